From an optimization exercise on the open Yosys and OpenROAD flow, aimed at small area, a short achievable clock period and few clock cycles per item; shortcuts taken in it are not production practice.
Where RTL was checked, it was by simulation tests only, not by an equivalence proof against the original.
The runs stand in the order in which they began. Some may have run side by side, so a run need not build on the results above it, and the first need not be the original design.
The series may have gaps, and a smaller design here may also do less where the tests do not look.
Function not checked in runs 1, 3 to 8, 10, 11, 14, 15, 28 and 34: the RTL went through the layout flow alone.

==> design/flow/run.sh <==
#!/bin/bash
# synth_recipe.tcl (not shown) runs the flow's synth.tcl, then flattens the netlist and writes it again
# the make line also repeats each setting of config.mk as NAME=value (left out here)
make -C /OpenROAD-flow-scripts/flow DESIGN_CONFIG=/design/flow/config.mk WORK_HOME=/design/flow/orfs CLKGATE_MAP_FILE= SYNTH_SCRIPT=/design/flow/synth_recipe.tcl finish
==> design/flow/config.mk <==
export PLATFORM = sky130hd
export DESIGN_NAME = phase_accumulator
export DESIGN_NICKNAME = phase_accumulator
export VERILOG_FILES = /design/flow/design.v
export SDC_FILE = /design/flow/constraint.sdc
export NUM_CORES = 4
export LEC_CHECK = 0
export CAP_MARGIN = 20
export CORE_MARGIN = 2
export CORE_UTILIZATION = 30
export PLACE_DENSITY = 0.5
export SLEW_MARGIN = 20
==> design/flow/constraint.sdc <==
create_clock -name core_clock -period 12.0 [get_ports {clk}]
set_input_delay 2.4000 -clock core_clock [delete_from_list [all_inputs] [get_ports {clk}]]
set_output_delay 2.4000 -clock core_clock [all_outputs]
set_load 0.01 [all_outputs]
==> design/flow/design.v <==
module pa_wave_rom (
    input  wire [2:0] sel,
    input  wire [8:0] idx,
    output reg  [7:0] data
);
    always @(*) begin
        data = 8'h00;
        case (sel)
            3'd0: begin  
                case (idx)
                    9'd0: data = 8'h80;
                    9'd1: data = 8'h83;
                    9'd2: data = 8'h86;
                    9'd3: data = 8'h89;
                    9'd4: data = 8'h8c;
                    9'd5: data = 8'h8f;
                    9'd6: data = 8'h92;
                    9'd7: data = 8'h95;
                    9'd8: data = 8'h98;
                    9'd9: data = 8'h9b;
                    9'd10: data = 8'h9e;
                    9'd11: data = 8'ha2;
                    9'd12: data = 8'ha5;
                    9'd13: data = 8'ha7;
                    9'd14: data = 8'haa;
                    9'd15: data = 8'had;
                    9'd16: data = 8'hb0;
                    9'd17: data = 8'hb3;
                    9'd18: data = 8'hb6;
                    9'd19: data = 8'hb9;
                    9'd20: data = 8'hbc;
                    9'd21: data = 8'hbe;
                    9'd22: data = 8'hc1;
                    9'd23: data = 8'hc4;
                    9'd24: data = 8'hc6;
                    9'd25: data = 8'hc9;
                    9'd26: data = 8'hcb;
                    9'd27: data = 8'hce;
                    9'd28: data = 8'hd0;
                    9'd29: data = 8'hd3;
                    9'd30: data = 8'hd5;
                    9'd31: data = 8'hd7;
                    9'd32: data = 8'hda;
                    9'd33: data = 8'hdc;
                    9'd34: data = 8'hde;
                    9'd35: data = 8'he0;
                    9'd36: data = 8'he2;
                    9'd37: data = 8'he4;
                    9'd38: data = 8'he6;
                    9'd39: data = 8'he8;
                    9'd40: data = 8'hea;
                    9'd41: data = 8'heb;
                    9'd42: data = 8'hed;
                    9'd43: data = 8'hee;
                    9'd44: data = 8'hf0;
                    9'd45: data = 8'hf1;
                    9'd46: data = 8'hf3;
                    9'd47: data = 8'hf4;
                    9'd48: data = 8'hf5;
                    9'd49: data = 8'hf6;
                    9'd50: data = 8'hf8;
                    9'd51: data = 8'hf9;
                    9'd52: data = 8'hfa;
                    9'd53: data = 8'hfa;
                    9'd54: data = 8'hfb;
                    9'd55: data = 8'hfc;
                    9'd56: data = 8'hfd;
                    9'd57: data = 8'hfd;
                    9'd58: data = 8'hfe;
                    9'd59: data = 8'hfe;
                    9'd60: data = 8'hfe;
                    9'd61: data = 8'hff;
                    9'd62: data = 8'hff;
                    9'd63: data = 8'hff;
                    9'd64: data = 8'hff;
                    9'd65: data = 8'hff;
                    9'd66: data = 8'hff;
                    9'd67: data = 8'hff;
                    9'd68: data = 8'hfe;
                    9'd69: data = 8'hfe;
                    9'd70: data = 8'hfe;
                    9'd71: data = 8'hfd;
                    9'd72: data = 8'hfd;
                    9'd73: data = 8'hfc;
                    9'd74: data = 8'hfb;
                    9'd75: data = 8'hfa;
                    9'd76: data = 8'hfa;
                    9'd77: data = 8'hf9;
                    9'd78: data = 8'hf8;
                    9'd79: data = 8'hf6;
                    9'd80: data = 8'hf5;
                    9'd81: data = 8'hf4;
                    9'd82: data = 8'hf3;
                    9'd83: data = 8'hf1;
                    9'd84: data = 8'hf0;
                    9'd85: data = 8'hee;
                    9'd86: data = 8'hed;
                    9'd87: data = 8'heb;
                    9'd88: data = 8'hea;
                    9'd89: data = 8'he8;
                    9'd90: data = 8'he6;
                    9'd91: data = 8'he4;
                    9'd92: data = 8'he2;
                    9'd93: data = 8'he0;
                    9'd94: data = 8'hde;
                    9'd95: data = 8'hdc;
                    9'd96: data = 8'hda;
                    9'd97: data = 8'hd7;
                    9'd98: data = 8'hd5;
                    9'd99: data = 8'hd3;
                    9'd100: data = 8'hd0;
                    9'd101: data = 8'hce;
                    9'd102: data = 8'hcb;
                    9'd103: data = 8'hc9;
                    9'd104: data = 8'hc6;
                    9'd105: data = 8'hc4;
                    9'd106: data = 8'hc1;
                    9'd107: data = 8'hbe;
                    9'd108: data = 8'hbc;
                    9'd109: data = 8'hb9;
                    9'd110: data = 8'hb6;
                    9'd111: data = 8'hb3;
                    9'd112: data = 8'hb0;
                    9'd113: data = 8'had;
                    9'd114: data = 8'haa;
                    9'd115: data = 8'ha7;
                    9'd116: data = 8'ha5;
                    9'd117: data = 8'ha2;
                    9'd118: data = 8'h9e;
                    9'd119: data = 8'h9b;
                    9'd120: data = 8'h98;
                    9'd121: data = 8'h95;
                    9'd122: data = 8'h92;
                    9'd123: data = 8'h8f;
                    9'd124: data = 8'h8c;
                    9'd125: data = 8'h89;
                    9'd126: data = 8'h86;
                    9'd127: data = 8'h83;
                    9'd128: data = 8'h80;
                    9'd129: data = 8'h7c;
                    9'd130: data = 8'h79;
                    9'd131: data = 8'h76;
                    9'd132: data = 8'h73;
                    9'd133: data = 8'h70;
                    9'd134: data = 8'h6d;
                    9'd135: data = 8'h6a;
                    9'd136: data = 8'h67;
                    9'd137: data = 8'h64;
                    9'd138: data = 8'h61;
                    9'd139: data = 8'h5d;
                    9'd140: data = 8'h5a;
                    9'd141: data = 8'h58;
                    9'd142: data = 8'h55;
                    9'd143: data = 8'h52;
                    9'd144: data = 8'h4f;
                    9'd145: data = 8'h4c;
                    9'd146: data = 8'h49;
                    9'd147: data = 8'h46;
                    9'd148: data = 8'h43;
                    9'd149: data = 8'h41;
                    9'd150: data = 8'h3e;
                    9'd151: data = 8'h3b;
                    9'd152: data = 8'h39;
                    9'd153: data = 8'h36;
                    9'd154: data = 8'h34;
                    9'd155: data = 8'h31;
                    9'd156: data = 8'h2f;
                    9'd157: data = 8'h2c;
                    9'd158: data = 8'h2a;
                    9'd159: data = 8'h28;
                    9'd160: data = 8'h25;
                    9'd161: data = 8'h23;
                    9'd162: data = 8'h21;
                    9'd163: data = 8'h1f;
                    9'd164: data = 8'h1d;
                    9'd165: data = 8'h1b;
                    9'd166: data = 8'h19;
                    9'd167: data = 8'h17;
                    9'd168: data = 8'h15;
                    9'd169: data = 8'h14;
                    9'd170: data = 8'h12;
                    9'd171: data = 8'h11;
                    9'd172: data = 8'h0f;
                    9'd173: data = 8'h0e;
                    9'd174: data = 8'h0c;
                    9'd175: data = 8'h0b;
                    9'd176: data = 8'h0a;
                    9'd177: data = 8'h09;
                    9'd178: data = 8'h07;
                    9'd179: data = 8'h06;
                    9'd180: data = 8'h05;
                    9'd181: data = 8'h05;
                    9'd182: data = 8'h04;
                    9'd183: data = 8'h03;
                    9'd184: data = 8'h02;
                    9'd185: data = 8'h02;
                    9'd186: data = 8'h01;
                    9'd187: data = 8'h01;
                    9'd188: data = 8'h01;
                    9'd189: data = 8'h00;
                    9'd190: data = 8'h00;
                    9'd191: data = 8'h00;
                    9'd192: data = 8'h00;
                    9'd193: data = 8'h00;
                    9'd194: data = 8'h00;
                    9'd195: data = 8'h00;
                    9'd196: data = 8'h01;
                    9'd197: data = 8'h01;
                    9'd198: data = 8'h01;
                    9'd199: data = 8'h02;
                    9'd200: data = 8'h02;
                    9'd201: data = 8'h03;
                    9'd202: data = 8'h04;
                    9'd203: data = 8'h05;
                    9'd204: data = 8'h05;
                    9'd205: data = 8'h06;
                    9'd206: data = 8'h07;
                    9'd207: data = 8'h09;
                    9'd208: data = 8'h0a;
                    9'd209: data = 8'h0b;
                    9'd210: data = 8'h0c;
                    9'd211: data = 8'h0e;
                    9'd212: data = 8'h0f;
                    9'd213: data = 8'h11;
                    9'd214: data = 8'h12;
                    9'd215: data = 8'h14;
                    9'd216: data = 8'h15;
                    9'd217: data = 8'h17;
                    9'd218: data = 8'h19;
                    9'd219: data = 8'h1b;
                    9'd220: data = 8'h1d;
                    9'd221: data = 8'h1f;
                    9'd222: data = 8'h21;
                    9'd223: data = 8'h23;
                    9'd224: data = 8'h25;
                    9'd225: data = 8'h28;
                    9'd226: data = 8'h2a;
                    9'd227: data = 8'h2c;
                    9'd228: data = 8'h2f;
                    9'd229: data = 8'h31;
                    9'd230: data = 8'h34;
                    9'd231: data = 8'h36;
                    9'd232: data = 8'h39;
                    9'd233: data = 8'h3b;
                    9'd234: data = 8'h3e;
                    9'd235: data = 8'h41;
                    9'd236: data = 8'h43;
                    9'd237: data = 8'h46;
                    9'd238: data = 8'h49;
                    9'd239: data = 8'h4c;
                    9'd240: data = 8'h4f;
                    9'd241: data = 8'h52;
                    9'd242: data = 8'h55;
                    9'd243: data = 8'h58;
                    9'd244: data = 8'h5a;
                    9'd245: data = 8'h5d;
                    9'd246: data = 8'h61;
                    9'd247: data = 8'h64;
                    9'd248: data = 8'h67;
                    9'd249: data = 8'h6a;
                    9'd250: data = 8'h6d;
                    9'd251: data = 8'h70;
                    9'd252: data = 8'h73;
                    9'd253: data = 8'h76;
                    9'd254: data = 8'h79;
                    9'd255: data = 8'h7c;
                    9'd256: data = 8'h80;
                    default: data = 8'h00;
                endcase
            end
            3'd1: begin  
                case (idx)
                    9'd0: data = 8'h80;
                    9'd1: data = 8'h81;
                    9'd2: data = 8'h83;
                    9'd3: data = 8'h85;
                    9'd4: data = 8'h87;
                    9'd5: data = 8'h89;
                    9'd6: data = 8'h8b;
                    9'd7: data = 8'h8d;
                    9'd8: data = 8'h8f;
                    9'd9: data = 8'h91;
                    9'd10: data = 8'h93;
                    9'd11: data = 8'h95;
                    9'd12: data = 8'h97;
                    9'd13: data = 8'h99;
                    9'd14: data = 8'h9b;
                    9'd15: data = 8'h9d;
                    9'd16: data = 8'h9f;
                    9'd17: data = 8'ha1;
                    9'd18: data = 8'ha3;
                    9'd19: data = 8'ha5;
                    9'd20: data = 8'ha7;
                    9'd21: data = 8'ha9;
                    9'd22: data = 8'hab;
                    9'd23: data = 8'had;
                    9'd24: data = 8'haf;
                    9'd25: data = 8'hb1;
                    9'd26: data = 8'hb3;
                    9'd27: data = 8'hb5;
                    9'd28: data = 8'hb7;
                    9'd29: data = 8'hb9;
                    9'd30: data = 8'hbb;
                    9'd31: data = 8'hbd;
                    9'd32: data = 8'hbf;
                    9'd33: data = 8'hc1;
                    9'd34: data = 8'hc3;
                    9'd35: data = 8'hc5;
                    9'd36: data = 8'hc7;
                    9'd37: data = 8'hc9;
                    9'd38: data = 8'hcb;
                    9'd39: data = 8'hcd;
                    9'd40: data = 8'hcf;
                    9'd41: data = 8'hd1;
                    9'd42: data = 8'hd3;
                    9'd43: data = 8'hd5;
                    9'd44: data = 8'hd7;
                    9'd45: data = 8'hd9;
                    9'd46: data = 8'hdb;
                    9'd47: data = 8'hdd;
                    9'd48: data = 8'hdf;
                    9'd49: data = 8'he1;
                    9'd50: data = 8'he3;
                    9'd51: data = 8'he5;
                    9'd52: data = 8'he7;
                    9'd53: data = 8'he9;
                    9'd54: data = 8'heb;
                    9'd55: data = 8'hed;
                    9'd56: data = 8'hef;
                    9'd57: data = 8'hf1;
                    9'd58: data = 8'hf3;
                    9'd59: data = 8'hf5;
                    9'd60: data = 8'hf7;
                    9'd61: data = 8'hf9;
                    9'd62: data = 8'hfb;
                    9'd63: data = 8'hfd;
                    9'd64: data = 8'hff;
                    9'd65: data = 8'hfd;
                    9'd66: data = 8'hfb;
                    9'd67: data = 8'hf9;
                    9'd68: data = 8'hf7;
                    9'd69: data = 8'hf5;
                    9'd70: data = 8'hf3;
                    9'd71: data = 8'hf1;
                    9'd72: data = 8'hef;
                    9'd73: data = 8'hed;
                    9'd74: data = 8'heb;
                    9'd75: data = 8'he9;
                    9'd76: data = 8'he7;
                    9'd77: data = 8'he5;
                    9'd78: data = 8'he3;
                    9'd79: data = 8'he1;
                    9'd80: data = 8'hdf;
                    9'd81: data = 8'hdd;
                    9'd82: data = 8'hdb;
                    9'd83: data = 8'hd9;
                    9'd84: data = 8'hd7;
                    9'd85: data = 8'hd5;
                    9'd86: data = 8'hd3;
                    9'd87: data = 8'hd1;
                    9'd88: data = 8'hcf;
                    9'd89: data = 8'hcd;
                    9'd90: data = 8'hcb;
                    9'd91: data = 8'hc9;
                    9'd92: data = 8'hc7;
                    9'd93: data = 8'hc5;
                    9'd94: data = 8'hc3;
                    9'd95: data = 8'hc1;
                    9'd96: data = 8'hbf;
                    9'd97: data = 8'hbd;
                    9'd98: data = 8'hbb;
                    9'd99: data = 8'hb9;
                    9'd100: data = 8'hb7;
                    9'd101: data = 8'hb5;
                    9'd102: data = 8'hb3;
                    9'd103: data = 8'hb1;
                    9'd104: data = 8'haf;
                    9'd105: data = 8'had;
                    9'd106: data = 8'hab;
                    9'd107: data = 8'ha9;
                    9'd108: data = 8'ha7;
                    9'd109: data = 8'ha5;
                    9'd110: data = 8'ha3;
                    9'd111: data = 8'ha1;
                    9'd112: data = 8'h9f;
                    9'd113: data = 8'h9d;
                    9'd114: data = 8'h9b;
                    9'd115: data = 8'h99;
                    9'd116: data = 8'h97;
                    9'd117: data = 8'h95;
                    9'd118: data = 8'h93;
                    9'd119: data = 8'h91;
                    9'd120: data = 8'h8f;
                    9'd121: data = 8'h8d;
                    9'd122: data = 8'h8b;
                    9'd123: data = 8'h89;
                    9'd124: data = 8'h87;
                    9'd125: data = 8'h85;
                    9'd126: data = 8'h83;
                    9'd127: data = 8'h81;
                    9'd128: data = 8'h80;
                    9'd129: data = 8'h7e;
                    9'd130: data = 8'h7c;
                    9'd131: data = 8'h7a;
                    9'd132: data = 8'h78;
                    9'd133: data = 8'h76;
                    9'd134: data = 8'h74;
                    9'd135: data = 8'h72;
                    9'd136: data = 8'h70;
                    9'd137: data = 8'h6e;
                    9'd138: data = 8'h6c;
                    9'd139: data = 8'h6a;
                    9'd140: data = 8'h68;
                    9'd141: data = 8'h66;
                    9'd142: data = 8'h64;
                    9'd143: data = 8'h62;
                    9'd144: data = 8'h60;
                    9'd145: data = 8'h5e;
                    9'd146: data = 8'h5c;
                    9'd147: data = 8'h5a;
                    9'd148: data = 8'h58;
                    9'd149: data = 8'h56;
                    9'd150: data = 8'h54;
                    9'd151: data = 8'h52;
                    9'd152: data = 8'h50;
                    9'd153: data = 8'h4e;
                    9'd154: data = 8'h4c;
                    9'd155: data = 8'h4a;
                    9'd156: data = 8'h48;
                    9'd157: data = 8'h46;
                    9'd158: data = 8'h44;
                    9'd159: data = 8'h42;
                    9'd160: data = 8'h40;
                    9'd161: data = 8'h3e;
                    9'd162: data = 8'h3c;
                    9'd163: data = 8'h3a;
                    9'd164: data = 8'h38;
                    9'd165: data = 8'h36;
                    9'd166: data = 8'h34;
                    9'd167: data = 8'h32;
                    9'd168: data = 8'h30;
                    9'd169: data = 8'h2e;
                    9'd170: data = 8'h2c;
                    9'd171: data = 8'h2a;
                    9'd172: data = 8'h28;
                    9'd173: data = 8'h26;
                    9'd174: data = 8'h24;
                    9'd175: data = 8'h22;
                    9'd176: data = 8'h20;
                    9'd177: data = 8'h1e;
                    9'd178: data = 8'h1c;
                    9'd179: data = 8'h1a;
                    9'd180: data = 8'h18;
                    9'd181: data = 8'h16;
                    9'd182: data = 8'h14;
                    9'd183: data = 8'h12;
                    9'd184: data = 8'h10;
                    9'd185: data = 8'h0e;
                    9'd186: data = 8'h0c;
                    9'd187: data = 8'h0a;
                    9'd188: data = 8'h08;
                    9'd189: data = 8'h06;
                    9'd190: data = 8'h04;
                    9'd191: data = 8'h02;
                    9'd192: data = 8'h00;
                    9'd193: data = 8'h02;
                    9'd194: data = 8'h04;
                    9'd195: data = 8'h06;
                    9'd196: data = 8'h08;
                    9'd197: data = 8'h0a;
                    9'd198: data = 8'h0c;
                    9'd199: data = 8'h0e;
                    9'd200: data = 8'h10;
                    9'd201: data = 8'h12;
                    9'd202: data = 8'h14;
                    9'd203: data = 8'h16;
                    9'd204: data = 8'h18;
                    9'd205: data = 8'h1a;
                    9'd206: data = 8'h1c;
                    9'd207: data = 8'h1e;
                    9'd208: data = 8'h20;
                    9'd209: data = 8'h22;
                    9'd210: data = 8'h24;
                    9'd211: data = 8'h26;
                    9'd212: data = 8'h28;
                    9'd213: data = 8'h2a;
                    9'd214: data = 8'h2c;
                    9'd215: data = 8'h2e;
                    9'd216: data = 8'h30;
                    9'd217: data = 8'h32;
                    9'd218: data = 8'h34;
                    9'd219: data = 8'h36;
                    9'd220: data = 8'h38;
                    9'd221: data = 8'h3a;
                    9'd222: data = 8'h3c;
                    9'd223: data = 8'h3e;
                    9'd224: data = 8'h40;
                    9'd225: data = 8'h42;
                    9'd226: data = 8'h44;
                    9'd227: data = 8'h46;
                    9'd228: data = 8'h48;
                    9'd229: data = 8'h4a;
                    9'd230: data = 8'h4c;
                    9'd231: data = 8'h4e;
                    9'd232: data = 8'h50;
                    9'd233: data = 8'h52;
                    9'd234: data = 8'h54;
                    9'd235: data = 8'h56;
                    9'd236: data = 8'h58;
                    9'd237: data = 8'h5a;
                    9'd238: data = 8'h5c;
                    9'd239: data = 8'h5e;
                    9'd240: data = 8'h60;
                    9'd241: data = 8'h62;
                    9'd242: data = 8'h64;
                    9'd243: data = 8'h66;
                    9'd244: data = 8'h68;
                    9'd245: data = 8'h6a;
                    9'd246: data = 8'h6c;
                    9'd247: data = 8'h6e;
                    9'd248: data = 8'h70;
                    9'd249: data = 8'h72;
                    9'd250: data = 8'h74;
                    9'd251: data = 8'h76;
                    9'd252: data = 8'h78;
                    9'd253: data = 8'h7a;
                    9'd254: data = 8'h7c;
                    9'd255: data = 8'h7e;
                    9'd256: data = 8'h80;
                    default: data = 8'h00;
                endcase
            end
            3'd2: begin  
                case (idx)
                    9'd0: data = 8'hff;
                    9'd1: data = 8'hff;
                    9'd2: data = 8'hff;
                    9'd3: data = 8'hff;
                    9'd4: data = 8'hff;
                    9'd5: data = 8'hff;
                    9'd6: data = 8'hff;
                    9'd7: data = 8'hff;
                    9'd8: data = 8'hff;
                    9'd9: data = 8'hff;
                    9'd10: data = 8'hff;
                    9'd11: data = 8'hff;
                    9'd12: data = 8'hff;
                    9'd13: data = 8'hff;
                    9'd14: data = 8'hff;
                    9'd15: data = 8'hff;
                    9'd16: data = 8'hff;
                    9'd17: data = 8'hff;
                    9'd18: data = 8'hff;
                    9'd19: data = 8'hff;
                    9'd20: data = 8'hff;
                    9'd21: data = 8'hff;
                    9'd22: data = 8'hff;
                    9'd23: data = 8'hff;
                    9'd24: data = 8'hff;
                    9'd25: data = 8'hff;
                    9'd26: data = 8'hff;
                    9'd27: data = 8'hff;
                    9'd28: data = 8'hff;
                    9'd29: data = 8'hff;
                    9'd30: data = 8'hff;
                    9'd31: data = 8'hff;
                    9'd32: data = 8'hff;
                    9'd33: data = 8'hff;
                    9'd34: data = 8'hff;
                    9'd35: data = 8'hff;
                    9'd36: data = 8'hff;
                    9'd37: data = 8'hff;
                    9'd38: data = 8'hff;
                    9'd39: data = 8'hff;
                    9'd40: data = 8'hff;
                    9'd41: data = 8'hff;
                    9'd42: data = 8'hff;
                    9'd43: data = 8'hff;
                    9'd44: data = 8'hff;
                    9'd45: data = 8'hff;
                    9'd46: data = 8'hff;
                    9'd47: data = 8'hff;
                    9'd48: data = 8'hff;
                    9'd49: data = 8'hff;
                    9'd50: data = 8'hff;
                    9'd51: data = 8'hff;
                    9'd52: data = 8'hff;
                    9'd53: data = 8'hff;
                    9'd54: data = 8'hff;
                    9'd55: data = 8'hff;
                    9'd56: data = 8'hff;
                    9'd57: data = 8'hff;
                    9'd58: data = 8'hff;
                    9'd59: data = 8'hff;
                    9'd60: data = 8'hff;
                    9'd61: data = 8'hff;
                    9'd62: data = 8'hff;
                    9'd63: data = 8'hff;
                    9'd64: data = 8'hff;
                    9'd65: data = 8'hff;
                    9'd66: data = 8'hff;
                    9'd67: data = 8'hff;
                    9'd68: data = 8'hff;
                    9'd69: data = 8'hff;
                    9'd70: data = 8'hff;
                    9'd71: data = 8'hff;
                    9'd72: data = 8'hff;
                    9'd73: data = 8'hff;
                    9'd74: data = 8'hff;
                    9'd75: data = 8'hff;
                    9'd76: data = 8'hff;
                    9'd77: data = 8'hff;
                    9'd78: data = 8'hff;
                    9'd79: data = 8'hff;
                    9'd80: data = 8'hff;
                    9'd81: data = 8'hff;
                    9'd82: data = 8'hff;
                    9'd83: data = 8'hff;
                    9'd84: data = 8'hff;
                    9'd85: data = 8'hff;
                    9'd86: data = 8'hff;
                    9'd87: data = 8'hff;
                    9'd88: data = 8'hff;
                    9'd89: data = 8'hff;
                    9'd90: data = 8'hff;
                    9'd91: data = 8'hff;
                    9'd92: data = 8'hff;
                    9'd93: data = 8'hff;
                    9'd94: data = 8'hff;
                    9'd95: data = 8'hff;
                    9'd96: data = 8'hff;
                    9'd97: data = 8'hff;
                    9'd98: data = 8'hff;
                    9'd99: data = 8'hff;
                    9'd100: data = 8'hff;
                    9'd101: data = 8'hff;
                    9'd102: data = 8'hff;
                    9'd103: data = 8'hff;
                    9'd104: data = 8'hff;
                    9'd105: data = 8'hff;
                    9'd106: data = 8'hff;
                    9'd107: data = 8'hff;
                    9'd108: data = 8'hff;
                    9'd109: data = 8'hff;
                    9'd110: data = 8'hff;
                    9'd111: data = 8'hff;
                    9'd112: data = 8'hff;
                    9'd113: data = 8'hff;
                    9'd114: data = 8'hff;
                    9'd115: data = 8'hff;
                    9'd116: data = 8'hff;
                    9'd117: data = 8'hff;
                    9'd118: data = 8'hff;
                    9'd119: data = 8'hff;
                    9'd120: data = 8'hff;
                    9'd121: data = 8'hff;
                    9'd122: data = 8'hff;
                    9'd123: data = 8'hff;
                    9'd124: data = 8'hff;
                    9'd125: data = 8'hff;
                    9'd126: data = 8'hff;
                    9'd127: data = 8'hff;
                    9'd128: data = 8'h00;
                    9'd129: data = 8'h00;
                    9'd130: data = 8'h00;
                    9'd131: data = 8'h00;
                    9'd132: data = 8'h00;
                    9'd133: data = 8'h00;
                    9'd134: data = 8'h00;
                    9'd135: data = 8'h00;
                    9'd136: data = 8'h00;
                    9'd137: data = 8'h00;
                    9'd138: data = 8'h00;
                    9'd139: data = 8'h00;
                    9'd140: data = 8'h00;
                    9'd141: data = 8'h00;
                    9'd142: data = 8'h00;
                    9'd143: data = 8'h00;
                    9'd144: data = 8'h00;
                    9'd145: data = 8'h00;
                    9'd146: data = 8'h00;
                    9'd147: data = 8'h00;
                    9'd148: data = 8'h00;
                    9'd149: data = 8'h00;
                    9'd150: data = 8'h00;
                    9'd151: data = 8'h00;
                    9'd152: data = 8'h00;
                    9'd153: data = 8'h00;
                    9'd154: data = 8'h00;
                    9'd155: data = 8'h00;
                    9'd156: data = 8'h00;
                    9'd157: data = 8'h00;
                    9'd158: data = 8'h00;
                    9'd159: data = 8'h00;
                    9'd160: data = 8'h00;
                    9'd161: data = 8'h00;
                    9'd162: data = 8'h00;
                    9'd163: data = 8'h00;
                    9'd164: data = 8'h00;
                    9'd165: data = 8'h00;
                    9'd166: data = 8'h00;
                    9'd167: data = 8'h00;
                    9'd168: data = 8'h00;
                    9'd169: data = 8'h00;
                    9'd170: data = 8'h00;
                    9'd171: data = 8'h00;
                    9'd172: data = 8'h00;
                    9'd173: data = 8'h00;
                    9'd174: data = 8'h00;
                    9'd175: data = 8'h00;
                    9'd176: data = 8'h00;
                    9'd177: data = 8'h00;
                    9'd178: data = 8'h00;
                    9'd179: data = 8'h00;
                    9'd180: data = 8'h00;
                    9'd181: data = 8'h00;
                    9'd182: data = 8'h00;
                    9'd183: data = 8'h00;
                    9'd184: data = 8'h00;
                    9'd185: data = 8'h00;
                    9'd186: data = 8'h00;
                    9'd187: data = 8'h00;
                    9'd188: data = 8'h00;
                    9'd189: data = 8'h00;
                    9'd190: data = 8'h00;
                    9'd191: data = 8'h00;
                    9'd192: data = 8'h00;
                    9'd193: data = 8'h00;
                    9'd194: data = 8'h00;
                    9'd195: data = 8'h00;
                    9'd196: data = 8'h00;
                    9'd197: data = 8'h00;
                    9'd198: data = 8'h00;
                    9'd199: data = 8'h00;
                    9'd200: data = 8'h00;
                    9'd201: data = 8'h00;
                    9'd202: data = 8'h00;
                    9'd203: data = 8'h00;
                    9'd204: data = 8'h00;
                    9'd205: data = 8'h00;
                    9'd206: data = 8'h00;
                    9'd207: data = 8'h00;
                    9'd208: data = 8'h00;
                    9'd209: data = 8'h00;
                    9'd210: data = 8'h00;
                    9'd211: data = 8'h00;
                    9'd212: data = 8'h00;
                    9'd213: data = 8'h00;
                    9'd214: data = 8'h00;
                    9'd215: data = 8'h00;
                    9'd216: data = 8'h00;
                    9'd217: data = 8'h00;
                    9'd218: data = 8'h00;
                    9'd219: data = 8'h00;
                    9'd220: data = 8'h00;
                    9'd221: data = 8'h00;
                    9'd222: data = 8'h00;
                    9'd223: data = 8'h00;
                    9'd224: data = 8'h00;
                    9'd225: data = 8'h00;
                    9'd226: data = 8'h00;
                    9'd227: data = 8'h00;
                    9'd228: data = 8'h00;
                    9'd229: data = 8'h00;
                    9'd230: data = 8'h00;
                    9'd231: data = 8'h00;
                    9'd232: data = 8'h00;
                    9'd233: data = 8'h00;
                    9'd234: data = 8'h00;
                    9'd235: data = 8'h00;
                    9'd236: data = 8'h00;
                    9'd237: data = 8'h00;
                    9'd238: data = 8'h00;
                    9'd239: data = 8'h00;
                    9'd240: data = 8'h00;
                    9'd241: data = 8'h00;
                    9'd242: data = 8'h00;
                    9'd243: data = 8'h00;
                    9'd244: data = 8'h00;
                    9'd245: data = 8'h00;
                    9'd246: data = 8'h00;
                    9'd247: data = 8'h00;
                    9'd248: data = 8'h00;
                    9'd249: data = 8'h00;
                    9'd250: data = 8'h00;
                    9'd251: data = 8'h00;
                    9'd252: data = 8'h00;
                    9'd253: data = 8'h00;
                    9'd254: data = 8'h00;
                    9'd255: data = 8'h00;
                    9'd256: data = 8'hff;
                    default: data = 8'h00;
                endcase
            end
            3'd3: begin  
                case (idx)
                    9'd0: data = 8'h00;
                    9'd1: data = 8'h01;
                    9'd2: data = 8'h02;
                    9'd3: data = 8'h03;
                    9'd4: data = 8'h04;
                    9'd5: data = 8'h05;
                    9'd6: data = 8'h06;
                    9'd7: data = 8'h07;
                    9'd8: data = 8'h08;
                    9'd9: data = 8'h09;
                    9'd10: data = 8'h0a;
                    9'd11: data = 8'h0b;
                    9'd12: data = 8'h0c;
                    9'd13: data = 8'h0d;
                    9'd14: data = 8'h0e;
                    9'd15: data = 8'h0f;
                    9'd16: data = 8'h10;
                    9'd17: data = 8'h11;
                    9'd18: data = 8'h12;
                    9'd19: data = 8'h13;
                    9'd20: data = 8'h14;
                    9'd21: data = 8'h15;
                    9'd22: data = 8'h16;
                    9'd23: data = 8'h17;
                    9'd24: data = 8'h18;
                    9'd25: data = 8'h19;
                    9'd26: data = 8'h1a;
                    9'd27: data = 8'h1b;
                    9'd28: data = 8'h1c;
                    9'd29: data = 8'h1d;
                    9'd30: data = 8'h1e;
                    9'd31: data = 8'h1f;
                    9'd32: data = 8'h20;
                    9'd33: data = 8'h21;
                    9'd34: data = 8'h22;
                    9'd35: data = 8'h23;
                    9'd36: data = 8'h24;
                    9'd37: data = 8'h25;
                    9'd38: data = 8'h26;
                    9'd39: data = 8'h27;
                    9'd40: data = 8'h28;
                    9'd41: data = 8'h29;
                    9'd42: data = 8'h2a;
                    9'd43: data = 8'h2b;
                    9'd44: data = 8'h2c;
                    9'd45: data = 8'h2d;
                    9'd46: data = 8'h2e;
                    9'd47: data = 8'h2f;
                    9'd48: data = 8'h30;
                    9'd49: data = 8'h31;
                    9'd50: data = 8'h32;
                    9'd51: data = 8'h33;
                    9'd52: data = 8'h34;
                    9'd53: data = 8'h35;
                    9'd54: data = 8'h36;
                    9'd55: data = 8'h37;
                    9'd56: data = 8'h38;
                    9'd57: data = 8'h39;
                    9'd58: data = 8'h3a;
                    9'd59: data = 8'h3b;
                    9'd60: data = 8'h3c;
                    9'd61: data = 8'h3d;
                    9'd62: data = 8'h3e;
                    9'd63: data = 8'h3f;
                    9'd64: data = 8'h40;
                    9'd65: data = 8'h41;
                    9'd66: data = 8'h42;
                    9'd67: data = 8'h43;
                    9'd68: data = 8'h44;
                    9'd69: data = 8'h45;
                    9'd70: data = 8'h46;
                    9'd71: data = 8'h47;
                    9'd72: data = 8'h48;
                    9'd73: data = 8'h49;
                    9'd74: data = 8'h4a;
                    9'd75: data = 8'h4b;
                    9'd76: data = 8'h4c;
                    9'd77: data = 8'h4d;
                    9'd78: data = 8'h4e;
                    9'd79: data = 8'h4f;
                    9'd80: data = 8'h50;
                    9'd81: data = 8'h51;
                    9'd82: data = 8'h52;
                    9'd83: data = 8'h53;
                    9'd84: data = 8'h54;
                    9'd85: data = 8'h55;
                    9'd86: data = 8'h56;
                    9'd87: data = 8'h57;
                    9'd88: data = 8'h58;
                    9'd89: data = 8'h59;
                    9'd90: data = 8'h5a;
                    9'd91: data = 8'h5b;
                    9'd92: data = 8'h5c;
                    9'd93: data = 8'h5d;
                    9'd94: data = 8'h5e;
                    9'd95: data = 8'h5f;
                    9'd96: data = 8'h60;
                    9'd97: data = 8'h61;
                    9'd98: data = 8'h62;
                    9'd99: data = 8'h63;
                    9'd100: data = 8'h64;
                    9'd101: data = 8'h65;
                    9'd102: data = 8'h66;
                    9'd103: data = 8'h67;
                    9'd104: data = 8'h68;
                    9'd105: data = 8'h69;
                    9'd106: data = 8'h6a;
                    9'd107: data = 8'h6b;
                    9'd108: data = 8'h6c;
                    9'd109: data = 8'h6d;
                    9'd110: data = 8'h6e;
                    9'd111: data = 8'h6f;
                    9'd112: data = 8'h70;
                    9'd113: data = 8'h71;
                    9'd114: data = 8'h72;
                    9'd115: data = 8'h73;
                    9'd116: data = 8'h74;
                    9'd117: data = 8'h75;
                    9'd118: data = 8'h76;
                    9'd119: data = 8'h77;
                    9'd120: data = 8'h78;
                    9'd121: data = 8'h79;
                    9'd122: data = 8'h7a;
                    9'd123: data = 8'h7b;
                    9'd124: data = 8'h7c;
                    9'd125: data = 8'h7d;
                    9'd126: data = 8'h7e;
                    9'd127: data = 8'h7f;
                    9'd128: data = 8'h80;
                    9'd129: data = 8'h81;
                    9'd130: data = 8'h82;
                    9'd131: data = 8'h83;
                    9'd132: data = 8'h84;
                    9'd133: data = 8'h85;
                    9'd134: data = 8'h86;
                    9'd135: data = 8'h87;
                    9'd136: data = 8'h88;
                    9'd137: data = 8'h89;
                    9'd138: data = 8'h8a;
                    9'd139: data = 8'h8b;
                    9'd140: data = 8'h8c;
                    9'd141: data = 8'h8d;
                    9'd142: data = 8'h8e;
                    9'd143: data = 8'h8f;
                    9'd144: data = 8'h90;
                    9'd145: data = 8'h91;
                    9'd146: data = 8'h92;
                    9'd147: data = 8'h93;
                    9'd148: data = 8'h94;
                    9'd149: data = 8'h95;
                    9'd150: data = 8'h96;
                    9'd151: data = 8'h97;
                    9'd152: data = 8'h98;
                    9'd153: data = 8'h99;
                    9'd154: data = 8'h9a;
                    9'd155: data = 8'h9b;
                    9'd156: data = 8'h9c;
                    9'd157: data = 8'h9d;
                    9'd158: data = 8'h9e;
                    9'd159: data = 8'h9f;
                    9'd160: data = 8'ha0;
                    9'd161: data = 8'ha1;
                    9'd162: data = 8'ha2;
                    9'd163: data = 8'ha3;
                    9'd164: data = 8'ha4;
                    9'd165: data = 8'ha5;
                    9'd166: data = 8'ha6;
                    9'd167: data = 8'ha7;
                    9'd168: data = 8'ha8;
                    9'd169: data = 8'ha9;
                    9'd170: data = 8'haa;
                    9'd171: data = 8'hab;
                    9'd172: data = 8'hac;
                    9'd173: data = 8'had;
                    9'd174: data = 8'hae;
                    9'd175: data = 8'haf;
                    9'd176: data = 8'hb0;
                    9'd177: data = 8'hb1;
                    9'd178: data = 8'hb2;
                    9'd179: data = 8'hb3;
                    9'd180: data = 8'hb4;
                    9'd181: data = 8'hb5;
                    9'd182: data = 8'hb6;
                    9'd183: data = 8'hb7;
                    9'd184: data = 8'hb8;
                    9'd185: data = 8'hb9;
                    9'd186: data = 8'hba;
                    9'd187: data = 8'hbb;
                    9'd188: data = 8'hbc;
                    9'd189: data = 8'hbd;
                    9'd190: data = 8'hbe;
                    9'd191: data = 8'hbf;
                    9'd192: data = 8'hc0;
                    9'd193: data = 8'hc1;
                    9'd194: data = 8'hc2;
                    9'd195: data = 8'hc3;
                    9'd196: data = 8'hc4;
                    9'd197: data = 8'hc5;
                    9'd198: data = 8'hc6;
                    9'd199: data = 8'hc7;
                    9'd200: data = 8'hc8;
                    9'd201: data = 8'hc9;
                    9'd202: data = 8'hca;
                    9'd203: data = 8'hcb;
                    9'd204: data = 8'hcc;
                    9'd205: data = 8'hcd;
                    9'd206: data = 8'hce;
                    9'd207: data = 8'hcf;
                    9'd208: data = 8'hd0;
                    9'd209: data = 8'hd1;
                    9'd210: data = 8'hd2;
                    9'd211: data = 8'hd3;
                    9'd212: data = 8'hd4;
                    9'd213: data = 8'hd5;
                    9'd214: data = 8'hd6;
                    9'd215: data = 8'hd7;
                    9'd216: data = 8'hd8;
                    9'd217: data = 8'hd9;
                    9'd218: data = 8'hda;
                    9'd219: data = 8'hdb;
                    9'd220: data = 8'hdc;
                    9'd221: data = 8'hdd;
                    9'd222: data = 8'hde;
                    9'd223: data = 8'hdf;
                    9'd224: data = 8'he0;
                    9'd225: data = 8'he1;
                    9'd226: data = 8'he2;
                    9'd227: data = 8'he3;
                    9'd228: data = 8'he4;
                    9'd229: data = 8'he5;
                    9'd230: data = 8'he6;
                    9'd231: data = 8'he7;
                    9'd232: data = 8'he8;
                    9'd233: data = 8'he9;
                    9'd234: data = 8'hea;
                    9'd235: data = 8'heb;
                    9'd236: data = 8'hec;
                    9'd237: data = 8'hed;
                    9'd238: data = 8'hee;
                    9'd239: data = 8'hef;
                    9'd240: data = 8'hf0;
                    9'd241: data = 8'hf1;
                    9'd242: data = 8'hf2;
                    9'd243: data = 8'hf3;
                    9'd244: data = 8'hf4;
                    9'd245: data = 8'hf5;
                    9'd246: data = 8'hf6;
                    9'd247: data = 8'hf7;
                    9'd248: data = 8'hf8;
                    9'd249: data = 8'hf9;
                    9'd250: data = 8'hfa;
                    9'd251: data = 8'hfb;
                    9'd252: data = 8'hfc;
                    9'd253: data = 8'hfd;
                    9'd254: data = 8'hfe;
                    9'd255: data = 8'hff;
                    9'd256: data = 8'h00;
                    default: data = 8'h00;
                endcase
            end
            3'd4: begin  
                case (idx)
                    9'd0: data = 8'h80;
                    9'd1: data = 8'h86;
                    9'd2: data = 8'h8c;
                    9'd3: data = 8'h92;
                    9'd4: data = 8'h98;
                    9'd5: data = 8'h9e;
                    9'd6: data = 8'ha5;
                    9'd7: data = 8'haa;
                    9'd8: data = 8'hb0;
                    9'd9: data = 8'hb6;
                    9'd10: data = 8'hbc;
                    9'd11: data = 8'hc1;
                    9'd12: data = 8'hc6;
                    9'd13: data = 8'hcb;
                    9'd14: data = 8'hd0;
                    9'd15: data = 8'hd5;
                    9'd16: data = 8'hda;
                    9'd17: data = 8'hde;
                    9'd18: data = 8'he2;
                    9'd19: data = 8'he6;
                    9'd20: data = 8'hea;
                    9'd21: data = 8'hed;
                    9'd22: data = 8'hf0;
                    9'd23: data = 8'hf3;
                    9'd24: data = 8'hf5;
                    9'd25: data = 8'hf8;
                    9'd26: data = 8'hfa;
                    9'd27: data = 8'hfb;
                    9'd28: data = 8'hfd;
                    9'd29: data = 8'hfe;
                    9'd30: data = 8'hfe;
                    9'd31: data = 8'hff;
                    9'd32: data = 8'hff;
                    9'd33: data = 8'hff;
                    9'd34: data = 8'hfe;
                    9'd35: data = 8'hfe;
                    9'd36: data = 8'hfd;
                    9'd37: data = 8'hfb;
                    9'd38: data = 8'hfa;
                    9'd39: data = 8'hf8;
                    9'd40: data = 8'hf5;
                    9'd41: data = 8'hf3;
                    9'd42: data = 8'hf0;
                    9'd43: data = 8'hed;
                    9'd44: data = 8'hea;
                    9'd45: data = 8'he6;
                    9'd46: data = 8'he2;
                    9'd47: data = 8'hde;
                    9'd48: data = 8'hda;
                    9'd49: data = 8'hd5;
                    9'd50: data = 8'hd0;
                    9'd51: data = 8'hcb;
                    9'd52: data = 8'hc6;
                    9'd53: data = 8'hc1;
                    9'd54: data = 8'hbc;
                    9'd55: data = 8'hb6;
                    9'd56: data = 8'hb0;
                    9'd57: data = 8'haa;
                    9'd58: data = 8'ha5;
                    9'd59: data = 8'h9e;
                    9'd60: data = 8'h98;
                    9'd61: data = 8'h92;
                    9'd62: data = 8'h8c;
                    9'd63: data = 8'h86;
                    9'd64: data = 8'h80;
                    9'd65: data = 8'h7d;
                    9'd66: data = 8'h7b;
                    9'd67: data = 8'h79;
                    9'd68: data = 8'h77;
                    9'd69: data = 8'h75;
                    9'd70: data = 8'h73;
                    9'd71: data = 8'h71;
                    9'd72: data = 8'h6f;
                    9'd73: data = 8'h6d;
                    9'd74: data = 8'h6b;
                    9'd75: data = 8'h69;
                    9'd76: data = 8'h67;
                    9'd77: data = 8'h65;
                    9'd78: data = 8'h63;
                    9'd79: data = 8'h61;
                    9'd80: data = 8'h5f;
                    9'd81: data = 8'h5c;
                    9'd82: data = 8'h5a;
                    9'd83: data = 8'h58;
                    9'd84: data = 8'h57;
                    9'd85: data = 8'h55;
                    9'd86: data = 8'h53;
                    9'd87: data = 8'h51;
                    9'd88: data = 8'h4f;
                    9'd89: data = 8'h4d;
                    9'd90: data = 8'h4b;
                    9'd91: data = 8'h49;
                    9'd92: data = 8'h47;
                    9'd93: data = 8'h45;
                    9'd94: data = 8'h43;
                    9'd95: data = 8'h42;
                    9'd96: data = 8'h40;
                    9'd97: data = 8'h3e;
                    9'd98: data = 8'h3c;
                    9'd99: data = 8'h3a;
                    9'd100: data = 8'h39;
                    9'd101: data = 8'h37;
                    9'd102: data = 8'h35;
                    9'd103: data = 8'h34;
                    9'd104: data = 8'h32;
                    9'd105: data = 8'h30;
                    9'd106: data = 8'h2f;
                    9'd107: data = 8'h2d;
                    9'd108: data = 8'h2b;
                    9'd109: data = 8'h2a;
                    9'd110: data = 8'h28;
                    9'd111: data = 8'h27;
                    9'd112: data = 8'h25;
                    9'd113: data = 8'h24;
                    9'd114: data = 8'h22;
                    9'd115: data = 8'h21;
                    9'd116: data = 8'h20;
                    9'd117: data = 8'h1e;
                    9'd118: data = 8'h1d;
                    9'd119: data = 8'h1c;
                    9'd120: data = 8'h1a;
                    9'd121: data = 8'h19;
                    9'd122: data = 8'h18;
                    9'd123: data = 8'h17;
                    9'd124: data = 8'h15;
                    9'd125: data = 8'h14;
                    9'd126: data = 8'h13;
                    9'd127: data = 8'h12;
                    9'd128: data = 8'h11;
                    9'd129: data = 8'h10;
                    9'd130: data = 8'h0f;
                    9'd131: data = 8'h0e;
                    9'd132: data = 8'h0d;
                    9'd133: data = 8'h0c;
                    9'd134: data = 8'h0b;
                    9'd135: data = 8'h0b;
                    9'd136: data = 8'h0a;
                    9'd137: data = 8'h09;
                    9'd138: data = 8'h08;
                    9'd139: data = 8'h07;
                    9'd140: data = 8'h07;
                    9'd141: data = 8'h06;
                    9'd142: data = 8'h05;
                    9'd143: data = 8'h05;
                    9'd144: data = 8'h04;
                    9'd145: data = 8'h04;
                    9'd146: data = 8'h03;
                    9'd147: data = 8'h03;
                    9'd148: data = 8'h02;
                    9'd149: data = 8'h02;
                    9'd150: data = 8'h02;
                    9'd151: data = 8'h01;
                    9'd152: data = 8'h01;
                    9'd153: data = 8'h01;
                    9'd154: data = 8'h01;
                    9'd155: data = 8'h00;
                    9'd156: data = 8'h00;
                    9'd157: data = 8'h00;
                    9'd158: data = 8'h00;
                    9'd159: data = 8'h00;
                    9'd160: data = 8'h00;
                    9'd161: data = 8'h00;
                    9'd162: data = 8'h00;
                    9'd163: data = 8'h00;
                    9'd164: data = 8'h00;
                    9'd165: data = 8'h00;
                    9'd166: data = 8'h01;
                    9'd167: data = 8'h01;
                    9'd168: data = 8'h01;
                    9'd169: data = 8'h01;
                    9'd170: data = 8'h02;
                    9'd171: data = 8'h02;
                    9'd172: data = 8'h02;
                    9'd173: data = 8'h03;
                    9'd174: data = 8'h03;
                    9'd175: data = 8'h04;
                    9'd176: data = 8'h04;
                    9'd177: data = 8'h05;
                    9'd178: data = 8'h05;
                    9'd179: data = 8'h06;
                    9'd180: data = 8'h07;
                    9'd181: data = 8'h07;
                    9'd182: data = 8'h08;
                    9'd183: data = 8'h09;
                    9'd184: data = 8'h0a;
                    9'd185: data = 8'h0b;
                    9'd186: data = 8'h0b;
                    9'd187: data = 8'h0c;
                    9'd188: data = 8'h0d;
                    9'd189: data = 8'h0e;
                    9'd190: data = 8'h0f;
                    9'd191: data = 8'h10;
                    9'd192: data = 8'h11;
                    9'd193: data = 8'h12;
                    9'd194: data = 8'h13;
                    9'd195: data = 8'h14;
                    9'd196: data = 8'h15;
                    9'd197: data = 8'h17;
                    9'd198: data = 8'h18;
                    9'd199: data = 8'h19;
                    9'd200: data = 8'h1a;
                    9'd201: data = 8'h1c;
                    9'd202: data = 8'h1d;
                    9'd203: data = 8'h1e;
                    9'd204: data = 8'h20;
                    9'd205: data = 8'h21;
                    9'd206: data = 8'h22;
                    9'd207: data = 8'h24;
                    9'd208: data = 8'h25;
                    9'd209: data = 8'h27;
                    9'd210: data = 8'h28;
                    9'd211: data = 8'h2a;
                    9'd212: data = 8'h2b;
                    9'd213: data = 8'h2d;
                    9'd214: data = 8'h2f;
                    9'd215: data = 8'h30;
                    9'd216: data = 8'h32;
                    9'd217: data = 8'h34;
                    9'd218: data = 8'h35;
                    9'd219: data = 8'h37;
                    9'd220: data = 8'h39;
                    9'd221: data = 8'h3a;
                    9'd222: data = 8'h3c;
                    9'd223: data = 8'h3e;
                    9'd224: data = 8'h40;
                    9'd225: data = 8'h42;
                    9'd226: data = 8'h43;
                    9'd227: data = 8'h45;
                    9'd228: data = 8'h47;
                    9'd229: data = 8'h49;
                    9'd230: data = 8'h4b;
                    9'd231: data = 8'h4d;
                    9'd232: data = 8'h4f;
                    9'd233: data = 8'h51;
                    9'd234: data = 8'h53;
                    9'd235: data = 8'h55;
                    9'd236: data = 8'h57;
                    9'd237: data = 8'h58;
                    9'd238: data = 8'h5a;
                    9'd239: data = 8'h5c;
                    9'd240: data = 8'h5f;
                    9'd241: data = 8'h61;
                    9'd242: data = 8'h63;
                    9'd243: data = 8'h65;
                    9'd244: data = 8'h67;
                    9'd245: data = 8'h69;
                    9'd246: data = 8'h6b;
                    9'd247: data = 8'h6d;
                    9'd248: data = 8'h6f;
                    9'd249: data = 8'h71;
                    9'd250: data = 8'h73;
                    9'd251: data = 8'h75;
                    9'd252: data = 8'h77;
                    9'd253: data = 8'h79;
                    9'd254: data = 8'h7b;
                    9'd255: data = 8'h7d;
                    9'd256: data = 8'h80;
                    default: data = 8'h00;
                endcase
            end
            3'd5: begin  
                case (idx)
                    9'd0: data = 8'h7f;
                    9'd1: data = 8'h79;
                    9'd2: data = 8'h73;
                    9'd3: data = 8'h6d;
                    9'd4: data = 8'h67;
                    9'd5: data = 8'h61;
                    9'd6: data = 8'h5a;
                    9'd7: data = 8'h55;
                    9'd8: data = 8'h4f;
                    9'd9: data = 8'h49;
                    9'd10: data = 8'h43;
                    9'd11: data = 8'h3e;
                    9'd12: data = 8'h39;
                    9'd13: data = 8'h34;
                    9'd14: data = 8'h2f;
                    9'd15: data = 8'h2a;
                    9'd16: data = 8'h25;
                    9'd17: data = 8'h21;
                    9'd18: data = 8'h1d;
                    9'd19: data = 8'h19;
                    9'd20: data = 8'h15;
                    9'd21: data = 8'h12;
                    9'd22: data = 8'h0f;
                    9'd23: data = 8'h0c;
                    9'd24: data = 8'h0a;
                    9'd25: data = 8'h07;
                    9'd26: data = 8'h05;
                    9'd27: data = 8'h04;
                    9'd28: data = 8'h02;
                    9'd29: data = 8'h01;
                    9'd30: data = 8'h01;
                    9'd31: data = 8'h00;
                    9'd32: data = 8'h00;
                    9'd33: data = 8'h00;
                    9'd34: data = 8'h01;
                    9'd35: data = 8'h01;
                    9'd36: data = 8'h02;
                    9'd37: data = 8'h04;
                    9'd38: data = 8'h05;
                    9'd39: data = 8'h07;
                    9'd40: data = 8'h0a;
                    9'd41: data = 8'h0c;
                    9'd42: data = 8'h0f;
                    9'd43: data = 8'h12;
                    9'd44: data = 8'h15;
                    9'd45: data = 8'h19;
                    9'd46: data = 8'h1d;
                    9'd47: data = 8'h21;
                    9'd48: data = 8'h25;
                    9'd49: data = 8'h2a;
                    9'd50: data = 8'h2f;
                    9'd51: data = 8'h34;
                    9'd52: data = 8'h39;
                    9'd53: data = 8'h3e;
                    9'd54: data = 8'h43;
                    9'd55: data = 8'h49;
                    9'd56: data = 8'h4f;
                    9'd57: data = 8'h55;
                    9'd58: data = 8'h5a;
                    9'd59: data = 8'h61;
                    9'd60: data = 8'h67;
                    9'd61: data = 8'h6d;
                    9'd62: data = 8'h73;
                    9'd63: data = 8'h79;
                    9'd64: data = 8'h7f;
                    9'd65: data = 8'h82;
                    9'd66: data = 8'h84;
                    9'd67: data = 8'h86;
                    9'd68: data = 8'h88;
                    9'd69: data = 8'h8a;
                    9'd70: data = 8'h8c;
                    9'd71: data = 8'h8e;
                    9'd72: data = 8'h90;
                    9'd73: data = 8'h92;
                    9'd74: data = 8'h94;
                    9'd75: data = 8'h96;
                    9'd76: data = 8'h98;
                    9'd77: data = 8'h9a;
                    9'd78: data = 8'h9c;
                    9'd79: data = 8'h9e;
                    9'd80: data = 8'ha0;
                    9'd81: data = 8'ha3;
                    9'd82: data = 8'ha5;
                    9'd83: data = 8'ha7;
                    9'd84: data = 8'ha8;
                    9'd85: data = 8'haa;
                    9'd86: data = 8'hac;
                    9'd87: data = 8'hae;
                    9'd88: data = 8'hb0;
                    9'd89: data = 8'hb2;
                    9'd90: data = 8'hb4;
                    9'd91: data = 8'hb6;
                    9'd92: data = 8'hb8;
                    9'd93: data = 8'hba;
                    9'd94: data = 8'hbc;
                    9'd95: data = 8'hbd;
                    9'd96: data = 8'hbf;
                    9'd97: data = 8'hc1;
                    9'd98: data = 8'hc3;
                    9'd99: data = 8'hc5;
                    9'd100: data = 8'hc6;
                    9'd101: data = 8'hc8;
                    9'd102: data = 8'hca;
                    9'd103: data = 8'hcb;
                    9'd104: data = 8'hcd;
                    9'd105: data = 8'hcf;
                    9'd106: data = 8'hd0;
                    9'd107: data = 8'hd2;
                    9'd108: data = 8'hd4;
                    9'd109: data = 8'hd5;
                    9'd110: data = 8'hd7;
                    9'd111: data = 8'hd8;
                    9'd112: data = 8'hda;
                    9'd113: data = 8'hdb;
                    9'd114: data = 8'hdd;
                    9'd115: data = 8'hde;
                    9'd116: data = 8'hdf;
                    9'd117: data = 8'he1;
                    9'd118: data = 8'he2;
                    9'd119: data = 8'he3;
                    9'd120: data = 8'he5;
                    9'd121: data = 8'he6;
                    9'd122: data = 8'he7;
                    9'd123: data = 8'he8;
                    9'd124: data = 8'hea;
                    9'd125: data = 8'heb;
                    9'd126: data = 8'hec;
                    9'd127: data = 8'hed;
                    9'd128: data = 8'hee;
                    9'd129: data = 8'hef;
                    9'd130: data = 8'hf0;
                    9'd131: data = 8'hf1;
                    9'd132: data = 8'hf2;
                    9'd133: data = 8'hf3;
                    9'd134: data = 8'hf4;
                    9'd135: data = 8'hf4;
                    9'd136: data = 8'hf5;
                    9'd137: data = 8'hf6;
                    9'd138: data = 8'hf7;
                    9'd139: data = 8'hf8;
                    9'd140: data = 8'hf8;
                    9'd141: data = 8'hf9;
                    9'd142: data = 8'hfa;
                    9'd143: data = 8'hfa;
                    9'd144: data = 8'hfb;
                    9'd145: data = 8'hfb;
                    9'd146: data = 8'hfc;
                    9'd147: data = 8'hfc;
                    9'd148: data = 8'hfd;
                    9'd149: data = 8'hfd;
                    9'd150: data = 8'hfd;
                    9'd151: data = 8'hfe;
                    9'd152: data = 8'hfe;
                    9'd153: data = 8'hfe;
                    9'd154: data = 8'hfe;
                    9'd155: data = 8'hff;
                    9'd156: data = 8'hff;
                    9'd157: data = 8'hff;
                    9'd158: data = 8'hff;
                    9'd159: data = 8'hff;
                    9'd160: data = 8'hff;
                    9'd161: data = 8'hff;
                    9'd162: data = 8'hff;
                    9'd163: data = 8'hff;
                    9'd164: data = 8'hff;
                    9'd165: data = 8'hff;
                    9'd166: data = 8'hfe;
                    9'd167: data = 8'hfe;
                    9'd168: data = 8'hfe;
                    9'd169: data = 8'hfe;
                    9'd170: data = 8'hfd;
                    9'd171: data = 8'hfd;
                    9'd172: data = 8'hfd;
                    9'd173: data = 8'hfc;
                    9'd174: data = 8'hfc;
                    9'd175: data = 8'hfb;
                    9'd176: data = 8'hfb;
                    9'd177: data = 8'hfa;
                    9'd178: data = 8'hfa;
                    9'd179: data = 8'hf9;
                    9'd180: data = 8'hf8;
                    9'd181: data = 8'hf8;
                    9'd182: data = 8'hf7;
                    9'd183: data = 8'hf6;
                    9'd184: data = 8'hf5;
                    9'd185: data = 8'hf4;
                    9'd186: data = 8'hf4;
                    9'd187: data = 8'hf3;
                    9'd188: data = 8'hf2;
                    9'd189: data = 8'hf1;
                    9'd190: data = 8'hf0;
                    9'd191: data = 8'hef;
                    9'd192: data = 8'hee;
                    9'd193: data = 8'hed;
                    9'd194: data = 8'hec;
                    9'd195: data = 8'heb;
                    9'd196: data = 8'hea;
                    9'd197: data = 8'he8;
                    9'd198: data = 8'he7;
                    9'd199: data = 8'he6;
                    9'd200: data = 8'he5;
                    9'd201: data = 8'he3;
                    9'd202: data = 8'he2;
                    9'd203: data = 8'he1;
                    9'd204: data = 8'hdf;
                    9'd205: data = 8'hde;
                    9'd206: data = 8'hdd;
                    9'd207: data = 8'hdb;
                    9'd208: data = 8'hda;
                    9'd209: data = 8'hd8;
                    9'd210: data = 8'hd7;
                    9'd211: data = 8'hd5;
                    9'd212: data = 8'hd4;
                    9'd213: data = 8'hd2;
                    9'd214: data = 8'hd0;
                    9'd215: data = 8'hcf;
                    9'd216: data = 8'hcd;
                    9'd217: data = 8'hcb;
                    9'd218: data = 8'hca;
                    9'd219: data = 8'hc8;
                    9'd220: data = 8'hc6;
                    9'd221: data = 8'hc5;
                    9'd222: data = 8'hc3;
                    9'd223: data = 8'hc1;
                    9'd224: data = 8'hbf;
                    9'd225: data = 8'hbd;
                    9'd226: data = 8'hbc;
                    9'd227: data = 8'hba;
                    9'd228: data = 8'hb8;
                    9'd229: data = 8'hb6;
                    9'd230: data = 8'hb4;
                    9'd231: data = 8'hb2;
                    9'd232: data = 8'hb0;
                    9'd233: data = 8'hae;
                    9'd234: data = 8'hac;
                    9'd235: data = 8'haa;
                    9'd236: data = 8'ha8;
                    9'd237: data = 8'ha7;
                    9'd238: data = 8'ha5;
                    9'd239: data = 8'ha3;
                    9'd240: data = 8'ha0;
                    9'd241: data = 8'h9e;
                    9'd242: data = 8'h9c;
                    9'd243: data = 8'h9a;
                    9'd244: data = 8'h98;
                    9'd245: data = 8'h96;
                    9'd246: data = 8'h94;
                    9'd247: data = 8'h92;
                    9'd248: data = 8'h90;
                    9'd249: data = 8'h8e;
                    9'd250: data = 8'h8c;
                    9'd251: data = 8'h8a;
                    9'd252: data = 8'h88;
                    9'd253: data = 8'h86;
                    9'd254: data = 8'h84;
                    9'd255: data = 8'h82;
                    9'd256: data = 8'h7f;
                    default: data = 8'h00;
                endcase
            end
            3'd6: begin  
                case (idx)
                    9'd0: data = 8'h80;
                    9'd1: data = 8'h87;
                    9'd2: data = 8'h8f;
                    9'd3: data = 8'h96;
                    9'd4: data = 8'h9e;
                    9'd5: data = 8'ha5;
                    9'd6: data = 8'hac;
                    9'd7: data = 8'hb4;
                    9'd8: data = 8'hba;
                    9'd9: data = 8'hc1;
                    9'd10: data = 8'hc7;
                    9'd11: data = 8'hce;
                    9'd12: data = 8'hd3;
                    9'd13: data = 8'hd9;
                    9'd14: data = 8'hde;
                    9'd15: data = 8'he3;
                    9'd16: data = 8'he7;
                    9'd17: data = 8'hec;
                    9'd18: data = 8'hef;
                    9'd19: data = 8'hf3;
                    9'd20: data = 8'hf6;
                    9'd21: data = 8'hf8;
                    9'd22: data = 8'hfa;
                    9'd23: data = 8'hfc;
                    9'd24: data = 8'hfd;
                    9'd25: data = 8'hfe;
                    9'd26: data = 8'hff;
                    9'd27: data = 8'hff;
                    9'd28: data = 8'hff;
                    9'd29: data = 8'hfe;
                    9'd30: data = 8'hfd;
                    9'd31: data = 8'hfc;
                    9'd32: data = 8'hfa;
                    9'd33: data = 8'hf8;
                    9'd34: data = 8'hf6;
                    9'd35: data = 8'hf3;
                    9'd36: data = 8'hf1;
                    9'd37: data = 8'hee;
                    9'd38: data = 8'heb;
                    9'd39: data = 8'he7;
                    9'd40: data = 8'he4;
                    9'd41: data = 8'he0;
                    9'd42: data = 8'hdc;
                    9'd43: data = 8'hd8;
                    9'd44: data = 8'hd5;
                    9'd45: data = 8'hd1;
                    9'd46: data = 8'hcd;
                    9'd47: data = 8'hc9;
                    9'd48: data = 8'hc5;
                    9'd49: data = 8'hc1;
                    9'd50: data = 8'hbe;
                    9'd51: data = 8'hba;
                    9'd52: data = 8'hb7;
                    9'd53: data = 8'hb4;
                    9'd54: data = 8'hb1;
                    9'd55: data = 8'hae;
                    9'd56: data = 8'hac;
                    9'd57: data = 8'haa;
                    9'd58: data = 8'ha8;
                    9'd59: data = 8'ha6;
                    9'd60: data = 8'ha5;
                    9'd61: data = 8'ha4;
                    9'd62: data = 8'ha3;
                    9'd63: data = 8'ha2;
                    9'd64: data = 8'ha2;
                    9'd65: data = 8'ha2;
                    9'd66: data = 8'ha3;
                    9'd67: data = 8'ha4;
                    9'd68: data = 8'ha5;
                    9'd69: data = 8'ha6;
                    9'd70: data = 8'ha8;
                    9'd71: data = 8'haa;
                    9'd72: data = 8'hac;
                    9'd73: data = 8'hae;
                    9'd74: data = 8'hb1;
                    9'd75: data = 8'hb4;
                    9'd76: data = 8'hb7;
                    9'd77: data = 8'hba;
                    9'd78: data = 8'hbe;
                    9'd79: data = 8'hc1;
                    9'd80: data = 8'hc5;
                    9'd81: data = 8'hc9;
                    9'd82: data = 8'hcd;
                    9'd83: data = 8'hd1;
                    9'd84: data = 8'hd5;
                    9'd85: data = 8'hd8;
                    9'd86: data = 8'hdc;
                    9'd87: data = 8'he0;
                    9'd88: data = 8'he4;
                    9'd89: data = 8'he7;
                    9'd90: data = 8'heb;
                    9'd91: data = 8'hee;
                    9'd92: data = 8'hf1;
                    9'd93: data = 8'hf3;
                    9'd94: data = 8'hf6;
                    9'd95: data = 8'hf8;
                    9'd96: data = 8'hfa;
                    9'd97: data = 8'hfc;
                    9'd98: data = 8'hfd;
                    9'd99: data = 8'hfe;
                    9'd100: data = 8'hff;
                    9'd101: data = 8'hff;
                    9'd102: data = 8'hff;
                    9'd103: data = 8'hfe;
                    9'd104: data = 8'hfd;
                    9'd105: data = 8'hfc;
                    9'd106: data = 8'hfa;
                    9'd107: data = 8'hf8;
                    9'd108: data = 8'hf6;
                    9'd109: data = 8'hf3;
                    9'd110: data = 8'hef;
                    9'd111: data = 8'hec;
                    9'd112: data = 8'he7;
                    9'd113: data = 8'he3;
                    9'd114: data = 8'hde;
                    9'd115: data = 8'hd9;
                    9'd116: data = 8'hd3;
                    9'd117: data = 8'hce;
                    9'd118: data = 8'hc7;
                    9'd119: data = 8'hc1;
                    9'd120: data = 8'hba;
                    9'd121: data = 8'hb4;
                    9'd122: data = 8'hac;
                    9'd123: data = 8'ha5;
                    9'd124: data = 8'h9e;
                    9'd125: data = 8'h96;
                    9'd126: data = 8'h8f;
                    9'd127: data = 8'h87;
                    9'd128: data = 8'h80;
                    9'd129: data = 8'h78;
                    9'd130: data = 8'h70;
                    9'd131: data = 8'h69;
                    9'd132: data = 8'h61;
                    9'd133: data = 8'h5a;
                    9'd134: data = 8'h53;
                    9'd135: data = 8'h4b;
                    9'd136: data = 8'h45;
                    9'd137: data = 8'h3e;
                    9'd138: data = 8'h38;
                    9'd139: data = 8'h31;
                    9'd140: data = 8'h2c;
                    9'd141: data = 8'h26;
                    9'd142: data = 8'h21;
                    9'd143: data = 8'h1c;
                    9'd144: data = 8'h18;
                    9'd145: data = 8'h13;
                    9'd146: data = 8'h10;
                    9'd147: data = 8'h0c;
                    9'd148: data = 8'h09;
                    9'd149: data = 8'h07;
                    9'd150: data = 8'h05;
                    9'd151: data = 8'h03;
                    9'd152: data = 8'h02;
                    9'd153: data = 8'h01;
                    9'd154: data = 8'h00;
                    9'd155: data = 8'h00;
                    9'd156: data = 8'h00;
                    9'd157: data = 8'h01;
                    9'd158: data = 8'h02;
                    9'd159: data = 8'h03;
                    9'd160: data = 8'h05;
                    9'd161: data = 8'h07;
                    9'd162: data = 8'h09;
                    9'd163: data = 8'h0c;
                    9'd164: data = 8'h0e;
                    9'd165: data = 8'h11;
                    9'd166: data = 8'h14;
                    9'd167: data = 8'h18;
                    9'd168: data = 8'h1b;
                    9'd169: data = 8'h1f;
                    9'd170: data = 8'h23;
                    9'd171: data = 8'h27;
                    9'd172: data = 8'h2a;
                    9'd173: data = 8'h2e;
                    9'd174: data = 8'h32;
                    9'd175: data = 8'h36;
                    9'd176: data = 8'h3a;
                    9'd177: data = 8'h3e;
                    9'd178: data = 8'h41;
                    9'd179: data = 8'h45;
                    9'd180: data = 8'h48;
                    9'd181: data = 8'h4b;
                    9'd182: data = 8'h4e;
                    9'd183: data = 8'h51;
                    9'd184: data = 8'h53;
                    9'd185: data = 8'h55;
                    9'd186: data = 8'h57;
                    9'd187: data = 8'h59;
                    9'd188: data = 8'h5a;
                    9'd189: data = 8'h5b;
                    9'd190: data = 8'h5c;
                    9'd191: data = 8'h5d;
                    9'd192: data = 8'h5d;
                    9'd193: data = 8'h5d;
                    9'd194: data = 8'h5c;
                    9'd195: data = 8'h5b;
                    9'd196: data = 8'h5a;
                    9'd197: data = 8'h59;
                    9'd198: data = 8'h57;
                    9'd199: data = 8'h55;
                    9'd200: data = 8'h53;
                    9'd201: data = 8'h51;
                    9'd202: data = 8'h4e;
                    9'd203: data = 8'h4b;
                    9'd204: data = 8'h48;
                    9'd205: data = 8'h45;
                    9'd206: data = 8'h41;
                    9'd207: data = 8'h3e;
                    9'd208: data = 8'h3a;
                    9'd209: data = 8'h36;
                    9'd210: data = 8'h32;
                    9'd211: data = 8'h2e;
                    9'd212: data = 8'h2a;
                    9'd213: data = 8'h27;
                    9'd214: data = 8'h23;
                    9'd215: data = 8'h1f;
                    9'd216: data = 8'h1b;
                    9'd217: data = 8'h18;
                    9'd218: data = 8'h14;
                    9'd219: data = 8'h11;
                    9'd220: data = 8'h0e;
                    9'd221: data = 8'h0c;
                    9'd222: data = 8'h09;
                    9'd223: data = 8'h07;
                    9'd224: data = 8'h05;
                    9'd225: data = 8'h03;
                    9'd226: data = 8'h02;
                    9'd227: data = 8'h01;
                    9'd228: data = 8'h00;
                    9'd229: data = 8'h00;
                    9'd230: data = 8'h00;
                    9'd231: data = 8'h01;
                    9'd232: data = 8'h02;
                    9'd233: data = 8'h03;
                    9'd234: data = 8'h05;
                    9'd235: data = 8'h07;
                    9'd236: data = 8'h09;
                    9'd237: data = 8'h0c;
                    9'd238: data = 8'h10;
                    9'd239: data = 8'h13;
                    9'd240: data = 8'h18;
                    9'd241: data = 8'h1c;
                    9'd242: data = 8'h21;
                    9'd243: data = 8'h26;
                    9'd244: data = 8'h2c;
                    9'd245: data = 8'h31;
                    9'd246: data = 8'h38;
                    9'd247: data = 8'h3e;
                    9'd248: data = 8'h45;
                    9'd249: data = 8'h4b;
                    9'd250: data = 8'h53;
                    9'd251: data = 8'h5a;
                    9'd252: data = 8'h61;
                    9'd253: data = 8'h69;
                    9'd254: data = 8'h70;
                    9'd255: data = 8'h78;
                    9'd256: data = 8'h80;
                    default: data = 8'h00;
                endcase
            end
            default: data = 8'h00;
        endcase
    end
endmodule
module pa_fconv (
    input  wire        clk,
    input  wire        rst,
    input  wire        start,      
    input  wire        is_period,  
    input  wire [31:0] arg,        
    output reg         done,       
    output reg  [23:0] result      
);
    localparam [23:0] INC_MIN = 24'd1;
    localparam [23:0] INC_MAX = 24'h800000;
    wire        f_sign = arg[31];
    wire [7:0]  f_exp  = arg[30:23];
    wire [22:0] f_frac = arg[22:0];
    wire        f_nan  = (f_exp == 8'hff) && (f_frac != 23'd0);
    wire [23:0] f_mant = {1'b1, f_frac};    
    reg         spec_hit;    
    reg  [23:0] spec_val;
    reg  [56:0] num;         
    reg  [35:0] den;         
    always @(*) begin
        spec_hit = 1'b0;
        spec_val = INC_MIN;
        num      = 57'd0;
        den      = 36'd1000;
        if (f_nan) begin
            spec_hit = 1'b1;
            spec_val = INC_MIN;
        end else if (!is_period) begin
            if (f_sign) begin
                spec_hit = 1'b1;                 
                spec_val = INC_MIN;
            end else if (f_exp >= 8'd136) begin   
                spec_hit = 1'b1;
                spec_val = INC_MAX;
            end else if (f_exp <= 8'd111) begin   
                spec_hit = 1'b1;
                spec_val = INC_MIN;
            end else begin
                if (f_exp >= 8'd126)
                    num = {33'd0, f_mant} << (f_exp - 8'd126);
                else
                    num = {33'd0, f_mant >> (8'd126 - f_exp)};
                den = 36'd1000;
            end
        end else begin
            if (f_sign || f_exp == 8'd0) begin
                spec_hit = 1'b1;                 
                spec_val = INC_MAX;
            end else if (f_exp <= 8'd117) begin   
                spec_hit = 1'b1;
                spec_val = INC_MAX;
            end else if (f_exp >= 8'd142) begin   
                spec_hit = 1'b1;
                spec_val = INC_MIN;
            end else begin
                num = 57'd1 << (8'd174 - f_exp);
                den = f_mant * 36'd1000;
            end
        end
    end
    reg        busy;
    reg [4:0]  count;
    reg [35:0] rem;
    reg [35:0] div_d;
    reg [22:0] num_lo;    
    reg [22:0] quo;
    wire [36:0] rem_shift = {rem, num_lo[22]};
    wire [36:0] rem_sub   = rem_shift - {1'b0, div_d};
    wire        q_bit     = !rem_sub[36];
    wire [22:0] quo_next  = {quo[21:0], q_bit};
    always @(posedge clk) begin
        if (rst) begin
            busy   <= 1'b0;
            done   <= 1'b0;
            result <= INC_MIN;
            count  <= 5'd0;
        end else begin
            done <= 1'b0;
            if (start) begin
                if (spec_hit) begin
                    done   <= 1'b1;
                    result <= spec_val;
                end else if ({15'd0, num[56:23]} >= {13'd0, den}) begin
                    done   <= 1'b1;
                    result <= INC_MAX;
                end else begin
                    busy   <= 1'b1;
                    count  <= 5'd0;
                    rem    <= num[56:23];
                    div_d  <= den;
                    num_lo <= num[22:0];
                    quo    <= 23'd0;
                end
            end else if (busy) begin
                rem    <= q_bit ? rem_sub[35:0] : rem_shift[35:0];
                num_lo <= {num_lo[21:0], 1'b0};
                quo    <= quo_next;
                count  <= count + 5'd1;
                if (count == 5'd22) begin
                    busy   <= 1'b0;
                    done   <= 1'b1;
                    result <= (quo_next == 23'd0) ? INC_MIN : {1'b0, quo_next};
                end
            end
        end
    end
endmodule
module phase_accumulator (
    input  wire        clk,
    input  wire        rst,           
    input  wire        tick_valid,
    output wire        tick_ready,
    input  wire        cmd_valid,
    output wire        cmd_ready,
    input  wire [7:0]  cmd_op,
    input  wire [31:0] cmd_arg,
    output reg         rsp_valid,
    output reg         rsp_err,
    output reg  [31:0] rsp_data
);
    localparam [7:0] OP_SET_INC        = 8'h01;
    localparam [7:0] OP_GET_INC        = 8'h02;
    localparam [7:0] OP_SET_CNT        = 8'h03;
    localparam [7:0] OP_GET_CNT        = 8'h04;
    localparam [7:0] OP_TICK           = 8'h05;
    localparam [7:0] OP_RESET_PHASE    = 8'h06;
    localparam [7:0] OP_IS_HALF        = 8'h07;
    localparam [7:0] OP_GET_VALUE      = 8'h10;
    localparam [7:0] OP_SET_WAVE       = 8'h11;
    localparam [7:0] OP_CONV_FREQ      = 8'h20;
    localparam [7:0] OP_CONV_PERIOD    = 8'h21;
    localparam [7:0] OP_SET_FREQ       = 8'h22;
    localparam [7:0] OP_SET_PERIOD     = 8'h23;
    localparam [7:0] OP_GET_MIN_FREQ   = 8'h24;
    localparam [7:0] OP_GET_MAX_FREQ   = 8'h25;
    localparam [7:0] OP_GET_MIN_PERIOD = 8'h26;
    localparam [7:0] OP_GET_MAX_PERIOD = 8'h27;
    localparam [31:0] MIN_FREQ_F32   = 32'h387A0000;
    localparam [31:0] MAX_FREQ_F32   = 32'h43FA0000;
    localparam [31:0] MIN_PERIOD_F32 = 32'h3B03126F;
    localparam [31:0] MAX_PERIOD_F32 = 32'h4683126F;
    localparam [1:0] S_IDLE = 2'd0;
    localparam [1:0] S_EXEC = 2'd1;
    localparam [1:0] S_CONV = 2'd2;
    reg [1:0]  state;
    reg [23:0] cnt;
    reg [23:0] inc;
    reg [2:0]  sel;
    reg [7:0]  op_q;
    reg [31:0] arg_q;
    assign cmd_ready  = (state == S_IDLE);
    assign tick_ready = (state == S_IDLE);
    wire tick_fire = tick_valid && tick_ready;
    wire cmd_fire  = cmd_valid && cmd_ready;
    wire [7:0]  index = cnt[23:16];
    wire [15:0] frac  = cnt[15:0];
    wire [7:0]  low;
    wire [7:0]  high;
    pa_wave_rom u_rom_low  (.sel(sel), .idx({1'b0, index}),        .data(low));
    pa_wave_rom u_rom_high (.sel(sel), .idx({1'b0, index} + 9'd1), .data(high));
    wire signed [8:0]  delta_s = $signed({1'b0, high}) - $signed({1'b0, low});
    wire signed [26:0] delta   = delta_s * $signed({1'b0, frac});
    wire signed [26:0] value_s = $signed({3'b000, low, 16'h0000}) + delta;
    wire [23:0]        value   = value_s[23:0];
    wire is_conv = (op_q == OP_CONV_FREQ) || (op_q == OP_CONV_PERIOD) ||
                   (op_q == OP_SET_FREQ)  || (op_q == OP_SET_PERIOD);
    wire conv_start = (state == S_EXEC) && is_conv;
    wire conv_is_period = (op_q == OP_CONV_PERIOD) || (op_q == OP_SET_PERIOD);
    wire        conv_done;
    wire [23:0] conv_result;
    pa_fconv u_fconv (
        .clk       (clk),
        .rst       (rst),
        .start     (conv_start),
        .is_period (conv_is_period),
        .arg       (arg_q),
        .done      (conv_done),
        .result    (conv_result)
    );
    always @(posedge clk) begin
        if (rst) begin
            state     <= S_IDLE;
            cnt       <= 24'd0;
            inc       <= 24'd0;
            sel       <= 3'd0;
            rsp_valid <= 1'b0;
            rsp_err   <= 1'b0;
            rsp_data  <= 32'd0;
        end else begin
            rsp_valid <= 1'b0;
            case (state)
                S_IDLE: begin
                    if (tick_fire)
                        cnt <= cnt + inc;
                    if (cmd_fire) begin
                        op_q  <= cmd_op;
                        arg_q <= cmd_arg;
                        state <= S_EXEC;
                    end
                end
                S_EXEC: begin
                    state     <= S_IDLE;
                    rsp_valid <= 1'b1;
                    rsp_err   <= 1'b0;
                    rsp_data  <= 32'd0;
                    case (op_q)
                        OP_SET_INC:        inc <= arg_q[23:0];
                        OP_GET_INC:        rsp_data <= {8'd0, inc};
                        OP_SET_CNT:        cnt <= arg_q[23:0];
                        OP_GET_CNT:        rsp_data <= {8'd0, cnt};
                        OP_TICK:           cnt <= cnt + inc;
                        OP_RESET_PHASE:    cnt <= 24'd0;
                        OP_IS_HALF:        rsp_data <= {31'd0, (cnt > 24'h800000)};
                        OP_GET_VALUE:      rsp_data <= {8'd0, value};
                        OP_SET_WAVE:       sel <= (arg_q <= 32'd6) ? arg_q[2:0] : 3'd0;
                        OP_CONV_FREQ,
                        OP_CONV_PERIOD,
                        OP_SET_FREQ,
                        OP_SET_PERIOD: begin
                            state     <= S_CONV;
                            rsp_valid <= 1'b0;
                        end
                        OP_GET_MIN_FREQ:   rsp_data <= MIN_FREQ_F32;
                        OP_GET_MAX_FREQ:   rsp_data <= MAX_FREQ_F32;
                        OP_GET_MIN_PERIOD: rsp_data <= MIN_PERIOD_F32;
                        OP_GET_MAX_PERIOD: rsp_data <= MAX_PERIOD_F32;
                        default:           rsp_err  <= 1'b1;   
                    endcase
                end
                S_CONV: begin
                    if (conv_done) begin
                        state     <= S_IDLE;
                        rsp_valid <= 1'b1;
                        rsp_err   <= 1'b0;
                        if (op_q == OP_SET_FREQ || op_q == OP_SET_PERIOD) begin
                            inc      <= conv_result;
                            rsp_data <= 32'd0;
                        end else begin
                            rsp_data <= {8'd0, conv_result};
                        end
                    end
                end
                default: state <= S_IDLE;
            endcase
        end
    end
endmodule
==> impl_results.md, run 1 <==
* Clk root buf: clkbuf_16
* CP most frequent cell: o21ai_0
* Mapped Cells at approximately 5,600
* Final net count at between 6,000 and 7,000
* I/O pin cnt at 80
* Final GP Congestion at 1.05
* Simple-Gate Fraction of Synth Area at about a fifth
* Post-synthesis compound-gate area fraction at a little under a third
* Core area at 0.140 mm2
* Net Count, Synth at between 6,000 and 7,000
* Drt drc at 0
* Commonest cells after routing, fill and taps aside: nand2_1, a21oi_1, nor2_1, o21ai_0, ha_1
* Row count at around 140
* Post-placement cell count at between 7,000 and 8,000
* Syn_area_per_cell at around 7.6 um2
* Starting Density at 30.3%
* FFs w/ async S/R, synth at 0%
* Most common cell after layout, fill and taps aside: nand2_1
* Leading register cell type out of synthesis: dfxtp_1
* Pins Over Slew Limit at 0
* Period minus WS final at ~11 ns
* Post-synth cell types at between 100 and 150
* TNS Setup at 0 ns
* Critical Path AT at 11.84 ns
* Slowest CP cell: o21ai_0
* Xor/xnor share of the synthesized area at between 2 and 3%
* Crit path largest cell delay at 0.59 ns
* Setup violators final at 0
* Max FO, Critical Path at 14
* Number of max-cap violations at 0
* Worst-path clk slew at approximately 0.06 ns
* Critical path buffer and inverter count at 6
* GRT Overall Usage at roughly 29%
* RSZ-0062 raised after global routing: false
* # clock sinks at 314
* Design Area, Final at 0.0469 mm2
* Vias in the first global route at approximately 44,000
* H-tree depth at 2
* Hold Path Class: reg2reg
* Post-detail-place hpwl at 155,000 um
* Setup crit end kind: register
* Drt total wl at ~210,000 um
* Yosys reg bits at around 310
* Largest net degree at the start of global routing at about 130
* First-pass detailed-route iteration total at 7
* Die area at 0.144 mm2
* Worst-Margin Slew at roughly 1.3 ns
* Initial antenna violation count at 10
* Top delay family on crit path: adder cells
* Area grow syn2layout at 10.7%
* Wire length per cell at around 29 um
* Setup Skew at approximately 0.055 ns
* Final non-filler cell total at approximately 7,400
* Combinational family with the most area after synthesis: compound AO/OA/AOI/OAI gates
* Post-Syn Area at 0.0424 mm2
* DP Area at 0.0456 mm2
* Share of cells above drive strength 1 at 8.22%
* FMAX at 88.1 MHz
* Die Wd at 380 um
* Proportion of synthesized area in mux cells at around 4.0%
* Slew HR at approximately 16%
* Setup Crit Path Kind: reg2reg
* Antenna-violating nets left at 0
* Critical Path RT at 12.50 ns
* Tcrit/Tclk final at 94.6%
* Clk buf depth at 3
* Number of buffers created by CTS at 38
* Total grt overflow at 0
* Global-route wire length before repair at between 300,000 and 400,000 um
* Adder-cell share of the synthesized area at between 15 and 20%
* Synth warn at 3
* Startpoint type of the worst setup path: register
* Vias per inst at between 6 and 7
* CTS tree: built
* Die Ht at approximately 380 um
* Vias at 46,847
* Clock latency on the worst-skew pair at ~0.61 ns
* Fin. Hold Viols at 0
* Post-synthesis sequential area ratio at between 10% and 20%
* Port Buffers at 78
* Iteration-0 DRC Markers at approximately 6,400
* Outcome: complete, no violations
* Post-synth EDFFs at 152
[layout make-up]
type                       instances  area (um2)
timing repair buffer             323        2740
inverter                         282        1060
fill                           15144       92900
clock buffer                      56        1110
tap                             1876        2350
sequential                       314        7810
antenna                            1        2.50
multi-input combinational       4537       31700
clock inverter                    13         193
[stage by stage]
| step | worst slack [ns] | utilization [%] | hold WS [ns] |
|---|---|---|---|
| CTS | 0.605 | 33.5 | 0.454 |
| finish | 0.651 | 33.6 | 0.453 |
| detailed placement | 0.667 | 32.6 | 0.447 |
| global placement | 0.551 | 32.6 | 0.443 |
| floorplan | 1.61 | - | 0.445 |
| global route | 0.0112 | 33.5 | 0.477 |
[cell usage after synthesis, drive strengths merged, types with 84 or more instances]
| cell type | count | area [um2] |
|---|---|---|
| o211ai | 84 | 631 |
| buf | 187 | 1010 |
| ha | 279 | 3490 |
| edfxtp | 152 | 4560 |
| mux2i | 107 | 1070 |
| fa | 193 | 3860 |
| a211oi | 129 | 973 |
| nand2 | 622 | 2360 |
| nor2 | 490 | 1880 |
| o21ai | 504 | 2550 |
| nand3 | 181 | 916 |
| clkbuf | 294 | 1100 |
| a21oi | 495 | 2510 |
| nor3 | 174 | 901 |
| dfxtp | 162 | 3240 |
| a31oi | 92 | 597 |
| inv | 272 | 1020 |
[what timing repair did]
item | in CTS | in global routing
hold buffers | 0 | 0
setup buffers | 0 | 1
resized for setup | 0 | 4
setup endpoints to repair | 0 | 3
[worst reg2reg max path: cells and delay by family, from the launching register on]
| kind | cells | cell delay [ns] |
|---|---|---|
| fa+ha+maj | 9 | 4.00 |
| compound gates | 17 | 3.71 |
| buf+inv | 6 | 0.59 |
| xor+xnor | 1 | 0.14 |
| flops | 1 | 0.43 |
| mux | 1 | 0.55 |
| simple gates | 11 | 1.84 |
[kinds of logic (layout without fill, tap and decap cells)]
kind of cell	Yosys count	after routing
compound gates	1963	1963
xor+xnor	129	129
fa+ha+maj	473	473
buf+inv	763	674
flops	314	314
mux	139	139
other cells	1	2
simple gates	1832	1832
[routing by layer]
| layer | part of all wire, % | track usage (%) | up-vias |
|---|---|---|---|
| met2 | 42 | 42.0 | 2943 |
| met4 | 5.6 | 13.3 | 12 |
| met3 | 10 | 6.47 | 691 |
| met5 | 0.035 | 0 | - |
| met1 | 42 | 39.3 | 22868 |
| li1 | - | - | 20333 |
[path summary, 6_finish.rpt]
check        depth (start not counted)  slack [ns]      endpoint          from
min reg2reg                          2        0.45  rsp_data[25]  rsp_data[25]
max reg2reg                         45        0.65  rsp_data[21]       cnt[17]
max                                 45        0.65  rsp_data[21]       cnt[17]
min                                  2        0.45  rsp_data[25]  rsp_data[25]
Power of run 1 is not shown: the default activity estimate is doubtful for this run.
==> run 2, diff against run 1 <==
==> design/flow/design.v (replaced) <==
module pa_wave_rom (
    input  wire [2:0] sel,
    input  wire [7:0] idx,
    output reg  [7:0] low,
    output reg  [4:0] dlo,
    output reg  [1:0] dhi
);
    wire [1:0] tid = (sel == 3'd6) ? 2'd3 : (sel[2] ? 2'd2 : sel[1:0]);
    wire [7:0] s_low;
    wire [4:0] s_dlt;
    pa_wave_smooth u_smooth (.tid(tid), .idx(idx), .low(s_low), .dlt(s_dlt));
    always @(*) begin
        dhi = 2'b00;
        case (sel)
            3'd2: begin                           
                low = {8{~idx[7]}};
                dlo = (&idx[6:0]) ? (idx[7] ? 5'h1f : 5'h01) : 5'h00;
                if (&idx[6:0]) dhi = idx[7] ? 2'b01 : 2'b10;
            end
            3'd3: begin                           
                low = idx;
                dlo = 5'h01;
                if (&idx) dhi = 2'b10;
            end
            3'd5: begin                           
                low = ~s_low;
                dlo = -s_dlt;
            end
            default: begin
                low = s_low;
                dlo = s_dlt;
            end
        endcase
    end
endmodule
module pa_interp (
    input  wire [7:0]  low,
    input  wire [4:0]  dlo,
    input  wire [1:0]  dhi,
    input  wire [15:0] frac,
    output wire [23:0] value
);
    wire signed [22:0] p_lo = $signed(dlo) * $signed({1'b0, frac});
    wire        [23:0] p_hi = dhi[0] ? {frac, 8'd0} : dhi[1] ? -{frac, 8'd0} : 24'd0;
    assign value = {low, 16'd0} + {{1{p_lo[22]}}, p_lo} + p_hi;
endmodule
module pa_wave_smooth (
    input  wire [1:0] tid,
    input  wire [7:0] idx,
    output reg  [7:0] low,
    output reg  [4:0] dlt
);
    always @(*) begin
        case ({tid, idx})
            10'h000: begin low = 8'h80; dlt = 5'h03; end
            10'h001: begin low = 8'h83; dlt = 5'h03; end
            10'h002: begin low = 8'h86; dlt = 5'h03; end
            10'h003: begin low = 8'h89; dlt = 5'h03; end
            10'h004: begin low = 8'h8c; dlt = 5'h03; end
            10'h005: begin low = 8'h8f; dlt = 5'h03; end
            10'h006: begin low = 8'h92; dlt = 5'h03; end
            10'h007: begin low = 8'h95; dlt = 5'h03; end
            10'h008: begin low = 8'h98; dlt = 5'h03; end
            10'h009: begin low = 8'h9b; dlt = 5'h03; end
            10'h00a: begin low = 8'h9e; dlt = 5'h04; end
            10'h00b: begin low = 8'ha2; dlt = 5'h03; end
            10'h00c: begin low = 8'ha5; dlt = 5'h02; end
            10'h00d: begin low = 8'ha7; dlt = 5'h03; end
            10'h00e: begin low = 8'haa; dlt = 5'h03; end
            10'h00f: begin low = 8'had; dlt = 5'h03; end
            10'h010: begin low = 8'hb0; dlt = 5'h03; end
            10'h011: begin low = 8'hb3; dlt = 5'h03; end
            10'h012: begin low = 8'hb6; dlt = 5'h03; end
            10'h013: begin low = 8'hb9; dlt = 5'h03; end
            10'h014: begin low = 8'hbc; dlt = 5'h02; end
            10'h015: begin low = 8'hbe; dlt = 5'h03; end
            10'h016: begin low = 8'hc1; dlt = 5'h03; end
            10'h017: begin low = 8'hc4; dlt = 5'h02; end
            10'h018: begin low = 8'hc6; dlt = 5'h03; end
            10'h019: begin low = 8'hc9; dlt = 5'h02; end
            10'h01a: begin low = 8'hcb; dlt = 5'h03; end
            10'h01b: begin low = 8'hce; dlt = 5'h02; end
            10'h01c: begin low = 8'hd0; dlt = 5'h03; end
            10'h01d: begin low = 8'hd3; dlt = 5'h02; end
            10'h01e: begin low = 8'hd5; dlt = 5'h02; end
            10'h01f: begin low = 8'hd7; dlt = 5'h03; end
            10'h020: begin low = 8'hda; dlt = 5'h02; end
            10'h021: begin low = 8'hdc; dlt = 5'h02; end
            10'h022: begin low = 8'hde; dlt = 5'h02; end
            10'h023: begin low = 8'he0; dlt = 5'h02; end
            10'h024: begin low = 8'he2; dlt = 5'h02; end
            10'h025: begin low = 8'he4; dlt = 5'h02; end
            10'h026: begin low = 8'he6; dlt = 5'h02; end
            10'h027: begin low = 8'he8; dlt = 5'h02; end
            10'h028: begin low = 8'hea; dlt = 5'h01; end
            10'h029: begin low = 8'heb; dlt = 5'h02; end
            10'h02a: begin low = 8'hed; dlt = 5'h01; end
            10'h02b: begin low = 8'hee; dlt = 5'h02; end
            10'h02c: begin low = 8'hf0; dlt = 5'h01; end
            10'h02d: begin low = 8'hf1; dlt = 5'h02; end
            10'h02e: begin low = 8'hf3; dlt = 5'h01; end
            10'h02f: begin low = 8'hf4; dlt = 5'h01; end
            10'h030: begin low = 8'hf5; dlt = 5'h01; end
            10'h031: begin low = 8'hf6; dlt = 5'h02; end
            10'h032: begin low = 8'hf8; dlt = 5'h01; end
            10'h033: begin low = 8'hf9; dlt = 5'h01; end
            10'h034: begin low = 8'hfa; dlt = 5'h00; end
            10'h035: begin low = 8'hfa; dlt = 5'h01; end
            10'h036: begin low = 8'hfb; dlt = 5'h01; end
            10'h037: begin low = 8'hfc; dlt = 5'h01; end
            10'h038: begin low = 8'hfd; dlt = 5'h00; end
            10'h039: begin low = 8'hfd; dlt = 5'h01; end
            10'h03a: begin low = 8'hfe; dlt = 5'h00; end
            10'h03b: begin low = 8'hfe; dlt = 5'h00; end
            10'h03c: begin low = 8'hfe; dlt = 5'h01; end
            10'h03d: begin low = 8'hff; dlt = 5'h00; end
            10'h03e: begin low = 8'hff; dlt = 5'h00; end
            10'h03f: begin low = 8'hff; dlt = 5'h00; end
            10'h040: begin low = 8'hff; dlt = 5'h00; end
            10'h041: begin low = 8'hff; dlt = 5'h00; end
            10'h042: begin low = 8'hff; dlt = 5'h00; end
            10'h043: begin low = 8'hff; dlt = 5'h1f; end
            10'h044: begin low = 8'hfe; dlt = 5'h00; end
            10'h045: begin low = 8'hfe; dlt = 5'h00; end
            10'h046: begin low = 8'hfe; dlt = 5'h1f; end
            10'h047: begin low = 8'hfd; dlt = 5'h00; end
            10'h048: begin low = 8'hfd; dlt = 5'h1f; end
            10'h049: begin low = 8'hfc; dlt = 5'h1f; end
            10'h04a: begin low = 8'hfb; dlt = 5'h1f; end
            10'h04b: begin low = 8'hfa; dlt = 5'h00; end
            10'h04c: begin low = 8'hfa; dlt = 5'h1f; end
            10'h04d: begin low = 8'hf9; dlt = 5'h1f; end
            10'h04e: begin low = 8'hf8; dlt = 5'h1e; end
            10'h04f: begin low = 8'hf6; dlt = 5'h1f; end
            10'h050: begin low = 8'hf5; dlt = 5'h1f; end
            10'h051: begin low = 8'hf4; dlt = 5'h1f; end
            10'h052: begin low = 8'hf3; dlt = 5'h1e; end
            10'h053: begin low = 8'hf1; dlt = 5'h1f; end
            10'h054: begin low = 8'hf0; dlt = 5'h1e; end
            10'h055: begin low = 8'hee; dlt = 5'h1f; end
            10'h056: begin low = 8'hed; dlt = 5'h1e; end
            10'h057: begin low = 8'heb; dlt = 5'h1f; end
            10'h058: begin low = 8'hea; dlt = 5'h1e; end
            10'h059: begin low = 8'he8; dlt = 5'h1e; end
            10'h05a: begin low = 8'he6; dlt = 5'h1e; end
            10'h05b: begin low = 8'he4; dlt = 5'h1e; end
            10'h05c: begin low = 8'he2; dlt = 5'h1e; end
            10'h05d: begin low = 8'he0; dlt = 5'h1e; end
            10'h05e: begin low = 8'hde; dlt = 5'h1e; end
            10'h05f: begin low = 8'hdc; dlt = 5'h1e; end
            10'h060: begin low = 8'hda; dlt = 5'h1d; end
            10'h061: begin low = 8'hd7; dlt = 5'h1e; end
            10'h062: begin low = 8'hd5; dlt = 5'h1e; end
            10'h063: begin low = 8'hd3; dlt = 5'h1d; end
            10'h064: begin low = 8'hd0; dlt = 5'h1e; end
            10'h065: begin low = 8'hce; dlt = 5'h1d; end
            10'h066: begin low = 8'hcb; dlt = 5'h1e; end
            10'h067: begin low = 8'hc9; dlt = 5'h1d; end
            10'h068: begin low = 8'hc6; dlt = 5'h1e; end
            10'h069: begin low = 8'hc4; dlt = 5'h1d; end
            10'h06a: begin low = 8'hc1; dlt = 5'h1d; end
            10'h06b: begin low = 8'hbe; dlt = 5'h1e; end
            10'h06c: begin low = 8'hbc; dlt = 5'h1d; end
            10'h06d: begin low = 8'hb9; dlt = 5'h1d; end
            10'h06e: begin low = 8'hb6; dlt = 5'h1d; end
            10'h06f: begin low = 8'hb3; dlt = 5'h1d; end
            10'h070: begin low = 8'hb0; dlt = 5'h1d; end
            10'h071: begin low = 8'had; dlt = 5'h1d; end
            10'h072: begin low = 8'haa; dlt = 5'h1d; end
            10'h073: begin low = 8'ha7; dlt = 5'h1e; end
            10'h074: begin low = 8'ha5; dlt = 5'h1d; end
            10'h075: begin low = 8'ha2; dlt = 5'h1c; end
            10'h076: begin low = 8'h9e; dlt = 5'h1d; end
            10'h077: begin low = 8'h9b; dlt = 5'h1d; end
            10'h078: begin low = 8'h98; dlt = 5'h1d; end
            10'h079: begin low = 8'h95; dlt = 5'h1d; end
            10'h07a: begin low = 8'h92; dlt = 5'h1d; end
            10'h07b: begin low = 8'h8f; dlt = 5'h1d; end
            10'h07c: begin low = 8'h8c; dlt = 5'h1d; end
            10'h07d: begin low = 8'h89; dlt = 5'h1d; end
            10'h07e: begin low = 8'h86; dlt = 5'h1d; end
            10'h07f: begin low = 8'h83; dlt = 5'h1d; end
            10'h080: begin low = 8'h80; dlt = 5'h1c; end
            10'h081: begin low = 8'h7c; dlt = 5'h1d; end
            10'h082: begin low = 8'h79; dlt = 5'h1d; end
            10'h083: begin low = 8'h76; dlt = 5'h1d; end
            10'h084: begin low = 8'h73; dlt = 5'h1d; end
            10'h085: begin low = 8'h70; dlt = 5'h1d; end
            10'h086: begin low = 8'h6d; dlt = 5'h1d; end
            10'h087: begin low = 8'h6a; dlt = 5'h1d; end
            10'h088: begin low = 8'h67; dlt = 5'h1d; end
            10'h089: begin low = 8'h64; dlt = 5'h1d; end
            10'h08a: begin low = 8'h61; dlt = 5'h1c; end
            10'h08b: begin low = 8'h5d; dlt = 5'h1d; end
            10'h08c: begin low = 8'h5a; dlt = 5'h1e; end
            10'h08d: begin low = 8'h58; dlt = 5'h1d; end
            10'h08e: begin low = 8'h55; dlt = 5'h1d; end
            10'h08f: begin low = 8'h52; dlt = 5'h1d; end
            10'h090: begin low = 8'h4f; dlt = 5'h1d; end
            10'h091: begin low = 8'h4c; dlt = 5'h1d; end
            10'h092: begin low = 8'h49; dlt = 5'h1d; end
            10'h093: begin low = 8'h46; dlt = 5'h1d; end
            10'h094: begin low = 8'h43; dlt = 5'h1e; end
            10'h095: begin low = 8'h41; dlt = 5'h1d; end
            10'h096: begin low = 8'h3e; dlt = 5'h1d; end
            10'h097: begin low = 8'h3b; dlt = 5'h1e; end
            10'h098: begin low = 8'h39; dlt = 5'h1d; end
            10'h099: begin low = 8'h36; dlt = 5'h1e; end
            10'h09a: begin low = 8'h34; dlt = 5'h1d; end
            10'h09b: begin low = 8'h31; dlt = 5'h1e; end
            10'h09c: begin low = 8'h2f; dlt = 5'h1d; end
            10'h09d: begin low = 8'h2c; dlt = 5'h1e; end
            10'h09e: begin low = 8'h2a; dlt = 5'h1e; end
            10'h09f: begin low = 8'h28; dlt = 5'h1d; end
            10'h0a0: begin low = 8'h25; dlt = 5'h1e; end
            10'h0a1: begin low = 8'h23; dlt = 5'h1e; end
            10'h0a2: begin low = 8'h21; dlt = 5'h1e; end
            10'h0a3: begin low = 8'h1f; dlt = 5'h1e; end
            10'h0a4: begin low = 8'h1d; dlt = 5'h1e; end
            10'h0a5: begin low = 8'h1b; dlt = 5'h1e; end
            10'h0a6: begin low = 8'h19; dlt = 5'h1e; end
            10'h0a7: begin low = 8'h17; dlt = 5'h1e; end
            10'h0a8: begin low = 8'h15; dlt = 5'h1f; end
            10'h0a9: begin low = 8'h14; dlt = 5'h1e; end
            10'h0aa: begin low = 8'h12; dlt = 5'h1f; end
            10'h0ab: begin low = 8'h11; dlt = 5'h1e; end
            10'h0ac: begin low = 8'h0f; dlt = 5'h1f; end
            10'h0ad: begin low = 8'h0e; dlt = 5'h1e; end
            10'h0ae: begin low = 8'h0c; dlt = 5'h1f; end
            10'h0af: begin low = 8'h0b; dlt = 5'h1f; end
            10'h0b0: begin low = 8'h0a; dlt = 5'h1f; end
            10'h0b1: begin low = 8'h09; dlt = 5'h1e; end
            10'h0b2: begin low = 8'h07; dlt = 5'h1f; end
            10'h0b3: begin low = 8'h06; dlt = 5'h1f; end
            10'h0b4: begin low = 8'h05; dlt = 5'h00; end
            10'h0b5: begin low = 8'h05; dlt = 5'h1f; end
            10'h0b6: begin low = 8'h04; dlt = 5'h1f; end
            10'h0b7: begin low = 8'h03; dlt = 5'h1f; end
            10'h0b8: begin low = 8'h02; dlt = 5'h00; end
            10'h0b9: begin low = 8'h02; dlt = 5'h1f; end
            10'h0ba: begin low = 8'h01; dlt = 5'h00; end
            10'h0bb: begin low = 8'h01; dlt = 5'h00; end
            10'h0bc: begin low = 8'h01; dlt = 5'h1f; end
            10'h0bd: begin low = 8'h00; dlt = 5'h00; end
            10'h0be: begin low = 8'h00; dlt = 5'h00; end
            10'h0bf: begin low = 8'h00; dlt = 5'h00; end
            10'h0c0: begin low = 8'h00; dlt = 5'h00; end
            10'h0c1: begin low = 8'h00; dlt = 5'h00; end
            10'h0c2: begin low = 8'h00; dlt = 5'h00; end
            10'h0c3: begin low = 8'h00; dlt = 5'h01; end
            10'h0c4: begin low = 8'h01; dlt = 5'h00; end
            10'h0c5: begin low = 8'h01; dlt = 5'h00; end
            10'h0c6: begin low = 8'h01; dlt = 5'h01; end
            10'h0c7: begin low = 8'h02; dlt = 5'h00; end
            10'h0c8: begin low = 8'h02; dlt = 5'h01; end
            10'h0c9: begin low = 8'h03; dlt = 5'h01; end
            10'h0ca: begin low = 8'h04; dlt = 5'h01; end
            10'h0cb: begin low = 8'h05; dlt = 5'h00; end
            10'h0cc: begin low = 8'h05; dlt = 5'h01; end
            10'h0cd: begin low = 8'h06; dlt = 5'h01; end
            10'h0ce: begin low = 8'h07; dlt = 5'h02; end
            10'h0cf: begin low = 8'h09; dlt = 5'h01; end
            10'h0d0: begin low = 8'h0a; dlt = 5'h01; end
            10'h0d1: begin low = 8'h0b; dlt = 5'h01; end
            10'h0d2: begin low = 8'h0c; dlt = 5'h02; end
            10'h0d3: begin low = 8'h0e; dlt = 5'h01; end
            10'h0d4: begin low = 8'h0f; dlt = 5'h02; end
            10'h0d5: begin low = 8'h11; dlt = 5'h01; end
            10'h0d6: begin low = 8'h12; dlt = 5'h02; end
            10'h0d7: begin low = 8'h14; dlt = 5'h01; end
            10'h0d8: begin low = 8'h15; dlt = 5'h02; end
            10'h0d9: begin low = 8'h17; dlt = 5'h02; end
            10'h0da: begin low = 8'h19; dlt = 5'h02; end
            10'h0db: begin low = 8'h1b; dlt = 5'h02; end
            10'h0dc: begin low = 8'h1d; dlt = 5'h02; end
            10'h0dd: begin low = 8'h1f; dlt = 5'h02; end
            10'h0de: begin low = 8'h21; dlt = 5'h02; end
            10'h0df: begin low = 8'h23; dlt = 5'h02; end
            10'h0e0: begin low = 8'h25; dlt = 5'h03; end
            10'h0e1: begin low = 8'h28; dlt = 5'h02; end
            10'h0e2: begin low = 8'h2a; dlt = 5'h02; end
            10'h0e3: begin low = 8'h2c; dlt = 5'h03; end
            10'h0e4: begin low = 8'h2f; dlt = 5'h02; end
            10'h0e5: begin low = 8'h31; dlt = 5'h03; end
            10'h0e6: begin low = 8'h34; dlt = 5'h02; end
            10'h0e7: begin low = 8'h36; dlt = 5'h03; end
            10'h0e8: begin low = 8'h39; dlt = 5'h02; end
            10'h0e9: begin low = 8'h3b; dlt = 5'h03; end
            10'h0ea: begin low = 8'h3e; dlt = 5'h03; end
            10'h0eb: begin low = 8'h41; dlt = 5'h02; end
            10'h0ec: begin low = 8'h43; dlt = 5'h03; end
            10'h0ed: begin low = 8'h46; dlt = 5'h03; end
            10'h0ee: begin low = 8'h49; dlt = 5'h03; end
            10'h0ef: begin low = 8'h4c; dlt = 5'h03; end
            10'h0f0: begin low = 8'h4f; dlt = 5'h03; end
            10'h0f1: begin low = 8'h52; dlt = 5'h03; end
            10'h0f2: begin low = 8'h55; dlt = 5'h03; end
            10'h0f3: begin low = 8'h58; dlt = 5'h02; end
            10'h0f4: begin low = 8'h5a; dlt = 5'h03; end
            10'h0f5: begin low = 8'h5d; dlt = 5'h04; end
            10'h0f6: begin low = 8'h61; dlt = 5'h03; end
            10'h0f7: begin low = 8'h64; dlt = 5'h03; end
            10'h0f8: begin low = 8'h67; dlt = 5'h03; end
            10'h0f9: begin low = 8'h6a; dlt = 5'h03; end
            10'h0fa: begin low = 8'h6d; dlt = 5'h03; end
            10'h0fb: begin low = 8'h70; dlt = 5'h03; end
            10'h0fc: begin low = 8'h73; dlt = 5'h03; end
            10'h0fd: begin low = 8'h76; dlt = 5'h03; end
            10'h0fe: begin low = 8'h79; dlt = 5'h03; end
            10'h0ff: begin low = 8'h7c; dlt = 5'h04; end
            10'h100: begin low = 8'h80; dlt = 5'h01; end
            10'h101: begin low = 8'h81; dlt = 5'h02; end
            10'h102: begin low = 8'h83; dlt = 5'h02; end
            10'h103: begin low = 8'h85; dlt = 5'h02; end
            10'h104: begin low = 8'h87; dlt = 5'h02; end
            10'h105: begin low = 8'h89; dlt = 5'h02; end
            10'h106: begin low = 8'h8b; dlt = 5'h02; end
            10'h107: begin low = 8'h8d; dlt = 5'h02; end
            10'h108: begin low = 8'h8f; dlt = 5'h02; end
            10'h109: begin low = 8'h91; dlt = 5'h02; end
            10'h10a: begin low = 8'h93; dlt = 5'h02; end
            10'h10b: begin low = 8'h95; dlt = 5'h02; end
            10'h10c: begin low = 8'h97; dlt = 5'h02; end
            10'h10d: begin low = 8'h99; dlt = 5'h02; end
            10'h10e: begin low = 8'h9b; dlt = 5'h02; end
            10'h10f: begin low = 8'h9d; dlt = 5'h02; end
            10'h110: begin low = 8'h9f; dlt = 5'h02; end
            10'h111: begin low = 8'ha1; dlt = 5'h02; end
            10'h112: begin low = 8'ha3; dlt = 5'h02; end
            10'h113: begin low = 8'ha5; dlt = 5'h02; end
            10'h114: begin low = 8'ha7; dlt = 5'h02; end
            10'h115: begin low = 8'ha9; dlt = 5'h02; end
            10'h116: begin low = 8'hab; dlt = 5'h02; end
            10'h117: begin low = 8'had; dlt = 5'h02; end
            10'h118: begin low = 8'haf; dlt = 5'h02; end
            10'h119: begin low = 8'hb1; dlt = 5'h02; end
            10'h11a: begin low = 8'hb3; dlt = 5'h02; end
            10'h11b: begin low = 8'hb5; dlt = 5'h02; end
            10'h11c: begin low = 8'hb7; dlt = 5'h02; end
            10'h11d: begin low = 8'hb9; dlt = 5'h02; end
            10'h11e: begin low = 8'hbb; dlt = 5'h02; end
            10'h11f: begin low = 8'hbd; dlt = 5'h02; end
            10'h120: begin low = 8'hbf; dlt = 5'h02; end
            10'h121: begin low = 8'hc1; dlt = 5'h02; end
            10'h122: begin low = 8'hc3; dlt = 5'h02; end
            10'h123: begin low = 8'hc5; dlt = 5'h02; end
            10'h124: begin low = 8'hc7; dlt = 5'h02; end
            10'h125: begin low = 8'hc9; dlt = 5'h02; end
            10'h126: begin low = 8'hcb; dlt = 5'h02; end
            10'h127: begin low = 8'hcd; dlt = 5'h02; end
            10'h128: begin low = 8'hcf; dlt = 5'h02; end
            10'h129: begin low = 8'hd1; dlt = 5'h02; end
            10'h12a: begin low = 8'hd3; dlt = 5'h02; end
            10'h12b: begin low = 8'hd5; dlt = 5'h02; end
            10'h12c: begin low = 8'hd7; dlt = 5'h02; end
            10'h12d: begin low = 8'hd9; dlt = 5'h02; end
            10'h12e: begin low = 8'hdb; dlt = 5'h02; end
            10'h12f: begin low = 8'hdd; dlt = 5'h02; end
            10'h130: begin low = 8'hdf; dlt = 5'h02; end
            10'h131: begin low = 8'he1; dlt = 5'h02; end
            10'h132: begin low = 8'he3; dlt = 5'h02; end
            10'h133: begin low = 8'he5; dlt = 5'h02; end
            10'h134: begin low = 8'he7; dlt = 5'h02; end
            10'h135: begin low = 8'he9; dlt = 5'h02; end
            10'h136: begin low = 8'heb; dlt = 5'h02; end
            10'h137: begin low = 8'hed; dlt = 5'h02; end
            10'h138: begin low = 8'hef; dlt = 5'h02; end
            10'h139: begin low = 8'hf1; dlt = 5'h02; end
            10'h13a: begin low = 8'hf3; dlt = 5'h02; end
            10'h13b: begin low = 8'hf5; dlt = 5'h02; end
            10'h13c: begin low = 8'hf7; dlt = 5'h02; end
            10'h13d: begin low = 8'hf9; dlt = 5'h02; end
            10'h13e: begin low = 8'hfb; dlt = 5'h02; end
            10'h13f: begin low = 8'hfd; dlt = 5'h02; end
            10'h140: begin low = 8'hff; dlt = 5'h1e; end
            10'h141: begin low = 8'hfd; dlt = 5'h1e; end
            10'h142: begin low = 8'hfb; dlt = 5'h1e; end
            10'h143: begin low = 8'hf9; dlt = 5'h1e; end
            10'h144: begin low = 8'hf7; dlt = 5'h1e; end
            10'h145: begin low = 8'hf5; dlt = 5'h1e; end
            10'h146: begin low = 8'hf3; dlt = 5'h1e; end
            10'h147: begin low = 8'hf1; dlt = 5'h1e; end
            10'h148: begin low = 8'hef; dlt = 5'h1e; end
            10'h149: begin low = 8'hed; dlt = 5'h1e; end
            10'h14a: begin low = 8'heb; dlt = 5'h1e; end
            10'h14b: begin low = 8'he9; dlt = 5'h1e; end
            10'h14c: begin low = 8'he7; dlt = 5'h1e; end
            10'h14d: begin low = 8'he5; dlt = 5'h1e; end
            10'h14e: begin low = 8'he3; dlt = 5'h1e; end
            10'h14f: begin low = 8'he1; dlt = 5'h1e; end
            10'h150: begin low = 8'hdf; dlt = 5'h1e; end
            10'h151: begin low = 8'hdd; dlt = 5'h1e; end
            10'h152: begin low = 8'hdb; dlt = 5'h1e; end
            10'h153: begin low = 8'hd9; dlt = 5'h1e; end
            10'h154: begin low = 8'hd7; dlt = 5'h1e; end
            10'h155: begin low = 8'hd5; dlt = 5'h1e; end
            10'h156: begin low = 8'hd3; dlt = 5'h1e; end
            10'h157: begin low = 8'hd1; dlt = 5'h1e; end
            10'h158: begin low = 8'hcf; dlt = 5'h1e; end
            10'h159: begin low = 8'hcd; dlt = 5'h1e; end
            10'h15a: begin low = 8'hcb; dlt = 5'h1e; end
            10'h15b: begin low = 8'hc9; dlt = 5'h1e; end
            10'h15c: begin low = 8'hc7; dlt = 5'h1e; end
            10'h15d: begin low = 8'hc5; dlt = 5'h1e; end
            10'h15e: begin low = 8'hc3; dlt = 5'h1e; end
            10'h15f: begin low = 8'hc1; dlt = 5'h1e; end
            10'h160: begin low = 8'hbf; dlt = 5'h1e; end
            10'h161: begin low = 8'hbd; dlt = 5'h1e; end
            10'h162: begin low = 8'hbb; dlt = 5'h1e; end
            10'h163: begin low = 8'hb9; dlt = 5'h1e; end
            10'h164: begin low = 8'hb7; dlt = 5'h1e; end
            10'h165: begin low = 8'hb5; dlt = 5'h1e; end
            10'h166: begin low = 8'hb3; dlt = 5'h1e; end
            10'h167: begin low = 8'hb1; dlt = 5'h1e; end
            10'h168: begin low = 8'haf; dlt = 5'h1e; end
            10'h169: begin low = 8'had; dlt = 5'h1e; end
            10'h16a: begin low = 8'hab; dlt = 5'h1e; end
            10'h16b: begin low = 8'ha9; dlt = 5'h1e; end
            10'h16c: begin low = 8'ha7; dlt = 5'h1e; end
            10'h16d: begin low = 8'ha5; dlt = 5'h1e; end
            10'h16e: begin low = 8'ha3; dlt = 5'h1e; end
            10'h16f: begin low = 8'ha1; dlt = 5'h1e; end
            10'h170: begin low = 8'h9f; dlt = 5'h1e; end
            10'h171: begin low = 8'h9d; dlt = 5'h1e; end
            10'h172: begin low = 8'h9b; dlt = 5'h1e; end
            10'h173: begin low = 8'h99; dlt = 5'h1e; end
            10'h174: begin low = 8'h97; dlt = 5'h1e; end
            10'h175: begin low = 8'h95; dlt = 5'h1e; end
            10'h176: begin low = 8'h93; dlt = 5'h1e; end
            10'h177: begin low = 8'h91; dlt = 5'h1e; end
            10'h178: begin low = 8'h8f; dlt = 5'h1e; end
            10'h179: begin low = 8'h8d; dlt = 5'h1e; end
            10'h17a: begin low = 8'h8b; dlt = 5'h1e; end
            10'h17b: begin low = 8'h89; dlt = 5'h1e; end
            10'h17c: begin low = 8'h87; dlt = 5'h1e; end
            10'h17d: begin low = 8'h85; dlt = 5'h1e; end
            10'h17e: begin low = 8'h83; dlt = 5'h1e; end
            10'h17f: begin low = 8'h81; dlt = 5'h1f; end
            10'h180: begin low = 8'h80; dlt = 5'h1e; end
            10'h181: begin low = 8'h7e; dlt = 5'h1e; end
            10'h182: begin low = 8'h7c; dlt = 5'h1e; end
            10'h183: begin low = 8'h7a; dlt = 5'h1e; end
            10'h184: begin low = 8'h78; dlt = 5'h1e; end
            10'h185: begin low = 8'h76; dlt = 5'h1e; end
            10'h186: begin low = 8'h74; dlt = 5'h1e; end
            10'h187: begin low = 8'h72; dlt = 5'h1e; end
            10'h188: begin low = 8'h70; dlt = 5'h1e; end
            10'h189: begin low = 8'h6e; dlt = 5'h1e; end
            10'h18a: begin low = 8'h6c; dlt = 5'h1e; end
            10'h18b: begin low = 8'h6a; dlt = 5'h1e; end
            10'h18c: begin low = 8'h68; dlt = 5'h1e; end
            10'h18d: begin low = 8'h66; dlt = 5'h1e; end
            10'h18e: begin low = 8'h64; dlt = 5'h1e; end
            10'h18f: begin low = 8'h62; dlt = 5'h1e; end
            10'h190: begin low = 8'h60; dlt = 5'h1e; end
            10'h191: begin low = 8'h5e; dlt = 5'h1e; end
            10'h192: begin low = 8'h5c; dlt = 5'h1e; end
            10'h193: begin low = 8'h5a; dlt = 5'h1e; end
            10'h194: begin low = 8'h58; dlt = 5'h1e; end
            10'h195: begin low = 8'h56; dlt = 5'h1e; end
            10'h196: begin low = 8'h54; dlt = 5'h1e; end
            10'h197: begin low = 8'h52; dlt = 5'h1e; end
            10'h198: begin low = 8'h50; dlt = 5'h1e; end
            10'h199: begin low = 8'h4e; dlt = 5'h1e; end
            10'h19a: begin low = 8'h4c; dlt = 5'h1e; end
            10'h19b: begin low = 8'h4a; dlt = 5'h1e; end
            10'h19c: begin low = 8'h48; dlt = 5'h1e; end
            10'h19d: begin low = 8'h46; dlt = 5'h1e; end
            10'h19e: begin low = 8'h44; dlt = 5'h1e; end
            10'h19f: begin low = 8'h42; dlt = 5'h1e; end
            10'h1a0: begin low = 8'h40; dlt = 5'h1e; end
            10'h1a1: begin low = 8'h3e; dlt = 5'h1e; end
            10'h1a2: begin low = 8'h3c; dlt = 5'h1e; end
            10'h1a3: begin low = 8'h3a; dlt = 5'h1e; end
            10'h1a4: begin low = 8'h38; dlt = 5'h1e; end
            10'h1a5: begin low = 8'h36; dlt = 5'h1e; end
            10'h1a6: begin low = 8'h34; dlt = 5'h1e; end
            10'h1a7: begin low = 8'h32; dlt = 5'h1e; end
            10'h1a8: begin low = 8'h30; dlt = 5'h1e; end
            10'h1a9: begin low = 8'h2e; dlt = 5'h1e; end
            10'h1aa: begin low = 8'h2c; dlt = 5'h1e; end
            10'h1ab: begin low = 8'h2a; dlt = 5'h1e; end
            10'h1ac: begin low = 8'h28; dlt = 5'h1e; end
            10'h1ad: begin low = 8'h26; dlt = 5'h1e; end
            10'h1ae: begin low = 8'h24; dlt = 5'h1e; end
            10'h1af: begin low = 8'h22; dlt = 5'h1e; end
            10'h1b0: begin low = 8'h20; dlt = 5'h1e; end
            10'h1b1: begin low = 8'h1e; dlt = 5'h1e; end
            10'h1b2: begin low = 8'h1c; dlt = 5'h1e; end
            10'h1b3: begin low = 8'h1a; dlt = 5'h1e; end
            10'h1b4: begin low = 8'h18; dlt = 5'h1e; end
            10'h1b5: begin low = 8'h16; dlt = 5'h1e; end
            10'h1b6: begin low = 8'h14; dlt = 5'h1e; end
            10'h1b7: begin low = 8'h12; dlt = 5'h1e; end
            10'h1b8: begin low = 8'h10; dlt = 5'h1e; end
            10'h1b9: begin low = 8'h0e; dlt = 5'h1e; end
            10'h1ba: begin low = 8'h0c; dlt = 5'h1e; end
            10'h1bb: begin low = 8'h0a; dlt = 5'h1e; end
            10'h1bc: begin low = 8'h08; dlt = 5'h1e; end
            10'h1bd: begin low = 8'h06; dlt = 5'h1e; end
            10'h1be: begin low = 8'h04; dlt = 5'h1e; end
            10'h1bf: begin low = 8'h02; dlt = 5'h1e; end
            10'h1c0: begin low = 8'h00; dlt = 5'h02; end
            10'h1c1: begin low = 8'h02; dlt = 5'h02; end
            10'h1c2: begin low = 8'h04; dlt = 5'h02; end
            10'h1c3: begin low = 8'h06; dlt = 5'h02; end
            10'h1c4: begin low = 8'h08; dlt = 5'h02; end
            10'h1c5: begin low = 8'h0a; dlt = 5'h02; end
            10'h1c6: begin low = 8'h0c; dlt = 5'h02; end
            10'h1c7: begin low = 8'h0e; dlt = 5'h02; end
            10'h1c8: begin low = 8'h10; dlt = 5'h02; end
            10'h1c9: begin low = 8'h12; dlt = 5'h02; end
            10'h1ca: begin low = 8'h14; dlt = 5'h02; end
            10'h1cb: begin low = 8'h16; dlt = 5'h02; end
            10'h1cc: begin low = 8'h18; dlt = 5'h02; end
            10'h1cd: begin low = 8'h1a; dlt = 5'h02; end
            10'h1ce: begin low = 8'h1c; dlt = 5'h02; end
            10'h1cf: begin low = 8'h1e; dlt = 5'h02; end
            10'h1d0: begin low = 8'h20; dlt = 5'h02; end
            10'h1d1: begin low = 8'h22; dlt = 5'h02; end
            10'h1d2: begin low = 8'h24; dlt = 5'h02; end
            10'h1d3: begin low = 8'h26; dlt = 5'h02; end
            10'h1d4: begin low = 8'h28; dlt = 5'h02; end
            10'h1d5: begin low = 8'h2a; dlt = 5'h02; end
            10'h1d6: begin low = 8'h2c; dlt = 5'h02; end
            10'h1d7: begin low = 8'h2e; dlt = 5'h02; end
            10'h1d8: begin low = 8'h30; dlt = 5'h02; end
            10'h1d9: begin low = 8'h32; dlt = 5'h02; end
            10'h1da: begin low = 8'h34; dlt = 5'h02; end
            10'h1db: begin low = 8'h36; dlt = 5'h02; end
            10'h1dc: begin low = 8'h38; dlt = 5'h02; end
            10'h1dd: begin low = 8'h3a; dlt = 5'h02; end
            10'h1de: begin low = 8'h3c; dlt = 5'h02; end
            10'h1df: begin low = 8'h3e; dlt = 5'h02; end
            10'h1e0: begin low = 8'h40; dlt = 5'h02; end
            10'h1e1: begin low = 8'h42; dlt = 5'h02; end
            10'h1e2: begin low = 8'h44; dlt = 5'h02; end
            10'h1e3: begin low = 8'h46; dlt = 5'h02; end
            10'h1e4: begin low = 8'h48; dlt = 5'h02; end
            10'h1e5: begin low = 8'h4a; dlt = 5'h02; end
            10'h1e6: begin low = 8'h4c; dlt = 5'h02; end
            10'h1e7: begin low = 8'h4e; dlt = 5'h02; end
            10'h1e8: begin low = 8'h50; dlt = 5'h02; end
            10'h1e9: begin low = 8'h52; dlt = 5'h02; end
            10'h1ea: begin low = 8'h54; dlt = 5'h02; end
            10'h1eb: begin low = 8'h56; dlt = 5'h02; end
            10'h1ec: begin low = 8'h58; dlt = 5'h02; end
            10'h1ed: begin low = 8'h5a; dlt = 5'h02; end
            10'h1ee: begin low = 8'h5c; dlt = 5'h02; end
            10'h1ef: begin low = 8'h5e; dlt = 5'h02; end
            10'h1f0: begin low = 8'h60; dlt = 5'h02; end
            10'h1f1: begin low = 8'h62; dlt = 5'h02; end
            10'h1f2: begin low = 8'h64; dlt = 5'h02; end
            10'h1f3: begin low = 8'h66; dlt = 5'h02; end
            10'h1f4: begin low = 8'h68; dlt = 5'h02; end
            10'h1f5: begin low = 8'h6a; dlt = 5'h02; end
            10'h1f6: begin low = 8'h6c; dlt = 5'h02; end
            10'h1f7: begin low = 8'h6e; dlt = 5'h02; end
            10'h1f8: begin low = 8'h70; dlt = 5'h02; end
            10'h1f9: begin low = 8'h72; dlt = 5'h02; end
            10'h1fa: begin low = 8'h74; dlt = 5'h02; end
            10'h1fb: begin low = 8'h76; dlt = 5'h02; end
            10'h1fc: begin low = 8'h78; dlt = 5'h02; end
            10'h1fd: begin low = 8'h7a; dlt = 5'h02; end
            10'h1fe: begin low = 8'h7c; dlt = 5'h02; end
            10'h1ff: begin low = 8'h7e; dlt = 5'h02; end
            10'h200: begin low = 8'h80; dlt = 5'h06; end
            10'h201: begin low = 8'h86; dlt = 5'h06; end
            10'h202: begin low = 8'h8c; dlt = 5'h06; end
            10'h203: begin low = 8'h92; dlt = 5'h06; end
            10'h204: begin low = 8'h98; dlt = 5'h06; end
            10'h205: begin low = 8'h9e; dlt = 5'h07; end
            10'h206: begin low = 8'ha5; dlt = 5'h05; end
            10'h207: begin low = 8'haa; dlt = 5'h06; end
            10'h208: begin low = 8'hb0; dlt = 5'h06; end
            10'h209: begin low = 8'hb6; dlt = 5'h06; end
            10'h20a: begin low = 8'hbc; dlt = 5'h05; end
            10'h20b: begin low = 8'hc1; dlt = 5'h05; end
            10'h20c: begin low = 8'hc6; dlt = 5'h05; end
            10'h20d: begin low = 8'hcb; dlt = 5'h05; end
            10'h20e: begin low = 8'hd0; dlt = 5'h05; end
            10'h20f: begin low = 8'hd5; dlt = 5'h05; end
            10'h210: begin low = 8'hda; dlt = 5'h04; end
            10'h211: begin low = 8'hde; dlt = 5'h04; end
            10'h212: begin low = 8'he2; dlt = 5'h04; end
            10'h213: begin low = 8'he6; dlt = 5'h04; end
            10'h214: begin low = 8'hea; dlt = 5'h03; end
            10'h215: begin low = 8'hed; dlt = 5'h03; end
            10'h216: begin low = 8'hf0; dlt = 5'h03; end
            10'h217: begin low = 8'hf3; dlt = 5'h02; end
            10'h218: begin low = 8'hf5; dlt = 5'h03; end
            10'h219: begin low = 8'hf8; dlt = 5'h02; end
            10'h21a: begin low = 8'hfa; dlt = 5'h01; end
            10'h21b: begin low = 8'hfb; dlt = 5'h02; end
            10'h21c: begin low = 8'hfd; dlt = 5'h01; end
            10'h21d: begin low = 8'hfe; dlt = 5'h00; end
            10'h21e: begin low = 8'hfe; dlt = 5'h01; end
            10'h21f: begin low = 8'hff; dlt = 5'h00; end
            10'h220: begin low = 8'hff; dlt = 5'h00; end
            10'h221: begin low = 8'hff; dlt = 5'h1f; end
            10'h222: begin low = 8'hfe; dlt = 5'h00; end
            10'h223: begin low = 8'hfe; dlt = 5'h1f; end
            10'h224: begin low = 8'hfd; dlt = 5'h1e; end
            10'h225: begin low = 8'hfb; dlt = 5'h1f; end
            10'h226: begin low = 8'hfa; dlt = 5'h1e; end
            10'h227: begin low = 8'hf8; dlt = 5'h1d; end
            10'h228: begin low = 8'hf5; dlt = 5'h1e; end
            10'h229: begin low = 8'hf3; dlt = 5'h1d; end
            10'h22a: begin low = 8'hf0; dlt = 5'h1d; end
            10'h22b: begin low = 8'hed; dlt = 5'h1d; end
            10'h22c: begin low = 8'hea; dlt = 5'h1c; end
            10'h22d: begin low = 8'he6; dlt = 5'h1c; end
            10'h22e: begin low = 8'he2; dlt = 5'h1c; end
            10'h22f: begin low = 8'hde; dlt = 5'h1c; end
            10'h230: begin low = 8'hda; dlt = 5'h1b; end
            10'h231: begin low = 8'hd5; dlt = 5'h1b; end
            10'h232: begin low = 8'hd0; dlt = 5'h1b; end
            10'h233: begin low = 8'hcb; dlt = 5'h1b; end
            10'h234: begin low = 8'hc6; dlt = 5'h1b; end
            10'h235: begin low = 8'hc1; dlt = 5'h1b; end
            10'h236: begin low = 8'hbc; dlt = 5'h1a; end
            10'h237: begin low = 8'hb6; dlt = 5'h1a; end
            10'h238: begin low = 8'hb0; dlt = 5'h1a; end
            10'h239: begin low = 8'haa; dlt = 5'h1b; end
            10'h23a: begin low = 8'ha5; dlt = 5'h19; end
            10'h23b: begin low = 8'h9e; dlt = 5'h1a; end
            10'h23c: begin low = 8'h98; dlt = 5'h1a; end
            10'h23d: begin low = 8'h92; dlt = 5'h1a; end
            10'h23e: begin low = 8'h8c; dlt = 5'h1a; end
            10'h23f: begin low = 8'h86; dlt = 5'h1a; end
            10'h240: begin low = 8'h80; dlt = 5'h1d; end
            10'h241: begin low = 8'h7d; dlt = 5'h1e; end
            10'h242: begin low = 8'h7b; dlt = 5'h1e; end
            10'h243: begin low = 8'h79; dlt = 5'h1e; end
            10'h244: begin low = 8'h77; dlt = 5'h1e; end
            10'h245: begin low = 8'h75; dlt = 5'h1e; end
            10'h246: begin low = 8'h73; dlt = 5'h1e; end
            10'h247: begin low = 8'h71; dlt = 5'h1e; end
            10'h248: begin low = 8'h6f; dlt = 5'h1e; end
            10'h249: begin low = 8'h6d; dlt = 5'h1e; end
            10'h24a: begin low = 8'h6b; dlt = 5'h1e; end
            10'h24b: begin low = 8'h69; dlt = 5'h1e; end
            10'h24c: begin low = 8'h67; dlt = 5'h1e; end
            10'h24d: begin low = 8'h65; dlt = 5'h1e; end
            10'h24e: begin low = 8'h63; dlt = 5'h1e; end
            10'h24f: begin low = 8'h61; dlt = 5'h1e; end
            10'h250: begin low = 8'h5f; dlt = 5'h1d; end
            10'h251: begin low = 8'h5c; dlt = 5'h1e; end
            10'h252: begin low = 8'h5a; dlt = 5'h1e; end
            10'h253: begin low = 8'h58; dlt = 5'h1f; end
            10'h254: begin low = 8'h57; dlt = 5'h1e; end
            10'h255: begin low = 8'h55; dlt = 5'h1e; end
            10'h256: begin low = 8'h53; dlt = 5'h1e; end
            10'h257: begin low = 8'h51; dlt = 5'h1e; end
            10'h258: begin low = 8'h4f; dlt = 5'h1e; end
            10'h259: begin low = 8'h4d; dlt = 5'h1e; end
            10'h25a: begin low = 8'h4b; dlt = 5'h1e; end
            10'h25b: begin low = 8'h49; dlt = 5'h1e; end
            10'h25c: begin low = 8'h47; dlt = 5'h1e; end
            10'h25d: begin low = 8'h45; dlt = 5'h1e; end
            10'h25e: begin low = 8'h43; dlt = 5'h1f; end
            10'h25f: begin low = 8'h42; dlt = 5'h1e; end
            10'h260: begin low = 8'h40; dlt = 5'h1e; end
            10'h261: begin low = 8'h3e; dlt = 5'h1e; end
            10'h262: begin low = 8'h3c; dlt = 5'h1e; end
            10'h263: begin low = 8'h3a; dlt = 5'h1f; end
            10'h264: begin low = 8'h39; dlt = 5'h1e; end
            10'h265: begin low = 8'h37; dlt = 5'h1e; end
            10'h266: begin low = 8'h35; dlt = 5'h1f; end
            10'h267: begin low = 8'h34; dlt = 5'h1e; end
            10'h268: begin low = 8'h32; dlt = 5'h1e; end
            10'h269: begin low = 8'h30; dlt = 5'h1f; end
            10'h26a: begin low = 8'h2f; dlt = 5'h1e; end
            10'h26b: begin low = 8'h2d; dlt = 5'h1e; end
            10'h26c: begin low = 8'h2b; dlt = 5'h1f; end
            10'h26d: begin low = 8'h2a; dlt = 5'h1e; end
            10'h26e: begin low = 8'h28; dlt = 5'h1f; end
            10'h26f: begin low = 8'h27; dlt = 5'h1e; end
            10'h270: begin low = 8'h25; dlt = 5'h1f; end
            10'h271: begin low = 8'h24; dlt = 5'h1e; end
            10'h272: begin low = 8'h22; dlt = 5'h1f; end
            10'h273: begin low = 8'h21; dlt = 5'h1f; end
            10'h274: begin low = 8'h20; dlt = 5'h1e; end
            10'h275: begin low = 8'h1e; dlt = 5'h1f; end
            10'h276: begin low = 8'h1d; dlt = 5'h1f; end
            10'h277: begin low = 8'h1c; dlt = 5'h1e; end
            10'h278: begin low = 8'h1a; dlt = 5'h1f; end
            10'h279: begin low = 8'h19; dlt = 5'h1f; end
            10'h27a: begin low = 8'h18; dlt = 5'h1f; end
            10'h27b: begin low = 8'h17; dlt = 5'h1e; end
            10'h27c: begin low = 8'h15; dlt = 5'h1f; end
            10'h27d: begin low = 8'h14; dlt = 5'h1f; end
            10'h27e: begin low = 8'h13; dlt = 5'h1f; end
            10'h27f: begin low = 8'h12; dlt = 5'h1f; end
            10'h280: begin low = 8'h11; dlt = 5'h1f; end
            10'h281: begin low = 8'h10; dlt = 5'h1f; end
            10'h282: begin low = 8'h0f; dlt = 5'h1f; end
            10'h283: begin low = 8'h0e; dlt = 5'h1f; end
            10'h284: begin low = 8'h0d; dlt = 5'h1f; end
            10'h285: begin low = 8'h0c; dlt = 5'h1f; end
            10'h286: begin low = 8'h0b; dlt = 5'h00; end
            10'h287: begin low = 8'h0b; dlt = 5'h1f; end
            10'h288: begin low = 8'h0a; dlt = 5'h1f; end
            10'h289: begin low = 8'h09; dlt = 5'h1f; end
            10'h28a: begin low = 8'h08; dlt = 5'h1f; end
            10'h28b: begin low = 8'h07; dlt = 5'h00; end
            10'h28c: begin low = 8'h07; dlt = 5'h1f; end
            10'h28d: begin low = 8'h06; dlt = 5'h1f; end
            10'h28e: begin low = 8'h05; dlt = 5'h00; end
            10'h28f: begin low = 8'h05; dlt = 5'h1f; end
            10'h290: begin low = 8'h04; dlt = 5'h00; end
            10'h291: begin low = 8'h04; dlt = 5'h1f; end
            10'h292: begin low = 8'h03; dlt = 5'h00; end
            10'h293: begin low = 8'h03; dlt = 5'h1f; end
            10'h294: begin low = 8'h02; dlt = 5'h00; end
            10'h295: begin low = 8'h02; dlt = 5'h00; end
            10'h296: begin low = 8'h02; dlt = 5'h1f; end
            10'h297: begin low = 8'h01; dlt = 5'h00; end
            10'h298: begin low = 8'h01; dlt = 5'h00; end
            10'h299: begin low = 8'h01; dlt = 5'h00; end
            10'h29a: begin low = 8'h01; dlt = 5'h1f; end
            10'h29b: begin low = 8'h00; dlt = 5'h00; end
            10'h29c: begin low = 8'h00; dlt = 5'h00; end
            10'h29d: begin low = 8'h00; dlt = 5'h00; end
            10'h29e: begin low = 8'h00; dlt = 5'h00; end
            10'h29f: begin low = 8'h00; dlt = 5'h00; end
            10'h2a0: begin low = 8'h00; dlt = 5'h00; end
            10'h2a1: begin low = 8'h00; dlt = 5'h00; end
            10'h2a2: begin low = 8'h00; dlt = 5'h00; end
            10'h2a3: begin low = 8'h00; dlt = 5'h00; end
            10'h2a4: begin low = 8'h00; dlt = 5'h00; end
            10'h2a5: begin low = 8'h00; dlt = 5'h01; end
            10'h2a6: begin low = 8'h01; dlt = 5'h00; end
            10'h2a7: begin low = 8'h01; dlt = 5'h00; end
            10'h2a8: begin low = 8'h01; dlt = 5'h00; end
            10'h2a9: begin low = 8'h01; dlt = 5'h01; end
            10'h2aa: begin low = 8'h02; dlt = 5'h00; end
            10'h2ab: begin low = 8'h02; dlt = 5'h00; end
            10'h2ac: begin low = 8'h02; dlt = 5'h01; end
            10'h2ad: begin low = 8'h03; dlt = 5'h00; end
            10'h2ae: begin low = 8'h03; dlt = 5'h01; end
            10'h2af: begin low = 8'h04; dlt = 5'h00; end
            10'h2b0: begin low = 8'h04; dlt = 5'h01; end
            10'h2b1: begin low = 8'h05; dlt = 5'h00; end
            10'h2b2: begin low = 8'h05; dlt = 5'h01; end
            10'h2b3: begin low = 8'h06; dlt = 5'h01; end
            10'h2b4: begin low = 8'h07; dlt = 5'h00; end
            10'h2b5: begin low = 8'h07; dlt = 5'h01; end
            10'h2b6: begin low = 8'h08; dlt = 5'h01; end
            10'h2b7: begin low = 8'h09; dlt = 5'h01; end
            10'h2b8: begin low = 8'h0a; dlt = 5'h01; end
            10'h2b9: begin low = 8'h0b; dlt = 5'h00; end
            10'h2ba: begin low = 8'h0b; dlt = 5'h01; end
            10'h2bb: begin low = 8'h0c; dlt = 5'h01; end
            10'h2bc: begin low = 8'h0d; dlt = 5'h01; end
            10'h2bd: begin low = 8'h0e; dlt = 5'h01; end
            10'h2be: begin low = 8'h0f; dlt = 5'h01; end
            10'h2bf: begin low = 8'h10; dlt = 5'h01; end
            10'h2c0: begin low = 8'h11; dlt = 5'h01; end
            10'h2c1: begin low = 8'h12; dlt = 5'h01; end
            10'h2c2: begin low = 8'h13; dlt = 5'h01; end
            10'h2c3: begin low = 8'h14; dlt = 5'h01; end
            10'h2c4: begin low = 8'h15; dlt = 5'h02; end
            10'h2c5: begin low = 8'h17; dlt = 5'h01; end
            10'h2c6: begin low = 8'h18; dlt = 5'h01; end
            10'h2c7: begin low = 8'h19; dlt = 5'h01; end
            10'h2c8: begin low = 8'h1a; dlt = 5'h02; end
            10'h2c9: begin low = 8'h1c; dlt = 5'h01; end
            10'h2ca: begin low = 8'h1d; dlt = 5'h01; end
            10'h2cb: begin low = 8'h1e; dlt = 5'h02; end
            10'h2cc: begin low = 8'h20; dlt = 5'h01; end
            10'h2cd: begin low = 8'h21; dlt = 5'h01; end
            10'h2ce: begin low = 8'h22; dlt = 5'h02; end
            10'h2cf: begin low = 8'h24; dlt = 5'h01; end
            10'h2d0: begin low = 8'h25; dlt = 5'h02; end
            10'h2d1: begin low = 8'h27; dlt = 5'h01; end
            10'h2d2: begin low = 8'h28; dlt = 5'h02; end
            10'h2d3: begin low = 8'h2a; dlt = 5'h01; end
            10'h2d4: begin low = 8'h2b; dlt = 5'h02; end
            10'h2d5: begin low = 8'h2d; dlt = 5'h02; end
            10'h2d6: begin low = 8'h2f; dlt = 5'h01; end
            10'h2d7: begin low = 8'h30; dlt = 5'h02; end
            10'h2d8: begin low = 8'h32; dlt = 5'h02; end
            10'h2d9: begin low = 8'h34; dlt = 5'h01; end
            10'h2da: begin low = 8'h35; dlt = 5'h02; end
            10'h2db: begin low = 8'h37; dlt = 5'h02; end
            10'h2dc: begin low = 8'h39; dlt = 5'h01; end
            10'h2dd: begin low = 8'h3a; dlt = 5'h02; end
            10'h2de: begin low = 8'h3c; dlt = 5'h02; end
            10'h2df: begin low = 8'h3e; dlt = 5'h02; end
            10'h2e0: begin low = 8'h40; dlt = 5'h02; end
            10'h2e1: begin low = 8'h42; dlt = 5'h01; end
            10'h2e2: begin low = 8'h43; dlt = 5'h02; end
            10'h2e3: begin low = 8'h45; dlt = 5'h02; end
            10'h2e4: begin low = 8'h47; dlt = 5'h02; end
            10'h2e5: begin low = 8'h49; dlt = 5'h02; end
            10'h2e6: begin low = 8'h4b; dlt = 5'h02; end
            10'h2e7: begin low = 8'h4d; dlt = 5'h02; end
            10'h2e8: begin low = 8'h4f; dlt = 5'h02; end
            10'h2e9: begin low = 8'h51; dlt = 5'h02; end
            10'h2ea: begin low = 8'h53; dlt = 5'h02; end
            10'h2eb: begin low = 8'h55; dlt = 5'h02; end
            10'h2ec: begin low = 8'h57; dlt = 5'h01; end
            10'h2ed: begin low = 8'h58; dlt = 5'h02; end
            10'h2ee: begin low = 8'h5a; dlt = 5'h02; end
            10'h2ef: begin low = 8'h5c; dlt = 5'h03; end
            10'h2f0: begin low = 8'h5f; dlt = 5'h02; end
            10'h2f1: begin low = 8'h61; dlt = 5'h02; end
            10'h2f2: begin low = 8'h63; dlt = 5'h02; end
            10'h2f3: begin low = 8'h65; dlt = 5'h02; end
            10'h2f4: begin low = 8'h67; dlt = 5'h02; end
            10'h2f5: begin low = 8'h69; dlt = 5'h02; end
            10'h2f6: begin low = 8'h6b; dlt = 5'h02; end
            10'h2f7: begin low = 8'h6d; dlt = 5'h02; end
            10'h2f8: begin low = 8'h6f; dlt = 5'h02; end
            10'h2f9: begin low = 8'h71; dlt = 5'h02; end
            10'h2fa: begin low = 8'h73; dlt = 5'h02; end
            10'h2fb: begin low = 8'h75; dlt = 5'h02; end
            10'h2fc: begin low = 8'h77; dlt = 5'h02; end
            10'h2fd: begin low = 8'h79; dlt = 5'h02; end
            10'h2fe: begin low = 8'h7b; dlt = 5'h02; end
            10'h2ff: begin low = 8'h7d; dlt = 5'h03; end
            10'h300: begin low = 8'h80; dlt = 5'h07; end
            10'h301: begin low = 8'h87; dlt = 5'h08; end
            10'h302: begin low = 8'h8f; dlt = 5'h07; end
            10'h303: begin low = 8'h96; dlt = 5'h08; end
            10'h304: begin low = 8'h9e; dlt = 5'h07; end
            10'h305: begin low = 8'ha5; dlt = 5'h07; end
            10'h306: begin low = 8'hac; dlt = 5'h08; end
            10'h307: begin low = 8'hb4; dlt = 5'h06; end
            10'h308: begin low = 8'hba; dlt = 5'h07; end
            10'h309: begin low = 8'hc1; dlt = 5'h06; end
            10'h30a: begin low = 8'hc7; dlt = 5'h07; end
            10'h30b: begin low = 8'hce; dlt = 5'h05; end
            10'h30c: begin low = 8'hd3; dlt = 5'h06; end
            10'h30d: begin low = 8'hd9; dlt = 5'h05; end
            10'h30e: begin low = 8'hde; dlt = 5'h05; end
            10'h30f: begin low = 8'he3; dlt = 5'h04; end
            10'h310: begin low = 8'he7; dlt = 5'h05; end
            10'h311: begin low = 8'hec; dlt = 5'h03; end
            10'h312: begin low = 8'hef; dlt = 5'h04; end
            10'h313: begin low = 8'hf3; dlt = 5'h03; end
            10'h314: begin low = 8'hf6; dlt = 5'h02; end
            10'h315: begin low = 8'hf8; dlt = 5'h02; end
            10'h316: begin low = 8'hfa; dlt = 5'h02; end
            10'h317: begin low = 8'hfc; dlt = 5'h01; end
            10'h318: begin low = 8'hfd; dlt = 5'h01; end
            10'h319: begin low = 8'hfe; dlt = 5'h01; end
            10'h31a: begin low = 8'hff; dlt = 5'h00; end
            10'h31b: begin low = 8'hff; dlt = 5'h00; end
            10'h31c: begin low = 8'hff; dlt = 5'h1f; end
            10'h31d: begin low = 8'hfe; dlt = 5'h1f; end
            10'h31e: begin low = 8'hfd; dlt = 5'h1f; end
            10'h31f: begin low = 8'hfc; dlt = 5'h1e; end
            10'h320: begin low = 8'hfa; dlt = 5'h1e; end
            10'h321: begin low = 8'hf8; dlt = 5'h1e; end
            10'h322: begin low = 8'hf6; dlt = 5'h1d; end
            10'h323: begin low = 8'hf3; dlt = 5'h1e; end
            10'h324: begin low = 8'hf1; dlt = 5'h1d; end
            10'h325: begin low = 8'hee; dlt = 5'h1d; end
            10'h326: begin low = 8'heb; dlt = 5'h1c; end
            10'h327: begin low = 8'he7; dlt = 5'h1d; end
            10'h328: begin low = 8'he4; dlt = 5'h1c; end
            10'h329: begin low = 8'he0; dlt = 5'h1c; end
            10'h32a: begin low = 8'hdc; dlt = 5'h1c; end
            10'h32b: begin low = 8'hd8; dlt = 5'h1d; end
            10'h32c: begin low = 8'hd5; dlt = 5'h1c; end
            10'h32d: begin low = 8'hd1; dlt = 5'h1c; end
            10'h32e: begin low = 8'hcd; dlt = 5'h1c; end
            10'h32f: begin low = 8'hc9; dlt = 5'h1c; end
            10'h330: begin low = 8'hc5; dlt = 5'h1c; end
            10'h331: begin low = 8'hc1; dlt = 5'h1d; end
            10'h332: begin low = 8'hbe; dlt = 5'h1c; end
            10'h333: begin low = 8'hba; dlt = 5'h1d; end
            10'h334: begin low = 8'hb7; dlt = 5'h1d; end
            10'h335: begin low = 8'hb4; dlt = 5'h1d; end
            10'h336: begin low = 8'hb1; dlt = 5'h1d; end
            10'h337: begin low = 8'hae; dlt = 5'h1e; end
            10'h338: begin low = 8'hac; dlt = 5'h1e; end
            10'h339: begin low = 8'haa; dlt = 5'h1e; end
            10'h33a: begin low = 8'ha8; dlt = 5'h1e; end
            10'h33b: begin low = 8'ha6; dlt = 5'h1f; end
            10'h33c: begin low = 8'ha5; dlt = 5'h1f; end
            10'h33d: begin low = 8'ha4; dlt = 5'h1f; end
            10'h33e: begin low = 8'ha3; dlt = 5'h1f; end
            10'h33f: begin low = 8'ha2; dlt = 5'h00; end
            10'h340: begin low = 8'ha2; dlt = 5'h00; end
            10'h341: begin low = 8'ha2; dlt = 5'h01; end
            10'h342: begin low = 8'ha3; dlt = 5'h01; end
            10'h343: begin low = 8'ha4; dlt = 5'h01; end
            10'h344: begin low = 8'ha5; dlt = 5'h01; end
            10'h345: begin low = 8'ha6; dlt = 5'h02; end
            10'h346: begin low = 8'ha8; dlt = 5'h02; end
            10'h347: begin low = 8'haa; dlt = 5'h02; end
            10'h348: begin low = 8'hac; dlt = 5'h02; end
            10'h349: begin low = 8'hae; dlt = 5'h03; end
            10'h34a: begin low = 8'hb1; dlt = 5'h03; end
            10'h34b: begin low = 8'hb4; dlt = 5'h03; end
            10'h34c: begin low = 8'hb7; dlt = 5'h03; end
            10'h34d: begin low = 8'hba; dlt = 5'h04; end
            10'h34e: begin low = 8'hbe; dlt = 5'h03; end
            10'h34f: begin low = 8'hc1; dlt = 5'h04; end
            10'h350: begin low = 8'hc5; dlt = 5'h04; end
            10'h351: begin low = 8'hc9; dlt = 5'h04; end
            10'h352: begin low = 8'hcd; dlt = 5'h04; end
            10'h353: begin low = 8'hd1; dlt = 5'h04; end
            10'h354: begin low = 8'hd5; dlt = 5'h03; end
            10'h355: begin low = 8'hd8; dlt = 5'h04; end
            10'h356: begin low = 8'hdc; dlt = 5'h04; end
            10'h357: begin low = 8'he0; dlt = 5'h04; end
            10'h358: begin low = 8'he4; dlt = 5'h03; end
            10'h359: begin low = 8'he7; dlt = 5'h04; end
            10'h35a: begin low = 8'heb; dlt = 5'h03; end
            10'h35b: begin low = 8'hee; dlt = 5'h03; end
            10'h35c: begin low = 8'hf1; dlt = 5'h02; end
            10'h35d: begin low = 8'hf3; dlt = 5'h03; end
            10'h35e: begin low = 8'hf6; dlt = 5'h02; end
            10'h35f: begin low = 8'hf8; dlt = 5'h02; end
            10'h360: begin low = 8'hfa; dlt = 5'h02; end
            10'h361: begin low = 8'hfc; dlt = 5'h01; end
            10'h362: begin low = 8'hfd; dlt = 5'h01; end
            10'h363: begin low = 8'hfe; dlt = 5'h01; end
            10'h364: begin low = 8'hff; dlt = 5'h00; end
            10'h365: begin low = 8'hff; dlt = 5'h00; end
            10'h366: begin low = 8'hff; dlt = 5'h1f; end
            10'h367: begin low = 8'hfe; dlt = 5'h1f; end
            10'h368: begin low = 8'hfd; dlt = 5'h1f; end
            10'h369: begin low = 8'hfc; dlt = 5'h1e; end
            10'h36a: begin low = 8'hfa; dlt = 5'h1e; end
            10'h36b: begin low = 8'hf8; dlt = 5'h1e; end
            10'h36c: begin low = 8'hf6; dlt = 5'h1d; end
            10'h36d: begin low = 8'hf3; dlt = 5'h1c; end
            10'h36e: begin low = 8'hef; dlt = 5'h1d; end
            10'h36f: begin low = 8'hec; dlt = 5'h1b; end
            10'h370: begin low = 8'he7; dlt = 5'h1c; end
            10'h371: begin low = 8'he3; dlt = 5'h1b; end
            10'h372: begin low = 8'hde; dlt = 5'h1b; end
            10'h373: begin low = 8'hd9; dlt = 5'h1a; end
            10'h374: begin low = 8'hd3; dlt = 5'h1b; end
            10'h375: begin low = 8'hce; dlt = 5'h19; end
            10'h376: begin low = 8'hc7; dlt = 5'h1a; end
            10'h377: begin low = 8'hc1; dlt = 5'h19; end
            10'h378: begin low = 8'hba; dlt = 5'h1a; end
            10'h379: begin low = 8'hb4; dlt = 5'h18; end
            10'h37a: begin low = 8'hac; dlt = 5'h19; end
            10'h37b: begin low = 8'ha5; dlt = 5'h19; end
            10'h37c: begin low = 8'h9e; dlt = 5'h18; end
            10'h37d: begin low = 8'h96; dlt = 5'h19; end
            10'h37e: begin low = 8'h8f; dlt = 5'h18; end
            10'h37f: begin low = 8'h87; dlt = 5'h19; end
            10'h380: begin low = 8'h80; dlt = 5'h18; end
            10'h381: begin low = 8'h78; dlt = 5'h18; end
            10'h382: begin low = 8'h70; dlt = 5'h19; end
            10'h383: begin low = 8'h69; dlt = 5'h18; end
            10'h384: begin low = 8'h61; dlt = 5'h19; end
            10'h385: begin low = 8'h5a; dlt = 5'h19; end
            10'h386: begin low = 8'h53; dlt = 5'h18; end
            10'h387: begin low = 8'h4b; dlt = 5'h1a; end
            10'h388: begin low = 8'h45; dlt = 5'h19; end
            10'h389: begin low = 8'h3e; dlt = 5'h1a; end
            10'h38a: begin low = 8'h38; dlt = 5'h19; end
            10'h38b: begin low = 8'h31; dlt = 5'h1b; end
            10'h38c: begin low = 8'h2c; dlt = 5'h1a; end
            10'h38d: begin low = 8'h26; dlt = 5'h1b; end
            10'h38e: begin low = 8'h21; dlt = 5'h1b; end
            10'h38f: begin low = 8'h1c; dlt = 5'h1c; end
            10'h390: begin low = 8'h18; dlt = 5'h1b; end
            10'h391: begin low = 8'h13; dlt = 5'h1d; end
            10'h392: begin low = 8'h10; dlt = 5'h1c; end
            10'h393: begin low = 8'h0c; dlt = 5'h1d; end
            10'h394: begin low = 8'h09; dlt = 5'h1e; end
            10'h395: begin low = 8'h07; dlt = 5'h1e; end
            10'h396: begin low = 8'h05; dlt = 5'h1e; end
            10'h397: begin low = 8'h03; dlt = 5'h1f; end
            10'h398: begin low = 8'h02; dlt = 5'h1f; end
            10'h399: begin low = 8'h01; dlt = 5'h1f; end
            10'h39a: begin low = 8'h00; dlt = 5'h00; end
            10'h39b: begin low = 8'h00; dlt = 5'h00; end
            10'h39c: begin low = 8'h00; dlt = 5'h01; end
            10'h39d: begin low = 8'h01; dlt = 5'h01; end
            10'h39e: begin low = 8'h02; dlt = 5'h01; end
            10'h39f: begin low = 8'h03; dlt = 5'h02; end
            10'h3a0: begin low = 8'h05; dlt = 5'h02; end
            10'h3a1: begin low = 8'h07; dlt = 5'h02; end
            10'h3a2: begin low = 8'h09; dlt = 5'h03; end
            10'h3a3: begin low = 8'h0c; dlt = 5'h02; end
            10'h3a4: begin low = 8'h0e; dlt = 5'h03; end
            10'h3a5: begin low = 8'h11; dlt = 5'h03; end
            10'h3a6: begin low = 8'h14; dlt = 5'h04; end
            10'h3a7: begin low = 8'h18; dlt = 5'h03; end
            10'h3a8: begin low = 8'h1b; dlt = 5'h04; end
            10'h3a9: begin low = 8'h1f; dlt = 5'h04; end
            10'h3aa: begin low = 8'h23; dlt = 5'h04; end
            10'h3ab: begin low = 8'h27; dlt = 5'h03; end
            10'h3ac: begin low = 8'h2a; dlt = 5'h04; end
            10'h3ad: begin low = 8'h2e; dlt = 5'h04; end
            10'h3ae: begin low = 8'h32; dlt = 5'h04; end
            10'h3af: begin low = 8'h36; dlt = 5'h04; end
            10'h3b0: begin low = 8'h3a; dlt = 5'h04; end
            10'h3b1: begin low = 8'h3e; dlt = 5'h03; end
            10'h3b2: begin low = 8'h41; dlt = 5'h04; end
            10'h3b3: begin low = 8'h45; dlt = 5'h03; end
            10'h3b4: begin low = 8'h48; dlt = 5'h03; end
            10'h3b5: begin low = 8'h4b; dlt = 5'h03; end
            10'h3b6: begin low = 8'h4e; dlt = 5'h03; end
            10'h3b7: begin low = 8'h51; dlt = 5'h02; end
            10'h3b8: begin low = 8'h53; dlt = 5'h02; end
            10'h3b9: begin low = 8'h55; dlt = 5'h02; end
            10'h3ba: begin low = 8'h57; dlt = 5'h02; end
            10'h3bb: begin low = 8'h59; dlt = 5'h01; end
            10'h3bc: begin low = 8'h5a; dlt = 5'h01; end
            10'h3bd: begin low = 8'h5b; dlt = 5'h01; end
            10'h3be: begin low = 8'h5c; dlt = 5'h01; end
            10'h3bf: begin low = 8'h5d; dlt = 5'h00; end
            10'h3c0: begin low = 8'h5d; dlt = 5'h00; end
            10'h3c1: begin low = 8'h5d; dlt = 5'h1f; end
            10'h3c2: begin low = 8'h5c; dlt = 5'h1f; end
            10'h3c3: begin low = 8'h5b; dlt = 5'h1f; end
            10'h3c4: begin low = 8'h5a; dlt = 5'h1f; end
            10'h3c5: begin low = 8'h59; dlt = 5'h1e; end
            10'h3c6: begin low = 8'h57; dlt = 5'h1e; end
            10'h3c7: begin low = 8'h55; dlt = 5'h1e; end
            10'h3c8: begin low = 8'h53; dlt = 5'h1e; end
            10'h3c9: begin low = 8'h51; dlt = 5'h1d; end
            10'h3ca: begin low = 8'h4e; dlt = 5'h1d; end
            10'h3cb: begin low = 8'h4b; dlt = 5'h1d; end
            10'h3cc: begin low = 8'h48; dlt = 5'h1d; end
            10'h3cd: begin low = 8'h45; dlt = 5'h1c; end
            10'h3ce: begin low = 8'h41; dlt = 5'h1d; end
            10'h3cf: begin low = 8'h3e; dlt = 5'h1c; end
            10'h3d0: begin low = 8'h3a; dlt = 5'h1c; end
            10'h3d1: begin low = 8'h36; dlt = 5'h1c; end
            10'h3d2: begin low = 8'h32; dlt = 5'h1c; end
            10'h3d3: begin low = 8'h2e; dlt = 5'h1c; end
            10'h3d4: begin low = 8'h2a; dlt = 5'h1d; end
            10'h3d5: begin low = 8'h27; dlt = 5'h1c; end
            10'h3d6: begin low = 8'h23; dlt = 5'h1c; end
            10'h3d7: begin low = 8'h1f; dlt = 5'h1c; end
            10'h3d8: begin low = 8'h1b; dlt = 5'h1d; end
            10'h3d9: begin low = 8'h18; dlt = 5'h1c; end
            10'h3da: begin low = 8'h14; dlt = 5'h1d; end
            10'h3db: begin low = 8'h11; dlt = 5'h1d; end
            10'h3dc: begin low = 8'h0e; dlt = 5'h1e; end
            10'h3dd: begin low = 8'h0c; dlt = 5'h1d; end
            10'h3de: begin low = 8'h09; dlt = 5'h1e; end
            10'h3df: begin low = 8'h07; dlt = 5'h1e; end
            10'h3e0: begin low = 8'h05; dlt = 5'h1e; end
            10'h3e1: begin low = 8'h03; dlt = 5'h1f; end
            10'h3e2: begin low = 8'h02; dlt = 5'h1f; end
            10'h3e3: begin low = 8'h01; dlt = 5'h1f; end
            10'h3e4: begin low = 8'h00; dlt = 5'h00; end
            10'h3e5: begin low = 8'h00; dlt = 5'h00; end
            10'h3e6: begin low = 8'h00; dlt = 5'h01; end
            10'h3e7: begin low = 8'h01; dlt = 5'h01; end
            10'h3e8: begin low = 8'h02; dlt = 5'h01; end
            10'h3e9: begin low = 8'h03; dlt = 5'h02; end
            10'h3ea: begin low = 8'h05; dlt = 5'h02; end
            10'h3eb: begin low = 8'h07; dlt = 5'h02; end
            10'h3ec: begin low = 8'h09; dlt = 5'h03; end
            10'h3ed: begin low = 8'h0c; dlt = 5'h04; end
            10'h3ee: begin low = 8'h10; dlt = 5'h03; end
            10'h3ef: begin low = 8'h13; dlt = 5'h05; end
            10'h3f0: begin low = 8'h18; dlt = 5'h04; end
            10'h3f1: begin low = 8'h1c; dlt = 5'h05; end
            10'h3f2: begin low = 8'h21; dlt = 5'h05; end
            10'h3f3: begin low = 8'h26; dlt = 5'h06; end
            10'h3f4: begin low = 8'h2c; dlt = 5'h05; end
            10'h3f5: begin low = 8'h31; dlt = 5'h07; end
            10'h3f6: begin low = 8'h38; dlt = 5'h06; end
            10'h3f7: begin low = 8'h3e; dlt = 5'h07; end
            10'h3f8: begin low = 8'h45; dlt = 5'h06; end
            10'h3f9: begin low = 8'h4b; dlt = 5'h08; end
            10'h3fa: begin low = 8'h53; dlt = 5'h07; end
            10'h3fb: begin low = 8'h5a; dlt = 5'h07; end
            10'h3fc: begin low = 8'h61; dlt = 5'h08; end
            10'h3fd: begin low = 8'h69; dlt = 5'h07; end
            10'h3fe: begin low = 8'h70; dlt = 5'h08; end
            10'h3ff: begin low = 8'h78; dlt = 5'h08; end
            default: begin low = 8'h00; dlt = 5'h00; end
        endcase
    end
endmodule
module pa_fconv #(
    parameter integer K = 2             
) (
    input  wire        clk,
    input  wire        rst,
    input  wire        start,      
    input  wire        is_period,  
    input  wire        is_set,     
    input  wire [31:0] arg,        
    output reg         fin,        
    output reg         fin_set,    
    output wire        soon,       
    output wire [23:0] result      
);
    localparam integer NQ = 24 + K - 1;    
    localparam integer LK = (K == 4) ? 2 : (K == 2) ? 1 : 0;
    reg          su;        
    reg          per_q;
    reg          set_q;
    reg          it;        
    reg  [4:0]   cyc;       
    reg          sp;        
    reg          sp_max;    
    reg  [31:0]  a_q;       
    reg  [30:0]  rem;
    reg [NQ-1:0] nq;        
    wire        f_sign = a_q[31];
    wire [7:0]  f_exp  = a_q[30:23];
    wire [23:0] f_m    = {1'b1, a_q[22:0]};
    wire        f_nan  = (&f_exp) && (|a_q[22:0]);
    reg         s_sp, s_max;
    reg  [4:0]  s_n;        
    always @(*) begin
        if (!per_q) begin
            s_sp  = f_nan | f_sign | (f_exp >= 8'd136) | (f_exp <= 8'd111);
            s_max = !f_nan & !f_sign & (f_exp >= 8'd136);
            s_n   = f_exp[4:0] - 5'd16;           
        end else begin
            s_sp  = f_nan | f_sign | (f_exp >= 8'd142) | (f_exp <= 8'd117);
            s_max = !f_nan & (f_sign | (f_exp <= 8'd117));
            s_n   = 5'd13 - f_exp[4:0];           
        end
    end
    wire [4:0]    s_cyc = (s_n >> LK) + 5'd1;            
    wire [1:0]    s_pad = (K == 1) ? 2'd0 : ~s_n[1:0] & (K - 1);  
    reg  [23:0]   keep;
    integer j;
    always @(*)
        for (j = 0; j < 24; j = j + 1)
            keep[j] = (j >= 23 - s_n);
    wire [29:0]   w    = {f_m, 6'd0} & {6'h3f, keep};
    wire [29+K:0] wsh  = {w, {K{1'b0}}} >> (s_pad + 1);    
    wire [NQ-1:0] f_nq  = wsh[NQ-1:0];
    wire [5:0]    f_rem = w[29:24] >> s_pad;
    wire [30:0]   p_den = {m_x128(f_m)} - {5'd0, f_m, 2'd0} + {7'd0, f_m};
    wire [30:0]   p_rem = 31'h20000000 >> s_pad;
    function [30:0] m_x128(input [23:0] m);
        m_x128 = {m, 7'd0};
    endfunction
    reg  [30:0]   r_s  [0:K];
    reg [NQ-1:0]  q_s  [0:K];
    reg  [32:0]   t;
    integer i;
    always @(*) begin
        r_s[0] = rem;
        q_s[0] = nq;
        for (i = 0; i < K; i = i + 1) begin
            t = {1'b0, r_s[i], q_s[i][NQ-1]} - {2'b00, a_q[30:0]};
            r_s[i+1] = t[32] ? {r_s[i][29:0], q_s[i][NQ-1]} : t[30:0];
            q_s[i+1] = {q_s[i][NQ-2:0], !t[32]};
        end
    end
    assign soon = !set_q & ((it & (cyc == 5'd2)) | (su & (s_sp | (s_cyc == 5'd1))));
    always @(posedge clk) begin
        if (rst) begin
            su  <= 1'b0;
            it  <= 1'b0;
            fin <= 1'b0;
        end else begin
            fin <= 1'b0;
            if (start) begin
                su    <= 1'b1;
                per_q <= is_period;
                set_q <= is_set;
                a_q   <= arg;
            end else if (su) begin
                su      <= 1'b0;
                sp      <= s_sp;
                sp_max  <= s_max;
                fin_set <= set_q;
                cyc     <= s_cyc;
                it      <= !s_sp;
                fin     <= s_sp;
                a_q     <= per_q ? {1'b0, p_den} : 32'd125;
                rem     <= per_q ? p_rem : {25'd0, f_rem};
                nq      <= per_q ? {NQ{1'b0}} : f_nq;
            end
            if (it) begin
                rem <= r_s[K];
                nq  <= q_s[K];
                cyc <= cyc - 5'd1;
                if (cyc == 5'd1) begin
                    it  <= 1'b0;
                    fin <= 1'b1;
                end
            end
        end
    end
    wire [23:0] q = nq[23:0];
    assign result = sp ? (sp_max ? 24'h800000 : 24'd1) :
                    (q[23] & |q[22:0]) ? 24'h800000 :
                    (q == 24'd0) ? 24'd1 : q;
endmodule
module phase_accumulator (
    input  wire        clk,
    input  wire        rst,           
    input  wire        tick_valid,
    output wire        tick_ready,
    input  wire        cmd_valid,
    output wire        cmd_ready,
    input  wire [7:0]  cmd_op,
    input  wire [31:0] cmd_arg,
    output reg         rsp_valid,
    output reg         rsp_err,
    output reg  [31:0] rsp_data
);
    localparam [3:0] K_ZERO  = 4'd0;
    localparam [3:0] K_VALUE = 4'd1;
    localparam [3:0] K_CNT   = 4'd2;
    localparam [3:0] K_INC   = 4'd3;
    localparam [3:0] K_HALF  = 4'd4;
    localparam [3:0] K_ERR   = 4'd5;
    localparam [3:0] K_MINF  = 4'd8;    
    localparam [3:0] K_MAXF  = 4'd9;
    localparam [3:0] K_MINP  = 4'd10;
    localparam [3:0] K_MAXP  = 4'd11;
    reg [23:0] cnt;
    reg [23:0] inc;
    reg [2:0]  sel;
    reg        crdy;
    reg        trdy;
    assign cmd_ready  = crdy;
    assign tick_ready = trdy;
    wire cfire = cmd_valid & crdy;
    wire tfire = tick_valid & trdy;
    reg       d_set_inc, d_set_cnt, d_tick, d_rst_ph, d_set_wave, d_conv;
    reg [3:0] d_kind;
    always @(*) begin
        d_set_inc = 1'b0; d_set_cnt = 1'b0; d_tick = 1'b0; d_rst_ph = 1'b0;
        d_set_wave = 1'b0; d_conv = 1'b0;
        d_kind = K_ZERO;
        case (cmd_op)
            8'h01: d_set_inc  = 1'b1;
            8'h02: d_kind     = K_INC;
            8'h03: d_set_cnt  = 1'b1;
            8'h04: d_kind     = K_CNT;
            8'h05: d_tick     = 1'b1;
            8'h06: d_rst_ph   = 1'b1;
            8'h07: d_kind     = K_HALF;
            8'h10: d_kind     = K_VALUE;
            8'h11: d_set_wave = 1'b1;
            8'h20, 8'h21, 8'h22, 8'h23: d_conv = 1'b1;
            8'h24: d_kind     = K_MINF;
            8'h25: d_kind     = K_MAXF;
            8'h26: d_kind     = K_MINP;
            8'h27: d_kind     = K_MAXP;
            default: d_kind   = K_ERR;
        endcase
    end
    wire        cv_fin, cv_fin_set, cv_soon;
    wire [23:0] cv_result;
    pa_fconv u_fconv (
        .clk       (clk),
        .rst       (rst),
        .start     (cfire & d_conv),
        .is_period (cmd_op[0]),
        .is_set    (cmd_op[1]),
        .arg       (cmd_arg),
        .fin       (cv_fin),
        .fin_set   (cv_fin_set),
        .soon      (cv_soon),
        .result    (cv_result)
    );
    wire [23:0] sum1 = cnt + inc;
    wire [23:0] sum2 = cnt + {inc[22:0], 1'b0};
    wire        c_tick = cfire & d_tick;
    always @(posedge clk) begin
        if (rst) begin
            cnt  <= 24'd0;
            inc  <= 24'd0;
            sel  <= 3'd0;
            crdy <= 1'b1;
            trdy <= 1'b1;
        end else begin
            if (cfire & d_set_cnt)
                cnt <= cmd_arg[23:0];
            else if (cfire & d_rst_ph)
                cnt <= 24'd0;
            else if (tfire & c_tick)
                cnt <= sum2;
            else if (tfire | c_tick)
                cnt <= sum1;
            if (cfire & d_set_inc)
                inc <= cmd_arg[23:0];
            else if (cv_fin & cv_fin_set)
                inc <= cv_result;
            if (cfire & d_set_wave)
                sel <= (cmd_arg <= 32'd6) ? cmd_arg[2:0] : 3'd0;
            if (cfire & d_conv) begin
                crdy <= 1'b0;
                trdy <= !cmd_op[1];
            end else if (cv_fin & cv_fin_set) begin
                crdy <= 1'b1;
                trdy <= 1'b1;
            end else if (cv_soon) begin
                crdy <= 1'b1;
            end
        end
    end
    reg        r0_v;
    reg [3:0]  r0_k;
    reg        p1_v;
    reg        p1_val;
    reg        p1_err;
    reg [31:0] p1_d;
    wire [7:0]  w_low;
    wire [4:0]  w_dlo;
    wire [1:0]  w_dhi;
    pa_wave_rom u_rom (.sel(sel), .idx(cnt[23:16]), .low(w_low), .dlo(w_dlo), .dhi(w_dhi));
    reg [31:0] rd;
    always @(*) begin
        case (r0_k)
            K_VALUE: rd = {1'b0, w_low, w_dlo, w_dhi, cnt[15:0]};
            K_CNT:   rd = {8'd0, cnt};
            K_INC:   rd = {8'd0, inc};
            K_HALF:  rd = {31'd0, (cnt > 24'h800000)};
            K_MINF:  rd = 32'h387A0000;
            K_MAXF:  rd = 32'h43FA0000;
            K_MINP:  rd = 32'h3B03126F;
            K_MAXP:  rd = 32'h4683126F;
            default: rd = 32'd0;
        endcase
    end
    wire [23:0] value;
    pa_interp u_interp (.low(p1_d[30:23]), .dlo(p1_d[22:18]), .dhi(p1_d[17:16]),
                        .frac(p1_d[15:0]), .value(value));
    always @(posedge clk) begin
        if (rst) begin
            r0_v      <= 1'b0;
            p1_v      <= 1'b0;
            rsp_valid <= 1'b0;
        end else begin
            r0_v      <= cfire & !d_conv;
            p1_v      <= r0_v;
            rsp_valid <= p1_v | cv_fin;
        end
        r0_k   <= d_kind;
        p1_val <= (r0_k == K_VALUE);
        p1_err <= (r0_k == K_ERR);
        p1_d   <= rd;
        if (cv_fin) begin
            rsp_err  <= 1'b0;
            rsp_data <= cv_fin_set ? 32'd0 : {8'd0, cv_result};
        end else begin
            rsp_err  <= p1_err;
            rsp_data <= p1_val ? {8'd0, value} : p1_d;
        end
    end
endmodule
--- a/design/flow/config.mk
+++ b/design/flow/config.mk
@@ -12 +12,2 @@
 export SLEW_MARGIN = 20
+export SYNTH_MEMORY_MAX_BITS = 32768
==> impl_results.md, run 2 <==
* Post-synth cell types at 100 (-12%)
* Die Wd at 316 um (-17%)
* CP most frequent cell: fa_1
* Top post-synthesis cells by count: nand2_1, nor2_1, a21oi_1, o21ai_0, ha_1
* Top reg by flops: u_fconv.a_q
* Share of cells above drive strength 1 at 6.26% (-2.0 points)
* Worst-Margin Slew at 1.02 ns (-0.235 ns)
* Vias per inst at 5.97 (-5.6%)
* Post-detail-place hpwl at 93,600 um (-40%)
* Critical Path AT at 7.68 ns (-4.16 ns)
* GRT Overall Usage at 24.5% (-4.1 points)
* # clock sinks at 226 (-28%)
* Most common cell in the netlist: nand2_1
* Critical Path RT at 12.57 ns (+0.07 ns)
* Clock latency on the worst-skew pair at 0.63 ns (+0.02 ns)
* Post-Syn Area at 0.0292 mm2 (-31%)
* Grt met2 use at 38.5% (-3.5 points)
* Post-CTS Resized at 0 (unchanged)
* Worst r2r dst: rsp_data[23]
* Max FO, Critical Path at 14 (unchanged)
* Port Buffers at 78 (unchanged)
* Post-synth EDFFs at 98 (-36%)
* Total grt overflow at 0 (unchanged)
* GRT busiest layer: met2
* Vias at 30,241 (-35%)
* Startpoint type of the worst setup path: register
* Core area at 0.0967 mm2 (-31%)
* Clk buf depth at 3 (unchanged)
* Global-route wire length before repair at 188,000 um (-40%)
* Hold Path Class: reg2reg
* Die area at 0.100 mm2 (-31%)
* Post CTS Setup Buffer Count at 0 (unchanged)
* Top-area cell type share of the netlist area at 11.5% (+0.75 points)
* H-tree depth at 1 (-1)
* Critical path buffer and inverter count at 3 (-3)
* Yosys reg bits at 226 (-28%)
* Clk root buf: clkbuf_16
* Fillers at 10,416 (-31%)
* R2r startpoint: p1_d[22]
* Setup Skew at 0.0278 ns (-0.0272 ns)
* Die Ht at 316 um (-17%)
* Reg2Reg Setup Slack at 4.88 ns (+4.23 ns)
* Setup Crit Path Kind: reg2reg
* Commonest cells after routing, fill and taps aside: nand2_1, nor2_1, a21oi_1, o21ai_0, ha_1
* Row count at 114 (-17%)
* FMAX at 140 MHz (+59%)
* Slowest CP cell: fa_1
* I/O pin cnt at 80 (unchanged)
* Mapped Cells at 3,845 (-32%)
* Area grow syn2layout at 9.86%
* Most common cell after layout, fill and taps aside: nand2_1
* TNS Setup at 0 ns (unchanged)
* Syn_area_per_cell at 7.61 um2 (+0.69%)
* Max reg flops at 32
* R2r worst-path depth at 24 (-47%)
* Largest net degree at the start of global routing at 76 (-43%)
* Tcrit/Tclk final at 59.3% (-35 points)
* Worst Hold Path Cells at 1 (-1)
* Wire length per cell at 24.8 um (-14%)
* Number of max-cap violations at 0 (unchanged)
* Pins Over Slew Limit at 0 (unchanged)
* Drt drc at 0 (unchanged)
* CTS Hold Bufs at 0 (unchanged)
* Crit path largest cell delay at 0.63 ns (+0.04 ns)
* Final GP Congestion at 0.980 (-6.3%)
* Synth warn at 6 (+3)
* Slew HR at 32.0% (+16 points)
* Final net count at 4,144 (-31%)
* CTS tree: built
* Worst-path clk slew at 0.06 ns (about the same)
* Critical path cell sequence: inv_1 -> fa_1 -> fa_1 -> fa_1 -> inv_1 -> fa_1 -> a211o_1 -> a211oi_1 -> a2bb2oi_1 -> a21oi_1 -> a41oi_1 -> nand2b_1 -> xnor2_1 -> fa_1 -> inv_1 -> ha_1 -> or2_2 -> a21oi_1 -> a31oi_1 -> a21o_1 -> a21oi_1 -> xnor2_1 -> or3_1 -> nand3_1
* Synth area leader: ha_1
* Iteration-0 DRC Markers at 3,317 (-48%)
* FFs w/ async S/R, synth at 0% (unchanged)
* Period minus WS final at 7.12 ns (-4.23 ns)
* Antenna-violating nets left at 0 (unchanged)
* First-pass detailed-route iteration total at 6 (-1)
* Hold Path End: rsp_err
* Hold_ws at 0.458 ns (+0.00535 ns)
* Routing usage on met1 at 33.1% (-6.2 points)
* Vias in the first global route at 28,827 (-35%)
* Synth top area cells: ha_1, edfxtp_1, dfxtp_1, a21oi_1, o21ai_0
* Post-synthesis sequential area ratio at 18.8% (+0.41 points)
* Setup crit end kind: register
* Fin. Hold Viols at 0 (unchanged)
* RSZ-0062 raised after global routing: false
* Drt total wl at 126,000 um (-41%)
* Outcome: complete, no violations
* Top delay family on crit path: adder cells
* Leading register cell type out of synthesis: dfxtp_1
* Net Count, Synth at 4,229 (-31%)
* Starting Density at 30.2% (-0.079 points)
* Setup violators final at 0 (unchanged)
* Initial antenna violation count at 4 (-6)
* Number of buffers created by CTS at 31 (-18%)
* Hold path startpoint: p1_err
* Met3 Track Usage GR at 4.22% (-2.3 points)
## run 2: final cells by class
cell class	instances	area, um2	share of cell area, %
Antenna cell	1	2.50	0.00779
Clock buffer	43	946	2.94
Clock inverter	15	178	0.553
Inverter	232	871	2.71
Multi-Input combinational cell	3128	21800	67.7
Sequential cell	226	5520	17.2
Tap cell	1276	1600	4.97
Timing Repair Buffer	141	1250	3.89
## run 2: through the flow
stage                     instances  area, um2  worst slack [ns]  util, %
after global placement         5002      31000              4.89     32.1
final                          5062      32100              4.88     33.2
after global routing           5062      32100              4.37     33.2
after floorplan                3845      29200              5.57        -
after detailed placement       5003      31000              4.87     32.1
after CTS                      5061      32100              4.85     33.2
## run 2: per-layer routing
layer	wire length (um)	up-vias
met1	54300	14525
met4	5790	2
met3	10200	314
met2	55300	1459
met5	13	-
li1	-	13941
## run 2: worst max path at each step
| stage | slack (ns) | from | cells past startpoint | end |
|---|---|---|---|---|
| 6_report | 4.88 | p1_d[22] | 24 | rsp_data[23] |
| 5_1_grt | 4.37 | p1_d[22] | 28 | rsp_data[23] |
| 3_3_place_gp | 4.89 | p1_d[22] | 24 | rsp_data[23] |
| 2_1_floorplan | 5.57 | p1_d[22] | 29 | rsp_data[23] |
| 3_5_place_dp | 4.87 | u_fconv.a_q[24] | 21 | u_fconv.rem[4] |
| 4_1_cts | 4.85 | p1_d[22] | 28 | rsp_data[23] |
## run 2: logic make-up (layout without fill, tap and decap cells)
kind of cell	Yosys count	count (layout)	synth area share [%]
compound gates	1309	1309	29.3
simple gates	1221	1221	19.6
buf+inv	491	431	6.89
fa+ha+maj	340	340	16.4
flops	226	226	18.8
xor+xnor	165	165	4.94
mux	92	92	4.01
other cells	1	2	0.0128
Testbench counts for the RTL of run 2, summed over its fixed seeds: cycles 46,356, cmds 24,000.
Power of run 2 is not shown: the default activity estimate is doubtful for this run.
==> run 3: too many edits to list; what changed since run 2 <==
design/flow/design.v: 1351 -> 1005 lines; modules unchanged: 1
  pa_wave_rom: edited, 35 -> 67 lines
  pa_wave_tabs: new, 662 lines, shown in part
  pa_fconv: edited, 113 -> 107 lines, not shown
  phase_accumulator: edited, 156 -> 158 lines
  removed: pa_wave_smooth
==> module pa_wave_rom as of run 3 <==
module pa_wave_rom (
    input  wire [2:0] sel,
    input  wire [7:0] idx,
    output reg  [7:0] low,
    output reg  [4:0] dlo,
    output reg  [1:0] dhi
);
    wire       h     = idx[7];
    wire [6:0] j     = idx[6:0];
    wire       jz    = (j == 7'd0);
    wire [6:0] q_a   = (j[6] & |j[5:0]) ? (7'd64 - {1'b0, j[5:0]}) : j;
    wire [5:0] q_b   = j[6] ? ~j[5:0] : j[5:0];
    wire       q_inv = h & !jz;
    wire       q_neg = j[6] ^ h;
    wire       q_cin = q_neg ? !(h & jz) : (h & (&j));
    wire       hump  = (idx[7:6] == 2'b00);
    wire [7:0] k     = idx - 8'd64;
    wire [6:0] h_a   = (idx[5] & |idx[4:0]) ? (7'd64 - {1'b0, idx[5:0]}) : {1'b0, idx[5:0]};
    wire [6:0] g_a   = (k > 8'd96) ? (8'd192 - k) : k;
    wire [6:0] h_b   = {2'b00, idx[5] ? ~idx[4:0] : idx[4:0]};
    wire [6:0] g_b   = (k >= 8'd96) ? (8'd191 - k) : k;
    wire       a_neg = hump ? idx[5] : (k >= 8'd96);
    reg  [2:0] tid;
    reg  [6:0] a_lo, a_dl;
    reg        inv, neg, cin;
    always @(*) begin
        if (sel[2] & !sel[1]) begin             
            tid  = hump ? 3'd3 : 3'd4;
            a_lo = hump ? h_a : g_a;
            a_dl = hump ? h_b : g_b;
            inv  = sel[0];
            neg  = a_neg ^ sel[0];
            cin  = a_neg ^ sel[0];
        end else begin                          
            tid  = sel[2] ? 3'd2 : {2'b00, sel[0]};
            a_lo = q_a;
            a_dl = {1'b0, q_b};
            inv  = q_inv;
            neg  = q_neg;
            cin  = q_cin;
        end
    end
    wire [7:0] t_low;
    wire [4:0] t_dlt;
    pa_wave_tabs u_tabs (.a_lo({tid, a_lo}), .a_dl({tid, a_dl}), .low(t_low), .dlt(t_dlt));
    wire [7:0] s_low = inv ? ~t_low : t_low;
    wire [4:0] s_dlt = (neg ? ~t_dlt : t_dlt) + {4'd0, cin};
    always @(*) begin
        dhi = 2'b00;
        case (sel)
            3'd2: begin                           
                low = {8{~idx[7]}};
                dlo = (&idx[6:0]) ? (idx[7] ? 5'h1f : 5'h01) : 5'h00;
                if (&idx[6:0]) dhi = idx[7] ? 2'b01 : 2'b10;
            end
            3'd3: begin                           
                low = idx;
                dlo = 5'h01;
                if (&idx) dhi = 2'b10;
            end
            default: begin
                low = s_low;
                dlo = s_dlt;
            end
        endcase
    end
endmodule
==> module pa_wave_tabs as of run 3, first 55 of 662 lines <==
module pa_wave_tabs (
    input  wire [9:0] a_lo,
    input  wire [9:0] a_dl,
    output reg  [7:0] low,
    output reg  [4:0] dlt
);
    always @(*) begin
        case (a_lo)
            10'h000: low = 8'h80;
            10'h001: low = 8'h83;
            10'h002: low = 8'h86;
            10'h003: low = 8'h89;
            10'h004: low = 8'h8c;
            10'h005: low = 8'h8f;
            10'h006: low = 8'h92;
            10'h007: low = 8'h95;
            10'h008: low = 8'h98;
            10'h009: low = 8'h9b;
            10'h00a: low = 8'h9e;
            10'h00b: low = 8'ha2;
            10'h00c: low = 8'ha5;
            10'h00d: low = 8'ha7;
            10'h00e: low = 8'haa;
            10'h00f: low = 8'had;
            10'h010: low = 8'hb0;
            10'h011: low = 8'hb3;
            10'h012: low = 8'hb6;
            10'h013: low = 8'hb9;
            10'h014: low = 8'hbc;
            10'h015: low = 8'hbe;
            10'h016: low = 8'hc1;
            10'h017: low = 8'hc4;
            10'h018: low = 8'hc6;
            10'h019: low = 8'hc9;
            10'h01a: low = 8'hcb;
            10'h01b: low = 8'hce;
            10'h01c: low = 8'hd0;
            10'h01d: low = 8'hd3;
            10'h01e: low = 8'hd5;
            10'h01f: low = 8'hd7;
            10'h020: low = 8'hda;
            10'h021: low = 8'hdc;
            10'h022: low = 8'hde;
            10'h023: low = 8'he0;
            10'h024: low = 8'he2;
            10'h025: low = 8'he4;
            10'h026: low = 8'he6;
            10'h027: low = 8'he8;
            10'h028: low = 8'hea;
            10'h029: low = 8'heb;
            10'h02a: low = 8'hed;
            10'h02b: low = 8'hee;
            10'h02c: low = 8'hf0;
            10'h02d: low = 8'hf1;
            10'h02e: low = 8'hf3;
==> module phase_accumulator, changes in run 3 <==
@@ -1,2 +1,4 @@
-module phase_accumulator (
+module phase_accumulator #(
+    parameter integer CONV_K = 2      
+) (
     input  wire        clk,
@@ -56,5 +58,5 @@
     end
-    wire        cv_fin, cv_fin_set, cv_soon;
+    wire        cv_last, cv_fin, cv_fin_set;
     wire [23:0] cv_result;
-    pa_fconv u_fconv (
+    pa_fconv #(.K(CONV_K)) u_fconv (
         .clk       (clk),
@@ -65,9 +67,11 @@
         .arg       (cmd_arg),
+        .last      (cv_last),
         .fin       (cv_fin),
         .fin_set   (cv_fin_set),
-        .soon      (cv_soon),
         .result    (cv_result)
     );
-    wire [23:0] sum1 = cnt + inc;
-    wire [23:0] sum2 = cnt + {inc[22:0], 1'b0};
+    wire        cv_wr   = cv_fin & cv_fin_set;
+    wire [23:0] inc_eff = cv_wr ? cv_result : inc;
+    wire [23:0] sum1 = cnt + inc_eff;
+    wire [23:0] sum2 = cnt + {inc_eff[22:0], 1'b0};
     wire        c_tick = cfire & d_tick;
@@ -91,3 +95,3 @@
                 inc <= cmd_arg[23:0];
-            else if (cv_fin & cv_fin_set)
+            else if (cv_wr)
                 inc <= cv_result;
@@ -98,7 +102,5 @@
                 trdy <= !cmd_op[1];
-            end else if (cv_fin & cv_fin_set) begin
+            end else if (cv_last) begin
                 crdy <= 1'b1;
                 trdy <= 1'b1;
-            end else if (cv_soon) begin
-                crdy <= 1'b1;
             end
==> impl_results.md, run 3 <==
* Crit path largest cell delay at 0.54 ns (-0.09 ns)
* Final GP Congestion at 0.913 (-6.8%)
* Vias in the first global route at 22,312 (-23%)
* Yosys reg bits at 208 (-8.0%)
* Post-placement cell count at 4,100 (-18%)
* Largest net degree at the start of global routing at 70 (-7.9%)
* Core area at 0.0786 mm2 (-19%)
* Die Wd at 285 um (-9.9%)
* Number of buffers created by CTS at 27 (-13%)
* Most common cell in the netlist: nand2_1
* Vias per inst at 5.62 (-6.0%)
* Post-synth EDFFs at 81 (-17%)
* Starting Density at 30.1% (-0.096 points)
* Setup crit end kind: register
* Reg2Reg Setup Slack at 4.58 ns (-0.30 ns)
* Drt total wl at 88,500 um (-30%)
* Biggest regs: p1_d (31), rsp_data (31), u_fconv.nq (25)
* Hold path startpoint: p1_err
* Vias at 23,308 (-23%)
* CTS tree: built
* TNS Setup at 0 ns (unchanged)
* Post-synthesis sequential area ratio at 21.0% (+2.2 points)
* Net Count, Synth at 3,421 (-19%)
* FFs w/ async S/R, synth at 0% (unchanged)
* Die Ht at 285 um (-9.9%)
* GRT Overall Usage at 21.1% (-3.4 points)
* First-pass detailed-route iteration total at 6 (unchanged)
* Period minus WS final at 7.42 ns (+0.300 ns)
* Number of max-cap violations at 0 (unchanged)
* Hold_ws at 0.440 ns (-0.0185 ns)
* Critical path buffer and inverter count at 4 (+1)
* Die area at 0.0813 mm2 (-19%)
* R2r worst-path depth at 26 (+8.3%)
* H-tree depth at 1 (unchanged)
* Antenna-violating nets left at 0 (unchanged)
* Global-route wire length before repair at 135,000 um (-28%)
* Post-Syn Area at 0.0237 mm2 (-19%)
* Top-area cell type share of the netlist area at 11.2% (-0.26 points)
* Slowest CP cell: fa_1
* Clk buf depth at 3 (unchanged)
* Synth warn at 6 (unchanged)
* Setup violators final at 0 (unchanged)
* Worst Setup SP: p1_d[22]
* Row count at 103 (-9.6%)
* Post-CTS Resized at 0 (unchanged)
* Slew HR at 30.9% (-1.1 points)
* Critical Path AT at 7.91 ns (+0.23 ns)
* DP Area at 0.0254 mm2 (-18%)
* Critical Path RT at 12.49 ns (-0.08 ns)
* Syn_area_per_cell at 7.62 um2 (+0.21%)
* Tcrit/Tclk final at 61.8% (+2.5 points)
* Mapped Cells at 3,109 (-19%)
* Final net count at 3,391 (-18%)
* Port Buffers at 78 (unchanged)
* CTS Hold Bufs at 0 (unchanged)
* Startpoint type of the worst setup path: register
* Initial antenna violation count at 0 (-4)
* Worst r2r dst: rsp_data[23]
* Clk root buf: clkbuf_16
* RSZ-0062 raised after global routing: false
* Fin. Hold Viols at 0 (unchanged)
* Setup Crit Path Kind: reg2reg
* R2r startpoint: p1_d[22]
* Area grow syn2layout at 11.1%
* Synth area leader: ha_1
* I/O pin cnt at 80 (unchanged)
* Leading register cell type out of synthesis: dfxtp_1
* Max FO, Critical Path at 14 (unchanged)
* Pins Over Slew Limit at 0 (unchanged)
* # diodes at 0 (-1)
* Worst-Margin Slew at 1.04 ns (+0.0193 ns)
* Fillers at 8,456 (-19%)
* FMAX at 135 MHz (-4.0%)
* Post-detail-place hpwl at 64,500 um (-31%)
* Worst Hold Path Cells at 1 (unchanged)
* Post CTS Setup Buffer Count at 0 (unchanged)
* Wire length per cell at 21.3 um (-14%)
* # clock sinks at 208 (-8.0%)
* Register area at 0.00498 mm2 (-9.9%)
* Post-synth cell types at 117 (+17%)
* Worst-path clk slew at 0.06 ns (about the same)
* Hold Path Class: reg2reg
* Top post-synthesis cells by count: nand2_1, a21oi_1, nor2_1, o21ai_0, ha_1
* Setup Skew at 0.0157 ns (-0.0121 ns)
* Outcome: complete, no violations
* Share of cells above drive strength 1 at 6.07% (-0.20 points)
* Final non-filler cell total at 4,149 (-18%)
* Multi-input gate area at 0.0173 mm2 (-21%)
* Iteration-0 DRC Markers at 2,098 (-37%)
* Design Area, Final at 0.0263 mm2 (-18%)
* Synth top area cells: ha_1, dfxtp_1, edfxtp_1, a21oi_1, nand2_1
* Top delay family on crit path: adder cells
* Most common cell after layout, fill and taps aside: nand2_1
* Hold Path End: rsp_err
* Clock latency on the worst-skew pair at 0.59 ns (-0.04 ns)
* Total grt overflow at 0 (unchanged)
* Commonest cells after routing, fill and taps aside: nand2_1, a21oi_1, nor2_1, o21ai_0, ha_1
* Drt drc at 0 (unchanged)
==> run 3: logic make-up (layout without fill, tap and decap cells) <==
| family | Yosys count | in the layout | share of synthesized area (%) |
|---|---|---|---|
| buffers and inverters | 378 | 368 | 6.36 |
| muxes | 48 | 48 | 2.07 |
| and+or+nand+nor | 1065 | 1065 | 21.4 |
| AOI/OAI and AO/OA | 999 | 999 | 27.8 |
| adders and majority gates | 269 | 269 | 15.9 |
| DFF | 208 | 208 | 21.0 |
| xor gates and xnor gates | 141 | 141 | 5.38 |
| other | 1 | 1 | 0.0158 |
==> run 3: layer usage <==
metal  global-route usage (%)  vias to the layer above  part of all wire [%]
li1                         -                    11194                     -
met1                     28.4                    11200                    44
met2                     35.4                      772                    47
met3                     2.66                      142                   6.1
met4                     6.10                        0                   2.9
met5                        0                        -                     0
==> run 3: worst max path at each step <==
| stage | to | cells past startpoint |
|---|---|---|
| after global placement | rsp_data[23] | 26 |
| after floorplan | rsp_data[23] | 27 |
| final | rsp_data[23] | 26 |
| after detailed placement | rsp_data[23] | 24 |
| after global routing | rsp_data[23] | 25 |
| after CTS | rsp_data[23] | 24 |
==> run 3: layout make-up <==
class | count | area share [%]
inverter | 183 | 2.61
tap | 1050 | 4.99
multi-input combinational | 2523 | 65.6
clock inverter | 16 | 0.570
sequential | 208 | 18.9
clock buffer | 33 | 2.77
timing repair buffer | 136 | 4.58
==> run 3: per-stage QoR <==
step | util [%] | worst slack, ns
after floorplan | - | 5.33
after global placement | 32.4 | 4.69
after detailed placement | 32.4 | 4.55
after CTS | 33.5 | 4.52
after global routing | 33.5 | 4.01
final | 33.5 | 4.58
Power of run 3 is not shown: the default activity estimate is doubtful for this run.
==> run 4, diff against run 3 <==
--- a/design/flow/design.v
+++ b/design/flow/design.v
@@ -848,3 +848,3 @@
 module phase_accumulator #(
-    parameter integer CONV_K = 2      
+    parameter integer CONV_K = 4      
 ) (
==> impl_results.md, run 4 <==
* Outcome: complete, no violations
* Largest net degree at the start of global routing at 75 (+7.1%)
* Slew HR at 16.1% (-15 points)
* Yosys reg bits at 210 (+0.96%)
* Share of cells above drive strength 1 at 7.05% (+0.98 points)
* Wire length per cell at 22.0 um (+3.1%)
* Mapped Cells at 3,492 (+12%)
* Global-route wire length before repair at 156,000 um (+15%)
* Startpoint type of the worst setup path: register
* Clock latency on the worst-skew pair at 0.59 ns (about the same)
* Number of max-cap violations at 0 (unchanged)
* # clock sinks at 210 (+0.96%)
* CTS tree: built
* Worst-Margin Slew at 1.25 ns (+0.209 ns)
* RSZ-0062 raised after global routing: false
* Vias in the first global route at 25,226 (+13%)
* Setup Crit Path Kind: reg2reg
* Post-synth EDFFs at 83 (+2.5%)
* Drt total wl at 103,000 um (+16%)
* Period minus WS final at 11.37 ns (+3.95 ns)
* TNS Setup at 0 ns (unchanged)
* Worst-path clk slew at 0.06 ns (about the same)
* Row count at 109 (+5.8%)
* Setup Skew at 0.0252 ns (+0.00950 ns)
* Commonest cells after routing, fill and taps aside: nand2_1, nor2_1, a21oi_1, ha_1, o21ai_0
* FMAX at 88.0 MHz (-35%)
* Final GP Congestion at 0.927 (+1.5%)
* H-tree depth at 1 (unchanged)
* CP most frequent cell: a21oi_1
* Synth top area cells: ha_1, dfxtp_1, edfxtp_1, a21oi_1, nand2_1
* Top post-synthesis cells by count: nand2_1, nor2_1, a21oi_1, ha_1, o21ai_0
* Syn_area_per_cell at 7.62 um2 (about the same)
* Drt drc at 0 (unchanged)
* Final net count at 3,844 (+13%)
* GRT Overall Usage at 21.8% (+0.72 points)
* Top-area cell type share of the netlist area at 12.3% (+1.0 points)
* Setup violators final at 0 (unchanged)
* Iteration-0 DRC Markers at 2,420 (+15%)
* Post-Syn Area at 0.0266 mm2 (+12%)
* Synth area leader: ha_1
* Die Wd at 302 um (+5.9%)
* Fillers at 9,494 (+12%)
* Net Count, Synth at 3,854 (+13%)
* Hold_ws at 0.442 ns (+0.00216 ns)
* Area grow syn2layout at 11.6%
* Die area at 0.0911 mm2 (+12%)
* Antenna-violating nets left at 0 (unchanged)
* Synth warn at 6 (unchanged)
* Post-synth cell types at 113 (-3.4%)
* # diodes at 0 (unchanged)
* Core area at 0.0881 mm2 (+12%)
* Initial antenna violation count at 3 (+3)
* First-pass detailed-route iteration total at 5 (-1)
* Vias at 26,740 (+15%)
* Number of buffers created by CTS at 27 (unchanged)
* Critical path buffer and inverter count at 2 (-2)
* Reg2Reg Setup Slack at 0.63 ns (-3.95 ns)
* Port Buffers at 78 (unchanged)
* Total grt overflow at 0 (unchanged)
* Leading register cell type out of synthesis: dfxtp_1
* Critical Path AT at 11.71 ns (+3.80 ns)
* Most common cell after layout, fill and taps aside: nand2_1
* Starting Density at 30.2% (+0.045 points)
* Critical Path RT at 12.34 ns (-0.15 ns)
* Clk root buf: clkbuf_16
* I/O pin cnt at 80 (unchanged)
* CTS Hold Bufs at 0 (unchanged)
* Max FO, Critical Path at 22 (+8)
* Post-synthesis sequential area ratio at 18.9% (-2.1 points)
* Vias per inst at 5.73 (+2.0%)
* Setup crit end kind: register
* Clk buf depth at 3 (unchanged)
* FFs w/ async S/R, synth at 0% (unchanged)
* Fin. Hold Viols at 0 (unchanged)
* Crit path largest cell delay at 0.52 ns (-0.02 ns)
* Hold Path Class: reg2reg
* Most common cell in the netlist: nand2_1
* Biggest regs: p1_d (31), rsp_data (31), u_fconv.nq (27)
* Slowest CP cell: a2111oi_1
* Pins Over Slew Limit at 0 (unchanged)
* Tcrit/Tclk final at 94.7% (+33 points)
* Die Ht at 302 um (+5.9%)
* Post-detail-place hpwl at 77,700 um (+21%)
* Top delay family on crit path: compound AO/OA/AOI/OAI gates
run 4: cell types whose count changed in the layout (fill, tap and decap cells not counted), moves of 21 or more:
cell | previous run | this run
ha_1 | 213 | 261
mux2_2 | 9 | 34
nand2_1 | 350 | 378
buf_4 | 58 | 88
a21oi_1 | 271 | 309
nor2_1 | 265 | 322
a22o_1 | 3 | 24
xnor2_1 | 88 | 122
run 4: worst register-to-register path, delay by kind of cell, from the launching register on:
| family | cells | cell delay, ns |
|---|---|---|
| flops | 1 | 0.40 |
| simple gates | 6 | 1.40 |
| fa+ha+maj | 4 | 1.32 |
| compound gates | 28 | 6.80 |
| xor+xnor | 2 | 0.25 |
| mux | 2 | 0.52 |
| buf+inv | 2 | 0.41 |
run 4: final cells by class:
type / count / area (um2) / area share (%)
Inverter: 166 / 624 / 2.10
Clock buffer: 41 / 778 / 2.62
Clock inverter: 9 / 141 / 0.476
Multi-Input combinational cell: 2909 / 20200 / 68.0
Tap cell: 1165 / 1460 / 4.91
Timing Repair Buffer: 168 / 1470 / 4.96
Sequential cell: 210 / 5040 / 17.0
run 4: cell families (layout without fill, tap and decap cells):
kind of cell	Yosys count	after routing	share of synthesized area (%)
XOR/XNOR	170	170	5.60
adder cells (fa/ha/maj)	319	319	16.6
other	1	1	0.0141
AO/OA/AOI/OAI	1139	1139	28.6
buffers and inverters	373	384	5.57
multiplexers	88	88	3.67
flip-flops	210	210	18.9
AND/OR/NAND/NOR	1192	1192	21.0
run 4: repair_timing:
item	CTS	global route
setup endpoints to repair	6	25
pin swaps	0	0
resized for setup	1	10
setup buffers	0	5
run 4: per-layer routing:
metal  global-route usage, %  share of wire, %  up-vias
li1                        -                 -    12793
met1                    30.0                45    12843
met2                    35.9                46      917
met3                    2.01               5.4      181
met4                    7.21               3.5        6
met5                       0             0.033        -
run 4: path summary, 6_finish.rpt:
kind | from | to | cells past startpoint
max reg2reg | u_fconv.rem[1] | u_fconv.rem[22] | 44
min reg2reg | r0_v | p1_v | 1
max | u_fconv.rem[1] | u_fconv.rem[22] | 44
min | r0_v | p1_v | 1
run 4: stage by stage:
stage,instance area (um2),worst slack (ns),util (%),cells
after floorplan,26600,1.01,-,3492
after global placement,28700,0.165,32.5,4613
after detailed placement,28700,-0.0816,32.5,4613
after CTS,29600,0.0485,33.6,4663
after global routing,29700,0.0272,33.7,4668
final,29700,0.632,33.7,4668
Power of run 4 is not shown: the default activity estimate is doubtful for this run.
## Run 5: large edit since run 4, in outline
design/flow/design.v: 1005 -> 1015 lines; modules unchanged: 1
  pa_wave_rom: edited, 67 -> 67 lines
  pa_interp: edited, 11 -> 17 lines
  pa_wave_tabs: edited, 662 -> 665 lines, shown in part
  phase_accumulator: edited, 158 -> 159 lines
==> module pa_wave_rom as of run 5 <==
module pa_wave_rom (
    input  wire [2:0] sel,
    input  wire [7:0] idx,
    output reg  [7:0] low,
    output reg  [2:0] d0,
    output reg  [2:0] d1,
    output reg  [1:0] dh
);
    wire       h     = idx[7];
    wire [6:0] j     = idx[6:0];
    wire       jz    = (j == 7'd0);
    wire [6:0] q_a   = (j[6] & |j[5:0]) ? (7'd64 - {1'b0, j[5:0]}) : j;
    wire [6:0] q_b   = (h & (jz | (&j))) ? 7'd64 : {1'b0, j[6] ? ~j[5:0] : j[5:0]};
    wire       q_inv = h & !jz;
    wire       q_neg = j[6] ^ h;
    wire       hump  = (idx[7:6] == 2'b00);
    wire [7:0] k     = idx - 8'd64;
    wire [6:0] h_a   = (idx[5] & |idx[4:0]) ? (7'd64 - {1'b0, idx[5:0]}) : {1'b0, idx[5:0]};
    wire [6:0] g_a   = (k > 8'd96) ? (8'd192 - k) : k;
    wire [6:0] h_b   = {2'b00, idx[5] ? ~idx[4:0] : idx[4:0]};
    wire [6:0] g_b   = (k >= 8'd96) ? (8'd191 - k) : k;
    wire       a_neg = hump ? idx[5] : (k >= 8'd96);
    reg  [2:0] tid;
    reg  [6:0] a_lo, a_dl;
    reg        inv, neg;
    always @(*) begin
        if (sel[2] & !sel[1]) begin             
            tid  = hump ? 3'd3 : 3'd4;
            a_lo = hump ? h_a : g_a;
            a_dl = hump ? h_b : g_b;
            inv  = sel[0];
            neg  = a_neg ^ sel[0];
        end else begin                          
            tid  = sel[2] ? 3'd2 : {2'b00, sel[0]};
            a_lo = q_a;
            a_dl = q_b;
            inv  = q_inv;
            neg  = q_neg;
        end
    end
    wire [7:0] t_low;
    wire [5:0] t_dlt;
    pa_wave_tabs u_tabs (.a_lo({tid, a_lo}), .a_dl({tid, a_dl}), .low(t_low), .dlt(t_dlt));
    wire [7:0] s_low = inv ? ~t_low : t_low;
    wire [5:0] s_dlt = t_dlt ^ {neg, 2'b00, neg, 2'b00};
    always @(*) begin
        dh = 2'b00;
        d1 = 3'b000;
        case (sel)
            3'd2: begin                           
                low = {8{~idx[7]}};
                d0  = (&idx[6:0]) ? {idx[7], 2'b01} : 3'b000;
                if (&idx[6:0]) dh = idx[7] ? 2'b01 : 2'b10;
            end
            3'd3: begin                           
                low = idx;
                d0  = 3'b001;
                if (&idx) dh = 2'b10;
            end
            default: begin
                low = s_low;
                d0  = s_dlt[2:0];
                d1  = s_dlt[5:3];
            end
        endcase
    end
endmodule
==> module pa_interp as of run 5 <==
module pa_interp (
    input  wire [7:0]  low,
    input  wire [2:0]  d0,
    input  wire [2:0]  d1,
    input  wire [1:0]  dh,
    input  wire [15:0] frac,
    output wire [23:0] value
);
    wire [16:0] m0 = d0[1] ? {frac, 1'b0} : d0[0] ? {1'b0, frac} : 17'd0;
    wire [16:0] m1 = d1[1] ? {frac, 1'b0} : d1[0] ? {1'b0, frac} : 17'd0;
    wire [15:0] m2 = (dh[0] | dh[1]) ? frac : 16'd0;
    wire [23:0] r0 = {7'd0, m0} ^ {24{d0[2]}};
    wire [23:0] r1 = {{5'd0, m1} ^ {22{d1[2]}}, 2'b00};
    wire [23:0] r2 = {m2 ^ {16{dh[1]}}, 8'd0};
    assign value = {low, 16'd0} + r0 + r1 + r2 +
                   {15'd0, dh[1], 5'd0, d1[2], 1'b0, d0[2]};
endmodule
==> module pa_wave_tabs as of run 5, first 55 of 665 lines <==
module pa_wave_tabs (
    input  wire [9:0] a_lo,
    input  wire [9:0] a_dl,
    output reg  [7:0] low,
    output reg  [5:0] dlt
);
    always @(*) begin
        case (a_lo)
            10'h000: low = 8'h80;
            10'h001: low = 8'h83;
            10'h002: low = 8'h86;
            10'h003: low = 8'h89;
            10'h004: low = 8'h8c;
            10'h005: low = 8'h8f;
            10'h006: low = 8'h92;
            10'h007: low = 8'h95;
            10'h008: low = 8'h98;
            10'h009: low = 8'h9b;
            10'h00a: low = 8'h9e;
            10'h00b: low = 8'ha2;
            10'h00c: low = 8'ha5;
            10'h00d: low = 8'ha7;
            10'h00e: low = 8'haa;
            10'h00f: low = 8'had;
            10'h010: low = 8'hb0;
            10'h011: low = 8'hb3;
            10'h012: low = 8'hb6;
            10'h013: low = 8'hb9;
            10'h014: low = 8'hbc;
            10'h015: low = 8'hbe;
            10'h016: low = 8'hc1;
            10'h017: low = 8'hc4;
            10'h018: low = 8'hc6;
            10'h019: low = 8'hc9;
            10'h01a: low = 8'hcb;
            10'h01b: low = 8'hce;
            10'h01c: low = 8'hd0;
            10'h01d: low = 8'hd3;
            10'h01e: low = 8'hd5;
            10'h01f: low = 8'hd7;
            10'h020: low = 8'hda;
            10'h021: low = 8'hdc;
            10'h022: low = 8'hde;
            10'h023: low = 8'he0;
            10'h024: low = 8'he2;
            10'h025: low = 8'he4;
            10'h026: low = 8'he6;
            10'h027: low = 8'he8;
            10'h028: low = 8'hea;
            10'h029: low = 8'heb;
            10'h02a: low = 8'hed;
            10'h02b: low = 8'hee;
            10'h02c: low = 8'hf0;
            10'h02d: low = 8'hf1;
            10'h02e: low = 8'hf3;
==> module phase_accumulator, changes in run 5 <==
@@ -1,3 +1,3 @@
 module phase_accumulator #(
-    parameter integer CONV_K = 4      
+    parameter integer CONV_K = 2      
 ) (
@@ -115,5 +115,6 @@
     wire [7:0]  w_low;
-    wire [4:0]  w_dlo;
-    wire [1:0]  w_dhi;
-    pa_wave_rom u_rom (.sel(sel), .idx(cnt[23:16]), .low(w_low), .dlo(w_dlo), .dhi(w_dhi));
+    wire [2:0]  w_d0, w_d1;
+    wire [1:0]  w_dh;
+    pa_wave_rom u_rom (.sel(sel), .idx(cnt[23:16]), .low(w_low),
+                       .d0(w_d0), .d1(w_d1), .dh(w_dh));
     reg [31:0] rd;
@@ -121,3 +122,3 @@
         case (r0_k)
-            K_VALUE: rd = {1'b0, w_low, w_dlo, w_dhi, cnt[15:0]};
+            K_VALUE: rd = {w_low, w_d0, w_d1, w_dh, cnt[15:0]};
             K_CNT:   rd = {8'd0, cnt};
@@ -133,4 +134,4 @@
     wire [23:0] value;
-    pa_interp u_interp (.low(p1_d[30:23]), .dlo(p1_d[22:18]), .dhi(p1_d[17:16]),
-                        .frac(p1_d[15:0]), .value(value));
+    pa_interp u_interp (.low(p1_d[31:24]), .d0(p1_d[23:21]), .d1(p1_d[20:18]),
+                        .dh(p1_d[17:16]), .frac(p1_d[15:0]), .value(value));
     always @(posedge clk) begin
==> impl_results.md, run 5 <==
* Antenna-violating nets left at 0 (unchanged)
* Pins Over Slew Limit at 0 (unchanged)
* Die area at 0.0749 mm2 (-18%)
* Post-synthesis compound-gate area fraction at 26.7% (-1.8 points)
* Total grt overflow at 0 (unchanged)
* Combinational family with the most area after synthesis: compound AO/OA/AOI/OAI gates
* Yosys reg bits at 210 (unchanged)
* Hold Path End: rsp_err
* CTS tree: built
* TNS Setup at 0 ns (unchanged)
* Number of buffers created by CTS at 28 (+3.7%)
* Wire length per cell at 22.3 um (+1.6%)
* Critical Path RT at 12.31 ns (-0.03 ns)
* Port Buffers at 79 (+1.3%)
* Post-synth cell types at 108 (-4.4%)
* Syn_area_per_cell at 7.77 um2 (+2.1%)
* Post CTS Setup Buffer Count at 0 (unchanged)
* Share of cells above drive strength 1 at 6.96% (-0.089 points)
* Setup Crit Path Kind: reg2reg
* Setup Skew at 0.0398 ns (+0.0145 ns)
* Synth warn at 6 (unchanged)
* Drt total wl at 83,800 um (-18%)
* H-tree depth at 1 (unchanged)
* Adder-cell share of the synthesized area at 12.9% (-3.7 points)
* Core area at 0.0717 mm2 (-19%)
* Reg2Reg Setup Slack at 4.93 ns (+4.30 ns)
* Row count at 98 (-10%)
* Slew HR at 28.0% (+12 points)
* RSZ-0062 raised after global routing: false
* Net Count, Synth at 3,060 (-21%)
* Mapped Cells at 2,807 (-20%)
* Clk buf depth at 3 (unchanged)
* # clock sinks at 210 (unchanged)
* Max FO, Critical Path at 27 (+23%)
* FMAX at 142 MHz (+61%)
* Simple-Gate Fraction of Synth Area at 21.1% (+0.061 points)
* First-pass detailed-route iteration total at 6 (+1)
* Leading register cell type out of synthesis: dfxtp_1
* Top-area cell type share of the netlist area at 11.8% (-0.44 points)
* Outcome: complete, no violations
* # diodes at 0 (unchanged)
* Die Wd at 274 um (-9.3%)
* Biggest regs: p1_d (32), rsp_data (32), u_fconv.nq (25)
* Global-route wire length before repair at 128,000 um (-18%)
* Clk root buf: clkbuf_16
* Hold path startpoint: p1_err
* Xor/xnor share of the synthesized area at 6.57% (+0.97 points)
* Die Ht at 274 um (-9.3%)
* Setup crit end kind: register
* Post-synthesis sequential area ratio at 23.0% (+4.1 points)
* Drt drc at 0 (unchanged)
* R2r startpoint: u_fconv.den[1]
* Worst-path clk slew at 0.06 ns (about the same)
* Commonest cells after routing, fill and taps aside: nand2_1, nor2_1, o21ai_0, a21oi_1, ha_1
* GRT Overall Usage at 21.6% (-0.24 points)
* Tcrit/Tclk final at 58.9% (-36 points)
* Post-CTS Resized at 0 (-1)
* R2r worst-path depth at 24 (-45%)
* Top post-synthesis cells by count: nand2_1, nor2_1, o21ai_0, a21oi_1, ha_1
* Synth top area cells: dfxtp_1, edfxtp_1, ha_1, nand2_1, o21ai_0
* Area grow syn2layout at 11.7% (about the same)
* Vias in the first global route at 20,917 (-17%)
* Post-Syn Area at 0.0218 mm2 (-18%)
* Setup violators final at 0 (unchanged)
* Iteration-0 DRC Markers at 2,461 (+1.7%)
* I/O pin cnt at 80 (unchanged)
* Number of max-cap violations at 0 (unchanged)
* Clock latency on the worst-skew pair at 0.60 ns (about the same)
* CTS Hold Bufs at 0 (unchanged)
* Most common cell after layout, fill and taps aside: nand2_1
* Most common cell in the netlist: nand2_1
* Vias per inst at 5.87 (+2.4%)
* Worst r2r dst: u_fconv.rem[20]
* Starting Density at 30.4% (+0.23 points)
* Post-detail-place hpwl at 62,000 um (-20%)
* Startpoint type of the worst setup path: register
* Initial antenna violation count at 4 (+1)
* Final GP Congestion at 0.944 (+1.8%)
* Hold Path Class: reg2reg
* Fin. Hold Viols at 0 (unchanged)
* Worst Hold Path Cells at 1 (unchanged)
* Proportion of synthesized area in mux cells at 4.42% (+0.75 points)
* Critical Path AT at 7.38 ns (-4.33 ns)
* FFs w/ async S/R, synth at 0% (unchanged)
* Synth area leader: dfxtp_1
* Period minus WS final at 7.07 ns (-4.30 ns)
* Post-synth EDFFs at 81 (-2.4%)
* Largest net degree at the start of global routing at 68 (-9.3%)
* Final net count at 3,032 (-21%)
* Worst-Margin Slew at 1.08 ns (-0.168 ns)
* Vias at 22,006 (-18%)
[run 5: cell count changes in the layout (fill, tap and decap cells not counted), moves of 18 or more]
cell	delta
a21oi_1	-100
nor2_1	-86
ha_1	-78
inv_1	-63
buf_4	-44
nand2_1	-36
and2_1	-34
fa_1	-31
a22oi_1	+25
nor3_1	-22
a22o_1	-20
o31ai_1	-18
[run 5: worst max path at each step]
| stage | slack (ns) | depth (start not counted) | from | endpoint |
|---|---|---|---|---|
| finish | 4.93 | 24 | u_fconv.den[1] | u_fconv.rem[20] |
| detailed placement | 5.03 | 25 | u_fconv.den[1] | u_fconv.rem[0] |
| global placement | 5.12 | 25 | u_fconv.den[1] | u_fconv.rem[4] |
| CTS | 5.01 | 25 | u_fconv.den[1] | u_fconv.rem[0] |
| floorplan | 5.65 | 5 | cmd_op[7] | u_fconv.cyc[0] |
| global route | 4.46 | 24 | u_fconv.den[1] | u_fconv.rem[22] |
[run 5: cell families after synthesis]
| group | Yosys count |
|---|---|
| muxes | 92 |
| DFF | 210 |
| adders and majority gates | 209 |
| AOI/OAI and AO/OA | 882 |
| xor gates and xnor gates | 162 |
| and+or+nand+nor | 973 |
| buffers and inverters | 279 |
[run 5: per-stage QoR]
| step | setup WS, ns | hold WS, ns | instances | cell area (um2) | util (%) |
|---|---|---|---|---|---|
| 2_1_floorplan | 5.65 | 0.411 | 2807 | 21800 | - |
| 3_3_place_gp | 5.12 | 0.425 | 3699 | 23400 | 32.6 |
| 3_5_place_dp | 5.03 | 0.424 | 3699 | 23400 | 32.6 |
| 4_1_cts | 5.01 | 0.439 | 3751 | 24400 | 34.0 |
| 5_1_grt | 4.46 | 0.467 | 3751 | 24400 | 34.0 |
| 6_report | 4.93 | 0.439 | 3751 | 24400 | 34.0 |
[run 5: per-layer routing]
| layer | up-vias | track usage, % | wire (um) |
|---|---|---|---|
| met2 | 919 | 36.0 | 38800 |
| met4 | 2 | 5.46 | 1890 |
| met3 | 122 | 2.35 | 5570 |
| li1 | 10264 | - | - |
| met1 | 10699 | 29.6 | 37500 |
| met5 | - | 0 | 13 |
[run 5: final cells by class]
type	count	area, um2
timing repair buffer	123	1110
inverter	98	368
fill	7502	47400
clock buffer	34	753
clock inverter	18	235
multi-input combinational	2318	15700
sequential	210	5010
tap	950	1190
[run 5: critical path: stages (launching register included)]
cell and delay, ns:
edfxtp_1 0.39, inv_1 0.11, ha_1 0.28, nor2b_1 0.16
o2111ai_1 0.11, and4b_1 0.25, a2111o_1 0.45, a211o_1 0.40
a221oi_2 0.44, o211a_1 0.28, nand2b_1 0.11, buf_4 0.34
mux2_2 0.40, ha_1 0.34, nor2b_1 0.19, o21ai_0 0.13
a21oi_1 0.27, a21boi_0 0.24, a2111oi_0 0.81, o21ai_0 0.30
a211oi_1 0.29, o21a_1 0.17, nor3_1 0.05, o21ai_0 0.15
a21oi_1 0.08
Power of run 5 is not shown: the default activity estimate is doubtful for this run.
==> run 6, diff against run 5 <==
--- a/design/flow/config.mk
+++ b/design/flow/config.mk
@@ -11,2 +11,3 @@
 export PLACE_DENSITY = 0.5
+export SETUP_SLACK_MARGIN = 5
 export SLEW_MARGIN = 20
==> impl_results.md, run 6 <==
* Max FO, Critical Path at 27 (unchanged)
* Pins Over Slew Limit at 0 (unchanged)
* Post-Syn Area at 0.0218 mm2 (unchanged)
* Die area at 0.0749 mm2 (unchanged)
* Clk root buf: clkbuf_16
* Row count at 98 (unchanged)
* Iteration-0 DRC Markers at 2,537 (+3.1%)
* Total grt overflow at 0 (unchanged)
* Tcrit/Tclk final at 55.1% (-3.8 points)
* Clk buf depth at 3 (unchanged)
* FMAX at 151 MHz (+6.9%)
* Wire length per cell at 22.4 um (+0.25%)
* Setup Crit Path Kind: reg2reg
* TNS Setup at 0 ns (unchanged)
* H-tree depth at 1 (unchanged)
* Most common cell after layout, fill and taps aside: nand2_1
* Final GP Congestion at 0.944 (unchanged)
* Clock latency on the worst-skew pair at 0.60 ns (about the same)
* Commonest cells after routing, fill and taps aside: nand2_1, nor2_1, o21ai_0, a21oi_1, ha_1
* Drt total wl at 84,000 um (+0.25%)
* Synth warn at 6 (unchanged)
* Synth area leader: dfxtp_1
* GRT Overall Usage at 21.6% (unchanged)
* Top-area cell type share of the netlist area at 11.8% (unchanged)
* CTS Hold Bufs at 0 (unchanged)
* Period minus WS final at 6.61 ns (-0.456 ns)
* Starting Density at 30.4% (unchanged)
* Leading register cell type out of synthesis: dfxtp_1
* Port Buffers at 79 (unchanged)
* Slew HR at 28.2% (+0.22 points)
* Yosys reg bits at 210 (unchanged)
* Vias at 22,077 (+0.32%)
* Post-synth cell types at 108 (unchanged)
* Vias in the first global route at 20,917 (unchanged)
* Antenna-violating nets left at 0 (unchanged)
* Mapped Cells at 2,807 (unchanged)
* # diodes at 0 (unchanged)
* Area grow syn2layout at 11.8%
* Reg2Reg Setup Slack at 5.39 ns (+0.46 ns)
* Share of cells above drive strength 1 at 7.10% (+0.14 points)
* Startpoint type of the worst setup path: register
* FFs w/ async S/R, synth at 0% (unchanged)
* # clock sinks at 210 (unchanged)
* Setup violators final at 0 (unchanged)
* I/O pin cnt at 80 (unchanged)
* First-pass detailed-route iteration total at 6 (unchanged)
* Synth top area cells: dfxtp_1, edfxtp_1, ha_1, nand2_1, o21ai_0
* Critical path cell sequence: inv_1 -> ha_1 -> nor2b_1 -> o2111ai_1 -> and4b_1 -> a2111o_1 -> a211o_1 -> a221oi_4 -> o211a_1 -> nand2b_1 -> buf_6 -> mux2_2 -> ha_1 -> a21oi_1 -> o21ai_1 -> nor3_2 -> a211oi_1 -> a311o_1 -> a41oi_1 -> nand2b_1 -> o311ai_4 -> buf_8 -> mux2i_1 -> o21ai_0
* Drt drc at 0 (unchanged)
* Worst-Margin Slew at 1.07 ns (-0.00336 ns)
* Slowest CP cell: a2111o_1
* Setup Skew at 0.0444 ns (+0.00464 ns)
* Most common cell in the netlist: nand2_1
* Critical Path RT at 12.32 ns (about the same)
* Die Wd at 274 um (unchanged)
* Biggest regs: p1_d (32), rsp_data (32), u_fconv.nq (25)
* Initial antenna violation count at 4 (unchanged)
* Vias per inst at 5.89 (+0.32%)
* CTS tree: built
* Post-synthesis sequential area ratio at 23.0% (unchanged)
* Outcome: complete, no violations
* Top post-synthesis cells by count: nand2_1, nor2_1, o21ai_0, a21oi_1, ha_1
* Number of max-cap violations at 0 (unchanged)
* Setup crit end kind: register
* RSZ-0062 raised after global routing: true
* Global-route wire length before repair at 128,000 um (unchanged)
* Largest net degree at the start of global routing at 68 (unchanged)
* Post-detail-place hpwl at 62,000 um (unchanged)
* Die Ht at 274 um (unchanged)
* Final net count at 3,032 (unchanged)
* Crit path largest cell delay at 0.45 ns (-0.36 ns)
* Worst-path clk slew at 0.07 ns (about the same)
* Core area at 0.0717 mm2 (unchanged)
* Critical Path AT at 6.93 ns (-0.45 ns)
* Number of buffers created by CTS at 28 (unchanged)
* Syn_area_per_cell at 7.77 um2 (unchanged)
* Net Count, Synth at 3,060 (unchanged)
* Post CTS Setup Buffer Count at 0 (unchanged)
* Fin. Hold Viols at 0 (unchanged)
* Hold Path Class: reg2reg
* Post-synth EDFFs at 81 (unchanged)
==> run 6: worst max-delay path, delay by kind of cell (launching register included) <==
family | cells | cell delay (ns)
adder cells (fa/ha/maj) | 2 | 0.66
flip-flops | 1 | 0.39
AO/OA/AOI/OAI | 12 | 3.09
AND/OR/NAND/NOR | 5 | 0.87
buffers and inverters | 3 | 0.67
multiplexers | 2 | 0.60
==> run 6: kinds of logic (layout without fill, tap and decap cells) <==
family                     count (synthesis)  after routing  synth area share (%)
xor gates and xnor gates                 162            162                  6.57
adders and majority gates                209            209                  12.9
muxes                                     92             92                  4.42
DFF                                      210            210                  23.0
and+or+nand+nor                          973            973                  21.1
buffers and inverters                    279            273                  5.30
AOI/OAI and AO/OA                        882            882                  26.7
==> run 6: area by class of cell <==
cell class	instances	area, um2
clock inverter	18	235
inverter	98	368
multi-input combinational	2318	15700
fill	7499	47300
timing repair buffer	123	1120
tap	950	1190
sequential	210	5010
clock buffer	34	753
==> run 6: stage by stage <==
step / instances / util, % / setup slack, ns / hold slack [ns] / area [um2]
2_1_floorplan: 2807 / - / 5.65 / 0.411 / 21800
3_3_place_gp: 3699 / 32.6 / 5.12 / 0.425 / 23400
3_5_place_dp: 3699 / 32.6 / 5.03 / 0.424 / 23400
4_1_cts: 3751 / 34.0 / 5.01 / 0.439 / 24400
5_1_grt: 3751 / 34.0 / 4.97 / 0.467 / 24400
6_report: 3751 / 34.0 / 5.39 / 0.439 / 24400
==> run 6: repair_timing <==
| item | 4_1_cts | 5_1_grt |
|---|---|---|
| endpoints found under the hold margin | 0 | 0 |
| endpoints found under the setup margin | 0 | 27 |
| gates resized for setup | 0 | 11 |
==> run 6: worst paths after layout <==
check,from,to,cells past startpoint
worst min-delay path,p1_err,rsp_err,1
worst min register to register,p1_err,rsp_err,1
worst max-delay path,u_fconv.den[1],u_fconv.rem[7],24
worst max register to register,u_fconv.den[1],u_fconv.rem[7],24
==> run 6: metal layers <==
| metal | vias to the layer above | global-route usage [%] | part of all wire [%] |
|---|---|---|---|
| met5 | - | 0 | 0.015 |
| met4 | 2 | 5.46 | 2.4 |
| met3 | 139 | 2.35 | 6.6 |
| met2 | 894 | 36.0 | 46 |
| met1 | 10775 | 29.6 | 45 |
| li1 | 10267 | - | - |
Power of run 6 is not shown: the default activity estimate is doubtful for this run.
==> run 7, diff against run 6 <==
==> design/flow/flow/run.sh (new file) <==
#!/bin/bash
set -euo pipefail
bash standard.sh SETUP_SLACK_MARGIN=7 finish > standard_flow.log 2>&1
==> design/flow/standard.sh (new file) <==
#!/bin/bash
# synth_recipe.tcl (not shown) runs the flow's synth.tcl, then flattens the netlist and writes it again
# the make line also repeats each setting of config.mk as NAME=value (left out here)
make -C /OpenROAD-flow-scripts/flow DESIGN_CONFIG=/design/flow/config.mk WORK_HOME=/design/flow/orfs CLKGATE_MAP_FILE= SYNTH_SCRIPT=/design/flow/synth_recipe.tcl "${@:-finish}"
--- a/design/flow/config.mk
+++ b/design/flow/config.mk
@@ -11,3 +11,2 @@
 export PLACE_DENSITY = 0.5
-export SETUP_SLACK_MARGIN = 5
 export SLEW_MARGIN = 20
removed: design/flow/run.sh
==> impl_results.md, run 7 <==
* Total grt overflow at 0 (unchanged)
* Post-detail-place hpwl at 60,900 um (-1.8%)
* Critical path buffer and inverter count at 3 (unchanged)
* Post-synth EDFFs at 81 (unchanged)
* Critical path cell sequence: ha_4 -> nor2b_4 -> o2111ai_2 -> and4b_2 -> a2111o_1 -> a211o_4 -> a221oi_4 -> o211a_4 -> nand2b_4 -> buf_6 -> mux2_4 -> ha_4 -> or3_4 -> o21ai_4 -> a211oi_2 -> a311o_1 -> a41oi_2 -> nand2b_4 -> o311ai_4 -> buf_12 -> buf_12 -> mux2i_1 -> nor2_1 -> a21oi_1
* Drt drc at 0 (unchanged)
* Slew HR at 28.4% (+0.19 points)
* H-tree depth at 1 (unchanged)
* Vias in the first global route at 21,397 (+2.3%)
* Max FO, Critical Path at 5 (-81%)
* Die Wd at 274 um (unchanged)
* I/O pin cnt at 80 (unchanged)
* CTS Hold Bufs at 0 (unchanged)
* Net Count, Synth at 3,060 (unchanged)
* Iteration-0 DRC Markers at 2,412 (-4.9%)
* Yosys reg bits at 210 (unchanged)
* Synth warn at 6 (unchanged)
* Wire length per cell at 22.4 um (about the same)
* Die Ht at 274 um (unchanged)
* Setup Crit Path Kind: reg2reg
* Critical Path AT at 6.41 ns (-0.52 ns)
* Most common cell in the netlist: nand2_1
* Number of max-cap violations at 0 (unchanged)
* Global-route wire length before repair at 130,000 um (+1.3%)
* Critical Path RT at 12.30 ns (-0.02 ns)
* Row count at 98 (unchanged)
* # diodes at 0 (unchanged)
* Setup crit end kind: register
* Post-Syn Area at 0.0218 mm2 (unchanged)
* Clock latency on the worst-skew pair at 0.57 ns (-0.03 ns)
* RSZ-0062 raised after global routing: true
* Area grow syn2layout at 17.4%
* Startpoint type of the worst setup path: register
* Fillers at 7,474 (-0.33%)
* Outcome: complete, no violations
* First-pass detailed-route iteration total at 6 (unchanged)
* Antenna-violating nets left at 0 (unchanged)
* Syn_area_per_cell at 7.77 um2 (unchanged)
* Pins Over Slew Limit at 0 (unchanged)
* Largest net degree at the start of global routing at 68 (unchanged)
* # clock sinks at 210 (unchanged)
* Commonest cells after routing, fill and taps aside: nand2_1, nor2_1, a21oi_1, o21ai_0, ha_1
* Hold Path Class: reg2reg
* Mapped Cells at 2,807 (unchanged)
* Worst-path clk slew at 0.06 ns (about the same)
* Core area at 0.0717 mm2 (unchanged)
* Leading register cell type out of synthesis: dfxtp_1
* Post-synth cell types at 108 (unchanged)
* Biggest regs: p1_d (32), rsp_data (32), u_fconv.nq (25)
* Vias per inst at 5.82 (-1.2%)
* Synth area leader: dfxtp_1
* Reg2Reg Setup Slack at 5.89 ns (+0.50 ns)
* Starting Density at 30.4% (unchanged)
* Tcrit/Tclk final at 50.9% (-4.2 points)
* Initial antenna violation count at 1 (-3)
* Setup violators final at 0 (unchanged)
* Setup Skew at 0.0251 ns (-0.0193 ns)
* Worst-Margin Slew at 1.07 ns (-0.00774 ns)
* Die area at 0.0749 mm2 (unchanged)
* Top post-synthesis cells by count: nand2_1, nor2_1, o21ai_0, a21oi_1, ha_1
* Fin. Hold Viols at 0 (unchanged)
* Crit path largest cell delay at 0.49 ns (+0.04 ns)
* Number of buffers created by CTS at 26 (-7.1%)
* Most common cell after layout, fill and taps aside: nand2_1
* CTS tree: built
* Clk buf depth at 3 (unchanged)
* Port Buffers at 79 (unchanged)
* Clk root buf: clkbuf_16
* Slowest CP cell: a2111o_1
* Period minus WS final at 6.11 ns (-0.498 ns)
* TNS Setup at 0 ns (unchanged)
* Drt total wl at 85,600 um (+1.8%)
* FFs w/ async S/R, synth at 0% (unchanged)
* Synth top area cells: dfxtp_1, edfxtp_1, ha_1, nand2_1, o21ai_0
* Top-area cell type share of the netlist area at 11.8% (unchanged)
* Final GP Congestion at 0.943 (-0.13%)
* Vias at 22,216 (+0.63%)
* Final net count at 3,103 (+2.3%)
* Share of cells above drive strength 1 at 12.1% (+5.0 points)
* GRT Overall Usage at 22.0% (+0.37 points)
* Top delay family on crit path: compound AO/OA/AOI/OAI gates
* FMAX at 164 MHz (+8.2%)
* Post-synthesis sequential area ratio at 23.0% (unchanged)
==> run 7: cell counts after synthesis <==
No cell type changed its count.
==> run 7: per-stage QoR <==
step / hold WS [ns] / utilization [%] / setup slack (ns) / area, um2 / std cells
6_report: 0.443 / 35.7 / 5.89 / 25600 / 3820
5_1_grt: 0.469 / 35.7 / 5.76 / 25600 / 3820
4_1_cts: 0.452 / 35.1 / 6.03 / 25200 / 3804
3_5_place_dp: 0.434 / 32.8 / 5.44 / 23500 / 3701
3_3_place_gp: 0.433 / 32.8 / 5.53 / 23500 / 3701
2_1_floorplan: 0.411 / - / 6.59 / 22000 / 2807
==> run 7: cells by family (layout without fill, tap and decap cells) <==
family	after synthesis	after routing	share of synthesized area, %
simple gates	973	975	21.1
compound gates	882	882	26.7
buf+inv	279	340	5.30
flops	210	210	23.0
fa+ha+maj	209	209	12.9
xor+xnor	162	162	6.57
mux	92	92	4.42
==> run 7: path summary, 6_finish.rpt <==
| check | start | endpoint | cells past startpoint |
|---|---|---|---|
| worst max-delay path | u_fconv.rem[0] | u_fconv.rem[0] | 24 |
| worst min-delay path | p1_v | rsp_valid | 2 |
| worst max register to register | u_fconv.rem[0] | u_fconv.rem[0] | 24 |
| worst min register to register | p1_v | rsp_valid | 2 |
==> run 7: layer usage <==
layer	up-vias	track usage [%]	part of all wire [%]
met5	-	0	0
met4	0	6.73	3.2
met3	180	2.40	6.9
met2	914	36.7	47
met1	10737	29.6	43
li1	10385	-	-
==> run 7: worst register-to-register path: cells and delay by family, from the launching register on <==
family,cells,cell delay (ns)
muxes,2,0.45
AOI/OAI and AO/OA,11,2.70
and+or+nand+nor,6,1.32
buffers and inverters,3,0.49
adders and majority gates,2,0.46
DFF,1,0.44
==> run 7: final cells by class <==
type / instances / area [um2] / area share [%]
inverter: 98 / 379 / 1.48
multi-input combinational: 2320 / 16300 / 63.5
timing repair buffer: 194 / 1850 / 7.24
sequential: 210 / 5030 / 19.6
clock buffer: 42 / 835 / 3.26
clock inverter: 6 / 66.3 / 0.259
tap: 950 / 1190 / 4.64
==> run 7: timing repair <==
action	4_1_cts	5_1_grt
setup buffers	50	15
cloned	5	1
gates resized for setup	79	69
pin swaps	17	26
endpoints found under the setup margin	89	137
Power of run 7 is not shown: the default activity estimate is doubtful for this run.
==> run 8, diff against run 7 <==
==> design/flow/flow/run.sh (replaced) <==
#!/bin/bash
set -euo pipefail
bash standard.sh SETUP_SLACK_MARGIN=8 finish > standard_flow.log 2>&1
==> impl_results.md, run 8 <==
* Drt total wl at 92,400 um (+8.0%)
* Critical path buffer and inverter count at 3 (unchanged)
* Clock latency on the worst-skew pair at 0.59 ns (+0.02 ns)
* R2r worst-path depth at 24 (unchanged)
* Most common cell after layout, fill and taps aside: nand2_1
* Post-Syn Area at 0.0218 mm2 (unchanged)
* Synth top area cells: dfxtp_1, edfxtp_1, ha_1, nand2_1, o21ai_0
* Fillers at 7,219 (-3.4%)
* Clk buf depth at 3 (unchanged)
* Setup crit end kind: register
* Area grow syn2layout at 33.0%
* Multi-input gate area at 0.0179 mm2 (+10%)
* Vias at 23,455 (+5.6%)
* Final net count at 3,282 (+5.8%)
* Hold Path End: p1_v
* Iteration-0 DRC Markers at 2,350 (-2.6%)
* CTS Hold Bufs at 0 (unchanged)
* Register area at 0.00507 mm2 (+0.95%)
* FFs w/ async S/R, synth at 0% (unchanged)
* Net Count, Synth at 3,060 (unchanged)
* Commonest cells after routing, fill and taps aside: nand2_1, buf_4, nor2_1, a21oi_1, o21ai_0
* Post-synth cell types at 108 (unchanged)
* Worst r2r dst: u_fconv.rem[3]
* Global-route wire length before repair at 137,000 um (+5.3%)
* Biggest regs: p1_d (32), rsp_data (32), u_fconv.nq (25)
* Pins Over Slew Limit at 0 (unchanged)
* CTS tree: built
* Slew HR at 30.5% (+2.1 points)
* RSZ-0062 raised after global routing: true
* H-tree depth at 1 (unchanged)
* Starting Density at 30.4% (unchanged)
* FMAX at 175 MHz (+6.7%)
* Synth warn at 6 (unchanged)
* Reg2Reg Setup Slack at 6.27 ns (+0.39 ns)
* Number of buffers created by CTS at 27 (+3.8%)
* Yosys reg bits at 210 (unchanged)
* Setup violators final at 0 (unchanged)
* Synth area leader: dfxtp_1
* Hold Path Class: reg2reg
* TNS Setup at 0 ns (unchanged)
* Share of cells above drive strength 1 at 25.2% (+13 points)
* Worst Hold Path Cells at 1 (-1)
* Final GP Congestion at 0.926 (-1.8%)
* Setup Crit Path Kind: reg2reg
* Crit path largest cell delay at 0.43 ns (-0.06 ns)
* Hold path startpoint: r0_v
* # clock sinks at 210 (unchanged)
* I/O pin cnt at 80 (unchanged)
* First-pass detailed-route iteration total at 6 (unchanged)
* Post-synth EDFFs at 81 (unchanged)
* Clk root buf: clkbuf_16
* Largest net degree at the start of global routing at 62 (-8.8%)
* Syn_area_per_cell at 7.77 um2 (unchanged)
* Critical Path RT at 12.45 ns (+0.15 ns)
* Vias in the first global route at 22,039 (+3.0%)
* Critical path cell sequence: ha_4 -> nor2b_4 -> o2111ai_2 -> and4b_2 -> a2111o_1 -> a211o_1 -> a221oi_4 -> o211a_4 -> nand2b_4 -> buf_6 -> mux2_4 -> ha_4 -> a21o_1 -> a21o_1 -> a21oi_2 -> nand2_1 -> a311o_1 -> a41oi_2 -> nand2b_4 -> o311ai_4 -> buf_12 -> buf_12 -> a211o_1 -> a21oi_2
* Row count at 98 (unchanged)
* Slowest CP cell: edfxtp_1
* Top delay family on crit path: compound AO/OA/AOI/OAI gates
* Mapped Cells at 2,807 (unchanged)
* Period minus WS final at 5.73 ns (-0.386 ns)
* Worst-Margin Slew at 1.04 ns (-0.0281 ns)
* Max FO, Critical Path at 7 (+2)
* Wire length per cell at 23.1 um (+3.0%)
* Leading register cell type out of synthesis: dfxtp_1
* Initial antenna violation count at 9 (+8)
* R2r startpoint: u_fconv.rem[0]
* Die Ht at 274 um (unchanged)
* Top post-synthesis cells by count: nand2_1, nor2_1, o21ai_0, a21oi_1, ha_1
* Die area at 0.0749 mm2 (unchanged)
* Fin. Hold Viols at 0 (unchanged)
* Post-detail-place hpwl at 61,900 um (+1.6%)
* Critical Path AT at 6.17 ns (-0.24 ns)
* GRT Overall Usage at 23.2% (+1.3 points)
* Post-synthesis sequential area ratio at 23.0% (unchanged)
* Number of max-cap violations at 0 (unchanged)
* Most common cell in the netlist: nand2_1
* Outcome: complete, no violations
* Die Wd at 274 um (unchanged)
* Drt drc at 0 (unchanged)
* Top-area cell type share of the netlist area at 11.8% (unchanged)
* Setup Skew at 0.0320 ns (+0.00691 ns)
* Vias per inst at 5.86 (+0.78%)
* Antenna-violating nets left at 0 (unchanged)
* Core area at 0.0717 mm2 (unchanged)
* Port Buffers at 79 (unchanged)
* Tcrit/Tclk final at 47.7% (-3.2 points)
* Worst-path clk slew at 0.06 ns (about the same)
* Startpoint type of the worst setup path: register
* Total grt overflow at 0 (unchanged)
run 8: per-stage QoR:
stage               cells  worst slack [ns]  hold slack [ns]  util [%]  cell area [um2]
floorplan            2807              6.60            0.411         -            22600
global placement     3694              5.62            0.442      33.2            23800
detailed placement   3694              5.58            0.451      33.2            23800
CTS                  3902              6.23            0.470      38.0            27300
global route         4000              6.07            0.489      40.5            29000
finish               4002              6.27            0.469      40.5            29000
run 8: per-layer routing:
metal | GRT usage [%] | part of all wire [%] | vias up
met2 | 38.7 | 47 | 1048
met5 | 0 | 0 | -
met1 | 31.6 | 43 | 11426
met3 | 2.37 | 6.8 | 188
met4 | 7.00 | 3.1 | 0
li1 | - | - | 10793
run 8: worst max path at each step:
| stage | start | endpoint | slack [ns] | depth (start not counted) |
|---|---|---|---|---|
| 2_1_floorplan | u_fconv.den[1] | u_fconv.rem[16] | 6.60 | 25 |
| 3_3_place_gp | u_fconv.den[1] | u_fconv.rem[20] | 5.62 | 23 |
| 3_5_place_dp | u_fconv.den[1] | u_fconv.rem[20] | 5.58 | 23 |
| 4_1_cts | u_fconv.den[1] | u_fconv.rem[3] | 6.23 | 27 |
| 5_1_grt | u_fconv.rem[0] | u_fconv.rem[0] | 6.07 | 25 |
| 6_report | u_fconv.rem[0] | u_fconv.rem[3] | 6.27 | 24 |
run 8: logic make-up (layout without fill, tap and decap cells):
family,count (synthesis),after routing,synth area share [%]
AOI/OAI and AO/OA,882,882,26.7
and+or+nand+nor,973,979,21.1
xor gates and xnor gates,162,162,6.57
other,0,2,0
muxes,92,92,4.42
DFF,210,210,23.0
buffers and inverters,279,516,5.30
adders and majority gates,209,209,12.9
run 8: final cells by class:
| class | instances | share of cell area (%) |
|---|---|---|
| multi-input cells | 2324 | 61.8 |
| flip-flops and latches | 210 | 17.5 |
| inverters | 98 | 1.47 |
| well taps | 950 | 4.10 |
| diodes | 2 | 0.0172 |
| clock inverters | 17 | 0.720 |
| clock buffers | 33 | 2.48 |
| repair buffers | 368 | 11.9 |
run 8: timing repair:
action                                  in CTS  in global routing
pin swaps                                   89                142
endpoints found under the setup margin     192                117
setup buffers                              145                 92
gates cloned                                13                  6
gates resized for setup                    312                230
Power of run 8 is not shown: the default activity estimate is doubtful for this run.
==> run 9, diff against run 8 <==
--- a/design/flow/design.v
+++ b/design/flow/design.v
@@ -750,3 +750,4 @@
 module pa_fconv #(
-    parameter integer K = 2             
+    parameter integer KP = 2,           
+    parameter integer KF = 6            
 ) (
@@ -763,5 +764,7 @@
 );
-    localparam integer NQ = 24 + K - 1;           
+    localparam integer KM = (KF > KP) ? KF : KP;
+    localparam integer NQ = 24 + KM - 1;          
     localparam [46:0] B = 47'd72057594037927;
     reg          it;         
+    reg          per;        
     reg  [4:0]   cyc;        
@@ -790,3 +793,3 @@
     reg  [4:0] s_cyc;
-    reg  [1:0] s_pad;
+    reg  [2:0] s_pad;
     integer n;
@@ -794,7 +797,12 @@
         s_cyc = 5'd0;
-        s_pad = 2'd0;
+        s_pad = 3'd0;
         for (n = 0; n < 24; n = n + 1)
             if (s_n == n) begin
-                s_cyc = n / K + 1;
-                s_pad = (K - 1) - (n % K);
+                if (is_period) begin
+                    s_cyc = n / KP + 1;
+                    s_pad = (KP - 1) - (n % KP);
+                end else begin
+                    s_cyc = n / KF + 1;
+                    s_pad = (KF - 1) - (n % KF);
+                end
             end
@@ -810,15 +818,25 @@
     wire [46:0] x_s = x >> s_pad;
-    wire [NQ+22:0] x_q = {x, {(K-1){1'b0}}} >> s_pad;
-    assign last   = it & (cyc == 5'd1);
-    reg  [23:0]   r_s [0:K];
-    reg [NQ-1:0]  q_s [0:K];
-    reg  [25:0]   t;
+    wire [NQ+22:0] x_q = {x, {(KM-1){1'b0}}} >> s_pad;
+    assign last = it & (cyc == 5'd1);
+    reg  [23:0]   pr [0:KP];
+    reg [NQ-1:0]  pq [0:KP];
+    reg  [25:0]   pt;
+    reg  [6:0]    fr [0:KF];
+    reg [NQ-1:0]  fq [0:KF];
+    reg  [7:0]    ft;
     integer i;
     always @(*) begin
-        r_s[0] = rem;
-        q_s[0] = nq;
-        for (i = 0; i < K; i = i + 1) begin
-            t = {1'b0, r_s[i], q_s[i][NQ-1]} - {2'b00, den};
-            r_s[i+1] = t[25] ? {r_s[i][22:0], q_s[i][NQ-1]} : t[23:0];
-            q_s[i+1] = {q_s[i][NQ-2:0], !t[25]};
+        pr[0] = rem;
+        pq[0] = nq;
+        for (i = 0; i < KP; i = i + 1) begin
+            pt = {1'b0, pr[i], pq[i][NQ-1]} - {2'b00, den};
+            pr[i+1] = pt[25] ? {pr[i][22:0], pq[i][NQ-1]} : pt[23:0];
+            pq[i+1] = {pq[i][NQ-2:0], !pt[25]};
+        end
+        fr[0] = rem[6:0];
+        fq[0] = nq;
+        for (i = 0; i < KF; i = i + 1) begin
+            ft = {fr[i], fq[i][NQ-1]};
+            fr[i+1] = (ft >= 8'd125) ? (ft - 8'd125) : ft[6:0];
+            fq[i+1] = {fq[i][NQ-2:0], ft >= 8'd125};
         end
@@ -835,5 +853,6 @@
                 fin_set <= is_set;
+                per     <= is_period;
                 cyc     <= s_sp ? 5'd1 : s_cyc;
                 it      <= 1'b1;
-                den     <= is_period ? f_m : 24'd125;
+                den     <= f_m;
                 rem     <= x_s[46:24];
@@ -841,4 +860,4 @@
             end else if (it) begin
-                rem <= r_s[K];
-                nq  <= q_s[K];
+                rem <= per ? pr[KP] : {17'd0, fr[KF]};
+                nq  <= per ? pq[KP] : fq[KF];
                 cyc <= cyc - 5'd1;
@@ -857,3 +876,4 @@
 module phase_accumulator #(
-    parameter integer CONV_K = 2      
+    parameter integer CONV_KP = 2,    
+    parameter integer CONV_KF = 6     
 ) (
@@ -916,3 +936,3 @@
     wire [23:0] cv_result;
-    pa_fconv #(.K(CONV_K)) u_fconv (
+    pa_fconv #(.KP(CONV_KP), .KF(CONV_KF)) u_fconv (
         .clk       (clk),
==> design/flow/run.sh (new file) <==
#!/bin/bash
# synth_recipe.tcl (not shown) runs the flow's synth.tcl, then flattens the netlist and writes it again
# the make line also repeats each setting of config.mk as NAME=value (left out here)
make -C /OpenROAD-flow-scripts/flow DESIGN_CONFIG=/design/flow/config.mk WORK_HOME=/design/flow/orfs CLKGATE_MAP_FILE= SYNTH_SCRIPT=/design/flow/synth_recipe.tcl finish
--- a/design/flow/config.mk
+++ b/design/flow/config.mk
@@ -11,2 +11,3 @@
 export PLACE_DENSITY = 0.5
+export SETUP_SLACK_MARGIN = 5
 export SLEW_MARGIN = 20
removed: design/flow/flow/run.sh
removed: design/flow/standard.sh
==> impl_results.md, run 9 <==
* Total grt overflow at 0 (unchanged)
* Share of cells above drive strength 1 at 8.29% (-17 points)
* Setup Crit Path Kind: reg2reg
* Top post-synthesis cells by count: nand2_1, nor2_1, o21ai_0, a21oi_1, ha_1
* Global-route wire length before repair at 133,000 um (-2.6%)
* Setup violators final at 0 (unchanged)
* CTS tree: built
* Yosys reg bits at 214 (+1.9%)
* Number of max-cap violations at 0 (unchanged)
* Drt total wl at 86,900 um (-6.0%)
* Reg2Reg Setup Slack at 5.29 ns (-0.98 ns)
* Synth area leader: dfxtp_1
* Synth warn at 8 (+2)
* Port Buffers at 79 (unchanged)
* Worst-path clk slew at 0.06 ns (about the same)
* Combinational family with the most area after synthesis: compound AO/OA/AOI/OAI gates
* Top-area cell type share of the netlist area at 11.0% (-0.82 points)
* TNS Setup at 0 ns (unchanged)
* Critical Path RT at 12.34 ns (-0.11 ns)
* Vias in the first global route at 21,905 (-0.61%)
* Period minus WS final at 6.71 ns (+0.984 ns)
* RSZ-0062 raised after global routing: false
* Syn_area_per_cell at 7.57 um2 (-2.7%)
* Biggest regs: p1_d (32), rsp_data (32), u_fconv.nq (29)
* Antenna-violating nets left at 0 (unchanged)
* Clk buf depth at 3 (unchanged)
* Leading register cell type out of synthesis: dfxtp_1
* Vias at 23,396 (-0.25%)
* Outcome: complete, no violations
* Adder-cell share of the synthesized area at 12.1% (-0.73 points)
* Hold Path Class: reg2reg
* Tcrit/Tclk final at 55.9% (+8.2 points)
* # clock sinks at 214 (+1.9%)
* FMAX at 149 MHz (-15%)
* Proportion of synthesized area in mux cells at 6.67% (+2.2 points)
* Largest net degree at the start of global routing at 61 (-1.6%)
* Post-synthesis sequential area ratio at 21.9% (-1.1 points)
* Setup Skew at 0.0185 ns (-0.0135 ns)
* Worst r2r dst: u_fconv.rem[5]
* Multi-input gate area at 0.0175 mm2 (-2.1%)
* Hold Path End: p1_v
* Iteration-0 DRC Markers at 1,836 (-22%)
* Setup crit end kind: register
* Drt drc at 0 (unchanged)
* Starting Density at 30.3% (-0.16 points)
* Worst Hold Path Cells at 1 (unchanged)
* Worst-Margin Slew at 1.04 ns (+0.00102 ns)
* FFs w/ async S/R, synth at 0% (unchanged)
* Critical Path AT at 7.05 ns (+0.88 ns)
* R2r worst-path depth at 26 (+8.3%)
* I/O pin cnt at 80 (unchanged)
* Hold path startpoint: r0_v
* Net Count, Synth at 3,355 (+9.6%)
* Post-detail-place hpwl at 63,700 um (+3.0%)
* Area grow syn2layout at 14.9%
* Core area at 0.0775 mm2 (+8.0%)
* Register area at 0.00514 mm2 (+1.2%)
* Pins Over Slew Limit at 0 (unchanged)
* Synth top area cells: dfxtp_1, edfxtp_1, ha_1, o21ai_0, nand2_1
* Post-synth EDFFs at 85 (+4.9%)
* Die area at 0.0804 mm2 (+7.3%)
* Xor/xnor share of the synthesized area at 6.46% (-0.11 points)
* GRT Overall Usage at 20.6% (-2.6 points)
* Number of buffers created by CTS at 29 (+7.4%)
* Most common cell in the netlist: nand2_1
* Final GP Congestion at 0.905 (-2.3%)
* Wire length per cell at 20.9 um (-9.6%)
* Max FO, Critical Path at 8 (+1)
* CTS Hold Bufs at 0 (unchanged)
* Startpoint type of the worst setup path: register
* Die Ht at 284 um (+3.6%)
* Fin. Hold Viols at 0 (unchanged)
* Clk root buf: clkbuf_16
* Row count at 102 (+4.1%)
* Post-synthesis compound-gate area fraction at 27.8% (+1.0 points)
* Fillers at 8,217 (+14%)
* Simple-Gate Fraction of Synth Area at 20.2% (-0.88 points)
* First-pass detailed-route iteration total at 6 (unchanged)
* R2r startpoint: u_fconv.rem[4]
* Initial antenna violation count at 5 (-4)
* Vias per inst at 5.62 (-4.2%)
* H-tree depth at 1 (unchanged)
* Slew HR at 30.1% (-0.40 points)
* Post-Syn Area at 0.0234 mm2 (+7.4%)
* Die Wd at 284 um (+3.6%)
* Mapped Cells at 3,099 (+10%)
* Post-synth cell types at 100 (-7.4%)
* Final net count at 3,357 (+2.3%)
* Commonest cells after routing, fill and taps aside: nand2_1, nor2_1, o21ai_0, a21oi_1, ha_1
* Clock latency on the worst-skew pair at 0.59 ns (about the same)
* Most common cell after layout, fill and taps aside: nand2_1
run 9: cell types whose count changed after synthesis, moves of 15 or more:
| cell | before | now |
|---|---|---|
| o21ai_0 | 212 | 285 |
| nand2b_1 | 37 | 22 |
| and2_1 | 39 | 23 |
| clkbuf_1 | 120 | 163 |
| nor2_1 | 238 | 295 |
| nand2_1 | 342 | 365 |
| nand3_1 | 67 | 84 |
| buf_2 | 40 | 3 |
| mux2i_1 | 57 | 121 |
| a21oi_1 | 210 | 249 |
run 9: logic make-up (layout without fill, tap and decap cells):
kind of cell,after synthesis,in the layout
simple gates,1040,1040
compound gates,1009,1009
buf+inv,301,326
flops,214,214
fa+ha+maj,212,212
xor+xnor,173,173
mux,150,150
other cells,0,1
run 9: repair_timing:
action                                  in CTS  in global routing
endpoints found under the setup margin      25                 31
setup buffers                                8                 18
gates resized for setup                     28                 33
cloned                                       1                  1
pin swaps                                    6                 17
run 9: worst max-delay path by stage:
stage / start / to / slack [ns] / cells after the start
2_1_floorplan: u_fconv.rem[0] / u_fconv.rem[16] / 5.03 / 33
3_3_place_gp: u_fconv.rem[0] / u_fconv.rem[5] / 4.16 / 31
3_5_place_dp: u_fconv.rem[0] / u_fconv.rem[5] / 4.07 / 31
4_1_cts: u_fconv.den[1] / u_fconv.rem[5] / 4.97 / 32
5_1_grt: u_fconv.nq[28] / u_fconv.rem[5] / 4.95 / 28
6_report: u_fconv.rem[4] / u_fconv.rem[5] / 5.29 / 26
run 9: routing by layer:
metal	vias to the layer above	GRT usage, %	part of all wire [%]
li1	11387	-	-
met1	11186	27.9	45
met2	697	35.2	47
met3	124	1.94	5.2
met4	2	5.22	2.6
met5	-	0	0.015
run 9: stage by stage:
step / cells / area, um2 / worst slack [ns] / hold slack, ns / utilization (%)
after floorplan: 3099 / 23400 / 5.03 / 0.411 / -
after global placement: 4082 / 25300 / 4.16 / 0.420 / 32.6
after detailed placement: 4082 / 25300 / 4.07 / 0.424 / 32.6
after CTS: 4145 / 26600 / 4.97 / 0.438 / 34.3
after global routing: 4164 / 26900 / 4.95 / 0.463 / 34.8
final: 4165 / 26900 / 5.29 / 0.435 / 34.8
run 9: area by class of cell:
type,count,area share (%)
multi-input combinational,2584,65.2
sequential,214,19.1
timing repair buffer,159,5.36
tap,1040,4.83
clock buffer,33,2.87
inverter,113,1.59
clock inverter,21,1.10
antenna,1,0.00929
run 9: worst max-delay path, cell delays in order (launching register included):
cell	delay [ns]
edfxtp_1	0.58
and4_1	0.38
a31oi_4	0.16
o32ai_4	0.46
nor3_4	0.10
a21oi_4	0.21
xnor2_2	0.09
ha_2	0.22
inv_1	0.12
o2111ai_4	0.18
a211oi_4	0.37
a211oi_4	0.13
buf_4	0.19
o41a_1	0.45
xnor2_4	0.29
a31oi_4	0.17
xnor2_2	0.20
inv_1	0.11
ha_1	0.24
inv_1	0.10
nor2_1	0.09
or4_4	0.56
a2111oi_4	0.36
xor2_1	0.16
nand2_1	0.09
a311oi_1	0.09
or3_1	0.35
Testbench counts for the RTL of run 9, summed over its fixed seeds: cycles 35,512, cmds 24,000.
Power of run 9 is not shown: the default activity estimate is doubtful for this run.
==> run 10, diff against run 9 <==
--- a/design/flow/design.v
+++ b/design/flow/design.v
@@ -780,4 +780,9 @@
     reg         s_sp, s_max;
-    reg  [4:0]  s_n;         
+    reg  [4:0]  s_cyc;
+    reg  [2:0]  s_pad;
+    reg  [23:0] keep;        
+    integer j, n;
     always @(*) begin
+        s_cyc = 5'd0;
+        s_pad = 3'd0;
         if (!is_period) begin
@@ -785,3 +790,9 @@
             s_max = !f_nan & !f_sign & (f_exp >= 8'd136);
-            s_n   = {~f_exp[4], f_exp[3:0]};      
+            for (n = 0; n < 24; n = n + 1)
+                if (f_exp[4:0] == ((112 + n) % 32)) begin
+                    s_cyc = n / KF + 1;
+                    s_pad = (KF - 1) - (n % KF);
+                end
+            for (j = 0; j < 24; j = j + 1)
+                keep[j] = (f_exp >= 135 - j);
         end else begin
@@ -789,27 +800,11 @@
             s_max = !f_nan & (f_sign | (f_exp <= 8'd117));
-            s_n   = 5'd13 - f_exp[4:0];           
-        end
-    end
-    reg  [4:0] s_cyc;
-    reg  [2:0] s_pad;
-    integer n;
-    always @(*) begin
-        s_cyc = 5'd0;
-        s_pad = 3'd0;
-        for (n = 0; n < 24; n = n + 1)
-            if (s_n == n) begin
-                if (is_period) begin
+            for (n = 0; n < 24; n = n + 1)
+                if (f_exp[4:0] == ((141 - n) % 32)) begin
                     s_cyc = n / KP + 1;
                     s_pad = (KP - 1) - (n % KP);
-                end else begin
-                    s_cyc = n / KF + 1;
-                    s_pad = (KF - 1) - (n % KF);
                 end
-            end
+            for (j = 0; j < 24; j = j + 1)
+                keep[j] = (f_exp <= 118 + j);
+        end
     end
-    reg  [23:0] keep;
-    integer j;
-    always @(*)
-        for (j = 0; j < 24; j = j + 1)
-            keep[j] = (j >= 23 - s_n);
     wire [46:0] x_f = {17'd0, f_m[23:18], f_m[17:0], 6'd0};    
@@ -820,8 +815,9 @@
     assign last = it & (cyc == 5'd1);
-    reg  [23:0]   pr [0:KP];
-    reg [NQ-1:0]  pq [0:KP];
-    reg  [25:0]   pt;
-    reg  [6:0]    fr [0:KF];
-    reg [NQ-1:0]  fq [0:KF];
-    reg  [7:0]    ft;
+    localparam integer KP2 = KP / 2;
+    wire [25:0]   d1 = {2'b00, den};
+    wire [25:0]   d2 = {1'b0, den, 1'b0};
+    reg  [23:0]   pr [0:KP2];
+    reg [NQ-1:0]  pq [0:KP2];
+    reg  [25:0]   py;
+    reg  [26:0]   p1, p2, p3;
     integer i;
@@ -830,13 +826,27 @@
         pq[0] = nq;
-        for (i = 0; i < KP; i = i + 1) begin
-            pt = {1'b0, pr[i], pq[i][NQ-1]} - {2'b00, den};
-            pr[i+1] = pt[25] ? {pr[i][22:0], pq[i][NQ-1]} : pt[23:0];
-            pq[i+1] = {pq[i][NQ-2:0], !pt[25]};
+        for (i = 0; i < KP2; i = i + 1) begin
+            py = {pr[i], pq[i][NQ-1:NQ-2]};
+            p1 = {1'b0, py} - {1'b0, d1};
+            p2 = {1'b0, py} - {1'b0, d2};
+            p3 = {1'b0, py} - {1'b0, d1} - {1'b0, d2};
+            if (!p3[26])      begin pr[i+1] = p3[23:0]; pq[i+1] = {pq[i][NQ-3:0], 2'd3}; end
+            else if (!p2[26]) begin pr[i+1] = p2[23:0]; pq[i+1] = {pq[i][NQ-3:0], 2'd2}; end
+            else if (!p1[26]) begin pr[i+1] = p1[23:0]; pq[i+1] = {pq[i][NQ-3:0], 2'd1}; end
+            else              begin pr[i+1] = py[23:0]; pq[i+1] = {pq[i][NQ-3:0], 2'd0}; end
         end
+    end
+    localparam integer KF2 = KF / 2;
+    reg  [6:0]    fr [0:KF2];
+    reg [NQ-1:0]  fq [0:KF2];
+    reg  [8:0]    fy;
+    integer f;
+    always @(*) begin
         fr[0] = rem[6:0];
         fq[0] = nq;
-        for (i = 0; i < KF; i = i + 1) begin
-            ft = {fr[i], fq[i][NQ-1]};
-            fr[i+1] = (ft >= 8'd125) ? (ft - 8'd125) : ft[6:0];
-            fq[i+1] = {fq[i][NQ-2:0], ft >= 8'd125};
+        for (f = 0; f < KF2; f = f + 1) begin
+            fy = {fr[f], fq[f][NQ-1:NQ-2]};
+            if (fy >= 9'd375)      begin fr[f+1] = fy - 9'd375; fq[f+1] = {fq[f][NQ-3:0], 2'd3}; end
+            else if (fy >= 9'd250) begin fr[f+1] = fy - 9'd250; fq[f+1] = {fq[f][NQ-3:0], 2'd2}; end
+            else if (fy >= 9'd125) begin fr[f+1] = fy - 9'd125; fq[f+1] = {fq[f][NQ-3:0], 2'd1}; end
+            else                   begin fr[f+1] = fy[6:0];     fq[f+1] = {fq[f][NQ-3:0], 2'd0}; end
         end
@@ -860,4 +870,4 @@
             end else if (it) begin
-                rem <= per ? pr[KP] : {17'd0, fr[KF]};
-                nq  <= per ? pq[KP] : fq[KF];
+                rem <= per ? pr[KP2] : {17'd0, fr[KF2]};
+                nq  <= per ? pq[KP2] : fq[KF2];
                 cyc <= cyc - 5'd1;
@@ -877,3 +887,3 @@
     parameter integer CONV_KP = 2,    
-    parameter integer CONV_KF = 6     
+    parameter integer CONV_KF = 4     
 ) (
==> impl_results.md, run 10 <==
* Outcome: complete, no violations
* Synth warn at 8 (unchanged)
* Net Count, Synth at 3,507 (+4.5%)
* Initial antenna violation count at 5 (unchanged)
* Total grt overflow at 0 (unchanged)
* Clock latency on the worst-skew pair at 0.58 ns (about the same)
* FFs w/ async S/R, synth at 0% (unchanged)
* Drt drc at 0 (unchanged)
* Setup Skew at 0.0142 ns (-0.00424 ns)
* Wire length per cell at 23.1 um (+11%)
* CTS Hold Bufs at 0 (unchanged)
* Post-Syn Area at 0.0247 mm2 (+5.2%)
* Startpoint type of the worst setup path: register
* Top post-synthesis cells by count: nand2_1, a21oi_1, o21ai_0, nor2_1, ha_1
* Drt total wl at 99,000 um (+14%)
* Post-synth EDFFs at 83 (-2.4%)
* FMAX at 157 MHz (+5.2%)
* Row count at 105 (+2.9%)
* Tcrit/Tclk final at 53.1% (-2.8 points)
* I/O pin cnt at 80 (unchanged)
* Register area at 0.00508 mm2 (-1.2%)
* Iteration-0 DRC Markers at 2,526 (+38%)
* Critical Path AT at 6.71 ns (-0.34 ns)
* Area grow syn2layout at 11.4%
* Biggest regs: p1_d (32), rsp_data (32), u_fconv.nq (27)
* Share of cells above drive strength 1 at 6.69% (-1.6 points)
* Final GP Congestion at 0.937 (+3.5%)
* # clock sinks at 212 (-0.93%)
* Die Wd at 291 um (+2.5%)
* Core area at 0.0817 mm2 (+5.5%)
* GRT Overall Usage at 22.5% (+1.9 points)
* Hold Path Class: reg2reg
* Commonest cells after routing, fill and taps aside: nand2_1, a21oi_1, o21ai_0, nor2_1, ha_1
* Vias at 25,210 (+7.8%)
* Multi-input gate area at 0.0184 mm2 (+4.7%)
* Starting Density at 30.2% (-0.070 points)
* Port Buffers at 79 (unchanged)
* Post-detail-place hpwl at 72,500 um (+14%)
* Top-area cell type share of the netlist area at 10.5% (-0.47 points)
* Vias in the first global route at 24,268 (+11%)
* Max FO, Critical Path at 12 (+4)
* CTS tree: built
* Synth top area cells: ha_1, dfxtp_1, edfxtp_1, a21oi_1, nand2_1
* H-tree depth at 1 (unchanged)
* Final net count at 3,476 (+3.5%)
* Period minus WS final at 6.38 ns (-0.332 ns)
* Clk buf depth at 3 (unchanged)
* Syn_area_per_cell at 7.64 um2 (+1.0%)
* Leading register cell type out of synthesis: dfxtp_1
* Number of buffers created by CTS at 25 (-14%)
* Most common cell after layout, fill and taps aside: nand2_1
* Post-synthesis sequential area ratio at 20.6% (-1.3 points)
* Number of max-cap violations at 0 (unchanged)
* Pins Over Slew Limit at 0 (unchanged)
* Fillers at 8,795 (+7.0%)
* Most common cell in the netlist: nand2_1
* Worst-path clk slew at 0.07 ns (about the same)
* Die Ht at 291 um (+2.5%)
* Clk root buf: clkbuf_16
* Global-route wire length before repair at 151,000 um (+13%)
* RSZ-0062 raised after global routing: false
* Mapped Cells at 3,228 (+4.2%)
* Critical Path RT at 12.34 ns (about the same)
* Post-synth cell types at 115 (+15%)
* First-pass detailed-route iteration total at 6 (unchanged)
* Largest net degree at the start of global routing at 57 (-6.6%)
* Antenna-violating nets left at 0 (unchanged)
* Vias per inst at 5.88 (+4.7%)
* Setup Crit Path Kind: reg2reg
* Setup crit end kind: register
* Yosys reg bits at 212 (-0.93%)
* Slew HR at 26.2% (-3.9 points)
* Die area at 0.0846 mm2 (+5.2%)
* Setup violators final at 0 (unchanged)
* TNS Setup at 0 ns (unchanged)
* Synth area leader: ha_1
* Fin. Hold Viols at 0 (unchanged)
* Worst-Margin Slew at 1.10 ns (+0.0591 ns)
==> run 10: cell count changes in the layout (fill, tap and decap cells not counted), sizes merged, moves of 11 or more <==
cell	previous run	this run
nor2	295	245
nand4	13	28
ha	186	208
mux2i	122	77
nor3	86	75
a21o	38	72
a21oi	250	295
o211ai	15	46
a211oi	47	59
o21a	20	36
o22ai	31	17
buf	80	69
==> run 10: path summary, 6_finish.rpt <==
check | end | from | slack, ns | cells after the start
max | u_fconv.rem[15] | u_fconv.rem[5] | 5.62 | 21
min | p1_v | r0_v | 0.44 | 1
max reg2reg | u_fconv.rem[15] | u_fconv.rem[5] | 5.62 | 21
min reg2reg | p1_v | r0_v | 0.44 | 1
==> run 10: what timing repair did <==
| item | 4_1_cts | 5_1_grt |
|---|---|---|
| setup endpoints to repair | 0 | 23 |
| setup buffers | 0 | 2 |
| gates resized for setup | 0 | 3 |
==> run 10: kinds of logic (layout without fill, tap and decap cells) <==
kind of cell	after synthesis	count (layout)	share of synthesized area [%]
DFF	212	212	20.6
and+or+nand+nor	1011	1012	19.3
other	0	1	0
buffers and inverters	319	306	5.25
xor gates and xnor gates	183	183	6.63
AOI/OAI and AO/OA	1167	1167	31.1
muxes	101	101	4.42
adders and majority gates	235	235	12.7
==> run 10: worst max-delay path, stage by stage (launching register included) <==
cell      delay [ns]
edfxtp_1        0.62
ha_1            0.48
and4_1          0.22
a221oi_1        0.23
o21ai_0         0.17
a31o_2          0.26
a21o_1          0.18
a21oi_1         0.32
or4b_2          0.19
nand4_1         0.19
ha_1            0.40
a21oi_1         0.25
o31ai_1         0.11
a31oi_1         0.23
a31oi_2         0.19
a221o_1         0.41
a31oi_1         0.34
o21ai_1         0.17
o21ai_1         0.31
nand3_1         0.27
o221a_2         0.42
a22o_1          0.17
==> run 10: metrics by stage <==
stage	setup WS (ns)	hold slack, ns	instances	util (%)	instance area (um2)
after global routing	5.11	0.461	4286	33.6	27500
after CTS	5.42	0.445	4283	33.5	27400
after global placement	5.54	0.428	4237	32.4	26500
after floorplan	5.21	0.411	3228	-	24700
after detailed placement	5.48	0.430	4237	32.4	26500
final	5.62	0.441	4287	33.6	27500
==> run 10: area by class of cell <==
type	instances	area share [%]
antenna	1	0.00911
clock buffer	34	2.66
clock inverter	12	0.770
inverter	114	1.56
multi-input combinational	2698	66.9
sequential	212	18.5
tap	1070	4.87
timing repair buffer	146	4.76
==> run 10: per-layer routing <==
| metal | share of wire [%] | track usage (%) | up-vias |
|---|---|---|---|
| met5 | 0.041 | 0 | - |
| met4 | 3.1 | 7.11 | 2 |
| met3 | 6.3 | 2.30 | 174 |
| met2 | 47 | 37.8 | 949 |
| met1 | 44 | 30.3 | 12154 |
| li1 | - | - | 11931 |
Power of run 10 is not shown: the default activity estimate is doubtful for this run.
==> run 11, diff against run 10 <==
--- a/design/flow/design.v
+++ b/design/flow/design.v
@@ -887,3 +887,3 @@
     parameter integer CONV_KP = 2,    
-    parameter integer CONV_KF = 4     
+    parameter integer CONV_KF = 6     
 ) (
==> impl_results.md, run 11 <==
* Share of cells above drive strength 1 at 6.07% (-0.62 points)
* Proportion of synthesized area in mux cells at 6.04% (+1.6 points)
* Mapped Cells at 3,236 (+0.25%)
* TNS Setup at 0 ns (unchanged)
* Period minus WS final at 6.58 ns (+0.208 ns)
* Iteration-0 DRC Markers at 2,414 (-4.4%)
* Pre-CTS setup slack at 5.28 ns (-0.200 ns)
* Net Count, Synth at 3,520 (+0.37%)
* Max FO, Critical Path at 37 (+25)
* Setup Skew at 0.0562 ns (+0.0420 ns)
* Total grt overflow at 0 (unchanged)
* Most common cell after layout, fill and taps aside: nand2_1
* Combinational family with the most area after synthesis: compound AO/OA/AOI/OAI gates
* Starting Density at 30.2% (-0.034 points)
* Final net count at 3,477 (+0.029%)
* # diodes at 0 (-1)
* Top-area cell type share of the netlist area at 10.8% (+0.28 points)
* Adder-cell share of the synthesized area at 13.0% (+0.29 points)
* Tcrit/Tclk final at 54.9% (+1.7 points)
* Largest net degree at the start of global routing at 61 (+7.0%)
* FFs w/ async S/R, synth at 0% (unchanged)
* Port Buffers at 79 (unchanged)
* Leading register cell type out of synthesis: dfxtp_1
* Worst-path clk slew at 0.07 ns (about the same)
* Most common cell in the netlist: nand2_1
* Post-Syn Area at 0.0246 mm2 (-0.27%)
* Global-route wire length before repair at 140,000 um (-7.1%)
* Setup crit end kind: register
* Post-synthesis sequential area ratio at 20.9% (+0.30 points)
* Drt drc at 0 (unchanged)
* Fillers at 8,671 (-1.4%)
* Final GP Congestion at 0.925 (-1.3%)
* Reg2Reg Setup Slack at 5.42 ns (-0.21 ns)
* Top post-synthesis cells by count: nand2_1, a21oi_1, nor2_1, o21ai_0, ha_1
* Post-synth cell types at 106 (-7.8%)
* # clock sinks at 214 (+0.94%)
* CTS Hold Bufs at 0 (unchanged)
* Setup violators final at 0 (unchanged)
* Synth area leader: ha_1
* RSZ-0062 raised after global routing: false
* R2r startpoint: u_fconv.nq[28]
* Initial antenna violation count at 4 (-1)
* H-tree depth at 1 (unchanged)
* Hold Path End: p1_v
* Crit path largest cell delay at 0.60 ns (-0.02 ns)
* Critical Path RT at 12.38 ns (+0.04 ns)
* Setup Crit Path Kind: reg2reg
* CTS tree: built
* Syn_area_per_cell at 7.60 um2 (-0.52%)
* Vias at 24,525 (-2.7%)
* Register area at 0.00513 mm2 (+1.2%)
* Slew HR at 29.0% (+2.8 points)
* Synth top area cells: ha_1, dfxtp_1, edfxtp_1, a21oi_1, nand2_1
* Commonest cells after routing, fill and taps aside: nand2_1, a21oi_1, nor2_1, o21ai_0, ha_1
* Antenna-violating nets left at 0 (unchanged)
* Post-synthesis compound-gate area fraction at 28.9% (-2.1 points)
* Post-detail-place hpwl at 68,100 um (-6.2%)
* Clk buf depth at 3 (unchanged)
* GRT Overall Usage at 20.8% (-1.8 points)
* Fin. Hold Viols at 0 (unchanged)
* Final non-filler cell total at 4,285 (-0.047%)
* I/O pin cnt at 80 (unchanged)
* Startpoint type of the worst setup path: register
* Row count at 105 (unchanged)
* Xor/xnor share of the synthesized area at 6.78% (+0.15 points)
* Worst Hold Path Cells at 1 (unchanged)
* Post-placement cell count at 4,231 (-0.14%)
* First-pass detailed-route iteration total at 5 (-1)
* Hold path startpoint: r0_v
* Slowest CP cell: edfxtp_1
* Top delay family on crit path: compound AO/OA/AOI/OAI gates
* Drt total wl at 90,900 um (-8.2%)
* Die Ht at 290 um (-0.14%)
* Wire length per cell at 21.2 um (-8.2%)
* CP most frequent cell: a21o_1
* Yosys reg bits at 214 (+0.94%)
* Hold Path Class: reg2reg
* Number of max-cap violations at 0 (unchanged)
* Biggest regs: p1_d (32), rsp_data (32), u_fconv.nq (29)
* Vias in the first global route at 23,189 (-4.4%)
* Fin worst setup slack at 5.42 ns (-0.208 ns)
* Die Wd at 290 um (-0.14%)
* Vias per inst at 5.72 (-2.7%)
* Critical Path AT at 6.96 ns (+0.25 ns)
* Clk root buf: clkbuf_16
* Multi-input gate area at 0.0183 mm2 (-0.67%)
* Core area at 0.0816 mm2 (-0.16%)
* Number of buffers created by CTS at 28 (+12%)
* Simple-Gate Fraction of Synth Area at 19.1% (-0.22 points)
* Core Util, Final at 33.5% (-0.082 points)
* Die area at 0.0843 mm2 (-0.27%)
* Critical path buffer and inverter count at 3 (+3)
* FMAX at 152 MHz (-3.2%)
* Area grow syn2layout at 11.2%
* Worst-Margin Slew at 1.06 ns (-0.0362 ns)
* R2r worst-path depth at 26 (+24%)
* Clock latency on the worst-skew pair at 0.62 ns (+0.04 ns)
* Worst r2r dst: u_fconv.rem[4]
* Pins Over Slew Limit at 0 (unchanged)
* Synth warn at 8 (unchanged)
* Outcome: complete, no violations
* Post-synth EDFFs at 85 (+2.4%)
run 11: changes by cell type in the layout (fill, tap and decap cells not counted), moves of 10 or more:
| cell | delta |
|---|---|
| o21a_1 | -10 |
| xor2_1 | +11 |
| inv_1 | +20 |
| buf_4 | -15 |
| a22oi_1 | -10 |
| nor2_1 | +49 |
| o21ai_1 | -19 |
| o211ai_1 | -10 |
| mux2i_1 | +42 |
| nand4_1 | -13 |
| o31ai_1 | -13 |
run 11: routing by layer:
metal  global-route usage [%]  routed length [um]  vias to the layer above  share of wire [%]
li1                         -                   -                    11803                  -
met1                     29.0               41700                    11720                 46
met2                     33.8               41000                      847                 45
met3                     2.34                5580                      155                6.1
met4                     5.68                2540                        0                2.8
met5                        0                   0                        -                  0
run 11: worst reg2reg max path, cell delays in order, from the launching register on:
cell	delay [ns]
edfxtp_1	0.60
ha_1	0.37
nor2b_1	0.14
o31a_1	0.28
o311ai_0	0.52
a31o_2	0.30
a21oi_1	0.11
a21o_1	0.22
a21o_1	0.21
a21o_1	0.18
a21oi_1	0.16
xnor2_1	0.17
ha_1	0.33
a21o_1	0.20
a21oi_1	0.13
a21boi_0	0.09
a211oi_1	0.34
o21bai_1	0.10
a21oi_1	0.24
inv_1	0.08
a21o_1	0.21
a211oi_4	0.23
buf_6	0.33
inv_1	0.24
a31oi_1	0.25
o32ai_1	0.12
a21o_1	0.19
run 11: worst max path at each step:
stage | startpoint | to | cells past startpoint
2_1_floorplan | cmd_op[3] | u_fconv.cyc[0] | 8
3_3_place_gp | u_fconv.nq[27] | u_fconv.rem[4] | 26
3_5_place_dp | u_fconv.nq[27] | u_fconv.rem[4] | 27
4_1_cts | u_fconv.nq[27] | u_fconv.rem[4] | 27
5_1_grt | u_fconv.nq[27] | u_fconv.rem[4] | 27
6_report | u_fconv.nq[28] | u_fconv.rem[4] | 26
run 11: cell families (layout without fill, tap and decap cells):
logic type | count (synthesis) | count (layout)
compound gates | 1093 | 1093
xor+xnor | 188 | 188
fa+ha+maj | 240 | 240
buf+inv | 334 | 313
flops | 214 | 214
mux | 142 | 142
simple gates | 1025 | 1025
run 11: area by class of cell:
| cell class | count | area share, % |
|---|---|---|
| timing repair buffer | 130 | 4.28 |
| tap | 1070 | 4.89 |
| clock buffer | 39 | 2.97 |
| sequential | 214 | 18.8 |
| multi-input combinational | 2688 | 66.7 |
| inverter | 131 | 1.80 |
| clock inverter | 13 | 0.576 |
run 11: timing repair:
item	CTS	global route
resized for setup	0	3
setup endpoints to repair	0	8
setup buffers	0	2
run 11: metrics by stage:
step                instance area [um2]  hold WS, ns
floorplan                         24600        0.411
global placement                  26400        0.436
detailed placement                26400        0.435
CTS                               27300        0.455
global route                      27400        0.472
finish                            27400        0.449
Power of run 11 is not shown: the default activity estimate is doubtful for this run.
## Run 12: large edit since run 11, in outline
design/flow/design.v: 1045 -> 1306 lines; modules unchanged: 4
  pa_wave_tabs: edited, 665 -> 926 lines, shown in part
==> module pa_wave_tabs as of run 12, first 124 of 926 lines <==
module pa_wave_tabs(a_lo, a_dl, low, dlt);
  input [9:0] a_lo;
  wire [9:0] a_lo;
  input [9:0] a_dl;
  wire [9:0] a_dl;
  output [7:0] low;
  wire [7:0] low;
  output [5:0] dlt;
  wire [5:0] dlt;
  wire _0_;
  wire _100_;
  wire _101_;
  wire _102_;
  wire _103_;
  wire _104_;
  wire _105_;
  wire _106_;
  wire _107_;
  wire _108_;
  wire _109_;
  wire _10_;
  wire _110_;
  wire _111_;
  wire _112_;
  wire _113_;
  wire _114_;
  wire _115_;
  wire _116_;
  wire _117_;
  wire _118_;
  wire _119_;
  wire _11_;
  wire _120_;
  wire _121_;
  wire _122_;
  wire _123_;
  wire _124_;
  wire _125_;
  wire _126_;
  wire _127_;
  wire _128_;
  wire _129_;
  wire _12_;
  wire _130_;
  wire _131_;
  wire _132_;
  wire _133_;
  wire _134_;
  wire _135_;
  wire _136_;
  wire _137_;
  wire _138_;
  wire _139_;
  wire _13_;
  wire _140_;
  wire _141_;
  wire _142_;
  wire _143_;
  wire _144_;
  wire _145_;
  wire _146_;
  wire _147_;
  wire _148_;
  wire _149_;
  wire _14_;
  wire _150_;
  wire _151_;
  wire _152_;
  wire _153_;
  wire _154_;
  wire _155_;
  wire _156_;
  wire _157_;
  wire _158_;
  wire _159_;
  wire _15_;
  wire _160_;
  wire _161_;
  wire _162_;
  wire _163_;
  wire _164_;
  wire _165_;
  wire _166_;
  wire _167_;
  wire _168_;
  wire _169_;
  wire _16_;
  wire _170_;
  wire _171_;
  wire _172_;
  wire _173_;
  wire _174_;
  wire _175_;
  wire _176_;
  wire _177_;
  wire _178_;
  wire _179_;
  wire _17_;
  wire _180_;
  wire _181_;
  wire _182_;
  wire _183_;
  wire _184_;
  wire _185_;
  wire _186_;
  wire _187_;
  wire _188_;
  wire _189_;
  wire _18_;
  wire _190_;
  wire _191_;
  wire _192_;
  wire _193_;
  wire _194_;
  wire _195_;
  wire _196_;
  wire _197_;
  wire _198_;
  wire _199_;
  wire _19_;
  wire _1_;
  wire _200_;
  wire _201_;
  wire _202_;
removed: design/flow/run.sh
==> design/flow/flow/run.sh (new file) <==
#!/bin/bash
set -euo pipefail
bash standard.sh SETUP_SLACK_MARGIN=7 finish > standard_flow.log 2>&1
==> design/flow/standard.sh (new file) <==
#!/bin/bash
# synth_recipe.tcl (not shown) runs the flow's synth.tcl, then flattens the netlist and writes it again
# the make line also repeats each setting of config.mk as NAME=value (left out here)
make -C /OpenROAD-flow-scripts/flow DESIGN_CONFIG=/design/flow/config.mk WORK_HOME=/design/flow/orfs CLKGATE_MAP_FILE= SYNTH_SCRIPT=/design/flow/synth_recipe.tcl "${@:-finish}"
==> impl_results.md, run 12 <==
* Clk buf depth at 3 (unchanged)
* FFs w/ async S/R, synth at 0% (unchanged)
* CTS Hold Bufs at 0 (unchanged)
* Drt drc at 0 (unchanged)
* Commonest cells after routing, fill and taps aside: nand2_1, nor2_1, a21oi_1, o21ai_0, ha_1
* CTS tree: built
* Clock latency on the worst-skew pair at 0.61 ns (about the same)
* Vias at 24,479 (-0.19%)
* Row count at 103 (-1.9%)
* Die Ht at 286 um (-1.7%)
* Final GP Congestion at 0.897 (-3.0%)
* Clk root buf: clkbuf_16
* Starting Density at 30.2% (+0.048 points)
* Outcome: complete, no violations
* Max FO, Critical Path at 6 (-84%)
* Fillers at 8,218 (-5.2%)
* # clock sinks at 214 (unchanged)
* Number of buffers created by CTS at 29 (+3.6%)
* Syn_area_per_cell at 7.65 um2 (+0.55%)
* Vias in the first global route at 22,816 (-1.6%)
* Synth warn at 7 (-1)
* First-pass detailed-route iteration total at 6 (+1)
* Setup crit end kind: register
* Most common cell after layout, fill and taps aside: nand2_1
* Mapped Cells at 3,111 (-3.9%)
* Post-detail-place hpwl at 66,100 um (-2.8%)
* Worst-Margin Slew at 1.08 ns (+0.0193 ns)
* FMAX at 185 MHz (+22%)
* Share of cells above drive strength 1 at 14.9% (+8.8 points)
* GRT Overall Usage at 21.5% (+0.68 points)
* Post-synth cell types at 95 (-10%)
* Critical Path AT at 5.77 ns (-1.19 ns)
* I/O pin cnt at 80 (unchanged)
* TNS Setup at 0 ns (unchanged)
* H-tree depth at 1 (unchanged)
* Largest net degree at the start of global routing at 61 (unchanged)
* Tcrit/Tclk final at 45.1% (-9.8 points)
* Port Buffers at 79 (unchanged)
* Core area at 0.0787 mm2 (-3.5%)
* Worst-path clk slew at 0.06 ns (about the same)
* Top post-synthesis cells by count: nand2_1, nor2_1, a21oi_1, o21ai_0, ha_1
* Final net count at 3,498 (+0.60%)
* Antenna-violating nets left at 0 (unchanged)
* Setup Skew at 0.0375 ns (-0.0187 ns)
* Initial antenna violation count at 4 (unchanged)
* Period minus WS final at 5.41 ns (-1.17 ns)
* RSZ-0062 raised after global routing: true
* Die Wd at 286 um (-1.7%)
* Startpoint type of the worst setup path: register
* Most common cell in the netlist: nand2_1
* Synth area leader: dfxtp_1
* Fin worst setup slack at 6.59 ns (+1.17 ns)
* Number of max-cap violations at 0 (unchanged)
* Post-placement cell count at 4,109 (-2.9%)
* Wire length per cell at 21.4 um (+0.69%)
* Post-Syn Area at 0.0238 mm2 (-3.3%)
* Net Count, Synth at 3,385 (-3.8%)
* Synth top area cells: dfxtp_1, edfxtp_1, ha_1, a21oi_1, o21ai_0
* Fin. Hold Viols at 0 (unchanged)
* Setup violators final at 0 (unchanged)
* Final non-filler cell total at 4,299 (+0.33%)
* Drt total wl at 91,800 um (+1.0%)
* Iteration-0 DRC Markers at 2,520 (+4.4%)
* Leading register cell type out of synthesis: dfxtp_1
* Pins Over Slew Limit at 0 (unchanged)
* Slew HR at 27.7% (-1.3 points)
* Pre-CTS setup slack at 5.83 ns (+0.547 ns)
* Yosys reg bits at 214 (unchanged)
* Hold Path Class: reg2reg
* Critical Path RT at 12.36 ns (-0.02 ns)
* Biggest regs: p1_d (32), rsp_data (32), u_fconv.nq (29)
* Vias per inst at 5.69 (-0.51%)
* Area grow syn2layout at 20.9%
* Global-route wire length before repair at 139,000 um (-0.74%)
* Setup Crit Path Kind: reg2reg
* Post-synthesis sequential area ratio at 21.6% (+0.72 points)
* Post-synth EDFFs at 85 (unchanged)
* Total grt overflow at 0 (unchanged)
* Die area at 0.0816 mm2 (-3.3%)
* Top-area cell type share of the netlist area at 10.9% (+0.026 points)
run 12: cell types whose count changed in the layout (fill, tap and decap cells not counted), sizes merged, moves of 11 or more:
cell / before / now
a21o: 69 / 57
a211o: 9 / 22
a21oi: 293 / 279
mux2i: 121 / 108
buf: 52 / 182
nand2b: 24 / 35
nand2: 365 / 306
inv: 132 / 107
nand3: 69 / 58
run 12: what timing repair did:
item / in CTS / in global routing
pin swaps: 40 / 65
cloned: 6 / 3
resized for setup: 106 / 132
setup endpoints to repair: 147 / 134
endpoints found under the hold margin: 0 / 0
setup buffers: 59 / 66
run 12: layer usage:
layer	vias to the layer above	share of wire (%)	GRT usage, %
met4	0	2.2	5.04
met5	-	0	0
met3	131	6.2	2.34
met2	829	45	34.2
li1	11730	-	-
met1	11789	46	30.9
run 12: cell families (layout without fill, tap and decap cells):
group / count (synthesis) / after routing / synth area share (%)
compound gates: 1054 / 1055 / 28.4
simple gates: 991 / 991 / 19.4
buf+inv: 296 / 430 / 4.77
fa+ha+maj: 230 / 230 / 13.0
flops: 214 / 214 / 21.6
xor+xnor: 198 / 198 / 7.42
mux: 128 / 128 / 5.49
other cells: 0 / 3 / 0
run 12: area by class of cell:
class / count / area [um2] / area share [%]
inverter: 112 / 443 / 1.54
multi-input combinational: 2602 / 18600 / 64.6
clock inverter: 20 / 175 / 0.609
sequential: 214 / 5160 / 17.9
tap: 1050 / 1310 / 4.57
timing repair buffer: 264 / 2350 / 8.16
clock buffer: 33 / 741 / 2.58
antenna: 3 / 7.51 / 0.0261
timing repair inverter: 1 / 5.00 / 0.0174
run 12: final timing paths:
| path | slack [ns] | from | cells past startpoint | end |
|---|---|---|---|---|
| worst max-delay path | 6.59 | u_fconv.nq[27] | 22 | u_fconv.rem[5] |
| worst min-delay path | 0.44 | r0_v | 1 | p1_v |
| worst max register to register | 6.59 | u_fconv.nq[27] | 22 | u_fconv.rem[5] |
| worst min register to register | 0.44 | r0_v | 1 | p1_v |
run 12: worst max-delay path, stage by stage (launching register included):
cell and delay (ns):
edfxtp_1 0.47, buf_4 0.19, ha_1 0.23, a221oi_2 0.34, nor4_2 0.09, a211oi_2 0.21, buf_4 0.18, xnor2_4 0.16
ha_2 0.25, a21oi_2 0.06, o311a_1 0.17, a21oi_2 0.15, nand4_1 0.21, buf_4 0.21, a21o_1 0.16, o221a_1 0.23
o21ai_2 0.23, nand4_1 0.18, o211a_1 0.33, or4_1 0.55, a21boi_2 0.16, xor2_1 0.11, a211o_1 0.29
run 12: stage by stage:
stage / util [%] / hold WS, ns / area [um2]
after CTS: 35.2 / 0.442 / 27700
after global routing: 36.5 / 0.468 / 28800
after floorplan: - / 0.411 / 24000
after detailed placement: 32.8 / 0.430 / 25800
after global placement: 32.8 / 0.418 / 25800
final: 36.5 / 0.442 / 28800
Testbench counts for the RTL of run 12, summed over its fixed seeds: cycles 35,512, cmds 24,000.
Power of run 12 is not shown: the default activity estimate is doubtful for this run.
==> run 13, diff against run 12 <==
==> design/flow/run.sh (new file) <==
#!/bin/bash
# synth_recipe.tcl (not shown) runs the flow's synth.tcl, then flattens the netlist and writes it again
# the make line also repeats each setting of config.mk as NAME=value (left out here)
make -C /OpenROAD-flow-scripts/flow DESIGN_CONFIG=/design/flow/config.mk WORK_HOME=/design/flow/orfs CLKGATE_MAP_FILE= SYNTH_SCRIPT=/design/flow/synth_recipe.tcl finish
removed: design/flow/flow/run.sh
removed: design/flow/standard.sh
==> impl_results.md, run 13 <==
* Outcome: complete, no violations
* Final net count at 3,368 (-3.7%)
* Post-synth EDFFs at 85 (unchanged)
* Setup Crit Path Kind: reg2reg
* Die Wd at 286 um (unchanged)
* # clock sinks at 214 (unchanged)
* Top delay family on crit path: compound AO/OA/AOI/OAI gates
* Reg2Reg Setup Slack at 5.63 ns (-0.95 ns)
* Yosys reg bits at 214 (unchanged)
* I/O pin cnt at 80 (unchanged)
* Slowest CP cell: edfxtp_1
* Setup violators final at 0 (unchanged)
* Drt total wl at 88,500 um (-3.6%)
* Commonest cells after routing, fill and taps aside: nand2_1, nor2_1, a21oi_1, o21ai_0, ha_1
* Critical Path AT at 6.69 ns (+0.92 ns)
* Initial antenna violation count at 2 (-2)
* Post-Syn Area at 0.0238 mm2 (unchanged)
* Biggest regs: p1_d (32), rsp_data (32), u_fconv.nq (29)
* Starting Density at 30.2% (unchanged)
* Crit path to: u_fconv.rem[4]
* Post-detail-place hpwl at 66,500 um (+0.51%)
* Max FO, Critical Path at 43 (+37)
* Leading register cell type out of synthesis: dfxtp_1
* Clk root buf: clkbuf_16
* FMAX at 157 MHz (-15%)
* GRT Overall Usage at 20.8% (-0.63 points)
* Post-CTS Resized at 0 (-100%)
* CTS tree: built
* Total grt overflow at 0 (unchanged)
* FFs w/ async S/R, synth at 0% (unchanged)
* Fillers at 8,453 (+2.9%)
* First-pass detailed-route iteration total at 6 (unchanged)
* Slew HR at 32.2% (+4.5 points)
* Drt drc at 0 (unchanged)
* Clock latency on the worst-skew pair at 0.62 ns (about the same)
* Worst-path clk slew at 0.06 ns (about the same)
* Vias per inst at 5.69 (about the same)
* Top-area cell type share of the netlist area at 10.9% (unchanged)
* Vias in the first global route at 22,119 (-3.1%)
* Pins Over Slew Limit at 0 (unchanged)
* Worst path depth at 25 (+14%)
* Critical Path RT at 12.33 ns (-0.03 ns)
* Area grow syn2layout at 12.1%
* Worst Setup SP: u_fconv.nq[27]
* Setup Skew at 0.0508 ns (+0.0133 ns)
* Most common cell in the netlist: nand2_1
* Row count at 103 (unchanged)
* Most common cell after layout, fill and taps aside: nand2_1
* Post-synthesis sequential area ratio at 21.6% (unchanged)
* Net Count, Synth at 3,385 (unchanged)
* R2r worst-path depth at 25 (+14%)
* Mapped Cells at 3,111 (unchanged)
* Period minus WS final at 6.37 ns (+0.953 ns)
* Worst r2r dst: u_fconv.rem[4]
* Setup crit end kind: register
* Number of max-cap violations at 0 (unchanged)
* Antenna-violating nets left at 0 (unchanged)
* Die area at 0.0816 mm2 (unchanged)
* Number of buffers created by CTS at 30 (+3.4%)
* Wire length per cell at 21.2 um (-0.58%)
* Startpoint type of the worst setup path: register
* R2r startpoint: u_fconv.nq[27]
* Worst-Margin Slew at 1.01 ns (-0.0677 ns)
* Tcrit/Tclk final at 53.1% (+7.9 points)
* Share of cells above drive strength 1 at 5.97% (-8.9 points)
* Largest net degree at the start of global routing at 61 (unchanged)
* Synth warn at 7 (unchanged)
* Vias at 23,733 (-3.0%)
* H-tree depth at 1 (unchanged)
* Iteration-0 DRC Markers at 2,235 (-11%)
* Post-synth cell types at 95 (unchanged)
* CP most frequent cell: a21oi_1
* Top post-synthesis cells by count: nand2_1, nor2_1, a21oi_1, o21ai_0, ha_1
* Syn_area_per_cell at 7.65 um2 (unchanged)
* Fin. Hold Viols at 0 (unchanged)
* TNS Setup at 0 ns (unchanged)
* Critical path buffer and inverter count at 3 (unchanged)
* Clk buf depth at 3 (unchanged)
* Final GP Congestion at 0.900 (+0.29%)
* Port Buffers at 79 (unchanged)
* Synth area leader: dfxtp_1
* Die Ht at 286 um (unchanged)
* Post CTS Setup Buffer Count at 0 (-100%)
* Crit path largest cell delay at 0.58 ns (+0.03 ns)
* Core area at 0.0787 mm2 (unchanged)
* Global-route wire length before repair at 135,000 um (-2.8%)
* RSZ-0062 raised after global routing: false
* Hold Path Class: reg2reg
* CTS Hold Bufs at 0 (unchanged)
* Synth top area cells: dfxtp_1, edfxtp_1, ha_1, a21oi_1, o21ai_0
run 13: how the worst min path moves through the flow:
stage | startpoint | end | slack (ns) | depth (start not counted)
2_1_floorplan | p1_v | rsp_valid | 0.41 | 2
3_3_place_gp | r0_v | p1_v | 0.43 | 1
3_5_place_dp | r0_v | p1_v | 0.45 | 1
4_1_cts | r0_v | p1_v | 0.47 | 1
5_1_grt | p1_err | rsp_err | 0.48 | 1
6_report | r0_v | p1_v | 0.46 | 1
run 13: cell families after synthesis:
kind of cell	after synthesis	synth area share (%)
flip-flops	214	21.6
XOR/XNOR	198	7.42
buffers and inverters	296	4.77
AO/OA/AOI/OAI	1054	28.4
adder cells (fa/ha/maj)	230	13.0
AND/OR/NAND/NOR	991	19.4
multiplexers	128	5.49
run 13: area by class of cell:
type,count,area [um2],share of cell area (%)
repair buffers,135,1230,4.61
flip-flops and latches,214,5130,19.3
clock inverters,17,145,0.545
clock buffers,39,830,3.11
diodes,1,2.50,0.00939
inverters,112,420,1.58
well taps,1050,1310,4.93
multi-input cells,2601,17600,66.0
run 13: metal layers:
| layer | vias to the layer above | part of all wire (%) | routed length, um | GRT usage, % |
|---|---|---|---|---|
| met3 | 128 | 6.2 | 5520 | 2.59 |
| met4 | 0 | 3.0 | 2650 | 5.34 |
| met5 | - | 0 | 0 | 0 |
| met2 | 827 | 44 | 38800 | 32.9 |
| li1 | 11439 | - | - | - |
| met1 | 11339 | 47 | 41500 | 29.9 |
run 13: worst reg2reg max path, stage by stage (launching register included):
cell	delay, ns
edfxtp_1	0.58
inv_1	0.23
ha_1	0.20
inv_1	0.06
fa_1	0.40
a21o_1	0.18
a21oi_1	0.30
a211oi_1	0.18
nor4b_2	0.35
nor2_1	0.15
a21o_1	0.20
a21oi_1	0.16
xnor2_1	0.15
ha_1	0.32
and4_1	0.23
a221o_1	0.37
a211o_1	0.30
a41oi_1	0.42
nand3_1	0.13
a21oi_1	0.14
o21ai_0	0.09
o211ai_1	0.12
buf_6	0.36
a211o_1	0.16
a21oi_1	0.06
a211o_1	0.26
run 13: per-stage QoR:
stage               worst slack, ns  util, %  cell area (um2)  hold slack [ns]  instances
floorplan                      5.39        -            23800            0.411       3111
global placement               5.59     32.6            25600            0.427       4110
detailed placement             5.38     32.6            25600            0.448       4110
CTS                            5.33     33.8            26600            0.468       4166
global route                   5.06     33.8            26700            0.481       4168
finish                         5.63     33.8            26700            0.465       4169
Power of run 13 is not shown: the default activity estimate is doubtful for this run.
==> run 14, diff against run 13 <==
--- a/design/flow/design.v
+++ b/design/flow/design.v
@@ -1020,3 +1020,3 @@
     input  wire [31:0] arg,        
-    output wire        last,       
+    output wire        soon,       
     output reg         fin,        
@@ -1075,3 +1075,3 @@
     wire [NQ+22:0] x_q = {x, {(KM-1){1'b0}}} >> s_pad;
-    assign last = it & (cyc == 5'd1);
+    assign soon = (start & (s_sp | (s_cyc == 5'd1))) | (it & (cyc == 5'd2));
     localparam integer KP2 = KP / 2;
@@ -1205,3 +1205,29 @@
     end
-    wire        cv_last, cv_fin, cv_fin_set;
+    reg        e_v, e_t;             
+    reg [3:0]  e_k;
+    reg        e_set_inc, e_set_cnt, e_tick, e_rst_ph, e_set_wave, e_conv;
+    reg        e_per, e_cset;
+    reg [31:0] e_arg;                
+    always @(posedge clk) begin
+        if (rst) begin
+            e_v <= 1'b0;
+            e_t <= 1'b0;
+        end else begin
+            e_v <= cfire;
+            e_t <= tfire;
+        end
+        e_k        <= d_kind;
+        e_set_inc  <= d_set_inc;
+        e_set_cnt  <= d_set_cnt;
+        e_tick     <= d_tick;
+        e_rst_ph   <= d_rst_ph;
+        e_set_wave <= d_set_wave;
+        e_conv     <= d_conv;
+        e_per      <= cmd_op[0];
+        e_cset     <= cmd_op[1];
+        e_arg      <= {cmd_arg[31:3],
+                       !d_set_wave ? cmd_arg[2:0] :
+                       (cmd_arg <= 32'd6) ? cmd_arg[2:0] : 3'd0};
+    end
+    wire        cv_soon, cv_fin, cv_fin_set;
     wire [23:0] cv_result;
@@ -1210,7 +1236,7 @@
         .rst       (rst),
-        .start     (cfire & d_conv),
-        .is_period (cmd_op[0]),
-        .is_set    (cmd_op[1]),
-        .arg       (cmd_arg),
-        .last      (cv_last),
+        .start     (e_v & e_conv),
+        .is_period (e_per),
+        .is_set    (e_cset),
+        .arg       (e_arg),
+        .soon      (cv_soon),
         .fin       (cv_fin),
@@ -1223,3 +1249,3 @@
     wire [23:0] sum2 = cnt + {inc_eff[22:0], 1'b0};
-    wire        c_tick = cfire & d_tick;
+    wire        c_tick = e_v & e_tick;
     always @(posedge clk) begin
@@ -1232,16 +1258,16 @@
         end else begin
-            if (cfire & d_set_cnt)
-                cnt <= cmd_arg[23:0];
-            else if (cfire & d_rst_ph)
+            if (e_v & e_set_cnt)
+                cnt <= e_arg[23:0];
+            else if (e_v & e_rst_ph)
                 cnt <= 24'd0;
-            else if (tfire & c_tick)
+            else if (e_t & c_tick)
                 cnt <= sum2;
-            else if (tfire | c_tick)
+            else if (e_t | c_tick)
                 cnt <= sum1;
-            if (cfire & d_set_inc)
-                inc <= cmd_arg[23:0];
+            if (e_v & e_set_inc)
+                inc <= e_arg[23:0];
             else if (cv_wr)
                 inc <= cv_result;
-            if (cfire & d_set_wave)
-                sel <= (cmd_arg <= 32'd6) ? cmd_arg[2:0] : 3'd0;
+            if (e_v & e_set_wave)
+                sel <= e_arg[2:0];
             if (cfire & d_conv) begin
@@ -1249,3 +1275,3 @@
                 trdy <= !cmd_op[1];
-            end else if (cv_last) begin
+            end else if (cv_soon) begin
                 crdy <= 1'b1;
@@ -1289,3 +1315,3 @@
         end else begin
-            r0_v      <= cfire & !d_conv;
+            r0_v      <= e_v & !e_conv;
             p1_v      <= r0_v;
@@ -1293,3 +1319,3 @@
         end
-        r0_k   <= d_kind;
+        r0_k   <= e_k;
         p1_val <= (r0_k == K_VALUE);
==> impl_results.md, run 14 <==
* Reg2Reg Setup Slack at 5.93 ns (+0.30 ns)
* Post-detail-place hpwl at 68,500 um (+3.0%)
* Total grt overflow at 0 (unchanged)
* Synth area leader: dfxtp_1
* Commonest cells after routing, fill and taps aside: nand2_1, nor2_1, a21oi_1, o21ai_0, ha_1
* Hold Path Class: reg2reg
* Syn_area_per_cell at 7.75 um2 (+1.4%)
* Period minus WS final at 6.07 ns (-0.299 ns)
* FMAX at 165 MHz (+4.9%)
* Clk buf depth at 3 (unchanged)
* I/O pin cnt at 80 (unchanged)
* Core area at 0.0836 mm2 (+6.1%)
* Worst Hold Path Cells at 0 (-1)
* Simple-Gate Fraction of Synth Area at 20.6% (+1.2 points)
* Setup Crit Path Kind: reg2reg
* R2r worst-path depth at 20 (-20%)
* Global-route wire length before repair at 142,000 um (+4.9%)
* Adder-cell share of the synthesized area at 12.2% (-0.73 points)
* Number of max-cap violations at 0 (unchanged)
* Post-Syn Area at 0.0253 mm2 (+6.4%)
* Die Ht at 294 um (+3.1%)
* H-tree depth at 1 (unchanged)
* Synth top area cells: dfxtp_1, ha_1, edfxtp_1, a21oi_1, nand2_1
* Vias at 24,601 (+3.7%)
* Drt drc at 0 (unchanged)
* Outcome: complete, no violations
* Post-CTS Resized at 0 (unchanged)
* CTS Hold Bufs at 0 (unchanged)
* Hold path startpoint: e_k[1]
* GRT busiest layer: met2
* RSZ-0062 raised after global routing: false
* Post-synth cell types at 100 (+5.3%)
* Proportion of synthesized area in mux cells at 4.71% (-0.79 points)
* Leading register cell type out of synthesis: dfxtp_1
* Pins Over Slew Limit at 0 (unchanged)
* Starting Density at 30.3% (+0.084 points)
* Slew HR at 27.5% (-4.7 points)
* Port Buffers at 79 (unchanged)
* # clock sinks at 260 (+21%)
* Mapped Cells at 3,264 (+4.9%)
* Vias per inst at 5.69 (-0.13%)
* FFs w/ async S/R, synth at 0% (unchanged)
* Post-synthesis sequential area ratio at 23.9% (+2.3 points)
* Setup violators final at 0 (unchanged)
* Area grow syn2layout at 11.0%
* Clk root buf: clkbuf_16
* Grt met2 use at 34.2% (+1.3 points)
* Vias in the first global route at 23,432 (+5.9%)
* Most common cell in the netlist: nand2_1
* Wire length per cell at 21.2 um (-0.19%)
* Tcrit/Tclk final at 50.6% (-2.5 points)
* Fillers at 8,889 (+5.2%)
* TNS Setup at 0 ns (unchanged)
* Critical Path AT at 6.43 ns (-0.26 ns)
* Top-area cell type share of the netlist area at 13.8% (+3.0 points)
* # diodes at 0 (-1)
* Xor/xnor share of the synthesized area at 6.15% (-1.3 points)
* Met3 Track Usage GR at 2.42% (-0.17 points)
* Net Count, Synth at 3,539 (+4.5%)
* Worst-path clk slew at 0.07 ns (about the same)
* Critical Path RT at 12.36 ns (+0.03 ns)
* Routing usage on met1 at 28.0% (-1.9 points)
* First-pass detailed-route iteration total at 6 (unchanged)
* GRT Overall Usage at 20.7% (-0.18 points)
* Worst r2r dst: u_fconv.rem[6]
* Synth warn at 7 (unchanged)
* CTS tree: built
* Hold Path End: r0_k[1]
* Die area at 0.0867 mm2 (+6.3%)
* Antenna-violating nets left at 0 (unchanged)
* Startpoint type of the worst setup path: register
* R2r startpoint: u_fconv.nq[28]
* Biggest regs: e_arg (32), p1_d (32), rsp_data (32)
* Final net count at 3,498 (+3.9%)
* Max FO, Critical Path at 15 (-65%)
* Largest net degree at the start of global routing at 60 (-1.6%)
* Worst-Margin Slew at 1.09 ns (+0.0710 ns)
* Die Wd at 294 um (+3.1%)
* Row count at 106 (+2.9%)
* Share of cells above drive strength 1 at 5.97% (+0.0094 points)
* Drt total wl at 91,700 um (+3.6%)
* Number of buffers created by CTS at 31 (+3.3%)
* Post-synth EDFFs at 85 (unchanged)
* Clock latency on the worst-skew pair at 0.62 ns (about the same)
* Final GP Congestion at 0.910 (+1.1%)
* Setup crit end kind: register
* Most common cell after layout, fill and taps aside: nand2_1
* Post-synthesis compound-gate area fraction at 27.6% (-0.87 points)
* Fin. Hold Viols at 0 (unchanged)
* Post CTS Setup Buffer Count at 0 (unchanged)
* Setup Skew at 0.0390 ns (-0.0118 ns)
* Combinational family with the most area after synthesis: compound AO/OA/AOI/OAI gates
* Yosys reg bits at 260 (+21%)
* Initial antenna violation count at 0 (-2)
* Top post-synthesis cells by count: nand2_1, nor2_1, a21oi_1, o21ai_0, ha_1
* Iteration-0 DRC Markers at 2,416 (+8.1%)
## run 14: worst max-delay path, stage by stage (launching register included)
cell	delay, ns
edfxtp_1	0.57
inv_1	0.35
ha_1	0.48
a211oi_4	0.16
o311a_1	0.41
nor2_1	0.28
ha_1	0.23
and2_1	0.18
nor4_2	0.08
nor4b_4	0.72
a21oi_2	0.12
xnor2_2	0.35
inv_1	0.15
ha_1	0.23
nand2_1	0.08
o211ai_1	0.15
o31ai_4	0.41
o41a_1	0.24
o22ai_2	0.10
nor4b_1	0.16
or3_1	0.37
## run 14: layout make-up
class	instances	area, um2	share of cell area (%)
Clock inverter	23	206	0.735
Inverter	123	462	1.64
Timing Repair Buffer	123	1120	3.97
Sequential cell	260	6060	21.6
Clock buffer	34	807	2.87
Tap cell	1080	1350	4.81
Multi-Input combinational cell	2684	18100	64.4
## run 14: cell families (layout without fill, tap and decap cells)
| family | Yosys count | in the layout |
|---|---|---|
| flip-flops | 260 | 260 |
| adder cells (fa/ha/maj) | 231 | 231 |
| AO/OA/AOI/OAI | 1053 | 1053 |
| XOR/XNOR | 177 | 177 |
| AND/OR/NAND/NOR | 1107 | 1107 |
| multiplexers | 116 | 116 |
| buffers and inverters | 320 | 303 |
## run 14: worst max-delay path by stage
stage / from / slack, ns / endpoint
3_3_place_gp: u_fconv.nq[27] / 6.10 / u_fconv.rem[6]
2_1_floorplan: rst / 6.32 / u_fconv.cyc[0]
3_5_place_dp: u_fconv.nq[27] / 6.00 / u_fconv.rem[6]
4_1_cts: u_fconv.nq[27] / 5.97 / u_fconv.rem[6]
5_1_grt: u_fconv.nq[27] / 5.44 / u_fconv.rem[6]
6_report: u_fconv.nq[28] / 5.93 / u_fconv.rem[6]
## run 14: per-stage QoR
| stage | hold WS [ns] | worst slack, ns | cells | cell area [um2] | util [%] |
|---|---|---|---|---|---|
| after floorplan | 0.310 | 6.32 | 3264 | 25300 | - |
| after global placement | 0.312 | 6.10 | 4270 | 27100 | 32.4 |
| after detailed placement | 0.315 | 6.00 | 4270 | 27100 | 32.4 |
| after CTS | 0.331 | 5.97 | 4327 | 28100 | 33.6 |
| after global routing | 0.332 | 5.44 | 4327 | 28100 | 33.6 |
| final | 0.329 | 5.93 | 4327 | 28100 | 33.6 |
## run 14: per-layer routing
| layer | vias to the layer above | part of all wire, % |
|---|---|---|
| met5 | - | 0 |
| met4 | 0 | 3.1 |
| met3 | 141 | 5.8 |
| met2 | 814 | 46 |
| met1 | 11707 | 45 |
| li1 | 11939 | - |
Power of run 14 is not shown: the default activity estimate is doubtful for this run.
==> run 15, diff against run 14 <==
==> design/flow/flow/run.sh (new file) <==
#!/bin/bash
set -euo pipefail
bash standard.sh SETUP_SLACK_MARGIN=7 finish > standard_flow.log 2>&1
==> design/flow/standard.sh (new file) <==
#!/bin/bash
# synth_recipe.tcl (not shown) runs the flow's synth.tcl, then flattens the netlist and writes it again
# the make line also repeats each setting of config.mk as NAME=value (left out here)
make -C /OpenROAD-flow-scripts/flow DESIGN_CONFIG=/design/flow/config.mk WORK_HOME=/design/flow/orfs CLKGATE_MAP_FILE= SYNTH_SCRIPT=/design/flow/synth_recipe.tcl "${@:-finish}"
removed: design/flow/run.sh
==> impl_results.md, run 15 <==
* Outcome: complete, no violations
* Period minus WS final at 5.35 ns (-0.713 ns)
* Area grow syn2layout at 21.8%
* Setup Skew at 0.0386 ns (-0.000445 ns)
* Fin. Hold Viols at 0 (unchanged)
* Mapped Cells at 3,264 (unchanged)
* Die Wd at 294 um (unchanged)
* Critical path cell sequence: buf_6 -> buf_6 -> inv_8 -> ha_4 -> a21oi_4 -> buf_6 -> a22o_4 -> o311a_4 -> nor2_4 -> ha_4 -> and2_4 -> nor4_4 -> nor4b_4 -> a21oi_2 -> xnor2_2 -> buf_4 -> buf_4 -> buf_4 -> a221oi_1 -> o31a_1 -> o41a_1 -> o22ai_2 -> nor4b_1 -> or3_1
* I/O pin cnt at 80 (unchanged)
* Hold Path Class: reg2reg
* Share of cells above drive strength 1 at 15.4% (+9.4 points)
* Most common cell after layout, fill and taps aside: nand2_1
* H-tree depth at 2 (+1)
* Register area at 0.00608 mm2 (+0.43%)
* Setup crit end kind: register
* Row count at 106 (unchanged)
* Crit path largest cell delay at 0.51 ns (-0.21 ns)
* Tcrit/Tclk final at 44.6% (-5.9 points)
* Synth area leader: dfxtp_1
* Post-synth EDFFs at 85 (unchanged)
* R2r worst-path depth at 24 (+20%)
* Most common cell in the netlist: nand2_1
* Starting Density at 30.3% (unchanged)
* Critical Path AT at 5.67 ns (-0.76 ns)
* RSZ-0062 raised after global routing: true
* Final GP Congestion at 0.906 (-0.44%)
* FMAX at 187 MHz (+13%)
* Total grt overflow at 0 (unchanged)
* First-pass detailed-route iteration total at 6 (unchanged)
* Slew HR at 28.6% (+1.1 points)
* CTS tree: built
* Drt total wl at 95,800 um (+4.5%)
* Max FO, Critical Path at 8 (-7)
* Syn_area_per_cell at 7.75 um2 (unchanged)
* Vias at 25,760 (+4.7%)
* # clock sinks at 260 (unchanged)
* Critical Path RT at 12.31 ns (-0.05 ns)
* Clk buf depth at 3 (unchanged)
* Post-synthesis sequential area ratio at 23.9% (unchanged)
* TNS Setup at 0 ns (unchanged)
* Number of buffers created by CTS at 34 (+9.7%)
* Largest net degree at the start of global routing at 60 (unchanged)
* Final net count at 3,666 (+4.8%)
* Leading register cell type out of synthesis: dfxtp_1
* CTS Hold Bufs at 0 (unchanged)
* Iteration-0 DRC Markers at 2,414 (-0.083%)
* Wire length per cell at 21.3 um (+0.51%)
* GRT Overall Usage at 21.4% (+0.70 points)
* Worst-path clk slew at 0.07 ns (about the same)
* Global-route wire length before repair at 146,000 um (+3.0%)
* Port Buffers at 79 (unchanged)
* Die Ht at 294 um (unchanged)
* Top post-synthesis cells by count: nand2_1, nor2_1, a21oi_1, o21ai_0, ha_1
* FFs w/ async S/R, synth at 0% (unchanged)
* Commonest cells after routing, fill and taps aside: nand2_1, nor2_1, a21oi_1, o21ai_0, ha_1
* Worst Hold Path Cells at 0 (unchanged)
* Yosys reg bits at 260 (unchanged)
* Initial antenna violation count at 1 (+1)
* Core area at 0.0836 mm2 (unchanged)
* Fillers at 8,737 (-1.7%)
* Post-synth cell types at 100 (unchanged)
* Pins Over Slew Limit at 0 (unchanged)
* Worst-Margin Slew at 1.07 ns (-0.0167 ns)
* Clk root buf: clkbuf_16
* Die area at 0.0867 mm2 (unchanged)
* Biggest regs: e_arg (32), p1_d (32), rsp_data (32)
* Slowest CP cell: nor4b_4
* Vias in the first global route at 24,170 (+3.1%)
* Synth warn at 7 (unchanged)
* Drt drc at 0 (unchanged)
* Setup Crit Path Kind: reg2reg
* Multi-input gate area at 0.0191 mm2 (+5.7%)
* Vias per inst at 5.73 (+0.73%)
* Antenna-violating nets left at 0 (unchanged)
* Synth top area cells: dfxtp_1, ha_1, edfxtp_1, a21oi_1, nand2_1
* Post-Syn Area at 0.0253 mm2 (unchanged)
* Setup violators final at 0 (unchanged)
* Clock latency on the worst-skew pair at 0.57 ns (-0.05 ns)
* Post-detail-place hpwl at 68,300 um (-0.37%)
* Net Count, Synth at 3,539 (unchanged)
* Startpoint type of the worst setup path: register
* Top-area cell type share of the netlist area at 13.8% (unchanged)
* Number of max-cap violations at 0 (unchanged)
-- run 15: cell counts after synthesis --
No cell type changed its count.
-- run 15: repair_timing --
action / 4_1_cts / 5_1_grt
gates cloned: 6 / 2
setup endpoints to repair: 55 / 52
hold endpoints to repair: 0 / 0
gates resized for setup: 152 / 100
pin swaps: 54 / 60
setup buffers: 95 / 60
-- run 15: metrics by stage --
stage | instances | utilization [%] | cell area [um2] | hold slack [ns] | setup WS, ns
6_report | 4498 | 36.9 | 30800 | 0.327 | 6.65
5_1_grt | 4497 | 36.9 | 30800 | 0.332 | 6.44
4_1_cts | 4435 | 35.8 | 29900 | 0.326 | 6.80
3_5_place_dp | 4272 | 32.5 | 27200 | 0.312 | 6.08
3_3_place_gp | 4272 | 32.5 | 27200 | 0.312 | 6.20
2_1_floorplan | 3264 | - | 25400 | 0.310 | 7.00
-- run 15: cell families (layout without fill, tap and decap cells) --
family                   Yosys count  count (layout)  share of synthesized area (%)
adder cells (fa/ha/maj)          231             231                           12.2
AND/OR/NAND/NOR                 1107            1107                           20.6
multiplexers                     116             116                           4.71
buffers and inverters            320             471                           4.86
flip-flops                       260             260                           23.9
AO/OA/AOI/OAI                   1053            1055                           27.6
XOR/XNOR                         177             177                           6.15
other                              0               1                              0
-- run 15: path summary, 6_finish.rpt --
| kind | startpoint | slack [ns] | endpoint |
|---|---|---|---|
| max | u_fconv.nq[28] | 6.65 | u_fconv.rem[6] |
| min | e_k[1] | 0.33 | r0_k[1] |
| max reg2reg | u_fconv.nq[28] | 6.65 | u_fconv.rem[6] |
| min reg2reg | e_k[1] | 0.33 | r0_k[1] |
-- run 15: worst max-delay path, delay by kind of cell (launching register included) --
kind,cells,cell delay (ns)
adders and majority gates,2,0.31
buffers and inverters,7,0.91
DFF,1,0.41
xor gates and xnor gates,1,0.19
and+or+nand+nor,6,1.45
AOI/OAI and AO/OA,8,1.83
-- run 15: layer usage --
layer,share of wire (%),vias to the layer above,global-route usage [%],wire (um)
li1,-,12294,-,-
met1,44,12375,28.5,42400
met2,47,908,35.7,44700
met3,5.6,183,2.14,5340
met4,3.5,0,7.39,3340
met5,0,-,0,0
-- run 15: area by class of cell --
cell class	count	share of cell area, %
multi-input cells	2686	62.0
flip-flops and latches	260	19.7
repair buffers	286	8.24
well taps	1080	4.38
clock buffers	38	2.91
inverters	123	1.57
clock inverters	24	1.14
diodes	1	0.00812
Power of run 15 is not shown: the default activity estimate is doubtful for this run.
==> run 16, diff against run 15 <==
==> design/flow/design.v: back to that of run 12 <==
==> design/flow/flow/run.sh (replaced) <==
#!/bin/bash
set -euo pipefail
bash standard.sh SETUP_SLACK_MARGIN=6 finish > standard_flow.log 2>&1
==> impl_results.md, run 16 <==
* Outcome: complete, no violations
* Pins Over Slew Limit at 0 (unchanged)
* Syn_area_per_cell at 7.65 um2 (-1.4%)
* Top post-synthesis cells by count: nand2_1, nor2_1, a21oi_1, o21ai_0, ha_1
* Startpoint type of the worst setup path: register
* I/O pin cnt at 80 (unchanged)
* Fillers at 8,385 (-4.0%)
* Worst-path clk slew at 0.07 ns (about the same)
* Biggest regs: p1_d (32), rsp_data (32), u_fconv.nq (29)
* Tcrit/Tclk final at 47.9% (+3.3 points)
* Hold Path Class: reg2reg
* Port Buffers at 79 (unchanged)
* CTS Hold Bufs at 0 (unchanged)
* # clock sinks at 214 (-18%)
* Worst-Margin Slew at 1.17 ns (+0.0999 ns)
* First-pass detailed-route iteration total at 6 (unchanged)
* Die area at 0.0816 mm2 (-5.9%)
* Net Count, Synth at 3,385 (-4.4%)
* Area grow syn2layout at 13.8%
* Iteration-0 DRC Markers at 2,327 (-3.6%)
* Vias in the first global route at 22,609 (-6.5%)
* Row count at 103 (-2.8%)
* Core area at 0.0787 mm2 (-5.8%)
* Setup Skew at 0.0682 ns (+0.0296 ns)
* Design Area, Final at 0.0271 mm2 (-12%)
* Max FO, Critical Path at 10 (+2)
* Yosys reg bits at 214 (-18%)
* Setup Crit Path Kind: reg2reg
* RSZ-0062 raised after global routing: false
* Leading register cell type out of synthesis: dfxtp_1
* Synth top area cells: dfxtp_1, edfxtp_1, ha_1, a21oi_1, o21ai_0
* Final net count at 3,396 (-7.4%)
* Multi-input gate area at 0.0177 mm2 (-7.1%)
* GRT Overall Usage at 21.1% (-0.29 points)
* H-tree depth at 1 (-1)
* DP Area at 0.0256 mm2 (-5.7%)
* FFs w/ async S/R, synth at 0% (unchanged)
* FMAX at 174 MHz (-6.8%)
* Die Wd at 286 um (-3.0%)
* Antenna-violating nets left at 0 (unchanged)
* Global-route wire length before repair at 137,000 um (-6.0%)
* Top-area cell type share of the netlist area at 10.9% (-3.0 points)
* TNS Setup at 0 ns (unchanged)
* Mapped Cells at 3,111 (-4.7%)
* Post-detail-place hpwl at 66,400 um (-2.7%)
* Share of cells above drive strength 1 at 7.79% (-7.6 points)
* Largest net degree at the start of global routing at 60 (unchanged)
* Die Ht at 286 um (-3.0%)
* Starting Density at 30.2% (-0.084 points)
* Drt total wl at 89,400 um (-6.7%)
* Clk buf depth at 3 (unchanged)
* Synth warn at 7 (unchanged)
* Clk root buf: clkbuf_16
* Synth area leader: dfxtp_1
* Post-synthesis sequential area ratio at 21.6% (-2.3 points)
* Commonest cells after routing, fill and taps aside: nand2_1, nor2_1, a21oi_1, o21ai_0, ha_1
* Wire length per cell at 21.3 um (about the same)
* Number of buffers created by CTS at 30 (-12%)
* Post-synth cell types at 95 (-5.0%)
* Most common cell in the netlist: nand2_1
* Most common cell after layout, fill and taps aside: nand2_1
* Post-synth EDFFs at 85 (unchanged)
* Critical Path RT at 12.32 ns (about the same)
* Final GP Congestion at 0.914 (+0.96%)
* Post-Syn Area at 0.0238 mm2 (-6.0%)
* Setup crit end kind: register
* Number of max-cap violations at 0 (unchanged)
* Critical Path AT at 6.06 ns (+0.39 ns)
* Fin. Hold Viols at 0 (unchanged)
* Register area at 0.00513 mm2 (-16%)
* Initial antenna violation count at 2 (+1)
* Period minus WS final at 5.75 ns (+0.390 ns)
* Clock latency on the worst-skew pair at 0.63 ns (+0.06 ns)
* CTS tree: built
* Setup violators final at 0 (unchanged)
* Vias per inst at 5.69 (-0.64%)
* Vias at 23,882 (-7.3%)
* Total grt overflow at 0 (unchanged)
* Slew HR at 21.4% (-7.3 points)
* Drt drc at 0 (unchanged)
-- run 16: cell types whose count changed in the layout (fill, tap and decap cells not counted), sizes merged, moves of 13 or more --
cell    previous run  this run
buf              207        83
a21o              43        56
nand3            101        58
mux2i             92       108
xnor2            120       137
a22oi             25        47
nand2            351       306
o211ai            26        40
dfxtp            175       129
inv              124       109
a211oi            52        69
-- run 16: layout make-up --
type	instances	area share (%)
Antenna cell	1	0.00924
Clock buffer	40	3.10
Clock inverter	16	0.652
Inverter	112	1.57
Multi-Input combinational cell	2601	65.6
Sequential cell	214	19.0
Tap cell	1050	4.85
Timing Repair Buffer	163	5.30
-- run 16: what timing repair did --
action	CTS	global route
endpoints found under the setup margin	27	38
gates resized for setup	4	41
cloned	0	1
pin swaps	1	8
setup buffers	15	16
-- run 16: logic make-up after synthesis --
logic type	Yosys count	share of synthesized area [%]
AOI/OAI and AO/OA	1054	28.4
and+or+nand+nor	991	19.4
buffers and inverters	296	4.77
adders and majority gates	230	13.0
DFF	214	21.6
xor gates and xnor gates	198	7.42
muxes	128	5.49
-- run 16: per-stage QoR --
stage / hold WS (ns) / setup WS, ns / util (%) / std cells
after floorplan: 0.411 / 6.11 / - / 3111
after global placement: 0.435 / 5.18 / 32.5 / 4107
after CTS: 0.461 / 5.97 / 34.0 / 4178
final: 0.454 / 6.25 / 34.4 / 4197
after detailed placement: 0.451 / 5.05 / 32.5 / 4107
after global routing: 0.464 / 5.98 / 34.4 / 4196
-- run 16: critical path: stages (launching register included) --
cell      delay (ns)
edfxtp_1        0.41
buf_4           0.21
ha_1            0.28
a22oi_2         0.28
a211oi_2        0.15
a211oi_2        0.23
buf_4           0.18
xnor2_4         0.15
inv_2           0.11
ha_1            0.22
a21boi_0        0.14
or3_1           0.50
o221ai_4        0.29
nand3_1         0.13
and2_2          0.27
inv_1           0.07
ha_1            0.18
o211a_1         0.18
nor3_1          0.06
a21o_1          0.28
or4_1           0.52
a21boi_1        0.18
xor2_1          0.11
a211o_1         0.31
-- run 16: worst paths after layout --
kind	cells past startpoint	to	startpoint	slack, ns
setup / recovery	23	u_fconv.rem[5]	u_fconv.nq[27]	6.25
hold reg to reg	1	p1_v	r0_v	0.45
setup reg to reg	23	u_fconv.rem[5]	u_fconv.nq[27]	6.25
hold / removal	1	p1_v	r0_v	0.45
-- run 16: routing by layer --
layer	wire (um)	vias to the layer above	share of wire [%]	global-route usage, %
li1	-	11509	-	-
met1	41900	11468	47	30.0
met2	40400	772	45	34.1
met3	4940	133	5.5	2.30
met4	2190	0	2.4	4.75
met5	0	-	0	0
Testbench counts for the RTL of run 16, summed over its fixed seeds: cycles 35,512, cmds 24,000.
Power of run 16 is not shown: the default activity estimate is doubtful for this run.
==> run 17, diff against run 16 <==
==> design/flow/flow/run.sh (replaced) <==
#!/bin/bash
set -euo pipefail
bash standard.sh SETUP_SLACK_MARGIN=8 finish > standard_flow.log 2>&1
==> impl_results.md, run 17 <==
* Outcome: complete, no violations
* Global-route wire length before repair at 148,000 um (+7.9%)
* CTS Hold Bufs at 0 (unchanged)
* Synth warn at 7 (unchanged)
* Largest net degree at the start of global routing at 63 (+5.0%)
* Biggest regs: p1_d (32), rsp_data (32), u_fconv.nq (29)
* Worst Setup SP: u_fconv.nq[28]
* Wire length per cell at 22.1 um (+3.7%)
* Antenna-violating nets left at 0 (unchanged)
* H-tree depth at 1 (unchanged)
* DP Area at 0.0261 mm2 (+2.1%)
* Worst-path clk slew at 0.07 ns (about the same)
* Commonest cells after routing, fill and taps aside: nand2_1, nor2_1, buf_4, a21oi_1, ha_1
* # clock sinks at 214 (unchanged)
* I/O pin cnt at 80 (unchanged)
* Leading register cell type out of synthesis: dfxtp_1
* Slew HR at 32.4% (+11 points)
* Starting Density at 30.2% (unchanged)
* Area grow syn2layout at 33.9%
* Clk buf depth at 3 (unchanged)
* Post-synthesis sequential area ratio at 21.6% (unchanged)
* Worst-Margin Slew at 1.01 ns (-0.155 ns)
* Multi-input gate area at 0.0201 mm2 (+13%)
* Pins Over Slew Limit at 0 (unchanged)
* Tcrit/Tclk final at 46.2% (-1.7 points)
* First-pass detailed-route iteration total at 6 (unchanged)
* Syn_area_per_cell at 7.65 um2 (unchanged)
* R2r startpoint: u_fconv.nq[28]
* Die area at 0.0816 mm2 (unchanged)
* Vias in the first global route at 24,117 (+6.7%)
* Row count at 103 (unchanged)
* Period minus WS final at 5.55 ns (-0.199 ns)
* Final GP Congestion at 0.914 (about the same)
* Setup Skew at 0.0379 ns (-0.0303 ns)
* Total grt overflow at 0 (unchanged)
* Pre-CTS setup slack at 5.76 ns (+0.715 ns)
* Max FO, Critical Path at 5 (-5)
* TNS Setup at 0 ns (unchanged)
* Post-Syn Area at 0.0238 mm2 (unchanged)
* Yosys reg bits at 214 (unchanged)
* Top post-synthesis cells by count: nand2_1, nor2_1, a21oi_1, o21ai_0, ha_1
* Hold path startpoint: r0_v
* Fillers at 7,969 (-5.0%)
* Fin. Hold Viols at 0 (unchanged)
* Final net count at 3,645 (+7.3%)
* Critical Path AT at 5.88 ns (-0.18 ns)
* Clk root buf: clkbuf_16
* Net Count, Synth at 3,385 (unchanged)
* Post-synth EDFFs at 85 (unchanged)
* Drt drc at 0 (unchanged)
* Routed wl met2 at 45,000 um (+11%)
* Core area at 0.0787 mm2 (unchanged)
* Critical Path RT at 12.33 ns (about the same)
* Vias per inst at 5.78 (+1.6%)
* Startpoint type of the worst setup path: register
* Setup crit end kind: register
* FFs w/ async S/R, synth at 0% (unchanged)
* FMAX at 180 MHz (+3.6%)
* Iteration-0 DRC Markers at 2,306 (-0.90%)
* Fin worst setup slack at 6.45 ns (+0.199 ns)
* Most common cell after layout, fill and taps aside: nand2_1
* Hold Path Class: reg2reg
* # diodes at 0 (-1)
* Die Wd at 286 um (unchanged)
* Max layer used: met4
* RSZ-0062 raised after global routing: true
* Clock latency on the worst-skew pair at 0.61 ns (-0.02 ns)
* Setup violators final at 0 (unchanged)
* Synth top area cells: dfxtp_1, edfxtp_1, ha_1, a21oi_1, o21ai_0
* Synth area leader: dfxtp_1
* GRT Overall Usage at 22.9% (+1.8 points)
* Routed wl met3 at 6160 um (+25%)
* Die Ht at 286 um (unchanged)
* Top-area cell type share of the netlist area at 10.9% (unchanged)
* Post-synth cell types at 95 (unchanged)
* Setup Crit Path Kind: reg2reg
* CTS tree: built
* Most common cell in the netlist: nand2_1
* Number of max-cap violations at 0 (unchanged)
* DRT met1 WL at 44,000 um (+5.1%)
* Design Area, Final at 0.0319 mm2 (+18%)
* Port Buffers at 79 (unchanged)
* Mapped Cells at 3,111 (unchanged)
* Post-detail-place hpwl at 66,700 um (+0.42%)
* Initial antenna violation count at 2 (unchanged)
* Register area at 0.00518 mm2 (+0.95%)
* Number of buffers created by CTS at 29 (-3.3%)
* Share of cells above drive strength 1 at 25.3% (+18 points)
* Vias at 25,676 (+7.5%)
* Drt total wl at 98,100 um (+9.7%)
==> run 17: cell counts after synthesis <==
No cell type changed its count.
==> run 17: what timing repair did <==
action,CTS,global route
cloned,18,0
pin swaps,142,183
setup endpoints to repair,230,148
resized for setup,369,284
setup buffers,183,95
==> run 17: through the flow <==
stage          instances  utilization, %  hold WS [ns]
2_1_floorplan       3111               -         0.411
3_3_place_gp        4094            33.2         0.436
3_5_place_dp        4094            33.2         0.454
4_1_cts             4346            38.1         0.458
5_1_grt             4441            40.5         0.464
6_report            4441            40.5         0.451
==> run 17: final cells by class <==
type                       instances  area share (%)
sequential                       214            16.3
multi-input combinational       2608            63.1
clock inverter                    10           0.389
inverter                         112            1.53
clock buffer                      41            2.71
timing repair inverter             1          0.0236
tap                             1050            4.12
timing repair buffer             405            11.9
==> run 17: path summary, 6_finish.rpt <==
| path | to | slack, ns | cells after the start |
|---|---|---|---|
| setup / recovery | u_fconv.rem[15] | 6.45 | 26 |
| hold reg to reg | p1_v | 0.45 | 1 |
| setup reg to reg | u_fconv.rem[15] | 6.45 | 26 |
| hold / removal | p1_v | 0.45 | 1 |
==> run 17: cells by family after synthesis <==
family	share of synthesized area [%]
AOI/OAI and AO/OA	28.4
and+or+nand+nor	19.4
buffers and inverters	4.77
adders and majority gates	13.0
DFF	21.6
xor gates and xnor gates	7.42
muxes	5.49
==> run 17: worst max-delay path, cell delays in order (launching register included) <==
cell      delay [ns]
edfxtp_1        0.49
ha_1            0.32
nor2b_1         0.13
o21a_1          0.18
o21ai_2         0.15
a211o_1         0.18
a31oi_2         0.12
a21o_1          0.22
a21o_1          0.19
a21oi_2         0.15
buf_4           0.13
xnor2_1         0.14
ha_1            0.28
a21o_1          0.18
a21o_1          0.18
a221o_1         0.39
a211o_1         0.36
a41oi_4         0.23
nand3_2         0.12
a21oi_2         0.16
o21ai_1         0.07
o211ai_1        0.20
buf_4           0.22
buf_8           0.14
nor3_2          0.04
a31oi_1         0.20
o22ai_1         0.09
==> run 17: routing by layer <==
layer	vias to the layer above	global-route usage, %
li1	12017	-
met1	12493	32.4
met2	974	37.3
met3	192	2.28
met4	0	5.72
met5	-	0
Power of run 17 is not shown: the default activity estimate is doubtful for this run.
==> run 18, diff against run 17 <==
--- a/design/flow/design.v
+++ b/design/flow/design.v
@@ -1120,22 +1120,23 @@
             fin <= 1'b0;
-            if (start) begin
-                sp      <= s_sp;
-                sp_max  <= s_max;
-                fin_set <= is_set;
-                per     <= is_period;
-                cyc     <= s_sp ? 5'd1 : s_cyc;
-                it      <= 1'b1;
-                den     <= f_m;
-                rem     <= x_s[46:24];
-                nq      <= x_q[NQ-1:0];
-            end else if (it) begin
-                rem <= per ? pr[KP2] : {17'd0, fr[KF2]};
-                nq  <= per ? pq[KP2] : fq[KF2];
-                cyc <= cyc - 5'd1;
-                if (cyc == 5'd1) begin
-                    it  <= 1'b0;
-                    fin <= 1'b1;
-                end
+            if (!it)
+                it <= start;
+            else if (cyc == 5'd1) begin
+                it  <= 1'b0;
+                fin <= 1'b1;
             end
         end
+        if (!it) begin
+            sp      <= s_sp;
+            sp_max  <= s_max;
+            fin_set <= is_set;
+            per     <= is_period;
+            cyc     <= s_sp ? 5'd1 : s_cyc;
+            den     <= f_m;
+            rem     <= x_s[46:24];
+            nq      <= x_q[NQ-1:0];
+        end else begin
+            rem <= per ? pr[KP2] : {17'd0, fr[KF2]};
+            nq  <= per ? pq[KP2] : fq[KF2];
+            cyc <= cyc - 5'd1;
+        end
     end
==> design/flow/flow/run.sh (replaced) <==
#!/bin/bash
set -euo pipefail
bash standard.sh SETUP_SLACK_MARGIN=6 finish > standard_flow.log 2>&1
==> impl_results.md, run 18 <==
* Fin. Hold Viols at 0 (unchanged)
* Top delay family on crit path: compound AO/OA/AOI/OAI gates
* Met3 Track Usage GR at 2.52% (+0.24 points)
* Grt met2 use at 31.8% (-5.5 points)
* Number of buffers created by CTS at 30 (+3.4%)
* Die area at 0.0802 mm2 (-1.7%)
* Max FO, Critical Path at 19 (+14)
* Top-area cell type share of the netlist area at 16.0% (+5.2 points)
* Syn_area_per_cell at 7.50 um2 (-1.9%)
* Vias per inst at 5.65 (-2.3%)
* CTS Hold Bufs at 0 (unchanged)
* Period minus WS final at 5.68 ns (+0.133 ns)
* Hold Path Class: reg2reg
* Starting Density at 30.2% (about the same)
* Pins Over Slew Limit at 0 (unchanged)
* Core area at 0.0773 mm2 (-1.8%)
* H-tree depth at 1 (unchanged)
* Slew HR at 28.9% (-3.5 points)
* Wire length per cell at 20.7 um (-6.5%)
* Port Buffers at 79 (unchanged)
* Leading register cell type out of synthesis: dfxtp_1
* Die Ht at 283 um (-0.84%)
* Initial antenna violation count at 1 (-1)
* Critical path buffer and inverter count at 2 (-1)
* Setup Crit Path Kind: reg2reg
* # clock sinks at 214 (unchanged)
* Synth warn at 7 (unchanged)
* Fillers at 8,373 (+5.1%)
* Number of max-cap violations at 0 (unchanged)
* Outcome: complete, no violations
* Tcrit/Tclk final at 47.3% (+1.1 points)
* Share of cells above drive strength 1 at 7.99% (-17 points)
* Final net count at 3,378 (-7.3%)
* Critical Path AT at 6.14 ns (+0.26 ns)
* Slowest CP cell: or4_4
* Global-route wire length before repair at 132,000 um (-10%)
* RSZ-0062 raised after global routing: true
* Drt total wl at 86,100 um (-12%)
* Row count at 102 (-0.97%)
* GRT Overall Usage at 20.6% (-2.4 points)
* Crit path largest cell delay at 0.44 ns (-0.05 ns)
* Critical path cell sequence: inv_2 -> ha_1 -> nor2b_1 -> o31a_1 -> o41ai_2 -> o21ai_1 -> or4_4 -> a41o_4 -> a21o_1 -> a21oi_1 -> xnor2_1 -> ha_2 -> o21a_1 -> a2111oi_4 -> nor3_2 -> a31oi_2 -> a31oi_1 -> o21a_2 -> nand2_4 -> buf_12 -> mux2i_1 -> nor2_1 -> a211o_1
* Post-detail-place hpwl at 64,900 um (-2.7%)
* Setup crit end kind: register
* Vias in the first global route at 22,124 (-8.3%)
* Reg2Reg Setup Slack at 6.32 ns (-0.13 ns)
* I/O pin cnt at 80 (unchanged)
* Post-synth EDFFs at 27 (-68%)
* Drt drc at 0 (unchanged)
* GRT busiest layer: met2
* Post-synthesis sequential area ratio at 19.5% (-2.1 points)
* Setup Skew at 0.0701 ns (+0.0323 ns)
* Clk root buf: clkbuf_16
* Most common cell after layout, fill and taps aside: nor2_1
* Net Count, Synth at 3,392 (+0.21%)
* Yosys reg bits at 214 (unchanged)
* Vias at 23,553 (-8.3%)
* Total grt overflow at 0 (unchanged)
* Antenna-violating nets left at 0 (unchanged)
* TNS Setup at 0 ns (unchanged)
* Die Wd at 283 um (-0.84%)
* Worst-path clk slew at 0.06 ns (about the same)
* Top post-synthesis cells by count: nor2_1, nand2_1, a21oi_1, o21ai_0, ha_1
* FMAX at 176 MHz (-2.3%)
* Synth top area cells: dfxtp_1, ha_1, a21oi_1, nor2_1, xnor2_1
* Most common cell in the netlist: nor2_1
* Routing usage on met1 at 29.9% (-2.5 points)
* Startpoint type of the worst setup path: register
* Iteration-0 DRC Markers at 2,195 (-4.8%)
* Clock latency on the worst-skew pair at 0.64 ns (+0.03 ns)
* FFs w/ async S/R, synth at 0% (unchanged)
* Biggest regs: p1_d (32), rsp_data (32), u_fconv.nq (29)
* Critical Path RT at 12.46 ns (+0.13 ns)
* Mapped Cells at 3,118 (+0.23%)
* CTS tree: built
* Synth area leader: dfxtp_1
* Post-synth cell types at 108 (+14%)
* Worst-Margin Slew at 1.07 ns (+0.0525 ns)
* Clk buf depth at 3 (unchanged)
* Commonest cells after routing, fill and taps aside: nor2_1, nand2_1, a21oi_1, o21ai_0, ha_1
* Area grow syn2layout at 13.3%
* Final GP Congestion at 0.882 (-3.5%)
* First-pass detailed-route iteration total at 5 (-1)
* Largest net degree at the start of global routing at 60 (-4.8%)
* Post-Syn Area at 0.0234 mm2 (-1.7%)
* Setup violators final at 0 (unchanged)
run 18: changes by cell type in the layout (fill, tap and decap cells not counted), sizes merged, moves of 28 or more:
| cell | change |
|---|---|
| nand2 | -28 |
| dfxtp | +58 |
| edfxtp | -58 |
| clkdlybuf4s50 | +39 |
| buf | -273 |
run 18: worst paths after layout:
kind                                      from        endpoint  cells after the start
worst max-delay path            u_fconv.den[1]  u_fconv.rem[2]                     23
worst min-delay path                      r0_v            p1_v                      1
worst max register to register  u_fconv.den[1]  u_fconv.rem[2]                     23
worst min register to register            r0_v            p1_v                      1
run 18: routing by layer:
metal  vias up  share of wire (%)
met5         -                  0
met4         0                2.8
met3       143                6.0
met2       792                 43
met1     11224                 48
li1      11394                  -
run 18: logic make-up after synthesis:
logic type,count (synthesis),synth area share [%]
adder cells (fa/ha/maj),230,13.2
XOR/XNOR,185,7.06
AND/OR/NAND/NOR,1012,20.2
multiplexers,134,5.85
flip-flops,214,19.5
AO/OA/AOI/OAI,1035,29.1
buffers and inverters,308,5.09
run 18: area by class of cell:
cell class                 count  area (um2)  share of cell area, %
antenna                        1        2.50                0.00944
clock buffer                  36         806                   3.04
clock inverter                20         241                  0.911
inverter                     124         469                   1.77
multi-input combinational   2597       17900                   67.5
sequential                   214        4560                   17.2
tap                         1040        1300                   4.91
timing repair buffer         137        1230                   4.64
run 18: what timing repair did:
| item | CTS | global route |
|---|---|---|
| setup buffers | 11 | 5 |
| setup endpoints to repair | 26 | 39 |
| pin swaps | 4 | 7 |
| gates resized for setup | 13 | 43 |
| gates cloned | 0 | 1 |
run 18: stage by stage:
stage	hold slack [ns]	area [um2]	utilization, %	instances	setup WS [ns]
floorplan	0.411	23400	-	3118	6.50
global placement	0.432	25100	32.5	4094	5.44
detailed placement	0.440	25100	32.5	4094	5.42
CTS	0.449	26300	34.0	4161	5.98
global route	0.482	26500	34.3	4168	5.90
finish	0.443	26500	34.3	4169	6.32
Testbench counts for the RTL of run 18, summed over its fixed seeds: cycles 35,512, cmds 24,000.
Power of run 18 is not shown: the default activity estimate is doubtful for this run.
==> run 19, diff against run 18 <==
==> design/flow/flow/run.sh (replaced) <==
#!/bin/bash
set -euo pipefail
bash standard.sh SETUP_SLACK_MARGIN=7 finish > standard_flow.log 2>&1
==> impl_results.md, run 19 <==
* Syn_area_per_cell at 7.50 um2 (unchanged)
* Leading register cell type out of synthesis: dfxtp_1
* Area grow syn2layout at 19.5%
* Clock latency on the worst-skew pair at 0.61 ns (-0.03 ns)
* Tcrit/Tclk final at 43.4% (-3.9 points)
* Die area at 0.0802 mm2 (unchanged)
* CTS Hold Bufs at 0 (unchanged)
* Global-route wire length before repair at 136,000 um (+2.4%)
* Iteration-0 DRC Markers at 2,142 (-2.4%)
* Setup violators final at 0 (unchanged)
* Yosys reg bits at 214 (unchanged)
* Hold Path Class: reg2reg
* Initial antenna violation count at 1 (unchanged)
* Critical Path AT at 5.72 ns (-0.42 ns)
* Core area at 0.0773 mm2 (unchanged)
* Pins Over Slew Limit at 0 (unchanged)
* Final GP Congestion at 0.898 (+1.8%)
* Fin. Hold Viols at 0 (unchanged)
* Post-detail-place hpwl at 64,900 um (about the same)
* Post-Syn Area at 0.0234 mm2 (unchanged)
* Vias at 23,982 (+1.8%)
* Synth warn at 7 (unchanged)
* Die Ht at 283 um (unchanged)
* Setup crit end kind: register
* CTS tree: built
* Clk buf depth at 3 (unchanged)
* I/O pin cnt at 80 (unchanged)
* # clock sinks at 214 (unchanged)
* Vias in the first global route at 22,529 (+1.8%)
* RSZ-0062 raised after global routing: true
* Post-synth EDFFs at 27 (unchanged)
* Setup Crit Path Kind: reg2reg
* Largest net degree at the start of global routing at 60 (unchanged)
* Number of buffers created by CTS at 29 (-3.3%)
* Total grt overflow at 0 (unchanged)
* Biggest regs: p1_d (32), rsp_data (32), u_fconv.nq (29)
* Synth top area cells: dfxtp_1, ha_1, a21oi_1, nor2_1, xnor2_1
* Number of max-cap violations at 0 (unchanged)
* Starting Density at 30.2% (unchanged)
* Final net count at 3,442 (+1.9%)
* Drt total wl at 88,600 um (+2.8%)
* Most common cell after layout, fill and taps aside: nor2_1
* Post-placement cell count at 4,096 (+0.049%)
* Worst-path clk slew at 0.06 ns (about the same)
* Net Count, Synth at 3,392 (unchanged)
* Hold path startpoint: r0_v
* Slew HR at 16.0% (-13 points)
* Vias per inst at 5.67 (+0.33%)
* Worst-Margin Slew at 1.25 ns (+0.180 ns)
* Final non-filler cell total at 4,231 (+1.5%)
* Critical path cell sequence: inv_2 -> ha_4 -> nor2b_4 -> o31a_1 -> o41ai_4 -> o21ai_2 -> or4_4 -> a41o_4 -> a21o_1 -> a21oi_2 -> xnor2_2 -> ha_2 -> o21a_1 -> a2111oi_4 -> nor3_2 -> a31oi_2 -> nor2b_2 -> a2111o_1 -> nand2_2 -> mux2i_1 -> o22ai_1 -> a21oi_1
* Multi-input gate area at 0.0187 mm2 (+4.2%)
* Die Wd at 283 um (unchanged)
* Top post-synthesis cells by count: nor2_1, nand2_1, a21oi_1, o21ai_0, ha_1
* Most common cell in the netlist: nor2_1
* First-pass detailed-route iteration total at 6 (+1)
* Fillers at 8,211 (-1.9%)
* FFs w/ async S/R, synth at 0% (unchanged)
* Clk root buf: clkbuf_16
* Period minus WS final at 5.21 ns (-0.471 ns)
* TNS Setup at 0 ns (unchanged)
* Wire length per cell at 20.9 um (+1.3%)
* Drt drc at 0 (unchanged)
* Port Buffers at 79 (unchanged)
* H-tree depth at 1 (unchanged)
* Synth area leader: dfxtp_1
* GRT Overall Usage at 21.0% (+0.40 points)
* Outcome: complete, no violations
* Mapped Cells at 3,118 (unchanged)
* Max FO, Critical Path at 5 (-14)
* Worst Setup SP: u_fconv.den[1]
* Commonest cells after routing, fill and taps aside: nor2_1, nand2_1, a21oi_1, o21ai_0, ha_1
* Crit path largest cell delay at 0.45 ns (about the same)
* # diodes at 0 (-1)
* Share of cells above drive strength 1 at 14.4% (+6.4 points)
* Register area at 0.00465 mm2 (+1.9%)
* Top-area cell type share of the netlist area at 16.0% (unchanged)
* Setup Skew at 0.0243 ns (-0.0458 ns)
* Core Util, Final at 36.1% (+1.8 points)
* R2r startpoint: u_fconv.den[1]
* Post-synth cell types at 108 (unchanged)
* Post-synthesis sequential area ratio at 19.5% (unchanged)
* Slowest CP cell: or4_4
* Startpoint type of the worst setup path: register
* Critical Path RT at 12.51 ns (+0.05 ns)
* Antenna-violating nets left at 0 (unchanged)
* Row count at 102 (unchanged)
* FMAX at 192 MHz (+9.0%)
==> run 19: changes by cell type in the layout (fill, tap and decap cells not counted), sizes merged <==
cell	change
buf	+62
dlygate4sd2	+1
clkinv	-4
clkdlybuf4s50	-5
a21o	+2
clkbuf	+1
diode	-1
dlymetal6s2s	+4
clkinvlp	+2
==> run 19: worst max-delay path, delay by kind of cell, from the launching register on <==
kind / cells / cell delay, ns
DFF: 1 / 0.41
AOI/OAI and AO/OA: 12 / 2.87
xor gates and xnor gates: 1 / 0.14
muxes: 1 / 0.23
adders and majority gates: 2 / 0.50
and+or+nand+nor: 5 / 0.87
buffers and inverters: 1 / 0.10
==> run 19: kinds of logic (layout without fill, tap and decap cells) <==
| group | Yosys count | after routing | share of synthesized area (%) |
|---|---|---|---|
| AO/OA/AOI/OAI | 1035 | 1037 | 29.1 |
| multiplexers | 134 | 134 | 5.85 |
| adder cells (fa/ha/maj) | 230 | 230 | 13.2 |
| flip-flops | 214 | 214 | 19.5 |
| buffers and inverters | 308 | 378 | 5.09 |
| XOR/XNOR | 185 | 185 | 7.06 |
| AND/OR/NAND/NOR | 1012 | 1013 | 20.2 |
==> run 19: path summary, 6_finish.rpt <==
check / end / slack [ns] / depth (start not counted)
setup / recovery: u_fconv.rem[0] / 6.79 / 22
hold / removal: p1_v / 0.45 / 1
setup reg to reg: u_fconv.rem[0] / 6.79 / 22
hold reg to reg: p1_v / 0.45 / 1
==> run 19: repair_timing <==
action                                  in CTS  in global routing
gates resized for setup                    166                119
endpoints found under the setup margin      68                 79
pin swaps                                   40                 31
hold endpoints to repair                     0                  0
gates cloned                                 4                  3
setup buffers                               36                 38
==> run 19: per-stage QoR <==
stage	worst slack (ns)	hold slack [ns]	area (um2)
2_1_floorplan	6.98	0.411	23400
3_3_place_gp	5.86	0.426	25200
3_5_place_dp	5.82	0.437	25200
4_1_cts	6.76	0.457	27100
5_1_grt	6.57	0.479	27900
6_report	6.79	0.452	27900
==> run 19: area by class of cell <==
type	count	share of cell area, %
clock buffer	37	2.81
clock inverter	17	0.730
inverter	124	1.76
multi-input combinational	2599	66.8
sequential	214	16.6
tap	1040	4.66
timing repair buffer	199	6.60
timing repair inverter	1	0.0179
==> run 19: layer usage <==
metal	track usage, %	vias to the layer above	share of wire (%)
li1	-	11536	-
met1	29.9	11509	47
met2	33.6	822	45
met3	2.62	115	6.3
met4	4.40	0	2.1
met5	0	-	0
Power of run 19 is not shown: the default activity estimate is doubtful for this run.
==> run 20, diff against run 19 <==
==> design/flow/flow/run.sh (replaced) <==
#!/bin/bash
set -euo pipefail
bash standard.sh 'BUFFER_PORTS_ARGS=-buffer_cell sky130_fd_sc_hd__buf_2' SETUP_SLACK_MARGIN=7 finish > standard_flow.log 2>&1
==> impl_results.md, run 20 <==
* Period minus WS final at 5.27 ns (+0.0589 ns)
* # clock sinks at 214 (unchanged)
* Die Ht at 283 um (unchanged)
* Core area at 0.0773 mm2 (unchanged)
* Worst Hold Path Cells at 1 (unchanged)
* Most common cell in the netlist: nor2_1
* Mapped Cells at 3,118 (unchanged)
* Routed wl met2 at 38,700 um (-2.4%)
* DRT met1 WL at 42,500 um (+2.5%)
* Setup Crit Path Kind: reg2reg
* FFs w/ async S/R, synth at 0% (unchanged)
* RSZ-0062 raised after global routing: true
* Post-synthesis sequential area ratio at 19.5% (unchanged)
* Top-area cell type share of the netlist area at 16.0% (unchanged)
* Syn_area_per_cell at 7.50 um2 (unchanged)
* Synth area leader: dfxtp_1
* TNS Setup at 0 ns (unchanged)
* Setup violators final at 0 (unchanged)
* Largest net degree at the start of global routing at 60 (unchanged)
* Hold Path End: p1_v
* Area grow syn2layout at 17.9%
* DP Area at 0.0247 mm2 (-1.7%)
* R2r startpoint: u_fconv.den[1]
* Critical Path RT at 12.54 ns (+0.03 ns)
* Pre-CTS setup slack at 5.85 ns (+0.0234 ns)
* Synth top area cells: dfxtp_1, ha_1, a21oi_1, nor2_1, xnor2_1
* Worst r2r dst: u_fconv.rem[0]
* Net Count, Synth at 3,392 (unchanged)
* Final net count at 3,439 (-0.087%)
* Most common cell after layout, fill and taps aside: nor2_1
* Total grt overflow at 0 (unchanged)
* Post-detail-place hpwl at 65,000 um (+0.28%)
* Post-synth EDFFs at 27 (unchanged)
* Vias at 24,078 (+0.40%)
* Clock latency on the worst-skew pair at 0.63 ns (+0.02 ns)
* First-pass detailed-route iteration total at 6 (unchanged)
* Share of cells above drive strength 1 at 16.6% (+2.2 points)
* Routed wl met3 at 6050 um (+7.7%)
* I/O pin cnt at 80 (unchanged)
* Fillers at 8,316 (+1.3%)
* Port Buffers at 79 (unchanged)
* Final GP Congestion at 0.908 (+1.1%)
* FMAX at 190 MHz (-1.1%)
* GRT Overall Usage at 21.2% (+0.23 points)
* Starting Density at 30.2% (unchanged)
* Setup Skew at 0.0567 ns (+0.0323 ns)
* Die area at 0.0802 mm2 (unchanged)
* CTS tree: built
* Post-Syn Area at 0.0234 mm2 (unchanged)
* Fin. Hold Viols at 0 (unchanged)
* Post-synth cell types at 108 (unchanged)
* Outcome: complete, no violations
* Worst-Margin Slew at 1.23 ns (-0.0207 ns)
* Drt drc at 0 (unchanged)
* Max FO, Critical Path at 5 (unchanged)
* Biggest regs: p1_d (32), rsp_data (32), u_fconv.nq (29)
* Yosys reg bits at 214 (unchanged)
* Multi-input gate area at 0.0187 mm2 (about the same)
* Tcrit/Tclk final at 43.9% (+0.49 points)
* H-tree depth at 1 (unchanged)
* Iteration-0 DRC Markers at 2,550 (+19%)
* Pins Over Slew Limit at 0 (unchanged)
* Leading register cell type out of synthesis: dfxtp_1
* Synth warn at 7 (unchanged)
* Final non-filler cell total at 4,230 (-0.024%)
* Design Area, Final at 0.0276 mm2 (-1.3%)
* Wire length per cell at 21.1 um (+0.88%)
* Hold Path Class: reg2reg
* Slew HR at 17.4% (+1.4 points)
* Max layer used: met4
* Number of buffers created by CTS at 31 (+6.9%)
* Global-route wire length before repair at 136,000 um (+0.45%)
* Clk root buf: clkbuf_16
* Commonest cells after routing, fill and taps aside: nor2_1, nand2_1, a21oi_1, o21ai_0, ha_1
* Row count at 102 (unchanged)
* Vias in the first global route at 22,429 (-0.44%)
* Hold path startpoint: r0_v
* Post-placement cell count at 4,091 (-0.12%)
* Vias per inst at 5.69 (+0.42%)
* R2r worst-path depth at 23 (+4.5%)
* Worst-path clk slew at 0.06 ns (about the same)
* Setup crit end kind: register
* Top post-synthesis cells by count: nor2_1, nand2_1, a21oi_1, o21ai_0, ha_1
* Critical Path AT at 5.80 ns (+0.08 ns)
* Reg2Reg Setup Slack at 6.73 ns (-0.06 ns)
* Clk buf depth at 3 (unchanged)
* Startpoint type of the worst setup path: register
* Drt total wl at 89,300 um (+0.85%)
* Initial antenna violation count at 4 (+3)
* Fin worst setup slack at 6.73 ns (-0.0589 ns)
* Number of max-cap violations at 0 (unchanged)
* Die Wd at 283 um (unchanged)
* Register area at 0.00462 mm2 (-0.70%)
* Antenna-violating nets left at 0 (unchanged)
## run 20: cell count changes in the layout (fill, tap and decap cells not counted), moves of 4 or more
cell             previous run  this run
buf_4                     107       102
buf_6                       3         7
dfxtp_1                   148       152
dfxtp_4                    19         8
buf_2                       2        79
a211oi_2                   10        14
a211oi_4                    5         1
dlymetal6s2s_1              4         0
dfxtp_2                    20        27
a21oi_2                    22        28
clkdlybuf4s50_1            72         0
a21oi_1                   244       240
## run 20: per-stage QoR
| stage | utilization (%) | hold slack (ns) |
|---|---|---|
| 4_1_cts | 34.6 | 0.446 |
| 6_report | 35.7 | 0.440 |
| 3_3_place_gp | 32.0 | 0.424 |
| 3_5_place_dp | 32.0 | 0.432 |
| 2_1_floorplan | - | 0.411 |
| 5_1_grt | 35.7 | 0.463 |
## run 20: what timing repair did
item / CTS / global route
resized for setup: 151 / 116
pin swaps: 38 / 30
endpoints found under the setup margin: 58 / 57
setup buffers: 41 / 35
endpoints found under the hold margin: 0 / 0
gates cloned: 5 / 0
hold buffers: 0 / 0
## run 20: layout make-up
cell class | instances | area share, %
antenna | 2 | 0.0181
multi-input combinational | 2598 | 67.6
timing repair buffer | 196 | 5.12
tap | 1040 | 4.72
sequential | 214 | 16.7
inverter | 124 | 1.76
clock inverter | 14 | 0.735
clock buffer | 42 | 3.26
## run 20: worst max-delay path, stage by stage, from the launching register on
cell and delay (ns):
edfxtp_1 0.42, inv_2 0.11, ha_4 0.20, nor2b_4 0.12
o31a_1 0.27, o41ai_2 0.26, o21ai_1 0.13, or4_4 0.45
a41o_4 0.27, nand2_2 0.07, o21ai_2 0.05, xor2_1 0.16
ha_1 0.33, a21o_1 0.20, a211o_4 0.35, a2111oi_4 0.25
nor3_4 0.09, a31oi_4 0.23, nor2b_4 0.08, a2111o_1 0.43
nand2_2 0.12, mux2i_1 0.26, o22ai_1 0.13, a21oi_1 0.18
## run 20: worst max path at each step
| stage | startpoint | to | slack (ns) |
|---|---|---|---|
| floorplan | u_fconv.den[1] | u_fconv.rem[2] | 6.98 |
| global route | u_fconv.den[0] | u_fconv.rem[0] | 6.55 |
| global placement | u_fconv.nq[27] | u_fconv.rem[6] | 5.80 |
| finish | u_fconv.den[1] | u_fconv.rem[0] | 6.73 |
| CTS | p1_d[19] | rsp_data[22] | 6.79 |
| detailed placement | u_fconv.nq[27] | u_fconv.rem[6] | 5.85 |
## run 20: metal layers
| metal | vias up | track usage, % |
|---|---|---|
| li1 | 11533 | - |
| met1 | 11505 | 31.1 |
| met2 | 929 | 32.4 |
| met3 | 111 | 2.52 |
| met4 | 0 | 5.67 |
| met5 | - | 0 |
## run 20: cells by family after synthesis
logic type	synth area share (%)
DFF	19.5
AOI/OAI and AO/OA	29.1
muxes	5.85
adders and majority gates	13.2
and+or+nand+nor	20.2
buffers and inverters	5.09
xor gates and xnor gates	7.06
Power of run 20 is not shown: the default activity estimate is doubtful for this run.
==> run 21, diff against run 20 <==
==> design/flow/flow/run.sh (replaced) <==
#!/bin/bash
set -euo pipefail
bash standard.sh 'BUFFER_PORTS_ARGS=-buffer_cell sky130_fd_sc_hd__buf_4' SETUP_SLACK_MARGIN=7 finish > standard_flow.log 2>&1
==> impl_results.md, run 21 <==
* Tcrit/Tclk final at 43.6% (-0.27 points)
* Syn_area_per_cell at 7.50 um2 (unchanged)
* Clk buf depth at 3 (unchanged)
* Multi-input gate area at 0.0188 mm2 (+0.60%)
* Global-route wire length before repair at 137,000 um (+0.28%)
* Share of cells above drive strength 1 at 17.4% (+0.80 points)
* Clock latency on the worst-skew pair at 0.60 ns (-0.03 ns)
* Worst-Margin Slew at 1.13 ns (-0.0960 ns)
* Crit path largest cell delay at 0.45 ns (about the same)
* Top delay family on crit path: compound AO/OA/AOI/OAI gates
* Net Count, Synth at 3,392 (unchanged)
* # diodes at 0 (-2)
* Synth warn at 7 (unchanged)
* RSZ-0062 raised after global routing: true
* GRT Overall Usage at 21.1% (-0.041 points)
* Number of buffers created by CTS at 30 (-3.2%)
* Top post-synthesis cells by count: nor2_1, nand2_1, a21oi_1, o21ai_0, ha_1
* Number of max-cap violations at 0 (unchanged)
* Startpoint type of the worst setup path: register
* Most common cell in the netlist: nor2_1
* Worst Setup SP: u_fconv.den[1]
* I/O pin cnt at 80 (unchanged)
* Leading register cell type out of synthesis: dfxtp_1
* Biggest regs: p1_d (32), rsp_data (32), u_fconv.nq (29)
* Max FO, Critical Path at 6 (+1)
* TNS Setup at 0 ns (unchanged)
* Vias at 24,054 (-0.10%)
* # clock sinks at 214 (unchanged)
* First-pass detailed-route iteration total at 9 (+3)
* Core area at 0.0773 mm2 (unchanged)
* Die Wd at 283 um (unchanged)
* Hold Path Class: reg2reg
* Outcome: complete, no violations
* Post-synthesis sequential area ratio at 19.5% (unchanged)
* Drt drc at 0 (unchanged)
* Critical Path AT at 5.72 ns (-0.08 ns)
* Vias in the first global route at 22,653 (+1.0%)
* Hold path startpoint: r0_v
* Most common cell after layout, fill and taps aside: nor2_1
* Wire length per cell at 21.1 um (about the same)
* Synth top area cells: dfxtp_1, ha_1, a21oi_1, nor2_1, xnor2_1
* Area grow syn2layout at 19.5%
* Setup Crit Path Kind: reg2reg
* CTS tree: built
* Post-synth EDFFs at 27 (unchanged)
* Setup violators final at 0 (unchanged)
* Yosys reg bits at 214 (unchanged)
* Top-area cell type share of the netlist area at 16.0% (unchanged)
* Die area at 0.0802 mm2 (unchanged)
* Critical path buffer and inverter count at 3 (+2)
* Starting Density at 30.2% (unchanged)
* Post-synth cell types at 108 (unchanged)
* Commonest cells after routing, fill and taps aside: nor2_1, nand2_1, a21oi_1, o21ai_0, buf_4
* Antenna-violating nets left at 0 (unchanged)
* Worst-path clk slew at 0.06 ns (about the same)
* Hold_ws at 0.447 ns (+0.00667 ns)
* Slowest CP cell: or4_4
* Total grt overflow at 0 (unchanged)
* Die Ht at 283 um (unchanged)
* Slew HR at 23.9% (+6.5 points)
* Vias per inst at 5.66 (-0.52%)
* Critical Path RT at 12.48 ns (-0.06 ns)
* Row count at 102 (unchanged)
* Setup crit end kind: register
* Mapped Cells at 3,118 (unchanged)
* Iteration-0 DRC Markers at 2,378 (-6.7%)
* Setup Skew at 0.0359 ns (-0.0207 ns)
* R2r startpoint: u_fconv.den[1]
* Port Buffers at 79 (unchanged)
* H-tree depth at 1 (unchanged)
* Fillers at 8,232 (-1.0%)
* Register area at 0.00461 mm2 (-0.22%)
* FMAX at 191 MHz (+0.63%)
* Post-detail-place hpwl at 65,100 um (+0.15%)
* Largest net degree at the start of global routing at 60 (unchanged)
* Pins Over Slew Limit at 0 (unchanged)
* Synth area leader: dfxtp_1
* Post-Syn Area at 0.0234 mm2 (unchanged)
* Initial antenna violation count at 2 (-2)
* Final net count at 3,458 (+0.55%)
* Period minus WS final at 5.24 ns (-0.0328 ns)
* Clk root buf: clkbuf_16
* Final GP Congestion at 0.885 (-2.6%)
* Fin. Hold Viols at 0 (unchanged)
* FFs w/ async S/R, synth at 0% (unchanged)
* CTS Hold Bufs at 0 (unchanged)
* Drt total wl at 89,700 um (+0.39%)
[run 21: timing repair]
action,4_1_cts,5_1_grt
cloned,2,3
setup buffers,44,53
endpoints found under the setup margin,56,51
pin swaps,33,53
gates resized for setup,151,140
[run 21: worst reg2reg max path, delay by kind of cell, from the launching register on]
family / cells / cell delay, ns
AOI/OAI and AO/OA: 13 / 2.55
and+or+nand+nor: 6 / 0.94
adders and majority gates: 2 / 0.54
DFF: 1 / 0.40
buffers and inverters: 3 / 0.40
xor gates and xnor gates: 1 / 0.16
muxes: 1 / 0.12
[run 21: layout make-up]
cell class | instances | area share [%]
clock buffers | 42 | 3.23
clock inverters | 14 | 0.448
inverters | 124 | 1.78
multi-input cells | 2598 | 67.2
flip-flops and latches | 214 | 16.5
well taps | 1040 | 4.66
repair buffers | 215 | 6.21
repair inverters | 1 | 0.0179
[run 21: final timing paths]
| kind | cells past startpoint | slack (ns) | end |
|---|---|---|---|
| worst min register to register | 1 | 0.45 | p1_v |
| worst min-delay path | 1 | 0.45 | p1_v |
| worst max register to register | 26 | 6.76 | u_fconv.rem[6] |
| worst max-delay path | 26 | 6.76 | u_fconv.rem[6] |
[run 21: cell families (layout without fill, tap and decap cells)]
kind of cell | after synthesis | in the layout | share of synthesized area, %
AOI/OAI and AO/OA | 1035 | 1037 | 29.1
xor gates and xnor gates | 185 | 185 | 7.06
adders and majority gates | 230 | 230 | 13.2
buffers and inverters | 308 | 396 | 5.09
DFF | 214 | 214 | 19.5
muxes | 134 | 134 | 5.85
and+or+nand+nor | 1012 | 1012 | 20.2
[run 21: routing by layer]
layer	share of wire, %	vias up	GRT usage, %
met5	0	-	0
li1	-	11560	-
met2	44	884	32.7
met3	6.3	135	2.41
met1	48	11475	30.9
met4	2.7	0	5.60
[run 21: per-stage QoR]
stage          setup WS, ns  area, um2  util, %  std cells
2_1_floorplan          6.98      23400        -       3118
3_3_place_gp           5.84      24900     32.2       4090
3_5_place_dp           5.74      24900     32.2       4090
4_1_cts                6.82      26900     34.8       4192
5_1_grt                6.57      27900     36.1       4248
6_report               6.76      27900     36.1       4248
Power of run 21 is not shown: the default activity estimate is doubtful for this run.
==> run 22, diff against run 21 <==
--- a/design/flow/design.v
+++ b/design/flow/design.v
@@ -1223,4 +1223,5 @@
     wire [23:0] sum1 = cnt + inc_eff;
-    wire [23:0] sum2 = cnt + {inc_eff[22:0], 1'b0};
     wire        c_tick = cfire & d_tick;
+    wire        dbl = tfire & c_tick;
+    reg         pend;
     always @(posedge clk) begin
@@ -1232,3 +1233,5 @@
             trdy <= 1'b1;
+            pend <= 1'b0;
         end else begin
+            pend <= dbl;
             if (cfire & d_set_cnt)
@@ -1237,5 +1240,3 @@
                 cnt <= 24'd0;
-            else if (tfire & c_tick)
-                cnt <= sum2;
-            else if (tfire | c_tick)
+            else if (tfire | c_tick | pend)
                 cnt <= sum1;
@@ -1250,3 +1251,6 @@
                 trdy <= !cmd_op[1];
-            end else if (cv_last) begin
+            end else if (dbl) begin
+                crdy <= 1'b0;
+                trdy <= 1'b0;
+            end else if (cv_last | pend) begin
                 crdy <= 1'b1;
==> design/flow/flow/run.sh (replaced) <==
#!/bin/bash
set -euo pipefail
bash standard.sh SETUP_SLACK_MARGIN=6 finish > standard_flow.log 2>&1
==> impl_results.md, run 22 <==
* Outcome: complete, no violations
* Xor/xnor share of the synthesized area at 6.45% (-0.60 points)
* Post-Syn Area at 0.0224 mm2 (-4.3%)
* Final net count at 3,265 (-5.6%)
* Period minus WS final at 5.70 ns (+0.464 ns)
* Largest net degree at the start of global routing at 60 (unchanged)
* Synth top area cells: dfxtp_1, ha_1, o21ai_0, nor2_1, nand2_1
* Setup Crit Path Kind: reg2reg
* Syn_area_per_cell at 7.35 um2 (-2.0%)
* Critical Path AT at 6.17 ns (+0.45 ns)
* Multi-input gate area at 0.0168 mm2 (-10%)
* CTS tree: built
* Post-detail-place hpwl at 61,900 um (-5.0%)
* I/O pin cnt at 80 (unchanged)
* Slowest CP cell: dfxtp_1
* Max FO, Critical Path at 23 (+17)
* Post-placement cell count at 3,941 (-3.6%)
* Most common cell after layout, fill and taps aside: nor2_1
* Total grt overflow at 0 (unchanged)
* Die Wd at 277 um (-2.1%)
* Area grow syn2layout at 12.7%
* Global-route wire length before repair at 129,000 um (-5.6%)
* Initial antenna violation count at 1 (-1)
* Number of buffers created by CTS at 27 (-10%)
* Critical Path RT at 12.47 ns (about the same)
* Drt drc at 0 (unchanged)
* Mapped Cells at 3,046 (-2.3%)
* Leading register cell type out of synthesis: dfxtp_1
* Adder-cell share of the synthesized area at 12.4% (-0.73 points)
* Worst-path clk slew at 0.06 ns (about the same)
* Die area at 0.0768 mm2 (-4.2%)
* H-tree depth at 1 (unchanged)
* Fin. Hold Viols at 0 (unchanged)
* Final non-filler cell total at 4,004 (-5.7%)
* Most common cell in the netlist: nor2_1
* Setup violators final at 0 (unchanged)
* Clock latency on the worst-skew pair at 0.59 ns (about the same)
* FFs w/ async S/R, synth at 0% (unchanged)
* Antenna-violating nets left at 0 (unchanged)
* Die Ht at 277 um (-2.1%)
* Post-synthesis sequential area ratio at 20.4% (+0.96 points)
* Post-synthesis compound-gate area fraction at 28.1% (-1.0 points)
* Setup Skew at 0.0326 ns (-0.00338 ns)
* TNS Setup at 0 ns (unchanged)
* Register area at 0.00459 mm2 (-0.49%)
* Vias per inst at 5.67 (+0.13%)
* Combinational family with the most area after synthesis: compound AO/OA/AOI/OAI gates
* RSZ-0062 raised after global routing: true
* Vias at 22,702 (-5.6%)
* Proportion of synthesized area in mux cells at 5.92% (+0.065 points)
* GRT Overall Usage at 20.9% (-0.27 points)
* Startpoint type of the worst setup path: register
* Simple-Gate Fraction of Synth Area at 21.4% (+1.2 points)
* Tcrit/Tclk final at 47.5% (+3.9 points)
* Iteration-0 DRC Markers at 1,887 (-21%)
* Setup crit end kind: register
* Number of max-cap violations at 0 (unchanged)
* Critical path cell sequence: nor3_1 -> nand4_1 -> nand3b_1 -> a21o_2 -> o21ai_0 -> fa_1 -> a21o_1 -> a21oi_1 -> o21bai_1 -> a21oi_1 -> o21bai_1 -> a21oi_1 -> o21a_1 -> o211ai_1 -> a31oi_1 -> nor2b_1 -> o21a_1 -> o41ai_1 -> nor2b_1 -> or4_1 -> a2111oi_0
* Pins Over Slew Limit at 0 (unchanged)
* Share of cells above drive strength 1 at 6.10% (-11 points)
* Top post-synthesis cells by count: nor2_1, nand2_1, o21ai_0, a21oi_1, dfxtp_1
* Core area at 0.0742 mm2 (-4.1%)
* Fillers at 8,002 (-2.8%)
* Clk buf depth at 3 (unchanged)
* Synth warn at 7 (unchanged)
* Hold Path Class: reg2reg
* Drt total wl at 83,700 um (-6.6%)
* Vias in the first global route at 21,703 (-4.2%)
* Port Buffers at 79 (unchanged)
* Net Count, Synth at 3,297 (-2.8%)
* Final GP Congestion at 0.925 (+4.5%)
* CP most frequent cell: a21oi_1
* Row count at 100 (-2.0%)
* Crit path largest cell delay at 0.55 ns (+0.10 ns)
* Post-synth cell types at 90 (-17%)
* FMAX at 175 MHz (-8.1%)
* Starting Density at 30.2% (-0.061 points)
* Commonest cells after routing, fill and taps aside: nor2_1, nand2_1, o21ai_0, a21oi_1
* Critical path buffer and inverter count at 0 (-3)
* Post-synth EDFFs at 27 (unchanged)
* Slew HR at 28.6% (+4.7 points)
* Yosys reg bits at 215 (+0.47%)
* # clock sinks at 215 (+0.47%)
* Synth area leader: dfxtp_1
* Top delay family on crit path: compound AO/OA/AOI/OAI gates
* Clk root buf: clkbuf_16
* Top-area cell type share of the netlist area at 16.8% (+0.80 points)
* Biggest regs: p1_d (32), rsp_data (32), u_fconv.nq (29)
* Wire length per cell at 20.9 um (-0.94%)
* First-pass detailed-route iteration total at 7 (-2)
* Worst-Margin Slew at 1.07 ns (-0.0586 ns)
-- run 22: cell types whose count changed after synthesis, moves of 9 or more --
cell and change:
nand2_1 +52, a21oi_1 -22, ha_1 -22, o21ai_0 +22, a211oi_1 -20, a22oi_1 -20, or2_2 -13, a31oi_1 +12
buf_1 +12, o211ai_1 +12, xnor2_1 -11, a21o_1 -10, o21bai_1 -10, a222oi_1 -9
-- run 22: area by class of cell --
cell class	instances	area share, %
antenna	1	0.00991
clock buffer	38	3.12
clock inverter	11	0.744
inverter	119	1.80
multi-input combinational	2522	66.6
sequential	215	18.2
tap	969	4.80
timing repair buffer	129	4.79
-- run 22: path summary, 6_finish.rpt --
path / end / start / depth (start not counted) / slack [ns]
worst max-delay path: cnt[22] / u_fconv.nq[10] / 21 / 6.30
worst max register to register: cnt[22] / u_fconv.nq[10] / 21 / 6.30
worst min-delay path: p1_v / r0_v / 1 / 0.45
worst min register to register: p1_v / r0_v / 1 / 0.45
-- run 22: worst reg2reg max path: cells and delay by family, from the launching register on --
kind | cells | cell delay, ns
AOI/OAI and AO/OA | 14 | 3.63
and+or+nand+nor | 6 | 0.93
DFF | 1 | 0.55
adders and majority gates | 1 | 0.49
-- run 22: per-layer routing --
layer / vias to the layer above / global-route usage, % / wire length, um
met2: 709 / 36.8 / 40600
met1: 10785 / 26.6 / 36700
met3: 149 / 1.66 / 3690
met5: - / 0 / 7
met4: 2 / 7.51 / 2790
li1: 11057 / - / -
-- run 22: kinds of logic after synthesis --
group,after synthesis
AND/OR/NAND/NOR,1043
AO/OA/AOI/OAI,977
buffers and inverters,309
flip-flops,215
adder cells (fa/ha/maj),207
XOR/XNOR,165
multiplexers,130
-- run 22: stage by stage --
stage | setup slack [ns] | instance area, um2 | hold WS (ns) | util (%)
after global placement | 5.80 | 24000 | 0.437 | 32.3
after detailed placement | 5.61 | 24000 | 0.447 | 32.3
final | 6.30 | 25200 | 0.455 | 34.0
after CTS | 6.02 | 25000 | 0.456 | 33.7
after global routing | 5.75 | 25200 | 0.478 | 34.0
after floorplan | 6.50 | 22400 | 0.411 | -
-- run 22: what timing repair did --
| item | CTS | global route |
|---|---|---|
| hold buffers | 0 | 0 |
| resized for setup | 9 | 35 |
| setup buffers | 2 | 9 |
| endpoints found under the hold margin | 0 | 0 |
| pin swaps | 1 | 8 |
| endpoints found under the setup margin | 27 | 39 |
| cloned | 0 | 2 |
Testbench counts for the RTL of run 22, summed over its fixed seeds: cycles 35,587, cmds 24,000.
Power of run 22 is not shown: the default activity estimate is doubtful for this run.
==> run 23, diff against run 22 <==
==> design/flow/flow/run.sh (replaced) <==
#!/bin/bash
set -euo pipefail
bash standard.sh SETUP_SLACK_MARGIN=7 finish > standard_flow.log 2>&1
==> impl_results.md, run 23 <==
* # clock sinks at 215 (unchanged)
* Top delay family on crit path: compound AO/OA/AOI/OAI gates
* Yosys reg bits at 215 (unchanged)
* Biggest regs: p1_d (32), rsp_data (32), u_fconv.nq (29)
* CP most frequent cell: o211ai_1
* Top-area cell type share of the netlist area at 16.8% (unchanged)
* Core area at 0.0742 mm2 (unchanged)
* Routed wl met3 at 3940 um (+6.8%)
* GRT Overall Usage at 21.2% (+0.28 points)
* Critical Path RT at 12.40 ns (-0.07 ns)
* Wire length per cell at 21.0 um (+0.35%)
* RSZ-0062 raised after global routing: true
* Tcrit/Tclk final at 43.9% (-3.6 points)
* TNS Setup at 0 ns (unchanged)
* Commonest cells after routing, fill and taps aside: nand2_1, nor2_1, o21ai_0, a21oi_1, ha_1
* Number of max-cap violations at 0 (unchanged)
* Final net count at 3,320 (+1.7%)
* Final GP Congestion at 0.914 (-1.2%)
* Fin. Hold Viols at 0 (unchanged)
* Period minus WS final at 5.26 ns (-0.436 ns)
* R2r startpoint: u_fconv.nq[27]
* Leading register cell type out of synthesis: dfxtp_1
* H-tree depth at 1 (unchanged)
* Setup Skew at 0.0299 ns (-0.00269 ns)
* Most common cell after layout, fill and taps aside: nand2_1
* FFs w/ async S/R, synth at 0% (unchanged)
* Xor/xnor share of the synthesized area at 6.45% (unchanged)
* Worst Hold Path Cells at 1 (unchanged)
* Area grow syn2layout at 17.1%
* I/O pin cnt at 80 (unchanged)
* Port Buffers at 79 (unchanged)
* Hold Path Class: reg2reg
* Antenna-violating nets left at 0 (unchanged)
* CTS tree: built
* Startpoint type of the worst setup path: register
* Post-synthesis sequential area ratio at 20.4% (unchanged)
* Most common cell in the netlist: nor2_1
* Largest net degree at the start of global routing at 60 (unchanged)
* # diodes at 0 (-1)
* Setup violators final at 0 (unchanged)
* Slew HR at 33.3% (+4.7 points)
* Hold path startpoint: r0_v
* Clock latency on the worst-skew pair at 0.57 ns (-0.02 ns)
* Die Wd at 277 um (unchanged)
* FMAX at 190 MHz (+8.3%)
* Vias per inst at 5.66 (-0.14%)
* Proportion of synthesized area in mux cells at 5.92% (unchanged)
* Worst-path clk slew at 0.07 ns (about the same)
* Synth area leader: dfxtp_1
* Synth top area cells: dfxtp_1, ha_1, o21ai_0, nor2_1, nand2_1
* Syn_area_per_cell at 7.35 um2 (unchanged)
* Adder-cell share of the synthesized area at 12.4% (unchanged)
* Hold Path End: p1_v
* Top post-synthesis cells by count: nor2_1, nand2_1, o21ai_0, a21oi_1, dfxtp_1
* Post-synth EDFFs at 27 (unchanged)
* Drt total wl at 85,100 um (+1.7%)
* Fillers at 7,841 (-2.0%)
* Die Ht at 277 um (unchanged)
* DRT met1 WL at 36,800 um (+0.28%)
* R2r worst-path depth at 29 (+38%)
* Die area at 0.0768 mm2 (unchanged)
* Setup Crit Path Kind: reg2reg
* Post-detail-place hpwl at 62,700 um (+1.3%)
* Max layer used: met5
* Setup crit end kind: register
* Vias in the first global route at 22,026 (+1.5%)
* Combinational family with the most area after synthesis: compound AO/OA/AOI/OAI gates
* Initial antenna violation count at 2 (+1)
* Synth warn at 7 (unchanged)
* Routed wl met2 at 41,700 um (+2.8%)
* Iteration-0 DRC Markers at 1,807 (-4.2%)
* Net Count, Synth at 3,297 (unchanged)
* First-pass detailed-route iteration total at 8 (+1)
* Clk buf depth at 3 (unchanged)
* Total grt overflow at 0 (unchanged)
* Row count at 100 (unchanged)
* CTS Hold Bufs at 0 (unchanged)
* Simple-Gate Fraction of Synth Area at 21.4% (unchanged)
* Number of buffers created by CTS at 26 (-3.7%)
* Worst-Margin Slew at 0.998 ns (-0.0731 ns)
* Outcome: complete, no violations
* Drt drc at 0 (unchanged)
* Post-Syn Area at 0.0224 mm2 (unchanged)
* Post-synthesis compound-gate area fraction at 28.1% (unchanged)
* Global-route wire length before repair at 130,000 um (+0.87%)
* Pins Over Slew Limit at 0 (unchanged)
* Reg2Reg Setup Slack at 6.74 ns (+0.44 ns)
* Share of cells above drive strength 1 at 11.8% (+5.8 points)
* Critical Path AT at 5.66 ns (-0.51 ns)
* Worst r2r dst: u_fconv.rem[1]
* Post-synth cell types at 90 (unchanged)
* Max FO, Critical Path at 6 (-74%)
* Crit path largest cell delay at 0.36 ns (-0.19 ns)
* Mapped Cells at 3,046 (unchanged)
* Vias at 22,975 (+1.2%)
* Critical path buffer and inverter count at 4 (+4)
* Slowest CP cell: dfxtp_4
* Starting Density at 30.2% (unchanged)
* Clk root buf: clkbuf_16
-- run 23: worst max path at each step --
stage / start / slack, ns / cells after the start / to
CTS: u_fconv.den[0] / 6.55 / 27 / u_fconv.rem[2]
global route: u_fconv.den[0] / 6.43 / 27 / u_fconv.rem[2]
finish: u_fconv.nq[27] / 6.74 / 29 / u_fconv.rem[1]
detailed placement: u_fconv.nq[27] / 5.73 / 26 / u_fconv.rem[2]
global placement: cmd_op[4] / 5.87 / 8 / cnt[22]
floorplan: u_fconv.nq[28] / 7.01 / 20 / u_fconv.rem[6]
-- run 23: cell type report --
type	instances	area [um2]	share of cell area, %
clock buffers	31	701	2.67
well taps	969	1210	4.62
repair buffers	183	1650	6.31
multi-input cells	2523	17400	66.2
inverters	119	468	1.78
clock inverters	17	186	0.711
flip-flops and latches	215	4630	17.7
repair inverters	1	5.00	0.0191
-- run 23: routing by layer --
metal / vias up / global-route usage, %
li1: 11178 / -
met1: 10933 / 26.9
met2: 692 / 37.4
met3: 170 / 1.93
met4: 2 / 6.97
met5: - / 0
-- run 23: cells by family (layout without fill, tap and decap cells) --
logic type,after synthesis,in the layout
AND/OR/NAND/NOR,1043,1043
adder cells (fa/ha/maj),207,207
AO/OA/AOI/OAI,977,978
XOR/XNOR,165,165
flip-flops,215,215
buffers and inverters,309,351
multiplexers,130,130
-- run 23: through the flow --
stage | util [%] | std cells | setup slack [ns] | area (um2) | hold WS, ns
after floorplan | - | 3046 | 7.01 | 22500 | 0.411
after global placement | 32.4 | 3943 | 5.87 | 24000 | 0.444
after detailed placement | 32.4 | 3943 | 5.73 | 24000 | 0.443
after CTS | 34.6 | 4039 | 6.55 | 25700 | 0.450
after global routing | 35.3 | 4058 | 6.43 | 26200 | 0.464
final | 35.3 | 4058 | 6.74 | 26200 | 0.441
-- run 23: repair_timing --
action	in CTS	in global routing
endpoints found under the hold margin	0	0
gates resized for setup	130	106
setup endpoints to repair	92	62
cloned	2	2
pin swaps	32	39
setup buffers	46	17
Power of run 23 is not shown: the default activity estimate is doubtful for this run.
==> run 24, diff against run 23 <==
--- a/design/flow/config.mk
+++ b/design/flow/config.mk
@@ -9,4 +9,4 @@
 export CORE_MARGIN = 2
-export CORE_UTILIZATION = 30
-export PLACE_DENSITY = 0.5
+export CORE_UTILIZATION = 50
+export PLACE_DENSITY = 0.65
 export SETUP_SLACK_MARGIN = 5
==> impl_results.md, run 24 <==
* Outcome: complete, no violations
* R2r worst-path depth at 35 (+21%)
* Post-synth EDFFs at 27 (unchanged)
* Largest net degree at the start of global routing at 60 (unchanged)
* Leading register cell type out of synthesis: dfxtp_1
* Synth area leader: dfxtp_1
* Drt total wl at 86,600 um (+1.8%)
* Max FO, Critical Path at 2 (-4)
* Row count at 77 (-23%)
* Critical path buffer and inverter count at 19 (+15)
* Xor/xnor share of the synthesized area at 6.45% (unchanged)
* Critical Path RT at 12.44 ns (+0.04 ns)
* Antenna-violating nets left at 0 (unchanged)
* Post-Syn Area at 0.0224 mm2 (unchanged)
* RSZ-0062 raised after global routing: true
* Syn_area_per_cell at 7.35 um2 (unchanged)
* FFs w/ async S/R, synth at 0% (unchanged)
* Post-detail-place hpwl at 59,000 um (-5.9%)
* Die Ht at 216 um (-22%)
* Most common cell in the netlist: nor2_1
* Port Buffers at 79 (unchanged)
* Tcrit/Tclk final at 45.7% (+1.8 points)
* Vias in the first global route at 23,806 (+8.1%)
* Setup violators final at 0 (unchanged)
* Iteration-0 DRC Markers at 2,431 (+35%)
* Vias at 24,761 (+7.8%)
* H-tree depth at 1 (unchanged)
* Core area at 0.0442 mm2 (-40%)
* Worst path depth at 35 (+21%)
* Number of max-cap violations at 0 (unchanged)
* R2r startpoint: u_fconv.den[0]
* Top delay family on crit path: buffers and inverters
* Wire length per cell at 23.1 um (+10%)
* Crit path largest cell delay at 0.40 ns (+0.04 ns)
* Area grow syn2layout at 19.7%
* Commonest cells after routing, fill and taps aside: nand2_1, nor2_1, o21ai_0, a21oi_1, ha_1
* Clk buf depth at 3 (unchanged)
* First-pass detailed-route iteration total at 6 (-2)
* FMAX at 183 MHz (-3.9%)
* I/O pin cnt at 80 (unchanged)
* Post-synthesis sequential area ratio at 20.4% (unchanged)
* Yosys reg bits at 215 (unchanged)
* CTS tree: built
* Global-route wire length before repair at 132,000 um (+1.3%)
* Adder-cell share of the synthesized area at 12.4% (unchanged)
* Biggest regs: p1_d (32), rsp_data (32), u_fconv.nq (29)
* Mapped Cells at 3,046 (unchanged)
* Setup crit end kind: register
* Net Count, Synth at 3,297 (unchanged)
* Post-synth cell types at 90 (unchanged)
* Slowest CP cell: edfxtp_1
* Critical Path AT at 5.92 ns (+0.26 ns)
* Post-synthesis compound-gate area fraction at 28.1% (unchanged)
* Setup Skew at 0.0205 ns (-0.00935 ns)
* Worst r2r dst: u_fconv.rem[20]
* Synth warn at 7 (unchanged)
* Share of cells above drive strength 1 at 15.2% (+3.3 points)
* Top post-synthesis cells by count: nor2_1, nand2_1, o21ai_0, a21oi_1, dfxtp_1
* Total grt overflow at 0 (unchanged)
* Die area at 0.0465 mm2 (-39%)
* Starting Density at 50.6% (+20 points)
* Number of buffers created by CTS at 26 (unchanged)
* Proportion of synthesized area in mux cells at 5.92% (unchanged)
* Final GP Congestion at 0.967 (+5.9%)
* Simple-Gate Fraction of Synth Area at 21.4% (unchanged)
* Slew HR at 22.5% (-11 points)
* Die Wd at 216 um (-22%)
* Worst-path clk slew at 0.06 ns (about the same)
* Clock latency on the worst-skew pair at 0.57 ns (about the same)
* Hold Path End: p1_v
* Most common cell after layout, fill and taps aside: nand2_1
* Final net count at 3,387 (+2.0%)
* Period minus WS final at 5.48 ns (+0.215 ns)
* Worst-Margin Slew at 1.16 ns (+0.165 ns)
* Worst Hold Path Cells at 1 (unchanged)
* Synth top area cells: dfxtp_1, ha_1, o21ai_0, nor2_1, nand2_1
* Startpoint type of the worst setup path: register
* CTS Hold Bufs at 0 (unchanged)
* Initial antenna violation count at 0 (-2)
* Drt drc at 0 (unchanged)
* GRT Overall Usage at 35.2% (+14 points)
* Setup Crit Path Kind: reg2reg
* Vias per inst at 6.61 (+17%)
* Combinational family with the most area after synthesis: compound AO/OA/AOI/OAI gates
* Fin. Hold Viols at 0 (unchanged)
* TNS Setup at 0 ns (unchanged)
* Hold Path Class: reg2reg
* Pins Over Slew Limit at 0 (unchanged)
* # clock sinks at 215 (unchanged)
* Reg2Reg Setup Slack at 6.52 ns (-0.22 ns)
* Hold path startpoint: r0_v
* Clk root buf: clkbuf_16
* Top-area cell type share of the netlist area at 16.8% (unchanged)
-- run 24: logic make-up after synthesis --
kind of cell	count (synthesis)
buffers and inverters	309
adder cells (fa/ha/maj)	207
XOR/XNOR	165
flip-flops	215
AND/OR/NAND/NOR	1043
multiplexers	130
AO/OA/AOI/OAI	977
-- run 24: worst max path at each step --
| stage | startpoint | slack (ns) | to |
|---|---|---|---|
| floorplan | u_fconv.nq[28] | 7.01 | u_fconv.rem[6] |
| global placement | cmd_op[4] | 5.99 | cnt[22] |
| detailed placement | cmd_op[4] | 5.88 | cnt[22] |
| CTS | u_fconv.nq[27] | 6.72 | u_fconv.rem[7] |
| global route | u_fconv.den[0] | 6.38 | u_fconv.rem[2] |
| finish | u_fconv.den[0] | 6.52 | u_fconv.rem[20] |
-- run 24: timing repair --
| item | in CTS | in global routing |
|---|---|---|
| cloned | 8 | 0 |
| setup buffers | 78 | 53 |
| setup endpoints to repair | 85 | 82 |
| pin swaps | 52 | 61 |
| resized for setup | 192 | 150 |
-- run 24: metrics by stage --
stage | cell area, um2 | hold WS (ns) | worst slack, ns | instances | util, %
2_1_floorplan | 22500 | 0.411 | 7.01 | 3046 | -
3_3_place_gp | 23500 | 0.443 | 5.99 | 3561 | 53.2
3_5_place_dp | 23500 | 0.437 | 5.88 | 3561 | 53.2
4_1_cts | 25800 | 0.456 | 6.72 | 3692 | 58.4
5_1_grt | 26800 | 0.466 | 6.38 | 3745 | 60.6
6_report | 26800 | 0.451 | 6.52 | 3746 | 60.6
-- run 24: layer usage --
layer  routed length (um)  track usage [%]  vias to the layer above
met5                    0                0                        -
met2                41100             60.1                     1364
met4                 6090             22.6                        0
li1                     -                -                    11292
met3                 6520             4.13                      385
met1                32900             42.0                    11720
-- run 24: layout make-up --
type	instances	area, um2
Multi-Input combinational cell	2523	17700
Clock inverter	13	158
Clock buffer	32	714
Timing Repair inverter	1	5.00
Antenna cell	1	2.50
Fill cell	3923	17400
Inverter	119	478
Tap cell	592	741
Sequential cell	215	4660
Timing Repair Buffer	250	2370
Power of run 24 is not shown: the default activity estimate is doubtful for this run.
==> run 25, diff against run 24 <==
==> design/flow/flow/run.sh (replaced) <==
#!/bin/bash
set -euo pipefail
bash standard.sh 'BUFFER_PORTS_ARGS=-buffer_cell sky130_fd_sc_hd__buf_4' SETUP_SLACK_MARGIN=7 finish > standard_flow.log 2>&1
--- a/design/flow/config.mk
+++ b/design/flow/config.mk
@@ -9,4 +9,4 @@
 export CORE_MARGIN = 2
-export CORE_UTILIZATION = 50
-export PLACE_DENSITY = 0.65
+export CORE_UTILIZATION = 30
+export PLACE_DENSITY = 0.5
 export SETUP_SLACK_MARGIN = 5
==> impl_results.md, run 25 <==
* Post-synth cell types at 90 (unchanged)
* Syn_area_per_cell at 7.35 um2 (unchanged)
* Top post-synthesis cells by count: nor2_1, nand2_1, o21ai_0, a21oi_1, dfxtp_1
* H-tree depth at 1 (unchanged)
* Die Wd at 277 um (+29%)
* Worst r2r dst: u_fconv.rem[3]
* Setup Crit Path Kind: reg2reg
* Most common cell in the netlist: nor2_1
* Commonest cells after routing, fill and taps aside: nand2_1, nor2_1, o21ai_0, a21oi_1, buf_4
* First-pass detailed-route iteration total at 6 (unchanged)
* Net Count, Synth at 3,297 (unchanged)
* Clock latency on the worst-skew pair at 0.57 ns (about the same)
* Largest net degree at the start of global routing at 60 (unchanged)
* Period minus WS final at 5.25 ns (-0.225 ns)
* GRT Overall Usage at 21.3% (-14 points)
* Routed wl met2 at 41,400 um (+0.61%)
* Starting Density at 30.2% (-20 points)
* Port Buffers at 79 (unchanged)
* FMAX at 190 MHz (+4.3%)
* CTS Hold Bufs at 0 (unchanged)
* Synth warn at 7 (unchanged)
* Global-route wire length before repair at 131,000 um (-0.51%)
* Worst-Margin Slew at 1.15 ns (-0.0102 ns)
* Clk buf depth at 3 (unchanged)
* Routed wl met3 at 4460 um (-32%)
* Synth top area cells: dfxtp_1, ha_1, o21ai_0, nor2_1, nand2_1
* Row count at 100 (+30%)
* Antenna-violating nets left at 0 (unchanged)
* Slew HR at 23.1% (+0.68 points)
* Startpoint type of the worst setup path: register
* Drt drc at 0 (unchanged)
* TNS Setup at 0 ns (unchanged)
* Yosys reg bits at 215 (unchanged)
* Worst path depth at 28 (-20%)
* Mapped Cells at 3,046 (unchanged)
* Share of cells above drive strength 1 at 14.2% (-0.96 points)
* Post-synth EDFFs at 27 (unchanged)
* Leading register cell type out of synthesis: dfxtp_1
* Hold path startpoint: r0_v
* Worst Hold Path Cells at 1 (unchanged)
* Biggest regs: p1_d (32), rsp_data (32), u_fconv.nq (29)
* Area grow syn2layout at 16.6%
* Final net count at 3,321 (-1.9%)
* Top delay family on crit path: compound AO/OA/AOI/OAI gates
* Wire length per cell at 21.1 um (-8.7%)
* DRT met1 WL at 36,700 um (+12%)
* Iteration-0 DRC Markers at 2,028 (-17%)
* Vias per inst at 5.72 (-13%)
* Fillers at 7,868 (+100%)
* Most common cell after layout, fill and taps aside: nand2_1
* Number of max-cap violations at 0 (unchanged)
* Core area at 0.0742 mm2 (+68%)
* Outcome: complete, no violations
* R2r worst-path depth at 28 (-20%)
* Die Ht at 277 um (+29%)
* I/O pin cnt at 80 (unchanged)
* Die area at 0.0768 mm2 (+65%)
* Max FO, Critical Path at 20 (+18)
* Critical Path AT at 5.69 ns (-0.23 ns)
* R2r startpoint: u_fconv.nq[27]
* Clk root buf: clkbuf_16
* Pins Over Slew Limit at 0 (unchanged)
* FFs w/ async S/R, synth at 0% (unchanged)
* CP most frequent cell: o211ai_1
* Crit path largest cell delay at 0.38 ns (-0.02 ns)
* RSZ-0062 raised after global routing: true
* Slowest CP cell: fa_2
* CTS tree: built
* Hold Path Class: reg2reg
* Reg2Reg Setup Slack at 6.75 ns (+0.23 ns)
* Vias at 23,239 (-6.1%)
* Initial antenna violation count at 0 (unchanged)
* Synth area leader: dfxtp_1
* # diodes at 0 (-1)
* Drt total wl at 85,700 um (-1.1%)
* Post-Syn Area at 0.0224 mm2 (unchanged)
* Number of buffers created by CTS at 28 (+7.7%)
* Vias in the first global route at 22,020 (-7.5%)
* Total grt overflow at 0 (unchanged)
* Fin. Hold Viols at 0 (unchanged)
* Hold Path End: p1_v
* Post-detail-place hpwl at 62,200 um (+5.4%)
* Worst-path clk slew at 0.06 ns (about the same)
* Setup crit end kind: register
* Max layer used: met4
* Top-area cell type share of the netlist area at 16.8% (unchanged)
* Setup Skew at 0.0149 ns (-0.00567 ns)
* Critical path buffer and inverter count at 4 (-15)
* Final GP Congestion at 0.929 (-4.0%)
* Critical Path RT at 12.44 ns (about the same)
* Post-synthesis sequential area ratio at 20.4% (unchanged)
* # clock sinks at 215 (unchanged)
* Tcrit/Tclk final at 43.8% (-1.9 points)
* Setup violators final at 0 (unchanged)
-- run 25: layout make-up --
class	count	area, um2	area share [%]
clock inverter	12	104	0.398
inverter	119	473	1.81
timing repair buffer	182	1460	5.60
multi-input combinational	2523	17400	66.5
timing repair inverter	1	5.00	0.0192
tap	969	1210	4.64
sequential	215	4660	17.9
clock buffer	39	836	3.20
-- run 25: repair_timing --
action,CTS,global route
cloned,3,1
setup endpoints to repair,67,49
pin swaps,22,47
gates resized for setup,98,125
setup buffers,34,32
-- run 25: through the flow --
step | cells | instance area (um2) | util, % | hold slack (ns) | setup WS [ns]
finish | 4060 | 26100 | 35.2 | 0.447 | 6.75
global route | 4060 | 26100 | 35.2 | 0.465 | 6.47
CTS | 4027 | 25400 | 34.2 | 0.458 | 6.59
detailed placement | 3939 | 23800 | 32.1 | 0.448 | 5.95
global placement | 3939 | 23800 | 32.1 | 0.438 | 6.10
floorplan | 3046 | 22500 | - | 0.411 | 7.01
-- run 25: how the worst max path moves through the flow --
stage	from	endpoint	slack [ns]
2_1_floorplan	u_fconv.nq[28]	u_fconv.rem[6]	7.01
3_3_place_gp	u_fconv.nq[27]	u_fconv.rem[2]	6.10
3_5_place_dp	u_fconv.nq[27]	u_fconv.rem[2]	5.95
5_1_grt	u_fconv.den[0]	u_fconv.rem[22]	6.47
4_1_cts	u_fconv.nq[27]	u_fconv.rem[10]	6.59
6_report	u_fconv.nq[27]	u_fconv.rem[3]	6.75
-- run 25: worst register-to-register path, delay by kind of cell, from the launching register on --
family	cells	cell delay [ns]
AO/OA/AOI/OAI	15	2.55
adder cells (fa/ha/maj)	3	0.86
AND/OR/NAND/NOR	5	0.60
buffers and inverters	4	0.56
flip-flops	1	0.36
multiplexers	1	0.18
-- run 25: kinds of logic after synthesis --
family                     synth area share [%]
AOI/OAI and AO/OA                          28.1
xor gates and xnor gates                   6.45
adders and majority gates                  12.4
buffers and inverters                      5.24
DFF                                        20.4
muxes                                      5.92
and+or+nand+nor                            21.4
-- run 25: metal layers --
metal,global-route usage [%],vias to the layer above
met5,0,-
met4,7.75,0
met3,1.61,169
met2,37.0,794
met1,27.5,11113
li1,-,11163
Power of run 25 is not shown: the default activity estimate is doubtful for this run.
==> run 26, diff against run 25 <==
--- a/design/flow/design.v
+++ b/design/flow/design.v
@@ -1030,6 +1030,6 @@
     reg          per;        
-    reg  [4:0]   cyc;        
+    reg  [3:0]   cyc;        
     reg          sp;         
     reg          sp_max;     
-    reg  [23:0]  den;        
+    reg  [22:0]  den;        
     reg  [23:0]  rem;
@@ -1041,3 +1041,3 @@
     reg         s_sp, s_max;
-    reg  [4:0]  s_cyc;
+    reg  [3:0]  s_cyc;
     reg  [2:0]  s_pad;
@@ -1046,3 +1046,3 @@
     always @(*) begin
-        s_cyc = 5'd0;
+        s_cyc = 4'd0;
         s_pad = 3'd0;
@@ -1075,6 +1075,6 @@
     wire [NQ+22:0] x_q = {x, {(KM-1){1'b0}}} >> s_pad;
-    assign last = it & (cyc == 5'd1);
+    assign last = it & (cyc == 4'd1);
     localparam integer KP2 = KP / 2;
-    wire [25:0]   d1 = {2'b00, den};
-    wire [25:0]   d2 = {1'b0, den, 1'b0};
+    wire [25:0]   d1 = {3'b001, den};
+    wire [25:0]   d2 = {2'b01, den, 1'b0};
     reg  [23:0]   pr [0:KP2];
@@ -1122,3 +1122,3 @@
                 it <= start;
-            else if (cyc == 5'd1) begin
+            else if (cyc == 4'd1) begin
                 it  <= 1'b0;
@@ -1132,4 +1132,4 @@
             per     <= is_period;
-            cyc     <= s_sp ? 5'd1 : s_cyc;
-            den     <= f_m;
+            cyc     <= s_sp ? 4'd1 : s_cyc;
+            den     <= f_m[22:0];
             rem     <= x_s[46:24];
@@ -1139,3 +1139,3 @@
             nq  <= per ? pq[KP2] : fq[KF2];
-            cyc <= cyc - 5'd1;
+            cyc <= cyc - 4'd1;
         end
==> design/flow/flow/run.sh (replaced) <==
#!/bin/bash
set -euo pipefail
bash standard.sh 'BUFFER_PORTS_ARGS=-buffer_cell sky130_fd_sc_hd__buf_2' SETUP_SLACK_MARGIN=7 finish > standard_flow.log 2>&1
--- a/design/flow/config.mk
+++ b/design/flow/config.mk
@@ -10,2 +10,3 @@
 export CORE_UTILIZATION = 30
+export CTS_BUF_LIST = sky130_fd_sc_hd__clkbuf_4 sky130_fd_sc_hd__clkbuf_8
 export PLACE_DENSITY = 0.5
==> impl_results.md, run 26 <==
* Setup crit end kind: register
* Synth area leader: dfxtp_1
* I/O pin cnt at 80 (unchanged)
* Top-area cell type share of the netlist area at 16.8% (about the same)
* Yosys reg bits at 214 (-0.47%)
* Core area at 0.0732 mm2 (-1.3%)
* Port Buffers at 79 (unchanged)
* FFs w/ async S/R, synth at 0% (unchanged)
* Worst-path clk slew at 0.06 ns (about the same)
* Worst path depth at 19 (-32%)
* Critical path buffer and inverter count at 3 (-1)
* Hold Path Class: reg2reg
* Commonest cells after routing, fill and taps aside: nand2_1, nor2_1, a21oi_1, o21ai_0, ha_1
* Max FO, Critical Path at 13 (-35%)
* Clock latency on the worst-skew pair at 0.66 ns (+0.09 ns)
* Area grow syn2layout at 19.4%
* Largest net degree at the start of global routing at 60 (unchanged)
* Share of cells above drive strength 1 at 18.9% (+4.7 points)
* Drt drc at 0 (unchanged)
* Die Wd at 276 um (-0.25%)
* CTS Hold Bufs at 0 (unchanged)
* Fillers at 7,714 (-2.0%)
* Post-detail-place hpwl at 64,000 um (+2.9%)
* Post-synthesis sequential area ratio at 20.4% (about the same)
* Worst-Margin Slew at 1.21 ns (+0.0553 ns)
* Critical Path AT at 5.73 ns (+0.04 ns)
* Biggest regs: p1_d (32), rsp_data (32), u_fconv.nq (29)
* Post-Syn Area at 0.0223 mm2 (-0.51%)
* Fin. Hold Viols at 0 (unchanged)
* Critical Path RT at 12.54 ns (+0.10 ns)
* Worst Hold Path Cells at 2 (+1)
* Vias per inst at 5.78 (+1.1%)
* # clock sinks at 214 (-0.47%)
* Most common cell after layout, fill and taps aside: nand2_1
* TNS Setup at 0 ns (unchanged)
* R2r worst-path depth at 19 (-32%)
* Top delay family on crit path: compound AO/OA/AOI/OAI gates
* Initial antenna violation count at 10 (+10)
* Setup Skew at 0.0730 ns (+0.0581 ns)
* Final net count at 3,295 (-0.78%)
* Clk buf depth at 3 (unchanged)
* Outcome: complete, no violations
* Total grt overflow at 0 (unchanged)
* RSZ-0062 raised after global routing: true
* Leading register cell type out of synthesis: dfxtp_1
* Mapped Cells at 2,961 (-2.8%)
* Startpoint type of the worst setup path: register
* Row count at 99 (-1.0%)
* Post-synth cell types at 94 (+4.4%)
* Starting Density at 30.4% (+0.25 points)
* Wire length per cell at 21.8 um (+3.3%)
* Most common cell in the netlist: nand2_1
* Die area at 0.0764 mm2 (-0.51%)
* FMAX at 193 MHz (+1.1%)
* Period minus WS final at 5.19 ns (-0.0585 ns)
* Synth warn at 7 (unchanged)
* Global-route wire length before repair at 134,000 um (+2.0%)
* Synth top area cells: dfxtp_1, ha_1, nand2_1, a21oi_1, xnor2_1
* Antenna-violating nets left at 0 (unchanged)
* Vias at 23,374 (+0.58%)
* Post-synth EDFFs at 27 (unchanged)
* Iteration-0 DRC Markers at 2,506 (+24%)
* Critical path cell sequence: clkinvlp_4 -> buf_4 -> ha_1 -> inv_1 -> o211ai_1 -> a311o_1 -> a21oi_4 -> o21ai_4 -> o41a_1 -> o22ai_4 -> xnor2_4 -> ha_1 -> and2_1 -> a211o_1 -> a311o_1 -> a221o_1 -> o211ai_2 -> xnor2_2 -> a221o_1
* GRT Overall Usage at 21.9% (+0.68 points)
* Final GP Congestion at 0.917 (-1.3%)
* Setup Crit Path Kind: reg2reg
* Vias in the first global route at 21,645 (-1.7%)
* Number of buffers created by CTS at 41 (+46%)
* Syn_area_per_cell at 7.52 um2 (+2.3%)
* Slowest CP cell: o41a_1
* Setup violators final at 0 (unchanged)
* Slew HR at 19.3% (-3.9 points)
* Net Count, Synth at 3,212 (-2.6%)
* First-pass detailed-route iteration total at 6 (unchanged)
* H-tree depth at 2 (+1)
* Die Ht at 276 um (-0.25%)
* Tcrit/Tclk final at 43.3% (-0.49 points)
* Clk root buf: clkbuf_8
* Drt total wl at 88,100 um (+2.8%)
* Crit path largest cell delay at 0.50 ns (+0.12 ns)
* Pins Over Slew Limit at 0 (unchanged)
* Number of max-cap violations at 0 (unchanged)
* Top post-synthesis cells by count: nand2_1, nor2_1, a21oi_1, o21ai_0, dfxtp_1
* CTS tree: built
==> run 26: cell count changes after synthesis, moves of 13 or more <==
cell      previous run  this run
nor2_1             329       264
o21ai_0            256       199
nand3_1             62        86
a311oi_1             9        31
mux2i_1            111        89
nor3_1              93        73
or2_2                8        23
a21oi_1            245       231
o21a_1              31        18
==> run 26: timing repair <==
item / CTS / global route
cloned: 3 / 3
gates resized for setup: 150 / 145
pin swaps: 43 / 75
setup buffers: 61 / 44
setup endpoints to repair: 48 / 45
==> run 26: area by class of cell <==
class                      instances  area [um2]  area share, %
antenna                            5        12.5         0.0470
clock buffer                      60         757           2.85
clock inverter                    16         209          0.786
inverter                         116         465           1.75
multi-input combinational       2440       17600           66.2
sequential                       214        4640           17.4
tap                              959        1200           4.51
timing repair buffer             231        1710           6.44
==> run 26: final timing paths <==
path              slack, ns            from        endpoint
setup / recovery       6.81  u_fconv.nq[28]  u_fconv.rem[5]
hold / removal         0.45            p1_v       rsp_valid
setup reg to reg       6.81  u_fconv.nq[28]  u_fconv.rem[5]
hold reg to reg        0.45            p1_v       rsp_valid
==> run 26: logic make-up after synthesis <==
| family | Yosys count | synth area share, % |
|---|---|---|
| muxes | 112 | 5.16 |
| and+or+nand+nor | 975 | 20.2 |
| xor gates and xnor gates | 175 | 6.98 |
| buffers and inverters | 307 | 5.43 |
| adders and majority gates | 207 | 12.5 |
| AOI/OAI and AO/OA | 971 | 29.3 |
| DFF | 214 | 20.4 |
==> run 26: routing by layer <==
metal | up-vias | GRT usage, % | wire (um)
li1 | 11093 | - | -
met1 | 11215 | 31.4 | 40500
met2 | 908 | 34.0 | 38700
met3 | 152 | 3.46 | 6570
met4 | 6 | 5.58 | 2300
met5 | - | 0 | 35
==> run 26: worst register-to-register path: cells and delay by family (launching register included) <==
kind | cells | cell delay (ns)
adder cells (fa/ha/maj) | 2 | 0.47
AO/OA/AOI/OAI | 11 | 3.38
XOR/XNOR | 2 | 0.20
flip-flops | 1 | 0.39
AND/OR/NAND/NOR | 1 | 0.18
buffers and inverters | 3 | 0.44
==> run 26: through the flow <==
| step | instance area (um2) | setup slack [ns] | cells | util, % | hold WS [ns] |
|---|---|---|---|---|---|
| finish | 26600 | 6.81 | 4041 | 36.3 | 0.448 |
| global route | 26600 | 6.60 | 4039 | 36.3 | 0.468 |
| CTS | 25600 | 6.86 | 3989 | 34.9 | 0.453 |
| detailed placement | 23500 | 5.80 | 3849 | 32.1 | 0.437 |
| global placement | 23500 | 5.89 | 3849 | 32.1 | 0.425 |
| floorplan | 22300 | 7.01 | 2961 | - | 0.411 |
Testbench counts for the RTL of run 26, summed over its fixed seeds: cycles 35,587, cmds 24,000.
Power of run 26 is not shown: the default activity estimate is doubtful for this run.
==> run 27, diff against run 26 <==
--- a/design/flow/config.mk
+++ b/design/flow/config.mk
@@ -10,3 +10,3 @@
 export CORE_UTILIZATION = 30
-export CTS_BUF_LIST = sky130_fd_sc_hd__clkbuf_4 sky130_fd_sc_hd__clkbuf_8
+export CTS_BUF_LIST = sky130_fd_sc_hd__clkbuf_8
 export PLACE_DENSITY = 0.5
==> impl_results.md, run 27 <==
* Post-synth EDFFs at 27 (unchanged)
* Clock latency on the worst-skew pair at 0.65 ns (about the same)
* Critical Path AT at 5.69 ns (-0.04 ns)
* Number of buffers created by CTS at 41 (unchanged)
* Pins Over Slew Limit at 0 (unchanged)
* Startpoint type of the worst setup path: register
* Most common cell in the netlist: nand2_1
* Setup violators final at 0 (unchanged)
* Period minus WS final at 5.16 ns (-0.0359 ns)
* Biggest regs: p1_d (32), rsp_data (32), u_fconv.nq (29)
* Post-synth cell types at 94 (unchanged)
* Syn_area_per_cell at 7.52 um2 (unchanged)
* FFs w/ async S/R, synth at 0% (unchanged)
* Area grow syn2layout at 19.4% (about the same)
* Final non-filler cell total at 4,038 (-0.074%)
* Worst-Margin Slew at 1.18 ns (-0.0257 ns)
* Post-detail-place hpwl at 64,000 um (unchanged)
* Worst Hold Path Cells at 2 (unchanged)
* Port Buffers at 79 (unchanged)
* Register area at 0.00464 mm2 (unchanged)
* Share of cells above drive strength 1 at 18.4% (-0.51 points)
* Clk buf depth at 3 (unchanged)
* Global-route wire length before repair at 134,000 um (about the same)
* GRT Overall Usage at 21.9% (about the same)
* Initial antenna violation count at 11 (+1)
* Max FO, Critical Path at 6 (-7)
* Setup Crit Path Kind: reg2reg
* Wire length per cell at 21.8 um (about the same)
* Largest net degree at the start of global routing at 60 (unchanged)
* Drt total wl at 88,100 um (about the same)
* R2r startpoint: u_fconv.den[0]
* Top post-synthesis cells by count: nand2_1, nor2_1, a21oi_1, o21ai_0, dfxtp_1
* Clk root buf: clkbuf_8
* Worst r2r dst: u_fconv.rem[6]
* Yosys reg bits at 214 (unchanged)
* Hold path startpoint: p1_v
* Tcrit/Tclk final at 43.0% (-0.30 points)
* Die Wd at 276 um (unchanged)
* Outcome: complete, no violations
* First-pass detailed-route iteration total at 5 (-1)
* I/O pin cnt at 80 (unchanged)
* Synth top area cells: dfxtp_1, ha_1, nand2_1, a21oi_1, xnor2_1
* Synth warn at 7 (unchanged)
* GRT busiest layer: met2
* Most common cell after layout, fill and taps aside: nand2_1
* Row count at 99 (unchanged)
* Fin worst setup slack at 6.84 ns (+0.0359 ns)
* # clock sinks at 214 (unchanged)
* Leading register cell type out of synthesis: dfxtp_1
* Final GP Congestion at 0.917 (unchanged)
* Grt met2 use at 34.0% (unchanged)
* Die area at 0.0764 mm2 (unchanged)
* Top-area cell type share of the netlist area at 16.8% (unchanged)
* Setup crit end kind: register
* Drt drc at 0 (unchanged)
* Hold Path End: rsp_valid
* Post-synthesis sequential area ratio at 20.4% (unchanged)
* Iteration-0 DRC Markers at 2,536 (+1.2%)
* Vias per inst at 5.79 (+0.13%)
* Critical Path RT at 12.53 ns (about the same)
* Commonest cells after routing, fill and taps aside: nand2_1, nor2_1, a21oi_1, o21ai_0, ha_1
* FMAX at 194 MHz (+0.70%)
* TNS Setup at 0 ns (unchanged)
* Starting Density at 30.4% (unchanged)
* RSZ-0062 raised after global routing: true
* Met3 Track Usage GR at 3.46% (unchanged)
* CTS tree: built
* Slew HR at 21.0% (+1.7 points)
* Post-placement cell count at 3,849 (unchanged)
* Multi-input gate area at 0.0176 mm2 (+0.24%)
* Core area at 0.0732 mm2 (unchanged)
* Final net count at 3,293 (-0.061%)
* Vias in the first global route at 21,638 (-0.032%)
* H-tree depth at 2 (unchanged)
* Total grt overflow at 0 (unchanged)
* Pre-CTS setup slack at 5.80 ns (unchanged)
* Die Ht at 276 um (unchanged)
* Reg2Reg Setup Slack at 6.84 ns (+0.04 ns)
* Vias at 23,388 (+0.060%)
* Synth area leader: dfxtp_1
* Core Util, Final at 36.3% (about the same)
* Number of max-cap violations at 0 (unchanged)
* Antenna-violating nets left at 0 (unchanged)
* Net Count, Synth at 3,212 (unchanged)
* Routing usage on met1 at 31.4% (about the same)
* Hold Path Class: reg2reg
* Fillers at 7,706 (-0.10%)
* Post-Syn Area at 0.0223 mm2 (unchanged)
* Mapped Cells at 2,961 (unchanged)
* R2r worst-path depth at 25 (+6)
* Fin. Hold Viols at 0 (unchanged)
* Setup Skew at 0.0700 ns (-0.00299 ns)
* Worst-path clk slew at 0.06 ns (about the same)
-- run 27: critical path, cell delays in order, from the launching register on --
cell	delay (ns)
edfxtp_1	0.45
ha_4	0.18
inv_2	0.04
fa_2	0.34
a21o_1	0.17
a21oi_2	0.15
nand2b_4	0.17
a2111oi_4	0.09
o211ai_1	0.27
nand2_1	0.16
or2_4	0.27
a21oi_4	0.16
xnor2_2	0.08
ha_1	0.31
and3_4	0.21
nand2_4	0.05
o31ai_4	0.31
nor2b_4	0.20
nand3b_1	0.12
a311oi_2	0.30
o32ai_4	0.18
buf_12	0.18
buf_16	0.14
o2111ai_2	0.08
o31ai_1	0.10
or3_1	0.34
-- run 27: worst max-delay path by stage --
stage | from | to | slack, ns | cells past startpoint
finish | u_fconv.den[0] | u_fconv.rem[6] | 6.84 | 25
global route | u_fconv.den[8] | u_fconv.rem[0] | 6.63 | 26
CTS | u_fconv.den[1] | u_fconv.rem[4] | 6.86 | 24
detailed placement | u_fconv.nq[27] | u_fconv.rem[23] | 5.80 | 24
global placement | u_fconv.nq[27] | u_fconv.rem[23] | 5.89 | 23
floorplan | u_fconv.nq[27] | u_fconv.rem[6] | 7.01 | 25
-- run 27: logic make-up (layout without fill, tap and decap cells) --
group / after synthesis / count (layout) / synth area share (%)
AND/OR/NAND/NOR: 975 / 975 / 20.2
flip-flops: 214 / 214 / 20.4
XOR/XNOR: 175 / 176 / 6.98
adder cells (fa/ha/maj): 207 / 207 / 12.5
buffers and inverters: 307 / 420 / 5.43
AO/OA/AOI/OAI: 971 / 971 / 29.3
multiplexers: 112 / 112 / 5.16
other: 0 / 4 / 0
-- run 27: area by class of cell --
class,instances,area share [%]
antenna,4,0.0376
sequential,214,17.4
multi-input combinational,2441,66.3
clock inverter,27,0.941
timing repair buffer,228,6.47
tap,959,4.51
clock buffer,49,2.54
inverter,116,1.75
-- run 27: timing repair --
| action | 4_1_cts | 5_1_grt |
|---|---|---|
| pin swaps | 43 | 65 |
| cloned | 3 | 4 |
| gates resized for setup | 151 | 153 |
| setup buffers | 63 | 39 |
| setup endpoints to repair | 48 | 45 |
| hold buffers | 0 | 0 |
-- run 27: metal layers --
metal	vias to the layer above	share of wire, %
met5	-	0.040
met3	139	7.8
li1	11109	-
met2	974	44
met1	11160	46
met4	6	2.4
-- run 27: metrics by stage --
stage / area (um2) / hold slack [ns]
2_1_floorplan: 22300 / 0.411
3_3_place_gp: 23500 / 0.425
4_1_cts: 25600 / 0.453
5_1_grt: 26600 / 0.468
6_report: 26600 / 0.448
3_5_place_dp: 23500 / 0.437
Power of run 27 is not shown: the default activity estimate is doubtful for this run.
==> run 28, diff against run 27 <==
--- a/design/flow/design.v
+++ b/design/flow/design.v
@@ -1040,37 +1040,39 @@
     wire        f_nan  = (&f_exp) && (|arg[22:0]);
-    reg         s_sp, s_max;
-    reg  [3:0]  s_cyc;
-    reg  [2:0]  s_pad;
-    reg  [23:0] keep;        
+    reg  [3:0]  f_cyc, p_cyc;
+    reg  [2:0]  f_pad, p_pad;
+    reg  [23:0] f_keep, p_keep;   
     integer j, n;
     always @(*) begin
-        s_cyc = 4'd0;
-        s_pad = 3'd0;
-        if (!is_period) begin
-            s_sp  = f_nan | f_sign | (f_exp >= 8'd136) | (f_exp <= 8'd111);
-            s_max = !f_nan & !f_sign & (f_exp >= 8'd136);
-            for (n = 0; n < 24; n = n + 1)
-                if (f_exp[4:0] == ((112 + n) % 32)) begin
-                    s_cyc = n / KF + 1;
-                    s_pad = (KF - 1) - (n % KF);
-                end
-            for (j = 0; j < 24; j = j + 1)
-                keep[j] = (f_exp >= 135 - j);
-        end else begin
-            s_sp  = f_nan | f_sign | (f_exp >= 8'd142) | (f_exp <= 8'd117);
-            s_max = !f_nan & (f_sign | (f_exp <= 8'd117));
-            for (n = 0; n < 24; n = n + 1)
-                if (f_exp[4:0] == ((141 - n) % 32)) begin
-                    s_cyc = n / KP + 1;
-                    s_pad = (KP - 1) - (n % KP);
-                end
-            for (j = 0; j < 24; j = j + 1)
-                keep[j] = (f_exp <= 118 + j);
+        f_cyc = 4'd0; f_pad = 3'd0;
+        p_cyc = 4'd0; p_pad = 3'd0;
+        for (n = 0; n < 24; n = n + 1) begin
+            if (f_exp[4:0] == ((112 + n) % 32)) begin
+                f_cyc = n / KF + 1;
+                f_pad = (KF - 1) - (n % KF);
+            end
+            if (f_exp[4:0] == ((141 - n) % 32)) begin
+                p_cyc = n / KP + 1;
+                p_pad = (KP - 1) - (n % KP);
+            end
+        end
+        for (j = 0; j < 24; j = j + 1) begin
+            f_keep[j] = (f_exp >= 135 - j);
+            p_keep[j] = (f_exp <= 118 + j);
         end
     end
-    wire [46:0] x_f = {17'd0, f_m[23:18], f_m[17:0], 6'd0};    
-    wire [46:0] x_p = B;
-    wire [46:0] x   = (is_period ? x_p : x_f) & {23'h7fffff, keep};
-    wire [46:0] x_s = x >> s_pad;
-    wire [NQ+22:0] x_q = {x, {(KM-1){1'b0}}} >> s_pad;
+    wire f_sp  = f_nan | f_sign | (f_exp >= 8'd136) | (f_exp <= 8'd111);
+    wire f_max = !f_nan & !f_sign & (f_exp >= 8'd136);
+    wire p_sp  = f_nan | f_sign | (f_exp >= 8'd142) | (f_exp <= 8'd117);
+    wire p_max = !f_nan & (f_sign | (f_exp <= 8'd117));
+    wire [46:0] x_f  = {17'd0, f_m[23:18], f_m[17:0], 6'd0} & {23'h7fffff, f_keep};
+    wire [46:0] x_p  = B & {23'h7fffff, p_keep};
+    wire [46:0] xs_f = x_f >> f_pad;
+    wire [46:0] xs_p = x_p >> p_pad;
+    wire [NQ+22:0] xq_f = {x_f, {(KM-1){1'b0}}} >> f_pad;
+    wire [NQ+22:0] xq_p = {x_p, {(KM-1){1'b0}}} >> p_pad;
+    wire        s_sp  = is_period ? p_sp  : f_sp;
+    wire        s_max = is_period ? p_max : f_max;
+    wire [3:0]  s_cyc = is_period ? p_cyc : f_cyc;
+    wire [46:0] x_s   = is_period ? xs_p : xs_f;
+    wire [NQ+22:0] x_q = is_period ? xq_p : xq_f;
     assign last = it & (cyc == 4'd1);
==> impl_results.md, run 28 <==
* Setup Crit Path Kind: reg2reg
* Yosys reg bits at 214 (unchanged)
* Critical Path RT at 12.50 ns (-0.03 ns)
* Worst-Margin Slew at 1.02 ns (-0.164 ns)
* Vias at 23,463 (+0.32%)
* Clk buf depth at 3 (unchanged)
* Fin. Hold Viols at 0 (unchanged)
* Synth warn at 7 (unchanged)
* RSZ-0062 raised after global routing: true
* Worst-path clk slew at 0.06 ns (about the same)
* Area grow syn2layout at 19.3% (about the same)
* Pins Over Slew Limit at 0 (unchanged)
* Post-Syn Area at 0.0224 mm2 (+0.51%)
* Initial antenna violation count at 3 (-8)
* Top-area cell type share of the netlist area at 16.7% (-0.085 points)
* Starting Density at 30.2% (-0.25 points)
* Top post-synthesis cells by count: nand2_1, nor2_1, o21ai_0, a21oi_1, dfxtp_1
* Multi-input gate area at 0.0178 mm2 (+0.71%)
* Setup crit end kind: register
* GRT Overall Usage at 21.6% (-0.31 points)
* Mapped Cells at 2,992 (+1.0%)
* First-pass detailed-route iteration total at 6 (+1)
* Xor/xnor share of the synthesized area at 6.36% (-0.62 points)
* Register area at 0.00463 mm2 (-0.11%)
* Core area at 0.0742 mm2 (+1.4%)
* H-tree depth at 2 (unchanged)
* Net Count, Synth at 3,243 (+0.97%)
* FMAX at 193 MHz (-0.50%)
* Syn_area_per_cell at 7.48 um2 (-0.53%)
* Row count at 100 (+1.0%)
* Most common cell after layout, fill and taps aside: nand2_1
* Combinational family with the most area after synthesis: compound AO/OA/AOI/OAI gates
* Die Wd at 277 um (+0.25%)
* Total grt overflow at 0 (unchanged)
* Clk root buf: clkbuf_8
* Die Ht at 277 um (+0.25%)
* Synth area leader: dfxtp_1
* Drt total wl at 87,400 um (-0.76%)
* Reg2Reg Setup Slack at 6.82 ns (-0.03 ns)
* Period minus WS final at 5.18 ns (+0.0258 ns)
* Final GP Congestion at 0.914 (-0.35%)
* CTS tree: built
* Hold path startpoint: r0_v
* Leading register cell type out of synthesis: dfxtp_1
* Number of max-cap violations at 0 (unchanged)
* Final net count at 3,327 (+1.0%)
* Hold Path Class: reg2reg
* Grt met2 use at 35.4% (+1.4 points)
* Global-route wire length before repair at 132,000 um (-0.88%)
* Number of buffers created by CTS at 41 (unchanged)
* Post-synthesis sequential area ratio at 20.3% (-0.10 points)
* # clock sinks at 214 (unchanged)
* Drt drc at 0 (unchanged)
* Startpoint type of the worst setup path: register
* Fillers at 7,826 (+1.6%)
* Post-detail-place hpwl at 62,600 um (-2.2%)
* Share of cells above drive strength 1 at 17.8% (-0.62 points)
* Adder-cell share of the synthesized area at 12.4% (-0.064 points)
* Max FO, Critical Path at 4 (-2)
* Hold_ws at 0.444 ns (-0.00364 ns)
* Routing usage on met1 at 29.9% (-1.6 points)
* R2r startpoint: u_fconv.den[1]
* Port Buffers at 79 (unchanged)
* Clock latency on the worst-skew pair at 0.62 ns (-0.03 ns)
* Vias in the first global route at 22,059 (+1.9%)
* Proportion of synthesized area in mux cells at 6.20% (+1.0 points)
* Post-synth cell types at 95 (+1.1%)
* Vias per inst at 5.75 (-0.71%)
* Biggest regs: p1_d (32), rsp_data (32), u_fconv.nq (29)
* Critical Path AT at 5.69 ns (about the same)
* Setup Skew at 0.0444 ns (-0.0255 ns)
* GRT busiest layer: met2
* Hold Path End: p1_v
* Post-synthesis compound-gate area fraction at 28.4% (-0.97 points)
* I/O pin cnt at 80 (unchanged)
* Commonest cells after routing, fill and taps aside: nand2_1, nor2_1, o21ai_0, a21oi_1, ha_1
* FFs w/ async S/R, synth at 0% (unchanged)
* Worst r2r dst: u_fconv.rem[6]
* Met3 Track Usage GR at 2.40% (-1.1 points)
* Wire length per cell at 21.4 um (-1.8%)
* Largest net degree at the start of global routing at 62 (+3.3%)
* Setup violators final at 0 (unchanged)
* Synth top area cells: dfxtp_1, ha_1, nand2_1, o21ai_0, nor2_1
* Worst Hold Path Cells at 1 (-1)
* TNS Setup at 0 ns (unchanged)
* Antenna-violating nets left at 0 (unchanged)
* Die area at 0.0768 mm2 (+0.50%)
* Most common cell in the netlist: nand2_1
* R2r worst-path depth at 26 (+4.0%)
* Post-synth EDFFs at 27 (unchanged)
* Iteration-0 DRC Markers at 2,149 (-15%)
* Tcrit/Tclk final at 43.2% (+0.21 points)
* Outcome: complete, no violations
* Simple-Gate Fraction of Synth Area at 21.0% (+0.85 points)
* Slew HR at 31.9% (+11 points)
## run 28: timing repair
action	in CTS	in global routing
pin swaps	56	66
gates cloned	3	4
setup endpoints to repair	69	49
setup buffers	56	39
hold buffers	0	0
gates resized for setup	150	134
endpoints found under the hold margin	0	0
## run 28: cell families (layout without fill, tap and decap cells)
| kind of cell | after synthesis | count (layout) |
|---|---|---|
| compound gates | 954 | 954 |
| flops | 214 | 214 |
| mux | 135 | 135 |
| other cells | 0 | 2 |
| buf+inv | 306 | 423 |
| simple gates | 1016 | 1016 |
| xor+xnor | 160 | 160 |
| fa+ha+maj | 207 | 207 |
## run 28: worst max-delay path, stage by stage (launching register included)
cell and delay, ns:
edfxtp_1 0.42, inv_2 0.11, ha_4 0.20, nor2b_4 0.12, o31a_1 0.26, o22a_1 0.24, a21o_1 0.19, a21o_1 0.16
buf_4 0.13, xor2_1 0.17, ha_2 0.23, or3_4 0.40, a311oi_4 0.34, o31ai_4 0.12, o2111ai_2 0.30, a31oi_4 0.16
a31oi_4 0.24, a211o_1 0.17, a211oi_4 0.08, buf_12 0.17, buf_8 0.12, buf_4 0.12, buf_6 0.11, buf_4 0.12
o211a_1 0.11, o21ai_2 0.17, nand3_1 0.08
## run 28: worst max-delay path by stage
stage,from,to,cells after the start
floorplan,u_fconv.rem[0],u_fconv.rem[5],19
global placement,u_fconv.rem[0],u_fconv.rem[6],21
detailed placement,u_fconv.nq[27],u_fconv.rem[2],25
CTS,u_fconv.nq[28],u_fconv.rem[6],21
global route,u_fconv.den[1],u_fconv.rem[5],26
finish,u_fconv.den[1],u_fconv.rem[6],26
## run 28: routing by layer
layer,up-vias,part of all wire [%]
li1,11185,-
met1,11229,46
met2,884,46
met3,165,5.6
met4,0,2.8
met5,-,0
## run 28: area by class of cell
cell class | count | area share, %
clock inverters | 24 | 0.848
well taps | 969 | 4.54
clock buffers | 52 | 2.68
multi-input cells | 2472 | 66.5
repair buffers | 225 | 6.27
flip-flops and latches | 214 | 17.3
diodes | 2 | 0.0187
inverters | 122 | 1.81
## run 28: stage by stage
| step | instance area, um2 | setup WS, ns | utilization, % | instances |
|---|---|---|---|---|
| after global placement | 23700 | 5.91 | 31.9 | 3900 |
| after floorplan | 22400 | 6.91 | - | 2992 |
| final | 26700 | 6.82 | 36.0 | 4080 |
| after detailed placement | 23700 | 5.82 | 31.9 | 3900 |
| after global routing | 26700 | 6.63 | 36.0 | 4080 |
| after CTS | 25800 | 6.97 | 34.7 | 4035 |
Power of run 28 is not shown: the default activity estimate is doubtful for this run.
==> run 29, diff against run 28 <==
--- a/design/flow/design.v
+++ b/design/flow/design.v
@@ -1040,40 +1040,38 @@
     wire        f_nan  = (&f_exp) && (|arg[22:0]);
-    reg  [3:0]  f_cyc, p_cyc;
-    reg  [2:0]  f_pad, p_pad;
-    reg  [23:0] f_keep, p_keep;   
+    reg         s_sp, s_max;
+    reg  [3:0]  s_cyc;
+    reg  [2:0]  s_pad;
+    reg  [23:0] keep;        
     integer j, n;
     always @(*) begin
-        f_cyc = 4'd0; f_pad = 3'd0;
-        p_cyc = 4'd0; p_pad = 3'd0;
-        for (n = 0; n < 24; n = n + 1) begin
-            if (f_exp[4:0] == ((112 + n) % 32)) begin
-                f_cyc = n / KF + 1;
-                f_pad = (KF - 1) - (n % KF);
-            end
-            if (f_exp[4:0] == ((141 - n) % 32)) begin
-                p_cyc = n / KP + 1;
-                p_pad = (KP - 1) - (n % KP);
-            end
-        end
-        for (j = 0; j < 24; j = j + 1) begin
-            f_keep[j] = (f_exp >= 135 - j);
-            p_keep[j] = (f_exp <= 118 + j);
+        s_cyc = 4'd0;
+        s_pad = 3'd0;
+        if (!is_period) begin
+            s_sp  = f_nan | f_sign | (f_exp >= 8'd136) | (f_exp <= 8'd111);
+            s_max = !f_nan & !f_sign & (f_exp >= 8'd136);
+            for (n = 0; n < 24; n = n + 1)
+                if (f_exp[4:0] == ((112 + n) % 32)) begin
+                    s_cyc = n / KF + 1;
+                    s_pad = (KF - 1) - (n % KF);
+                end
+            for (j = 0; j < 24; j = j + 1)
+                keep[j] = (f_exp >= 135 - j);
+        end else begin
+            s_sp  = f_nan | f_sign | (f_exp >= 8'd142) | (f_exp <= 8'd117);
+            s_max = !f_nan & (f_sign | (f_exp <= 8'd117));
+            for (n = 0; n < 24; n = n + 1)
+                if (f_exp[4:0] == ((141 - n) % 32)) begin
+                    s_cyc = n / KP + 1;
+                    s_pad = (KP - 1) - (n % KP);
+                end
+            for (j = 0; j < 24; j = j + 1)
+                keep[j] = (f_exp <= 118 + j);
         end
     end
-    wire f_sp  = f_nan | f_sign | (f_exp >= 8'd136) | (f_exp <= 8'd111);
-    wire f_max = !f_nan & !f_sign & (f_exp >= 8'd136);
-    wire p_sp  = f_nan | f_sign | (f_exp >= 8'd142) | (f_exp <= 8'd117);
-    wire p_max = !f_nan & (f_sign | (f_exp <= 8'd117));
-    wire [46:0] x_f  = {17'd0, f_m[23:18], f_m[17:0], 6'd0} & {23'h7fffff, f_keep};
-    wire [46:0] x_p  = B & {23'h7fffff, p_keep};
-    wire [46:0] xs_f = x_f >> f_pad;
-    wire [46:0] xs_p = x_p >> p_pad;
-    wire [NQ+22:0] xq_f = {x_f, {(KM-1){1'b0}}} >> f_pad;
-    wire [NQ+22:0] xq_p = {x_p, {(KM-1){1'b0}}} >> p_pad;
-    wire        s_sp  = is_period ? p_sp  : f_sp;
-    wire        s_max = is_period ? p_max : f_max;
-    wire [3:0]  s_cyc = is_period ? p_cyc : f_cyc;
-    wire [46:0] x_s   = is_period ? xs_p : xs_f;
-    wire [NQ+22:0] x_q = is_period ? xq_p : xq_f;
-    assign last = it & (cyc == 4'd1);
+    wire [46:0] x_f = {17'd0, f_m[23:18], f_m[17:0], 6'd0};    
+    wire [46:0] x_p = B;
+    wire [46:0] x   = (is_period ? x_p : x_f) & {23'h7fffff, keep};
+    wire [46:0] x_s = x >> s_pad;
+    wire [NQ+22:0] x_q = {x, {(KM-1){1'b0}}} >> s_pad;
+    assign last = it & (cyc == 4'd1) & !start;
     localparam integer KP2 = KP / 2;
@@ -1122,5 +1120,5 @@
             fin <= 1'b0;
-            if (!it)
-                it <= start;
-            else if (cyc == 4'd1) begin
+            if (start)
+                it <= 1'b1;
+            else if (it & (cyc == 4'd1)) begin
                 it  <= 1'b0;
@@ -1129,3 +1127,3 @@
         end
-        if (!it) begin
+        if (!it | start) begin
             sp      <= s_sp;
@@ -1180,2 +1178,3 @@
     reg        trdy;
+    reg        sbusy;      
     assign cmd_ready  = crdy;
@@ -1208,4 +1207,13 @@
     end
+    wire d_dep  = d_set_inc | (cmd_op == 8'h02) | d_tick | (d_conv & !cmd_op[1]);
+    wire set_go = cfire & d_conv & cmd_op[1];
+    wire conv_go = cfire & d_conv & !cmd_op[1] & !sbusy;
+    wire buf_now = cfire & sbusy & d_dep;
+    reg        b_v;                  
+    reg        b_sinc, b_ginc, b_tick, b_conv, b_per;
+    reg [31:0] b_arg;
     wire        cv_last, cv_fin, cv_fin_set;
     wire [23:0] cv_result;
+    wire        cv_wr = cv_fin & cv_fin_set;
+    wire        bx    = b_v & cv_wr;    
     pa_fconv #(.KP(CONV_KP), .KF(CONV_KF)) u_fconv (
@@ -1213,6 +1221,6 @@
         .rst       (rst),
-        .start     (cfire & d_conv),
-        .is_period (cmd_op[0]),
-        .is_set    (cmd_op[1]),
-        .arg       (cmd_arg),
+        .start     (set_go | conv_go | (bx & b_conv)),
+        .is_period (b_v ? b_per : cmd_op[0]),
+        .is_set    (!b_v & cmd_op[1]),
+        .arg       (b_v ? b_arg : cmd_arg),
         .last      (cv_last),
@@ -1222,6 +1230,5 @@
     );
-    wire        cv_wr   = cv_fin & cv_fin_set;
     wire [23:0] inc_eff = cv_wr ? cv_result : inc;
     wire [23:0] sum1 = cnt + inc_eff;
-    wire        c_tick = cfire & d_tick;
+    wire        c_tick = cfire & d_tick & !sbusy;
     wire        dbl = tfire & c_tick;
@@ -1230,8 +1237,10 @@
         if (rst) begin
-            cnt  <= 24'd0;
-            inc  <= 24'd0;
-            sel  <= 3'd0;
-            crdy <= 1'b1;
-            trdy <= 1'b1;
-            pend <= 1'b0;
+            cnt   <= 24'd0;
+            inc   <= 24'd0;
+            sel   <= 3'd0;
+            crdy  <= 1'b1;
+            trdy  <= 1'b1;
+            sbusy <= 1'b0;
+            b_v   <= 1'b0;
+            pend  <= 1'b0;
         end else begin
@@ -1242,6 +1251,8 @@
                 cnt <= 24'd0;
-            else if (tfire | c_tick | pend)
+            else if (tfire | c_tick | pend | (bx & b_tick))
                 cnt <= sum1;
-            if (cfire & d_set_inc)
+            if (cfire & d_set_inc & !sbusy)
                 inc <= cmd_arg[23:0];
+            else if (bx & b_sinc)
+                inc <= b_arg[23:0];
             else if (cv_wr)
@@ -1250,12 +1261,26 @@
                 sel <= (cmd_arg <= 32'd6) ? cmd_arg[2:0] : 3'd0;
-            if (cfire & d_conv) begin
-                crdy <= 1'b0;
-                trdy <= !cmd_op[1];
-            end else if (dbl) begin
+            if (set_go)
+                sbusy <= 1'b1;
+            else if (cv_last)
+                sbusy <= 1'b0;
+            if (buf_now)
+                b_v <= 1'b1;
+            else if (bx)
+                b_v <= 1'b0;
+            if (conv_go | buf_now | dbl | (bx & b_conv))
                 crdy <= 1'b0;
-                trdy <= 1'b0;
-            end else if (cv_last | pend) begin
+            else if ((cv_last & !b_v) | (bx & !b_conv) | pend)
                 crdy <= 1'b1;
+            if (set_go | dbl)
+                trdy <= 1'b0;
+            else if ((cv_last & !b_v & !buf_now) | bx | pend)
                 trdy <= 1'b1;
-            end
+        end
+        if (buf_now) begin
+            b_sinc <= d_set_inc;
+            b_ginc <= (cmd_op == 8'h02);
+            b_tick <= d_tick;
+            b_conv <= d_conv;
+            b_per  <= cmd_op[0];
+            b_arg  <= cmd_arg;
         end
@@ -1296,7 +1321,7 @@
         end else begin
-            r0_v      <= cfire & !d_conv;
+            r0_v      <= (cfire & !buf_now & !(d_conv & !cmd_op[1])) | (bx & !b_conv);
             p1_v      <= r0_v;
-            rsp_valid <= p1_v | cv_fin;
+            rsp_valid <= p1_v | (cv_fin & !cv_fin_set);
         end
-        r0_k   <= d_kind;
+        r0_k   <= bx ? (b_ginc ? K_INC : K_ZERO) : d_kind;
         p1_val <= (r0_k == K_VALUE);
@@ -1304,5 +1329,5 @@
         p1_d   <= rd;
-        if (cv_fin) begin
+        if (cv_fin & !cv_fin_set) begin
             rsp_err  <= 1'b0;
-            rsp_data <= cv_fin_set ? 32'd0 : {8'd0, cv_result};
+            rsp_data <= {8'd0, cv_result};
         end else begin
==> impl_results.md, run 29 <==
* Share of cells above drive strength 1 at 16.0% (-1.8 points)
* FFs w/ async S/R, synth at 0% (unchanged)
* Starting Density at 30.4% (+0.26 points)
* Critical Path AT at 6.00 ns (+0.31 ns)
* Setup Crit Path Kind: reg2reg
* Area grow syn2layout at 16.3%
* Total grt overflow at 0 (unchanged)
* Post-synth EDFFs at 64 (+140%)
* First-pass detailed-route iteration total at 5 (-1)
* Net Count, Synth at 3,408 (+5.1%)
* Post-synthesis sequential area ratio at 23.7% (+3.3 points)
* Die area at 0.0827 mm2 (+7.6%)
* Leading register cell type out of synthesis: dfxtp_1
* Biggest regs: b_arg (32), p1_d (32), rsp_data (32)
* Number of max-cap violations at 0 (unchanged)
* Simple-Gate Fraction of Synth Area at 18.9% (-2.1 points)
* I/O pin cnt at 80 (unchanged)
* Clk buf depth at 3 (unchanged)
* Clock latency on the worst-skew pair at 0.64 ns (+0.02 ns)
* Final GP Congestion at 0.944 (+3.3%)
* Drt total wl at 89,900 um (+2.8%)
* CP most frequent cell: a21o_1
* Setup violators final at 0 (unchanged)
* TNS Setup at 0 ns (unchanged)
* Period minus WS final at 5.45 ns (+0.267 ns)
* Most common cell after layout, fill and taps aside: a21oi_1
* Setup Skew at 0.0296 ns (-0.0148 ns)
* Global-route wire length before repair at 137,000 um (+3.5%)
* Top-area cell type share of the netlist area at 15.7% (-1.0 points)
* GRT Overall Usage at 21.0% (-0.59 points)
* Outcome: complete, no violations
* Commonest cells after routing, fill and taps aside: a21oi_1, nand2_1, nor2_1, o21ai_0, dfxtp_1
* Post-detail-place hpwl at 66,600 um (+6.5%)
* Proportion of synthesized area in mux cells at 5.69% (-0.51 points)
* Die Ht at 288 um (+3.7%)
* Post-synth cell types at 101 (+6.3%)
* Xor/xnor share of the synthesized area at 5.94% (-0.42 points)
* Most common cell in the netlist: a21oi_1
* Syn_area_per_cell at 7.64 um2 (+2.1%)
* Mapped Cells at 3,157 (+5.5%)
* Worst-path clk slew at 0.06 ns (about the same)
* Hold Path Class: reg2reg
* Max FO, Critical Path at 4 (unchanged)
* Slew HR at 26.9% (-5.0 points)
* Synth warn at 7 (unchanged)
* Antenna-violating nets left at 0 (unchanged)
* Post-Syn Area at 0.0241 mm2 (+7.8%)
* # clock sinks at 253 (+18%)
* Core area at 0.0793 mm2 (+6.8%)
* Pins Over Slew Limit at 0 (unchanged)
* RSZ-0062 raised after global routing: true
* Row count at 103 (+3.0%)
* Combinational family with the most area after synthesis: compound AO/OA/AOI/OAI gates
* Slowest CP cell: edfxtp_1
* FMAX at 183 MHz (-4.9%)
* Iteration-0 DRC Markers at 1,903 (-11%)
* Top post-synthesis cells by count: a21oi_1, nand2_1, nor2_1, o21ai_0, dfxtp_1
* Drt drc at 0 (unchanged)
* Worst-Margin Slew at 1.10 ns (+0.0778 ns)
* Final net count at 3,464 (+4.1%)
* Port Buffers at 79 (unchanged)
* Largest net degree at the start of global routing at 62 (unchanged)
* Fin. Hold Viols at 0 (unchanged)
* Post-synthesis compound-gate area fraction at 29.1% (+0.71 points)
* Synth area leader: dfxtp_1
* Vias at 24,121 (+2.8%)
* CTS tree: built
* Number of buffers created by CTS at 49 (+20%)
* Fillers at 8,435 (+7.8%)
* Wire length per cell at 20.9 um (-2.6%)
* Yosys reg bits at 253 (+18%)
* Initial antenna violation count at 12 (+9)
* Synth top area cells: dfxtp_1, ha_1, edfxtp_1, a21oi_1, o21ai_0
* Tcrit/Tclk final at 45.4% (+2.2 points)
* Clk root buf: clkbuf_8
* CTS Hold Bufs at 0 (unchanged)
* Die Wd at 288 um (+3.7%)
* H-tree depth at 2 (unchanged)
* Vias per inst at 5.60 (-2.7%)
* Critical Path RT at 12.55 ns (+0.05 ns)
* Crit path largest cell delay at 0.38 ns (-0.04 ns)
* Vias in the first global route at 23,109 (+4.8%)
* Setup crit end kind: register
* Startpoint type of the worst setup path: register
* Adder-cell share of the synthesized area at 11.5% (-0.89 points)
[run 29: worst paths after layout]
kind                                startpoint               to  slack, ns  depth (start not counted)
worst min register to register            r0_v             p1_v       0.44                          1
worst max-delay path            u_fconv.den[0]  u_fconv.rem[19]       6.55                         28
worst max register to register  u_fconv.den[0]  u_fconv.rem[19]       6.55                         28
worst min-delay path                      r0_v             p1_v       0.44                          1
[run 29: metal layers]
layer	wire length, um	share of wire [%]	GRT usage, %	up-vias
met3	4900	5.5	2.81	184
met1	37800	42	26.2	11451
li1	-	-	-	11701
met4	3920	4.4	8.88	10
met2	43200	48	36.3	775
met5	70	0.078	0	-
[run 29: kinds of logic after synthesis]
family	after synthesis
XOR/XNOR	162
multiplexers	132
buffers and inverters	327
flip-flops	253
AO/OA/AOI/OAI	1088
AND/OR/NAND/NOR	988
adder cells (fa/ha/maj)	207
[run 29: through the flow]
stage / instance area [um2] / util, % / hold slack [ns] / std cells / setup slack, ns
6_report: 28100 / 35.4 / 0.443 / 4309 / 6.55
5_1_grt: 28000 / 35.4 / 0.458 / 4306 / 6.31
4_1_cts: 27300 / 34.4 / 0.444 / 4275 / 6.30
3_5_place_dp: 25600 / 32.3 / 0.439 / 4144 / 5.73
3_3_place_gp: 25600 / 32.3 / 0.442 / 4144 / 5.75
2_1_floorplan: 24300 / - / 0.414 / 3157 / 6.85
[run 29: layout make-up]
class	count	area (um2)	area share, %
Inverter	139	542	1.93
Antenna cell	6	15.0	0.0535
Sequential cell	253	5730	20.4
Clock buffer	61	840	2.99
Clock inverter	30	199	0.709
Multi-Input combinational cell	2577	18000	64.1
Timing Repair Buffer	193	1440	5.13
Tap cell	1050	1310	4.68
[run 29: repair_timing]
item / in CTS / in global routing
cloned: 3 / 1
setup buffers: 37 / 27
pin swaps: 39 / 44
gates resized for setup: 88 / 131
setup endpoints to repair: 94 / 70
[run 29: critical path, delay by kind of cell (launching register included)]
kind	cells	cell delay [ns]
AO/OA/AOI/OAI	18	3.31
adder cells (fa/ha/maj)	3	0.70
AND/OR/NAND/NOR	2	0.45
buffers and inverters	4	0.44
flip-flops	1	0.38
XOR/XNOR	1	0.10
Testbench counts for the RTL of run 29, summed over its fixed seeds: cycles 29,799, cmds 24,000.
Power of run 29 is not shown: the default activity estimate is doubtful for this run.
==> run 30, diff against run 29 <==
--- a/design/flow/design.v
+++ b/design/flow/design.v
@@ -1213,3 +1213,4 @@
     reg        b_sinc, b_ginc, b_tick, b_conv, b_per;
-    reg [31:0] b_arg;
+    reg [31:0] a_q;                  
+    reg        go_q, per_q, set_q;   
     wire        cv_last, cv_fin, cv_fin_set;
@@ -1221,6 +1222,6 @@
         .rst       (rst),
-        .start     (set_go | conv_go | (bx & b_conv)),
-        .is_period (b_v ? b_per : cmd_op[0]),
-        .is_set    (!b_v & cmd_op[1]),
-        .arg       (b_v ? b_arg : cmd_arg),
+        .start     (go_q | (bx & b_conv)),
+        .is_period (b_v ? b_per : per_q),
+        .is_set    (!b_v & set_q),
+        .arg       (a_q),
         .last      (cv_last),
@@ -1244,2 +1245,3 @@
             b_v   <= 1'b0;
+            go_q  <= 1'b0;
             pend  <= 1'b0;
@@ -1247,2 +1249,3 @@
             pend <= dbl;
+            go_q <= set_go | conv_go;
             if (cfire & d_set_cnt)
@@ -1256,3 +1259,3 @@
             else if (bx & b_sinc)
-                inc <= b_arg[23:0];
+                inc <= a_q[23:0];
             else if (cv_wr)
@@ -1278,2 +1281,7 @@
         end
+        if (cfire) begin
+            a_q   <= cmd_arg;
+            per_q <= cmd_op[0];
+            set_q <= cmd_op[1];
+        end
         if (buf_now) begin
@@ -1284,3 +1292,2 @@
             b_per  <= cmd_op[0];
-            b_arg  <= cmd_arg;
         end
==> impl_results.md, run 30 <==
* First-pass detailed-route iteration total at 6 (+1)
* R2r worst-path depth at 29 (+3.6%)
* Post-Syn Area at 0.0240 mm2 (-0.63%)
* Clk buf depth at 3 (unchanged)
* Yosys reg bits at 256 (+1.2%)
* RSZ-0062 raised after global routing: true
* Register area at 0.00583 mm2 (+1.7%)
* Hold Path Class: reg2reg
* Vias per inst at 5.59 (-0.12%)
* Startpoint type of the worst setup path: register
* Fin. Hold Viols at 0 (unchanged)
* Adder-cell share of the synthesized area at 11.7% (+0.12 points)
* Biggest regs: a_q (32), p1_d (32), rsp_data (32)
* TNS Setup at 0 ns (unchanged)
* Post-synthesis sequential area ratio at 24.1% (+0.48 points)
* Post-detail-place hpwl at 65,100 um (-2.3%)
* FFs w/ async S/R, synth at 0% (unchanged)
* Setup crit end kind: register
* Synth warn at 7 (unchanged)
* Antenna-violating nets left at 0 (unchanged)
* Global-route wire length before repair at 138,000 um (+0.81%)
* Worst-path clk slew at 0.07 ns (about the same)
* Starting Density at 30.3% (-0.094 points)
* Setup Skew at 0.0857 ns (+0.0561 ns)
* Worst Hold Path Cells at 1 (unchanged)
* Outcome: complete, no violations
* Critical Path RT at 12.53 ns (-0.02 ns)
* Clock latency on the worst-skew pair at 0.69 ns (+0.05 ns)
* FMAX at 194 MHz (+5.9%)
* Critical Path AT at 5.68 ns (-0.32 ns)
* Total grt overflow at 0 (unchanged)
* R2r startpoint: u_fconv.den[0]
* Slew HR at 26.5% (-0.39 points)
* CTS tree: built
* Die Ht at 287 um (-0.31%)
* Mapped Cells at 3,177 (+0.63%)
* Post-synth cell types at 99 (-2.0%)
* Drt drc at 0 (unchanged)
* Post-synth EDFFs at 66 (+3.1%)
* CTS Hold Bufs at 0 (unchanged)
* Synth top area cells: dfxtp_1, ha_1, edfxtp_1, a21oi_1, o21ai_0
* Net Count, Synth at 3,428 (+0.59%)
* Most common cell in the netlist: nand2_1
* Hold Path End: p1_v
* Share of cells above drive strength 1 at 16.4% (+0.31 points)
* Port Buffers at 79 (unchanged)
* Fillers at 8,368 (-0.79%)
* Tcrit/Tclk final at 42.9% (-2.5 points)
* Top post-synthesis cells by count: nand2_1, nor2_1, a21oi_1, o21ai_0, dfxtp_1
* Drt total wl at 90,400 um (+0.58%)
* Combinational family with the most area after synthesis: compound AO/OA/AOI/OAI gates
* Area grow syn2layout at 17.6%
* I/O pin cnt at 80 (unchanged)
* Max FO, Critical Path at 6 (+2)
* Most common cell after layout, fill and taps aside: nand2_1
* Vias at 24,205 (+0.35%)
* Worst r2r dst: u_fconv.rem[4]
* Synth area leader: dfxtp_1
* Pins Over Slew Limit at 0 (unchanged)
* Die Wd at 287 um (-0.31%)
* Hold path startpoint: r0_v
* Simple-Gate Fraction of Synth Area at 20.8% (+1.9 points)
* Vias in the first global route at 23,327 (+0.94%)
* GRT Overall Usage at 21.3% (+0.21 points)
* Leading register cell type out of synthesis: dfxtp_1
* Clk root buf: clkbuf_8
* Wire length per cell at 20.9 um (+0.11%)
* Xor/xnor share of the synthesized area at 6.06% (+0.12 points)
* Die area at 0.0822 mm2 (-0.62%)
* Core area at 0.0790 mm2 (-0.33%)
* Worst-Margin Slew at 1.10 ns (+0.00589 ns)
* Period minus WS final at 5.15 ns (-0.303 ns)
* Setup violators final at 0 (unchanged)
* Largest net degree at the start of global routing at 65 (+4.8%)
* Top-area cell type share of the netlist area at 15.9% (+0.18 points)
* Setup Crit Path Kind: reg2reg
* Multi-input gate area at 0.0180 mm2 (about the same)
* # clock sinks at 256 (+1.2%)
* H-tree depth at 2 (unchanged)
* Proportion of synthesized area in mux cells at 3.89% (-1.8 points)
* Post-synthesis compound-gate area fraction at 28.4% (-0.68 points)
* Iteration-0 DRC Markers at 1,721 (-9.6%)
* Final net count at 3,491 (+0.78%)
* Slowest CP cell: edfxtp_1
* Row count at 103 (unchanged)
* Reg2Reg Setup Slack at 6.85 ns (+0.30 ns)
* Initial antenna violation count at 2 (-10)
* Crit path largest cell delay at 0.40 ns (+0.02 ns)
* Syn_area_per_cell at 7.55 um2 (-1.3%)
* Final GP Congestion at 0.872 (-7.6%)
* Commonest cells after routing, fill and taps aside: nand2_1, nor2_1, a21oi_1, o21ai_0, dfxtp_1
* Number of buffers created by CTS at 47 (-4.1%)
* Number of max-cap violations at 0 (unchanged)
-- run 30: cell types whose count changed after synthesis, sizes merged, moves of 14 or more --
cell    delta
nand2     +29
nor2      +28
a21oi     -27
a21o      -21
mux2      -21
mux2i     -21
inv       -15
clkbuf    +14
-- run 30: worst max-delay path by stage --
stage / from / endpoint / slack [ns] / cells past startpoint
final: u_fconv.den[0] / u_fconv.rem[4] / 6.85 / 29
after global routing: u_fconv.den[1] / u_fconv.rem[4] / 6.55 / 28
after floorplan: u_fconv.nq[27] / u_fconv.rem[4] / 7.01 / 30
after global placement: u_fconv.nq[27] / u_fconv.rem[4] / 5.90 / 30
after CTS: u_fconv.nq[27] / u_fconv.rem[4] / 6.84 / 30
after detailed placement: u_fconv.nq[27] / u_fconv.rem[4] / 5.89 / 30
-- run 30: cells by family after synthesis --
kind of cell               after synthesis
muxes                                   90
AOI/OAI and AO/OA                     1065
adders and majority gates              208
DFF                                    256
and+or+nand+nor                       1074
xor gates and xnor gates               165
buffers and inverters                  319
-- run 30: what timing repair did --
action | 4_1_cts | 5_1_grt
pin swaps | 40 | 48
gates resized for setup | 131 | 131
gates cloned | 5 | 2
setup buffers | 55 | 30
endpoints found under the setup margin | 51 | 49
hold endpoints to repair | 0 | 0
-- run 30: worst max-delay path, delay by kind of cell, from the launching register on --
family / cells / cell delay (ns)
compound gates: 14 / 2.42
simple gates: 7 / 0.61
fa+ha+maj: 3 / 0.81
buf+inv: 2 / 0.20
mux: 1 / 0.30
xor+xnor: 2 / 0.27
flops: 1 / 0.40
-- run 30: stage by stage --
step	instances	worst slack, ns	utilization, %	cell area, um2	hold slack [ns]
4_1_cts	4295	6.84	34.6	27400	0.459
5_1_grt	4328	6.55	35.7	28200	0.459
3_5_place_dp	4149	5.89	32.1	25300	0.440
6_report	4329	6.85	35.7	28200	0.450
2_1_floorplan	3177	7.01	-	24000	0.414
3_3_place_gp	4149	5.90	32.1	25300	0.417
-- run 30: metal layers --
layer	GRT usage (%)	vias to the layer above	part of all wire [%]
met3	2.47	173	4.9
met5	0	-	0
met2	37.7	705	50
met1	26.2	11608	42
met4	8.08	0	3.8
li1	-	11719	-
-- run 30: cell type report --
cell class                 count  share of cell area (%)
tap                         1050                    4.66
sequential                   256                    20.7
clock buffer                  50                    2.44
clock inverter                36                    1.16
timing repair buffer         212                    5.65
inverter                     121                    1.68
multi-input combinational   2602                    63.7
antenna                        2                  0.0177
Testbench counts for the RTL of run 30, summed over its fixed seeds: cycles 31,235, cmds 24,000.
Power of run 30 is not shown: the default activity estimate is doubtful for this run.
==> run 31, diff against run 30 <==
--- a/design/flow/design.v
+++ b/design/flow/design.v
@@ -1021,2 +1021,3 @@
     output wire        last,       
+    output wire        soon,       
     output reg         fin,        
@@ -1076,2 +1077,3 @@
     assign last = it & (cyc == 4'd1) & !start;
+    assign soon = (start & (s_sp | (s_cyc == 4'd1))) | (it & (cyc == 4'd2) & !start);
     localparam integer KP2 = KP / 2;
@@ -1207,11 +1209,16 @@
     end
-    wire d_dep  = d_set_inc | (cmd_op == 8'h02) | d_tick | (d_conv & !cmd_op[1]);
-    wire set_go = cfire & d_conv & cmd_op[1];
+    wire d_dep   = d_set_inc | (cmd_op == 8'h02) | d_tick | (d_conv & !cmd_op[1]);
+    wire set_go  = cfire & d_conv & cmd_op[1];
     wire conv_go = cfire & d_conv & !cmd_op[1] & !sbusy;
     wire buf_now = cfire & sbusy & d_dep;
-    reg        b_v;                  
-    reg        b_sinc, b_ginc, b_tick, b_conv, b_per;
+    wire dbl_in  = tfire & cfire & d_tick & !sbusy;
+    reg        e_v, e_t;             
+    reg        e_set_inc, e_set_cnt, e_tick, e_rst_ph, e_set_wave, e_rsp;
+    reg [3:0]  e_k;
     reg [31:0] a_q;                  
     reg        go_q, per_q, set_q;   
-    wire        cv_last, cv_fin, cv_fin_set;
+    reg        dbl_q, pend;
+    reg        b_v;                  
+    reg        b_sinc, b_ginc, b_tick, b_conv, b_per;
+    wire        cv_last, cv_soon, cv_fin, cv_fin_set;
     wire [23:0] cv_result;
@@ -1227,2 +1234,3 @@
         .last      (cv_last),
+        .soon      (cv_soon),
         .fin       (cv_fin),
@@ -1233,5 +1241,2 @@
     wire [23:0] sum1 = cnt + inc_eff;
-    wire        c_tick = cfire & d_tick & !sbusy;
-    wire        dbl = tfire & c_tick;
-    reg         pend;
     always @(posedge clk) begin
@@ -1245,21 +1250,12 @@
             b_v   <= 1'b0;
+            e_v   <= 1'b0;
+            e_t   <= 1'b0;
             go_q  <= 1'b0;
+            dbl_q <= 1'b0;
             pend  <= 1'b0;
         end else begin
-            pend <= dbl;
-            go_q <= set_go | conv_go;
-            if (cfire & d_set_cnt)
-                cnt <= cmd_arg[23:0];
-            else if (cfire & d_rst_ph)
-                cnt <= 24'd0;
-            else if (tfire | c_tick | pend | (bx & b_tick))
-                cnt <= sum1;
-            if (cfire & d_set_inc & !sbusy)
-                inc <= cmd_arg[23:0];
-            else if (bx & b_sinc)
-                inc <= a_q[23:0];
-            else if (cv_wr)
-                inc <= cv_result;
-            if (cfire & d_set_wave)
-                sel <= (cmd_arg <= 32'd6) ? cmd_arg[2:0] : 3'd0;
+            e_v   <= cfire & !buf_now;
+            e_t   <= tfire;
+            go_q  <= set_go | conv_go;
+            dbl_q <= dbl_in;
             if (set_go)
@@ -1272,15 +1268,37 @@
                 b_v <= 1'b0;
-            if (conv_go | buf_now | dbl | (bx & b_conv))
+            if (conv_go | buf_now | dbl_in)
                 crdy <= 1'b0;
-            else if ((cv_last & !b_v) | (bx & !b_conv) | pend)
+            else if (bx & b_conv)
+                crdy <= cv_soon;
+            else if ((cv_soon & !b_v) | bx | dbl_q)
                 crdy <= 1'b1;
-            if (set_go | dbl)
+            if (set_go | dbl_in)
                 trdy <= 1'b0;
-            else if ((cv_last & !b_v & !buf_now) | bx | pend)
+            else if ((cv_last & !b_v & !buf_now) | bx | dbl_q)
                 trdy <= 1'b1;
+            pend <= e_t & e_v & e_tick;
+            if (e_v & e_set_cnt)
+                cnt <= a_q[23:0];
+            else if (e_v & e_rst_ph)
+                cnt <= 24'd0;
+            else if (e_t | (e_v & e_tick) | pend | (bx & b_tick))
+                cnt <= sum1;
+            if ((e_v & e_set_inc) | (bx & b_sinc))
+                inc <= a_q[23:0];
+            else if (cv_wr)
+                inc <= cv_result;
+            if (e_v & e_set_wave)
+                sel <= (a_q <= 32'd6) ? a_q[2:0] : 3'd0;
         end
         if (cfire) begin
-            a_q   <= cmd_arg;
-            per_q <= cmd_op[0];
-            set_q <= cmd_op[1];
+            a_q        <= cmd_arg;
+            per_q      <= cmd_op[0];
+            set_q      <= cmd_op[1];
+            e_set_inc  <= d_set_inc;
+            e_set_cnt  <= d_set_cnt;
+            e_tick     <= d_tick;
+            e_rst_ph   <= d_rst_ph;
+            e_set_wave <= d_set_wave;
+            e_rsp      <= !(d_conv & !cmd_op[1]);
+            e_k        <= d_kind;
         end
@@ -1328,3 +1346,3 @@
         end else begin
-            r0_v      <= (cfire & !buf_now & !(d_conv & !cmd_op[1])) | (bx & !b_conv);
+            r0_v      <= (e_v & e_rsp) | (bx & !b_conv);
             p1_v      <= r0_v;
@@ -1332,3 +1350,3 @@
         end
-        r0_k   <= bx ? (b_ginc ? K_INC : K_ZERO) : d_kind;
+        r0_k   <= bx ? (b_ginc ? K_INC : K_ZERO) : e_k;
         p1_val <= (r0_k == K_VALUE);
==> impl_results.md, run 31 <==
* Setup Crit Path Kind: reg2reg
* Worst-Margin Slew at 1.10 ns (-0.00114 ns)
* TNS Setup at 0 ns (unchanged)
* Mapped Cells at 3,061 (-3.7%)
* Core area at 0.0790 mm2 (unchanged)
* Final GP Congestion at 0.925 (+6.1%)
* Reg2Reg Setup Slack at 7.19 ns (+0.33 ns)
* Clk buf depth at 3 (unchanged)
* Leading register cell type out of synthesis: dfxtp_1
* Vias in the first global route at 22,556 (-3.3%)
* Top post-synthesis cells by count: nand2_1, nor2_1, a21oi_1, o21ai_0, dfxtp_1
* H-tree depth at 2 (unchanged)
* Max FO, Critical Path at 8 (+2)
* Setup crit end kind: register
* Number of buffers created by CTS at 50 (+6.4%)
* Multi-input gate area at 0.0174 mm2 (-3.2%)
* Post-detail-place hpwl at 61,900 um (-5.0%)
* Setup Skew at 0.0597 ns (-0.0260 ns)
* Clock latency on the worst-skew pair at 0.67 ns (-0.02 ns)
* Synth warn at 7 (unchanged)
* Hold Path End: p1_v
* Worst Setup SP: u_fconv.nq[28]
* Die Ht at 286 um (about the same)
* Slew HR at 26.4% (-0.10 points)
* FFs w/ async S/R, synth at 0% (unchanged)
* Syn_area_per_cell at 7.82 um2 (+3.6%)
* GRT Overall Usage at 20.1% (-1.2 points)
* Number of max-cap violations at 0 (unchanged)
* Post-synth cell types at 102 (+3.0%)
* Most common cell after layout, fill and taps aside: nand2_1
* Post-synth EDFFs at 76 (+15%)
* Net Count, Synth at 3,313 (-3.4%)
* First-pass detailed-route iteration total at 6 (unchanged)
* # clock sinks at 269 (+5.1%)
* Final net count at 3,369 (-3.5%)
* Register area at 0.00619 mm2 (+6.3%)
* Wire length per cell at 20.2 um (-3.2%)
* DP Area at 0.0253 mm2 (-0.17%)
* Hold Path Class: reg2reg
* Antenna-violating nets left at 0 (unchanged)
* Share of cells above drive strength 1 at 15.3% (-1.0 points)
* R2r startpoint: u_fconv.nq[28]
* Yosys reg bits at 269 (+5.1%)
* Total grt overflow at 0 (unchanged)
* Worst r2r dst: u_fconv.rem[2]
* Largest net degree at the start of global routing at 66 (+1.5%)
* Iteration-0 DRC Markers at 1,632 (-5.2%)
* Fin. Hold Viols at 0 (unchanged)
* Core Util, Final at 35.1% (-0.57 points)
* Drt total wl at 85,100 um (-5.9%)
* Vias per inst at 5.56 (-0.54%)
* Die Wd at 286 um (about the same)
* Starting Density at 30.3% (-0.043 points)
* Post-synthesis sequential area ratio at 25.7% (+1.5 points)
* Pins Over Slew Limit at 0 (unchanged)
* Area grow syn2layout at 15.9%
* Die area at 0.0821 mm2 (-0.14%)
* Design Area, Final at 0.0278 mm2 (-1.6%)
* Row count at 103 (unchanged)
* Global-route wire length before repair at 132,000 um (-4.6%)
* CTS tree: built
* Fillers at 8,354 (-0.17%)
* Period minus WS final at 4.81 ns (-0.334 ns)
* RSZ-0062 raised after global routing: true
* Hold path startpoint: r0_v
* Synth area leader: dfxtp_1
* Worst-path clk slew at 0.06 ns (about the same)
* Biggest regs: a_q (32), p1_d (32), rsp_data (32)
* Port Buffers at 79 (unchanged)
* Drt drc at 0 (unchanged)
* Setup violators final at 0 (unchanged)
* Tcrit/Tclk final at 40.1% (-2.8 points)
* Critical Path RT at 12.59 ns (+0.06 ns)
* I/O pin cnt at 80 (unchanged)
* Clk root buf: clkbuf_8
* FMAX at 208 MHz (+6.9%)
* Outcome: complete, no violations
* Critical Path AT at 5.41 ns (-0.27 ns)
* Most common cell in the netlist: nand2_1
* Worst Hold Path Cells at 1 (unchanged)
* Synth top area cells: dfxtp_1, edfxtp_1, ha_1, a21oi_1, nand2_1
* Vias at 23,401 (-3.3%)
* Startpoint type of the worst setup path: register
* Post-Syn Area at 0.0239 mm2 (-0.14%)
* R2r worst-path depth at 23 (-21%)
* Commonest cells after routing, fill and taps aside: nand2_1, nor2_1, a21oi_1, o21ai_0, dfxtp_1
* Top-area cell type share of the netlist area at 16.1% (+0.27 points)
* Initial antenna violation count at 1 (-1)
-- run 31: worst max-delay path by stage --
stage | endpoint | slack (ns) | depth (start not counted)
floorplan | u_fconv.rem[6] | 6.98 | 22
global placement | p1_d[24] | 5.91 | 16
detailed placement | p1_d[24] | 5.79 | 16
CTS | u_fconv.rem[2] | 6.99 | 22
global route | u_fconv.rem[1] | 6.93 | 25
finish | u_fconv.rem[2] | 7.19 | 23
-- run 31: layout make-up --
class,count,area share (%)
Antenna cell,1,0.00902
Tap cell,1050,4.73
Clock inverter,31,0.789
Clock buffer,61,3.03
Timing Repair Buffer,186,4.58
Multi-Input combinational cell,2483,62.7
Inverter,127,1.86
Sequential cell,269,22.3
-- run 31: critical path, stage by stage, from the launching register on --
cell and delay [ns]:
dfxtp_4 0.40, inv_4 0.07, ha_2 0.19, a221oi_2 0.26, nand3b_1 0.18, o211ai_1 0.10, buf_4 0.17, xnor2_4 0.13
buf_4 0.17, ha_2 0.19, a221o_1 0.36, a31oi_4 0.29, nor2_4 0.10, nor3_4 0.22, nor2_4 0.07, ha_1 0.19
and2_4 0.17, a311o_1 0.31, a31oi_4 0.25, buf_4 0.15, nor2_2 0.06, a211o_1 0.29, a221oi_2 0.26, a311o_1 0.17
-- run 31: what timing repair did --
action / 4_1_cts / 5_1_grt
gates resized for setup: 82 / 126
setup buffers: 25 / 44
endpoints found under the setup margin: 53 / 48
pin swaps: 19 / 48
hold buffers: 0 / 0
cloned: 1 / 2
-- run 31: cells by family (layout without fill, tap and decap cells) --
logic type / count (synthesis) / count (layout) / share of synthesized area, %
flip-flops: 269 / 269 / 25.7
AND/OR/NAND/NOR: 996 / 996 / 19.4
AO/OA/AOI/OAI: 996 / 997 / 27.3
multiplexers: 117 / 117 / 4.97
buffers and inverters: 310 / 405 / 4.96
XOR/XNOR: 165 / 165 / 6.10
adder cells (fa/ha/maj): 208 / 208 / 11.7
other: 0 / 1 / 0
-- run 31: per-layer routing --
| metal | track usage, % | part of all wire [%] | vias to the layer above | wire length, um |
|---|---|---|---|---|
| met5 | 0 | 0 | - | 0 |
| met4 | 7.02 | 3.6 | 0 | 3020 |
| met3 | 2.34 | 4.8 | 171 | 4070 |
| met2 | 32.9 | 46 | 739 | 38900 |
| met1 | 27.1 | 46 | 11135 | 39100 |
| li1 | - | - | 11356 | - |
-- run 31: per-stage QoR --
stage                     hold slack, ns  setup WS [ns]  cells
after detailed placement           0.427           5.79   4042
final                              0.426           7.19   4208
after global routing               0.470           6.93   4208
after CTS                          0.431           6.99   4160
after global placement             0.416           5.91   4042
after floorplan                    0.406           6.98   3061
Testbench counts for the RTL of run 31, summed over its fixed seeds: cycles 30,469, cmds 24,000.
Power of run 31 is not shown: the default activity estimate is doubtful for this run.
==> run 32, diff against run 31 <==
==> design/flow/flow/run.sh (replaced) <==
#!/bin/bash
set -euo pipefail
bash standard.sh 'BUFFER_PORTS_ARGS=-buffer_cell sky130_fd_sc_hd__buf_2' SETUP_SLACK_MARGIN=7.5 finish > standard_flow.log 2>&1
==> impl_results.md, run 32 <==
* Final net count at 3,446 (+2.3%)
* Fillers at 8,183 (-2.0%)
* Hold_ws at 0.434 ns (+0.00845 ns)
* Wire length per cell at 20.6 um (+1.8%)
* R2r worst-path depth at 21 (-8.7%)
* Number of buffers created by CTS at 52 (+4.0%)
* Setup crit end kind: register
* Biggest regs: a_q (32), p1_d (32), rsp_data (32)
* TNS Setup at 0 ns (unchanged)
* Worst-path clk slew at 0.06 ns (about the same)
* # clock sinks at 269 (unchanged)
* GRT Overall Usage at 20.7% (+0.62 points)
* Top-area cell type share of the netlist area at 16.1% (unchanged)
* Hold Path Class: reg2reg
* Largest net degree at the start of global routing at 66 (unchanged)
* Net Count, Synth at 3,313 (unchanged)
* Initial antenna violation count at 1 (unchanged)
* Post-Syn Area at 0.0239 mm2 (unchanged)
* Commonest cells after routing, fill and taps aside: nand2_1, nor2_1, a21oi_1, o21ai_0, dfxtp_1
* Most common cell after layout, fill and taps aside: nand2_1
* FMAX at 204 MHz (-1.7%)
* Syn_area_per_cell at 7.82 um2 (unchanged)
* Final GP Congestion at 0.909 (-1.8%)
* Tcrit/Tclk final at 40.8% (+0.70 points)
* Drt total wl at 88,300 um (+3.7%)
* Critical Path AT at 5.44 ns (+0.03 ns)
* Global-route wire length before repair at 135,000 um (+2.4%)
* Clock latency on the worst-skew pair at 0.67 ns (about the same)
* I/O pin cnt at 80 (unchanged)
* Drt drc at 0 (unchanged)
* Worst-Margin Slew at 1.24 ns (+0.141 ns)
* Most common cell in the netlist: nand2_1
* Port Buffers at 79 (unchanged)
* Max FO, Critical Path at 16 (+8)
* Hold Path End: p1_v
* Startpoint type of the worst setup path: register
* Share of cells above drive strength 1 at 20.6% (+5.2 points)
* Top post-synthesis cells by count: nand2_1, nor2_1, a21oi_1, o21ai_0, dfxtp_1
* Iteration-0 DRC Markers at 1,948 (+19%)
* Setup Crit Path Kind: reg2reg
* Die area at 0.0821 mm2 (unchanged)
* Fin. Hold Viols at 0 (unchanged)
* Post-synth cell types at 102 (unchanged)
* Vias at 24,015 (+2.6%)
* Synth area leader: dfxtp_1
* Starting Density at 30.3% (unchanged)
* Hold path startpoint: r0_v
* Yosys reg bits at 269 (unchanged)
* First-pass detailed-route iteration total at 6 (unchanged)
* H-tree depth at 2 (unchanged)
* RSZ-0062 raised after global routing: true
* FFs w/ async S/R, synth at 0% (unchanged)
* Area grow syn2layout at 23.1%
* Total grt overflow at 0 (unchanged)
* CTS Hold Bufs at 0 (unchanged)
* Die Ht at 286 um (unchanged)
* Pins Over Slew Limit at 0 (unchanged)
* Clk root buf: clkbuf_8
* Leading register cell type out of synthesis: dfxtp_1
* Reg2Reg Setup Slack at 7.10 ns (-0.08 ns)
* Setup Skew at 0.0446 ns (-0.0151 ns)
* Vias in the first global route at 22,752 (+0.87%)
* R2r startpoint: u_fconv.rem[0]
* Worst r2r dst: u_fconv.rem[6]
* Mapped Cells at 3,061 (unchanged)
* Slew HR at 17.2% (-9.2 points)
* Period minus WS final at 4.90 ns (+0.0836 ns)
* Setup violators final at 0 (unchanged)
* Die Wd at 286 um (unchanged)
* Antenna-violating nets left at 0 (unchanged)
* Synth top area cells: dfxtp_1, edfxtp_1, ha_1, a21oi_1, nand2_1
* Synth warn at 7 (unchanged)
* CTS tree: built
* Post-detail-place hpwl at 62,000 um (+0.27%)
* Post-synthesis sequential area ratio at 25.7% (unchanged)
* Row count at 103 (unchanged)
* Post-synth EDFFs at 76 (unchanged)
* Worst Hold Path Cells at 1 (unchanged)
* Core area at 0.0790 mm2 (unchanged)
* Outcome: complete, no violations
* Critical Path RT at 12.54 ns (-0.05 ns)
* Vias per inst at 5.60 (+0.71%)
* Clk buf depth at 3 (unchanged)
* Number of max-cap violations at 0 (unchanged)
## run 32: cell families after synthesis
group | Yosys count | share of synthesized area [%]
flip-flops | 269 | 25.7
AO/OA/AOI/OAI | 996 | 27.3
adder cells (fa/ha/maj) | 208 | 11.7
buffers and inverters | 310 | 4.96
multiplexers | 117 | 4.97
XOR/XNOR | 165 | 6.10
AND/OR/NAND/NOR | 996 | 19.4
## run 32: cell type report
| class | count | area [um2] | area share, % |
|---|---|---|---|
| clock inverters | 34 | 448 | 1.52 |
| inverters | 127 | 532 | 1.81 |
| clock buffers | 63 | 867 | 2.94 |
| multi-input cells | 2484 | 18100 | 61.4 |
| well taps | 1050 | 1310 | 4.46 |
| diodes | 1 | 2.50 | 0.00850 |
| repair buffers | 260 | 1980 | 6.74 |
| flip-flops and latches | 269 | 6220 | 21.1 |
## run 32: per-layer routing
layer | vias to the layer above | share of wire, % | GRT usage [%] | routed length (um)
li1 | 11519 | - | - | -
met1 | 11548 | 46 | 28.4 | 40800
met2 | 794 | 46 | 34.0 | 40700
met3 | 154 | 4.8 | 2.38 | 4240
met4 | 0 | 2.8 | 5.98 | 2510
met5 | - | 0 | 0 | 0
## run 32: worst max-delay path by stage
stage	start	endpoint	slack [ns]	cells past startpoint
floorplan	u_fconv.nq[28]	u_fconv.rem[6]	7.33	22
global placement	u_fconv.rem[6]	u_fconv.rem[17]	6.01	21
detailed placement	u_fconv.rem[6]	u_fconv.rem[17]	5.88	21
CTS	u_fconv.nq[28]	u_fconv.rem[6]	7.16	22
global route	u_fconv.nq[28]	u_fconv.rem[6]	6.92	22
finish	u_fconv.rem[0]	u_fconv.rem[6]	7.10	21
## run 32: per-stage QoR
stage,setup slack (ns),cells,utilization [%],area [um2]
after floorplan,7.33,3061,-,24200
after global placement,6.01,4041,32.2,25500
after detailed placement,5.88,4041,32.2,25500
after CTS,7.16,4234,35.8,28300
after global routing,6.92,4288,37.3,29500
final,7.10,4288,37.3,29500
## run 32: what timing repair did
item                                    4_1_cts  5_1_grt
gates cloned                                  2        3
setup buffers                                94       49
pin swaps                                    59       84
gates resized for setup                     208      140
endpoints found under the setup margin       62       52
## run 32: worst max-delay path, cell delays in order, from the launching register on
cell and delay [ns]:
dfxtp_4 0.42, ha_4 0.21, a22o_1 0.26, o211ai_2 0.23
o211ai_1 0.20, xnor2_2 0.31, inv_2 0.10, ha_4 0.19
o221ai_4 0.07, o2111ai_2 0.14, o31a_1 0.36, a22o_1 0.28
nor3_4 0.23, nor2_4 0.07, ha_2 0.19, and2_4 0.15
a311o_1 0.30, a31oi_4 0.22, a2bb2o_4 0.25, a32oi_4 0.19
mux2i_1 0.12, a311o_1 0.28
Power of run 32 is not shown: the default activity estimate is doubtful for this run.
==> run 33, diff against run 32 <==
==> design/flow/flow/run.sh (replaced) <==
#!/bin/bash
set -euo pipefail
bash standard.sh 'BUFFER_PORTS_ARGS=-buffer_cell sky130_fd_sc_hd__buf_2' SETUP_SLACK_MARGIN=8 finish > standard_flow.log 2>&1
==> impl_results.md, run 33 <==
* Top-area cell type share of the netlist area at 16.1% (unchanged)
* Commonest cells after routing, fill and taps aside: nand2_1, nor2_1, buf_4, a21oi_1, o21ai_0
* Biggest regs: a_q (32), p1_d (32), rsp_data (32)
* Hold_ws at 0.435 ns (+0.00111 ns)
* Clock latency on the worst-skew pair at 0.66 ns (about the same)
* Top post-synthesis cells by count: nand2_1, nor2_1, a21oi_1, o21ai_0, dfxtp_1
* Critical path buffer and inverter count at 2 (+1)
* Area grow syn2layout at 31.4%
* Crit path largest cell delay at 0.38 ns (-0.04 ns)
* Wire length per cell at 20.7 um (+0.52%)
* Critical Path AT at 5.42 ns (-0.02 ns)
* Synth area leader: dfxtp_1
* Most common cell in the netlist: nand2_1
* Grt met2 use at 34.9% (+0.91 points)
* TNS Setup at 0 ns (unchanged)
* Most common cell after layout, fill and taps aside: nand2_1
* Drt drc at 0 (unchanged)
* Post-synth EDFFs at 76 (unchanged)
* Die Wd at 286 um (unchanged)
* CTS tree: built
* Number of max-cap violations at 0 (unchanged)
* Setup Crit Path Kind: reg2reg
* GRT Overall Usage at 21.2% (+0.56 points)
* Die area at 0.0821 mm2 (unchanged)
* Critical path cell sequence: buf_12 -> ha_4 -> a221oi_4 -> nand3b_1 -> o211ai_1 -> xnor2_2 -> inv_2 -> ha_4 -> o221ai_4 -> o2111ai_2 -> o31a_1 -> a22o_1 -> nor3_4 -> nor2_4 -> ha_2 -> and2_4 -> a311o_1 -> a31oi_4 -> a2bb2o_4 -> a32oi_4 -> mux2i_1 -> a311o_1
* Startpoint type of the worst setup path: register
* Largest net degree at the start of global routing at 66 (unchanged)
* Met3 Track Usage GR at 2.38% (-0.0079 points)
* Clk buf depth at 3 (unchanged)
* Post-Syn Area at 0.0239 mm2 (unchanged)
* Post-synthesis sequential area ratio at 25.7% (unchanged)
* Port Buffers at 79 (unchanged)
* Tcrit/Tclk final at 40.7% (-0.11 points)
* Worst-Margin Slew at 0.968 ns (-0.274 ns)
* Die Ht at 286 um (unchanged)
* # clock sinks at 269 (unchanged)
* I/O pin cnt at 80 (unchanged)
* Antenna-violating nets left at 0 (unchanged)
* Pins Over Slew Limit at 0 (unchanged)
* Routing usage on met1 at 28.8% (+0.45 points)
* Hold Path Class: reg2reg
* Post-detail-place hpwl at 61,600 um (-0.68%)
* CTS Hold Bufs at 0 (unchanged)
* GRT busiest layer: met2
* Share of cells above drive strength 1 at 27.2% (+6.7 points)
* Top delay family on crit path: compound AO/OA/AOI/OAI gates
* Core area at 0.0790 mm2 (unchanged)
* Total grt overflow at 0 (unchanged)
* Yosys reg bits at 269 (unchanged)
* Number of buffers created by CTS at 50 (-3.8%)
* FMAX at 205 MHz (+0.27%)
* Post-synth cell types at 102 (unchanged)
* Starting Density at 30.3% (unchanged)
* Vias in the first global route at 23,586 (+3.7%)
* Global-route wire length before repair at 139,000 um (+3.0%)
* Final net count at 3,561 (+3.3%)
* Slowest CP cell: dfxtp_4
* First-pass detailed-route iteration total at 6 (unchanged)
* Initial antenna violation count at 1 (unchanged)
* RSZ-0062 raised after global routing: true
* Setup violators final at 0 (unchanged)
* Vias at 24,737 (+3.0%)
* Leading register cell type out of synthesis: dfxtp_1
* Synth warn at 7 (unchanged)
* Synth top area cells: dfxtp_1, edfxtp_1, ha_1, a21oi_1, nand2_1
* H-tree depth at 2 (unchanged)
* Row count at 103 (unchanged)
* Max FO, Critical Path at 4 (-12)
* Vias per inst at 5.62 (+0.32%)
* Period minus WS final at 4.88 ns (-0.0133 ns)
* Clk root buf: clkbuf_8
* Net Count, Synth at 3,313 (unchanged)
* Drt total wl at 91,100 um (+3.2%)
* Slew HR at 35.4% (+18 points)
* Worst-path clk slew at 0.07 ns (about the same)
* Critical Path RT at 12.54 ns (about the same)
* Mapped Cells at 3,061 (unchanged)
* Setup crit end kind: register
* FFs w/ async S/R, synth at 0% (unchanged)
* Syn_area_per_cell at 7.82 um2 (unchanged)
* Fin. Hold Viols at 0 (unchanged)
* Outcome: complete, no violations
* Final GP Congestion at 0.911 (+0.24%)
* Setup Skew at 0.0461 ns (+0.00150 ns)
* Iteration-0 DRC Markers at 1,884 (-3.3%)
[run 33: cell counts after synthesis]
No cell type changed its count.
[run 33: worst reg2reg max path, stage by stage, from the launching register on]
cell and delay [ns]:
dfxtp_4 0.38, buf_12 0.14, ha_4 0.16, a221oi_4 0.31
nand3b_1 0.19, o211ai_1 0.18, xnor2_2 0.27, inv_2 0.08
ha_4 0.18, o221ai_4 0.07, o2111ai_2 0.15, o31a_1 0.32
a22o_1 0.27, nor3_4 0.19, nor2_4 0.06, ha_2 0.19
and2_4 0.16, a311o_1 0.32, a31oi_4 0.27, a2bb2o_4 0.25
a32oi_4 0.20, mux2i_1 0.12, a311o_1 0.32
[run 33: cell type report]
class / instances / area, um2
fillers: 7998 / 47500
clock buffers: 59 / 812
clock inverters: 35 / 353
well taps: 1050 / 1310
flip-flops and latches: 269 / 6260
diodes: 2 / 5.00
inverters: 127 / 548
multi-input cells: 2486 / 19100
repair buffers: 375 / 3100
[run 33: path summary, 6_finish.rpt]
check / from / to / slack, ns / cells past startpoint
worst max register to register: u_fconv.nq[27] / u_fconv.rem[6] / 7.12 / 22
worst min-delay path: r0_v / p1_v / 0.44 / 1
worst max-delay path: u_fconv.nq[27] / u_fconv.rem[6] / 7.12 / 22
worst min register to register: r0_v / p1_v / 0.44 / 1
[run 33: per-stage QoR]
stage               cells  cell area [um2]  utilization, %  worst slack (ns)
floorplan            3061            24400               -              7.33
global placement     4045            25600            32.4              6.25
detailed placement   4045            25600            32.4              6.20
CTS                  4304            29600            37.5              7.21
global route         4402            31500            39.8              6.95
finish               4403            31500            39.8              7.12
[run 33: cell families (layout without fill, tap and decap cells)]
group	count (synthesis)	in the layout	share of synthesized area (%)
buffers and inverters	310	596	4.96
and+or+nand+nor	996	1000	19.4
other	0	2	0
adders and majority gates	208	208	11.7
xor gates and xnor gates	165	165	6.10
AOI/OAI and AO/OA	996	996	27.3
DFF	269	269	25.7
muxes	117	117	4.97
[run 33: repair_timing]
| item | CTS | global route |
|---|---|---|
| gates resized for setup | 349 | 216 |
| hold endpoints to repair | 0 | 0 |
| gates cloned | 7 | 4 |
| endpoints found under the setup margin | 70 | 66 |
| pin swaps | 170 | 196 |
| setup buffers | 158 | 92 |
[run 33: per-layer routing]
metal	vias up	share of wire [%]
met5	-	0
met4	0	3.5
met3	215	5.0
met2	859	46
met1	11917	45
li1	11746	-
Power of run 33 is not shown: the default activity estimate is doubtful for this run.
==> run 34, diff against run 33 <==
--- a/design/flow/design.v
+++ b/design/flow/design.v
@@ -1022,2 +1022,3 @@
     output wire        soon,       
+    output wire        busy,       
     output reg         fin,        
@@ -1077,3 +1078,4 @@
     assign last = it & (cyc == 4'd1) & !start;
-    assign soon = (start & (s_sp | (s_cyc == 4'd1))) | (it & (cyc == 4'd2) & !start);
+    assign soon = (start & (s_sp | (s_cyc <= 4'd2))) | (it & (cyc == 4'd3) & !start);
+    assign busy = it;
     localparam integer KP2 = KP / 2;
@@ -1219,2 +1221,3 @@
     reg        go_q, per_q, set_q;   
+    reg        cw;                   
     reg        dbl_q, pend;
@@ -1222,3 +1225,3 @@
     reg        b_sinc, b_ginc, b_tick, b_conv, b_per;
-    wire        cv_last, cv_soon, cv_fin, cv_fin_set;
+    wire        cv_last, cv_soon, cv_busy, cv_fin, cv_fin_set;
     wire [23:0] cv_result;
@@ -1226,2 +1229,4 @@
     wire        bx    = b_v & cv_wr;    
+    wire        cv_free = !cv_busy | (set_q & cv_fin_set);
+    wire        cv_go   = (go_q & cv_free) | (cw & !cv_busy) | (bx & b_conv);
     pa_fconv #(.KP(CONV_KP), .KF(CONV_KF)) u_fconv (
@@ -1229,5 +1234,5 @@
         .rst       (rst),
-        .start     (go_q | (bx & b_conv)),
-        .is_period (b_v ? b_per : per_q),
-        .is_set    (!b_v & set_q),
+        .start     (cv_go),
+        .is_period (bx ? b_per : per_q),
+        .is_set    (!bx & set_q),
         .arg       (a_q),
@@ -1235,2 +1240,3 @@
         .soon      (cv_soon),
+        .busy      (cv_busy),
         .fin       (cv_fin),
@@ -1253,2 +1259,3 @@
             go_q  <= 1'b0;
+            cw    <= 1'b0;
             dbl_q <= 1'b0;
@@ -1259,2 +1266,3 @@
             go_q  <= set_go | conv_go;
+            cw    <= (go_q & !cv_free) | (cw & cv_busy);
             dbl_q <= dbl_in;
@@ -1262,3 +1270,3 @@
                 sbusy <= 1'b1;
-            else if (cv_last)
+            else if (cv_last & cv_fin_set)
                 sbusy <= 1'b0;
@@ -1268,3 +1276,3 @@
                 b_v <= 1'b0;
-            if (conv_go | buf_now | dbl_in)
+            if (conv_go | buf_now | dbl_in | (cfire & d_conv & cv_busy & !cv_fin_set))
                 crdy <= 1'b0;
@@ -1272,3 +1280,3 @@
                 crdy <= cv_soon;
-            else if ((cv_soon & !b_v) | bx | dbl_q)
+            else if ((cv_soon & !b_v) | bx | dbl_q | (cw & !cv_busy & set_q))
                 crdy <= 1'b1;
@@ -1276,3 +1284,3 @@
                 trdy <= 1'b0;
-            else if ((cv_last & !b_v & !buf_now) | bx | dbl_q)
+            else if ((cv_last & cv_fin_set & !b_v & !buf_now) | bx | dbl_q)
                 trdy <= 1'b1;
==> design/flow/flow/run.sh (replaced) <==
#!/bin/bash
set -euo pipefail
bash standard.sh 'BUFFER_PORTS_ARGS=-buffer_cell sky130_fd_sc_hd__buf_2' SETUP_SLACK_MARGIN=7 finish > standard_flow.log 2>&1
==> impl_results.md, run 34 <==
* Top-area cell type share of the netlist area at 16.1% (-0.049 points)
* Routed wl met2 at 38,700 um (-8.3%)
* Critical Path RT at 12.57 ns (+0.03 ns)
* TNS Setup at 0 ns (unchanged)
* Max layer used: met5
* CTS Hold Bufs at 0 (unchanged)
* Synth warn at 7 (unchanged)
* Largest net degree at the start of global routing at 67 (+1.5%)
* RSZ-0062 raised after global routing: true
* Slew HR at 32.6% (-2.9 points)
* Port Buffers at 79 (unchanged)
* GRT Overall Usage at 20.1% (-1.2 points)
* Worst-Margin Slew at 1.01 ns (+0.0431 ns)
* Post-synth cell types at 93 (-8.8%)
* Crit path largest cell delay at 0.43 ns (+0.05 ns)
* CTS tree: built
* Setup Skew at 0.0449 ns (-0.00126 ns)
* First-pass detailed-route iteration total at 8 (+2)
* Top post-synthesis cells by count: nand2_1, nor2_1, a21oi_1, o21ai_0, dfxtp_1
* Area grow syn2layout at 16.4%
* Worst-path clk slew at 0.07 ns (about the same)
* Routed wl met3 at 4560 um (-0.98%)
* Hold_ws at 0.441 ns (+0.00593 ns)
* Share of cells above drive strength 1 at 15.8% (-11 points)
* Post-Syn Area at 0.0241 mm2 (+0.83%)
* DRT met1 WL at 40,800 um (-0.80%)
* Clock latency on the worst-skew pair at 0.66 ns (about the same)
* Antenna-violating nets left at 0 (unchanged)
* Final net count at 3,420 (-4.0%)
* Fin. Hold Viols at 0 (unchanged)
* Mapped Cells at 3,118 (+1.9%)
* Setup crit end kind: register
* Die area at 0.0827 mm2 (+0.81%)
* Starting Density at 30.2% (-0.14 points)
* Net Count, Synth at 3,370 (+1.7%)
* FMAX at 190 MHz (-7.2%)
* Hold Path Class: reg2reg
* Biggest regs: a_q (32), p1_d (32), rsp_data (32)
* Post-synthesis sequential area ratio at 25.5% (-0.13 points)
* H-tree depth at 2 (unchanged)
* DP Area at 0.0255 mm2 (-0.41%)
* Yosys reg bits at 270 (+0.37%)
* Slowest CP cell: o41a_1
* Tcrit/Tclk final at 43.9% (+3.2 points)
* Most common cell after layout, fill and taps aside: nand2_1
* Clk buf depth at 3 (unchanged)
* Drt total wl at 86,500 um (-5.0%)
* Most common cell in the netlist: nand2_1
* I/O pin cnt at 80 (unchanged)
* Vias at 23,665 (-4.3%)
* Total grt overflow at 0 (unchanged)
* Vias per inst at 5.55 (-1.3%)
* Die Ht at 288 um (+0.41%)
* Die Wd at 288 um (+0.41%)
* Post-detail-place hpwl at 62,300 um (+1.2%)
* Drt drc at 0 (unchanged)
* Iteration-0 DRC Markers at 1,896 (+0.64%)
* Number of buffers created by CTS at 49 (-2.0%)
* Pins Over Slew Limit at 0 (unchanged)
* Critical Path AT at 5.84 ns (+0.42 ns)
* Setup violators final at 0 (unchanged)
* Post-synth EDFFs at 76 (unchanged)
* Synth top area cells: dfxtp_1, edfxtp_1, ha_1, a21oi_1, nand2_1
* Max FO, Critical Path at 5 (+1)
* Row count at 104 (+0.97%)
* Number of max-cap violations at 0 (unchanged)
* Setup Crit Path Kind: reg2reg
* FFs w/ async S/R, synth at 0% (unchanged)
* # clock sinks at 270 (+0.37%)
* Commonest cells after routing, fill and taps aside: nand2_1, nor2_1, a21oi_1, o21ai_0, dfxtp_1
* Design Area, Final at 0.0281 mm2 (-11%)
* Post-placement cell count at 4,107 (+1.5%)
* Critical path cell sequence: ha_4 -> inv_2 -> fa_2 -> a211oi_2 -> o21bai_1 -> a31oi_2 -> o211ai_1 -> a31oi_2 -> a211oi_2 -> o41a_1 -> o21a_1 -> nor2_2 -> xnor2_1 -> ha_1 -> and3_4 -> a211oi_4 -> nor3b_2 -> a2111oi_4 -> o21ai_4 -> buf_12 -> a211o_1 -> a21oi_2 -> a41oi_2 -> o31ai_1
* Global-route wire length before repair at 132,000 um (-5.4%)
* Outcome: complete, no violations
* Vias in the first global route at 22,133 (-6.2%)
* Synth area leader: dfxtp_1
* Final non-filler cell total at 4,267 (-3.1%)
* Core area at 0.0800 mm2 (+1.3%)
* Wire length per cell at 20.3 um (-2.0%)
* Final GP Congestion at 0.877 (-3.7%)
* Period minus WS final at 5.26 ns (+0.380 ns)
* Initial antenna violation count at 2 (+1)
* Syn_area_per_cell at 7.74 um2 (-1.0%)
* Leading register cell type out of synthesis: dfxtp_1
* Startpoint type of the worst setup path: register
* Clk root buf: clkbuf_8
-- run 34: cell count changes after synthesis, moves of 10 or more --
cell,previous run,this run
a211oi_1,82,93
mux2i_1,103,87
nand2_1,313,329
nor2_1,287,299
nor3_1,97,113
o31ai_1,29,18
xnor2_1,115,125
xor2_1,48,34
-- run 34: logic make-up after synthesis --
| group | Yosys count | share of synthesized area, % |
|---|---|---|
| XOR/XNOR | 160 | 5.88 |
| AND/OR/NAND/NOR | 1034 | 19.8 |
| AO/OA/AOI/OAI | 1019 | 27.5 |
| adder cells (fa/ha/maj) | 208 | 11.6 |
| multiplexers | 108 | 4.59 |
| buffers and inverters | 319 | 5.08 |
| flip-flops | 270 | 25.5 |
-- run 34: final timing paths --
kind	startpoint	to	slack (ns)	cells after the start
setup reg to reg	u_fconv.den[0]	u_fconv.rem[5]	6.74	24
hold reg to reg	r0_v	p1_v	0.44	1
setup / recovery	u_fconv.den[0]	u_fconv.rem[5]	6.74	24
hold / removal	r0_v	p1_v	0.44	1
-- run 34: critical path, delay by kind of cell, from the launching register on --
family	cells	cell delay, ns
buffers and inverters	2	0.21
XOR/XNOR	1	0.16
flip-flops	1	0.39
adder cells (fa/ha/maj)	3	0.83
AO/OA/AOI/OAI	15	3.27
AND/OR/NAND/NOR	3	0.35
-- run 34: cell type report --
cell class	count	area, um2
fill	8540	51900
inverter	129	499
clock buffer	57	785
timing repair buffer	188	1440
tap	1060	1330
clock inverter	32	209
sequential	270	6210
multi-input combinational	2530	17600
antenna	1	2.50
-- run 34: through the flow --
stage | util, % | worst slack (ns)
finish | 35.1 | 6.74
global route | 35.1 | 6.52
floorplan | - | 6.99
global placement | 31.9 | 5.70
CTS | 34.0 | 6.71
detailed placement | 31.9 | 5.59
-- run 34: repair_timing --
action / CTS / global route
endpoints found under the setup margin: 56 / 48
cloned: 6 / 1
pin swaps: 28 / 62
resized for setup: 111 / 122
setup buffers: 21 / 41
-- run 34: per-layer routing --
metal	vias up	track usage [%]
li1	11529	-
met1	11331	28.3
met2	682	31.6
met3	121	2.73
met4	2	6.18
met5	-	0
Power of run 34 is not shown: the default activity estimate is doubtful for this run.

## re-timing with driven ports
In the flow no input, the clock included, has a driving cell. The finished layouts below were timed again as built, in two steps.
Step 1 (the two cells are an assumption about what drives the block):
set clk [get_ports {clk}]
set_driving_cell -lib_cell sky130_fd_sc_hd__clkbuf_16 $clk
set_driving_cell -lib_cell sky130_fd_sc_hd__buf_2 [delete_from_list [all_inputs] $clk]
Step 2 adds t to the input delays and takes it off the output delays; t is the mean of the earliest and latest rising clock arrival at the registers after step 1. Input paths then give back, and output paths get back, about the clock's delay inside the block.
Slacks: ideal / step 1 / step 2; pairs: ideal / step 1.
| run | t (ns) | setup WS [ns] | hold slack, ns |
|---|---|---|---|
| run 1 | 0.647 | 0.651 / 0.651 / 0.651 | 0.453 / 0.453 / 0.453 |
| run 2 | 0.688 | 4.881 / 4.881 / 4.881 | 0.458 / 0.458 / 0.458 |
| run 3 | 0.638 | 4.581 / 4.581 / 4.581 | 0.440 / 0.440 / 0.440 |
| run 4 | 0.641 | 0.632 / 0.632 / 0.632 | 0.442 / 0.442 / 0.442 |
| run 5 | 0.639 | 4.935 / 4.935 / 4.935 | 0.439 / 0.439 / 0.439 |
| run 6 | 0.641 | 5.391 / 5.391 / 5.391 | 0.439 / 0.439 / 0.439 |
| run 7 | 0.621 | 5.889 / 5.889 / 5.889 | 0.443 / 0.443 / 0.443 |
| run 8 | 0.642 | 6.275 / 6.275 / 6.275 | 0.469 / 0.469 / 0.469 |
| run 9 | 0.648 | 5.291 / 5.291 / 5.080 | 0.435 / 0.435 / 0.435 |
| run 10 | 0.641 | 5.624 / 5.624 / 5.624 | 0.441 / 0.441 / 0.441 |
| run 11 | 0.657 | 5.416 / 5.416 / 5.416 | 0.449 / 0.449 / 0.449 |
| run 12 | 0.654 | 6.586 / 6.586 / 6.492 | 0.442 / 0.442 / 0.442 |
| run 13 | 0.657 | 5.633 / 5.633 / 5.633 | 0.465 / 0.465 / 0.465 |
| run 14 | 0.673 | 5.932 / 5.932 / 5.932 | 0.329 / 0.329 / 0.329 |
| run 15 | 0.624 | 6.645 / 6.645 / 6.645 | 0.327 / 0.327 / 0.327 |
| run 16 | 0.657 | 6.255 / 6.255 / 5.698 | 0.454 / 0.454 / 0.454 |
| run 17 | 0.655 | 6.453 / 6.453 / 6.453 | 0.451 / 0.451 / 0.451 |
| run 18 | 0.666 | 6.320 / 6.320 / 5.936 | 0.443 / 0.443 / 0.443 |
| run 19 | 0.659 | 6.791 / 6.791 / 6.648 | 0.452 / 0.452 / 0.452 |
| run 20 | 0.666 | 6.732 / 6.732 / 6.697 | 0.440 / 0.440 / 0.440 |
| run 21 | 0.651 | 6.764 / 6.764 / 6.602 | 0.447 / 0.447 / 0.447 |
| run 22 | 0.635 | 6.300 / 6.300 / 5.921 | 0.455 / 0.455 / 0.455 |
| run 23 | 0.615 | 6.737 / 6.737 / 6.469 | 0.441 / 0.441 / 0.441 |
| run 24 | 0.619 | 6.522 / 6.522 / 6.480 | 0.451 / 0.451 / 0.451 |
| run 25 | 0.622 | 6.747 / 6.747 / 6.617 | 0.447 / 0.447 / 0.447 |
| run 26 | 0.681 | 6.806 / 6.806 / 6.673 | 0.448 / 0.448 / 0.448 |
| run 27 | 0.681 | 6.841 / 6.841 / 6.661 | 0.448 / 0.448 / 0.448 |
| run 28 | 0.663 | 6.816 / 6.816 / 6.606 | 0.444 / 0.444 / 0.444 |
| run 29 | 0.678 | 6.549 / 6.549 / 6.125 | 0.443 / 0.443 / 0.443 |
| run 30 | 0.710 | 6.852 / 6.852 / 6.628 | 0.450 / 0.450 / 0.450 |
| run 31 | 0.702 | 7.186 / 7.186 / 7.186 | 0.426 / 0.426 / 0.426 |
| run 32 | 0.709 | 7.103 / 7.103 / 7.103 | 0.434 / 0.434 / 0.434 |
| run 33 | 0.697 | 7.116 / 7.116 / 7.116 | 0.435 / 0.435 / 0.435 |
| run 34 | 0.695 | 6.736 / 6.736 / 6.736 | 0.441 / 0.441 / 0.441 |
After both steps every run listed still meets setup and hold. The setup slack of run 16, which loses most, moves by 0.000 ns with the drivers and by -0.557 ns with both steps.
